From an optimization exercise on the open Yosys and OpenROAD flow, aimed at small area, a short achievable clock period and few clock cycles; shortcuts taken in it are not production practice.
RTL that was checked went through simulation tests only; none was proved equivalent to the original.
Runs are listed by start time; runs that overlapped did not see each other's results, and the first one shown may already differ from the original design.
Not every run is shown, and edits may drop behaviour that the tests do not exercise.
For runs 6, 7 and 15, only the layout was checked, not whether the RTL still works.

==> flow/design.v <==
module sdrb_fround #(
    parameter W = 48                 
) (
    input  wire              sign,
    input  wire [W-1:0]      m,      
    input  wire signed [11:0] e,
    output reg  [31:0]       z
);
    reg [7:0]          lz;
    reg [63:0]         mp;
    reg [W-1:0]        mn;
    reg signed [11:0]  be;
    reg [11:0]         sh;
    reg [W-1:0]        md;
    reg                lost;
    reg [23:0]         m24;
    reg                g, s, rnd;
    reg [24:0]         m25;
    reg signed [11:0]  ex;
    always @* begin
        mp = {m, {(64-W){1'b0}}};
        lz = 8'd0;
        if (mp[63:32] == 32'd0) begin mp = mp << 32; lz = lz + 8'd32; end
        if (mp[63:48] == 16'd0) begin mp = mp << 16; lz = lz + 8'd16; end
        if (mp[63:56] == 8'd0)  begin mp = mp << 8;  lz = lz + 8'd8;  end
        if (mp[63:60] == 4'd0)  begin mp = mp << 4;  lz = lz + 8'd4;  end
        if (mp[63:62] == 2'd0)  begin mp = mp << 2;  lz = lz + 8'd2;  end
        if (mp[63]    == 1'b0)  begin mp = mp << 1;  lz = lz + 8'd1;  end
        mn = mp[63 -: W];
        be = (W - 1) + 127 + e - $signed({4'd0, lz});
        if (be >= 1) sh = 12'd0;
        else         sh = 12'd1 - be;
        if (sh > W) begin
            md   = {W{1'b0}};
            lost = |mn;
        end else begin
            md   = mn >> sh;
            lost = |(mn & ~({W{1'b1}} << sh));
        end
        m24 = md[W-1 -: 24];
        g   = md[W-25];
        s   = (|md[W-26:0]) | lost;
        rnd = g & (s | m24[0]);
        m25 = {1'b0, m24} + {24'd0, rnd};
        if (be >= 1) begin
            if (m25[24]) ex = be + 12'sd1;
            else         ex = be;
            if (ex >= 255)
                z = {sign, 8'hFF, 23'd0};
            else if (m25[24])
                z = {sign, ex[7:0], m25[23:1]};
            else
                z = {sign, ex[7:0], m25[22:0]};
        end else begin
            ex = 12'sd0;
            z  = {sign, 7'd0, m25[23], m25[22:0]};
        end
    end
endmodule
module sdrb_fmul (
    input  wire [31:0] a,
    input  wire [31:0] b,
    output reg  [31:0] z
);
    wire        sa = a[31], sb = b[31];
    wire [7:0]  ea = a[30:23], eb = b[30:23];
    wire [22:0] fa = a[22:0],  fb = b[22:0];
    wire a_nan  = (ea == 8'hFF) && (fa != 0);
    wire b_nan  = (eb == 8'hFF) && (fb != 0);
    wire a_inf  = (ea == 8'hFF) && (fa == 0);
    wire b_inf  = (eb == 8'hFF) && (fb == 0);
    wire a_zero = (ea == 8'h00) && (fa == 0);
    wire b_zero = (eb == 8'h00) && (fb == 0);
    wire sz     = sa ^ sb;
    wire [23:0] ma = {ea != 8'h00, fa};
    wire [23:0] mb = {eb != 8'h00, fb};
    wire [47:0] p  = ma * mb;
    wire signed [11:0] ep = $signed({4'd0, (ea == 8'h00) ? 8'd1 : ea})
                          + $signed({4'd0, (eb == 8'h00) ? 8'd1 : eb})
                          - 12'sd300;
    wire [31:0] rz;
    sdrb_fround #(.W(48)) u_round (.sign(sz), .m(p), .e(ep), .z(rz));
    always @* begin
        if (a_nan || b_nan || (a_inf && b_zero) || (a_zero && b_inf))
            z = 32'h7FC00000;
        else if (a_inf || b_inf)
            z = {sz, 8'hFF, 23'd0};
        else if (a_zero || b_zero)
            z = {sz, 31'd0};
        else
            z = rz;
    end
endmodule
module sdrb_fadd (
    input  wire [31:0] a,
    input  wire [31:0] b,
    output reg  [31:0] z
);
    wire a_nan  = (a[30:23] == 8'hFF) && (a[22:0] != 0);
    wire b_nan  = (b[30:23] == 8'hFF) && (b[22:0] != 0);
    wire a_inf  = (a[30:23] == 8'hFF) && (a[22:0] == 0);
    wire b_inf  = (b[30:23] == 8'hFF) && (b[22:0] == 0);
    wire a_zero = (a[30:0] == 0);
    wire b_zero = (b[30:0] == 0);
    wire        swap = b[30:0] > a[30:0];
    wire [31:0] x = swap ? b : a;
    wire [31:0] y = swap ? a : b;
    wire [7:0]  ex = (x[30:23] == 8'h00) ? 8'd1 : x[30:23];
    wire [7:0]  ey = (y[30:23] == 8'h00) ? 8'd1 : y[30:23];
    wire [7:0]  d  = ex - ey;
    wire [26:0] mx = {x[30:23] != 8'h00, x[22:0], 3'b000};
    wire [26:0] my = {y[30:23] != 8'h00, y[22:0], 3'b000};
    reg  [26:0] my_sh;
    reg         sticky;
    always @* begin
        if (d >= 8'd27) begin
            my_sh  = 27'd0;
            sticky = |my;
        end else begin
            my_sh  = my >> d;
            sticky = |(my & ~({27{1'b1}} << d));
        end
    end
    wire        sub = x[31] ^ y[31];
    wire [27:0] sum = sub ? ({1'b0, mx} - {1'b0, my_sh} - {27'd0, sticky})
                          : ({1'b0, mx} + {1'b0, my_sh});
    wire [27:0] m   = sum | {27'd0, sticky};
    wire signed [11:0] es = $signed({4'd0, ex}) - 12'sd153;
    wire [31:0] rz;
    sdrb_fround #(.W(28)) u_round (.sign(x[31]), .m(m), .e(es), .z(rz));
    always @* begin
        if (a_nan || b_nan || (a_inf && b_inf && (a[31] != b[31])))
            z = 32'h7FC00000;
        else if (a_inf)
            z = a;
        else if (b_inf)
            z = b;
        else if (a_zero && b_zero)
            z = {a[31] & b[31], 31'd0};
        else if (sum == 28'd0 && !sticky)
            z = 32'h00000000;
        else
            z = rz;
    end
endmodule
module sdrb (
    input  wire        clk,
    input  wire        rst_n,
    input  wire        cmd_valid,
    output wire        cmd_ready,
    input  wire [31:0] cmd_word,
    input  wire [31:0] cmd_arg0,
    input  wire [31:0] cmd_arg1,
    output wire        rsp_valid,
    input  wire        rsp_ready,
    output wire [31:0] rsp_data,
    output wire        rsp_err
);
    localparam NCH_MAX = 2;
    localparam CAP_MAX = 16;
    localparam BLK_MAX = 8;
    localparam RST_CAP = 16;
    localparam RST_NCH = 2;
    localparam [31:0] ZERO = 32'h00000000;
    localparam [31:0] HALF = 32'h3F000000;
    localparam [31:0] ONE  = 32'h3F800000;
    localparam [31:0] HW_ID = 32'h53440100;
    localparam [7:0] OP_NOP     = 8'h00, OP_INIT    = 8'h01,
                     OP_WRITE   = 8'h10, OP_READ    = 8'h11, OP_SETRP  = 8'h12,
                     OP_RBRESET = 8'h13, OP_RESIZE  = 8'h14, OP_GETCAP = 8'h15,
                     OP_SETCAPF = 8'h16, OP_STEP    = 8'h17, OP_GETWC  = 8'h18,
                     OP_GETRC   = 8'h19, OP_DERESET = 8'h20, OP_SETDLY = 8'h21,
                     OP_SETFB   = 8'h22, OP_SETMIX  = 8'h23, OP_MIXSTEP = 8'h24,
                     OP_PROCESS = 8'h25, OP_BLKWR   = 8'h30, OP_BLKRD  = 8'h31,
                     OP_REGRD   = 8'h40, OP_STATCLR = 8'h41;
    localparam [3:0] S_IDLE   = 4'd0,  S_EXEC  = 4'd1,  S_RSP   = 4'd2,
                     S_BLEND  = 4'd3,  S_PROC  = 4'd4,  S_PBLEND = 4'd5,
                     S_MODL   = 4'd6,  S_MODW  = 4'd7,  S_MUL   = 4'd8,
                     S_DIV    = 4'd9,  S_DLY   = 4'd10;
    reg  [3:0]  state;
    reg  [31:0] cmd_q, a0_q, a1_q;
    wire [7:0]  opc = cmd_q[31:24];
    wire [7:0]  chf = cmd_q[23:16];
    wire [15:0] idx = cmd_q[15:0];
    reg  [1:0]  channels;                    
    reg  [24:0] capacity;                    
    reg  [4:0]  alloc;                       
    reg  [24*NCH_MAX-1:0] wcur_v;            
    reg  [24*NCH_MAX-1:0] rcur_v;            
    reg  [31:0] feedback, mix;
    reg  [24:0] delay_samples;
    reg  [3:0]  st_warn;                     
    reg  [2:0]  st_err;                      
    reg  [31:0] err_cmd;
    reg  [32*NCH_MAX*CAP_MAX-1:0] store;
    reg  [32*NCH_MAX*BLK_MAX-1:0] blk;
    reg  [31:0] rsp_data_q;
    reg         rsp_err_q;
    reg  [31:0] wet_q;
    reg  [1:0]  pc;                          
    reg  [3:0]  pi;                          
    reg  [1:0]  nc_q;
    reg  [3:0]  ns_q;
    reg  [23:0] md_sh;                       
    reg  [7:0]  md_cnt;
    reg  [24:0] md_rem;
    reg  [24:0] lm_q;                        
    reg         mod_ch;
    reg  [61:0] mu_p, mu_a;                  
    reg  [30:0] mu_b;
    reg  [5:0]  mu_cnt;
    reg  [9:0]  dv_rem;
    assign cmd_ready = rst_n && (state == S_IDLE);
    assign rsp_valid = rst_n && (state == S_RSP);
    assign rsp_data  = rsp_data_q;
    assign rsp_err   = rsp_err_q;
    wire ch0  = (chf == 8'd0);
    wire idx0 = (idx == 16'd0);
    reg  legal;
    always @* begin
        case (opc)
            OP_NOP, OP_INIT, OP_RBRESET, OP_RESIZE, OP_GETCAP, OP_SETCAPF,
            OP_DERESET, OP_SETDLY, OP_SETFB, OP_SETMIX, OP_PROCESS, OP_STATCLR:
                legal = ch0 && idx0;
            OP_WRITE, OP_READ, OP_SETRP, OP_STEP, OP_GETWC, OP_GETRC, OP_MIXSTEP:
                legal = idx0;
            OP_BLKWR, OP_BLKRD:
                legal = 1'b1;
            OP_REGRD:
                legal = ch0 && (idx <= 16'd12);
            default:
                legal = 1'b0;
        endcase
    end
    wire        ch_valid = ({1'b0, chf} < {7'd0, channels});
    wire        c_sel    = chf[0];
    wire [23:0] wc_ch    = wcur_v[24*c_sel +: 24];
    wire [23:0] rc_ch    = rcur_v[24*c_sel +: 24];
    wire signed [31:0] s0 = a0_q;
    wire signed [31:0] s1 = a1_q;
    function [23:0] adv;
        input [3:0]  p;
        input [24:0] cap;
        reg   [4:0]  x;
        begin
            x = {1'b0, p} + 5'd1;
            if (cap > {20'd0, x}) adv = {19'd0, x};
            else                  adv = {19'd0, x % cap[4:0]};
        end
    endfunction
    reg         step_c;
    reg  [31:0] step_x, step_f;
    always @* begin
        if (state == S_PROC) begin
            step_c = pc[0];
            step_x = blk[32*(pc[0]*BLK_MAX + pi[2:0]) +: 32];
            step_f = feedback;
        end else begin
            step_c = c_sel;
            step_x = a0_q;
            step_f = (opc == OP_STEP) ? a1_q : feedback;
        end
    end
    wire [23:0] step_rc = rcur_v[24*step_c +: 24];
    wire [23:0] step_wc = wcur_v[24*step_c +: 24];
    wire        step_bad = (step_rc >= {19'd0, alloc}) || (step_wc >= {19'd0, alloc});
    wire [31:0] step_d = store[32*(step_c*CAP_MAX + step_rc[3:0]) +: 32];
    wire [31:0] fd, step_y;
    sdrb_fmul u_mul_fd (.a(step_f), .b(step_d), .z(fd));
    sdrb_fadd u_add_y  (.a(step_x), .b(fd), .z(step_y));
    wire [31:0] blend_x = (state == S_PBLEND) ? blk[32*(pc[0]*BLK_MAX + pi[2:0]) +: 32] : a0_q;
    wire [31:0] t1, t2, t3, blend_z;
    sdrb_fmul u_mul_t1 (.a(mix), .b(wet_q), .z(t1));
    sdrb_fadd u_sub_t2 (.a(ONE), .b({~mix[31], mix[30:0]}), .z(t2));
    sdrb_fmul u_mul_t3 (.a(t2), .b(blend_x), .z(t3));
    sdrb_fadd u_add_z  (.a(t1), .b(t3), .z(blend_z));
    reg [31:0] clamp_v;
    reg        clamp_out;
    always @* begin
        if (a0_q[30:23] == 8'hFF && a0_q[22:0] != 0) begin
            clamp_v = ONE;  clamp_out = 1'b1;
        end else if (a0_q[31] && a0_q[30:0] != 0) begin
            clamp_v = ZERO; clamp_out = 1'b1;
        end else if (a0_q[30:0] == 0) begin
            clamp_v = ZERO; clamp_out = 1'b0;
        end else if (a0_q[30:0] > ONE[30:0]) begin
            clamp_v = ONE;  clamp_out = 1'b1;
        end else begin
            clamp_v = a0_q; clamp_out = 1'b0;
        end
    end
    wire [7:0]  lag_e   = a0_q[30:23];
    wire        lag_bad = (a0_q == 32'h7F800000);
    wire        lag_int = !(lag_e == 8'hFF) && !a0_q[31] && (lag_e >= 8'd127);
    wire [23:0] lag_m   = {1'b1, a0_q[22:0]};
    wire [23:0] lag_head  = !lag_int ? 24'd0 :
                            (lag_e < 8'd150) ? (lag_m >> (8'd150 - lag_e)) : lag_m;
    wire [7:0]  lag_extra = (lag_int && lag_e >= 8'd150) ? (lag_e - 8'd150) : 8'd0;
    wire [25:0] md_r2   = {md_rem, md_sh[23]};
    wire [24:0] md_next = (md_r2 >= {1'b0, capacity}) ? md_r2 - {1'b0, capacity} : md_r2[24:0];
    wire [24:0] md_fin  = (md_rem >= lm_q) ? (md_rem - lm_q) : (md_rem + capacity - lm_q);
    wire [10:0] dv_r2 = {dv_rem, mu_p[61]};
    wire        dv_q  = (dv_r2 >= 11'd1000);
    wire [10:0] dv_n  = dv_q ? dv_r2 - 11'd1000 : dv_r2;
    task raise;
        input integer bitno;    
        begin
            if (st_err == 3'b000) err_cmd <= cmd_q;
            st_err[bitno] <= 1'b1;
            rsp_data_q <= 32'd0;
            rsp_err_q  <= 1'b1;
            state <= S_RSP;
        end
    endtask
    task respond;
        input [31:0] v;
        begin
            rsp_data_q <= v;
            rsp_err_q  <= 1'b0;
            state <= S_RSP;
        end
    endtask
    task clear_buffer;
        begin
            store <= {32*NCH_MAX*CAP_MAX{1'b0}};
            wcur_v <= {24*NCH_MAX{1'b0}};
            rcur_v <= {24*NCH_MAX{1'b0}};
        end
    endtask
    task do_step;
        begin
            store[32*(step_c*CAP_MAX + step_wc[3:0]) +: 32] <= step_y;
            rcur_v[24*step_c +: 24] <= adv(step_rc[3:0], capacity);
            wcur_v[24*step_c +: 24] <= adv(step_wc[3:0], capacity);
            wet_q <= step_y;
        end
    endtask
    always @(posedge clk) begin
        if (!rst_n) begin
            state         <= S_IDLE;
            channels      <= RST_NCH;
            capacity      <= RST_CAP;
            alloc         <= RST_CAP;
            feedback      <= HALF;
            mix           <= ONE;
            delay_samples <= 25'd0;
            st_warn       <= 4'd0;
            st_err        <= 3'd0;
            err_cmd       <= 32'd0;
            blk           <= {32*NCH_MAX*BLK_MAX{1'b0}};
            clear_buffer;
        end else begin
            case (state)
            S_IDLE: begin
                if (cmd_valid) begin
                    cmd_q <= cmd_word;
                    a0_q  <= cmd_arg0;
                    a1_q  <= cmd_arg1;
                    state <= S_EXEC;
                end
            end
            S_EXEC: begin
                if (!legal) begin
                    raise(0);
                end else begin
                    case (opc)
                    OP_NOP: respond(32'd0);
                    OP_INIT: begin
                        if (s0 < 1 || s0 > CAP_MAX || s1 < 1 || s1 > NCH_MAX) raise(1);
                        else begin
                            channels      <= a1_q[1:0];
                            alloc         <= a0_q[4:0];
                            capacity      <= {20'd0, a0_q[4:0]};
                            feedback      <= HALF;
                            mix           <= ONE;
                            delay_samples <= 25'd0;
                            clear_buffer;
                            respond(32'd0);
                        end
                    end
                    OP_WRITE: begin
                        if (!ch_valid) begin
                            st_warn[0] <= 1'b1;
                            respond(32'd0);
                        end else if (wc_ch >= {19'd0, alloc}) raise(2);
                        else begin
                            store[32*(c_sel*CAP_MAX + wc_ch[3:0]) +: 32] <= a0_q;
                            wcur_v[24*c_sel +: 24] <= adv(wc_ch[3:0], capacity);
                            respond(32'd0);
                        end
                    end
                    OP_READ: begin
                        if (!ch_valid) begin
                            st_warn[0] <= 1'b1;
                            respond(ZERO);
                        end else if (rc_ch >= {19'd0, alloc}) raise(2);
                        else begin
                            rcur_v[24*c_sel +: 24] <= adv(rc_ch[3:0], capacity);
                            respond(store[32*(c_sel*CAP_MAX + rc_ch[3:0]) +: 32]);
                        end
                    end
                    OP_SETRP: begin
                        if (!ch_valid) begin
                            st_warn[0] <= 1'b1;
                            respond(32'd0);
                        end else if (lag_bad) raise(1);
                        else begin
                            md_sh  <= lag_head;
                            md_cnt <= 8'd24 + lag_extra;
                            md_rem <= 25'd0;
                            mod_ch <= c_sel;
                            state  <= S_MODL;
                        end
                    end
                    OP_RBRESET: begin
                        clear_buffer;
                        respond(32'd0);
                    end
                    OP_RESIZE: begin
                        if (s0 < 1 || s0 > CAP_MAX) raise(1);
                        else begin
                            alloc    <= a0_q[4:0];
                            capacity <= {20'd0, a0_q[4:0]};
                            clear_buffer;
                            respond(32'd0);
                        end
                    end
                    OP_GETCAP: respond({7'd0, capacity});
                    OP_SETCAPF: begin
                        if (s0 < 1 || s0 > 32'sh01000000) raise(1);
                        else begin
                            capacity <= a0_q[24:0];
                            respond(32'd0);
                        end
                    end
                    OP_STEP: begin
                        if (!ch_valid) begin
                            st_warn[0] <= 1'b1;
                            respond(ZERO);
                        end else if (step_bad) raise(2);
                        else begin
                            do_step;
                            respond(step_y);
                        end
                    end
                    OP_GETWC: begin
                        if (!ch_valid) begin
                            st_warn[0] <= 1'b1;
                            respond(32'd0);
                        end else respond({8'd0, wc_ch});
                    end
                    OP_GETRC: begin
                        if (!ch_valid) begin
                            st_warn[0] <= 1'b1;
                            respond(32'd0);
                        end else respond({8'd0, rc_ch});
                    end
                    OP_DERESET, OP_SETDLY: begin
                        if (s0 < 0 || s1 < 0) raise(1);
                        else begin
                            mu_p   <= 62'd0;
                            mu_a   <= {31'd0, a0_q[30:0]};
                            mu_b   <= a1_q[30:0];
                            mu_cnt <= 6'd31;
                            state  <= S_MUL;
                        end
                    end
                    OP_SETFB: begin
                        feedback <= clamp_v;
                        if (clamp_out) st_warn[1] <= 1'b1;
                        respond(32'd0);
                    end
                    OP_SETMIX: begin
                        mix <= clamp_v;
                        if (clamp_out) st_warn[2] <= 1'b1;
                        respond(32'd0);
                    end
                    OP_MIXSTEP: begin
                        if (!ch_valid) begin
                            st_warn[0] <= 1'b1;
                            wet_q <= ZERO;
                            state <= S_BLEND;
                        end else if (step_bad) raise(2);
                        else begin
                            do_step;
                            state <= S_BLEND;
                        end
                    end
                    OP_PROCESS: begin
                        if (s0 < 0 || s0 > NCH_MAX || s1 < 0 || s1 > BLK_MAX) raise(1);
                        else begin
                            nc_q  <= a0_q[1:0];
                            ns_q  <= a1_q[3:0];
                            pc    <= 2'd0;
                            pi    <= 4'd0;
                            state <= S_PROC;
                        end
                    end
                    OP_BLKWR: begin
                        if (chf >= NCH_MAX || idx >= BLK_MAX) raise(1);
                        else begin
                            blk[32*(chf[0]*BLK_MAX + idx[2:0]) +: 32] <= a0_q;
                            respond(32'd0);
                        end
                    end
                    OP_BLKRD: begin
                        if (chf >= NCH_MAX || idx >= BLK_MAX) raise(1);
                        else respond(blk[32*(chf[0]*BLK_MAX + idx[2:0]) +: 32]);
                    end
                    OP_REGRD: begin
                        case (idx[3:0])
                            4'd0:  respond({21'd0, st_err, 4'd0, st_warn});
                            4'd1:  respond({7'd0, capacity});
                            4'd2:  respond({27'd0, alloc});
                            4'd3:  respond({30'd0, channels});
                            4'd4:  respond(feedback);
                            4'd5:  respond(mix);
                            4'd6:  respond({7'd0, delay_samples});
                            4'd7:  respond(err_cmd);
                            4'd8:  respond(32'd0);
                            4'd9:  respond(NCH_MAX);
                            4'd10: respond(CAP_MAX);
                            4'd11: respond(BLK_MAX);
                            default: respond(HW_ID);
                        endcase
                    end
                    OP_STATCLR: begin
                        st_warn <= 4'd0;
                        respond(32'd0);
                    end
                    default: raise(0);
                    endcase
                end
            end
            S_BLEND: respond(blend_z);
            S_PROC: begin
                if (pc >= nc_q || ns_q == 4'd0) respond(32'd0);
                else if (pc >= channels) begin
                    st_warn[0] <= 1'b1;
                    wet_q <= ZERO;
                    state <= S_PBLEND;
                end else if (step_bad) raise(2);
                else begin
                    do_step;
                    state <= S_PBLEND;
                end
            end
            S_PBLEND: begin
                blk[32*(pc[0]*BLK_MAX + pi[2:0]) +: 32] <= blend_z;
                if (pi + 4'd1 == ns_q) begin
                    pi <= 4'd0;
                    pc <= pc + 2'd1;
                end else begin
                    pi <= pi + 4'd1;
                end
                state <= S_PROC;
            end
            S_MODL: begin
                if (md_cnt != 8'd0) begin
                    md_rem <= md_next;
                    md_sh  <= {md_sh[22:0], 1'b0};
                    md_cnt <= md_cnt - 8'd1;
                end else begin
                    lm_q   <= md_rem;
                    md_sh  <= wcur_v[24*mod_ch +: 24];
                    md_cnt <= 8'd24;
                    md_rem <= 25'd0;
                    state  <= S_MODW;
                end
            end
            S_MODW: begin
                if (md_cnt != 8'd0) begin
                    md_rem <= md_next;
                    md_sh  <= {md_sh[22:0], 1'b0};
                    md_cnt <= md_cnt - 8'd1;
                end else begin
                    rcur_v[24*mod_ch +: 24] <= md_fin[23:0];
                    if (opc == OP_SETDLY && !mod_ch && channels > 2'd1) begin
                        mod_ch <= 1'b1;
                        md_sh  <= wcur_v[24*1 +: 24];
                        md_cnt <= 8'd24;
                        md_rem <= 25'd0;
                    end else begin
                        respond(32'd0);
                    end
                end
            end
            S_MUL: begin
                if (mu_cnt != 6'd0) begin
                    if (mu_b[0]) mu_p <= mu_p + mu_a;
                    mu_a   <= {mu_a[60:0], 1'b0};
                    mu_b   <= {1'b0, mu_b[30:1]};
                    mu_cnt <= mu_cnt - 6'd1;
                end else begin
                    dv_rem <= 10'd0;
                    mu_cnt <= 6'd62;
                    state  <= S_DIV;
                end
            end
            S_DIV: begin
                if (mu_cnt != 6'd0) begin
                    dv_rem <= dv_n[9:0];
                    mu_p   <= {mu_p[60:0], dv_q};
                    mu_cnt <= mu_cnt - 6'd1;
                end else begin
                    state <= S_DLY;
                end
            end
            S_DLY: begin
                if (opc == OP_DERESET) begin
                    if (mu_p < 62'd1 || mu_p > CAP_MAX) raise(1);
                    else begin
                        delay_samples <= {20'd0, mu_p[4:0]};
                        alloc         <= mu_p[4:0];
                        capacity      <= {20'd0, mu_p[4:0]};
                        clear_buffer;
                        respond(32'd0);
                    end
                end else begin
                    if (mu_p > {37'd0, capacity} - 62'd1) begin
                        st_warn[3]    <= 1'b1;
                        delay_samples <= capacity - 25'd1;
                        lm_q          <= capacity - 25'd1;
                    end else begin
                        delay_samples <= mu_p[24:0];
                        lm_q          <= mu_p[24:0];
                    end
                    mod_ch <= 1'b0;
                    md_sh  <= wcur_v[24*0 +: 24];
                    md_cnt <= 8'd24;
                    md_rem <= 25'd0;
                    state  <= S_MODW;
                end
            end
            S_RSP: begin
                if (rsp_ready) state <= S_IDLE;
            end
            default: state <= S_IDLE;
            endcase
        end
    end
endmodule
==> flow/run.sh <==
#!/bin/bash
# synth_recipe.tcl (not shown) runs the flow's synth.tcl, then flattens the netlist and writes it again
# the make line also repeats each setting of config.mk as NAME=value (left out here)
make -C /OpenROAD-flow-scripts/flow DESIGN_CONFIG=/design/flow/config.mk WORK_HOME=/design/flow/orfs CLKGATE_MAP_FILE= SYNTH_SCRIPT=/design/flow/synth_recipe.tcl finish
==> flow/config.mk <==
export PLATFORM = sky130hd
export DESIGN_NAME = sdrb
export DESIGN_NICKNAME = sdrb
export VERILOG_FILES = /design/flow/design.v
export SDC_FILE = /design/flow/constraint.sdc
export NUM_CORES = 8
export LEC_CHECK = 0
export CAP_MARGIN = 20
export CORE_MARGIN = 2
export CORE_UTILIZATION = 25
export SLEW_MARGIN = 20
==> flow/constraint.sdc <==
create_clock -name core_clock -period 60.0 [get_ports {clk}]
set_input_delay 12.0000 -clock core_clock [delete_from_list [all_inputs] [get_ports {clk}]]
set_output_delay 12.0000 -clock core_clock [all_outputs]
set_load 0.01 [all_outputs]
==> results of run 1 <==
==> routing by layer <==
layer  vias to the layer above  track usage, %  share of wire, %
met2                     21247            34.3                40
met1                    143375            30.9                38
met4                        46            17.3               8.8
met5                         -           0.118             0.036
li1                     125720               -                 -
met3                      4716            7.69                13
==> area by class of cell <==
class	instances	area, µm²	area share [%]
multi-input cells	28138	206000	68.4
flip-flops and latches	2223	48800	16.2
well taps	14400	18000	5.99
repair buffers	1418	11600	3.84
inverters	2115	7990	2.66
clock buffers	337	6910	2.30
clock inverters	123	1490	0.495
diodes	87	218	0.0723
==> cell families (layout without fill, tap and decap cells) <==
logic type      after synthesis  after routing  share of synthesized area, %
simple gates              12810          12810                          21.6
compound gates            10322          10322                          25.6
buf+inv                    4968           3993                          6.98
fa+ha+maj                  2792           2792                          17.0
flops                      2223           2223                          18.0
mux                        1544           1544                          8.61
xor+xnor                    668            668                          2.18
other cells                   2             89                       0.00277
==> layout by cell type, fill, tap and decap left out, drive strengths merged, types with 183 or more instances in the layout <==
cell | netlist | final
fa | 1491 | 1491
nand4 | 316 | 316
o211ai | 281 | 281
inv | 2098 | 2108
and2 | 875 | 875
a22oi | 1082 | 1082
nor4 | 271 | 271
edfxtp | 427 | 427
xor2 | 202 | 202
o221ai | 206 | 206
o21ai | 1689 | 1689
a221oi | 193 | 193
a21o | 331 | 331
mux4 | 610 | 610
a21oi | 2818 | 2818
o21a | 346 | 346
buf | 509 | 1282
a211oi | 432 | 432
nor3 | 658 | 658
nand2b | 243 | 243
a31oi | 349 | 349
nor2 | 3036 | 3036
ha | 1295 | 1295
mux2i | 708 | 708
o21bai | 183 | 183
a22o | 205 | 205
o22ai | 363 | 363
xnor2 | 462 | 462
nand3 | 1555 | 1555
nand2 | 4766 | 4766
a311oi | 261 | 261
mux2 | 226 | 226
dfxtp | 1796 | 1796
and3 | 350 | 350
clkbuf | 2344 | 339
==> registers in the layout, indices dropped and copies added (netlist names), 24 cells and up <==
name / flops
cmd_q: 32
rsp_data_q: 32
feedback: 32
mu_b: 31
wet_q: 32
mix: 32
md_rem: 25
a1_q: 32
rcur_v: 48
capacity: 25
store: 1024
blk: 512
mu_p: 62
md_sh: 24
wcur_v: 48
err_cmd: 32
lm_q: 25
delay_samples: 25
mu_a: 62
a0_q: 32
==> final timing paths <==
| path | slack, ns | cells after the start | end |
|---|---|---|---|
| setup / recovery | 3.27 | 189 | rsp_data_q[6] |
| hold / removal | 0.46 | 2 | st_warn[0] |
| setup reg to reg | 3.27 | 189 | rsp_data_q[6] |
| hold reg to reg | 0.46 | 2 | st_warn[0] |
==> tightest hold or removal path, delay by kind of cell, from the launching register on <==
kind	cells	cell delay (ns)
buffers and inverters	1	0.05
AO/OA/AOI/OAI	1	0.05
flip-flops	1	0.31
==> through the flow <==
step                utilization (%)  setup WS [ns]
finish                         27.8           3.27
global route                   27.8         -0.163
CTS                            27.7          0.481
detailed placement             26.9          0.725
global placement               26.9          0.826
floorplan                         -           3.84
==> cells in the mapped netlist (333+ instances only) <==
cell	instances	area, µm²
nand2_1	4764	17900
nor2_1	3028	11400
a21oi_1	2812	14100
clkbuf_1	2341	8790
inv_1	2079	7800
dfxtp_1	1796	36000
o21ai_0	1561	7810
nand3_1	1552	7770
fa_1	1491	29800
ha_1	1295	16200
a22oi_1	1081	8120
and2_1	851	5320
mux2i_1	708	7090
nor3_1	646	3230
mux4_2	610	13700
xnor2_1	461	4040
edfxtp_1	427	12800
a211oi_1	421	3160
o22ai_1	361	2260
and3_1	350	2190
o21a_1	344	2580
a31oi_1	342	2140
buf_1	333	1250
==> timing repair <==
item / in CTS / in global routing
endpoints found under the setup margin: 0 / 622
setup buffers: 0 / 41
resized for setup: 0 / 135
==> reports/metrics.csv, run 1 <==
stage,metric,value,unit
place,Post-Place Cell Area,291000,µm²
sta,Worst Clk Skew,0.183,ns
sta,Final Critical Period,56.73,ns
setup_path,reg-to-reg startpoint,state[2],
synthesis,net count after synthesis,38215,
clocking,clk root buf,clkbuf_16,
setup_path,Crit Path Category,reg2reg,
setup_path,Worst Path Arrival,57.54,ns
min_path,class of the worst hold path,reg2reg,
setup_path,crit path from,state[2],
synthesis,sequential-to-total area share from yosys stat,18.0,%
drt,via count,295104,
place,post-DP HPWL,1010000,µm
die,Rows,382,
sta,Final Cycle Share,94.5,%
setup_path,CP endpoint kind,flop,
job,Max Cap Viol,0,
drt,1st-pass router iterations,13,
global_routing,number of global-route vias before repair,273492,
place,Final Wtd Congestion,1.04,
clocking,cts bufs inserted,245,
die,total core area,1080000,µm²
final_layout,post-synthesis to final-layout area growth,10.9,%
synthesis,Yosys cell types,148,
setup_path,Critical Path Slowest Stage Cell,or4_1,
setup_path,crit path max fanout,52,
die,Total Die Area,1090000,µm²
clocking,clock sink count,2223,
sta,Slew @ Worst Pin,1.39,ns
setup_path,critical path's top delay family,compound AO/OA/AOI/OAI gates,
sta,setup violators final,0,
place,I/O Buffers,134,
synthesis,syn avg cell area,7.68,µm²
final_layout,Post-Layout Cell Count,48841,
drt,final WL,1410000,µm
min_path,hold_sp,st_warn[0],
synthesis,Synth async-reset ratio,0,%
clocking,later-pin clock latency in the skew report,1.11,ns
sta,TNS Setup,0,ns
synthesis,main flop type after synthesis,dfxtp_1,
setup_path,critical path's largest stage delay,0.91,ns
synthesis,Yosys warnings,5,
sta,Max transition margin,6.83,%
place,Post-Place Cells,48241,
drt,ANT nets after route,0,
sta,Final Hold Fails,0,
final_layout,fin area,301000,µm²
die,starting density of the core,25.1,%
final_layout,fraction of layout cells with a size suffix above 1,9.65,%
clocking,cts hold-fix bufs,0,
clocking,H-tree depth,4,
setup_path,Critical path buffers and inverters,26,
synthesis,Yosys reg bits,2223,
die,I/O pins,135,
clocking,Longest Clk Path Bufs,4,
die,die height,1050,µm
setup_path,"Data required, critical path",60.81,ns
drt,post-DR vias/cell,6.04,
drt,drt drc,0,
clocking,Clock Pin Slew Worst Setup and Hold Paths,0.07,ns
synthesis,Mapped Cells,35329,
clocking,CTS tree,built,
setup_path,Most common cell on crit path,o21ai_0,
global_routing,initial antenna violation count,115,
synthesis,synthesized area,271000,µm²
synthesis,Post-synth EDFFs,427,
setup_path,startpoint types,flop,
drt,initial drt markers,45872,
sta,Hold WS,0.460,ns
final_layout,fin nets,37027,
global_routing,Total Routing Usage GR,24.2,%
die,Die W,1050,µm
global_routing,global-route wire length before repair,1990000,µm
sta,Max Slew Vio Count,0,
global_routing,pin count of the biggest net entering global routing,206,
sta,fmax,17.6,MHz
drt,DR WL/cell,28.8,µm
global_routing,gr ovfl total,0,
outcome,outcome,timing/DRC/antenna clean,
final_layout,FILL cells,117765,
Testbench counts, summed over its fixed seeds: cycles 27,600.
Power of run 1 is left out: the tool's default activity adds up to more than one toggle a clock period on the data nets, which glitch-free logic cannot reach.
==> inputs of run 2 (changes only) <==
==> flow/design.v (replaced) <==
module sdrb_fmul (
    input  wire [31:0] a,
    input  wire [31:0] b,
    output reg  [31:0] z
);
    wire        sz   = a[31] ^ b[31];
    wire        a_e0 = (a[30:23] == 8'h00), b_e0 = (b[30:23] == 8'h00);
    wire        a_e1 = (a[30:23] == 8'hFF), b_e1 = (b[30:23] == 8'hFF);
    wire        a_fz = (a[22:0] == 23'd0),  b_fz = (b[22:0] == 23'd0);
    wire        a_zero = a_e0 & a_fz, b_zero = b_e0 & b_fz;
    wire [23:0] ms = a_e0 ? {1'b0, a[22:0]} : {~b_e0, b[22:0]};
    wire [23:0] mo = a_e0 ? {~b_e0, b[22:0]} : {1'b1, a[22:0]};
    reg  [4:0]  lz;
    reg  [23:0] mn;
    always @* begin
        mn = ms;
        lz = 5'd0;
        if (mn[23:8] == 16'd0) begin mn = mn << 16; lz = lz + 5'd16; end
        if (mn[23:16] == 8'd0) begin mn = mn << 8;  lz = lz + 5'd8;  end
        if (mn[23:20] == 4'd0) begin mn = mn << 4;  lz = lz + 5'd4;  end
        if (mn[23:22] == 2'd0) begin mn = mn << 2;  lz = lz + 5'd2;  end
        if (mn[23] == 1'b0)    begin mn = mn << 1;  lz = lz + 5'd1;  end
    end
    wire [47:0] p  = mn * mo;
    wire        hi = p[47];
    wire signed [9:0] be = $signed({2'b00, a[30:24], a[23] | a_e0})
                         + $signed({2'b00, b[30:24], b[23] | b_e0})
                         - $signed({5'd0, lz}) - 10'sd126 - {9'd0, ~hi};
    wire [23:0] m0 = hi ? p[47:24] : p[46:23];
    wire        g0 = hi ? p[23] : p[22];
    wire        s0 = (|p[21:0]) | (hi & p[22]);
    wire [9:0]  shw = 10'd1 - be;
    wire [4:0]  sh  = be[9] ? ((shw[9:5] != 5'd0) ? 5'd31 : shw[4:0])
                            : ((be == 10'sd0) ? 5'd1 : 5'd0);
    wire [24:0] v   = {m0, g0};
    wire [24:0] vs  = v >> sh;
    wire        lost = |(v & ~({25{1'b1}} << sh));
    wire        g   = vs[0];
    wire        st  = s0 | lost;
    wire        rnd = g & (st | vs[1]);
    wire        nrm = ~be[9] & (be != 10'sd0);
    wire [30:0] r   = {nrm ? be[7:0] : 8'd0, vs[23:1]} + {30'd0, rnd};
    always @* begin
        if ((a_e1 & ~a_fz) | (b_e1 & ~b_fz) | (a_e1 & b_zero) | (b_e1 & a_zero))
            z = 32'h7FC00000;
        else if (a_e1 | b_e1)
            z = {sz, 8'hFF, 23'd0};
        else if (a_zero | b_zero)
            z = {sz, 31'd0};
        else if (~be[9] & (be[8] | (be[7:0] == 8'hFF)))
            z = {sz, 8'hFF, 23'd0};
        else
            z = {sz, r};
    end
endmodule
module sdrb_fadd (
    input  wire [31:0] a,
    input  wire [31:0] b,
    output reg  [31:0] z
);
    wire a_e1 = (a[30:23] == 8'hFF), b_e1 = (b[30:23] == 8'hFF);
    wire a_fz = (a[22:0] == 23'd0),  b_fz = (b[22:0] == 23'd0);
    wire a_zero = (a[30:0] == 31'd0), b_zero = (b[30:0] == 31'd0);
    wire        swap = b[30:0] > a[30:0];
    wire [31:0] x = swap ? b : a;
    wire [31:0] y = swap ? a : b;
    wire        xn = (x[30:23] != 8'h00), yn = (y[30:23] != 8'h00);
    wire [7:0]  ex = {x[30:24], x[23] | ~xn};
    wire [7:0]  d  = ex - {y[30:24], y[23] | ~yn};
    wire [26:0] mx = {xn, x[22:0], 3'b000};
    wire [26:0] my = {yn, y[22:0], 3'b000};
    wire [4:0]  ds   = (d[7:5] != 3'd0) ? 5'd31 : d[4:0];
    wire [26:0] mys  = my >> ds;
    wire        stk  = |(my & ~({27{1'b1}} << ds));
    wire [26:0] myj  = {mys[26:1], mys[0] | stk};
    wire        sub = x[31] ^ y[31];
    wire [27:0] sum = sub ? ({1'b0, mx} - {1'b0, myj}) : ({1'b0, mx} + {1'b0, myj});
    reg  [4:0]  lz;
    reg  [26:0] t;
    always @* begin
        t = sum[26:0];
        lz = 5'd0;
        if (t[26:11] == 16'd0) begin t = t << 16; lz = lz + 5'd16; end
        if (t[26:19] == 8'd0)  begin t = t << 8;  lz = lz + 5'd8;  end
        if (t[26:23] == 4'd0)  begin t = t << 4;  lz = lz + 5'd4;  end
        if (t[26:25] == 2'd0)  begin t = t << 2;  lz = lz + 5'd2;  end
        if (t[26] == 1'b0)     begin t = t << 1;  lz = lz + 5'd1;  end
    end
    wire [7:0]  exm1 = ex - 8'd1;
    wire        lim  = {3'd0, lz} > exm1;
    wire [4:0]  ls   = lim ? exm1[4:0] : lz;
    wire [26:0] n    = sum[26:0] << ls;
    wire [7:0]  en   = lim ? 8'd0 : (ex - {3'd0, lz});
    wire [23:0] m   = sum[27] ? sum[27:4] : n[26:3];
    wire        g   = sum[27] ? sum[3] : n[2];
    wire        st  = sum[27] ? (|sum[2:0]) : (|n[1:0]);
    wire [7:0]  e   = sum[27] ? ex + 8'd1 : en;
    wire        rnd = g & (st | m[0]);
    wire [30:0] r   = {e, m[22:0]} + {30'd0, rnd};
    always @* begin
        if ((a_e1 & ~a_fz) | (b_e1 & ~b_fz) | (a_e1 & b_e1 & (a[31] ^ b[31])))
            z = 32'h7FC00000;
        else if (a_e1)
            z = a;
        else if (b_e1)
            z = b;
        else if (a_zero & b_zero)
            z = {a[31] & b[31], 31'd0};
        else if (sum == 28'd0)
            z = 32'h00000000;
        else if (sum[27] & (ex == 8'hFE))
            z = {x[31], 8'hFF, 23'd0};
        else
            z = {x[31], r};
    end
endmodule
module sdrb (
    input  wire        clk,
    input  wire        rst_n,
    input  wire        cmd_valid,
    output wire        cmd_ready,
    input  wire [31:0] cmd_word,
    input  wire [31:0] cmd_arg0,
    input  wire [31:0] cmd_arg1,
    output wire        rsp_valid,
    input  wire        rsp_ready,
    output wire [31:0] rsp_data,
    output wire        rsp_err
);
    localparam [31:0] HALF  = 32'h3F000000;
    localparam [31:0] ONE   = 32'h3F800000;
    localparam [31:0] HW_ID = 32'h53440100;
    localparam [7:0] OP_NOP     = 8'h00, OP_INIT    = 8'h01,
                     OP_WRITE   = 8'h10, OP_READ    = 8'h11, OP_SETRP  = 8'h12,
                     OP_RBRESET = 8'h13, OP_RESIZE  = 8'h14, OP_GETCAP = 8'h15,
                     OP_SETCAPF = 8'h16, OP_STEP    = 8'h17, OP_GETWC  = 8'h18,
                     OP_GETRC   = 8'h19, OP_DERESET = 8'h20, OP_SETDLY = 8'h21,
                     OP_SETFB   = 8'h22, OP_SETMIX  = 8'h23, OP_MIXSTEP = 8'h24,
                     OP_PROCESS = 8'h25, OP_BLKWR   = 8'h30, OP_BLKRD  = 8'h31,
                     OP_REGRD   = 8'h40, OP_STATCLR = 8'h41;
    localparam [2:0] S_IDLE = 3'd0, S_EXEC = 3'd1, S_HOLD = 3'd2, S_MIX2 = 3'd3,
                     S_SER  = 3'd4;
    localparam [2:0] P_MOD = 3'd0, P_MUL = 3'd1, P_DIV = 3'd2, P_DLY = 3'd3,
                     P_FIN0 = 3'd4, P_FIN1 = 3'd5;
    reg  [2:0]  state;
    reg  [31:0] cmd_q, a0_q, a1_q;
    wire [7:0]  opc = cmd_q[31:24];
    wire [7:0]  chf = cmd_q[23:16];
    wire [15:0] idx = cmd_q[15:0];
    wire        cc  = chf[0];
    reg         two_ch;                  
    reg  [24:0] capacity;
    reg  [4:0]  alloc;
    reg  [4:0]  wc0, wc1;                
    reg  [23:0] rc0, rc1;                
    reg  [31:0] feedback, mix, omix;     
    reg  [23:0] dsamp;
    reg  [3:0]  st_warn;
    reg  [2:0]  st_err;
    reg  [31:0] err_cmd;
    reg  [31:0] store [0:31];            
    reg  [31:0] sv;                      
    reg  [31:0] blk [0:15];              
    reg  [15:0] bv;                      
    reg  [31:0] rsp_q;
    reg         rsp_err_q;
    reg         eng_on, eng_ph;          
    reg         eng_c;
    reg  [2:0]  eng_i;
    reg  [3:0]  eng_n0, eng_n1;          
    reg         eng_inv1;                
    reg         omix_job;                
    reg  [31:0] x_q, y_q, t3_q;
    reg  [2:0]  sp;
    reg  [35:0] acc;
    reg         ovf;
    reg  [9:0]  rem;
    reg  [7:0]  cnt;
    assign cmd_ready = rst_n && (state == S_IDLE);
    wire ch0  = (chf == 8'd0);
    wire idx0 = (idx == 16'd0);
    reg  legal;
    always @* begin
        case (opc)
            OP_NOP, OP_INIT, OP_RBRESET, OP_RESIZE, OP_GETCAP, OP_SETCAPF,
            OP_DERESET, OP_SETDLY, OP_SETFB, OP_SETMIX, OP_PROCESS, OP_STATCLR:
                legal = ch0 && idx0;
            OP_WRITE, OP_READ, OP_SETRP, OP_STEP, OP_GETWC, OP_GETRC, OP_MIXSTEP:
                legal = idx0;
            OP_BLKWR, OP_BLKRD:
                legal = 1'b1;
            OP_REGRD:
                legal = ch0 && (idx <= 16'd12);
            default:
                legal = 1'b0;
        endcase
    end
    wire ch_valid = (chf == 8'd0) || (two_ch && chf == 8'd1);
    wire blk_ok   = (chf[7:1] == 7'd0) && (idx[15:3] == 13'd0);
    wire s0_neg   = a0_q[31];
    wire s1_neg   = a1_q[31];
    wire is_ring = (opc == OP_INIT)    || (opc == OP_WRITE)   || (opc == OP_READ)   ||
                   (opc == OP_SETRP)   || (opc == OP_RBRESET) || (opc == OP_RESIZE) ||
                   (opc == OP_SETCAPF) || (opc == OP_STEP)    || (opc == OP_GETWC)  ||
                   (opc == OP_GETRC)   || (opc == OP_DERESET) || (opc == OP_SETDLY) ||
                   (opc == OP_SETFB)   || (opc == OP_SETMIX)  || (opc == OP_MIXSTEP) ||
                   (opc == OP_PROCESS);
    wire is_blk  = (opc == OP_BLKWR) || (opc == OP_BLKRD);
    wire pend    = ({cc, idx[2:0]} >= {eng_c, eng_i});
    wire hazard  = legal && ((is_ring && (eng_on || omix_job)) ||
                             (is_blk && blk_ok && eng_on &&
                              (pend || (opc == OP_BLKRD && eng_ph))));
    wire [4:0]  wc_c  = cc ? wc1 : wc0;
    wire [23:0] rc_c  = cc ? rc1 : rc0;
    wire [4:0]  wc_e  = eng_c ? wc1 : wc0;
    wire [23:0] rc_e  = eng_c ? rc1 : rc0;
    wire        rc_c_bad = (rc_c[23:5] != 19'd0) || (rc_c[4:0] >= alloc);
    wire        wc_c_bad = (wc_c >= alloc);
    function [4:0] mod17;
        input [4:0]  x;
        input [24:0] cap;
        begin
            if (cap > {20'd0, x}) mod17 = x;
            else                  mod17 = x % cap[4:0];
        end
    endfunction
    wire [3:0]  ns_v = a1_q[3:0];
    wire        proc_arg = s0_neg || (a0_q[30:0] > 31'd2) || s1_neg || (a1_q[30:0] > 31'd8);
    wire        ok0 = (rc0[23:5] == 19'd0) && (rc0[4:0] < alloc) && (wc0 < alloc);
    wire        ok1 = (rc1[23:5] == 19'd0) && (rc1[4:0] < alloc) && (wc1 < alloc);
    wire        grow = (capacity > {20'd0, alloc});
    wire [4:0]  mx0 = (rc0[4:0] > wc0) ? rc0[4:0] : wc0;
    wire [4:0]  mx1 = (rc1[4:0] > wc1) ? rc1[4:0] : wc1;
    wire [4:0]  lim0 = !ok0 ? 5'd0 : (grow ? alloc - mx0 : 5'd16);
    wire [4:0]  lim1 = !ok1 ? 5'd0 : (grow ? alloc - mx1 : 5'd16);
    wire        act0 = (a0_q[1:0] != 2'd0) && (ns_v != 4'd0);
    wire        err0 = act0 && (lim0 < {1'b0, ns_v});
    wire        act1 = (a0_q[1:0] == 2'd2) && (ns_v != 4'd0) && !err0;
    wire        err1 = act1 && two_ch && (lim1 < {1'b0, ns_v});
    wire [3:0]  pn0 = !act0 ? 4'd0 : (err0 ? lim0[3:0] : ns_v);
    wire [3:0]  pn1 = !act1 ? 4'd0 : (err1 ? lim1[3:0] : ns_v);
    reg [31:0] clamp_v;
    reg        clamp_out;
    always @* begin
        if (a0_q[30:23] == 8'hFF && a0_q[22:0] != 0) begin
            clamp_v = ONE;  clamp_out = 1'b1;
        end else if (a0_q[31] && a0_q[30:0] != 0) begin
            clamp_v = 32'd0; clamp_out = 1'b1;
        end else if (a0_q[30:0] == 0) begin
            clamp_v = 32'd0; clamp_out = 1'b0;
        end else if (a0_q[30:0] > ONE[30:0]) begin
            clamp_v = ONE;  clamp_out = 1'b1;
        end else begin
            clamp_v = a0_q; clamp_out = 1'b0;
        end
    end
    wire [7:0]  lag_e   = a0_q[30:23];
    wire        lag_bad = (a0_q == 32'h7F800000);
    wire        lag_int = !(lag_e == 8'hFF) && !a0_q[31] && (lag_e >= 8'd127);
    wire [23:0] lag_m   = {1'b1, a0_q[22:0]};
    wire [23:0] lag_head  = !lag_int ? 24'd0 :
                            (lag_e < 8'd150) ? (lag_m >> (8'd150 - lag_e)) : lag_m;
    wire [7:0]  lag_extra = (lag_int && lag_e >= 8'd150) ? (lag_e - 8'd150) : 8'd0;
    wire        ex_go    = (state == S_EXEC) && !hazard;
    wire        ex_proc  = ex_go && legal && (opc == OP_PROCESS);
    wire        ph1_bg   = eng_on && !eng_ph;
    wire        ph2_bg   = eng_on && eng_ph;
    wire        fg_step  = ex_go && legal && (opc == OP_STEP || opc == OP_MIXSTEP);
    wire        nx_last  = ({1'b0, eng_i} + 4'd1 == (eng_c ? eng_n1 : eng_n0));
    wire        nx_c     = nx_last ? 1'b1 : eng_c;
    wire [2:0]  nx_i     = nx_last ? 3'd0 : eng_i + 3'd1;
    wire        nx_done  = nx_last && (eng_c || eng_n1 == 4'd0);
    reg  [3:0]  bsel;
    always @* begin
        if (ph2_bg)       bsel = {nx_c, nx_i};
        else if (ex_proc) bsel = 4'd0;
        else              bsel = {cc, idx[2:0]};
    end
    wire [31:0] blk_rd = bv[bsel] ? blk[bsel] : 32'd0;
    wire        sc       = ph1_bg ? eng_c : (ex_proc ? 1'b0 : cc);
    wire [4:0]  wc_s     = sc ? wc1 : wc0;
    wire [23:0] rc_s     = sc ? rc1 : rc0;
    wire [4:0]  srd      = {sc, rc_s[3:0]};
    wire [31:0] st_rd    = sv[srd] ? store[srd] : 32'd0;
    wire [4:0]  rc_adv   = mod17(rc_s[4:0] + 5'd1, capacity);
    wire [4:0]  wc_adv   = mod17(wc_s + 5'd1, capacity);
    wire        ph2      = ph2_bg || (state == S_MIX2);
    wire        ph_om    = omix_job && !eng_on && !fg_step && !ex_proc && (state != S_MIX2);
    wire [31:0] x_e      = fg_step ? a0_q : (ex_proc ? blk_rd : x_q);
    wire [31:0] m1_a     = ph2 ? mix : ph_om ? {~mix[31], mix[30:0]} :
                           (fg_step && opc == OP_STEP) ? a1_q : feedback;
    wire [31:0] m1_b     = ph2 ? y_q : ph_om ? ONE : st_rd;
    wire [31:0] ad_c     = ph2 ? t3_q : ph_om ? ONE : x_e;
    wire [31:0] m1_z, ad_z, m2_z;
    sdrb_fmul u_m1 (.a(m1_a), .b(m1_b), .z(m1_z));
    sdrb_fadd u_ad (.a(ad_c), .b(m1_z), .z(ad_z));
    sdrb_fmul u_m2 (.a(omix), .b(x_e), .z(m2_z));
    wire [25:0] md_r2   = {acc[24:0], a0_q[31]};
    wire [25:0] md_sub  = md_r2 - {1'b0, capacity};
    wire [24:0] md_next = md_sub[25] ? md_r2[24:0] : md_sub[24:0];
    wire [36:0] mu_next = {acc, 1'b0} + (a0_q[30] ? {6'd0, a1_q[30:0]} : 37'd0);
    wire [11:0] dv_v    = {rem, acc[35:34]};
    wire [1:0]  dv_q    = (dv_v >= 12'd3000) ? 2'd3 : (dv_v >= 12'd2000) ? 2'd2 :
                          (dv_v >= 12'd1000) ? 2'd1 : 2'd0;
    wire [11:0] dv_r    = dv_v - (dv_q == 2'd3 ? 12'd3000 : dv_q == 2'd2 ? 12'd2000 :
                                  dv_q == 2'd1 ? 12'd1000 : 12'd0);
    wire        fin_c   = (sp == P_FIN1) ? 1'b1 : (opc == OP_SETRP) ? cc : 1'b0;
    wire [4:0]  fin_wm  = mod17(fin_c ? wc1 : wc0, capacity);
    wire [24:0] fin_d   = acc[24:0] - {20'd0, fin_wm};
    wire [24:0] fin_r   = (acc[24:0] <= {20'd0, fin_wm}) ? {20'd0, fin_wm} - acc[24:0]
                                                         : capacity - fin_d;
    wire [35:0] cap_m1  = {11'd0, capacity} - 36'd1;
    reg  [31:0] ex_data;
    always @* begin
        ex_data = 32'd0;
        case (opc)
            OP_READ:   ex_data = ch_valid ? st_rd : 32'd0;
            OP_BLKRD:  ex_data = blk_rd;
            OP_GETCAP: ex_data = {7'd0, capacity};
            OP_GETWC:  ex_data = ch_valid ? {27'd0, wc_c} : 32'd0;
            OP_GETRC:  ex_data = ch_valid ? {8'd0, rc_c} : 32'd0;
            OP_REGRD:
                case (idx[3:0])
                    4'd0:  ex_data = {21'd0, st_err, 4'd0, st_warn};
                    4'd1:  ex_data = {7'd0, capacity};
                    4'd2:  ex_data = {27'd0, alloc};
                    4'd3:  ex_data = two_ch ? 32'd2 : 32'd1;
                    4'd4:  ex_data = feedback;
                    4'd5:  ex_data = mix;
                    4'd6:  ex_data = {8'd0, dsamp};
                    4'd7:  ex_data = err_cmd;
                    4'd8:  ex_data = 32'd0;
                    4'd9:  ex_data = 32'd2;
                    4'd10: ex_data = 32'd16;
                    4'd11: ex_data = 32'd8;
                    default: ex_data = HW_ID;
                endcase
            default: ex_data = 32'd0;
        endcase
    end
    reg  [2:0] ex_err;
    reg        ex_long;                  
    always @* begin
        ex_err  = 3'b000;
        ex_long = 1'b0;
        if (!legal) ex_err = 3'b001;
        else case (opc)
            OP_INIT:    if (s0_neg || a0_q[30:0] == 0 || a0_q[30:0] > 31'd16 ||
                            s1_neg || a1_q[30:0] == 0 || a1_q[30:0] > 31'd2) ex_err = 3'b010;
            OP_RESIZE:  if (s0_neg || a0_q[30:0] == 0 || a0_q[30:0] > 31'd16) ex_err = 3'b010;
            OP_SETCAPF: if (s0_neg || a0_q[30:0] == 0 || a0_q[30:0] > 31'h01000000) ex_err = 3'b010;
            OP_WRITE:   if (ch_valid && wc_c_bad) ex_err = 3'b100;
            OP_READ:    if (ch_valid && rc_c_bad) ex_err = 3'b100;
            OP_STEP, OP_MIXSTEP:
                        if (ch_valid && (rc_c_bad || wc_c_bad)) ex_err = 3'b100;
                        else if (ch_valid || opc == OP_MIXSTEP) ex_long = 1'b1;
            OP_SETRP:   if (ch_valid && lag_bad) ex_err = 3'b010;
                        else if (ch_valid) ex_long = 1'b1;
            OP_DERESET, OP_SETDLY:
                        if (s0_neg || s1_neg) ex_err = 3'b010;
                        else ex_long = 1'b1;
            OP_PROCESS: if (proc_arg) ex_err = 3'b010;
                        else if (err0 || err1) ex_err = 3'b100;
            OP_BLKWR, OP_BLKRD:
                        if (!blk_ok) ex_err = 3'b010;
            default: ;
        endcase
    end
    wire ex_rsp  = ex_go && !ex_long;
    assign rsp_valid = rst_n && (ex_rsp || state == S_HOLD);
    assign rsp_data  = (state == S_HOLD) ? rsp_q : (ex_err != 3'b000 ? 32'd0 : ex_data);
    assign rsp_err   = (state == S_HOLD) ? rsp_err_q : (ex_err != 3'b000);
    wire step_fg  = ex_go && ex_err == 3'b000 && ch_valid && (opc == OP_STEP || opc == OP_MIXSTEP);
    wire step_pr  = ex_proc && !proc_arg && pn0 != 4'd0;
    wire step_bg  = ph1_bg && !(eng_c && eng_inv1);
    wire step_do  = step_fg || step_pr || step_bg;
    integer k;
    always @(posedge clk) begin
        if (!rst_n) begin
            state    <= S_IDLE;
            two_ch   <= 1'b1;
            capacity <= 25'd16;
            alloc    <= 5'd16;
            wc0 <= 5'd0; wc1 <= 5'd0; rc0 <= 24'd0; rc1 <= 24'd0;
            feedback <= HALF;
            mix      <= ONE;
            omix     <= 32'd0;
            dsamp    <= 24'd0;
            st_warn  <= 4'd0;
            st_err   <= 3'd0;
            err_cmd  <= 32'd0;
            sv       <= 32'd0;
            bv       <= 16'd0;
            eng_on   <= 1'b0;
            omix_job <= 1'b0;
        end else begin
            if (step_do) begin
                store[{sc, wc_s[3:0]}] <= ad_z;
                sv[{sc, wc_s[3:0]}] <= 1'b1;
                if (sc) begin rc1 <= {19'd0, rc_adv}; wc1 <= wc_adv; end
                else    begin rc0 <= {19'd0, rc_adv}; wc0 <= wc_adv; end
            end
            if (ph1_bg || fg_step || ex_proc) begin
                y_q  <= step_do ? ad_z : 32'd0;
                t3_q <= m2_z;
            end
            if (ph1_bg) eng_ph <= 1'b1;
            if (ph2_bg) begin
                blk[{eng_c, eng_i}] <= ad_z;
                bv[{eng_c, eng_i}] <= 1'b1;
                x_q    <= blk_rd;
                eng_ph <= 1'b0;
                eng_c  <= nx_c;
                eng_i  <= nx_i;
                if (nx_done) eng_on <= 1'b0;
            end
            if (ph_om) begin
                omix     <= ad_z;
                omix_job <= 1'b0;
            end
            case (state)
            S_IDLE: begin
                if (cmd_valid) begin
                    cmd_q <= cmd_word;
                    a0_q  <= cmd_arg0;
                    a1_q  <= cmd_arg1;
                    state <= S_EXEC;
                end
            end
            S_EXEC: if (!hazard) begin
                rsp_q     <= (ex_err != 3'b000) ? 32'd0 : ex_data;
                rsp_err_q <= (ex_err != 3'b000);
                if (!ex_long) state <= rsp_ready ? S_IDLE : S_HOLD;
                if (ex_err != 3'b000) begin
                    if (st_err == 3'b000) err_cmd <= cmd_q;
                    st_err <= st_err | ex_err;
                end
                if (!legal) begin
                end else case (opc)
                OP_INIT: if (ex_err == 3'b000) begin
                    two_ch   <= a1_q[1];
                    alloc    <= a0_q[4:0];
                    capacity <= {20'd0, a0_q[4:0]};
                    feedback <= HALF;
                    mix      <= ONE;
                    omix     <= 32'd0;
                    omix_job <= 1'b0;
                    dsamp    <= 24'd0;
                    sv <= 32'd0;
                    wc0 <= 5'd0; wc1 <= 5'd0; rc0 <= 24'd0; rc1 <= 24'd0;
                end
                OP_WRITE: begin
                    if (!ch_valid) st_warn[0] <= 1'b1;
                    else if (ex_err == 3'b000) begin
                        store[{cc, wc_c[3:0]}] <= a0_q;
                        sv[{cc, wc_c[3:0]}] <= 1'b1;
                        if (cc) wc1 <= wc_adv; else wc0 <= wc_adv;
                    end
                end
                OP_READ: begin
                    if (!ch_valid) st_warn[0] <= 1'b1;
                    else if (ex_err == 3'b000) begin
                        if (cc) rc1 <= {19'd0, rc_adv}; else rc0 <= {19'd0, rc_adv};
                    end
                end
                OP_SETRP: begin
                    if (!ch_valid) st_warn[0] <= 1'b1;
                    else if (ex_err == 3'b000) begin
                        a0_q  <= {lag_head, 8'd0};
                        cnt   <= 8'd24 + lag_extra;
                        acc   <= 36'd0;
                        sp    <= P_MOD;
                        state <= S_SER;
                    end
                end
                OP_RBRESET: begin
                    sv <= 32'd0;
                    wc0 <= 5'd0; wc1 <= 5'd0; rc0 <= 24'd0; rc1 <= 24'd0;
                end
                OP_RESIZE: if (ex_err == 3'b000) begin
                    alloc    <= a0_q[4:0];
                    capacity <= {20'd0, a0_q[4:0]};
                    sv <= 32'd0;
                    wc0 <= 5'd0; wc1 <= 5'd0; rc0 <= 24'd0; rc1 <= 24'd0;
                end
                OP_SETCAPF: if (ex_err == 3'b000) capacity <= a0_q[24:0];
                OP_STEP: begin
                    if (!ch_valid) st_warn[0] <= 1'b1;
                    else if (ex_err == 3'b000) begin
                        rsp_q <= ad_z;
                        state <= S_HOLD;
                    end
                end
                OP_MIXSTEP: begin
                    if (!ch_valid) st_warn[0] <= 1'b1;
                    if (ex_err == 3'b000) state <= S_MIX2;
                end
                OP_GETWC, OP_GETRC: if (!ch_valid) st_warn[0] <= 1'b1;
                OP_DERESET, OP_SETDLY: if (ex_err == 3'b000) begin
                    acc   <= 36'd0;
                    ovf   <= 1'b0;
                    cnt   <= 8'd31;
                    sp    <= P_MUL;
                    state <= S_SER;
                end
                OP_SETFB: begin
                    feedback <= clamp_v;
                    if (clamp_out) st_warn[1] <= 1'b1;
                end
                OP_SETMIX: begin
                    mix <= clamp_v;
                    omix_job <= 1'b1;
                    if (clamp_out) st_warn[2] <= 1'b1;
                end
                OP_PROCESS: if (!proc_arg) begin
                    if (act1 && !two_ch) st_warn[0] <= 1'b1;
                    if (pn0 != 4'd0) begin
                        eng_on   <= 1'b1;
                        eng_ph   <= 1'b1;
                        eng_c    <= 1'b0;
                        eng_i    <= 3'd0;
                        eng_n0   <= pn0;
                        eng_n1   <= pn1;
                        eng_inv1 <= !two_ch;
                    end
                end
                OP_BLKWR: if (blk_ok) begin
                    blk[{cc, idx[2:0]}] <= a0_q;
                    bv[{cc, idx[2:0]}] <= 1'b1;
                end
                OP_STATCLR: st_warn <= 4'd0;
                default: ;
                endcase
            end
            S_MIX2: begin
                rsp_q     <= ad_z;
                rsp_err_q <= 1'b0;
                state     <= S_HOLD;
            end
            S_SER: begin
                case (sp)
                P_MOD: begin
                    if (cnt == 8'd0) sp <= P_FIN0;
                    else if (acc[24:0] == 25'd0 && a0_q[31:24] == 8'd0 && cnt >= 8'd8) begin
                        a0_q <= {a0_q[23:0], 8'd0};
                        cnt  <= cnt - 8'd8;
                    end else begin
                        acc[24:0] <= md_next;
                        a0_q <= {a0_q[30:0], 1'b0};
                        cnt  <= cnt - 8'd1;
                    end
                end
                P_MUL: begin
                    if (cnt == 8'd0) begin
                        sp  <= P_DIV;
                        cnt <= 8'd18;
                        rem <= 10'd0;
                    end else if (acc == 36'd0 && a0_q[30:23] == 8'd0 && cnt >= 8'd8) begin
                        a0_q <= {a0_q[31], a0_q[22:0], 8'd0};
                        cnt  <= cnt - 8'd8;
                    end else begin
                        acc  <= mu_next[35:0];
                        if (mu_next[36:35] != 2'd0) ovf <= 1'b1;
                        a0_q <= {a0_q[31], a0_q[29:0], 1'b0};
                        cnt  <= cnt - 8'd1;
                    end
                end
                P_DIV: begin
                    if (cnt == 8'd0) sp <= P_DLY;
                    else if (rem == 10'd0 && acc[35:28] == 8'd0 && cnt >= 8'd4) begin
                        acc <= {acc[27:0], 8'd0};
                        cnt <= cnt - 8'd4;
                    end else begin
                        acc <= {acc[33:0], dv_q};
                        rem <= dv_r[9:0];
                        cnt <= cnt - 8'd1;
                    end
                end
                P_DLY: begin
                    if (opc == OP_DERESET) begin
                        if (ovf || acc == 36'd0 || acc > 36'd16) begin
                            if (st_err == 3'b000) err_cmd <= cmd_q;
                            st_err[1] <= 1'b1;
                            rsp_q     <= 32'd0;
                            rsp_err_q <= 1'b1;
                            state     <= S_HOLD;
                        end else begin
                            dsamp    <= {19'd0, acc[4:0]};
                            alloc    <= acc[4:0];
                            capacity <= {20'd0, acc[4:0]};
                            sv <= 32'd0;
                            wc0 <= 5'd0; wc1 <= 5'd0; rc0 <= 24'd0; rc1 <= 24'd0;
                            rsp_q     <= 32'd0;
                            rsp_err_q <= 1'b0;
                            state     <= S_HOLD;
                        end
                    end else begin
                        if (ovf || acc > cap_m1) begin
                            st_warn[3] <= 1'b1;
                            dsamp <= cap_m1[23:0];
                            acc   <= cap_m1;
                        end else begin
                            dsamp <= acc[23:0];
                        end
                        sp <= P_FIN0;
                    end
                end
                P_FIN0, P_FIN1: begin
                    if (fin_c) rc1 <= fin_r[23:0]; else rc0 <= fin_r[23:0];
                    if (sp == P_FIN0 && opc == OP_SETDLY && two_ch) sp <= P_FIN1;
                    else begin
                        rsp_q     <= 32'd0;
                        rsp_err_q <= 1'b0;
                        state     <= S_HOLD;
                    end
                end
                default: ;
                endcase
            end
            S_HOLD: if (rsp_ready) state <= S_IDLE;
            default: state <= S_IDLE;
            endcase
        end
    end
endmodule
==> reports/metrics.csv, run 2 <==
stage,metric,value,unit,change
sta,Final Hold Fails,0,,unchanged
setup_path,critical path's largest stage delay,0.93,ns,+0.02 ns
final_layout,"commonest non-fill, non-tap cells in the layout","3312 x nand2_1, 1833 x edfxtp_1, 1412 x nor2_1",,
place,Post-Place Cells,28003,,-42%
clocking,later-pin clock latency in the skew report,1.01,ns,-0.10 ns
clocking,Post-CTS Resized,0,,unchanged
synthesis,Post-synth EDFFs,1833,,+330%
min_path,hold_sp,bv[13],,
global_routing,Total Routing Usage GR,21.3,%,-2.9 points
synthesis,Yosys reg bits,2134,,-4.0%
final_layout,Post-Layout Cell Count,28473,,-42%
drt,ANT nets after route,0,,unchanged
final_layout,post-synthesis to final-layout area growth,12.5,%,
final_layout,fin util,28.2,%,+0.39 points
final_layout,fraction of layout cells with a size suffix above 1,8.23,%,-1.4 points
min_path,class of the worst hold path,reg2reg,,
synthesis,most instantiated library cell after synthesis,nand2_1,,
drt,post-DR vias/cell,5.51,,-8.8%
die,Rows,306,,-20%
final_layout,fin nets,20895,,-44%
drt,DR WL/cell,27.6,µm,-4.3%
clocking,Longest Clk Path Bufs,4,,unchanged
place,I/O Buffers,134,,unchanged
final_layout,multi-input logic area,104000,µm²,-49%
sta,Worst Clk Skew,0.119,ns,-0.0642 ns
synthesis,post-synth top area cell,edfxtp_1,,
synthesis,Synth async-reset ratio,0,%,unchanged
drt,1st-pass router iterations,9,,-4
clocking,CTS tree,built,,
setup_path,Worst Path Arrival,51.91,ns,-5.63 ns
synthesis,synth cell count leaders,"3337 x nand2_1, 1833 x edfxtp_1, 1483 x nor2_1",,
job,Max Cap Viol,0,,unchanged
synthesis,Yosys cell types,126,,-15%
final_layout,FILL cells,73104,,-38%
setup_path,"Data required, critical path",60.71,ns,-0.10 ns
place,post-DP HPWL,563000,µm,-44%
clocking,Clock Pin Slew Worst Setup and Hold Paths,0.06,ns,about the same
final_layout,"most common cell after layout, fill and taps aside",nand2_1,,
die,I/O pins,135,,unchanged
global_routing,pin count of the biggest net entering global routing,171,,-17%
setup_path,Most common cell on crit path,a21oi_1,,
synthesis,synthesized area,174000,µm²,-36%
clocking,clock sink count,2134,,-4.0%
synthesis,"top cells by area, synth","edfxtp_1 32%, fa_1 11%, nand2_1 7.2%, ha_1 5.8%, dfxtp_1 3.5%",,
place,Final Wtd Congestion,1.02,,-2.3%
synthesis,main flop type after synthesis,edfxtp_1,,
drt,drt drc,0,,unchanged
sta,setup violators final,0,,unchanged
die,starting density of the core,25.1,%,about the same
sta,Max transition margin,10.2,%,+3.4 points
setup_path,critical path's top delay family,compound AO/OA/AOI/OAI gates,,
final_layout,fin area,196000,µm²,-35%
final_layout,register area,61100,µm²,+25%
clocking,clk root buf,clkbuf_16,,
synthesis,sequential-to-total area share from yosys stat,35.1,%,+17 points
global_routing,global-route wire length before repair,1110000,µm,-44%
place,Post-Place Cell Area,188000,µm²,-35%
synthesis,net count after synthesis,21191,,-45%
sta,fmax,19.5,MHz,+11%
setup_path,Critical path buffers and inverters,17,,-35%
setup_path,Critical Path Slowest Stage Cell,nor2_2,,
final_layout,max reg flops,1024,,unchanged
drt,via count,156862,,-47%
setup_path,startpoint types,flop,,
synthesis,syn avg cell area,9.00,µm²,+17%
die,Total Die Area,702000,µm²,-36%
clocking,cts hold-fix bufs,0,,unchanged
setup_path,crit path max fanout,65,,+25%
global_routing,number of global-route vias before repair,148613,,-46%
sta,Slew @ Worst Pin,1.33,ns,-0.0555 ns
drt,final WL,785000,µm,-44%
outcome,outcome,timing/DRC/antenna clean,,
sta,Final Cycle Share,85.3,%,-9.2 points
sta,TNS Setup,0,ns,unchanged
global_routing,gr ovfl total,0,,unchanged
clocking,post-CTS setup buffer count,0,,unchanged
synthesis,Yosys warnings,3,,-2
setup_path,reg-to-reg startpoint,eng_c,,
sta,Final Critical Period,51.19,ns,-5.54 ns
die,Die W,838,µm,-20%
die,die height,838,µm,-20%
global_routing,initial antenna violation count,83,,-28%
setup_path,crit path from,eng_c,,
drt,initial drt markers,20968,,-54%
clocking,H-tree depth,4,,unchanged
setup_path,CP endpoint kind,flop,,
synthesis,area share of the largest cell type after synthesis,31.7,%,+18 points
sta,RSZ-0062 raised after global routing,no,,
clocking,cts bufs inserted,232,,-5.3%
setup_path,Crit Path Category,reg2reg,,
synthesis,Mapped Cells,19298,,-45%
sta,Max Slew Vio Count,0,,unchanged
die,total core area,693000,µm²,-36%
[run 2: final cells by class]
cell class	instances	area share, %
clock buffers	286	3.12
clock inverters	142	0.689
repair buffers	732	3.03
well taps	9240	5.91
multi-input cells	14498	53.3
flip-flops and latches	2134	31.2
inverters	1404	2.70
diodes	37	0.0474
[run 2: path summary, 6_finish.rpt]
path	endpoint	slack, ns	cells past startpoint
setup reg to reg	store[18][30]	8.81	160
hold reg to reg	bv[13]	0.48	2
hold / removal	bv[13]	0.48	2
setup / recovery	store[18][30]	8.81	160
[run 2: worst min-delay path: stages, from the launching register on]
cell and delay (ns):
dfxtp_1 0.33, a221oi_1 0.05, nor2_1 0.07
[run 2: per-layer routing]
metal / track usage (%) / wire [µm] / part of all wire (%) / up-vias
met1: 27.8 / 308000 / 39 / 78203
li1: - / - / - / 67614
met5: 0 / 212 / 0.027 / -
met4: 12.3 / 54900 / 7.0 / 32
met2: 32.7 / 340000 / 43 / 9039
met3: 4.68 / 81300 / 10 / 1974
[run 2: kinds of logic (layout without fill, tap and decap cells)]
group,after synthesis,count (layout),synth area share (%)
and+or+nand+nor,7296,7296,18.9
AOI/OAI and AO/OA,4247,4247,15.8
buffers and inverters,2666,2564,5.88
DFF,2134,2134,35.1
adders and majority gates,1793,1793,17.2
muxes,774,774,5.13
xor gates and xnor gates,388,388,1.96
other,0,37,0
[run 2: metrics by stage]
step	setup WS (ns)	hold WS, ns
2_1_floorplan	19.99	0.433
3_3_place_gp	9.27	0.457
4_1_cts	9.07	0.477
3_5_place_dp	9.15	0.461
5_1_grt	5.75	0.503
6_report	8.81	0.482
Testbench counts for the RTL of run 2, summed over its fixed seeds: cycles 13,844.
Power of run 2 is not shown: the default activity estimate is doubtful for this run.
==> inputs of run 3 (changes only) <==
--- a/flow/design.v
+++ b/flow/design.v
@@ -1,3 +1,37 @@
+module sdrb_fround (
+    input  wire              sign,
+    input  wire [47:0]       p,
+    input  wire signed [9:0] be,
+    output wire [31:0]       z
+);
+    wire        hi   = p[47];
+    wire        sub1 = (be <= 10'sd0);           
+    wire        sub0 = (be <= 10'sd1);           
+    wire        ovf1 = (be >= 10'sd255);
+    wire        ovf0 = (be >= 10'sd256);
+    wire [9:0]  shw  = 10'd1 - be;
+    wire [4:0]  sh   = !sub0 ? 5'd0 : (shw[9:5] != 5'd0) ? 5'd31 : shw[4:0];
+    wire [7:0]  e1   = be[7:0];
+    wire [7:0]  e0   = be[7:0] - 8'd1;
+    wire [47:0] smask = ~({48{1'b1}} << ({1'b0, sh} + 6'd23));
+    wire [24:0] vs   = p[47:23] >> sh;
+    wire        ss   = |(p & smask);
+    reg  [22:0] f;
+    reg  [7:0]  e;
+    reg         g, s;
+    always @* begin
+        if (hi ? sub1 : sub0) begin
+            f = vs[23:1]; g = vs[0]; s = ss; e = 8'd0;
+        end else if (hi) begin
+            f = p[46:24]; g = p[23]; s = |p[22:0]; e = e1;
+        end else begin
+            f = p[45:23]; g = p[22]; s = |p[21:0]; e = e0;
+        end
+    end
+    wire        rnd = g & (s | f[0]);
+    wire [30:0] r   = {e, f} + {30'd0, rnd};
+    assign z = (hi ? ovf1 : ovf0) ? {sign, 8'hFF, 23'd0} : {sign, r};
+endmodule
 module sdrb_fmul (
     input  wire [31:0] a,
     input  wire [31:0] b,
@@ -22,24 +56,11 @@
         if (mn[23] == 1'b0)    begin mn = mn << 1;  lz = lz + 5'd1;  end
     end
     wire [47:0] p  = mn * mo;
-    wire        hi = p[47];
     wire signed [9:0] be = $signed({2'b00, a[30:24], a[23] | a_e0})
                          + $signed({2'b00, b[30:24], b[23] | b_e0})
-                         - $signed({5'd0, lz}) - 10'sd126 - {9'd0, ~hi};
-    wire [23:0] m0 = hi ? p[47:24] : p[46:23];
-    wire        g0 = hi ? p[23] : p[22];
-    wire        s0 = (|p[21:0]) | (hi & p[22]);
-    wire [9:0]  shw = 10'd1 - be;
-    wire [4:0]  sh  = be[9] ? ((shw[9:5] != 5'd0) ? 5'd31 : shw[4:0])
-                            : ((be == 10'sd0) ? 5'd1 : 5'd0);
-    wire [24:0] v   = {m0, g0};
-    wire [24:0] vs  = v >> sh;
-    wire        lost = |(v & ~({25{1'b1}} << sh));
-    wire        g   = vs[0];
-    wire        st  = s0 | lost;
-    wire        rnd = g & (st | vs[1]);
-    wire        nrm = ~be[9] & (be != 10'sd0);
-    wire [30:0] r   = {nrm ? be[7:0] : 8'd0, vs[23:1]} + {30'd0, rnd};
+                         - $signed({5'd0, lz}) - 10'sd126;
+    wire [31:0] rz;
+    sdrb_fround u_rnd (.sign(sz), .p(p), .be(be), .z(rz));
     always @* begin
         if ((a_e1 & ~a_fz) | (b_e1 & ~b_fz) | (a_e1 & b_zero) | (b_e1 & a_zero))
             z = 32'h7FC00000;
@@ -47,10 +68,66 @@
             z = {sz, 8'hFF, 23'd0};
         else if (a_zero | b_zero)
             z = {sz, 31'd0};
-        else if (~be[9] & (be[8] | (be[7:0] == 8'hFF)))
-            z = {sz, 8'hFF, 23'd0};
         else
-            z = {sz, r};
+            z = rz;
+    end
+endmodule
+module sdrb_fmul2 (
+    input  wire        clk,
+    input  wire        hi,
+    input  wire [31:0] a,
+    input  wire [31:0] b,
+    output reg  [31:0] z
+);
+    wire        b_e0 = (b[30:23] == 8'h00);
+    reg  [4:0]  lz;
+    reg  [23:0] mn;
+    always @* begin
+        mn = {~b_e0, b[22:0]};
+        lz = 5'd0;
+        if (mn[23:8] == 16'd0) begin mn = mn << 16; lz = lz + 5'd16; end
+        if (mn[23:16] == 8'd0) begin mn = mn << 8;  lz = lz + 5'd8;  end
+        if (mn[23:20] == 4'd0) begin mn = mn << 4;  lz = lz + 5'd4;  end
+        if (mn[23:22] == 2'd0) begin mn = mn << 2;  lz = lz + 5'd2;  end
+        if (mn[23] == 1'b0)    begin mn = mn << 1;  lz = lz + 5'd1;  end
+    end
+    reg  [35:0] pl;                    
+    reg  [11:0] bh;                    
+    reg  signed [9:0] be;
+    reg  [1:0]  kind;                  
+    reg         sz;
+    wire [23:0] ma  = {1'b1, a[22:0]};
+    wire [11:0] mul = hi ? bh : mn[11:0];
+    wire [35:0] add = hi ? {12'd0, pl[35:12]} : 36'd0;
+    wire [35:0] q   = ma * mul + add;
+    always @(posedge clk) begin
+        if (!hi) begin
+            pl <= q;
+            bh <= mn[23:12];
+            sz <= a[31] ^ b[31];
+            be <= $signed({2'b00, a[30:23]})
+                + $signed({2'b00, b[30:24], b[23] | b_e0})
+                - $signed({5'd0, lz}) - 10'sd126;
+            if (((a[30:23] == 8'hFF) & (a[22:0] != 0)) | ((b[30:23] == 8'hFF) & (b[22:0] != 0)) |
+                ((a[30:23] == 8'hFF) & (b[30:0] == 0)) | ((b[30:23] == 8'hFF) & (a[30:0] == 0)))
+                kind <= 2'd1;
+            else if ((a[30:23] == 8'hFF) | (b[30:23] == 8'hFF))
+                kind <= 2'd2;
+            else if ((a[30:0] == 0) | (b[30:0] == 0))
+                kind <= 2'd3;
+            else
+                kind <= 2'd0;
+        end
+    end
+    wire [31:0] rz;
+    sdrb_fround u_rnd (.sign(sz), .p({q, pl[11:0]}), .be(be), .z(rz));
+    always @* begin
+        case (kind)
+            2'd1:    z = 32'h7FC00000;
+            2'd2:    z = {sz, 8'hFF, 23'd0};
+            2'd3:    z = {sz, 31'd0};
+            default: z = rz;
+        endcase
     end
 endmodule
 module sdrb_fadd (
@@ -138,11 +215,14 @@
                      OP_SETFB   = 8'h22, OP_SETMIX  = 8'h23, OP_MIXSTEP = 8'h24,
                      OP_PROCESS = 8'h25, OP_BLKWR   = 8'h30, OP_BLKRD  = 8'h31,
                      OP_REGRD   = 8'h40, OP_STATCLR = 8'h41;
-    localparam [2:0] S_IDLE = 3'd0, S_EXEC = 3'd1, S_HOLD = 3'd2, S_MIX2 = 3'd3,
-                     S_SER  = 3'd4;
+    localparam [2:0] S_IDLE = 3'd0, S_EXEC = 3'd1, S_HOLD = 3'd2, S_B = 3'd3,
+                     S_C    = 3'd4, S_D    = 3'd5, S_SER  = 3'd6;
     localparam [2:0] P_MOD = 3'd0, P_MUL = 3'd1, P_DIV = 3'd2, P_DLY = 3'd3,
-                     P_FIN0 = 3'd4, P_FIN1 = 3'd5;
+                     P_FIN = 3'd4, P_FINB = 3'd5;
     reg  [2:0]  state;
+    reg         rst_q;                   
+    reg         rdy_q;                   
+    reg         is_step_q, is_proc_q;    
     reg  [31:0] cmd_q, a0_q, a1_q;
     wire [7:0]  opc = cmd_q[31:24];
     wire [7:0]  chf = cmd_q[23:16];
@@ -157,7 +237,7 @@
     reg  [23:0] dsamp;
     reg  [3:0]  st_warn;
     reg  [2:0]  st_err;
-    reg  [31:0] err_cmd;
+    reg  [31:0] err_cmd;                 
     reg  [31:0] store [0:31];            
     reg  [31:0] sv;                      
     reg  [31:0] blk [0:15];              
@@ -165,18 +245,24 @@
     reg  [31:0] rsp_q;
     reg         rsp_err_q;
     reg         eng_on, eng_ph;          
-    reg         eng_c;
-    reg  [2:0]  eng_i;
+    reg         ta_v, ta_c, ta_inv;
+    reg  [2:0]  ta_i;
+    reg         tc_v, tc_c, tc_inv;
+    reg  [2:0]  tc_i;
+    reg         td_v, td_c;
+    reg  [2:0]  td_i;
     reg  [3:0]  eng_n0, eng_n1;          
     reg         eng_inv1;                
     reg         omix_job;                
-    reg  [31:0] x_q, y_q, t3_q;
+    reg  [31:0] x_q, y_q, m1_q, t3_q;
     reg  [2:0]  sp;
     reg  [35:0] acc;
-    reg         ovf;
+    reg         ovf;                     
+    reg         clamp_q;                 
+    reg         fin_c;                   
     reg  [9:0]  rem;
     reg  [7:0]  cnt;
-    assign cmd_ready = rst_n && (state == S_IDLE);
+    assign cmd_ready = rst_n && rdy_q;
     wire ch0  = (chf == 8'd0);
     wire idx0 = (idx == 16'd0);
     reg  legal;
@@ -206,24 +292,18 @@
                    (opc == OP_SETFB)   || (opc == OP_SETMIX)  || (opc == OP_MIXSTEP) ||
                    (opc == OP_PROCESS);
     wire is_blk  = (opc == OP_BLKWR) || (opc == OP_BLKRD);
-    wire pend    = ({cc, idx[2:0]} >= {eng_c, eng_i});
+    wire       fr_c = td_v ? td_c : tc_v ? tc_c : ta_c;
+    wire [2:0] fr_i = td_v ? td_i : tc_v ? tc_i : ta_i;
+    wire pend    = ({cc, idx[2:0]} >= {fr_c, fr_i});
+    wire bg_even = eng_on && !eng_ph;
+    wire bg_odd  = eng_on && eng_ph;
     wire hazard  = legal && ((is_ring && (eng_on || omix_job)) ||
                              (is_blk && blk_ok && eng_on &&
-                              (pend || (opc == OP_BLKRD && eng_ph))));
+                              (pend || (opc == OP_BLKRD && !eng_ph && ta_v))));
     wire [4:0]  wc_c  = cc ? wc1 : wc0;
     wire [23:0] rc_c  = cc ? rc1 : rc0;
-    wire [4:0]  wc_e  = eng_c ? wc1 : wc0;
-    wire [23:0] rc_e  = eng_c ? rc1 : rc0;
     wire        rc_c_bad = (rc_c[23:5] != 19'd0) || (rc_c[4:0] >= alloc);
     wire        wc_c_bad = (wc_c >= alloc);
-    function [4:0] mod17;
-        input [4:0]  x;
-        input [24:0] cap;
-        begin
-            if (cap > {20'd0, x}) mod17 = x;
-            else                  mod17 = x % cap[4:0];
-        end
-    endfunction
     wire [3:0]  ns_v = a1_q[3:0];
     wire        proc_arg = s0_neg || (a0_q[30:0] > 31'd2) || s1_neg || (a1_q[30:0] > 31'd8);
     wire        ok0 = (rc0[23:5] == 19'd0) && (rc0[4:0] < alloc) && (wc0 < alloc);
@@ -257,59 +337,91 @@
     wire [7:0]  lag_e   = a0_q[30:23];
     wire        lag_bad = (a0_q == 32'h7F800000);
     wire        lag_int = !(lag_e == 8'hFF) && !a0_q[31] && (lag_e >= 8'd127);
-    wire [23:0] lag_m   = {1'b1, a0_q[22:0]};
-    wire [23:0] lag_head  = !lag_int ? 24'd0 :
-                            (lag_e < 8'd150) ? (lag_m >> (8'd150 - lag_e)) : lag_m;
-    wire [7:0]  lag_extra = (lag_int && lag_e >= 8'd150) ? (lag_e - 8'd150) : 8'd0;
     wire        ex_go    = (state == S_EXEC) && !hazard;
     wire        ex_proc  = ex_go && legal && (opc == OP_PROCESS);
-    wire        ph1_bg   = eng_on && !eng_ph;
-    wire        ph2_bg   = eng_on && eng_ph;
-    wire        fg_step  = ex_go && legal && (opc == OP_STEP || opc == OP_MIXSTEP);
-    wire        nx_last  = ({1'b0, eng_i} + 4'd1 == (eng_c ? eng_n1 : eng_n0));
-    wire        nx_c     = nx_last ? 1'b1 : eng_c;
-    wire [2:0]  nx_i     = nx_last ? 3'd0 : eng_i + 3'd1;
-    wire        nx_done  = nx_last && (eng_c || eng_n1 == 4'd0);
+    wire        ex_fg    = ex_go && legal && (opc == OP_STEP || opc == OP_MIXSTEP);
+    wire        st_B     = (state == S_B);
+    wire        st_C     = (state == S_C);
+    wire        st_D     = (state == S_D);
+    wire        a_c      = eng_on ? ta_c : (is_proc_q ? 1'b0 : cc);
+    wire [4:0]  wc_a     = a_c ? wc1 : wc0;
+    wire [23:0] rc_a     = a_c ? rc1 : rc0;
+    wire        doB      = (bg_odd && ta_v) || st_B;
+    wire        doC      = (bg_odd && tc_v) || st_C;
+    wire        doD      = (bg_even && td_v) || st_D;
+    wire        m2_hi    = bg_even || st_C;
+    wire        do_om    = omix_job && !doB && !doD;
     reg  [3:0]  bsel;
     always @* begin
-        if (ph2_bg)       bsel = {nx_c, nx_i};
-        else if (ex_proc) bsel = 4'd0;
+        if (bg_even && ta_v)          bsel = {ta_c, ta_i};
+        else if (is_proc_q && !eng_on) bsel = 4'd0;
         else              bsel = {cc, idx[2:0]};
     end
-    wire [31:0] blk_rd = bv[bsel] ? blk[bsel] : 32'd0;
-    wire        sc       = ph1_bg ? eng_c : (ex_proc ? 1'b0 : cc);
-    wire [4:0]  wc_s     = sc ? wc1 : wc0;
-    wire [23:0] rc_s     = sc ? rc1 : rc0;
-    wire [4:0]  srd      = {sc, rc_s[3:0]};
-    wire [31:0] st_rd    = sv[srd] ? store[srd] : 32'd0;
-    wire [4:0]  rc_adv   = mod17(rc_s[4:0] + 5'd1, capacity);
-    wire [4:0]  wc_adv   = mod17(wc_s + 5'd1, capacity);
-    wire        ph2      = ph2_bg || (state == S_MIX2);
-    wire        ph_om    = omix_job && !eng_on && !fg_step && !ex_proc && (state != S_MIX2);
-    wire [31:0] x_e      = fg_step ? a0_q : (ex_proc ? blk_rd : x_q);
-    wire [31:0] m1_a     = ph2 ? mix : ph_om ? {~mix[31], mix[30:0]} :
-                           (fg_step && opc == OP_STEP) ? a1_q : feedback;
-    wire [31:0] m1_b     = ph2 ? y_q : ph_om ? ONE : st_rd;
-    wire [31:0] ad_c     = ph2 ? t3_q : ph_om ? ONE : x_e;
+    wire [15:0] b_hot = bv & (16'd1 << bsel);
+    reg  [31:0] blk_rd;
+    integer kb;
+    always @* begin
+        blk_rd = 32'd0;
+        for (kb = 0; kb < 16; kb = kb + 1) blk_rd = blk_rd | (blk[kb] & {32{b_hot[kb]}});
+    end
+    wire [31:0] s_hot = sv & (32'd1 << {a_c, rc_a[3:0]});
+    reg  [31:0] st_rd;
+    integer ks;
+    always @* begin
+        st_rd = 32'd0;
+        for (ks = 0; ks < 32; ks = ks + 1) st_rd = st_rd | (store[ks] & {32{s_hot[ks]}});
+    end
+    wire        fin      = (state == S_SER);
+    wire [4:0]  adv_p    = fin ? (fin_c ? wc1 : wc0) : doB ? wc_a :
+                           (opc == OP_WRITE && !eng_on) ? wc_c : rc_a[4:0];
+    wire [4:0]  adv_x    = adv_p + {4'd0, !fin || clamp_q};
+    reg  [4:0]  adv;
+    always @* begin
+        adv = adv_x;
+        if (capacity[24:5] == 20'd0) begin
+            if (capacity[4:0] == 5'd1) adv = 5'd0;
+            else begin
+                if (capacity[4:0] <= 5'd2 && adv >= {capacity[1:0], 3'b000})
+                    adv = adv - {capacity[1:0], 3'b000};
+                if (capacity[4:0] <= 5'd4 && adv >= {capacity[2:0], 2'b00})
+                    adv = adv - {capacity[2:0], 2'b00};
+                if (capacity[4:0] <= 5'd8 && adv >= {capacity[3:0], 1'b0})
+                    adv = adv - {capacity[3:0], 1'b0};
+                if (adv >= capacity[4:0]) adv = adv - capacity[4:0];
+            end
+        end
+    end
+    wire [31:0] m1_a = doC ? mix : (is_step_q && !eng_on) ? a1_q : feedback;
+    wire [31:0] m1_b = doC ? y_q : st_rd;
+    wire [31:0] ad_a = doD ? t3_q : do_om ? ONE : x_q;
+    wire [31:0] ad_b = do_om ? {~mix[31], mix[30:0]} : m1_q;
     wire [31:0] m1_z, ad_z, m2_z;
-    sdrb_fmul u_m1 (.a(m1_a), .b(m1_b), .z(m1_z));
-    sdrb_fadd u_ad (.a(ad_c), .b(m1_z), .z(ad_z));
-    sdrb_fmul u_m2 (.a(omix), .b(x_e), .z(m2_z));
-    wire [25:0] md_r2   = {acc[24:0], a0_q[31]};
-    wire [25:0] md_sub  = md_r2 - {1'b0, capacity};
-    wire [24:0] md_next = md_sub[25] ? md_r2[24:0] : md_sub[24:0];
-    wire [36:0] mu_next = {acc, 1'b0} + (a0_q[30] ? {6'd0, a1_q[30:0]} : 37'd0);
+    sdrb_fmul  u_m1 (.a(m1_a), .b(m1_b), .z(m1_z));
+    sdrb_fadd  u_ad (.a(ad_a), .b(ad_b), .z(ad_z));
+    sdrb_fmul2 u_m2 (.clk(clk), .hi(m2_hi), .a(omix), .b(x_q), .z(m2_z));
+    wire        s_bit   = a0_q[31];
+    wire [23:0] rc_f    = fin_c ? rc1 : rc0;
+    reg  [36:0] as_p, as_q;
+    reg         as_inv, as_ci;
+    always @* begin
+        as_p = 37'd0; as_q = {12'd0, capacity}; as_inv = 1'b1; as_ci = 1'b1;
+        case (sp)
+            P_MOD:  as_p = {11'd0, acc[24:0], s_bit};
+            P_MUL:  begin as_p = {acc, 1'b0}; as_q = s_bit ? {6'd0, a1_q[30:0]} : 37'd0;
+                          as_inv = 1'b0; as_ci = 1'b0; end
+            P_DLY:  as_p = {1'b0, acc};
+            P_FIN:  if (clamp_q) begin as_p = {12'd0, capacity}; as_q = 37'd0; as_ci = 1'b0; end
+                    else begin as_p = {32'd0, adv}; as_q = {12'd0, acc[24:0]}; end
+            default: begin as_p = {13'd0, rc_f}; as_inv = 1'b0; as_ci = 1'b0; end
+        endcase
+    end
+    wire [37:0] as_z    = {1'b0, as_p} + {1'b0, as_inv ? ~as_q : as_q} + {37'd0, as_ci};
+    wire        as_ge   = as_z[37];      
     wire [11:0] dv_v    = {rem, acc[35:34]};
     wire [1:0]  dv_q    = (dv_v >= 12'd3000) ? 2'd3 : (dv_v >= 12'd2000) ? 2'd2 :
                           (dv_v >= 12'd1000) ? 2'd1 : 2'd0;
     wire [11:0] dv_r    = dv_v - (dv_q == 2'd3 ? 12'd3000 : dv_q == 2'd2 ? 12'd2000 :
                                   dv_q == 2'd1 ? 12'd1000 : 12'd0);
-    wire        fin_c   = (sp == P_FIN1) ? 1'b1 : (opc == OP_SETRP) ? cc : 1'b0;
-    wire [4:0]  fin_wm  = mod17(fin_c ? wc1 : wc0, capacity);
-    wire [24:0] fin_d   = acc[24:0] - {20'd0, fin_wm};
-    wire [24:0] fin_r   = (acc[24:0] <= {20'd0, fin_wm}) ? {20'd0, fin_wm} - acc[24:0]
-                                                         : capacity - fin_d;
-    wire [35:0] cap_m1  = {11'd0, capacity} - 36'd1;
     reg  [31:0] ex_data;
     always @* begin
         ex_data = 32'd0;
@@ -328,7 +440,7 @@
                     4'd4:  ex_data = feedback;
                     4'd5:  ex_data = mix;
                     4'd6:  ex_data = {8'd0, dsamp};
-                    4'd7:  ex_data = err_cmd;
+                    4'd7:  ex_data = (st_err != 3'd0) ? err_cmd : 32'd0;
                     4'd8:  ex_data = 32'd0;
                     4'd9:  ex_data = 32'd2;
                     4'd10: ex_data = 32'd16;
@@ -367,16 +479,24 @@
         endcase
     end
     wire ex_rsp  = ex_go && !ex_long;
-    assign rsp_valid = rst_n && (ex_rsp || state == S_HOLD);
-    assign rsp_data  = (state == S_HOLD) ? rsp_q : (ex_err != 3'b000 ? 32'd0 : ex_data);
-    assign rsp_err   = (state == S_HOLD) ? rsp_err_q : (ex_err != 3'b000);
-    wire step_fg  = ex_go && ex_err == 3'b000 && ch_valid && (opc == OP_STEP || opc == OP_MIXSTEP);
-    wire step_pr  = ex_proc && !proc_arg && pn0 != 4'd0;
-    wire step_bg  = ph1_bg && !(eng_c && eng_inv1);
-    wire step_do  = step_fg || step_pr || step_bg;
-    integer k;
+    wire ex_e    = (ex_err != 3'b000);
+    assign rsp_valid = rst_n && rst_q && (ex_rsp || state == S_HOLD);
+    assign rsp_data  = (state == S_HOLD) ? rsp_q : (ex_e ? 32'd0 : ex_data);
+    assign rsp_err   = (state == S_HOLD) ? rsp_err_q : ex_e;
+    wire doA     = (ex_fg && !ex_e && ch_valid) || (ex_proc && !proc_arg && pn0 != 4'd0) ||
+                   (bg_even && ta_v && !ta_inv);
+    wire doB_st  = (bg_odd && ta_v && !ta_inv) || (st_B && ch_valid);
+    wire        nx_last = ({1'b0, ta_i} + 4'd1 == (ta_c ? eng_n1 : eng_n0));
+    wire        nx_v    = !(nx_last && (ta_c || eng_n1 == 4'd0));
+    wire        nx_c    = nx_last ? 1'b1 : ta_c;
+    wire [2:0]  nx_i    = nx_last ? 3'd0 : ta_i + 3'd1;
     always @(posedge clk) begin
-        if (!rst_n) begin
+        m1_q  <= m1_z;
+        rst_q <= rst_n;
+        rdy_q <= rst_n && rst_q && (state == S_IDLE ? !(cmd_valid && rdy_q) :
+                                    state == S_EXEC ? ex_rsp && rsp_ready :
+                                    state == S_HOLD && rsp_ready);
+        if (!rst_q) begin
             state    <= S_IDLE;
             two_ch   <= 1'b1;
             capacity <= 25'd16;
@@ -388,56 +508,64 @@
             dsamp    <= 24'd0;
             st_warn  <= 4'd0;
             st_err   <= 3'd0;
-            err_cmd  <= 32'd0;
             sv       <= 32'd0;
             bv       <= 16'd0;
             eng_on   <= 1'b0;
             omix_job <= 1'b0;
         end else begin
-            if (step_do) begin
-                store[{sc, wc_s[3:0]}] <= ad_z;
-                sv[{sc, wc_s[3:0]}] <= 1'b1;
-                if (sc) begin rc1 <= {19'd0, rc_adv}; wc1 <= wc_adv; end
-                else    begin rc0 <= {19'd0, rc_adv}; wc0 <= wc_adv; end
-            end
-            if (ph1_bg || fg_step || ex_proc) begin
-                y_q  <= step_do ? ad_z : 32'd0;
-                t3_q <= m2_z;
+            if (doA) begin
+                if (a_c) rc1 <= {19'd0, adv}; else rc0 <= {19'd0, adv};
             end
-            if (ph1_bg) eng_ph <= 1'b1;
-            if (ph2_bg) begin
-                blk[{eng_c, eng_i}] <= ad_z;
-                bv[{eng_c, eng_i}] <= 1'b1;
-                x_q    <= blk_rd;
-                eng_ph <= 1'b0;
-                eng_c  <= nx_c;
-                eng_i  <= nx_i;
-                if (nx_done) eng_on <= 1'b0;
+            if (doB_st) begin
+                store[{a_c, wc_a[3:0]}] <= ad_z;
+                sv[{a_c, wc_a[3:0]}] <= 1'b1;
+                if (a_c) wc1 <= adv; else wc0 <= adv;
             end
-            if (ph_om) begin
+            if (doB) y_q <= doB_st ? ad_z : 32'd0;
+            if (m2_hi) t3_q <= m2_z;
+            if (do_om) begin
                 omix     <= ad_z;
                 omix_job <= 1'b0;
             end
+            if (bg_even) begin
+                if (ta_v) x_q <= blk_rd;
+                if (td_v) begin
+                    blk[{td_c, td_i}] <= ad_z;
+                    bv[{td_c, td_i}] <= 1'b1;
+                end
+                td_v   <= 1'b0;
+                eng_ph <= 1'b1;
+                if (!ta_v && !tc_v) eng_on <= 1'b0;
+            end
+            if (bg_odd) begin
+                td_v <= tc_v; td_c <= tc_c; td_i <= tc_i;
+                tc_v <= ta_v; tc_c <= ta_c; tc_i <= ta_i; tc_inv <= ta_inv;
+                ta_v <= ta_v && nx_v;
+                ta_c <= nx_c; ta_i <= nx_i;
+                ta_inv <= nx_c && eng_inv1;
+                eng_ph <= 1'b0;
+                if (!ta_v && !tc_v) eng_on <= 1'b0;
+            end
             case (state)
             S_IDLE: begin
-                if (cmd_valid) begin
-                    cmd_q <= cmd_word;
-                    a0_q  <= cmd_arg0;
-                    a1_q  <= cmd_arg1;
-                    state <= S_EXEC;
+                if (cmd_valid && rdy_q) begin
+                    cmd_q  <= cmd_word;
+                    a0_q   <= cmd_arg0;
+                    a1_q   <= cmd_arg1;
+                    is_step_q <= (cmd_word[31:24] == OP_STEP);
+                    is_proc_q <= (cmd_word[31:24] == OP_PROCESS);
+                    if (st_err == 3'd0) err_cmd <= cmd_word;
+                    state  <= S_EXEC;
                 end
             end
             S_EXEC: if (!hazard) begin
-                rsp_q     <= (ex_err != 3'b000) ? 32'd0 : ex_data;
-                rsp_err_q <= (ex_err != 3'b000);
+                rsp_q     <= ex_e ? 32'd0 : ex_data;
+                rsp_err_q <= ex_e;
                 if (!ex_long) state <= rsp_ready ? S_IDLE : S_HOLD;
-                if (ex_err != 3'b000) begin
-                    if (st_err == 3'b000) err_cmd <= cmd_q;
-                    st_err <= st_err | ex_err;
-                end
+                st_err <= st_err | ex_err;
                 if (!legal) begin
                 end else case (opc)
-                OP_INIT: if (ex_err == 3'b000) begin
+                OP_INIT: if (!ex_e) begin
                     two_ch   <= a1_q[1];
                     alloc    <= a0_q[4:0];
                     capacity <= {20'd0, a0_q[4:0]};
@@ -451,57 +579,58 @@
                 end
                 OP_WRITE: begin
                     if (!ch_valid) st_warn[0] <= 1'b1;
-                    else if (ex_err == 3'b000) begin
+                    else if (!ex_e) begin
                         store[{cc, wc_c[3:0]}] <= a0_q;
                         sv[{cc, wc_c[3:0]}] <= 1'b1;
-                        if (cc) wc1 <= wc_adv; else wc0 <= wc_adv;
+                        if (cc) wc1 <= adv; else wc0 <= adv;
                     end
                 end
                 OP_READ: begin
                     if (!ch_valid) st_warn[0] <= 1'b1;
-                    else if (ex_err == 3'b000) begin
-                        if (cc) rc1 <= {19'd0, rc_adv}; else rc0 <= {19'd0, rc_adv};
+                    else if (!ex_e) begin
+                        if (cc) rc1 <= {19'd0, adv}; else rc0 <= {19'd0, adv};
                     end
                 end
                 OP_SETRP: begin
                     if (!ch_valid) st_warn[0] <= 1'b1;
-                    else if (ex_err == 3'b000) begin
-                        a0_q  <= {lag_head, 8'd0};
-                        cnt   <= 8'd24 + lag_extra;
-                        acc   <= 36'd0;
-                        sp    <= P_MOD;
-                        state <= S_SER;
+                    else if (!ex_e) begin
+                        a0_q    <= {1'b1, a0_q[22:0], 8'd0};
+                        cnt     <= lag_int ? lag_e - 8'd126 : 8'd0;
+                        acc     <= 36'd0;
+                        clamp_q <= 1'b0;
+                        fin_c   <= cc;
+                        sp      <= P_MOD;
+                        state   <= S_SER;
                     end
                 end
                 OP_RBRESET: begin
                     sv <= 32'd0;
                     wc0 <= 5'd0; wc1 <= 5'd0; rc0 <= 24'd0; rc1 <= 24'd0;
                 end
-                OP_RESIZE: if (ex_err == 3'b000) begin
+                OP_RESIZE: if (!ex_e) begin
                     alloc    <= a0_q[4:0];
                     capacity <= {20'd0, a0_q[4:0]};
                     sv <= 32'd0;
                     wc0 <= 5'd0; wc1 <= 5'd0; rc0 <= 24'd0; rc1 <= 24'd0;
                 end
-                OP_SETCAPF: if (ex_err == 3'b000) capacity <= a0_q[24:0];
-                OP_STEP: begin
+                OP_SETCAPF: if (!ex_e) capacity <= a0_q[24:0];
+                OP_STEP, OP_MIXSTEP: begin
                     if (!ch_valid) st_warn[0] <= 1'b1;
-                    else if (ex_err == 3'b000) begin
-                        rsp_q <= ad_z;
-                        state <= S_HOLD;
+                    if (ex_long) begin
+                        x_q   <= a0_q;
+                        state <= S_B;
                     end
                 end
-                OP_MIXSTEP: begin
-                    if (!ch_valid) st_warn[0] <= 1'b1;
-                    if (ex_err == 3'b000) state <= S_MIX2;
-                end
                 OP_GETWC, OP_GETRC: if (!ch_valid) st_warn[0] <= 1'b1;
-                OP_DERESET, OP_SETDLY: if (ex_err == 3'b000) begin
-                    acc   <= 36'd0;
-                    ovf   <= 1'b0;
-                    cnt   <= 8'd31;
-                    sp    <= P_MUL;
-                    state <= S_SER;
+                OP_DERESET, OP_SETDLY: if (!ex_e) begin
+                    a0_q    <= {a0_q[30:0], 1'b0};
+                    acc     <= 36'd0;
+                    ovf     <= 1'b0;
+                    clamp_q <= 1'b0;
+                    fin_c   <= 1'b0;
+                    cnt     <= 8'd31;
+                    sp      <= P_MUL;
+                    state   <= S_SER;
                 end
                 OP_SETFB: begin
                     feedback <= clamp_v;
@@ -515,10 +644,15 @@
                 OP_PROCESS: if (!proc_arg) begin
                     if (act1 && !two_ch) st_warn[0] <= 1'b1;
                     if (pn0 != 4'd0) begin
+                        x_q      <= blk_rd;
                         eng_on   <= 1'b1;
                         eng_ph   <= 1'b1;
-                        eng_c    <= 1'b0;
-                        eng_i    <= 3'd0;
+                        ta_v     <= 1'b1;
+                        ta_c     <= 1'b0;
+                        ta_i     <= 3'd0;
+                        ta_inv   <= 1'b0;
+                        tc_v     <= 1'b0;
+                        td_v     <= 1'b0;
                         eng_n0   <= pn0;
                         eng_n1   <= pn1;
                         eng_inv1 <= !two_ch;
@@ -532,7 +666,13 @@
                 default: ;
                 endcase
             end
-            S_MIX2: begin
+            S_B: begin
+                rsp_q     <= ad_z;
+                rsp_err_q <= 1'b0;
+                state     <= (opc == OP_STEP) ? S_HOLD : S_C;
+            end
+            S_C: state <= S_D;
+            S_D: begin
                 rsp_q     <= ad_z;
                 rsp_err_q <= 1'b0;
                 state     <= S_HOLD;
@@ -540,12 +680,13 @@
             S_SER: begin
                 case (sp)
                 P_MOD: begin
-                    if (cnt == 8'd0) sp <= P_FIN0;
+                    if (cnt == 8'd0) sp <= P_FIN;
                     else if (acc[24:0] == 25'd0 && a0_q[31:24] == 8'd0 && cnt >= 8'd8) begin
                         a0_q <= {a0_q[23:0], 8'd0};
                         cnt  <= cnt - 8'd8;
                     end else begin
-                        acc[24:0] <= md_next;
+                        if (as_ge) acc[24:0] <= as_z[24:0];
+                        else       acc[24:0] <= {acc[23:0], s_bit};
                         a0_q <= {a0_q[30:0], 1'b0};
                         cnt  <= cnt - 8'd1;
                     end
@@ -555,13 +696,13 @@
                         sp  <= P_DIV;
                         cnt <= 8'd18;
                         rem <= 10'd0;
-                    end else if (acc == 36'd0 && a0_q[30:23] == 8'd0 && cnt >= 8'd8) begin
-                        a0_q <= {a0_q[31], a0_q[22:0], 8'd0};
+                    end else if (acc == 36'd0 && a0_q[31:24] == 8'd0 && cnt >= 8'd8) begin
+                        a0_q <= {a0_q[23:0], 8'd0};
                         cnt  <= cnt - 8'd8;
                     end else begin
-                        acc  <= mu_next[35:0];
-                        if (mu_next[36:35] != 2'd0) ovf <= 1'b1;
-                        a0_q <= {a0_q[31], a0_q[29:0], 1'b0};
+                        acc  <= as_z[35:0];
+                        if (as_z[36:35] != 2'd0) ovf <= 1'b1;
+                        a0_q <= {a0_q[30:0], 1'b0};
                         cnt  <= cnt - 8'd1;
                     end
                 end
@@ -579,7 +720,6 @@
                 P_DLY: begin
                     if (opc == OP_DERESET) begin
                         if (ovf || acc == 36'd0 || acc > 36'd16) begin
-                            if (st_err == 3'b000) err_cmd <= cmd_q;
                             st_err[1] <= 1'b1;
                             rsp_q     <= 32'd0;
                             rsp_err_q <= 1'b1;
@@ -595,20 +735,27 @@
                             state     <= S_HOLD;
                         end
                     end else begin
-                        if (ovf || acc > cap_m1) begin
+                        if (ovf || as_ge) begin
                             st_warn[3] <= 1'b1;
-                            dsamp <= cap_m1[23:0];
-                            acc   <= cap_m1;
+                            clamp_q    <= 1'b1;
                         end else begin
                             dsamp <= acc[23:0];
                         end
-                        sp <= P_FIN0;
+                        sp <= P_FIN;
                     end
                 end
-                P_FIN0, P_FIN1: begin
-                    if (fin_c) rc1 <= fin_r[23:0]; else rc0 <= fin_r[23:0];
-                    if (sp == P_FIN0 && opc == OP_SETDLY && two_ch) sp <= P_FIN1;
-                    else begin
+                P_FIN, P_FINB: begin
+                    if (sp == P_FIN && clamp_q) dsamp <= as_z[23:0];
+                    if (sp == P_FIN && clamp_q) begin
+                        if (fin_c) rc1 <= {19'd0, adv}; else rc0 <= {19'd0, adv};
+                    end else begin
+                        if (fin_c) rc1 <= as_z[23:0]; else rc0 <= as_z[23:0];
+                    end
+                    if (sp == P_FIN && !clamp_q && !as_ge) sp <= P_FINB;
+                    else if (opc == OP_SETDLY && !fin_c && two_ch) begin
+                        fin_c <= 1'b1;
+                        sp    <= P_FIN;
+                    end else begin
                         rsp_q     <= 32'd0;
                         rsp_err_q <= 1'b0;
                         state     <= S_HOLD;
==> reports/metrics.csv, run 3 <==
stage,metric,value,unit,change
die,total core area,616000,µm²,-11%
setup_path,crit path max fanout,3,,-95%
clocking,cts bufs inserted,232,,unchanged
drt,post-DR vias/cell,5.62,,+2.1%
final_layout,"commonest non-fill, non-tap cells in the layout","2168 x nand2_1, 1942 x edfxtp_1, 1216 x nor2_1",,
die,Die W,790,µm,-5.6%
sta,Worst Clk Skew,0.213,ns,+0.0935 ns
sta,Slew @ Worst Pin,1.31,ns,-0.0245 ns
clocking,post-CTS setup buffer count,0,,unchanged
drt,drt drc,0,,unchanged
clocking,Post-CTS Resized,0,,unchanged
synthesis,Yosys warnings,5,,+2
die,starting density of the core,25.1,%,+0.047 points
final_layout,fin util,28.3,%,+0.070 points
setup_path,worst path cell trace,"clkdlybuf4s50_1, nand2_1, nor2b_1, clkdlybuf4s50_1",,
global_routing,global-route wire length before repair,953000,µm,-14%
outcome,outcome,timing/DRC/antenna clean,,
sta,fmax,39.6,MHz,+100%
setup_path,Critical path buffers and inverters,2,,-15
synthesis,main flop type after synthesis,edfxtp_1,,
place,Final Wtd Congestion,1.00,,-1.5%
clocking,cts hold-fix bufs,0,,unchanged
sta,Max transition margin,12.5,%,+2.2 points
drt,1st-pass router iterations,13,,+4
drt,final WL,680000,µm,-13%
synthesis,Post-synth EDFFs,1942,,+5.9%
synthesis,Synth async-reset ratio,0,%,unchanged
sta,Max Slew Vio Count,0,,unchanged
clocking,Longest Clk Path Bufs,4,,unchanged
drt,via count,136120,,-13%
die,die height,790,µm,-5.6%
setup_path,critical path's top delay family,buffers and inverters,,
sta,Final Hold Fails,0,,unchanged
synthesis,area share of the largest cell type after synthesis,37.7,%,+6.0 points
sta,setup violators final,0,,unchanged
synthesis,post-synth top area cell,edfxtp_1,,
drt,ANT nets after route,0,,unchanged
global_routing,pin count of the biggest net entering global routing,69,,-60%
clocking,H-tree depth,4,,unchanged
sta,Final Critical Period,25.25,ns,-25.94 ns
clocking,Clock Pin Slew Worst Setup and Hold Paths,0.07,ns,about the same
setup_path,crit path from,rst_n,,
min_path,hold_sp,tc_c,,
drt,initial drt markers,20576,,-1.9%
synthesis,synthesized area,155000,µm²,-11%
die,Total Die Area,625000,µm²,-11%
synthesis,sequential-to-total area share from yosys stat,41.6,%,+6.5 points
synthesis,"top cells by area, synth","edfxtp_1 38%, fa_1 9.6%, nand2_1 5.3%, ha_1 4.5%, dfxtp_1 3.9%",,
final_layout,max reg flops,1024,,unchanged
job,Max Cap Viol,0,,unchanged
global_routing,number of global-route vias before repair,127300,,-14%
drt,DR WL/cell,28.1,µm,+2.0%
final_layout,"most common cell after layout, fill and taps aside",nand2_1,,
global_routing,gr ovfl total,0,,unchanged
final_layout,fraction of layout cells with a size suffix above 1,8.34,%,+0.12 points
final_layout,fin nets,17255,,-17%
synthesis,Mapped Cells,16133,,-16%
setup_path,CP endpoint kind,primary output,,
final_layout,post-synthesis to final-layout area growth,12.6,%,about the same
die,Rows,288,,-5.9%
setup_path,"Data required, critical path",48.00,ns,-12.71 ns
setup_path,critical path's largest stage delay,0.54,ns,-0.39 ns
synthesis,net count after synthesis,17532,,-17%
clocking,CTS tree,built,,
sta,TNS Setup,0,ns,unchanged
clocking,clock sink count,2245,,+5.2%
sta,Final Cycle Share,42.1,%,-43 points
synthesis,Yosys reg bits,2245,,+5.2%
die,I/O pins,135,,unchanged
setup_path,startpoint types,input port,,
global_routing,Total Routing Usage GR,20.8,%,-0.56 points
setup_path,Critical Path Slowest Stage Cell,clkdlybuf4s50_1,,
clocking,clk root buf,clkbuf_16,,
synthesis,most instantiated library cell after synthesis,nand2_1,,
place,I/O Buffers,134,,unchanged
setup_path,reg-to-reg startpoint,eng_on,,
clocking,later-pin clock latency in the skew report,1.05,ns,+0.04 ns
place,post-DP HPWL,462000,µm,-18%
synthesis,syn avg cell area,9.58,µm²,+6.4%
min_path,class of the worst hold path,reg2reg,,
setup_path,Most common cell on crit path,clkdlybuf4s50_1,,
synthesis,synth cell count leaders,"2188 x nand2_1, 1942 x edfxtp_1, 1269 x nor2_1",,
synthesis,Yosys cell types,129,,+2.4%
setup_path,Worst Path Arrival,13.25,ns,-38.66 ns
setup_path,Crit Path Category,in2out,,
sta,RSZ-0062 raised after global routing,no,,
global_routing,initial antenna violation count,77,,-7.2%
## run 3: cell families after synthesis
kind of cell	after synthesis	share of synthesized area (%)
AND/OR/NAND/NOR	5249	15.4
XOR/XNOR	325	1.85
adder cells (fa/ha/maj)	1299	14.1
multiplexers	482	3.29
AO/OA/AOI/OAI	4213	18.0
flip-flops	2245	41.6
buffers and inverters	2320	5.74
## run 3: path summary, 6_finish.rpt
path                         to  slack [ns]  cells past startpoint
setup / recovery      rsp_valid       34.75                      4
hold / removal             td_c        0.46                      0
setup reg to reg  store[31][27]       35.70                     82
hold reg to reg            td_c        0.46                      0
## run 3: cell type report
| cell class | count | area (µm²) |
|---|---|---|
| multi-input combinational | 11568 | 82500 |
| clock inverter | 112 | 1070 |
| tap | 8120 | 10200 |
| timing repair buffer | 636 | 5120 |
| sequential | 2245 | 64400 |
| inverter | 1173 | 4410 |
| fill | 64085 | 442000 |
| clock buffer | 303 | 6290 |
| antenna | 48 | 120 |
## run 3: per-layer routing
layer | GRT usage [%] | part of all wire, %
met5 | 0 | 0.11
met4 | 11.0 | 6.5
met3 | 6.43 | 13
met2 | 31.5 | 43
met1 | 26.5 | 37
## run 3: per-stage QoR
stage	hold slack, ns	std cells	setup WS, ns	area, µm²
2_1_floorplan	0.420	16133	35.75	155000
3_3_place_gp	0.425	23740	34.73	166000
3_5_place_dp	0.439	23741	34.75	166000
4_1_cts	0.455	24156	34.75	174000
5_1_grt	0.471	24165	34.20	174000
6_report	0.455	24205	34.75	174000
Testbench counts for the RTL of run 3, summed over its fixed seeds: cycles 14,754.
Power of run 3 is not shown: the default activity estimate is doubtful for this run.
==> inputs of run 4 (changes only) <==
--- a/flow/design.v
+++ b/flow/design.v
@@ -138,30 +138,28 @@
     wire a_e1 = (a[30:23] == 8'hFF), b_e1 = (b[30:23] == 8'hFF);
     wire a_fz = (a[22:0] == 23'd0),  b_fz = (b[22:0] == 23'd0);
     wire a_zero = (a[30:0] == 31'd0), b_zero = (b[30:0] == 31'd0);
+    wire an = (a[30:23] != 8'h00), bn = (b[30:23] != 8'h00);
+    wire [7:0] ea = {a[30:24], a[23] | ~an};
+    wire [7:0] eb = {b[30:24], b[23] | ~bn};
     wire        swap = b[30:0] > a[30:0];
-    wire [31:0] x = swap ? b : a;
-    wire [31:0] y = swap ? a : b;
-    wire        xn = (x[30:23] != 8'h00), yn = (y[30:23] != 8'h00);
-    wire [7:0]  ex = {x[30:24], x[23] | ~xn};
-    wire [7:0]  d  = ex - {y[30:24], y[23] | ~yn};
-    wire [26:0] mx = {xn, x[22:0], 3'b000};
-    wire [26:0] my = {yn, y[22:0], 3'b000};
+    wire [8:0]  dab  = {1'b0, ea} - {1'b0, eb};
+    wire [8:0]  dba  = {1'b0, eb} - {1'b0, ea};
+    wire [7:0]  d    = swap ? dba[7:0] : dab[7:0];
+    wire [7:0]  ex   = swap ? eb : ea;
+    wire        sx   = swap ? b[31] : a[31];
+    wire [26:0] mx   = swap ? {bn, b[22:0], 3'b000} : {an, a[22:0], 3'b000};
+    wire [26:0] my   = swap ? {an, a[22:0], 3'b000} : {bn, b[22:0], 3'b000};
     wire [4:0]  ds   = (d[7:5] != 3'd0) ? 5'd31 : d[4:0];
     wire [26:0] mys  = my >> ds;
     wire        stk  = |(my & ~({27{1'b1}} << ds));
     wire [26:0] myj  = {mys[26:1], mys[0] | stk};
-    wire        sub = x[31] ^ y[31];
+    wire        sub = a[31] ^ b[31];
     wire [27:0] sum = sub ? ({1'b0, mx} - {1'b0, myj}) : ({1'b0, mx} + {1'b0, myj});
     reg  [4:0]  lz;
-    reg  [26:0] t;
+    integer k;
     always @* begin
-        t = sum[26:0];
-        lz = 5'd0;
-        if (t[26:11] == 16'd0) begin t = t << 16; lz = lz + 5'd16; end
-        if (t[26:19] == 8'd0)  begin t = t << 8;  lz = lz + 5'd8;  end
-        if (t[26:23] == 4'd0)  begin t = t << 4;  lz = lz + 5'd4;  end
-        if (t[26:25] == 2'd0)  begin t = t << 2;  lz = lz + 5'd2;  end
-        if (t[26] == 1'b0)     begin t = t << 1;  lz = lz + 5'd1;  end
+        lz = 5'd27;
+        for (k = 0; k <= 26; k = k + 1) if (sum[k]) lz = 5'd26 - k[4:0];
     end
     wire [7:0]  exm1 = ex - 8'd1;
     wire        lim  = {3'd0, lz} > exm1;
@@ -186,9 +184,9 @@
         else if (sum == 28'd0)
             z = 32'h00000000;
         else if (sum[27] & (ex == 8'hFE))
-            z = {x[31], 8'hFF, 23'd0};
+            z = {sx, 8'hFF, 23'd0};
         else
-            z = {x[31], r};
+            z = {sx, r};
     end
 endmodule
 module sdrb (
@@ -223,11 +221,11 @@
     reg         rst_q;                   
     reg         rdy_q;                   
     reg         is_step_q, is_proc_q;    
-    reg  [31:0] cmd_q, a0_q, a1_q;
-    wire [7:0]  opc = cmd_q[31:24];
-    wire [7:0]  chf = cmd_q[23:16];
-    wire [15:0] idx = cmd_q[15:0];
-    wire        cc  = chf[0];
+    reg  [7:0]  opc;
+    reg         cc;                      
+    reg  [3:0]  idx;                     
+    reg  [31:0] a0_q, a1_q;
+    reg         legal, ch0, ch1, blk_ok, is_ring, is_blk;
     reg         two_ch;                  
     reg  [24:0] capacity;
     reg  [4:0]  alloc;
@@ -254,6 +252,8 @@
     reg  [3:0]  eng_n0, eng_n1;          
     reg         eng_inv1;                
     reg         omix_job;                
+    reg         spec_ok;
+    reg  [4:0]  spec_rc;                 
     reg  [31:0] x_q, y_q, m1_q, t3_q;
     reg  [2:0]  sp;
     reg  [35:0] acc;
@@ -263,43 +263,45 @@
     reg  [9:0]  rem;
     reg  [7:0]  cnt;
     assign cmd_ready = rst_n && rdy_q;
-    wire ch0  = (chf == 8'd0);
-    wire idx0 = (idx == 16'd0);
-    reg  legal;
+    wire [7:0]  opc_i  = cmd_word[31:24];
+    wire [7:0]  chf_i  = cmd_word[23:16];
+    wire [15:0] idx_i  = cmd_word[15:0];
+    wire        ch0_i  = (chf_i == 8'd0);
+    wire        idx0_i = (idx_i == 16'd0);
+    reg         legal_i;
     always @* begin
-        case (opc)
+        case (opc_i)
             OP_NOP, OP_INIT, OP_RBRESET, OP_RESIZE, OP_GETCAP, OP_SETCAPF,
             OP_DERESET, OP_SETDLY, OP_SETFB, OP_SETMIX, OP_PROCESS, OP_STATCLR:
-                legal = ch0 && idx0;
+                legal_i = ch0_i && idx0_i;
             OP_WRITE, OP_READ, OP_SETRP, OP_STEP, OP_GETWC, OP_GETRC, OP_MIXSTEP:
-                legal = idx0;
+                legal_i = idx0_i;
             OP_BLKWR, OP_BLKRD:
-                legal = 1'b1;
+                legal_i = 1'b1;
             OP_REGRD:
-                legal = ch0 && (idx <= 16'd12);
+                legal_i = ch0_i && (idx_i <= 16'd12);
             default:
-                legal = 1'b0;
+                legal_i = 1'b0;
         endcase
     end
-    wire ch_valid = (chf == 8'd0) || (two_ch && chf == 8'd1);
-    wire blk_ok   = (chf[7:1] == 7'd0) && (idx[15:3] == 13'd0);
+    wire ring_i = (opc_i == OP_INIT)    || (opc_i == OP_WRITE)   || (opc_i == OP_READ)   ||
+                  (opc_i == OP_SETRP)   || (opc_i == OP_RBRESET) || (opc_i == OP_RESIZE) ||
+                  (opc_i == OP_SETCAPF) || (opc_i == OP_STEP)    || (opc_i == OP_GETWC)  ||
+                  (opc_i == OP_GETRC)   || (opc_i == OP_DERESET) || (opc_i == OP_SETDLY) ||
+                  (opc_i == OP_SETFB)   || (opc_i == OP_SETMIX)  || (opc_i == OP_MIXSTEP) ||
+                  (opc_i == OP_PROCESS);
+    wire blk_ok_i = (chf_i[7:1] == 7'd0) && (idx_i[15:3] == 13'd0);
+    wire blk_i    = (opc_i == OP_BLKWR) || (opc_i == OP_BLKRD);
+    wire ch_valid = ch0 || (two_ch && ch1);
     wire s0_neg   = a0_q[31];
     wire s1_neg   = a1_q[31];
-    wire is_ring = (opc == OP_INIT)    || (opc == OP_WRITE)   || (opc == OP_READ)   ||
-                   (opc == OP_SETRP)   || (opc == OP_RBRESET) || (opc == OP_RESIZE) ||
-                   (opc == OP_SETCAPF) || (opc == OP_STEP)    || (opc == OP_GETWC)  ||
-                   (opc == OP_GETRC)   || (opc == OP_DERESET) || (opc == OP_SETDLY) ||
-                   (opc == OP_SETFB)   || (opc == OP_SETMIX)  || (opc == OP_MIXSTEP) ||
-                   (opc == OP_PROCESS);
-    wire is_blk  = (opc == OP_BLKWR) || (opc == OP_BLKRD);
     wire       fr_c = td_v ? td_c : tc_v ? tc_c : ta_c;
     wire [2:0] fr_i = td_v ? td_i : tc_v ? tc_i : ta_i;
     wire pend    = ({cc, idx[2:0]} >= {fr_c, fr_i});
     wire bg_even = eng_on && !eng_ph;
     wire bg_odd  = eng_on && eng_ph;
-    wire hazard  = legal && ((is_ring && (eng_on || omix_job)) ||
-                             (is_blk && blk_ok && eng_on &&
-                              (pend || (opc == OP_BLKRD && !eng_ph && ta_v))));
+    wire hazard  = (is_ring && (eng_on || omix_job)) ||
+                   (is_blk && eng_on && (pend || (!eng_ph && (opc[0] ? ta_v : td_v))));
     wire [4:0]  wc_c  = cc ? wc1 : wc0;
     wire [23:0] rc_c  = cc ? rc1 : rc0;
     wire        rc_c_bad = (rc_c[23:5] != 19'd0) || (rc_c[4:0] >= alloc);
@@ -343,10 +345,12 @@
     wire        st_B     = (state == S_B);
     wire        st_C     = (state == S_C);
     wire        st_D     = (state == S_D);
-    wire        a_c      = eng_on ? ta_c : (is_proc_q ? 1'b0 : cc);
+    wire        idle_s   = (state == S_IDLE);
+    wire        a_c      = eng_on ? ta_c : ((idle_s || is_proc_q) ? 1'b0 : cc);
     wire [4:0]  wc_a     = a_c ? wc1 : wc0;
     wire [23:0] rc_a     = a_c ? rc1 : rc0;
-    wire        doB      = (bg_odd && ta_v) || st_B;
+    wire        spec_go  = ex_proc && !proc_arg && pn0 != 4'd0 && spec_ok;
+    wire        doB      = (bg_odd && ta_v) || st_B || spec_go;
     wire        doC      = (bg_odd && tc_v) || st_C;
     wire        doD      = (bg_even && td_v) || st_D;
     wire        m2_hi    = bg_even || st_C;
@@ -354,7 +358,7 @@
     reg  [3:0]  bsel;
     always @* begin
         if (bg_even && ta_v)          bsel = {ta_c, ta_i};
-        else if (is_proc_q && !eng_on) bsel = 4'd0;
+        else if ((idle_s || is_proc_q) && !eng_on) bsel = 4'd0;
         else              bsel = {cc, idx[2:0]};
     end
     wire [15:0] b_hot = bv & (16'd1 << bsel);
@@ -373,7 +377,7 @@
     end
     wire        fin      = (state == S_SER);
     wire [4:0]  adv_p    = fin ? (fin_c ? wc1 : wc0) : doB ? wc_a :
-                           (opc == OP_WRITE && !eng_on) ? wc_c : rc_a[4:0];
+                           (state == S_EXEC && opc == OP_WRITE && !eng_on) ? wc_c : rc_a[4:0];
     wire [4:0]  adv_x    = adv_p + {4'd0, !fin || clamp_q};
     reg  [4:0]  adv;
     always @* begin
@@ -391,7 +395,7 @@
             end
         end
     end
-    wire [31:0] m1_a = doC ? mix : (is_step_q && !eng_on) ? a1_q : feedback;
+    wire [31:0] m1_a = doC ? mix : (is_step_q && !eng_on && !idle_s) ? a1_q : feedback;
     wire [31:0] m1_b = doC ? y_q : st_rd;
     wire [31:0] ad_a = doD ? t3_q : do_om ? ONE : x_q;
     wire [31:0] ad_b = do_om ? {~mix[31], mix[30:0]} : m1_q;
@@ -483,16 +487,29 @@
     assign rsp_valid = rst_n && rst_q && (ex_rsp || state == S_HOLD);
     assign rsp_data  = (state == S_HOLD) ? rsp_q : (ex_e ? 32'd0 : ex_data);
     assign rsp_err   = (state == S_HOLD) ? rsp_err_q : ex_e;
-    wire doA     = (ex_fg && !ex_e && ch_valid) || (ex_proc && !proc_arg && pn0 != 4'd0) ||
+    wire doA     = (ex_fg && !ex_e && ch_valid) || (ex_proc && !proc_arg && pn0 != 4'd0 && !spec_ok) ||
                    (bg_even && ta_v && !ta_inv);
-    wire doB_st  = (bg_odd && ta_v && !ta_inv) || (st_B && ch_valid);
+    wire doB_st  = (bg_odd && ta_v && !ta_inv) || (st_B && ch_valid) || spec_go;
     wire        nx_last = ({1'b0, ta_i} + 4'd1 == (ta_c ? eng_n1 : eng_n0));
     wire        nx_v    = !(nx_last && (ta_c || eng_n1 == 4'd0));
     wire        nx_c    = nx_last ? 1'b1 : ta_c;
     wire [2:0]  nx_i    = nx_last ? 3'd0 : ta_i + 3'd1;
+    wire        st_cmd = (state == S_EXEC) && (opc == OP_WRITE) && !eng_on;
+    wire        st_we  = doB_st || (ex_go && legal && opc == OP_WRITE && ch_valid && !ex_e);
+    wire [31:0] st_wd  = st_cmd ? a0_q : ad_z;
+    wire        bl_job = bg_even && td_v;
+    wire        bl_we  = bl_job || (ex_go && opc == OP_BLKWR && blk_ok);
+    wire [3:0]  bl_a   = bl_job ? {td_c, td_i} : {cc, idx[2:0]};
+    wire [31:0] bl_wd  = bl_job ? ad_z : a0_q;
+    always @(posedge clk) begin
+        if (st_we) store[{a_c, wc_a[3:0]}] <= st_wd;
+        if (bl_we) blk[bl_a] <= bl_wd;
+    end
     always @(posedge clk) begin
         m1_q  <= m1_z;
         rst_q <= rst_n;
+        spec_ok <= rst_q && idle_s && !eng_on;
+        spec_rc <= adv;
         rdy_q <= rst_n && rst_q && (state == S_IDLE ? !(cmd_valid && rdy_q) :
                                     state == S_EXEC ? ex_rsp && rsp_ready :
                                     state == S_HOLD && rsp_ready);
@@ -517,7 +534,6 @@
                 if (a_c) rc1 <= {19'd0, adv}; else rc0 <= {19'd0, adv};
             end
             if (doB_st) begin
-                store[{a_c, wc_a[3:0]}] <= ad_z;
                 sv[{a_c, wc_a[3:0]}] <= 1'b1;
                 if (a_c) wc1 <= adv; else wc0 <= adv;
             end
@@ -527,12 +543,11 @@
                 omix     <= ad_z;
                 omix_job <= 1'b0;
             end
+            if (idle_s && !eng_on) x_q <= blk_rd;
+            if (spec_go) rc0 <= {19'd0, spec_rc};
             if (bg_even) begin
                 if (ta_v) x_q <= blk_rd;
-                if (td_v) begin
-                    blk[{td_c, td_i}] <= ad_z;
-                    bv[{td_c, td_i}] <= 1'b1;
-                end
+                if (td_v) bv[{td_c, td_i}] <= 1'b1;
                 td_v   <= 1'b0;
                 eng_ph <= 1'b1;
                 if (!ta_v && !tc_v) eng_on <= 1'b0;
@@ -549,7 +564,15 @@
             case (state)
             S_IDLE: begin
                 if (cmd_valid && rdy_q) begin
-                    cmd_q  <= cmd_word;
+                    opc     <= opc_i;
+                    cc      <= chf_i[0];
+                    idx     <= idx_i[3:0];
+                    legal   <= legal_i;
+                    ch0     <= ch0_i;
+                    ch1     <= (chf_i == 8'd1);
+                    blk_ok  <= blk_ok_i;
+                    is_ring <= legal_i && ring_i;
+                    is_blk  <= blk_i && blk_ok_i;
                     a0_q   <= cmd_arg0;
                     a1_q   <= cmd_arg1;
                     is_step_q <= (cmd_word[31:24] == OP_STEP);
@@ -580,7 +603,6 @@
                 OP_WRITE: begin
                     if (!ch_valid) st_warn[0] <= 1'b1;
                     else if (!ex_e) begin
-                        store[{cc, wc_c[3:0]}] <= a0_q;
                         sv[{cc, wc_c[3:0]}] <= 1'b1;
                         if (cc) wc1 <= adv; else wc0 <= adv;
                     end
@@ -644,22 +666,33 @@
                 OP_PROCESS: if (!proc_arg) begin
                     if (act1 && !two_ch) st_warn[0] <= 1'b1;
                     if (pn0 != 4'd0) begin
-                        x_q      <= blk_rd;
                         eng_on   <= 1'b1;
-                        eng_ph   <= 1'b1;
-                        ta_v     <= 1'b1;
-                        ta_c     <= 1'b0;
-                        ta_i     <= 3'd0;
-                        ta_inv   <= 1'b0;
-                        tc_v     <= 1'b0;
                         td_v     <= 1'b0;
                         eng_n0   <= pn0;
                         eng_n1   <= pn1;
                         eng_inv1 <= !two_ch;
+                        if (spec_ok) begin
+                            eng_ph <= 1'b0;
+                            tc_v   <= 1'b1;
+                            tc_c   <= 1'b0;
+                            tc_i   <= 3'd0;
+                            tc_inv <= 1'b0;
+                            ta_v   <= (pn0 != 4'd1) || (pn1 != 4'd0);
+                            ta_c   <= (pn0 == 4'd1);
+                            ta_i   <= (pn0 == 4'd1) ? 3'd0 : 3'd1;
+                            ta_inv <= (pn0 == 4'd1) && !two_ch;
+                        end else begin
+                            x_q    <= blk_rd;
+                            eng_ph <= 1'b1;
+                            ta_v   <= 1'b1;
+                            ta_c   <= 1'b0;
+                            ta_i   <= 3'd0;
+                            ta_inv <= 1'b0;
+                            tc_v   <= 1'b0;
+                        end
                     end
                 end
                 OP_BLKWR: if (blk_ok) begin
-                    blk[{cc, idx[2:0]}] <= a0_q;
                     bv[{cc, idx[2:0]}] <= 1'b1;
                 end
                 OP_STATCLR: st_warn <= 4'd0;
==> flow/flow/run.sh (new file) <==
#!/bin/bash
# Layout flow: the standard flow (standard.sh) unchanged, except that the
# buffers ORFS puts on every input and output port at placement are
# sky130_fd_sc_hd__buf_2 cells instead of the cell buffer_ports picks itself.
# Runs in the work folder; the flow's full output goes to standard.log here.
set -o pipefail
export BUFFER_PORTS_ARGS="-buffer_cell sky130_fd_sc_hd__buf_2"
bash standard.sh > standard.log 2>&1
==> flow/standard.sh (new file) <==
#!/bin/bash
# synth_recipe.tcl (not shown) runs the flow's synth.tcl, then flattens the netlist and writes it again
# the make line also repeats each setting of config.mk as NAME=value (left out here)
make -C /OpenROAD-flow-scripts/flow DESIGN_CONFIG=/design/flow/config.mk WORK_HOME=/design/flow/orfs CLKGATE_MAP_FILE= SYNTH_SCRIPT=/design/flow/synth_recipe.tcl "${@:-finish}"
removed: flow/run.sh
==> reports/metrics.csv, run 4 <==
stage,metric,value,unit,change
place,Final Wtd Congestion,1.00,,+0.15%
synthesis,Yosys reg bits,2238,,-0.31%
synthesis,Yosys warnings,5,,unchanged
sta,Final Critical Period,26.97,ns,+1.71 ns
setup_path,Critical Path Slowest Stage Cell,o21ai_2,,
clocking,Post-CTS Resized,0,,unchanged
drt,final WL,668000,µm,-1.8%
sta,Max transition margin,8.91,%,-3.6 points
min_path,hold depth,2,,+2
setup_path,"Data required, critical path",60.56,ns,+12.56 ns
setup_path,crit path max fanout,66,,+63
synthesis,area share of the largest cell type after synthesis,39.0,%,+1.3 points
setup_path,r2r worst-path depth,83,,+1.2%
synthesis,main flop type after synthesis,edfxtp_1,,
synthesis,synthesized area,148000,µm²,-4.1%
global_routing,initial antenna violation count,69,,-10%
clocking,CTS tree,built,,
synthesis,Synth async-reset ratio,0,%,unchanged
global_routing,global-route wire length before repair,931000,µm,-2.3%
setup_path,CP endpoint kind,flop,,
synthesis,"top cells by area, synth","edfxtp_1 39%, fa_1 10%, ha_1 4.6%, nand2_1 4.3%, dfxtp_1 4.2%",,
die,Die W,774,µm,-2.0%
sta,Final Cycle Share,44.9,%,+2.9 points
setup_path,Worst Path Arrival,27.53,ns,+14.28 ns
global_routing,Total Routing Usage GR,21.3,%,+0.49 points
min_path,class of the worst hold path,reg2reg,,
sta,Max Slew Vio Count,0,,unchanged
setup_path,Crit path depth,83,,+79
die,Rows,282,,-2.1%
setup_path,critical path's largest stage delay,1.11,ns,+0.57 ns
sta,TNS Setup,0,ns,unchanged
synthesis,syn avg cell area,10.0,µm²,+4.7%
final_layout,post-synthesis to final-layout area growth,13.4,%,
die,I/O pins,135,,unchanged
setup_path,Crit Path Category,reg2reg,,
clocking,cts hold-fix bufs,0,,unchanged
clocking,H-tree depth,4,,unchanged
global_routing,number of global-route vias before repair,120432,,-5.4%
synthesis,Yosys cell types,127,,-1.6%
job,Max Cap Viol,0,,unchanged
synthesis,sequential-to-total area share from yosys stat,43.2,%,+1.6 points
synthesis,most instantiated library cell after synthesis,edfxtp_1,,
setup_path,Critical path buffers and inverters,10,,+8
clocking,cts bufs inserted,237,,+2.2%
outcome,outcome,timing/DRC/antenna clean,,
drt,DR WL/cell,29.4,µm,+4.5%
sta,Worst Clk Skew,0.139,ns,-0.0736 ns
synthesis,Mapped Cells,14781,,-8.4%
final_layout,fraction of layout cells with a size suffix above 1,9.79,%,+1.4 points
die,total core area,590000,µm²,-4.1%
clocking,Longest Clk Path Bufs,4,,unchanged
setup_path,critical path's top delay family,compound AO/OA/AOI/OAI gates,,
clocking,clock sink count,2238,,-0.31%
sta,RSZ-0062 raised after global routing,no,,
sta,Final Hold Fails,0,,unchanged
drt,ANT nets after route,0,,unchanged
drt,1st-pass router iterations,10,,-3
setup_path,Most common cell on crit path,ha_1,,
drt,via count,128413,,-5.7%
final_layout,max reg flops,1024,,unchanged
final_layout,"most common cell after layout, fill and taps aside",edfxtp_1,,
drt,drt drc,0,,unchanged
synthesis,post-synth top area cell,edfxtp_1,,
clocking,later-pin clock latency in the skew report,1.00,ns,-0.05 ns
sta,Slew @ Worst Pin,1.36,ns,+0.0484 ns
place,I/O Buffers,134,,unchanged
global_routing,pin count of the biggest net entering global routing,78,,+13%
die,die height,774,µm,-2.0%
place,post-DP HPWL,471000,µm,+1.8%
global_routing,gr ovfl total,0,,unchanged
drt,initial drt markers,20140,,-2.1%
synthesis,synth cell count leaders,"1929 x edfxtp_1, 1695 x nand2_1, 1150 x nor2_1",,
synthesis,net count after synthesis,16162,,-7.8%
drt,post-DR vias/cell,5.64,,+0.33%
final_layout,"commonest non-fill, non-tap cells in the layout","1929 x edfxtp_1, 1691 x nand2_1, 1087 x nor2_1",,
sta,setup violators final,0,,unchanged
synthesis,Post-synth EDFFs,1929,,-0.67%
clocking,clk root buf,clkbuf_16,,
sta,fmax,37.1,MHz,-6.3%
setup_path,startpoint types,flop,,
final_layout,fin nets,16083,,-6.8%
clocking,post-CTS setup buffer count,0,,unchanged
die,starting density of the core,25.1,%,about the same
die,Total Die Area,600000,µm²,-4.0%
clocking,Clock Pin Slew Worst Setup and Hold Paths,0.07,ns,about the same
## run 4: cell type report
cell class / instances / area [µm²]
Inverter: 1049 / 3940
Timing Repair Buffer: 650 / 4580
Antenna cell: 52 / 130
Sequential cell: 2238 / 64100
Multi-Input combinational cell: 10526 / 77800
Clock buffer: 283 / 6290
Clock inverter: 152 / 1520
Tap cell: 7810 / 9770
Fill cell: 61322 / 422000
## run 4: through the flow
step / worst slack [ns] / std cells / area, µm² / utilization (%) / hold slack, ns
2_1_floorplan: 35.78 / 14781 / 148000 / - / 0.431
3_3_place_gp: 33.75 / 22263 / 160000 / 27.1 / 0.442
3_5_place_dp: 33.71 / 22269 / 160000 / 27.1 / 0.446
4_1_cts: 33.67 / 22704 / 168000 / 28.4 / 0.453
5_1_grt: 31.65 / 22732 / 168000 / 28.5 / 0.480
6_report: 33.03 / 22760 / 168000 / 28.5 / 0.456
## run 4: path summary, 6_finish.rpt
check                 start             to  slack [ns]
hold / removal    dsamp[22]      dsamp[22]        0.46
setup reg to reg     wc0[2]  store[24][19]       33.03
setup / recovery     wc0[2]  store[24][19]       33.03
hold reg to reg   dsamp[22]      dsamp[22]        0.46
## run 4: cells by family after synthesis
logic type / share of synthesized area [%]
simple gates: 14.8
compound gates: 17.1
flops: 43.2
buf+inv: 5.23
fa+ha+maj: 14.6
mux: 3.02
xor+xnor: 2.12
## run 4: tightest hold or removal path, stage by stage (launching register included)
cell,delay [ns]
dfxtp_1,0.31
nand2_1,0.05
a21oi_1,0.05
## run 4: routing by layer
layer	track usage [%]	vias to the layer above	share of wire, %	routed length [µm]
met5	0	-	0.045	299
met4	11.1	42	6.1	41100
met3	6.13	1751	13	83800
met2	31.6	8484	42	284000
met1	28.0	64268	39	259000
li1	-	53868	-	-
Testbench counts for the RTL of run 4, summed over its fixed seeds: cycles 14,562.
Power of run 4 is not shown: the default activity estimate is doubtful for this run.
==> inputs of run 5 (changes only) <==
==> flow/run.sh (new file) <==
#!/bin/bash
# synth_recipe.tcl (not shown) runs the flow's synth.tcl, then flattens the netlist and writes it again
# the make line also repeats each setting of config.mk as NAME=value (left out here)
make -C /OpenROAD-flow-scripts/flow DESIGN_CONFIG=/design/flow/config.mk WORK_HOME=/design/flow/orfs CLKGATE_MAP_FILE= SYNTH_SCRIPT=/design/flow/synth_recipe.tcl finish
removed: flow/flow/run.sh
removed: flow/standard.sh
==> reports/metrics.csv, run 5 <==
stage,metric,value,unit,change
final_layout,"commonest non-fill, non-tap cells in the layout","1929 x edfxtp_1, 1692 x nand2_1, 1086 x nor2_1",,
final_layout,FILL cells,61343,,+0.034%
place,dpl ws,34.12,ns,+0.419 ns
global_routing,M2 GR Usage,31.9,%,+0.21 points
sta,Final Hold Fails,0,,unchanged
synthesis,area share of the largest cell type after synthesis,39.0,%,unchanged
die,Die W,774,µm,unchanged
sta,Final Critical Period,26.57,ns,-0.395 ns
final_layout,register area,64100,µm²,unchanged
setup_path,startpoint types,flop,,
drt,via count,127802,,-0.48%
synthesis,Yosys reg bits,2238,,unchanged
clocking,Clock Pin Slew Worst Setup and Hold Paths,0.07,ns,about the same
die,Total Die Area,600000,µm²,unchanged
synthesis,Yosys warnings,5,,unchanged
setup_path,Critical Path Slowest Stage Cell,o21ai_1,,
setup_path,Critical path buffers and inverters,12,,+2
final_layout,fin util,28.6,%,+0.064 points
final_layout,fraction of layout cells with a size suffix above 1,8.75,%,-1.0 points
setup_path,crit path max fanout,79,,+20%
die,die height,774,µm,unchanged
clocking,clock sink count,2238,,unchanged
synthesis,sequential-to-total area share from yosys stat,43.2,%,unchanged
sta,final worst setup slack,33.43,ns,+0.395 ns
sta,Max Slew Vio Count,0,,unchanged
final_layout,"most common cell after layout, fill and taps aside",edfxtp_1,,
global_routing,number of global-route vias before repair,119912,,-0.43%
setup_path,critical path's top delay family,compound AO/OA/AOI/OAI gates,,
clocking,CTS tree,built,,
drt,DR WL/cell,29.2,µm,-0.70%
global_routing,initial antenna violation count,59,,-14%
place,Final Wtd Congestion,0.993,,-0.89%
sta,Slew @ Worst Pin,1.43,ns,+0.0715 ns
synthesis,synthesized area,148000,µm²,unchanged
global_routing,global-route wire length before repair,924000,µm,-0.71%
place,Post-Place Cell Area,161000,µm²,+0.38%
clocking,cts bufs inserted,235,,-0.84%
sta,Final Cycle Share,44.3,%,-0.66 points
setup_path,Crit Path Category,reg2reg,,
sta,RSZ-0062 raised after global routing,no,,
clocking,later-pin clock latency in the skew report,0.99,ns,about the same
synthesis,main flop type after synthesis,edfxtp_1,,
sta,Worst Clk Skew,0.122,ns,-0.0173 ns
global_routing,busiest grt layer,met2,,
synthesis,Yosys cell types,127,,unchanged
global_routing,gr ovfl total,0,,unchanged
drt,drt drc,0,,unchanged
job,Max Cap Viol,0,,unchanged
outcome,outcome,timing/DRC/antenna clean,,
synthesis,"top cells by area, synth","edfxtp_1 39%, fa_1 10%, ha_1 4.6%, nand2_1 4.3%, dfxtp_1 4.2%",,
setup_path,"Data required, critical path",60.51,ns,-0.05 ns
sta,TNS Setup,0,ns,unchanged
synthesis,post-synth top area cell,edfxtp_1,,
final_layout,post-synthesis to final-layout area growth,13.6,%,
clocking,H-tree depth,4,,unchanged
drt,post-DR vias/cell,5.62,,-0.41%
die,total core area,590000,µm²,unchanged
global_routing,Total Routing Usage GR,21.1,%,-0.17 points
sta,setup violators final,0,,unchanged
global_routing,pin count of the biggest net entering global routing,95,,+22%
synthesis,most instantiated library cell after synthesis,edfxtp_1,,
sta,fmax,37.6,MHz,+1.5%
min_path,hold_sp,dsamp[11],,
clocking,post-CTS setup buffer count,0,,unchanged
drt,initial drt markers,19830,,-1.5%
setup_path,reg-to-reg startpoint,wc0[2],,
die,I/O pins,135,,unchanged
die,starting density of the core,25.1,%,unchanged
global_routing,met1 Use GR,27.6,%,-0.32 points
drt,final WL,663000,µm,-0.76%
setup_path,crit path from,wc0[2],,
final_layout,fin nets,16077,,-0.037%
synthesis,synth cell count leaders,"1929 x edfxtp_1, 1695 x nand2_1, 1150 x nor2_1",,
place,post-DP HPWL,464000,µm,-1.3%
final_layout,multi-input logic area,77800,µm²,about the same
final_layout,fin area,169000,µm²,+0.22%
final_layout,max reg flops,1024,,unchanged
synthesis,syn avg cell area,10.0,µm²,unchanged
synthesis,Synth async-reset ratio,0,%,unchanged
setup_path,critical path's largest stage delay,1.03,ns,-0.08 ns
synthesis,net count after synthesis,16162,,unchanged
place,I/O Buffers,134,,unchanged
synthesis,Mapped Cells,14781,,unchanged
clocking,clk root buf,clkbuf_16,,
clocking,Post-CTS Resized,0,,unchanged
drt,1st-pass router iterations,9,,-1
clocking,cts hold-fix bufs,0,,unchanged
setup_path,Most common cell on crit path,ha_1,,
synthesis,Post-synth EDFFs,1929,,unchanged
min_path,class of the worst hold path,reg2reg,,
setup_path,Reg2Reg Setup Slack,33.43,ns,+0.40 ns
drt,ANT nets after route,0,,unchanged
die,Rows,282,,unchanged
setup_path,Worst Path Arrival,27.08,ns,-0.45 ns
global_routing,met3 usage,5.97,%,-0.16 points
setup_path,CP endpoint kind,flop,,
clocking,Longest Clk Path Bufs,4,,unchanged
sta,Max transition margin,4.15,%,-4.8 points
run 5: routing by layer:
layer | routed length [µm] | up-vias
met1 | 261000 | 64013
met3 | 78400 | 1619
met5 | 408 | -
met2 | 285000 | 8307
met4 | 38100 | 44
li1 | - | 53819
run 5: cell type report:
class | count | share of cell area (%)
Multi-Input combinational cell | 10526 | 46.2
Inverter | 1049 | 2.34
Tap cell | 7810 | 5.80
Antenna cell | 44 | 0.0653
Clock inverter | 140 | 0.772
Timing Repair Buffer | 646 | 3.10
Clock buffer | 293 | 3.73
Sequential cell | 2238 | 38.0
run 5: tightest hold or removal path, stage by stage, from the launching register on:
cell	delay (ns)
dfxtp_1	0.31
nand2_1	0.05
a21oi_1	0.05
run 5: worst paths after layout:
path	endpoint	cells after the start
worst max-delay path	blk[9][29]	83
worst min-delay path	dsamp[11]	2
worst max register to register	blk[9][29]	83
worst min register to register	dsamp[11]	2
run 5: logic make-up after synthesis:
| group | after synthesis | share of synthesized area (%) |
|---|---|---|
| AO/OA/AOI/OAI | 3731 | 17.1 |
| XOR/XNOR | 357 | 2.12 |
| adder cells (fa/ha/maj) | 1288 | 14.6 |
| buffers and inverters | 2017 | 5.23 |
| flip-flops | 2238 | 43.2 |
| multiplexers | 434 | 3.02 |
| AND/OR/NAND/NOR | 4716 | 14.8 |
run 5: per-stage QoR:
step                      hold slack (ns)  instances
after detailed placement            0.446      22265
final                               0.455      22746
after floorplan                     0.431      14781
after global placement              0.444      22262
after CTS                           0.454      22698
after global routing                0.476      22708
Power of run 5 is not shown: the default activity estimate is doubtful for this run.
==> inputs of run 6 (changes only) <==
--- a/flow/design.v
+++ b/flow/design.v
@@ -101,23 +101,21 @@
     wire [35:0] add = hi ? {12'd0, pl[35:12]} : 36'd0;
     wire [35:0] q   = ma * mul + add;
     always @(posedge clk) begin
-        if (!hi) begin
-            pl <= q;
-            bh <= mn[23:12];
-            sz <= a[31] ^ b[31];
-            be <= $signed({2'b00, a[30:23]})
-                + $signed({2'b00, b[30:24], b[23] | b_e0})
-                - $signed({5'd0, lz}) - 10'sd126;
-            if (((a[30:23] == 8'hFF) & (a[22:0] != 0)) | ((b[30:23] == 8'hFF) & (b[22:0] != 0)) |
-                ((a[30:23] == 8'hFF) & (b[30:0] == 0)) | ((b[30:23] == 8'hFF) & (a[30:0] == 0)))
-                kind <= 2'd1;
-            else if ((a[30:23] == 8'hFF) | (b[30:23] == 8'hFF))
-                kind <= 2'd2;
-            else if ((a[30:0] == 0) | (b[30:0] == 0))
-                kind <= 2'd3;
-            else
-                kind <= 2'd0;
-        end
+        pl <= q;
+        bh <= mn[23:12];
+        sz <= a[31] ^ b[31];
+        be <= $signed({2'b00, a[30:23]})
+            + $signed({2'b00, b[30:24], b[23] | b_e0})
+            - $signed({5'd0, lz}) - 10'sd126;
+        if (((a[30:23] == 8'hFF) & (a[22:0] != 0)) | ((b[30:23] == 8'hFF) & (b[22:0] != 0)) |
+            ((a[30:23] == 8'hFF) & (b[30:0] == 0)) | ((b[30:23] == 8'hFF) & (a[30:0] == 0)))
+            kind <= 2'd1;
+        else if ((a[30:23] == 8'hFF) | (b[30:23] == 8'hFF))
+            kind <= 2'd2;
+        else if ((a[30:0] == 0) | (b[30:0] == 0))
+            kind <= 2'd3;
+        else
+            kind <= 2'd0;
     end
     wire [31:0] rz;
     sdrb_fround u_rnd (.sign(sz), .p({q, pl[11:0]}), .be(be), .z(rz));
@@ -220,7 +218,7 @@
     reg  [2:0]  state;
     reg         rst_q;                   
     reg         rdy_q;                   
-    reg         is_step_q, is_proc_q;    
+    reg         is_step_q;               
     reg  [7:0]  opc;
     reg         cc;                      
     reg  [3:0]  idx;                     
@@ -346,20 +344,19 @@
     wire        st_C     = (state == S_C);
     wire        st_D     = (state == S_D);
     wire        idle_s   = (state == S_IDLE);
-    wire        a_c      = eng_on ? ta_c : ((idle_s || is_proc_q) ? 1'b0 : cc);
+    wire        a_c      = eng_on ? ta_c : cc;
     wire [4:0]  wc_a     = a_c ? wc1 : wc0;
     wire [23:0] rc_a     = a_c ? rc1 : rc0;
     wire        spec_go  = ex_proc && !proc_arg && pn0 != 4'd0 && spec_ok;
     wire        doB      = (bg_odd && ta_v) || st_B || spec_go;
     wire        doC      = (bg_odd && tc_v) || st_C;
     wire        doD      = (bg_even && td_v) || st_D;
-    wire        m2_hi    = bg_even || st_C;
-    wire        do_om    = omix_job && !doB && !doD;
+    wire        m2_hi    = bg_odd || st_C;
+    wire        do_om    = omix_job;
     reg  [3:0]  bsel;
     always @* begin
-        if (bg_even && ta_v)          bsel = {ta_c, ta_i};
-        else if ((idle_s || is_proc_q) && !eng_on) bsel = 4'd0;
-        else              bsel = {cc, idx[2:0]};
+        if (bg_even && ta_v) bsel = {ta_c, ta_i};
+        else                 bsel = {cc, idx[2:0]};
     end
     wire [15:0] b_hot = bv & (16'd1 << bsel);
     reg  [31:0] blk_rd;
@@ -395,7 +392,7 @@
             end
         end
     end
-    wire [31:0] m1_a = doC ? mix : (is_step_q && !eng_on && !idle_s) ? a1_q : feedback;
+    wire [31:0] m1_a = doC ? mix : (is_step_q && !eng_on) ? a1_q : feedback;
     wire [31:0] m1_b = doC ? y_q : st_rd;
     wire [31:0] ad_a = doD ? t3_q : do_om ? ONE : x_q;
     wire [31:0] ad_b = do_om ? {~mix[31], mix[30:0]} : m1_q;
@@ -501,12 +498,30 @@
     wire        bl_we  = bl_job || (ex_go && opc == OP_BLKWR && blk_ok);
     wire [3:0]  bl_a   = bl_job ? {td_c, td_i} : {cc, idx[2:0]};
     wire [31:0] bl_wd  = bl_job ? ad_z : a0_q;
+    wire [31:0] st_hot = 32'd1 << {a_c, wc_a[3:0]};
+    wire [15:0] bl_hot = 16'd1 << bl_a;
+    wire        st_clr = (ex_go && legal && !ex_e &&
+                          (opc == OP_INIT || opc == OP_RBRESET || opc == OP_RESIZE)) ||
+                         (state == S_SER && sp == P_DLY && opc == OP_DERESET &&
+                          !(ovf || acc == 36'd0 || acc > 36'd16));
+    genvar gk;
+    generate
+        for (gk = 0; gk < 32; gk = gk + 1) begin : g_st
+            always @(posedge clk) if (st_we && st_hot[gk]) store[gk] <= st_wd;
+        end
+        for (gk = 0; gk < 16; gk = gk + 1) begin : g_bl
+            always @(posedge clk) if (bl_we && bl_hot[gk]) blk[gk] <= bl_wd;
+        end
+    endgenerate
     always @(posedge clk) begin
-        if (st_we) store[{a_c, wc_a[3:0]}] <= st_wd;
-        if (bl_we) blk[bl_a] <= bl_wd;
+        if (!rst_q || st_clr) sv <= 32'd0;
+        else if (st_we)       sv <= sv | st_hot;
+        if (!rst_q)           bv <= 16'd0;
+        else if (bl_we)       bv <= bv | bl_hot;
     end
     always @(posedge clk) begin
         m1_q  <= m1_z;
+        t3_q  <= m2_z;
         rst_q <= rst_n;
         spec_ok <= rst_q && idle_s && !eng_on;
         spec_rc <= adv;
@@ -515,6 +530,7 @@
                                     state == S_HOLD && rsp_ready);
         if (!rst_q) begin
             state    <= S_IDLE;
+            cc <= 1'b0; idx <= 4'd0; is_step_q <= 1'b0;
             two_ch   <= 1'b1;
             capacity <= 25'd16;
             alloc    <= 5'd16;
@@ -525,8 +541,6 @@
             dsamp    <= 24'd0;
             st_warn  <= 4'd0;
             st_err   <= 3'd0;
-            sv       <= 32'd0;
-            bv       <= 16'd0;
             eng_on   <= 1'b0;
             omix_job <= 1'b0;
         end else begin
@@ -534,11 +548,9 @@
                 if (a_c) rc1 <= {19'd0, adv}; else rc0 <= {19'd0, adv};
             end
             if (doB_st) begin
-                sv[{a_c, wc_a[3:0]}] <= 1'b1;
                 if (a_c) wc1 <= adv; else wc0 <= adv;
             end
             if (doB) y_q <= doB_st ? ad_z : 32'd0;
-            if (m2_hi) t3_q <= m2_z;
             if (do_om) begin
                 omix     <= ad_z;
                 omix_job <= 1'b0;
@@ -547,7 +559,6 @@
             if (spec_go) rc0 <= {19'd0, spec_rc};
             if (bg_even) begin
                 if (ta_v) x_q <= blk_rd;
-                if (td_v) bv[{td_c, td_i}] <= 1'b1;
                 td_v   <= 1'b0;
                 eng_ph <= 1'b1;
                 if (!ta_v && !tc_v) eng_on <= 1'b0;
@@ -576,7 +587,6 @@
                     a0_q   <= cmd_arg0;
                     a1_q   <= cmd_arg1;
                     is_step_q <= (cmd_word[31:24] == OP_STEP);
-                    is_proc_q <= (cmd_word[31:24] == OP_PROCESS);
                     if (st_err == 3'd0) err_cmd <= cmd_word;
                     state  <= S_EXEC;
                 end
@@ -585,6 +595,9 @@
                 rsp_q     <= ex_e ? 32'd0 : ex_data;
                 rsp_err_q <= ex_e;
                 if (!ex_long) state <= rsp_ready ? S_IDLE : S_HOLD;
+                if (!ex_long && rsp_ready) begin
+                    cc <= 1'b0; idx <= 4'd0; is_step_q <= 1'b0;
+                end
                 st_err <= st_err | ex_err;
                 if (!legal) begin
                 end else case (opc)
@@ -597,13 +610,11 @@
                     omix     <= 32'd0;
                     omix_job <= 1'b0;
                     dsamp    <= 24'd0;
-                    sv <= 32'd0;
                     wc0 <= 5'd0; wc1 <= 5'd0; rc0 <= 24'd0; rc1 <= 24'd0;
                 end
                 OP_WRITE: begin
                     if (!ch_valid) st_warn[0] <= 1'b1;
                     else if (!ex_e) begin
-                        sv[{cc, wc_c[3:0]}] <= 1'b1;
                         if (cc) wc1 <= adv; else wc0 <= adv;
                     end
                 end
@@ -626,13 +637,11 @@
                     end
                 end
                 OP_RBRESET: begin
-                    sv <= 32'd0;
                     wc0 <= 5'd0; wc1 <= 5'd0; rc0 <= 24'd0; rc1 <= 24'd0;
                 end
                 OP_RESIZE: if (!ex_e) begin
                     alloc    <= a0_q[4:0];
                     capacity <= {20'd0, a0_q[4:0]};
-                    sv <= 32'd0;
                     wc0 <= 5'd0; wc1 <= 5'd0; rc0 <= 24'd0; rc1 <= 24'd0;
                 end
                 OP_SETCAPF: if (!ex_e) capacity <= a0_q[24:0];
@@ -693,7 +702,6 @@
                     end
                 end
                 OP_BLKWR: if (blk_ok) begin
-                    bv[{cc, idx[2:0]}] <= 1'b1;
                 end
                 OP_STATCLR: st_warn <= 4'd0;
                 default: ;
@@ -725,11 +733,7 @@
                     end
                 end
                 P_MUL: begin
-                    if (cnt == 8'd0) begin
-                        sp  <= P_DIV;
-                        cnt <= 8'd18;
-                        rem <= 10'd0;
-                    end else if (acc == 36'd0 && a0_q[31:24] == 8'd0 && cnt >= 8'd8) begin
+                    if (acc == 36'd0 && a0_q[31:24] == 8'd0 && cnt >= 8'd8) begin
                         a0_q <= {a0_q[23:0], 8'd0};
                         cnt  <= cnt - 8'd8;
                     end else begin
@@ -738,10 +742,14 @@
                         a0_q <= {a0_q[30:0], 1'b0};
                         cnt  <= cnt - 8'd1;
                     end
+                    if (cnt == 8'd1 || (cnt == 8'd8 && acc == 36'd0 && a0_q[31:24] == 8'd0)) begin
+                        sp  <= P_DIV;
+                        cnt <= 8'd18;
+                        rem <= 10'd0;
+                    end
                 end
                 P_DIV: begin
-                    if (cnt == 8'd0) sp <= P_DLY;
-                    else if (rem == 10'd0 && acc[35:28] == 8'd0 && cnt >= 8'd4) begin
+                    if (rem == 10'd0 && acc[35:28] == 8'd0 && cnt >= 8'd4) begin
                         acc <= {acc[27:0], 8'd0};
                         cnt <= cnt - 8'd4;
                     end else begin
@@ -749,6 +757,8 @@
                         rem <= dv_r[9:0];
                         cnt <= cnt - 8'd1;
                     end
+                    if (cnt == 8'd1 || (cnt == 8'd4 && rem == 10'd0 && acc[35:28] == 8'd0))
+                        sp <= P_DLY;
                 end
                 P_DLY: begin
                     if (opc == OP_DERESET) begin
@@ -761,8 +771,7 @@
                             dsamp    <= {19'd0, acc[4:0]};
                             alloc    <= acc[4:0];
                             capacity <= {20'd0, acc[4:0]};
-                            sv <= 32'd0;
-                            wc0 <= 5'd0; wc1 <= 5'd0; rc0 <= 24'd0; rc1 <= 24'd0;
+                                    wc0 <= 5'd0; wc1 <= 5'd0; rc0 <= 24'd0; rc1 <= 24'd0;
                             rsp_q     <= 32'd0;
                             rsp_err_q <= 1'b0;
                             state     <= S_HOLD;
@@ -797,7 +806,10 @@
                 default: ;
                 endcase
             end
-            S_HOLD: if (rsp_ready) state <= S_IDLE;
+            S_HOLD: if (rsp_ready) begin
+                state <= S_IDLE;
+                cc <= 1'b0; idx <= 4'd0; is_step_q <= 1'b0;
+            end
             default: state <= S_IDLE;
             endcase
         end
==> flow/flow/run.sh (new file) <==
#!/bin/bash
# Layout flow: the standard flow (standard.sh) unchanged, except that the
# buffers ORFS puts on every input and output port at placement are
# sky130_fd_sc_hd__buf_2 cells instead of the cell buffer_ports picks itself.
# Runs in the work folder; the flow's full output goes to standard.log here.
set -o pipefail
export BUFFER_PORTS_ARGS="-buffer_cell sky130_fd_sc_hd__buf_2"
bash standard.sh > standard.log 2>&1
==> flow/standard.sh (new file) <==
#!/bin/bash
# synth_recipe.tcl (not shown) runs the flow's synth.tcl, then flattens the netlist and writes it again
# the make line also repeats each setting of config.mk as NAME=value (left out here)
make -C /OpenROAD-flow-scripts/flow DESIGN_CONFIG=/design/flow/config.mk WORK_HOME=/design/flow/orfs CLKGATE_MAP_FILE= SYNTH_SCRIPT=/design/flow/synth_recipe.tcl "${@:-finish}"
removed: flow/run.sh
==> reports/metrics.csv, run 6 <==
stage,metric,value,unit,change
synthesis,Yosys warnings,7,,+2
final_layout,fraction of layout cells with a size suffix above 1,10.2,%,+1.4 points
drt,via count,128835,,+0.81%
synthesis,syn avg cell area,10.0,µm²,-0.40%
synthesis,synth cell count leaders,"1829 x edfxtp_1, 1635 x nand2_1, 1144 x inv_1",,
setup_path,reg-to-reg startpoint,wc0[2],,
setup_path,r2r worst-path depth,83,,unchanged
place,Final Wtd Congestion,1.02,,+3.0%
clocking,H-tree depth,4,,unchanged
synthesis,net count after synthesis,16360,,+1.2%
setup_path,RR Endpoint,rsp_q[16],,
synthesis,Synth async-reset ratio,0,%,unchanged
place,post-DP HPWL,458000,µm,-1.4%
final_layout,post-synthesis to final-layout area growth,13.4,%,
setup_path,Reg2Reg Setup Slack,37.51,ns,+4.08 ns
min_path,hold depth,1,,-1
setup_path,crit path max fanout,3,,-96%
setup_path,critical path's largest stage delay,0.16,ns,-0.87 ns
sta,Worst Clk Skew,0.132,ns,+0.0106 ns
clocking,CTS tree,built,,
die,Rows,284,,+0.71%
outcome,outcome,timing/DRC/antenna clean,,
drt,drt drc,0,,unchanged
setup_path,Worst Path Arrival,12.48,ns,-14.60 ns
drt,post-DR vias/cell,5.55,,-1.2%
synthesis,post-synth top area cell,edfxtp_1,,
clocking,cts bufs inserted,234,,-0.43%
synthesis,Yosys reg bits,2237,,-0.045%
synthesis,sequential-to-total area share from yosys stat,42.1,%,-1.1 points
synthesis,Post-synth EDFFs,1829,,-5.2%
clocking,clk root buf,clkbuf_16,,
drt,ANT nets after route,0,,unchanged
job,Max Cap Viol,0,,unchanged
final_layout,"commonest non-fill, non-tap cells in the layout","1829 x edfxtp_1, 1633 x nand2_1, 1144 x inv_1",,
drt,initial drt markers,18548,,-6.5%
synthesis,synthesized area,150000,µm²,+1.0%
clocking,later-pin clock latency in the skew report,1.01,ns,+0.02 ns
sta,Final Cycle Share,40.8,%,-3.5 points
synthesis,Mapped Cells,14990,,+1.4%
final_layout,FILL cells,62444,,+1.8%
min_path,worst hold endpoint,t3_q[31],,
synthesis,Yosys cell types,128,,+0.79%
setup_path,Crit Path Category,in2out,,
sta,Max transition margin,9.71,%,+5.6 points
setup_path,startpoint types,input port,,
global_routing,Total Routing Usage GR,20.6,%,-0.45 points
sta,Final Hold Fails,0,,unchanged
setup_path,Critical Path Slowest Stage Cell,buf_2,,
sta,Slew @ Worst Pin,1.35,ns,-0.0828 ns
final_layout,max reg flops,1024,,unchanged
setup_path,critical path's top delay family,buffers and inverters,,
die,starting density of the core,25.1,%,-0.061 points
sta,Max Slew Vio Count,0,,unchanged
place,I/O Buffers,134,,unchanged
drt,1st-pass router iterations,7,,-2
final_layout,fin nets,16300,,+1.4%
die,total core area,598000,µm²,+1.3%
clocking,clock sink count,2237,,-0.045%
sta,TNS Setup,0,ns,unchanged
sta,RSZ-0062 raised after global routing,no,,
die,Die W,778,µm,+0.50%
drt,final WL,654000,µm,-1.4%
die,I/O pins,135,,unchanged
synthesis,"top cells by area, synth","edfxtp_1 37%, fa_1 9.9%, dfxtp_1 5.5%, ha_1 4.4%, nand2_1 4.1%",,
synthesis,main flop type after synthesis,edfxtp_1,,
global_routing,initial antenna violation count,82,,+39%
synthesis,area share of the largest cell type after synthesis,36.7,%,-2.4 points
die,Total Die Area,606000,µm²,+1.0%
global_routing,number of global-route vias before repair,121377,,+1.2%
final_layout,"most common cell after layout, fill and taps aside",edfxtp_1,,
sta,setup violators final,0,,unchanged
min_path,hold_sp,u_m2.sz,,
setup_path,CP endpoint kind,primary output,,
sta,Hold WS,0.434,ns,-0.0206 ns
setup_path,Critical path buffers and inverters,2,,-10
clocking,Post-CTS Resized,0,,unchanged
global_routing,gr ovfl total,0,,unchanged
setup_path,Most common cell on crit path,buf_2,,
clocking,cts hold-fix bufs,0,,unchanged
clocking,Longest Clk Path Bufs,4,,unchanged
setup_path,worst path cell trace,"buf_2, nand2_1, nor2_1, buf_2",,
min_path,class of the worst hold path,reg2reg,,
clocking,post-CTS setup buffer count,0,,unchanged
drt,DR WL/cell,28.2,µm,-3.3%
global_routing,pin count of the biggest net entering global routing,101,,+6.3%
die,die height,778,µm,+0.50%
global_routing,global-route wire length before repair,912000,µm,-1.3%
sta,fmax,40.8,MHz,+8.5%
setup_path,"Data required, critical path",48.00,ns,-12.51 ns
clocking,Clock Pin Slew Worst Setup and Hold Paths,0.05,ns,-0.02 ns
synthesis,most instantiated library cell after synthesis,edfxtp_1,,
sta,final worst setup slack,35.52,ns,+2.09 ns
place,dpl ws,35.51,ns,+1.39 ns
sta,Final Critical Period,24.48,ns,-2.09 ns
[run 6: cell count changes after synthesis, moves of 74 or more]
cell and delta:
inv_1 +106, a21oi_1 -188, edfxtp_1 -100, o21ai_0 -88, dfxtp_1 +99, a22oi_1 +98, nand2b_1 +74, and2_1 -78
a222oi_1 -81
[run 6: layer usage]
metal | part of all wire (%) | track usage, % | up-vias | wire length, µm
li1 | - | - | 54576 | -
met1 | 39 | 26.9 | 64422 | 255000
met2 | 42 | 30.8 | 8237 | 278000
met3 | 12 | 6.27 | 1562 | 80900
met4 | 6.2 | 10.6 | 38 | 40400
met5 | 0.074 | 0 | - | 481
[run 6: final cells by class]
class / instances / area, µm² / share of cell area (%)
Timing Repair Buffer: 653 / 4570 / 2.69
Tap cell: 8008 / 10000 / 5.90
Antenna cell: 75 / 188 / 0.110
Sequential cell: 2237 / 63100 / 37.1
Clock buffer: 280 / 6170 / 3.63
Inverter: 1160 / 4350 / 2.56
Multi-Input combinational cell: 10644 / 80100 / 47.1
Clock inverter: 154 / 1470 / 0.865
[run 6: kinds of logic after synthesis]
group / after synthesis / share of synthesized area [%]
adder cells (fa/ha/maj): 1270 / 14.3
AND/OR/NAND/NOR: 4816 / 15.3
multiplexers: 526 / 3.72
buffers and inverters: 2109 / 5.47
AO/OA/AOI/OAI: 3690 / 17.0
flip-flops: 2237 / 42.1
XOR/XNOR: 342 / 2.02
[run 6: worst max-delay path by stage]
stage | end | start | cells past startpoint | slack [ns]
3_5_place_dp | rsp_valid | rst_n | 4 | 35.51
2_1_floorplan | rsp_valid | rst_n | 2 | 35.76
3_3_place_gp | rsp_valid | rst_n | 4 | 35.52
4_1_cts | rsp_valid | rst_n | 4 | 35.51
6_report | rsp_valid | rst_n | 4 | 35.52
5_1_grt | rsp_valid | rst_n | 4 | 35.48
[run 6: through the flow]
step | instance area, µm² | instances | util [%]
detailed placement | 162000 | 22700 | 27.1
global placement | 162000 | 22697 | 27.1
CTS | 170000 | 23134 | 28.4
global route | 170000 | 23179 | 28.4
finish | 170000 | 23211 | 28.4
floorplan | 150000 | 14990 | -
Power of run 6 is not shown: the default activity estimate is doubtful for this run.
==> inputs of run 7 (changes only) <==
--- a/flow/config.mk
+++ b/flow/config.mk
@@ -7,5 +7,6 @@
 export LEC_CHECK = 0
 export CAP_MARGIN = 20
 export CORE_MARGIN = 2
-export CORE_UTILIZATION = 25
+export CORE_UTILIZATION = 40
+export CTS_BUF_LIST = sky130_fd_sc_hd__clkbuf_4 sky130_fd_sc_hd__clkbuf_8
 export SLEW_MARGIN = 20
==> reports/metrics.csv, run 7 <==
stage,metric,value,unit,change
drt,initial drt markers,19064,,+2.8%
synthesis,Yosys cell types,128,,unchanged
sta,Final Cycle Share,40.8,%,about the same
setup_path,Most common cell on crit path,buf_2,,
synthesis,synthesized area,150000,µm²,unchanged
drt,DR WL/cell,31.1,µm,+10%
final_layout,max reg flops,1024,,unchanged
final_layout,"commonest non-fill, non-tap cells in the layout","1829 x edfxtp_1, 1633 x nand2_1, 1144 x inv_1",,
outcome,outcome,timing/DRC/antenna clean,,
setup_path,reg-to-reg startpoint,ta_c,,
sta,TNS Setup,0,ns,unchanged
final_layout,fin util,44.5,%,+16 points
sta,Max Slew Vio Count,0,,unchanged
synthesis,area share of the largest cell type after synthesis,36.7,%,unchanged
setup_path,critical path's largest stage delay,0.17,ns,about the same
sta,RSZ-0062 raised after global routing,no,,
synthesis,main flop type after synthesis,edfxtp_1,,
final_layout,FILL cells,35567,,-43%
drt,ANT nets after route,0,,unchanged
die,total core area,372000,µm²,-38%
die,Total Die Area,379000,µm²,-37%
setup_path,crit path from,rst_n,,
min_path,hold_sp,u_m2.sz,,
synthesis,Yosys warnings,7,,unchanged
place,dpl ws,35.52,ns,+0.00750 ns
clocking,later-pin clock latency in the skew report,1.15,ns,+0.14 ns
global_routing,number of global-route vias before repair,120153,,-1.0%
min_path,class of the worst hold path,reg2reg,,
sta,final worst setup slack,35.50,ns,-0.0136 ns
synthesis,syn avg cell area,10.0,µm²,unchanged
global_routing,initial antenna violation count,61,,-26%
final_layout,fraction of layout cells with a size suffix above 1,11.6,%,+1.5 points
synthesis,most instantiated library cell after synthesis,edfxtp_1,,
global_routing,Total Routing Usage GR,32.3,%,+12 points
drt,via count,128662,,-0.13%
synthesis,synth cell count leaders,"1829 x edfxtp_1, 1635 x nand2_1, 1144 x inv_1",,
drt,1st-pass router iterations,10,,+3
place,Final Wtd Congestion,1.01,,-1.5%
clocking,Clock Pin Slew Worst Setup and Hold Paths,0.06,ns,about the same
synthesis,post-synth top area cell,edfxtp_1,,
synthesis,"top cells by area, synth","edfxtp_1 37%, fa_1 9.9%, dfxtp_1 5.5%, ha_1 4.4%, nand2_1 4.1%",,
sta,Slew @ Worst Pin,1.33,ns,-0.0125 ns
setup_path,Critical Path Slowest Stage Cell,nor2_1,,
drt,drt drc,0,,unchanged
final_layout,"most common cell after layout, fill and taps aside",edfxtp_1,,
clocking,H-tree depth,5,,+1
sta,setup violators final,0,,unchanged
setup_path,worst path cell trace,"buf_2, nand2_1, nor2_1, buf_2",,
clocking,CTS tree,built,,
sta,Hold WS,0.443,ns,+0.00876 ns
setup_path,crit path max fanout,3,,unchanged
final_layout,post-synthesis to final-layout area growth,10.7,%,
setup_path,Crit Path Category,in2out,,
synthesis,net count after synthesis,16360,,unchanged
clocking,Post-CTS Resized,0,,unchanged
sta,Worst Clk Skew,0.152,ns,+0.0192 ns
die,Rows,224,,-21%
drt,final WL,633000,µm,-3.2%
clocking,cts bufs inserted,375,,+60%
clocking,Longest Clk Path Bufs,4,,unchanged
sta,fmax,40.8,MHz,about the same
synthesis,Post-synth EDFFs,1829,,unchanged
place,post-DP HPWL,440000,µm,-3.9%
die,die height,616,µm,-21%
die,I/O pins,135,,unchanged
global_routing,gr ovfl total,0,,unchanged
die,Die W,616,µm,-21%
global_routing,global-route wire length before repair,888000,µm,-2.6%
setup_path,CP endpoint kind,primary output,,
final_layout,fin nets,16451,,+0.93%
sta,Max transition margin,10.2,%,+0.49 points
synthesis,sequential-to-total area share from yosys stat,42.1,%,unchanged
synthesis,Mapped Cells,14990,,unchanged
synthesis,Synth async-reset ratio,0,%,unchanged
synthesis,Yosys reg bits,2237,,unchanged
global_routing,pin count of the biggest net entering global routing,155,,+53%
clocking,post-CTS setup buffer count,0,,unchanged
die,starting density of the core,40.2,%,+15 points
clocking,cts hold-fix bufs,0,,unchanged
clocking,clock sink count,2237,,unchanged
setup_path,"Data required, critical path",48.00,ns,about the same
clocking,clk root buf,clkbuf_8,,
setup_path,startpoint types,input port,,
job,Max Cap Viol,0,,unchanged
drt,post-DR vias/cell,6.31,,+14%
sta,Final Critical Period,24.50,ns,+0.0136 ns
setup_path,Worst Path Arrival,12.50,ns,+0.02 ns
sta,Final Hold Fails,0,,unchanged
place,I/O Buffers,134,,unchanged
-- run 7: changes by cell type in the layout (fill, tap and decap cells not counted), sizes merged --
| cell | previous run | this run |
|---|---|---|
| clkbuf | 281 | 526 |
| clkinvlp | 9 | 7 |
| bufinv | 21 | 9 |
| inv | 1161 | 1173 |
| clkinv | 123 | 115 |
| diode | 75 | 42 |
| buf | 652 | 663 |
-- run 7: per-stage QoR --
| step | instance area [µm²] | instances |
|---|---|---|
| 2_1_floorplan | 150000 | 14990 |
| 3_3_place_gp | 158000 | 19669 |
| 3_5_place_dp | 158000 | 19673 |
| 4_1_cts | 166000 | 20343 |
| 5_1_grt | 166000 | 20367 |
| 6_report | 166000 | 20388 |
-- run 7: logic make-up (layout without fill, tap and decap cells) --
| group | count (synthesis) | count (layout) | share of synthesized area [%] |
|---|---|---|---|
| flops | 2237 | 2237 | 42.1 |
| xor+xnor | 342 | 342 | 2.02 |
| fa+ha+maj | 1270 | 1270 | 14.3 |
| simple gates | 4816 | 4816 | 15.3 |
| buf+inv | 2109 | 2493 | 5.47 |
| other cells | 0 | 42 | 0 |
| compound gates | 3690 | 3690 | 17.0 |
| mux | 526 | 526 | 3.72 |
-- run 7: critical path: cells and delay by family --
family,cells,cell delay [ns]
simple gates,2,0.24
buf+inv,2,0.25
-- run 7: path summary, 6_finish.rpt --
| kind | end | slack, ns | cells after the start |
|---|---|---|---|
| max | rsp_valid | 35.50 | 4 |
| min | t3_q[31] | 0.44 | 1 |
| max reg2reg | m1_q[25] | 36.80 | 65 |
| min reg2reg | t3_q[31] | 0.44 | 1 |
-- run 7: cell type report --
type | instances | area, µm² | area share, %
Antenna cell | 42 | 105 | 0.0634
Clock buffer | 526 | 6420 | 3.87
Clock inverter | 144 | 1050 | 0.634
Inverter | 1160 | 4350 | 2.62
Multi-Input combinational cell | 10644 | 79900 | 48.2
Sequential cell | 2237 | 63100 | 38.0
Tap cell | 4972 | 6220 | 3.75
Timing Repair Buffer | 663 | 4690 | 2.83
-- run 7: routing by layer --
| metal | wire [µm] | global-route usage [%] | vias to the layer above |
|---|---|---|---|
| met3 | 76500 | 8.40 | 1614 |
| li1 | - | - | 54939 |
| met1 | 245000 | 42.6 | 63644 |
| met5 | 80 | 0 | - |
| met4 | 43400 | 18.8 | 12 |
| met2 | 269000 | 47.7 | 8453 |
Power of run 7 is not shown: the default activity estimate is doubtful for this run.
==> inputs of run 8 (changes only) <==
--- a/flow/design.v
+++ b/flow/design.v
@@ -44,17 +44,18 @@
     wire        a_zero = a_e0 & a_fz, b_zero = b_e0 & b_fz;
     wire [23:0] ms = a_e0 ? {1'b0, a[22:0]} : {~b_e0, b[22:0]};
     wire [23:0] mo = a_e0 ? {~b_e0, b[22:0]} : {1'b1, a[22:0]};
-    reg  [4:0]  lz;
-    reg  [23:0] mn;
-    always @* begin
-        mn = ms;
-        lz = 5'd0;
-        if (mn[23:8] == 16'd0) begin mn = mn << 16; lz = lz + 5'd16; end
-        if (mn[23:16] == 8'd0) begin mn = mn << 8;  lz = lz + 5'd8;  end
-        if (mn[23:20] == 4'd0) begin mn = mn << 4;  lz = lz + 5'd4;  end
-        if (mn[23:22] == 2'd0) begin mn = mn << 2;  lz = lz + 5'd2;  end
-        if (mn[23] == 1'b0)    begin mn = mn << 1;  lz = lz + 5'd1;  end
-    end
+    function [4:0] clz23;
+        input [22:0] f;
+        integer k;
+        begin
+            clz23 = 5'd23;
+            for (k = 0; k <= 22; k = k + 1) if (f[k]) clz23 = 5'd23 - k[4:0];
+        end
+    endfunction
+    wire [4:0]  lz_a = clz23(a[22:0]);
+    wire [4:0]  lz_b = b_e0 ? clz23(b[22:0]) : 5'd0;
+    wire [4:0]  lz   = a_e0 ? lz_a : lz_b;
+    wire [23:0] mn   = ms << lz;
     wire [47:0] p  = mn * mo;
     wire signed [9:0] be = $signed({2'b00, a[30:24], a[23] | a_e0})
                          + $signed({2'b00, b[30:24], b[23] | b_e0})
@@ -365,13 +366,19 @@
         blk_rd = 32'd0;
         for (kb = 0; kb < 16; kb = kb + 1) blk_rd = blk_rd | (blk[kb] & {32{b_hot[kb]}});
     end
-    wire [31:0] s_hot = sv & (32'd1 << {a_c, rc_a[3:0]});
-    reg  [31:0] st_rd;
+    wire [15:0] s_hot0 = sv[15:0]  & (16'd1 << rc0[3:0]);
+    wire [15:0] s_hot1 = sv[31:16] & (16'd1 << rc1[3:0]);
+    reg  [31:0] st_rd0, st_rd1;
     integer ks;
     always @* begin
-        st_rd = 32'd0;
-        for (ks = 0; ks < 32; ks = ks + 1) st_rd = st_rd | (store[ks] & {32{s_hot[ks]}});
+        st_rd0 = 32'd0;
+        st_rd1 = 32'd0;
+        for (ks = 0; ks < 16; ks = ks + 1) begin
+            st_rd0 = st_rd0 | (store[ks]      & {32{s_hot0[ks]}});
+            st_rd1 = st_rd1 | (store[16 + ks] & {32{s_hot1[ks]}});
+        end
     end
+    wire [31:0] st_rd = a_c ? st_rd1 : st_rd0;
     wire        fin      = (state == S_SER);
     wire [4:0]  adv_p    = fin ? (fin_c ? wc1 : wc0) : doB ? wc_a :
                            (state == S_EXEC && opc == OP_WRITE && !eng_on) ? wc_c : rc_a[4:0];
==> flow/flow/run.sh (replaced) <==
#!/bin/bash
# Layout flow: the standard flow (standard.sh) with these changes:
#  - ABC maps the logic with flow/abc_map.script (delay target 20 ns, with
#    area recovery) instead of ORFS's abc_speed.script; everything else in
#    synthesis is ORFS's (synth_recipe.tcl), so the registers are the same;
#  - the port buffers ORFS inserts at placement are sky130_fd_sc_hd__buf_2;
#  - clock tree synthesis uses larger sink clusters and no dummy loads.
# Runs in the work folder; the flow's full output goes to standard.log here.
set -o pipefail
rm -rf scripts
cp -r "$FLOW_HOME/scripts" scripts
cp flow/abc_map.script scripts/abc_speed.script
export SCRIPTS_DIR="$PWD/scripts"
export BUFFER_PORTS_ARGS="-buffer_cell sky130_fd_sc_hd__buf_2"
export CTS_ARGS="-sink_clustering_enable -repair_clock_nets -dont_use_dummy_load -sink_clustering_size 20 -sink_clustering_max_diameter 100"
bash standard.sh > standard.log 2>&1
==> flow/flow/abc_map.script (new file) <==
&get -n
&st
&synch2
&dch -f
&nf -D 20000
&st
&dch -f
&nf -D 20000
&put
buffer -c
topo
stime -c
upsize -c
dnsize -c
--- a/flow/config.mk
+++ b/flow/config.mk
@@ -7,6 +7,5 @@
 export LEC_CHECK = 0
 export CAP_MARGIN = 20
 export CORE_MARGIN = 2
-export CORE_UTILIZATION = 40
-export CTS_BUF_LIST = sky130_fd_sc_hd__clkbuf_4 sky130_fd_sc_hd__clkbuf_8
+export CORE_UTILIZATION = 25
 export SLEW_MARGIN = 20
==> reports/metrics.csv, run 8 <==
stage,metric,value,unit,change
sta,RSZ-0062 raised after global routing,no,,
drt,met1 WL,227000,µm,-7.3%
setup_path,crit path max fanout,3,,unchanged
final_layout,fraction of layout cells with a size suffix above 1,8.99,%,-2.6 points
die,I/O pins,135,,unchanged
setup_path,CP endpoint kind,primary output,,
synthesis,syn avg cell area,10.2,µm²,+2.2%
clocking,Clock Pin Slew Worst Setup and Hold Paths,0.09,ns,+0.03 ns
setup_path,"Data required, critical path",48.00,ns,about the same
sta,Max Slew Vio Count,0,,unchanged
setup_path,Worst Path Arrival,12.49,ns,about the same
clocking,cts hold-fix bufs,0,,unchanged
setup_path,r2r worst-path depth,91,,+40%
place,Final Wtd Congestion,1.00,,-0.69%
synthesis,Yosys warnings,7,,unchanged
place,post-DP HPWL,407000,µm,-7.5%
setup_path,Crit Path Category,in2out,,
synthesis,synthesized area,142000,µm²,-5.0%
sta,Max transition margin,11.5,%,+1.3 points
sta,setup violators final,0,,unchanged
final_layout,max reg flops,1024,,unchanged
clocking,Post-CTS Resized,0,,unchanged
clocking,clk root buf,clkbuf_16,,
die,die height,758,µm,+23%
min_path,hold depth,1,,unchanged
synthesis,most instantiated library cell after synthesis,edfxtp_1,,
drt,met3 wire len,71600,µm,-6.3%
clocking,post-CTS setup buffer count,0,,unchanged
clocking,clock sink count,2237,,unchanged
drt,ANT nets after route,0,,unchanged
final_layout,fin area,158000,µm²,-5.0%
global_routing,gr ovfl total,0,,unchanged
clocking,Longest Clk Path Bufs,4,,unchanged
clocking,cts bufs inserted,143,,-62%
sta,Slew @ Worst Pin,1.32,ns,-0.0159 ns
synthesis,net count after synthesis,15298,,-6.5%
drt,DR WL/cell,27.2,µm,-12%
drt,initial drt markers,17834,,-6.5%
drt,drt drc,0,,unchanged
synthesis,Mapped Cells,13925,,-7.1%
drt,final WL,582000,µm,-8.0%
drt,Highest Signal Layer,met5,,
die,total core area,568000,µm²,+53%
drt,post-DR vias/cell,5.52,,-13%
clocking,CTS tree,built,,
die,Die W,758,µm,+23%
synthesis,main flop type after synthesis,edfxtp_1,,
final_layout,FILL cells,59139,,+66%
global_routing,initial antenna violation count,58,,-4.9%
final_layout,"commonest non-fill, non-tap cells in the layout","1829 x edfxtp_1, 1767 x nand2_1, 1076 x inv_1",,
synthesis,Synth async-reset ratio,0,%,unchanged
global_routing,Total Routing Usage GR,19.5,%,-13 points
drt,routed wl met2,244000,µm,-9.3%
die,starting density of the core,25.1,%,-15 points
drt,1st-pass router iterations,12,,+2
place,Post-Place Cell Area,154000,µm²,-2.7%
sta,Worst Clk Skew,0.144,ns,-0.00756 ns
place,dpl ws,35.51,ns,-0.0118 ns
drt,via count,118015,,-8.3%
clocking,later-pin clock latency in the skew report,0.93,ns,-0.22 ns
min_path,class of the worst hold path,reg2reg,,
synthesis,sequential-to-total area share from yosys stat,44.3,%,+2.2 points
sta,fmax,40.8,MHz,about the same
synthesis,"top cells by area, synth","edfxtp_1 39%, fa_1 10%, dfxtp_1 5.7%, ha_1 4.7%, nand2_1 4.7%",,
sta,Final Cycle Share,40.8,%,about the same
global_routing,global-route wire length before repair,823000,µm,-7.3%
sta,TNS Setup,0,ns,unchanged
sta,final worst setup slack,35.51,ns,+0.00540 ns
die,Rows,277,,+24%
synthesis,post-synth top area cell,edfxtp_1,,
synthesis,Yosys cell types,124,,-3.1%
job,Max Cap Viol,0,,unchanged
setup_path,startpoint types,input port,,
clocking,H-tree depth,4,,-1
die,Total Die Area,575000,µm²,+52%
final_layout,fin nets,15184,,-7.7%
final_layout,post-synthesis to final-layout area growth,10.7,%,about the same
global_routing,pin count of the biggest net entering global routing,151,,-2.6%
place,I/O Buffers,134,,unchanged
global_routing,number of global-route vias before repair,112023,,-6.8%
synthesis,Post-synth EDFFs,1829,,unchanged
sta,Final Hold Fails,0,,unchanged
synthesis,area share of the largest cell type after synthesis,38.6,%,+1.9 points
final_layout,"most common cell after layout, fill and taps aside",edfxtp_1,,
outcome,outcome,timing/DRC/antenna clean,,
synthesis,synth cell count leaders,"1829 x edfxtp_1, 1769 x nand2_1, 1076 x inv_1",,
sta,Final Critical Period,24.49,ns,-0.00540 ns
synthesis,Yosys reg bits,2237,,unchanged
## run 8: changes by cell type in the layout (fill, tap and decap cells not counted), sizes merged, moves of 119 or more
cell    previous run  this run
clkbuf           526       143
a22oi            554       255
a222oi            93       372
o21ai            605       747
nand2           1637      1770
mux2i            396       264
nand3            419       290
nand2b           166        47
## run 8: logic make-up after synthesis
group           after synthesis  synth area share [%]
buf+inv                    1959                  5.21
simple gates               4246                  13.5
compound gates             3515                  17.0
mux                         392                  2.91
xor+xnor                    303                  1.91
flops                      2237                  44.3
fa+ha+maj                  1273                  15.1
## run 8: routing by layer
| layer | global-route usage (%) | vias to the layer above |
|---|---|---|
| met5 | 0 | - |
| met4 | 11.0 | 44 |
| met3 | 5.64 | 1586 |
| met2 | 28.7 | 7401 |
| met1 | 25.4 | 58662 |
| li1 | - | 50322 |
## run 8: worst max-delay path: stages
cell,delay (ns)
buf_2,0.10
nand2_1,0.08
nor2_1,0.15
buf_2,0.16
## run 8: cell type report
class                           instances  area, µm²  share of cell area [%]
Multi-Input combinational cell       9729      73000                    46.3
Sequential cell                      2237      63100                    40.0
Tap cell                             7533       9430                    5.98
Timing Repair Buffer                  611       4280                    2.72
Inverter                             1089       4090                    2.59
Clock buffer                          143       3580                    2.27
Antenna cell                           36       90.1                  0.0572
## run 8: final timing paths
path,startpoint,end,slack [ns]
max,rst_n,rsp_valid,35.51
min,u_m2.sz,t3_q[31],0.45
max reg2reg,rc0[1],rsp_q[3],37.93
min reg2reg,u_m2.sz,t3_q[31],0.45
## run 8: metrics by stage
stage / util (%) / cells / hold WS (ns)
after CTS: 27.7 / 21341 / 0.447
after global placement: 27.1 / 21195 / 0.434
after global routing: 27.7 / 21347 / 0.454
after detailed placement: 27.1 / 21198 / 0.427
final: 27.7 / 21378 / 0.449
after floorplan: - / 13925 / 0.410
Testbench counts for the RTL of run 8, summed over its fixed seeds: cycles 14,546.
Power of run 8 is not shown: the default activity estimate is doubtful for this run.
==> inputs of run 9 (changes only) <==
==> flow/flow/abc_map.script (replaced) <==
&get -n
&st
&syn2
&synch2
&dch -f
&nf
&st
&dch -f
&nf
&put
topo
stime -c
upsize -c
dnsize -c
==> reports/metrics.csv, run 9 <==
stage,metric,value,unit,change
sta,Final Hold Fails,0,,unchanged
synthesis,most instantiated library cell after synthesis,edfxtp_1,,
final_layout,post-synthesis to final-layout area growth,13.3,%,
drt,drt drc,0,,unchanged
synthesis,xor and xnor fraction of the mapped netlist area,1.93,%,+0.021 points
die,I/O pins,135,,unchanged
synthesis,Post-synth EDFFs,1829,,unchanged
final_layout,max reg flops,1024,,unchanged
global_routing,pin count of the biggest net entering global routing,114,,-25%
setup_path,critical path's largest stage delay,0.24,ns,+0.08 ns
drt,initial drt markers,18785,,+5.3%
synthesis,Yosys cell types,111,,-10%
setup_path,Crit path depth,4,,unchanged
drt,DR WL/cell,27.7,µm,+1.8%
setup_path,critical path's top delay family,buffers and inverters,,
sta,Max transition margin,7.04,%,-4.5 points
global_routing,Total Routing Usage GR,20.1,%,+0.62 points
clocking,Clock Pin Slew Worst Setup and Hold Paths,0.09,ns,about the same
final_layout,"most common cell after layout, fill and taps aside",edfxtp_1,,
setup_path,Critical Path Slowest Stage Cell,nor3_1,,
die,total core area,552000,µm²,-2.8%
setup_path,Critical path buffers and inverters,2,,unchanged
job,Max Cap Viol,0,,unchanged
synthesis,largest family of logic cells by synthesized area,compound AO/OA/AOI/OAI gates,,
clocking,CTS tree,built,,
synthesis,Yosys reg bits,2237,,unchanged
setup_path,CP Capture Point,rsp_valid,,
die,Total Die Area,560000,µm²,-2.7%
outcome,outcome,timing/DRC/antenna clean,,
final_layout,FILL cells,57554,,-2.7%
place,Final Wtd Congestion,1.03,,+2.8%
synthesis,Synth async-reset ratio,0,%,unchanged
sta,TNS Setup,0,ns,unchanged
setup_path,CP endpoint kind,primary output,,
global_routing,initial antenna violation count,65,,+12%
setup_path,Most common cell on crit path,buf_2,,
setup_path,crit path max fanout,4,,+1
setup_path,Worst Path Arrival,12.61,ns,+0.12 ns
clocking,later-pin clock latency in the skew report,0.91,ns,-0.02 ns
place,I/O Buffers,134,,unchanged
synthesis,syn avg cell area,10.6,µm²,+3.8%
min_path,hold depth,2,,+1
clocking,cts hold-fix bufs,0,,unchanged
synthesis,Mapped Cells,13040,,-6.4%
setup_path,Reg2Reg Setup Slack,37.49,ns,-0.44 ns
place,post-DP HPWL,413000,µm,+1.4%
setup_path,r2r worst-path depth,67,,-26%
global_routing,global-route wire length before repair,826000,µm,+0.38%
clocking,cts bufs inserted,146,,+2.1%
synthesis,Adder-Cell Fraction of Synth Area,15.5,%,+0.43 points
global_routing,number of global-route vias before repair,111931,,-0.082%
min_path,hold_sp,feedback[31],,
clocking,post-CTS setup buffer count,0,,unchanged
synthesis,post-synthesis simple-gate area fraction,14.0,%,+0.49 points
die,Die W,748,µm,-1.4%
clocking,Longest Clk Path Bufs,4,,unchanged
synthesis,"top cells by area, synth","edfxtp_1 40%, fa_1 11%, dfxtp_1 5.9%, ha_1 4.8%, nand2_1 4.6%",,
final_layout,"commonest non-fill, non-tap cells in the layout","1829 x edfxtp_1, 1694 x nand2_1, 1105 x clkinv_1",,
final_layout,fin nets,15179,,-0.033%
synthesis,area share of the largest cell type after synthesis,39.7,%,+1.1 points
sta,Final Cycle Share,41.0,%,+0.19 points
place,Post-Place Cell Area,153000,µm²,-0.61%
synthesis,post-synthesis compound-gate area fraction,17.0,%,-0.061 points
sta,RSZ-0062 raised after global routing,no,,
synthesis,net count after synthesis,14413,,-5.8%
sta,Worst Clk Skew,0.117,ns,-0.0269 ns
final_layout,fin area,157000,µm²,-0.52%
sta,Final Critical Period,24.61,ns,+0.115 ns
min_path,class of the worst hold path,reg2reg,,
sta,Max Slew Vio Count,0,,unchanged
global_routing,gr ovfl total,0,,unchanged
clocking,Post-CTS Resized,0,,unchanged
clocking,H-tree depth,4,,unchanged
setup_path,worst path cell trace,"buf_2, nand2_1, nor3_1, buf_2",,
setup_path,startpoint types,input port,,
setup_path,RR Endpoint,blk[11][26],,
drt,1st-pass router iterations,10,,-2
synthesis,post-synth top area cell,edfxtp_1,,
synthesis,synthesized area,138000,µm²,-2.8%
drt,via count,117906,,-0.092%
drt,ANT nets after route,0,,unchanged
drt,final WL,586000,µm,+0.60%
sta,Slew @ Worst Pin,1.39,ns,+0.0709 ns
setup_path,reg-to-reg startpoint,eng_on,,
setup_path,"Data required, critical path",48.00,ns,about the same
die,die height,748,µm,-1.4%
die,Rows,273,,-1.4%
synthesis,Yosys warnings,7,,unchanged
sta,fmax,40.6,MHz,-0.47%
final_layout,fraction of layout cells with a size suffix above 1,7.54,%,-1.4 points
synthesis,sequential-to-total area share from yosys stat,45.6,%,+1.3 points
synthesis,synth cell count leaders,"1829 x edfxtp_1, 1697 x nand2_1, 1164 x nor2_1",,
die,starting density of the core,25.1,%,about the same
clocking,clk root buf,clkbuf_16,,
clocking,clock sink count,2237,,unchanged
synthesis,main flop type after synthesis,edfxtp_1,,
synthesis,post-synthesis mux area share,2.97,%,+0.063 points
sta,setup violators final,0,,unchanged
setup_path,crit path from,rst_n,,
drt,post-DR vias/cell,5.58,,+1.1%
setup_path,Crit Path Category,in2out,,
-- run 9: logic make-up after synthesis --
group	Yosys count
DFF	2237
adders and majority gates	1273
AOI/OAI and AO/OA	3441
and+or+nand+nor	4282
buffers and inverters	1108
xor gates and xnor gates	302
muxes	397
-- run 9: worst min path at each step --
| stage | endpoint | slack (ns) |
|---|---|---|
| after floorplan | t3_q[31] | 0.41 |
| after global placement | feedback[31] | 0.43 |
| after detailed placement | feedback[31] | 0.43 |
| after CTS | feedback[31] | 0.44 |
| after global routing | u_m2.sz | 0.46 |
| final | feedback[31] | 0.45 |
-- run 9: per-stage QoR --
step                worst slack [ns]  utilization (%)  std cells  hold slack [ns]
finish                         35.39             28.4      21132            0.446
global route                   35.34             28.4      21093            0.464
global placement               35.41             27.7      20936            0.427
detailed placement             35.42             27.7      20941            0.432
CTS                            35.41             28.4      21087            0.444
floorplan                      35.48                -      13040            0.410
-- run 9: layout make-up --
class	instances	area, µm²	share of cell area (%)
antenna	41	103	0.0654
multi-input combinational	9695	72300	46.1
clock buffer	146	3650	2.33
tap	7287	9120	5.82
sequential	2237	63100	40.2
inverter	1108	4160	2.65
timing repair buffer	618	4320	2.76
-- run 9: routing by layer --
layer / part of all wire (%) / GRT usage (%)
met1: 39 / 26.4
met2: 42 / 29.9
met3: 13 / 5.50
met4: 6.6 / 10.9
met5: 0.10 / 0
-- run 9: worst min-delay path, stage by stage, from the launching register on --
cell	delay, ns
dfxtp_1	0.32
clkinv_1	0.05
nor2_1	0.04
Power of run 9 is not shown: the default activity estimate is doubtful for this run.
==> inputs of run 10 (changes only) <==
--- a/flow/design.v
+++ b/flow/design.v
@@ -430,6 +430,10 @@
                           (dv_v >= 12'd1000) ? 2'd1 : 2'd0;
     wire [11:0] dv_r    = dv_v - (dv_q == 2'd3 ? 12'd3000 : dv_q == 2'd2 ? 12'd2000 :
                                   dv_q == 2'd1 ? 12'd1000 : 12'd0);
+    wire        mod_skip = acc[24:0] == 25'd0 && a0_q[31:24] == 8'd0 && cnt >= 8'd8;
+    wire        mul_skip = acc == 36'd0 && a0_q[31:24] == 8'd0 && cnt >= 8'd8;
+    wire        div_skip = rem == 10'd0 && acc[35:28] == 8'd0 && cnt >= 8'd4;
+    wire        de_err   = ovf || acc == 36'd0 || acc > 36'd16;
     reg  [31:0] ex_data;
     always @* begin
         ex_data = 32'd0;
@@ -509,8 +513,7 @@
     wire [15:0] bl_hot = 16'd1 << bl_a;
     wire        st_clr = (ex_go && legal && !ex_e &&
                           (opc == OP_INIT || opc == OP_RBRESET || opc == OP_RESIZE)) ||
-                         (state == S_SER && sp == P_DLY && opc == OP_DERESET &&
-                          !(ovf || acc == 36'd0 || acc > 36'd16));
+                         (state == S_SER && sp == P_DLY && opc == OP_DERESET && !de_err);
     genvar gk;
     generate
         for (gk = 0; gk < 32; gk = gk + 1) begin : g_st
@@ -520,12 +523,95 @@
             always @(posedge clk) if (bl_we && bl_hot[gk]) blk[gk] <= bl_wd;
         end
     endgenerate
+    wire        rd_ex  = ex_go && legal && opc == OP_READ && ch_valid && !ex_e;
+    wire        wr_ex  = ex_go && legal && opc == OP_WRITE && ch_valid && !ex_e;
+    wire        fin_w  = (state == S_SER) && (sp == P_FIN || sp == P_FINB);
+    wire        rc_adv = doA || rd_ex;
+    wire [23:0] rc_fin = (sp == P_FIN && clamp_q) ? {19'd0, adv} : as_z[23:0];
+    always @(posedge clk) begin
+        if (!rst_q || st_clr) begin
+            rc0 <= 24'd0; rc1 <= 24'd0; wc0 <= 5'd0; wc1 <= 5'd0;
+        end else begin
+            if ((rc_adv && !a_c) || spec_go || (fin_w && !fin_c))
+                rc0 <= fin_w ? rc_fin : spec_go ? {19'd0, spec_rc} : {19'd0, adv};
+            if ((rc_adv && a_c) || (fin_w && fin_c))
+                rc1 <= fin_w ? rc_fin : {19'd0, adv};
+            if ((doB_st || wr_ex) && !a_c) wc0 <= adv;
+            if ((doB_st || wr_ex) && a_c)  wc1 <= adv;
+        end
+    end
     always @(posedge clk) begin
         if (!rst_q || st_clr) sv <= 32'd0;
         else if (st_we)       sv <= sv | st_hot;
         if (!rst_q)           bv <= 16'd0;
         else if (bl_we)       bv <= bv | bl_hot;
     end
+    wire acc_go   = (state == S_IDLE) && cmd_valid && rdy_q;     
+    wire to_idle  = (ex_go && !ex_long && rsp_ready) || (state == S_HOLD && rsp_ready);
+    wire rp_start = ex_go && legal && (opc == OP_SETRP) && ch_valid && !ex_e;
+    wire dl_start = ex_go && legal && (opc == OP_DERESET || opc == OP_SETDLY) && !ex_e;
+    wire ser      = (state == S_SER);
+    always @(posedge clk) begin
+        if (acc_go) begin
+            opc     <= opc_i;
+            legal   <= legal_i;
+            ch0     <= ch0_i;
+            ch1     <= (chf_i == 8'd1);
+            blk_ok  <= blk_ok_i;
+            is_ring <= legal_i && ring_i;
+            is_blk  <= blk_i && blk_ok_i;
+            a1_q    <= cmd_arg1;
+        end
+        if (acc_go && st_err == 3'd0) err_cmd <= cmd_word;
+        if (!rst_q || to_idle) begin
+            cc <= 1'b0; idx <= 4'd0; is_step_q <= 1'b0;
+        end else if (acc_go) begin
+            cc <= chf_i[0]; idx <= idx_i[3:0]; is_step_q <= (opc_i == OP_STEP);
+        end
+    end
+    wire x_en = (idle_s && !eng_on) || (bg_even && ta_v) || ex_fg ||
+                (ex_proc && !proc_arg && pn0 != 4'd0 && !spec_ok);
+    always @(posedge clk) begin
+        if (x_en) x_q <= ex_fg ? a0_q : blk_rd;
+        if (doB)  y_q <= doB_st ? ad_z : 32'd0;
+    end
+    always @(posedge clk) begin
+        if (ex_go || st_B || st_D || ser) begin
+            rsp_q     <= ex_go ? (ex_e ? 32'd0 : ex_data) : (st_B || st_D) ? ad_z : 32'd0;
+            rsp_err_q <= ex_go ? ex_e : (ser && sp == P_DLY && opc == OP_DERESET && de_err);
+        end
+    end
+    wire a0_sh = ser && ((sp == P_MOD && cnt != 8'd0) || sp == P_MUL);
+    wire sh8   = (sp == P_MOD) ? mod_skip : mul_skip;
+    always @(posedge clk) begin
+        if (acc_go || rp_start || dl_start || a0_sh)
+            a0_q <= acc_go   ? cmd_arg0 :
+                    rp_start ? {1'b1, a0_q[22:0], 8'd0} :
+                    dl_start ? {a0_q[30:0], 1'b0} :
+                    sh8      ? {a0_q[23:0], 8'd0} : {a0_q[30:0], 1'b0};
+        if (rp_start || dl_start)
+            acc <= 36'd0;
+        else if (ser && sp == P_MOD && cnt != 8'd0 && !mod_skip)
+            acc <= {11'd0, as_ge ? as_z[24:0] : {acc[23:0], s_bit}};
+        else if (ser && sp == P_MUL && !mul_skip)
+            acc <= as_z[35:0];
+        else if (ser && sp == P_DIV)
+            acc <= div_skip ? {acc[27:0], 8'd0} : {acc[33:0], dv_q};
+        if (dl_start) ovf <= 1'b0;
+        else if (ser && sp == P_MUL && !mul_skip && as_z[36:35] != 2'd0) ovf <= 1'b1;
+        if (rp_start)
+            cnt <= lag_int ? lag_e - 8'd126 : 8'd0;
+        else if (dl_start)
+            cnt <= 8'd31;
+        else if (ser && sp == P_MUL && (cnt == 8'd1 || (cnt == 8'd8 && mul_skip)))
+            cnt <= 8'd18;
+        else if (ser && (sp == P_MUL || (sp == P_MOD && cnt != 8'd0)))
+            cnt <= sh8 ? cnt - 8'd8 : cnt - 8'd1;
+        else if (ser && sp == P_DIV)
+            cnt <= div_skip ? cnt - 8'd4 : cnt - 8'd1;
+        if (ser && sp == P_MUL) rem <= 10'd0;
+        else if (ser && sp == P_DIV && !div_skip) rem <= dv_r[9:0];
+    end
     always @(posedge clk) begin
         m1_q  <= m1_z;
         t3_q  <= m2_z;
@@ -537,11 +623,9 @@
                                     state == S_HOLD && rsp_ready);
         if (!rst_q) begin
             state    <= S_IDLE;
-            cc <= 1'b0; idx <= 4'd0; is_step_q <= 1'b0;
             two_ch   <= 1'b1;
             capacity <= 25'd16;
             alloc    <= 5'd16;
-            wc0 <= 5'd0; wc1 <= 5'd0; rc0 <= 24'd0; rc1 <= 24'd0;
             feedback <= HALF;
             mix      <= ONE;
             omix     <= 32'd0;
@@ -551,21 +635,11 @@
             eng_on   <= 1'b0;
             omix_job <= 1'b0;
         end else begin
-            if (doA) begin
-                if (a_c) rc1 <= {19'd0, adv}; else rc0 <= {19'd0, adv};
-            end
-            if (doB_st) begin
-                if (a_c) wc1 <= adv; else wc0 <= adv;
-            end
-            if (doB) y_q <= doB_st ? ad_z : 32'd0;
             if (do_om) begin
                 omix     <= ad_z;
                 omix_job <= 1'b0;
             end
-            if (idle_s && !eng_on) x_q <= blk_rd;
-            if (spec_go) rc0 <= {19'd0, spec_rc};
             if (bg_even) begin
-                if (ta_v) x_q <= blk_rd;
                 td_v   <= 1'b0;
                 eng_ph <= 1'b1;
                 if (!ta_v && !tc_v) eng_on <= 1'b0;
@@ -581,30 +655,10 @@
             end
             case (state)
             S_IDLE: begin
-                if (cmd_valid && rdy_q) begin
-                    opc     <= opc_i;
-                    cc      <= chf_i[0];
-                    idx     <= idx_i[3:0];
-                    legal   <= legal_i;
-                    ch0     <= ch0_i;
-                    ch1     <= (chf_i == 8'd1);
-                    blk_ok  <= blk_ok_i;
-                    is_ring <= legal_i && ring_i;
-                    is_blk  <= blk_i && blk_ok_i;
-                    a0_q   <= cmd_arg0;
-                    a1_q   <= cmd_arg1;
-                    is_step_q <= (cmd_word[31:24] == OP_STEP);
-                    if (st_err == 3'd0) err_cmd <= cmd_word;
-                    state  <= S_EXEC;
-                end
+                if (acc_go) state <= S_EXEC;
             end
             S_EXEC: if (!hazard) begin
-                rsp_q     <= ex_e ? 32'd0 : ex_data;
-                rsp_err_q <= ex_e;
                 if (!ex_long) state <= rsp_ready ? S_IDLE : S_HOLD;
-                if (!ex_long && rsp_ready) begin
-                    cc <= 1'b0; idx <= 4'd0; is_step_q <= 1'b0;
-                end
                 st_err <= st_err | ex_err;
                 if (!legal) begin
                 end else case (opc)
@@ -617,56 +671,35 @@
                     omix     <= 32'd0;
                     omix_job <= 1'b0;
                     dsamp    <= 24'd0;
-                    wc0 <= 5'd0; wc1 <= 5'd0; rc0 <= 24'd0; rc1 <= 24'd0;
                 end
                 OP_WRITE: begin
                     if (!ch_valid) st_warn[0] <= 1'b1;
-                    else if (!ex_e) begin
-                        if (cc) wc1 <= adv; else wc0 <= adv;
-                    end
                 end
                 OP_READ: begin
                     if (!ch_valid) st_warn[0] <= 1'b1;
-                    else if (!ex_e) begin
-                        if (cc) rc1 <= {19'd0, adv}; else rc0 <= {19'd0, adv};
-                    end
                 end
                 OP_SETRP: begin
                     if (!ch_valid) st_warn[0] <= 1'b1;
                     else if (!ex_e) begin
-                        a0_q    <= {1'b1, a0_q[22:0], 8'd0};
-                        cnt     <= lag_int ? lag_e - 8'd126 : 8'd0;
-                        acc     <= 36'd0;
                         clamp_q <= 1'b0;
                         fin_c   <= cc;
                         sp      <= P_MOD;
                         state   <= S_SER;
                     end
                 end
-                OP_RBRESET: begin
-                    wc0 <= 5'd0; wc1 <= 5'd0; rc0 <= 24'd0; rc1 <= 24'd0;
-                end
                 OP_RESIZE: if (!ex_e) begin
                     alloc    <= a0_q[4:0];
                     capacity <= {20'd0, a0_q[4:0]};
-                    wc0 <= 5'd0; wc1 <= 5'd0; rc0 <= 24'd0; rc1 <= 24'd0;
                 end
                 OP_SETCAPF: if (!ex_e) capacity <= a0_q[24:0];
                 OP_STEP, OP_MIXSTEP: begin
                     if (!ch_valid) st_warn[0] <= 1'b1;
-                    if (ex_long) begin
-                        x_q   <= a0_q;
-                        state <= S_B;
-                    end
+                    if (ex_long) state <= S_B;
                 end
                 OP_GETWC, OP_GETRC: if (!ch_valid) st_warn[0] <= 1'b1;
                 OP_DERESET, OP_SETDLY: if (!ex_e) begin
-                    a0_q    <= {a0_q[30:0], 1'b0};
-                    acc     <= 36'd0;
-                    ovf     <= 1'b0;
                     clamp_q <= 1'b0;
                     fin_c   <= 1'b0;
-                    cnt     <= 8'd31;
                     sp      <= P_MUL;
                     state   <= S_SER;
                 end
@@ -698,7 +731,6 @@
                             ta_i   <= (pn0 == 4'd1) ? 3'd0 : 3'd1;
                             ta_inv <= (pn0 == 4'd1) && !two_ch;
                         end else begin
-                            x_q    <= blk_rd;
                             eng_ph <= 1'b1;
                             ta_v   <= 1'b1;
                             ta_c   <= 1'b0;
@@ -714,73 +746,23 @@
                 default: ;
                 endcase
             end
-            S_B: begin
-                rsp_q     <= ad_z;
-                rsp_err_q <= 1'b0;
-                state     <= (opc == OP_STEP) ? S_HOLD : S_C;
-            end
+            S_B: state <= (opc == OP_STEP) ? S_HOLD : S_C;
             S_C: state <= S_D;
-            S_D: begin
-                rsp_q     <= ad_z;
-                rsp_err_q <= 1'b0;
-                state     <= S_HOLD;
-            end
+            S_D: state <= S_HOLD;
             S_SER: begin
                 case (sp)
-                P_MOD: begin
-                    if (cnt == 8'd0) sp <= P_FIN;
-                    else if (acc[24:0] == 25'd0 && a0_q[31:24] == 8'd0 && cnt >= 8'd8) begin
-                        a0_q <= {a0_q[23:0], 8'd0};
-                        cnt  <= cnt - 8'd8;
-                    end else begin
-                        if (as_ge) acc[24:0] <= as_z[24:0];
-                        else       acc[24:0] <= {acc[23:0], s_bit};
-                        a0_q <= {a0_q[30:0], 1'b0};
-                        cnt  <= cnt - 8'd1;
-                    end
-                end
-                P_MUL: begin
-                    if (acc == 36'd0 && a0_q[31:24] == 8'd0 && cnt >= 8'd8) begin
-                        a0_q <= {a0_q[23:0], 8'd0};
-                        cnt  <= cnt - 8'd8;
-                    end else begin
-                        acc  <= as_z[35:0];
-                        if (as_z[36:35] != 2'd0) ovf <= 1'b1;
-                        a0_q <= {a0_q[30:0], 1'b0};
-                        cnt  <= cnt - 8'd1;
-                    end
-                    if (cnt == 8'd1 || (cnt == 8'd8 && acc == 36'd0 && a0_q[31:24] == 8'd0)) begin
-                        sp  <= P_DIV;
-                        cnt <= 8'd18;
-                        rem <= 10'd0;
-                    end
-                end
-                P_DIV: begin
-                    if (rem == 10'd0 && acc[35:28] == 8'd0 && cnt >= 8'd4) begin
-                        acc <= {acc[27:0], 8'd0};
-                        cnt <= cnt - 8'd4;
-                    end else begin
-                        acc <= {acc[33:0], dv_q};
-                        rem <= dv_r[9:0];
-                        cnt <= cnt - 8'd1;
-                    end
-                    if (cnt == 8'd1 || (cnt == 8'd4 && rem == 10'd0 && acc[35:28] == 8'd0))
-                        sp <= P_DLY;
-                end
+                P_MOD: if (cnt == 8'd0) sp <= P_FIN;
+                P_MUL: if (cnt == 8'd1 || (cnt == 8'd8 && mul_skip)) sp <= P_DIV;
+                P_DIV: if (cnt == 8'd1 || (cnt == 8'd4 && div_skip)) sp <= P_DLY;
                 P_DLY: begin
                     if (opc == OP_DERESET) begin
-                        if (ovf || acc == 36'd0 || acc > 36'd16) begin
+                        if (de_err) begin
                             st_err[1] <= 1'b1;
-                            rsp_q     <= 32'd0;
-                            rsp_err_q <= 1'b1;
                             state     <= S_HOLD;
                         end else begin
                             dsamp    <= {19'd0, acc[4:0]};
                             alloc    <= acc[4:0];
                             capacity <= {20'd0, acc[4:0]};
-                                    wc0 <= 5'd0; wc1 <= 5'd0; rc0 <= 24'd0; rc1 <= 24'd0;
-                            rsp_q     <= 32'd0;
-                            rsp_err_q <= 1'b0;
                             state     <= S_HOLD;
                         end
                     end else begin
@@ -795,28 +777,16 @@
                 end
                 P_FIN, P_FINB: begin
                     if (sp == P_FIN && clamp_q) dsamp <= as_z[23:0];
-                    if (sp == P_FIN && clamp_q) begin
-                        if (fin_c) rc1 <= {19'd0, adv}; else rc0 <= {19'd0, adv};
-                    end else begin
-                        if (fin_c) rc1 <= as_z[23:0]; else rc0 <= as_z[23:0];
-                    end
                     if (sp == P_FIN && !clamp_q && !as_ge) sp <= P_FINB;
                     else if (opc == OP_SETDLY && !fin_c && two_ch) begin
                         fin_c <= 1'b1;
                         sp    <= P_FIN;
-                    end else begin
-                        rsp_q     <= 32'd0;
-                        rsp_err_q <= 1'b0;
-                        state     <= S_HOLD;
-                    end
+                    end else state <= S_HOLD;
                 end
                 default: ;
                 endcase
             end
-            S_HOLD: if (rsp_ready) begin
-                state <= S_IDLE;
-                cc <= 1'b0; idx <= 4'd0; is_step_q <= 1'b0;
-            end
+            S_HOLD: if (rsp_ready) state <= S_IDLE;
             default: state <= S_IDLE;
             endcase
         end
==> flow/flow/abc_map.script (replaced) <==
&get -n
&st
&synch2
&dch -f
&nf -D 20000
&st
&dch -f
&nf -D 20000
&put
buffer -c
topo
stime -c
upsize -c
dnsize -c
--- a/flow/config.mk
+++ b/flow/config.mk
@@ -8,4 +8,5 @@
 export CAP_MARGIN = 20
 export CORE_MARGIN = 2
 export CORE_UTILIZATION = 25
+export GPL_TIMING_DRIVEN = 0
 export SLEW_MARGIN = 20
==> reports/metrics.csv, run 10 <==
stage,metric,value,unit,change
outcome,outcome,timing/DRC/antenna clean,,
synthesis,Yosys warnings,7,,unchanged
synthesis,Post-synth EDFFs,1782,,-2.6%
drt,ANT nets after route,0,,unchanged
clocking,Longest Clk Path Bufs,4,,unchanged
synthesis,most instantiated library cell after synthesis,edfxtp_1,,
clocking,post-CTS setup buffer count,0,,unchanged
sta,Worst Clk Skew,0.127,ns,+0.0101 ns
clocking,clock sink count,2237,,unchanged
clocking,cts hold-fix bufs,0,,unchanged
global_routing,initial antenna violation count,61,,-6.2%
drt,post-DR vias/cell,5.49,,-1.5%
synthesis,sequential-to-total area share from yosys stat,44.7,%,-0.89 points
final_layout,fraction of layout cells with a size suffix above 1,6.60,%,-0.95 points
setup_path,Reg2Reg Setup Slack,37.55,ns,+0.06 ns
die,starting density of the core,25.1,%,+0.059 points
drt,1st-pass router iterations,11,,+1
synthesis,"top cells by area, synth","edfxtp_1 38%, fa_1 11%, dfxtp_1 6.5%, ha_1 4.7%, nand2_1 4.4%",,
sta,fmax,40.5,MHz,-0.38%
global_routing,gr ovfl total,0,,unchanged
die,Total Die Area,566000,µm²,+1.2%
sta,Slew @ Worst Pin,1.41,ns,+0.0181 ns
job,Max Cap Viol,0,,unchanged
clocking,Clock Pin Slew Worst Setup and Hold Paths,0.09,ns,about the same
global_routing,Total Routing Usage GR,20.8,%,+0.71 points
setup_path,Worst Path Arrival,12.70,ns,+0.09 ns
synthesis,post-synth top area cell,edfxtp_1,,
global_routing,number of global-route vias before repair,113398,,+1.3%
die,Die W,753,µm,+0.61%
setup_path,Crit Path Category,in2out,,
sta,setup violators final,0,,unchanged
die,die height,753,µm,+0.61%
sta,Max transition margin,6.26,%,-0.78 points
global_routing,global-route wire length before repair,860000,µm,+4.0%
die,Rows,274,,+0.37%
min_path,class of the worst hold path,reg2reg,,
final_layout,"most common cell after layout, fill and taps aside",edfxtp_1,,
setup_path,crit path max fanout,4,,unchanged
die,total core area,557000,µm²,+0.99%
setup_path,CP endpoint kind,primary output,,
place,post-DP HPWL,467000,µm,+13%
synthesis,Yosys cell types,132,,+19%
setup_path,"Data required, critical path",48.00,ns,about the same
synthesis,synthesized area,140000,µm²,+1.2%
sta,Hold WS,0.448,ns,+0.00216 ns
drt,DR WL/cell,28.3,µm,+1.9%
sta,TNS Setup,0,ns,unchanged
global_routing,pin count of the biggest net entering global routing,39,,-66%
sta,Final Cycle Share,41.2,%,+0.16 points
synthesis,syn avg cell area,10.1,µm²,-4.5%
place,Final Wtd Congestion,1.05,,+2.0%
final_layout,post-synthesis to final-layout area growth,13.4,%,
final_layout,"commonest non-fill, non-tap cells in the layout","1782 x edfxtp_1, 1657 x nand2_1, 1182 x nor2_1",,
drt,final WL,617000,µm,+5.3%
clocking,Post-CTS Resized,0,,unchanged
synthesis,main flop type after synthesis,edfxtp_1,,
place,I/O Buffers,134,,unchanged
setup_path,startpoint types,input port,,
clocking,CTS tree,built,,
synthesis,Mapped Cells,13822,,+6.0%
drt,initial drt markers,18291,,-2.6%
clocking,cts bufs inserted,146,,unchanged
sta,Final Critical Period,24.70,ns,+0.0932 ns
drt,via count,119887,,+1.7%
clocking,later-pin clock latency in the skew report,0.89,ns,-0.02 ns
final_layout,fin area,159000,µm²,+1.4%
final_layout,FILL cells,58295,,+1.3%
sta,Final Hold Fails,0,,unchanged
clocking,clk root buf,clkbuf_16,,
die,I/O pins,135,,unchanged
synthesis,Synth async-reset ratio,0,%,unchanged
sta,Max Slew Vio Count,0,,unchanged
synthesis,synth cell count leaders,"1782 x edfxtp_1, 1657 x nand2_1, 1232 x nor2_1",,
synthesis,area share of the largest cell type after synthesis,38.2,%,-1.5 points
place,Post-Place Cell Area,155000,µm²,+1.3%
clocking,H-tree depth,4,,unchanged
drt,drt drc,0,,unchanged
final_layout,max reg flops,1024,,unchanged
final_layout,fin nets,15670,,+3.2%
synthesis,Yosys reg bits,2237,,unchanged
synthesis,net count after synthesis,15192,,+5.4%
sta,RSZ-0062 raised after global routing,no,,
## run 10: cell types whose count changed after synthesis, moves of 52 or more
cell / change
a22oi_1: -55
inv_1: +1028
mux2_2: +84
and2_1: +256
buf_1: +100
o21a_1: -75
mux2_1: -103
nor2b_1: -52
clkbuf_1: +732
clkinv_1: -1102
a21oi_1: +135
nor2_1: +68
and2_0: -227
mux2i_1: -62
## run 10: final cells by class
cell class	count	area (µm²)	area share (%)
inverters	1043	3920	2.46
well taps	7452	9320	5.87
plain buffers	873	3440	2.16
repair buffers	330	4370	2.75
diodes	70	175	0.110
clock buffers	146	3650	2.30
multi-input cells	9669	71400	44.9
flip-flops and latches	2237	62600	39.4
## run 10: layer usage
layer	part of all wire (%)	track usage [%]	up-vias
li1	-	-	50761
met1	38	26.4	59615
met2	42	31.1	7854
met3	12	6.51	1627
met4	7.1	12.1	30
met5	0.028	0	-
## run 10: final timing paths
kind | start | cells past startpoint | to
worst max-delay path | rst_n | 3 | rsp_valid
worst min-delay path | u_m2.sz | 1 | t3_q[31]
worst max register to register | eng_on | 72 | m1_q[29]
worst min register to register | u_m2.sz | 1 | t3_q[31]
## run 10: through the flow
| step | utilization [%] | std cells | setup slack [ns] |
|---|---|---|---|
| after CTS | 28.4 | 21743 | 35.27 |
| final | 28.5 | 21820 | 35.30 |
| after global routing | 28.5 | 21768 | 35.30 |
| after detailed placement | 27.8 | 21597 | 35.27 |
| after floorplan | - | 13822 | 35.84 |
| after global placement | 26.9 | 21408 | 35.27 |
## run 10: cell families (layout without fill, tap and decap cells)
logic type	count (synthesis)	in the layout	share of synthesized area (%)
XOR/XNOR	301	301	1.96
flip-flops	2237	2237	44.7
AO/OA/AOI/OAI	3375	3375	16.1
multiplexers	320	320	2.40
buffers and inverters	1916	2392	5.22
other	0	70	0
adder cells (fa/ha/maj)	1270	1270	15.3
AND/OR/NAND/NOR	4403	4403	14.3
## run 10: critical path, cell delays in order
cell and delay [ns]:
buf_2 0.19, o211a_1 0.32, buf_2 0.18
Testbench counts for the RTL of run 10, summed over its fixed seeds: cycles 14,546.
Power of run 10 is not shown: the default activity estimate is doubtful for this run.
==> inputs of run 11 (changes only) <==
--- a/flow/config.mk
+++ b/flow/config.mk
@@ -8,5 +8,4 @@
 export CAP_MARGIN = 20
 export CORE_MARGIN = 2
 export CORE_UTILIZATION = 25
-export GPL_TIMING_DRIVEN = 0
 export SLEW_MARGIN = 20
==> reports/metrics.csv, run 11 <==
stage,metric,value,unit,change
synthesis,Synth async-reset ratio,0,%,unchanged
min_path,class of the worst hold path,reg2reg,,
outcome,outcome,timing/DRC/antenna clean,,
sta,Final Cycle Share,40.7,%,-0.51 points
synthesis,main flop type after synthesis,edfxtp_1,,
synthesis,post-synthesis mux area share,2.40,%,unchanged
setup_path,"Data required, critical path",48.00,ns,about the same
global_routing,global-route wire length before repair,786000,µm,-8.6%
synthesis,net count after synthesis,15192,,unchanged
final_layout,FILL cells,58515,,+0.38%
die,die height,753,µm,unchanged
final_layout,fraction of layout cells with a size suffix above 1,8.46,%,+1.9 points
clocking,clk root buf,clkbuf_16,,
global_routing,gr ovfl total,0,,unchanged
sta,Worst Clk Skew,0.111,ns,-0.0166 ns
synthesis,post-synthesis simple-gate area fraction,14.3,%,unchanged
synthesis,largest family of logic cells by synthesized area,compound AO/OA/AOI/OAI gates,,
global_routing,Total Routing Usage GR,18.7,%,-2.1 points
synthesis,Adder-Cell Fraction of Synth Area,15.3,%,unchanged
synthesis,synthesized area,140000,µm²,unchanged
setup_path,Crit path depth,3,,unchanged
global_routing,pin count of the biggest net entering global routing,105,,+170%
clocking,CTS tree,built,,
synthesis,xor and xnor fraction of the mapped netlist area,1.96,%,unchanged
die,I/O pins,135,,unchanged
setup_path,crit path max fanout,4,,unchanged
place,Final Wtd Congestion,1.00,,-4.6%
drt,post-DR vias/cell,5.38,,-2.0%
clocking,Longest Clk Path Bufs,4,,unchanged
setup_path,critical path's top delay family,buffers and inverters,,
drt,DR WL/cell,26.1,µm,-7.7%
sta,Final Critical Period,24.40,ns,-0.303 ns
final_layout,fin nets,15046,,-4.0%
setup_path,worst path cell trace,"buf_2, and2_1, buf_2",,
drt,1st-pass router iterations,10,,-1
final_layout,max reg flops,1024,,unchanged
synthesis,Yosys reg bits,2237,,unchanged
job,Max Cap Viol,0,,unchanged
clocking,Clock Pin Slew Worst Setup and Hold Paths,0.09,ns,about the same
drt,ANT nets after route,0,,unchanged
synthesis,syn avg cell area,10.1,µm²,unchanged
setup_path,Worst Path Arrival,12.40,ns,-0.30 ns
clocking,cts bufs inserted,143,,-2.1%
die,Die W,753,µm,unchanged
setup_path,Crit Path Category,in2out,,
synthesis,Mapped Cells,13822,,unchanged
sta,setup violators final,0,,unchanged
min_path,hold depth,1,,unchanged
setup_path,Critical path buffers and inverters,2,,unchanged
drt,final WL,552000,µm,-10%
synthesis,synth cell count leaders,"1782 x edfxtp_1, 1657 x nand2_1, 1232 x nor2_1",,
synthesis,post-synth top area cell,edfxtp_1,,
die,Total Die Area,566000,µm²,unchanged
setup_path,r2r worst-path depth,60,,-17%
setup_path,Critical Path Slowest Stage Cell,and2_1,,
synthesis,sequential-to-total area share from yosys stat,44.7,%,unchanged
place,I/O Buffers,134,,unchanged
drt,initial drt markers,16943,,-7.4%
synthesis,most instantiated library cell after synthesis,edfxtp_1,,
final_layout,post-synthesis to final-layout area growth,10.6,%,
place,post-DP HPWL,380000,µm,-19%
global_routing,number of global-route vias before repair,108192,,-4.6%
die,starting density of the core,25.1,%,unchanged
clocking,cts hold-fix bufs,0,,unchanged
final_layout,"most common cell after layout, fill and taps aside",edfxtp_1,,
clocking,Post-CTS Resized,0,,unchanged
setup_path,startpoint types,input port,,
drt,via count,114014,,-4.9%
setup_path,critical path's largest stage delay,0.15,ns,-0.17 ns
synthesis,Post-synth EDFFs,1782,,unchanged
sta,RSZ-0062 raised after global routing,no,,
synthesis,area share of the largest cell type after synthesis,38.2,%,unchanged
sta,Max Slew Vio Count,0,,unchanged
die,Rows,274,,unchanged
clocking,H-tree depth,4,,unchanged
global_routing,initial antenna violation count,66,,+8.2%
drt,drt drc,0,,unchanged
sta,Slew @ Worst Pin,1.30,ns,-0.111 ns
synthesis,post-synthesis compound-gate area fraction,16.1,%,unchanged
sta,Final Hold Fails,0,,unchanged
synthesis,Yosys warnings,7,,unchanged
sta,fmax,41.0,MHz,+1.2%
clocking,clock sink count,2237,,unchanged
sta,Max transition margin,13.0,%,+6.7 points
sta,TNS Setup,0,ns,unchanged
synthesis,"top cells by area, synth","edfxtp_1 38%, fa_1 11%, dfxtp_1 6.5%, ha_1 4.7%, nand2_1 4.4%",,
setup_path,Most common cell on crit path,buf_2,,
final_layout,"commonest non-fill, non-tap cells in the layout","1782 x edfxtp_1, 1655 x nand2_1, 1174 x nor2_1",,
clocking,later-pin clock latency in the skew report,0.89,ns,about the same
setup_path,CP endpoint kind,primary output,,
die,total core area,557000,µm²,unchanged
synthesis,Yosys cell types,132,,unchanged
clocking,post-CTS setup buffer count,0,,unchanged
[run 11: metal layers]
metal  up-vias  track usage [%]  wire (µm)
met5         -                0        472
met4        38             10.1      35500
met3      1255             5.08      64800
met2      6784             28.3     238000
met1     56502             24.2     214000
li1      49435                -          -
[run 11: path summary, 6_finish.rpt]
check                              start        end  slack, ns
worst max-delay path               rst_n  cmd_ready      35.60
worst min register to register  omix[31]    u_m2.sz       0.46
worst min-delay path            omix[31]    u_m2.sz       0.46
worst max register to register    eng_on  blk[0][9]      39.18
[run 11: metrics by stage]
stage / util [%] / hold WS (ns) / instances / setup slack (ns) / cell area (µm²)
floorplan: - / 0.410 / 13822 / 35.84 / 140000
global placement: 27.1 / 0.435 / 20982 / 35.58 / 151000
detailed placement: 27.1 / 0.443 / 20983 / 35.61 / 151000
CTS: 27.7 / 0.456 / 21126 / 35.60 / 155000
global route: 27.8 / 0.486 / 21139 / 35.59 / 155000
finish: 27.8 / 0.456 / 21179 / 35.60 / 155000
[run 11: cells by family after synthesis]
family	Yosys count
buffers and inverters	1916
AND/OR/NAND/NOR	4403
XOR/XNOR	301
adder cells (fa/ha/maj)	1270
flip-flops	2237
multiplexers	320
AO/OA/AOI/OAI	3375
[run 11: area by class of cell]
| type | count | area [µm²] | share of cell area (%) |
|---|---|---|---|
| diodes | 53 | 133 | 0.0856 |
| clock buffers | 143 | 3580 | 2.31 |
| inverters | 1043 | 3920 | 2.53 |
| multi-input cells | 9669 | 71300 | 46.0 |
| flip-flops and latches | 2237 | 62600 | 40.4 |
| well taps | 7452 | 9320 | 6.02 |
| repair buffers | 582 | 4040 | 2.61 |
[run 11: worst reg2reg max path: cells and delay by family, from the launching register on]
kind | cells | cell delay, ns
multiplexers | 3 | 0.97
AO/OA/AOI/OAI | 26 | 7.84
adder cells (fa/ha/maj) | 5 | 1.60
AND/OR/NAND/NOR | 18 | 6.07
buffers and inverters | 5 | 2.01
flip-flops | 1 | 0.77
XOR/XNOR | 3 | 1.23
Power of run 11 is not shown: the default activity estimate is doubtful for this run.
==> inputs of run 12 (changes only) <==
--- a/flow/flow/run.sh
+++ b/flow/flow/run.sh
@@ -12,5 +12,5 @@
 cp flow/abc_map.script scripts/abc_speed.script
 export SCRIPTS_DIR="$PWD/scripts"
 export BUFFER_PORTS_ARGS="-buffer_cell sky130_fd_sc_hd__buf_2"
-export CTS_ARGS="-sink_clustering_enable -repair_clock_nets -dont_use_dummy_load -sink_clustering_size 20 -sink_clustering_max_diameter 100"
+export CTS_ARGS="-sink_clustering_enable -repair_clock_nets -dont_use_dummy_load -sink_clustering_size 12 -sink_clustering_max_diameter 60 -buf_list sky130_fd_sc_hd__clkbuf_8"
 bash standard.sh > standard.log 2>&1
==> reports/metrics.csv, run 12 <==
stage,metric,value,unit,change
final_layout,max reg flops,1024,,unchanged
sta,Worst Clk Skew,0.225,ns,+0.114 ns
clocking,cts hold-fix bufs,0,,unchanged
synthesis,post-synth top area cell,edfxtp_1,,
min_path,hold depth,1,,unchanged
synthesis,Yosys warnings,7,,unchanged
synthesis,sequential-to-total area share from yosys stat,44.7,%,unchanged
drt,post-DR vias/cell,5.39,,about the same
setup_path,Most common cell on crit path,buf_2,,
die,I/O pins,135,,unchanged
final_layout,fin area,154000,µm²,-0.28%
global_routing,Total Routing Usage GR,18.7,%,about the same
synthesis,Mapped Cells,13822,,unchanged
setup_path,critical path's top delay family,buffers and inverters,,
sta,Max transition margin,10.4,%,-2.5 points
setup_path,startpoint types,input port,,
synthesis,synth cell count leaders,"1782 x edfxtp_1, 1657 x nand2_1, 1232 x nor2_1",,
place,I/O Buffers,134,,unchanged
sta,Final Cycle Share,40.7,%,about the same
die,total core area,557000,µm²,unchanged
final_layout,fin nets,15132,,+0.57%
sta,Slew @ Worst Pin,1.34,ns,+0.0420 ns
clocking,Longest Clk Path Bufs,4,,unchanged
global_routing,initial antenna violation count,74,,+12%
synthesis,most instantiated library cell after synthesis,edfxtp_1,,
clocking,clk root buf,clkbuf_8,,
sta,Final Hold Fails,0,,unchanged
sta,Hold WS,0.458,ns,+0.00147 ns
die,Total Die Area,566000,µm²,unchanged
sta,final worst setup slack,35.60,ns,-0.00120 ns
setup_path,CP endpoint kind,primary output,,
clocking,later-pin clock latency in the skew report,1.12,ns,+0.23 ns
place,Final Wtd Congestion,1.00,,unchanged
synthesis,area share of the largest cell type after synthesis,38.2,%,unchanged
synthesis,Post-synth EDFFs,1782,,unchanged
final_layout,post-synthesis to final-layout area growth,10.3,%,
die,Die W,753,µm,unchanged
clocking,clock sink count,2237,,unchanged
clocking,H-tree depth,4,,unchanged
drt,drt drc,0,,unchanged
synthesis,Yosys reg bits,2237,,unchanged
final_layout,"most common cell after layout, fill and taps aside",edfxtp_1,,
setup_path,worst path cell trace,"buf_2, and2_1, buf_2",,
drt,via count,114531,,+0.45%
drt,DR WL/cell,26.0,µm,-0.23%
outcome,outcome,timing/DRC/antenna clean,,
setup_path,crit path max fanout,4,,unchanged
die,Rows,274,,unchanged
setup_path,Critical Path Slowest Stage Cell,and2_1,,
sta,fmax,41.0,MHz,about the same
synthesis,"top cells by area, synth","edfxtp_1 38%, fa_1 11%, dfxtp_1 6.5%, ha_1 4.7%, nand2_1 4.4%",,
clocking,post-CTS setup buffer count,0,,unchanged
sta,RSZ-0062 raised after global routing,no,,
setup_path,"Data required, critical path",48.00,ns,about the same
global_routing,number of global-route vias before repair,108732,,+0.50%
setup_path,Worst Path Arrival,12.40,ns,about the same
clocking,cts bufs inserted,228,,+59%
min_path,class of the worst hold path,reg2reg,,
min_path,worst hold endpoint,u_m2.sz,,
sta,TNS Setup,0,ns,unchanged
sta,Max Slew Vio Count,0,,unchanged
place,dpl ws,35.61,ns,unchanged
place,post-DP HPWL,380000,µm,unchanged
synthesis,Yosys cell types,132,,unchanged
global_routing,pin count of the biggest net entering global routing,105,,unchanged
synthesis,Synth async-reset ratio,0,%,unchanged
synthesis,main flop type after synthesis,edfxtp_1,,
place,Post-Place Cell Area,151000,µm²,unchanged
setup_path,critical path's largest stage delay,0.15,ns,about the same
clocking,Post-CTS Resized,0,,unchanged
min_path,hold_sp,omix[31],,
setup_path,Reg2Reg Setup Slack,39.14,ns,-0.04 ns
setup_path,Critical path buffers and inverters,2,,unchanged
sta,setup violators final,0,,unchanged
drt,initial drt markers,16291,,-3.8%
final_layout,"commonest non-fill, non-tap cells in the layout","1782 x edfxtp_1, 1655 x nand2_1, 1174 x nor2_1",,
final_layout,fraction of layout cells with a size suffix above 1,9.06,%,+0.59 points
setup_path,reg-to-reg startpoint,rc1[0],,
clocking,CTS tree,built,,
job,Max Cap Viol,0,,unchanged
die,die height,753,µm,unchanged
sta,Final Critical Period,24.40,ns,+0.00120 ns
global_routing,global-route wire length before repair,787000,µm,+0.12%
drt,1st-pass router iterations,10,,unchanged
clocking,Clock Pin Slew Worst Setup and Hold Paths,0.08,ns,about the same
drt,final WL,553000,µm,+0.15%
setup_path,RR Endpoint,m1_q[29],,
global_routing,gr ovfl total,0,,unchanged
synthesis,synthesized area,140000,µm²,unchanged
setup_path,r2r worst-path depth,77,,+28%
synthesis,syn avg cell area,10.1,µm²,unchanged
synthesis,net count after synthesis,15192,,unchanged
setup_path,Crit Path Category,in2out,,
drt,ANT nets after route,0,,unchanged
die,starting density of the core,25.1,%,unchanged
## run 12: routing by layer
layer / vias up / GRT usage [%] / routed length (µm)
met5: - / 0 / 519
met4: 46 / 10.0 / 34700
met3: 1311 / 5.27 / 66100
met2: 6905 / 28.4 / 239000
met1: 56708 / 24.1 / 213000
li1: 49561 / - / -
## run 12: worst max path at each step
| stage | start | to | cells past startpoint |
|---|---|---|---|
| after global routing | rst_n | cmd_ready | 3 |
| after floorplan | rst_n | cmd_ready | 1 |
| after global placement | rst_n | cmd_ready | 3 |
| after detailed placement | rst_n | cmd_ready | 3 |
| after CTS | rst_n | cmd_ready | 3 |
| final | rst_n | cmd_ready | 3 |
## run 12: logic make-up (layout without fill, tap and decap cells)
kind of cell,Yosys count,after routing,synth area share [%]
muxes,320,320,2.40
adders and majority gates,1270,1270,15.3
DFF,2237,2237,44.7
and+or+nand+nor,4403,4403,14.3
AOI/OAI and AO/OA,3375,3375,16.1
buffers and inverters,1916,1854,5.22
other,0,49,0
xor gates and xnor gates,301,301,1.96
## run 12: layout make-up
cell class,count,area (µm²)
fill,58612,403000
multi-input combinational,9669,71300
sequential,2237,62600
tap,7452,9320
timing repair buffer,583,4050
inverter,1043,3920
clock buffer,228,3140
antenna,49,123
## run 12: metrics by stage
step                utilization, %  std cells
floorplan                        -      13822
global placement              27.1      20982
detailed placement            27.1      20983
CTS                           27.7      21211
global route                  27.7      21226
finish                        27.7      21261
Power of run 12 is not shown: the default activity estimate is doubtful for this run.
==> inputs of run 13 (changes only) <==
--- a/flow/flow/run.sh
+++ b/flow/flow/run.sh
@@ -12,5 +12,5 @@
 cp flow/abc_map.script scripts/abc_speed.script
 export SCRIPTS_DIR="$PWD/scripts"
 export BUFFER_PORTS_ARGS="-buffer_cell sky130_fd_sc_hd__buf_2"
-export CTS_ARGS="-sink_clustering_enable -repair_clock_nets -dont_use_dummy_load -sink_clustering_size 12 -sink_clustering_max_diameter 60 -buf_list sky130_fd_sc_hd__clkbuf_8"
+export CTS_ARGS="-sink_clustering_enable -repair_clock_nets -dont_use_dummy_load -sink_clustering_size 24 -sink_clustering_max_diameter 110"
 bash standard.sh > standard.log 2>&1
==> reports/metrics.csv, run 13 <==
stage,metric,value,unit,change
outcome,outcome,timing/DRC/antenna clean,,
setup_path,Worst Path Arrival,12.40,ns,about the same
drt,1st-pass router iterations,10,,unchanged
sta,Max transition margin,8.94,%,-1.5 points
global_routing,Total Routing Usage GR,18.6,%,-0.068 points
die,Rows,274,,unchanged
drt,ANT nets after route,0,,unchanged
setup_path,RR Endpoint,m1_q[29],,
place,dpl ws,35.61,ns,unchanged
setup_path,reg-to-reg startpoint,rc1[0],,
die,total core area,557000,µm²,unchanged
synthesis,Yosys warnings,7,,unchanged
sta,RSZ-0062 raised after global routing,no,,
setup_path,Crit Path Category,in2out,,
setup_path,"Data required, critical path",48.00,ns,about the same
clocking,cts hold-fix bufs,0,,unchanged
clocking,Longest Clk Path Bufs,3,,-1
clocking,Clock Pin Slew Worst Setup and Hold Paths,0.10,ns,+0.02 ns
global_routing,pin count of the biggest net entering global routing,105,,unchanged
die,Die W,753,µm,unchanged
synthesis,post-synth top area cell,edfxtp_1,,
setup_path,CP Capture Point,cmd_ready,,
synthesis,main flop type after synthesis,edfxtp_1,,
sta,Final Critical Period,24.40,ns,-0.00110 ns
final_layout,fraction of layout cells with a size suffix above 1,8.24,%,-0.81 points
sta,Worst Clk Skew,0.174,ns,-0.0505 ns
global_routing,number of global-route vias before repair,107929,,-0.74%
setup_path,critical path's top delay family,buffers and inverters,,
sta,Slew @ Worst Pin,1.36,ns,+0.0224 ns
final_layout,"commonest non-fill, non-tap cells in the layout","1782 x edfxtp_1, 1655 x nand2_1, 1174 x nor2_1",,
drt,final WL,551000,µm,-0.38%
clocking,cts bufs inserted,109,,-52%
final_layout,fin nets,15012,,-0.79%
setup_path,CP endpoint kind,primary output,,
final_layout,post-synthesis to final-layout area growth,9.96,%,
synthesis,sequential-to-total area share from yosys stat,44.7,%,unchanged
sta,Final Hold Fails,0,,unchanged
place,post-DP HPWL,380000,µm,unchanged
setup_path,worst path cell trace,"buf_2, and2_1, buf_2",,
setup_path,critical path's largest stage delay,0.15,ns,about the same
synthesis,Post-synth EDFFs,1782,,unchanged
global_routing,global-route wire length before repair,784000,µm,-0.34%
sta,final worst setup slack,35.60,ns,+0.00110 ns
clocking,CTS tree,built,,
sta,Hold WS,0.456,ns,-0.00137 ns
final_layout,max reg flops,1024,,unchanged
setup_path,Crit path depth,3,,unchanged
die,Total Die Area,566000,µm²,unchanged
synthesis,"top cells by area, synth","edfxtp_1 38%, fa_1 11%, dfxtp_1 6.5%, ha_1 4.7%, nand2_1 4.4%",,
setup_path,crit path from,rst_n,,
drt,drt drc,0,,unchanged
synthesis,Yosys cell types,132,,unchanged
synthesis,Synth async-reset ratio,0,%,unchanged
clocking,Post-CTS Resized,0,,unchanged
clocking,later-pin clock latency in the skew report,0.84,ns,-0.28 ns
synthesis,Mapped Cells,13822,,unchanged
global_routing,gr ovfl total,0,,unchanged
sta,TNS Setup,0,ns,unchanged
global_routing,initial antenna violation count,73,,-1.4%
setup_path,Critical path buffers and inverters,2,,unchanged
die,I/O pins,135,,unchanged
synthesis,Yosys reg bits,2237,,unchanged
drt,initial drt markers,17180,,+5.5%
setup_path,Most common cell on crit path,buf_2,,
setup_path,r2r worst-path depth,78,,+1.3%
synthesis,syn avg cell area,10.1,µm²,unchanged
die,starting density of the core,25.1,%,unchanged
min_path,hold_sp,omix[31],,
sta,Final Cycle Share,40.7,%,about the same
setup_path,crit path max fanout,4,,unchanged
sta,Max Slew Vio Count,0,,unchanged
die,die height,753,µm,unchanged
place,I/O Buffers,134,,unchanged
setup_path,startpoint types,input port,,
drt,via count,113912,,-0.54%
final_layout,FILL cells,58595,,-0.029%
place,Final Wtd Congestion,1.00,,unchanged
drt,DR WL/cell,26.1,µm,+0.19%
clocking,post-CTS setup buffer count,0,,unchanged
synthesis,area share of the largest cell type after synthesis,38.2,%,unchanged
sta,fmax,41.0,MHz,about the same
synthesis,synthesized area,140000,µm²,unchanged
job,Max Cap Viol,0,,unchanged
clocking,clock sink count,2237,,unchanged
sta,setup violators final,0,,unchanged
clocking,H-tree depth,3,,-1
clocking,clk root buf,clkbuf_16,,
setup_path,Reg2Reg Setup Slack,38.97,ns,-0.17 ns
drt,post-DR vias/cell,5.39,,about the same
final_layout,fin util,27.6,%,-0.077 points
final_layout,"most common cell after layout, fill and taps aside",edfxtp_1,,
synthesis,synth cell count leaders,"1782 x edfxtp_1, 1657 x nand2_1, 1232 x nor2_1",,
synthesis,net count after synthesis,15192,,unchanged
synthesis,most instantiated library cell after synthesis,edfxtp_1,,
min_path,class of the worst hold path,reg2reg,,
setup_path,Critical Path Slowest Stage Cell,and2_1,,
-- run 13: cell count changes in the layout (fill, tap and decap cells not counted) --
cell,before,now
clkbuf_16,0,109
clkbuf_8,229,0
and2_1,257,258
a31oi_1,118,119
a31oi_2,12,11
and2_2,2,1
-- run 13: metal layers --
layer / vias to the layer above / share of wire (%) / track usage (%)
met2: 6777 / 43 / 28.4
met4: 50 / 6.2 / 9.68
met5: - / 0.054 / 0
li1: 49366 / - / -
met1: 56441 / 39 / 24.3
met3: 1278 / 12 / 4.88
-- run 13: per-stage QoR --
step | cell area [µm²] | cells
2_1_floorplan | 140000 | 13822
3_3_place_gp | 151000 | 20982
3_5_place_dp | 151000 | 20983
4_1_cts | 154000 | 21092
5_1_grt | 154000 | 21103
6_report | 154000 | 21141
-- run 13: worst min path at each step --
| stage | to | slack (ns) | depth (start not counted) |
|---|---|---|---|
| after floorplan | t3_q[31] | 0.41 | 1 |
| after global placement | u_m2.sz | 0.43 | 1 |
| after detailed placement | u_m2.sz | 0.44 | 1 |
| after CTS | u_m2.sz | 0.46 | 1 |
| after global routing | t3_q[31] | 0.48 | 1 |
| final | u_m2.sz | 0.46 | 1 |
-- run 13: cell families after synthesis --
family / after synthesis / share of synthesized area (%)
fa+ha+maj: 1270 / 15.3
compound gates: 3375 / 16.1
flops: 2237 / 44.7
mux: 320 / 2.40
xor+xnor: 301 / 1.96
buf+inv: 1916 / 5.22
simple gates: 4403 / 14.3
-- run 13: area by class of cell --
type / instances / area (µm²) / area share [%]
sequential: 2237 / 62600 / 40.7
clock buffer: 109 / 2730 / 1.77
timing repair buffer: 582 / 4040 / 2.62
multi-input combinational: 9669 / 71300 / 46.3
inverter: 1043 / 3920 / 2.54
antenna: 49 / 123 / 0.0796
tap: 7452 / 9320 / 6.05
Power of run 13 is not shown: the default activity estimate is doubtful for this run.
==> inputs of run 14 (changes only) <==
--- a/flow/design.v
+++ b/flow/design.v
@@ -251,8 +251,12 @@
     reg  [3:0]  eng_n0, eng_n1;          
     reg         eng_inv1;                
     reg         omix_job;                
-    reg         spec_ok;
-    reg  [4:0]  spec_rc;                 
+    reg  [1:0]  pre;
+    reg  [4:0]  pre_rc1, pre_rc2;        
+    reg  [4:0]  pre_wc1;                 
+    reg         rd_c;                    
+    reg         rd_0;                    
+    reg         fg_wr;                   
     reg  [31:0] x_q, y_q, m1_q, t3_q;
     reg  [2:0]  sp;
     reg  [35:0] acc;
@@ -345,19 +349,35 @@
     wire        st_C     = (state == S_C);
     wire        st_D     = (state == S_D);
     wire        idle_s   = (state == S_IDLE);
+    wire        port_op  = opc == OP_WRITE || opc == OP_READ || opc == OP_STEP ||
+                           opc == OP_MIXSTEP || opc == OP_PROCESS;
+    wire        harmless = !port_op &&
+                           (!legal || ex_e || opc == OP_NOP || opc == OP_GETCAP ||
+                            opc == OP_GETWC || opc == OP_GETRC || opc == OP_REGRD ||
+                            opc == OP_STATCLR || opc == OP_BLKRD ||
+                            (opc == OP_BLKWR && (cc || idx[2:1] != 2'd0)));
+    wire        pre_run  = rst_q && !eng_on && !omix_job &&
+                           (idle_s || state == S_HOLD || (state == S_EXEC && harmless));
+    wire        pre_a0   = pre_run && idle_s && pre == 2'd0;
+    wire        pre_b0   = pre_run && pre == 2'd1;
+    wire        pre_a1   = pre_run && pre[1];
+    wire        proc_in  = idle_s && cmd_valid && rdy_q && opc_i == OP_PROCESS;
+    wire        go_proc  = ex_proc && !proc_arg && pn0 != 4'd0;
+    wire        go_pre   = go_proc && pre == 2'd3 && pn0 != 4'd1;
+    wire        go_plain = go_proc && !go_pre;
     wire        a_c      = eng_on ? ta_c : cc;
     wire [4:0]  wc_a     = a_c ? wc1 : wc0;
     wire [23:0] rc_a     = a_c ? rc1 : rc0;
-    wire        spec_go  = ex_proc && !proc_arg && pn0 != 4'd0 && spec_ok;
-    wire        doB      = (bg_odd && ta_v) || st_B || spec_go;
-    wire        doC      = (bg_odd && tc_v) || st_C;
+    wire        doB      = (bg_odd && ta_v) || st_B || go_pre;
+    wire        doC      = (bg_odd && tc_v) || st_C || go_pre;
     wire        doD      = (bg_even && td_v) || st_D;
-    wire        m2_hi    = bg_odd || st_C;
+    wire        m2_hi    = bg_odd || st_C || go_pre;
     wire        do_om    = omix_job;
     reg  [3:0]  bsel;
     always @* begin
-        if (bg_even && ta_v) bsel = {ta_c, ta_i};
-        else                 bsel = {cc, idx[2:0]};
+        if (bg_even && ta_v)     bsel = {ta_c, ta_i};
+        else if (idle_s && pre[1]) bsel = 4'd1;         
+        else                     bsel = {cc, idx[2:0]};
     end
     wire [15:0] b_hot = bv & (16'd1 << bsel);
     reg  [31:0] blk_rd;
@@ -366,7 +386,8 @@
         blk_rd = 32'd0;
         for (kb = 0; kb < 16; kb = kb + 1) blk_rd = blk_rd | (blk[kb] & {32{b_hot[kb]}});
     end
-    wire [15:0] s_hot0 = sv[15:0]  & (16'd1 << rc0[3:0]);
+    wire [3:0]  rd0_a  = (pre[1] && !rd_0) ? pre_rc1 : rc0[3:0];
+    wire [15:0] s_hot0 = sv[15:0]  & (16'd1 << rd0_a);
     wire [15:0] s_hot1 = sv[31:16] & (16'd1 << rc1[3:0]);
     reg  [31:0] st_rd0, st_rd1;
     integer ks;
@@ -378,10 +399,16 @@
             st_rd1 = st_rd1 | (store[16 + ks] & {32{s_hot1[ks]}});
         end
     end
-    wire [31:0] st_rd = a_c ? st_rd1 : st_rd0;
+    wire [31:0] st_rd = (eng_on ? ta_c : rd_c) ? st_rd1 : st_rd0;
     wire        fin      = (state == S_SER);
-    wire [4:0]  adv_p    = fin ? (fin_c ? wc1 : wc0) : doB ? wc_a :
-                           (state == S_EXEC && opc == OP_WRITE && !eng_on) ? wc_c : rc_a[4:0];
+    wire        st_job   = bg_even && tc_v && !tc_inv;      
+    wire        wc_use   = st_job || fg_wr || (state == S_EXEC && opc == OP_WRITE && !eng_on);
+    wire [4:0]  adv_p    = fin ? (fin_c ? wc1 : wc0) :
+                           st_job ? (tc_c ? wc1 : wc0) :
+                           wc_use ? wc_c :
+                           pre_b0 ? wc0 :
+                           pre_a1 ? pre_rc1 :
+                           bg_odd ? (ta_c ? rc1[4:0] : rc0[4:0]) : rc_a[4:0];
     wire [4:0]  adv_x    = adv_p + {4'd0, !fin || clamp_q};
     reg  [4:0]  adv;
     always @* begin
@@ -400,7 +427,10 @@
         end
     end
     wire [31:0] m1_a = doC ? mix : (is_step_q && !eng_on) ? a1_q : feedback;
-    wire [31:0] m1_b = doC ? y_q : st_rd;
+    wire        fwd  = (bg_even && ta_v && tc_v && !tc_inv && ta_c == tc_c &&
+                        (ta_c ? rc1[3:0] == wc1[3:0] : rc0[3:0] == wc0[3:0])) ||
+                       (pre_a1 && pre_rc1 == wc0[3:0]);
+    wire [31:0] m1_b = (doC || fwd) ? y_q : st_rd;
     wire [31:0] ad_a = doD ? t3_q : do_om ? ONE : x_q;
     wire [31:0] ad_b = do_om ? {~mix[31], mix[30:0]} : m1_q;
     wire [31:0] m1_z, ad_z, m2_z;
@@ -495,21 +525,23 @@
     assign rsp_valid = rst_n && rst_q && (ex_rsp || state == S_HOLD);
     assign rsp_data  = (state == S_HOLD) ? rsp_q : (ex_e ? 32'd0 : ex_data);
     assign rsp_err   = (state == S_HOLD) ? rsp_err_q : ex_e;
-    wire doA     = (ex_fg && !ex_e && ch_valid) || (ex_proc && !proc_arg && pn0 != 4'd0 && !spec_ok) ||
-                   (bg_even && ta_v && !ta_inv);
-    wire doB_st  = (bg_odd && ta_v && !ta_inv) || (st_B && ch_valid) || spec_go;
+    wire doA     = (ex_fg && !ex_e && ch_valid) || go_plain || (bg_even && ta_v && !ta_inv);
+    wire doB_y   = (bg_odd && ta_v && !ta_inv) || (st_B && ch_valid) || go_pre;
     wire        nx_last = ({1'b0, ta_i} + 4'd1 == (ta_c ? eng_n1 : eng_n0));
     wire        nx_v    = !(nx_last && (ta_c || eng_n1 == 4'd0));
     wire        nx_c    = nx_last ? 1'b1 : ta_c;
     wire [2:0]  nx_i    = nx_last ? 3'd0 : ta_i + 3'd1;
     wire        st_cmd = (state == S_EXEC) && (opc == OP_WRITE) && !eng_on;
-    wire        st_we  = doB_st || (ex_go && legal && opc == OP_WRITE && ch_valid && !ex_e);
-    wire [31:0] st_wd  = st_cmd ? a0_q : ad_z;
+    wire        st_we  = st_job || go_pre || fg_wr ||
+                         (ex_go && legal && opc == OP_WRITE && ch_valid && !ex_e);
+    wire [31:0] st_wd  = st_cmd ? a0_q : y_q;
+    wire        st_ch  = st_job ? tc_c : cc;
+    wire [4:0]  st_wc  = st_ch ? wc1 : wc0;
     wire        bl_job = bg_even && td_v;
     wire        bl_we  = bl_job || (ex_go && opc == OP_BLKWR && blk_ok);
     wire [3:0]  bl_a   = bl_job ? {td_c, td_i} : {cc, idx[2:0]};
     wire [31:0] bl_wd  = bl_job ? ad_z : a0_q;
-    wire [31:0] st_hot = 32'd1 << {a_c, wc_a[3:0]};
+    wire [31:0] st_hot = 32'd1 << {st_ch, st_wc[3:0]};
     wire [15:0] bl_hot = 16'd1 << bl_a;
     wire        st_clr = (ex_go && legal && !ex_e &&
                           (opc == OP_INIT || opc == OP_RBRESET || opc == OP_RESIZE)) ||
@@ -526,18 +558,21 @@
     wire        rd_ex  = ex_go && legal && opc == OP_READ && ch_valid && !ex_e;
     wire        wr_ex  = ex_go && legal && opc == OP_WRITE && ch_valid && !ex_e;
     wire        fin_w  = (state == S_SER) && (sp == P_FIN || sp == P_FINB);
-    wire        rc_adv = doA || rd_ex;
+    wire        rc_bg  = bg_odd && ta_v && !ta_inv;
+    wire        rc_fg  = rd_ex || (ex_fg && !ex_e && ch_valid);
+    wire        rc_ch  = rc_bg ? ta_c : cc;
     wire [23:0] rc_fin = (sp == P_FIN && clamp_q) ? {19'd0, adv} : as_z[23:0];
     always @(posedge clk) begin
         if (!rst_q || st_clr) begin
             rc0 <= 24'd0; rc1 <= 24'd0; wc0 <= 5'd0; wc1 <= 5'd0;
         end else begin
-            if ((rc_adv && !a_c) || spec_go || (fin_w && !fin_c))
-                rc0 <= fin_w ? rc_fin : spec_go ? {19'd0, spec_rc} : {19'd0, adv};
-            if ((rc_adv && a_c) || (fin_w && fin_c))
+            if (((rc_bg || rc_fg) && !rc_ch) || go_pre || (fin_w && !fin_c))
+                rc0 <= fin_w ? rc_fin : go_pre ? {19'd0, pre_rc2} : {19'd0, adv};
+            if (((rc_bg || rc_fg) && rc_ch) || (fin_w && fin_c))
                 rc1 <= fin_w ? rc_fin : {19'd0, adv};
-            if ((doB_st || wr_ex) && !a_c) wc0 <= adv;
-            if ((doB_st || wr_ex) && a_c)  wc1 <= adv;
+            if (go_pre) wc0 <= pre_wc1;
+            else if ((st_job || fg_wr || wr_ex) && !st_ch) wc0 <= adv;
+            if ((st_job || fg_wr || wr_ex) && st_ch)  wc1 <= adv;
         end
     end
     always @(posedge clk) begin
@@ -564,16 +599,18 @@
         end
         if (acc_go && st_err == 3'd0) err_cmd <= cmd_word;
         if (!rst_q || to_idle) begin
-            cc <= 1'b0; idx <= 4'd0; is_step_q <= 1'b0;
+            cc <= 1'b0; idx <= 4'd0; is_step_q <= 1'b0; rd_c <= 1'b0; rd_0 <= 1'b0;
         end else if (acc_go) begin
             cc <= chf_i[0]; idx <= idx_i[3:0]; is_step_q <= (opc_i == OP_STEP);
+            rd_c <= chf_i[0] && (opc_i == OP_READ || opc_i == OP_STEP || opc_i == OP_MIXSTEP);
+            rd_0 <= opc_i == OP_READ || opc_i == OP_STEP || opc_i == OP_MIXSTEP ||
+                    opc_i == OP_PROCESS;
         end
     end
-    wire x_en = (idle_s && !eng_on) || (bg_even && ta_v) || ex_fg ||
-                (ex_proc && !proc_arg && pn0 != 4'd0 && !spec_ok);
+    wire x_en = pre_a0 || (pre_a1 && idle_s && proc_in) || (bg_even && ta_v) || ex_fg || go_plain;
     always @(posedge clk) begin
         if (x_en) x_q <= ex_fg ? a0_q : blk_rd;
-        if (doB)  y_q <= doB_st ? ad_z : 32'd0;
+        if (doB || pre_b0) y_q <= (doB_y || pre_b0) ? ad_z : 32'd0;
     end
     always @(posedge clk) begin
         if (ex_go || st_B || st_D || ser) begin
@@ -616,8 +653,14 @@
         m1_q  <= m1_z;
         t3_q  <= m2_z;
         rst_q <= rst_n;
-        spec_ok <= rst_q && idle_s && !eng_on;
-        spec_rc <= adv;
+        if (!pre_run || (state == S_EXEC && opc == OP_PROCESS)) pre <= 2'd0;
+        else if (pre_a0)               pre <= 2'd1;
+        else if (pre_b0)               pre <= 2'd2;
+        else if (pre_a1)               pre <= 2'd3;
+        if (pre_a0) pre_rc1 <= adv;
+        if (pre_b0) pre_wc1 <= adv;
+        if (pre_a1) pre_rc2 <= adv;
+        fg_wr <= rst_q && st_B && ch_valid;
         rdy_q <= rst_n && rst_q && (state == S_IDLE ? !(cmd_valid && rdy_q) :
                                     state == S_EXEC ? ex_rsp && rsp_ready :
                                     state == S_HOLD && rsp_ready);
@@ -720,16 +763,19 @@
                         eng_n0   <= pn0;
                         eng_n1   <= pn1;
                         eng_inv1 <= !two_ch;
-                        if (spec_ok) begin
+                        if (go_pre) begin
                             eng_ph <= 1'b0;
+                            td_v   <= 1'b1;
+                            td_c   <= 1'b0;
+                            td_i   <= 3'd0;
                             tc_v   <= 1'b1;
                             tc_c   <= 1'b0;
-                            tc_i   <= 3'd0;
+                            tc_i   <= 3'd1;
                             tc_inv <= 1'b0;
-                            ta_v   <= (pn0 != 4'd1) || (pn1 != 4'd0);
-                            ta_c   <= (pn0 == 4'd1);
-                            ta_i   <= (pn0 == 4'd1) ? 3'd0 : 3'd1;
-                            ta_inv <= (pn0 == 4'd1) && !two_ch;
+                            ta_v   <= (pn0 != 4'd2) || (pn1 != 4'd0);
+                            ta_c   <= (pn0 == 4'd2);
+                            ta_i   <= (pn0 == 4'd2) ? 3'd0 : 3'd2;
+                            ta_inv <= (pn0 == 4'd2) && !two_ch;
                         end else begin
                             eng_ph <= 1'b1;
                             ta_v   <= 1'b1;
--- a/flow/flow/run.sh
+++ b/flow/flow/run.sh
@@ -12,5 +12,5 @@
 cp flow/abc_map.script scripts/abc_speed.script
 export SCRIPTS_DIR="$PWD/scripts"
 export BUFFER_PORTS_ARGS="-buffer_cell sky130_fd_sc_hd__buf_2"
-export CTS_ARGS="-sink_clustering_enable -repair_clock_nets -dont_use_dummy_load -sink_clustering_size 24 -sink_clustering_max_diameter 110"
+export CTS_ARGS="-sink_clustering_enable -repair_clock_nets -dont_use_dummy_load -sink_clustering_size 20 -sink_clustering_max_diameter 100"
 bash standard.sh > standard.log 2>&1
==> reports/metrics.csv, run 14 <==
stage,metric,value,unit,change
outcome,outcome,timing/DRC/antenna clean,,
sta,RSZ-0062 raised after global routing,no,,
synthesis,Yosys cell types,112,,-15%
place,Final Wtd Congestion,0.989,,-1.3%
final_layout,max reg flops,1024,,unchanged
synthesis,Yosys reg bits,2252,,+0.67%
drt,initial drt markers,17893,,+4.2%
sta,Worst Clk Skew,0.0961,ns,-0.0779 ns
setup_path,critical path's largest stage delay,0.15,ns,about the same
final_layout,fraction of layout cells with a size suffix above 1,8.18,%,-0.059 points
setup_path,Crit Path Category,in2out,,
setup_path,"Data required, critical path",48.00,ns,about the same
min_path,hold depth,1,,unchanged
synthesis,sequential-to-total area share from yosys stat,44.9,%,+0.17 points
sta,Final Cycle Share,40.8,%,+0.12 points
setup_path,critical path's top delay family,buffers and inverters,,
synthesis,post-synth top area cell,edfxtp_1,,
sta,Final Critical Period,24.47,ns,+0.0723 ns
synthesis,net count after synthesis,15021,,-1.1%
clocking,cts hold-fix bufs,0,,unchanged
die,I/O pins,135,,unchanged
global_routing,gr ovfl total,0,,unchanged
die,Rows,275,,+0.36%
sta,setup violators final,0,,unchanged
synthesis,main flop type after synthesis,edfxtp_1,,
clocking,CTS tree,built,,
final_layout,post-synthesis to final-layout area growth,10.3,%,
setup_path,worst path cell trace,"buf_2, nand2_1, nor2_1, buf_2",,
die,Die W,754,µm,+0.18%
synthesis,Synth async-reset ratio,0,%,unchanged
synthesis,area share of the largest cell type after synthesis,38.4,%,+0.21 points
setup_path,Critical Path Slowest Stage Cell,nor2_1,,
final_layout,"commonest non-fill, non-tap cells in the layout","1798 x edfxtp_1, 1499 x nand2_1, 1078 x inv_1",,
clocking,later-pin clock latency in the skew report,0.89,ns,+0.05 ns
clocking,H-tree depth,4,,+1
clocking,Longest Clk Path Bufs,4,,+1
sta,Slew @ Worst Pin,1.34,ns,-0.0148 ns
drt,final WL,566000,µm,+2.6%
synthesis,synth cell count leaders,"1798 x edfxtp_1, 1504 x nand2_1, 1107 x nor2_1",,
clocking,Clock Pin Slew Worst Setup and Hold Paths,0.08,ns,-0.02 ns
place,I/O Buffers,134,,unchanged
setup_path,Reg2Reg Setup Slack,37.11,ns,-1.86 ns
drt,via count,115116,,+1.1%
sta,Final Hold Fails,0,,unchanged
synthesis,post-synthesis mux area share,3.22,%,+0.82 points
die,starting density of the core,25.1,%,-0.049 points
drt,ANT nets after route,0,,unchanged
synthesis,xor and xnor fraction of the mapped netlist area,1.80,%,-0.16 points
sta,TNS Setup,0,ns,unchanged
sta,fmax,40.9,MHz,-0.30%
global_routing,pin count of the biggest net entering global routing,151,,+44%
synthesis,largest family of logic cells by synthesized area,compound AO/OA/AOI/OAI gates,,
final_layout,register area,63100,µm²,+0.74%
sta,Max Slew Vio Count,0,,unchanged
synthesis,syn avg cell area,10.3,µm²,+1.6%
global_routing,number of global-route vias before repair,108039,,+0.10%
die,die height,754,µm,+0.18%
clocking,clock sink count,2252,,+0.67%
drt,post-DR vias/cell,5.47,,+1.6%
drt,DR WL/cell,26.9,µm,+3.2%
setup_path,r2r worst-path depth,89,,+14%
clocking,clk root buf,clkbuf_16,,
setup_path,startpoint types,input port,,
final_layout,FILL cells,58550,,-0.077%
min_path,class of the worst hold path,reg2reg,,
drt,1st-pass router iterations,14,,+4
clocking,post-CTS setup buffer count,0,,unchanged
setup_path,Critical path buffers and inverters,2,,unchanged
drt,drt drc,0,,unchanged
final_layout,"most common cell after layout, fill and taps aside",edfxtp_1,,
clocking,Post-CTS Resized,0,,unchanged
synthesis,Yosys warnings,7,,unchanged
final_layout,multi-input logic area,71100,µm²,-0.28%
setup_path,CP endpoint kind,primary output,,
synthesis,post-synthesis simple-gate area fraction,13.1,%,-1.2 points
synthesis,post-synthesis compound-gate area fraction,16.5,%,+0.44 points
synthesis,Adder-Cell Fraction of Synth Area,15.3,%,-0.054 points
setup_path,Worst Path Arrival,12.47,ns,+0.07 ns
setup_path,Crit path depth,4,,+1
synthesis,Post-synth EDFFs,1798,,+0.90%
place,post-DP HPWL,395000,µm,+4.0%
clocking,cts bufs inserted,140,,+28%
die,total core area,561000,µm²,+0.55%
synthesis,"top cells by area, synth","edfxtp_1 38%, fa_1 11%, dfxtp_1 6.5%, ha_1 4.7%, nand2_1 4.0%",,
global_routing,initial antenna violation count,86,,+18%
sta,Max transition margin,9.59,%,+0.65 points
die,Total Die Area,568000,µm²,+0.35%
global_routing,Total Routing Usage GR,19.0,%,+0.38 points
setup_path,crit path max fanout,3,,-1
final_layout,fin nets,14866,,-0.97%
setup_path,Most common cell on crit path,buf_2,,
synthesis,most instantiated library cell after synthesis,edfxtp_1,,
job,Max Cap Viol,0,,unchanged
global_routing,global-route wire length before repair,799000,µm,+2.0%
synthesis,synthesized area,141000,µm²,+0.36%
synthesis,Mapped Cells,13651,,-1.2%
[run 14: cell count changes in the layout (fill, tap and decap cells not counted), moves of 31 or more]
cell | previous run | this run
nand2_1 | 1655 | 1499
nor2_1 | 1174 | 1048
and2_1 | 258 | 163
mux2i_1 | 218 | 297
nor2b_1 | 62 | 135
nor3_1 | 239 | 173
inv_1 | 1027 | 1078
o21ai_1 | 90 | 44
buf_4 | 447 | 411
mux2_2 | 88 | 123
o21ai_0 | 628 | 662
clkbuf_16 | 109 | 140
[run 14: final cells by class]
type                    instances  share of cell area, %
clock buffers                 140                   2.26
multi-input cells            9468                   45.8
inverters                    1086                   2.63
well taps                    7479                   6.03
repair buffers                548                   2.46
flip-flops and latches       2252                   40.7
diodes                         56                 0.0904
[run 14: cells by family (layout without fill, tap and decap cells)]
family / after synthesis / in the layout
AO/OA/AOI/OAI: 3452 / 3452
XOR/XNOR: 287 / 287
adder cells (fa/ha/maj): 1270 / 1270
buffers and inverters: 1931 / 1774
flip-flops: 2252 / 2252
multiplexers: 434 / 434
other: 0 / 56
AND/OR/NAND/NOR: 4025 / 4025
[run 14: path summary, 6_finish.rpt]
kind                start        end
setup / recovery    rst_n  rsp_valid
setup reg to reg   wc0[3]   m1_q[30]
hold reg to reg   u_m2.sz   t3_q[31]
hold / removal    u_m2.sz   t3_q[31]
[run 14: per-stage QoR]
stage	worst slack [ns]	utilization [%]	hold WS, ns	instance area (µm²)	instances
floorplan	35.76	-	0.410	141000	13651
global placement	35.57	27.0	0.424	151000	20830
detailed placement	35.53	27.0	0.422	151000	20831
CTS	35.53	27.6	0.443	155000	20971
global route	35.50	27.6	0.458	155000	20984
finish	35.53	27.7	0.445	155000	21029
[run 14: layer usage]
layer  part of all wire (%)  track usage, %
met5                  0.082               0
met4                    5.5            8.86
met3                     13            6.39
met2                     41            27.6
met1                     40            25.4
Testbench counts for the RTL of run 14, summed over its fixed seeds: cycles 14,162.
Power of run 14 is not shown: the default activity estimate is doubtful for this run.
==> inputs of run 15 (changes only) <==
--- a/flow/design.v
+++ b/flow/design.v
@@ -358,17 +358,20 @@
                             (opc == OP_BLKWR && (cc || idx[2:1] != 2'd0)));
     wire        pre_run  = rst_q && !eng_on && !omix_job &&
                            (idle_s || state == S_HOLD || (state == S_EXEC && harmless));
-    wire        pre_a0   = pre_run && idle_s && pre == 2'd0;
+    wire        pre_a0   = rst_q && !eng_on && idle_s && pre == 2'd0;
     wire        pre_b0   = pre_run && pre == 2'd1;
     wire        pre_a1   = pre_run && pre[1];
     wire        proc_in  = idle_s && cmd_valid && rdy_q && opc_i == OP_PROCESS;
     wire        go_proc  = ex_proc && !proc_arg && pn0 != 4'd0;
     wire        go_pre   = go_proc && pre == 2'd3 && pn0 != 4'd1;
     wire        go_plain = go_proc && !go_pre;
+    wire        mfast    = ex_go && legal && opc == OP_MIXSTEP && ch0 && !ex_e && pre == 2'd1;
+    wire        fg_in    = idle_s && !eng_on && cmd_valid && rdy_q &&
+                           (opc_i == OP_STEP || opc_i == OP_MIXSTEP);
     wire        a_c      = eng_on ? ta_c : cc;
     wire [4:0]  wc_a     = a_c ? wc1 : wc0;
     wire [23:0] rc_a     = a_c ? rc1 : rc0;
-    wire        doB      = (bg_odd && ta_v) || st_B || go_pre;
+    wire        doB      = (bg_odd && ta_v) || st_B || go_pre || mfast;
     wire        doC      = (bg_odd && tc_v) || st_C || go_pre;
     wire        doD      = (bg_even && td_v) || st_D;
     wire        m2_hi    = bg_odd || st_C || go_pre;
@@ -526,7 +529,7 @@
     assign rsp_data  = (state == S_HOLD) ? rsp_q : (ex_e ? 32'd0 : ex_data);
     assign rsp_err   = (state == S_HOLD) ? rsp_err_q : ex_e;
     wire doA     = (ex_fg && !ex_e && ch_valid) || go_plain || (bg_even && ta_v && !ta_inv);
-    wire doB_y   = (bg_odd && ta_v && !ta_inv) || (st_B && ch_valid) || go_pre;
+    wire doB_y   = (bg_odd && ta_v && !ta_inv) || (st_B && ch_valid) || go_pre || mfast;
     wire        nx_last = ({1'b0, ta_i} + 4'd1 == (ta_c ? eng_n1 : eng_n0));
     wire        nx_v    = !(nx_last && (ta_c || eng_n1 == 4'd0));
     wire        nx_c    = nx_last ? 1'b1 : ta_c;
@@ -607,9 +610,10 @@
                     opc_i == OP_PROCESS;
         end
     end
-    wire x_en = pre_a0 || (pre_a1 && idle_s && proc_in) || (bg_even && ta_v) || ex_fg || go_plain;
+    wire x_en = pre_a0 || fg_in || (pre_a1 && idle_s && proc_in) || (bg_even && ta_v) ||
+                (ex_fg && !mfast) || go_plain;
     always @(posedge clk) begin
-        if (x_en) x_q <= ex_fg ? a0_q : blk_rd;
+        if (x_en) x_q <= fg_in ? cmd_arg0 : ex_fg ? a0_q : blk_rd;
         if (doB || pre_b0) y_q <= (doB_y || pre_b0) ? ad_z : 32'd0;
     end
     always @(posedge clk) begin
@@ -653,14 +657,14 @@
         m1_q  <= m1_z;
         t3_q  <= m2_z;
         rst_q <= rst_n;
-        if (!pre_run || (state == S_EXEC && opc == OP_PROCESS)) pre <= 2'd0;
-        else if (pre_a0)               pre <= 2'd1;
+        if (pre_a0)                    pre <= 2'd1;
+        else if (!pre_run || (state == S_EXEC && opc == OP_PROCESS)) pre <= 2'd0;
         else if (pre_b0)               pre <= 2'd2;
         else if (pre_a1)               pre <= 2'd3;
         if (pre_a0) pre_rc1 <= adv;
         if (pre_b0) pre_wc1 <= adv;
         if (pre_a1) pre_rc2 <= adv;
-        fg_wr <= rst_q && st_B && ch_valid;
+        fg_wr <= rst_q && ((st_B && ch_valid) || mfast);
         rdy_q <= rst_n && rst_q && (state == S_IDLE ? !(cmd_valid && rdy_q) :
                                     state == S_EXEC ? ex_rsp && rsp_ready :
                                     state == S_HOLD && rsp_ready);
@@ -737,7 +741,7 @@
                 OP_SETCAPF: if (!ex_e) capacity <= a0_q[24:0];
                 OP_STEP, OP_MIXSTEP: begin
                     if (!ch_valid) st_warn[0] <= 1'b1;
-                    if (ex_long) state <= S_B;
+                    if (ex_long) state <= mfast ? S_C : S_B;
                 end
                 OP_GETWC, OP_GETRC: if (!ch_valid) st_warn[0] <= 1'b1;
                 OP_DERESET, OP_SETDLY: if (!ex_e) begin
--- a/flow/flow/run.sh
+++ b/flow/flow/run.sh
@@ -12,5 +12,5 @@
 cp flow/abc_map.script scripts/abc_speed.script
 export SCRIPTS_DIR="$PWD/scripts"
 export BUFFER_PORTS_ARGS="-buffer_cell sky130_fd_sc_hd__buf_2"
-export CTS_ARGS="-sink_clustering_enable -repair_clock_nets -dont_use_dummy_load -sink_clustering_size 20 -sink_clustering_max_diameter 100"
+export CTS_ARGS="-sink_clustering_enable -repair_clock_nets -dont_use_dummy_load -sink_clustering_size 24 -sink_clustering_max_diameter 110"
 bash standard.sh > standard.log 2>&1
==> reports/metrics.csv, run 15 <==
stage,metric,value,unit,change
outcome,outcome,timing/DRC/antenna clean,,
synthesis,net count after synthesis,15280,,+1.7%
setup_path,critical path's largest stage delay,0.80,ns,+0.65 ns
global_routing,Total Routing Usage GR,19.6,%,+0.54 points
die,I/O pins,135,,unchanged
drt,1st-pass router iterations,10,,-4
synthesis,area share of the largest cell type after synthesis,38.2,%,-0.20 points
job,Max Cap Viol,0,,unchanged
drt,drt drc,0,,unchanged
setup_path,Worst Path Arrival,25.37,ns,+12.90 ns
sta,RSZ-0062 raised after global routing,no,,
sta,setup violators final,0,,unchanged
clocking,later-pin clock latency in the skew report,0.95,ns,+0.06 ns
drt,initial drt markers,17661,,-1.3%
clocking,clock sink count,2252,,unchanged
synthesis,"top cells by area, synth","edfxtp_1 38%, fa_1 10%, dfxtp_1 6.4%, ha_1 4.7%, nand2_1 4.6%",,
final_layout,"commonest non-fill, non-tap cells in the layout","1798 x edfxtp_1, 1741 x nand2_1, 1122 x inv_1",,
global_routing,gr ovfl total,0,,unchanged
drt,ANT nets after route,0,,unchanged
setup_path,Critical Path Slowest Stage Cell,mux2i_2,,
min_path,hold_sp,bv[1],,
synthesis,syn avg cell area,10.2,µm²,-1.3%
place,I/O Buffers,134,,unchanged
synthesis,main flop type after synthesis,edfxtp_1,,
synthesis,Yosys warnings,7,,unchanged
setup_path,critical path's top delay family,compound AO/OA/AOI/OAI gates,,
sta,Hold WS,0.467,ns,+0.0227 ns
setup_path,crit path max fanout,33,,+30
final_layout,max reg flops,1024,,unchanged
min_path,class of the worst hold path,reg2reg,,
die,Rows,276,,+0.36%
setup_path,Most common cell on crit path,o21ai_0,,
drt,DR WL/cell,27.3,µm,+1.6%
sta,final worst setup slack,35.38,ns,-0.147 ns
global_routing,number of global-route vias before repair,110123,,+1.9%
die,total core area,564000,µm²,+0.61%
final_layout,post-synthesis to final-layout area growth,10.2,%,
sta,fmax,40.6,MHz,-0.60%
synthesis,most instantiated library cell after synthesis,edfxtp_1,,
sta,Max transition margin,9.81,%,+0.22 points
synthesis,Post-synth EDFFs,1798,,unchanged
sta,Final Critical Period,24.62,ns,+0.147 ns
sta,Max Slew Vio Count,0,,unchanged
sta,TNS Setup,0,ns,unchanged
setup_path,Reg2Reg Setup Slack,35.38,ns,-1.73 ns
min_path,hold depth,1,,unchanged
synthesis,Yosys cell types,116,,+3.6%
die,Total Die Area,571000,µm²,+0.52%
final_layout,"most common cell after layout, fill and taps aside",edfxtp_1,,
drt,final WL,582000,µm,+2.9%
setup_path,startpoint types,flop,,
place,post-DP HPWL,413000,µm,+4.4%
global_routing,initial antenna violation count,43,,-50%
clocking,Clock Pin Slew Worst Setup and Hold Paths,0.11,ns,+0.03 ns
clocking,Post-CTS Resized,0,,unchanged
clocking,clk root buf,clkbuf_16,,
clocking,cts bufs inserted,114,,-19%
global_routing,pin count of the biggest net entering global routing,100,,-34%
setup_path,r2r worst-path depth,93,,+4.5%
clocking,CTS tree,built,,
min_path,worst hold endpoint,bv[1],,
place,Final Wtd Congestion,1.08,,+8.8%
setup_path,CP endpoint kind,flop,,
synthesis,sequential-to-total area share from yosys stat,44.6,%,-0.23 points
setup_path,RR Endpoint,m1_q[21],,
final_layout,fin nets,15144,,+1.9%
die,die height,756,µm,+0.26%
setup_path,Critical path buffers and inverters,13,,+11
clocking,cts hold-fix bufs,0,,unchanged
clocking,H-tree depth,3,,-1
sta,Slew @ Worst Pin,1.34,ns,-0.000867 ns
global_routing,global-route wire length before repair,820000,µm,+2.6%
die,starting density of the core,25.1,%,about the same
setup_path,Crit Path Category,reg2reg,,
synthesis,synth cell count leaders,"1798 x edfxtp_1, 1744 x nand2_1, 1139 x nor2_1",,
die,Die W,756,µm,+0.26%
sta,Worst Clk Skew,0.127,ns,+0.0310 ns
synthesis,Mapped Cells,13910,,+1.9%
synthesis,Synth async-reset ratio,0,%,unchanged
clocking,Longest Clk Path Bufs,4,,unchanged
drt,post-DR vias/cell,5.45,,-0.45%
setup_path,reg-to-reg startpoint,wc0[3],,
synthesis,post-synth top area cell,edfxtp_1,,
synthesis,Yosys reg bits,2252,,unchanged
place,dpl ws,35.58,ns,+0.0483 ns
final_layout,FILL cells,58962,,+0.70%
clocking,post-CTS setup buffer count,0,,unchanged
sta,Final Cycle Share,41.0,%,+0.25 points
setup_path,"Data required, critical path",60.76,ns,+12.76 ns
drt,via count,116102,,+0.86%
synthesis,synthesized area,141000,µm²,+0.53%
final_layout,fraction of layout cells with a size suffix above 1,8.19,%,+0.0091 points
sta,Final Hold Fails,0,,unchanged
[run 15: worst max path at each step]
| stage | from | slack [ns] | end | depth (start not counted) |
|---|---|---|---|---|
| floorplan | rst_n | 35.77 | rsp_valid | 2 |
| global placement | rst_n | 35.57 | rsp_valid | 4 |
| detailed placement | rst_n | 35.58 | rsp_valid | 4 |
| CTS | rst_n | 35.58 | rsp_valid | 4 |
| global route | wc0[3] | 34.00 | m1_q[21] | 96 |
| finish | wc0[3] | 35.38 | m1_q[21] | 93 |
[run 15: area by class of cell]
type | instances | area (µm²) | area share [%]
multi-input combinational | 9681 | 71900 | 46.2
sequential | 2252 | 63100 | 40.5
tap | 7506 | 9390 | 6.03
inverter | 1131 | 4250 | 2.73
timing repair buffer | 594 | 4150 | 2.66
clock buffer | 114 | 2850 | 1.83
antenna | 28 | 70.1 | 0.0450
[run 15: kinds of logic (layout without fill, tap and decap cells)]
family,Yosys count,count (layout),synth area share (%)
other,0,28,0
buffers and inverters,1977,1839,5.30
AO/OA/AOI/OAI,3424,3424,16.4
flip-flops,2252,2252,44.6
multiplexers,406,406,2.99
AND/OR/NAND/NOR,4272,4272,13.5
XOR/XNOR,309,309,1.95
adder cells (fa/ha/maj),1270,1270,15.2
[run 15: metal layers]
layer	vias up	wire length (µm)	global-route usage, %
met3	1410	61600	4.31
li1	49759	-	-
met2	6899	252000	29.8
met5	-	121	0
met1	58014	229000	25.5
met4	20	39900	11.4
[run 15: per-stage QoR]
step | utilization [%] | area (µm²) | cells
floorplan | - | 141000 | 13910
global placement | 27.1 | 153000 | 21158
detailed placement | 27.1 | 153000 | 21159
CTS | 27.6 | 155000 | 21273
global route | 27.6 | 156000 | 21282
finish | 27.6 | 156000 | 21306
[run 15: worst reg2reg max path: cells and delay by family (launching register included)]
family	cells	cell delay, ns
compound gates	35	8.10
simple gates	28	6.09
mux	4	1.70
flops	1	0.65
xor+xnor	1	0.18
fa+ha+maj	12	5.26
buf+inv	13	2.42
Power of run 15 is not shown: the default activity estimate is doubtful for this run.
==> inputs of run 16 (changes only) <==
==> flow/design.v: back to that of run 14 <==
==> flow/flow/run.sh (replaced) <==
#!/bin/bash
# Layout flow: the standard flow (standard.sh) with these changes:
#  - ABC maps the logic with flow/abc_map.script (fewer delay-driven
#    restructuring rounds, more area recovery) instead of ORFS's
#    abc_speed.script; the rest of synthesis is ORFS's (synth_recipe.tcl), so
#    the registers are the standard synthesis's;
#  - flow/fa_polarity.py then removes inverters around full adders in the
#    synthesized netlist (it rewires, never changes a register);
#  - the port buffers ORFS inserts at placement are sky130_fd_sc_hd__buf_2;
#  - clock tree synthesis uses larger sink clusters and no dummy loads.
# Runs in the work folder; each tool's full output goes to a log file here.
set -eo pipefail
rm -rf scripts
cp -r "$FLOW_HOME/scripts" scripts
cp flow/abc_map.script scripts/abc_speed.script
export SCRIPTS_DIR="$PWD/scripts"
export BUFFER_PORTS_ARGS="-buffer_cell sky130_fd_sc_hd__buf_2"
export CTS_ARGS="-sink_clustering_enable -repair_clock_nets -dont_use_dummy_load -sink_clustering_size 20 -sink_clustering_max_diameter 100"
R="$PWD/orfs/results/$FLOW_PLATFORM/sdrb/base"
bash standard.sh "$R/1_2_yosys.v" > synth.log 2>&1
cp "$R/1_2_yosys.v" yosys_netlist_before_fa_polarity.v
python3 flow/fa_polarity.py yosys_netlist_before_fa_polarity.v "$R/1_2_yosys.v" > fa_polarity.log 2>&1
bash standard.sh > standard.log 2>&1
==> flow/flow/fa_polarity.py (new file) <==
#!/usr/bin/env python3
"""Remove inverters around full adders in a flat Yosys gate netlist.

A full adder is self-dual: fa(~a, ~b, ~c) = (~cout, ~sum). Yosys's extract_fa
often leaves a full adder with inverted inputs or outputs, each through an
inverter cell. This pass flips such adders (the cell itself is unchanged; its
inputs and outputs are rewired through or past inverters) whenever that
removes more inverters than it adds, then removes inverter pairs. Registers and
every other cell are untouched, so the netlist keeps its function.

usage: fa_polarity.py IN.v OUT.v
"""
import re
import sys
from collections import defaultdict

FA_RE = re.compile(r'sky130_fd_sc_hd__fa_\d+$')
INV_RE = re.compile(r'sky130_fd_sc_hd__(clk)?inv_\d+$')
INV_CELL = 'sky130_fd_sc_hd__inv_1'
OUT_PINS = {'X', 'Y', 'Q', 'Q_N', 'SUM', 'COUT', 'HI', 'LO'}


def parse(text):
    m = re.search(r'\bmodule\b.*?;', text, re.S)
    head_end = m.end()
    body = text[head_end:]
    cells = {}
    order = []
    decls = []
    pos = 0
    cell_re = re.compile(r'\s*(sky130_fd_sc_hd__\w+)\s+(\S+)\s*\((.*?)\);', re.S)
    pin_re = re.compile(r'\.(\w+)\(\s*(.*?)\s*\)\s*(?:,|$)', re.S)
    for stmt in re.finditer(r'[^;]*;', body):
        s = stmt.group(0)
        cm = cell_re.match(s)
        if cm:
            typ, name, pins = cm.groups()
            pd = {}
            for pm in pin_re.finditer(pins.strip()):
                pd[pm.group(1)] = pm.group(2)
            cells[name] = [typ, pd]
            order.append(name)
        else:
            decls.append(s)
    return text[:head_end], decls, cells, order


def build(cells):
    drv = {}
    loads = defaultdict(list)
    for name, (typ, pins) in cells.items():
        for p, n in pins.items():
            if p in OUT_PINS:
                drv[n] = (name, p)
            else:
                loads[n].append((name, p))
    return drv, loads


def optimise(cells, ports):
    new_id = [0]
    new_wires = []

    def fresh_net():
        new_id[0] += 1
        n = '_fap_%d_' % new_id[0]
        new_wires.append(n)
        return n

    def fresh_cell():
        new_id[0] += 1
        return '_fapc_%d_' % new_id[0]

    removed = 0
    added = 0
    changed = True
    rounds = 0
    while changed and rounds < 20:
        changed = False
        rounds += 1
        drv, loads = build(cells)
        inv_of = defaultdict(list)          # net -> inverters driven by it
        for name, (typ, pins) in cells.items():
            if INV_RE.match(typ):
                inv_of[pins['A']].append(name)
        touched = set()
        for name in list(cells):
            if name not in cells or name in touched:
                continue
            typ, pins = cells[name]
            if not FA_RE.match(typ):
                continue
            gain = 0
            in_plan = []
            ok = True
            for p in ('A', 'B', 'CIN'):
                n = pins[p]
                d = drv.get(n)
                if d and INV_RE.match(cells[d[0]][0]) and d[0] not in touched:
                    src = cells[d[0]][1]['A']
                    if len(loads[n]) == 1 and n not in ports:
                        in_plan.append((p, 'bypass_rm', d[0], src))
                        gain += 1
                    else:
                        in_plan.append((p, 'bypass', d[0], src))
                else:
                    invs = [i for i in inv_of.get(n, []) if i not in touched]
                    if invs:
                        in_plan.append((p, 'use', invs[0], cells[invs[0]][1]['Y']))
                    else:
                        in_plan.append((p, 'new', None, n))
                        gain -= 1
            out_plan = []
            for p in ('SUM', 'COUT'):
                n = pins[p]
                ls = loads.get(n, [])
                invs = [c for c, cp in ls if INV_RE.match(cells[c][0]) and c not in touched]
                others = [(c, cp) for c, cp in ls if not (INV_RE.match(cells[c][0]) and c not in touched)]
                if n in ports:
                    ok = False
                    break
                if not ls:
                    out_plan.append((p, 'none', [], []))
                elif not others:
                    out_plan.append((p, 'rm_all', invs, []))
                    gain += len(invs)
                elif invs:
                    out_plan.append((p, 'keep_one', invs, others))
                    gain += len(invs) - 1
                else:
                    out_plan.append((p, 'new', [], others))
                    gain -= 1
            if not ok or gain <= 0:
                continue
            # apply the flip
            for p, kind, inv, net in in_plan:
                if kind == 'bypass_rm':
                    pins[p] = net
                    del cells[inv]
                    removed += 1
                    touched.add(inv)
                elif kind in ('bypass', 'use'):
                    pins[p] = net
                    touched.add(inv)
                else:   # new inverter: FA input takes ~n
                    m = fresh_net()
                    c = fresh_cell()
                    cells[c] = [INV_CELL, {'A': net, 'Y': m}]
                    touched.add(c)
                    pins[p] = m
                    added += 1
            for p, kind, invs, others in out_plan:
                n = pins[p]              # now carries the inverted value
                if kind == 'rm_all':
                    for i in invs:
                        y = cells[i][1]['Y']
                        for c2, p2 in loads.get(y, []):
                            if c2 in cells:
                                cells[c2][1][p2] = n
                        if y in ports:
                            raise RuntimeError('inverter drives a port')
                        del cells[i]
                        removed += 1
                        touched.add(i)
                elif kind == 'keep_one':
                    keep = invs[0]
                    ky = cells[keep][1]['Y']
                    # loads that wanted ~old (the inverters' loads) now read n
                    for i in invs:
                        y = cells[i][1]['Y']
                        for c2, p2 in loads.get(y, []):
                            if c2 in cells:
                                cells[c2][1][p2] = n
                        if i != keep:
                            del cells[i]
                            removed += 1
                        touched.add(i)
                    # loads that wanted old read the kept inverter (its output
                    # is old again)
                    for c2, p2 in others:
                        cells[c2][1][p2] = ky
                elif kind == 'new':
                    m = fresh_net()
                    c = fresh_cell()
                    cells[c] = [INV_CELL, {'A': n, 'Y': m}]
                    touched.add(c)
                    for c2, p2 in others:
                        cells[c2][1][p2] = m
                    added += 1
            touched.add(name)
            changed = True
            # the maps are stale now: rebuild them for the next adder
            drv, loads = build(cells)
            inv_of = defaultdict(list)
            for n2, (t2, p2) in cells.items():
                if INV_RE.match(t2):
                    inv_of[p2['A']].append(n2)
    # inverter pairs: inv(inv(x)) with a single-load middle net
    drv, loads = build(cells)
    for name in list(cells):
        if name not in cells:
            continue
        typ, pins = cells[name]
        if not INV_RE.match(typ):
            continue
        d = drv.get(pins['A'])
        if not d or d[0] not in cells or not INV_RE.match(cells[d[0]][0]):
            continue
        mid = pins['A']
        if len(loads[mid]) != 1 or mid in ports or pins['Y'] in ports:
            continue
        x = cells[d[0]][1]['A']
        y = pins['Y']
        for c2, p2 in loads.get(y, []):
            if c2 in cells:
                cells[c2][1][p2] = x
        del cells[name]
        del cells[d[0]]
        removed += 2
        drv, loads = build(cells)
    return removed, added, new_wires


def main():
    text = open(sys.argv[1]).read()
    head, decls, cells, order = parse(text)
    ports = set()
    for s in decls:
        m = re.match(r'\s*(input|output)\s+(\[(\d+):(\d+)\]\s*)?(\S+)\s*;', s)
        if m:
            if m.group(2):
                hi, lo = int(m.group(3)), int(m.group(4))
                for i in range(min(hi, lo), max(hi, lo) + 1):
                    ports.add('%s[%d]' % (m.group(5), i))
            ports.add(m.group(5))
    removed, added, new_wires = optimise(cells, ports)
    out = [head, '\n']
    for s in decls:
        if s.strip() == 'endmodule' or s.strip().startswith('endmodule'):
            continue
        out.append(s)
    for w in new_wires:
        out.append('\n  wire %s;' % w)
    for name in order + [n for n in cells if n not in order]:
        if name not in cells:
            continue
        typ, pins = cells[name]
        # (an escaped identifier ends at white space)
        pl = ',\n'.join('    .%s(%s%s)' % (p, n, ' ' if n.startswith('\\') else '')
                        for p, n in pins.items())
        out.append('\n  %s %s (\n%s\n  );' % (typ, name, pl))
    out.append('\nendmodule\n')
    open(sys.argv[2], 'w').write(''.join(out))
    sys.stderr.write('fa_polarity: removed %d inverters, added %d\n' % (removed, added))


if __name__ == '__main__':
    main()
==> reports/metrics.csv, run 16 <==
stage,metric,value,unit,change
sta,Max transition margin,10.1,%,+0.32 points
global_routing,pin count of the biggest net entering global routing,140,,+40%
synthesis,Mapped Cells,13265,,-4.6%
drt,1st-pass router iterations,9,,-1
global_routing,global-route wire length before repair,798000,µm,-2.6%
setup_path,Crit Path Category,in2out,,
place,Final Wtd Congestion,0.988,,-8.2%
outcome,outcome,timing/DRC/antenna clean,,
place,I/O Buffers,134,,unchanged
synthesis,syn avg cell area,10.5,µm²,+3.2%
final_layout,post-synthesis to final-layout area growth,10.5,%,
clocking,clock sink count,2252,,unchanged
die,Total Die Area,563000,µm²,-1.5%
synthesis,Yosys warnings,7,,unchanged
setup_path,"Data required, critical path",48.00,ns,-12.76 ns
drt,final WL,566000,µm,-2.8%
clocking,CTS tree,built,,
drt,post-DR vias/cell,5.47,,+0.45%
final_layout,FILL cells,57807,,-2.0%
clocking,Post-CTS Resized,0,,unchanged
sta,TNS Setup,0,ns,unchanged
sta,Max Slew Vio Count,0,,unchanged
clocking,Clock Pin Slew Worst Setup and Hold Paths,0.06,ns,-0.05 ns
drt,DR WL/cell,27.4,µm,+0.25%
final_layout,"commonest non-fill, non-tap cells in the layout","1798 x edfxtp_1, 1499 x nand2_1, 1050 x nor2_1",,
sta,setup violators final,0,,unchanged
sta,Final Cycle Share,40.7,%,-0.28 points
die,die height,750,µm,-0.77%
drt,ANT nets after route,0,,unchanged
sta,RSZ-0062 raised after global routing,no,,
clocking,later-pin clock latency in the skew report,0.92,ns,-0.03 ns
setup_path,reg-to-reg startpoint,wc0[3],,
final_layout,register area,63100,µm²,unchanged
final_layout,fin area,154000,µm²,-1.2%
global_routing,gr ovfl total,0,,unchanged
setup_path,Reg2Reg Setup Slack,36.82,ns,+1.44 ns
clocking,post-CTS setup buffer count,0,,unchanged
setup_path,CP endpoint kind,primary output,,
drt,drt drc,0,,unchanged
sta,fmax,40.9,MHz,+0.69%
sta,Hold WS,0.372,ns,-0.0952 ns
final_layout,multi-input logic area,71100,µm²,-1.1%
synthesis,synthesized area,139000,µm²,-1.5%
min_path,hold_sp,u_m2.sz,,
final_layout,fraction of layout cells with a size suffix above 1,8.41,%,+0.22 points
clocking,clk root buf,clkbuf_16,,
die,I/O pins,135,,unchanged
global_routing,number of global-route vias before repair,107246,,-2.6%
min_path,class of the worst hold path,reg2reg,,
die,Die W,750,µm,-0.77%
sta,Final Critical Period,24.45,ns,-0.168 ns
final_layout,"most common cell after layout, fill and taps aside",edfxtp_1,,
die,total core area,556000,µm²,-1.5%
place,post-DP HPWL,403000,µm,-2.5%
clocking,Longest Clk Path Bufs,4,,unchanged
drt,initial drt markers,16580,,-6.1%
drt,via count,113031,,-2.6%
die,Rows,274,,-0.72%
sta,Final Hold Fails,0,,unchanged
global_routing,Total Routing Usage GR,19.3,%,-0.26 points
final_layout,max reg flops,1024,,unchanged
sta,Slew @ Worst Pin,1.35,ns,+0.00428 ns
synthesis,net count after synthesis,14635,,-4.2%
clocking,cts bufs inserted,143,,+25%
setup_path,crit path max fanout,3,,-91%
final_layout,fin nets,14483,,-4.4%
job,Max Cap Viol,0,,unchanged
place,Post-Place Cell Area,150000,µm²,-1.8%
sta,Worst Clk Skew,0.177,ns,+0.0501 ns
setup_path,Worst Path Arrival,12.45,ns,-12.92 ns
clocking,cts hold-fix bufs,0,,unchanged
die,starting density of the core,25.0,%,about the same
setup_path,startpoint types,input port,,
setup_path,crit path from,rst_n,,
clocking,H-tree depth,4,,+1
global_routing,initial antenna violation count,70,,+63%
==> run 16: changes by cell type in the layout (fill, tap and decap cells not counted), moves of 29 or more <==
cell,change
a21boi_0,-56
a21oi_1,+58
a22oi_1,+29
and3_1,+51
buf_4,-44
clkbuf_16,+29
diode_2,+58
inv_1,-430
mux2_2,+58
nand2_1,-242
nand3_1,-64
nor3b_1,+67
==> run 16: metal layers <==
layer | part of all wire, % | global-route usage [%]
met4 | 5.3 | 8.55
met3 | 13 | 6.08
met5 | 0.080 | 0.365
met1 | 40 | 25.7
met2 | 42 | 28.6
==> run 16: through the flow <==
stage	util, %	instances	setup WS (ns)
2_1_floorplan	-	13265	35.76
3_3_place_gp	27.0	20416	35.57
3_5_place_dp	27.0	20416	35.55
4_1_cts	27.6	20559	35.55
5_1_grt	27.6	20574	35.19
6_report	27.7	20649	35.55
==> run 16: layout make-up <==
| cell class | count | area share [%] |
|---|---|---|
| multi-input cells | 9468 | 46.2 |
| flip-flops and latches | 2252 | 41.0 |
| well taps | 7452 | 6.06 |
| repair buffers | 548 | 2.48 |
| clock buffers | 143 | 2.33 |
| inverters | 700 | 1.71 |
| diodes | 86 | 0.140 |
==> run 16: critical path, stage by stage <==
cell and delay, ns:
buf_2 0.10, nand2_1 0.08, nor2_1 0.13, buf_2 0.15
==> run 16: worst paths after layout <==
check / end / cells past startpoint
min reg2reg: t3_q[31] / 1
max reg2reg: m1_q[30] / 88
min: t3_q[31] / 1
max: rsp_valid / 4
Testbench counts for the RTL of run 16, summed over its fixed seeds: cycles 14,162.
Power of run 16 is not shown: the default activity estimate is doubtful for this run.
==> inputs of run 17 (changes only) <==
--- a/flow/flow/run.sh
+++ b/flow/flow/run.sh
@@ -15,7 +15,7 @@
 cp flow/abc_map.script scripts/abc_speed.script
 export SCRIPTS_DIR="$PWD/scripts"
 export BUFFER_PORTS_ARGS="-buffer_cell sky130_fd_sc_hd__buf_2"
-export CTS_ARGS="-sink_clustering_enable -repair_clock_nets -dont_use_dummy_load -sink_clustering_size 20 -sink_clustering_max_diameter 100"
+export CTS_ARGS="-sink_clustering_enable -repair_clock_nets -dont_use_dummy_load -sink_clustering_size 12 -sink_clustering_max_diameter 60 -buf_list sky130_fd_sc_hd__clkbuf_8"
 R="$PWD/orfs/results/$FLOW_PLATFORM/sdrb/base"
 bash standard.sh "$R/1_2_yosys.v" > synth.log 2>&1
 cp "$R/1_2_yosys.v" yosys_netlist_before_fa_polarity.v
==> flow/flow/abc_map.script (replaced) <==
&get -n
&st
&synch2
&dch -f
&nf -D 20000
&st
&dch -f
&nf -D 20000
&put
topo
stime -c
upsize -c
dnsize -c
==> reports/metrics.csv, run 17 <==
stage,metric,value,unit,change
min_path,class of the worst hold path,reg2reg,,
setup_path,Critical Path Slowest Stage Cell,buf_2,,
drt,ANT nets after route,0,,unchanged
final_layout,fraction of layout cells with a size suffix above 1,8.43,%,+0.018 points
sta,Max transition margin,12.6,%,+2.5 points
clocking,cts hold-fix bufs,0,,unchanged
clocking,clock sink count,2252,,unchanged
place,Final Wtd Congestion,1.01,,+2.6%
setup_path,Crit path depth,4,,unchanged
global_routing,global-route wire length before repair,814000,µm,+2.0%
sta,fmax,40.9,MHz,about the same
clocking,post-CTS setup buffer count,0,,unchanged
synthesis,Yosys warnings,7,,unchanged
clocking,Post-CTS Resized,0,,unchanged
final_layout,"commonest non-fill, non-tap cells in the layout","1798 x edfxtp_1, 1501 x nand2_1, 1048 x nor2_1",,
die,Die W,741,µm,-1.2%
synthesis,Mapped Cells,12420,,-6.4%
die,starting density of the core,25.1,%,+0.067 points
global_routing,Total Routing Usage GR,20.3,%,+0.95 points
drt,1st-pass router iterations,10,,+1
die,Total Die Area,549000,µm²,-2.4%
global_routing,number of global-route vias before repair,108697,,+1.4%
final_layout,fin area,154000,µm²,about the same
final_layout,fin nets,14656,,+1.2%
drt,initial drt markers,16612,,+0.19%
final_layout,max reg flops,1024,,unchanged
sta,Worst Clk Skew,0.187,ns,+0.00940 ns
setup_path,worst path cell trace,"buf_2, nand2_1, nor2_1, buf_2",,
outcome,outcome,timing/DRC/antenna clean,,
synthesis,syn avg cell area,10.9,µm²,+4.2%
final_layout,post-synthesis to final-layout area growth,13.1,%,
global_routing,gr ovfl total,0,,unchanged
die,Rows,270,,-1.5%
drt,drt drc,0,,unchanged
setup_path,"Data required, critical path",48.00,ns,about the same
job,Max Cap Viol,0,,unchanged
sta,Hold WS,0.436,ns,+0.0638 ns
clocking,Longest Clk Path Bufs,4,,unchanged
sta,Final Cycle Share,40.7,%,about the same
setup_path,critical path's largest stage delay,0.19,ns,+0.04 ns
place,post-DP HPWL,409000,µm,+1.5%
sta,RSZ-0062 raised after global routing,no,,
drt,final WL,579000,µm,+2.4%
sta,Final Critical Period,24.44,ns,-0.00730 ns
sta,Max Slew Vio Count,0,,unchanged
global_routing,initial antenna violation count,52,,-26%
clocking,clk root buf,clkbuf_8,,
drt,via count,114461,,+1.3%
sta,Slew @ Worst Pin,1.31,ns,-0.0373 ns
clocking,later-pin clock latency in the skew report,1.12,ns,+0.20 ns
setup_path,critical path's top delay family,buffers and inverters,,
die,I/O pins,135,,unchanged
final_layout,"most common cell after layout, fill and taps aside",edfxtp_1,,
setup_path,Worst Path Arrival,12.44,ns,about the same
synthesis,net count after synthesis,13790,,-5.8%
die,die height,741,µm,-1.2%
synthesis,synthesized area,136000,µm²,-2.4%
die,total core area,541000,µm²,-2.7%
clocking,Clock Pin Slew Worst Setup and Hold Paths,0.08,ns,+0.02 ns
clocking,cts bufs inserted,234,,+64%
place,I/O Buffers,134,,unchanged
sta,TNS Setup,0,ns,unchanged
min_path,hold depth,1,,unchanged
setup_path,Critical path buffers and inverters,2,,unchanged
setup_path,startpoint types,input port,,
setup_path,crit path max fanout,3,,unchanged
setup_path,CP endpoint kind,primary output,,
clocking,CTS tree,built,,
drt,post-DR vias/cell,5.56,,+1.6%
sta,Final Hold Fails,0,,unchanged
sta,setup violators final,0,,unchanged
setup_path,Most common cell on crit path,buf_2,,
drt,DR WL/cell,28.1,µm,+2.7%
clocking,H-tree depth,4,,unchanged
setup_path,Crit Path Category,in2out,,
setup_path,r2r worst-path depth,86,,-2.3%
place,Post-Place Cell Area,150000,µm²,+0.13%
global_routing,pin count of the biggest net entering global routing,79,,-44%
[run 17: worst reg2reg max path: cells and delay by family (launching register included)]
kind,cells,cell delay (ns)
buf+inv,11,2.97
xor+xnor,1,0.09
compound gates,38,9.72
simple gates,21,4.74
fa+ha+maj,12,4.88
mux,3,0.86
flops,1,0.58
[run 17: path summary, 6_finish.rpt]
path / start / to / slack (ns)
worst max-delay path: rst_n / rsp_valid / 35.56
worst min-delay path: u_m2.sz / t3_q[31] / 0.44
worst max register to register: wc0[1] / m1_q[30] / 36.04
worst min register to register: u_m2.sz / t3_q[31] / 0.44
[run 17: per-stage QoR]
stage	setup WS (ns)	std cells	utilization, %
6_report	35.56	20585	28.4
5_1_grt	34.03	20556	28.4
4_1_cts	35.57	20487	28.3
3_5_place_dp	35.57	20253	27.7
3_3_place_gp	35.59	20249	27.7
2_1_floorplan	35.66	12420	-
[run 17: layout make-up]
class	count	area [µm²]
antenna	93	233
clock buffer	234	3220
fill	56193	387000
inverter	700	2630
multi-input combinational	9468	71000
sequential	2252	63100
tap	7208	9020
timing repair buffer	630	4400
[run 17: layer usage]
metal | GRT usage (%) | vias up | part of all wire, %
met5 | 0 | - | 0.035
met4 | 10.5 | 28 | 5.9
met3 | 5.62 | 1284 | 12
met2 | 30.4 | 7093 | 43
met1 | 26.6 | 57220 | 39
li1 | - | 48836 | -
Power of run 17 is not shown: the default activity estimate is doubtful for this run.
==> inputs of run 18 (changes only) <==
==> flow/flow/abc_map.script (replaced) <==
&get -n
&st
&synch2
&dch -f
&nf -D 20000
&st
&dch -f
&nf -D 20000
&put
buffer -c
topo
stime -c
upsize -c
dnsize -c
==> reports/metrics.csv, run 18 <==
stage,metric,value,unit,change
clocking,CTS tree,built,,
clocking,post-CTS setup buffer count,0,,unchanged
final_layout,fin nets,14566,,-0.61%
job,Max Cap Viol,0,,unchanged
sta,Max transition margin,9.39,%,-3.2 points
drt,ANT nets after route,0,,unchanged
setup_path,startpoint types,input port,,
clocking,Longest Clk Path Bufs,4,,unchanged
sta,Slew @ Worst Pin,1.36,ns,+0.0484 ns
drt,post-DR vias/cell,5.48,,-1.5%
global_routing,global-route wire length before repair,800000,µm,-1.8%
drt,DR WL/cell,27.3,µm,-2.8%
sta,Final Hold Fails,0,,unchanged
setup_path,"Data required, critical path",48.00,ns,about the same
setup_path,Reg2Reg Setup Slack,36.76,ns,+0.72 ns
drt,via count,113524,,-0.82%
global_routing,initial antenna violation count,73,,+40%
clocking,H-tree depth,4,,unchanged
synthesis,net count after synthesis,14635,,+6.1%
drt,final WL,567000,µm,-2.1%
place,Final Wtd Congestion,0.988,,-2.5%
die,Rows,274,,+1.5%
place,I/O Buffers,134,,unchanged
sta,RSZ-0062 raised after global routing,no,,
global_routing,Total Routing Usage GR,19.3,%,-0.91 points
drt,drt drc,0,,unchanged
min_path,class of the worst hold path,reg2reg,,
die,total core area,556000,µm²,+2.7%
synthesis,Mapped Cells,13265,,+6.8%
synthesis,Yosys warnings,7,,unchanged
final_layout,"most common cell after layout, fill and taps aside",edfxtp_1,,
setup_path,Crit Path Category,in2out,,
die,starting density of the core,25.0,%,-0.067 points
final_layout,FILL cells,57901,,+3.0%
place,post-DP HPWL,403000,µm,-1.5%
setup_path,Worst Path Arrival,12.44,ns,about the same
clocking,clk root buf,clkbuf_8,,
die,I/O pins,135,,unchanged
final_layout,post-synthesis to final-layout area growth,10.2,%,
drt,1st-pass router iterations,12,,+2
sta,setup violators final,0,,unchanged
clocking,later-pin clock latency in the skew report,1.08,ns,-0.04 ns
die,Total Die Area,563000,µm²,+2.5%
setup_path,CP endpoint kind,primary output,,
clocking,cts hold-fix bufs,0,,unchanged
sta,Max Slew Vio Count,0,,unchanged
die,Die W,750,µm,+1.2%
clocking,cts bufs inserted,227,,-3.0%
final_layout,"commonest non-fill, non-tap cells in the layout","1798 x edfxtp_1, 1499 x nand2_1, 1050 x nor2_1",,
clocking,Clock Pin Slew Worst Setup and Hold Paths,0.08,ns,about the same
sta,TNS Setup,0,ns,unchanged
global_routing,number of global-route vias before repair,107815,,-0.81%
global_routing,gr ovfl total,0,,unchanged
drt,initial drt markers,16320,,-1.8%
sta,fmax,40.9,MHz,about the same
final_layout,fraction of layout cells with a size suffix above 1,9.00,%,+0.57 points
sta,Worst Clk Skew,0.202,ns,+0.0153 ns
sta,Final Critical Period,24.44,ns,+0.00340 ns
outcome,outcome,timing/DRC/antenna clean,,
final_layout,max reg flops,1024,,unchanged
setup_path,crit path max fanout,3,,unchanged
clocking,clock sink count,2252,,unchanged
global_routing,pin count of the biggest net entering global routing,140,,+77%
die,die height,750,µm,+1.2%
synthesis,synthesized area,139000,µm²,+2.5%
clocking,Post-CTS Resized,0,,unchanged
sta,Final Cycle Share,40.7,%,about the same
synthesis,syn avg cell area,10.5,µm²,-4.1%
run 18: cell count changes in the layout (fill, tap and decap cells not counted), moves of 44 or more:
cell / change
clkinv_1: -521
or2_2: +44
inv_1: +527
or2_0: -47
buf_4: -81
and2_0: -161
mux2_1: -102
mux2_2: +102
and2_1: +161
run 18: through the flow:
| stage | hold WS [ns] | setup WS (ns) | area, µm² | cells | util (%) |
|---|---|---|---|---|---|
| finish | 0.425 | 35.56 | 153000 | 20727 | 27.6 |
| global route | 0.440 | 35.15 | 153000 | 20657 | 27.6 |
| CTS | 0.433 | 35.55 | 153000 | 20643 | 27.5 |
| detailed placement | 0.424 | 35.55 | 150000 | 20416 | 27.0 |
| global placement | 0.426 | 35.57 | 150000 | 20416 | 27.0 |
| floorplan | 0.410 | 35.76 | 139000 | 13265 | - |
run 18: final cells by class:
type | count | area, µm² | share of cell area [%]
Multi-Input combinational cell | 9468 | 71100 | 46.4
Sequential cell | 2252 | 63100 | 41.2
Tap cell | 7452 | 9320 | 6.08
Timing Repair Buffer | 547 | 3800 | 2.48
Clock buffer | 227 | 3120 | 2.04
Inverter | 700 | 2630 | 1.72
Antenna cell | 81 | 203 | 0.132
run 18: final timing paths:
check             cells past startpoint   endpoint      from
setup reg to reg                     88   m1_q[30]    wc0[3]
hold / removal                        1    u_m2.sz  omix[31]
hold reg to reg                       1    u_m2.sz  omix[31]
setup / recovery                      4  rsp_valid     rst_n
run 18: worst max-delay path, stage by stage:
cell and delay (ns):
buf_2 0.10, nand2_1 0.08, nor2_1 0.13, buf_2 0.15
run 18: metal layers:
metal / wire length [µm] / up-vias / share of wire (%) / global-route usage (%)
li1: - / 48623 / - / -
met1: 226000 / 56606 / 40 / 25.7
met2: 239000 / 6974 / 42 / 28.7
met3: 71700 / 1271 / 13 / 6.17
met4: 29700 / 50 / 5.2 / 8.64
met5: 442 / - / 0.078 / 0.178
Power of run 18 is not shown: the default activity estimate is doubtful for this run.
==> inputs of run 19 (changes only) <==
--- a/flow/flow/run.sh
+++ b/flow/flow/run.sh
@@ -15,7 +15,7 @@
 cp flow/abc_map.script scripts/abc_speed.script
 export SCRIPTS_DIR="$PWD/scripts"
 export BUFFER_PORTS_ARGS="-buffer_cell sky130_fd_sc_hd__buf_2"
-export CTS_ARGS="-sink_clustering_enable -repair_clock_nets -dont_use_dummy_load -sink_clustering_size 12 -sink_clustering_max_diameter 60 -buf_list sky130_fd_sc_hd__clkbuf_8"
+export CTS_ARGS="-sink_clustering_enable -repair_clock_nets -dont_use_dummy_load -sink_clustering_size 20 -sink_clustering_max_diameter 100"
 R="$PWD/orfs/results/$FLOW_PLATFORM/sdrb/base"
 bash standard.sh "$R/1_2_yosys.v" > synth.log 2>&1
 cp "$R/1_2_yosys.v" yosys_netlist_before_fa_polarity.v
--- a/flow/config.mk
+++ b/flow/config.mk
@@ -7,5 +7,5 @@
 export LEC_CHECK = 0
 export CAP_MARGIN = 20
 export CORE_MARGIN = 2
-export CORE_UTILIZATION = 25
+export CORE_UTILIZATION = 40
 export SLEW_MARGIN = 20
==> reports/metrics.csv, run 19 <==
stage,metric,value,unit,change
outcome,outcome,timing/DRC/antenna clean,,
setup_path,worst path cell trace,"buf_2, nand2_1, nor2_1, buf_2",,
clocking,H-tree depth,4,,unchanged
place,post-DP HPWL,394000,µm,-2.1%
place,I/O Buffers,134,,unchanged
global_routing,gr ovfl total,0,,unchanged
setup_path,"Data required, critical path",48.00,ns,about the same
sta,Max transition margin,11.3,%,+1.9 points
clocking,Post-CTS Resized,0,,unchanged
setup_path,crit path max fanout,3,,unchanged
drt,ANT nets after route,0,,unchanged
final_layout,FILL cells,32845,,-43%
sta,TNS Setup,0,ns,unchanged
clocking,post-CTS setup buffer count,0,,unchanged
die,Die W,594,µm,-21%
job,Max Cap Viol,0,,unchanged
clocking,Longest Clk Path Bufs,4,,unchanged
drt,via count,113044,,-0.42%
drt,initial drt markers,17907,,+9.7%
drt,post-DR vias/cell,6.38,,+17%
clocking,later-pin clock latency in the skew report,0.92,ns,-0.16 ns
drt,final WL,561000,µm,-1.0%
final_layout,fin nets,14471,,-0.65%
clocking,Clock Pin Slew Worst Setup and Hold Paths,0.05,ns,-0.03 ns
sta,Final Hold Fails,0,,unchanged
final_layout,"most common cell after layout, fill and taps aside",edfxtp_1,,
clocking,cts hold-fix bufs,0,,unchanged
final_layout,register area,63100,µm²,unchanged
setup_path,Most common cell on crit path,buf_2,,
final_layout,post-synthesis to final-layout area growth,7.75,%,
die,Rows,216,,-21%
global_routing,global-route wire length before repair,790000,µm,-1.3%
global_routing,number of global-route vias before repair,105807,,-1.9%
clocking,cts bufs inserted,144,,-37%
drt,DR WL/cell,31.7,µm,+16%
sta,Hold WS,0.456,ns,+0.0310 ns
setup_path,Crit Path Category,in2out,,
final_layout,"commonest non-fill, non-tap cells in the layout","1798 x edfxtp_1, 1499 x nand2_1, 1049 x nor2_1",,
setup_path,Critical Path Slowest Stage Cell,buf_2,,
synthesis,syn avg cell area,10.5,µm²,unchanged
setup_path,critical path's largest stage delay,0.16,ns,about the same
final_layout,fraction of layout cells with a size suffix above 1,8.46,%,-0.54 points
clocking,clk root buf,clkbuf_16,,
die,total core area,346000,µm²,-38%
global_routing,pin count of the biggest net entering global routing,79,,-44%
sta,Max Slew Vio Count,0,,unchanged
setup_path,startpoint types,input port,,
synthesis,synthesized area,139000,µm²,unchanged
sta,setup violators final,0,,unchanged
setup_path,Critical path buffers and inverters,2,,unchanged
synthesis,Mapped Cells,13265,,unchanged
sta,Final Critical Period,24.38,ns,-0.0600 ns
die,I/O pins,135,,unchanged
final_layout,multi-input logic area,71100,µm²,about the same
die,starting density of the core,40.2,%,+15 points
sta,Slew @ Worst Pin,1.32,ns,-0.0375 ns
drt,1st-pass router iterations,10,,-2
place,Final Wtd Congestion,1.08,,+8.9%
drt,drt drc,0,,unchanged
sta,Worst Clk Skew,0.151,ns,-0.0512 ns
setup_path,Worst Path Arrival,12.38,ns,-0.06 ns
global_routing,Total Routing Usage GR,30.9,%,+12 points
final_layout,max reg flops,1024,,unchanged
synthesis,Yosys warnings,7,,unchanged
min_path,class of the worst hold path,reg2reg,,
setup_path,critical path's top delay family,buffers and inverters,,
die,Total Die Area,353000,µm²,-37%
synthesis,net count after synthesis,14635,,unchanged
clocking,CTS tree,built,,
clocking,clock sink count,2252,,unchanged
global_routing,initial antenna violation count,48,,-34%
sta,Final Cycle Share,40.6,%,-0.10 points
sta,fmax,41.0,MHz,+0.25%
die,die height,594,µm,-21%
sta,RSZ-0062 raised after global routing,no,,
setup_path,CP endpoint kind,primary output,,
==> run 19: path summary, 6_finish.rpt <==
path | startpoint | to | slack [ns] | depth (start not counted)
min reg2reg | sv[0] | sv[0] | 0.46 | 2
min | sv[0] | sv[0] | 0.46 | 2
max reg2reg | wc0[2] | m1_q[30] | 36.48 | 89
max | rst_n | rsp_valid | 35.62 | 4
==> run 19: worst reg2reg max path, delay by kind of cell, from the launching register on <==
family                   cells  cell delay [ns]
AO/OA/AOI/OAI               39             9.05
adder cells (fa/ha/maj)     13             5.13
flip-flops                   1             0.68
buffers and inverters       11             2.93
multiplexers                 3             0.69
XOR/XNOR                     1             0.14
AND/OR/NAND/NOR             22             4.73
==> run 19: stage by stage <==
step	utilization, %	cells	instance area (µm²)	worst slack (ns)
6_report	43.3	17711	150000	35.62
5_1_grt	43.3	17697	150000	34.93
3_3_place_gp	42.2	17531	146000	35.59
2_1_floorplan	-	13265	139000	35.76
4_1_cts	43.3	17676	150000	35.61
3_5_place_dp	42.2	17532	146000	35.61
==> run 19: final cells by class <==
| cell class | count | area share [%] |
|---|---|---|
| Timing Repair Buffer | 535 | 2.46 |
| Tap cell | 4578 | 3.82 |
| Multi-Input combinational cell | 9468 | 47.4 |
| Sequential cell | 2252 | 42.1 |
| Inverter | 700 | 1.75 |
| Antenna cell | 34 | 0.0568 |
| Clock buffer | 144 | 2.40 |
==> run 19: routing by layer <==
metal | share of wire, % | global-route usage [%] | up-vias
met5 | 0.016 | 0 | -
met4 | 6.6 | 17.1 | 14
met3 | 12 | 8.07 | 1223
met2 | 43 | 45.8 | 6924
met1 | 39 | 40.9 | 56494
li1 | - | - | 48389
Power of run 19 is not shown: the default activity estimate is doubtful for this run.
==> inputs of run 20 (changes only) <==
--- a/flow/flow/run.sh
+++ b/flow/flow/run.sh
@@ -15,7 +15,7 @@
 cp flow/abc_map.script scripts/abc_speed.script
 export SCRIPTS_DIR="$PWD/scripts"
 export BUFFER_PORTS_ARGS="-buffer_cell sky130_fd_sc_hd__buf_2"
-export CTS_ARGS="-sink_clustering_enable -repair_clock_nets -dont_use_dummy_load -sink_clustering_size 20 -sink_clustering_max_diameter 100"
+export CTS_ARGS="-sink_clustering_enable -repair_clock_nets -dont_use_dummy_load -sink_clustering_size 12 -sink_clustering_max_diameter 60 -buf_list sky130_fd_sc_hd__clkbuf_8"
 R="$PWD/orfs/results/$FLOW_PLATFORM/sdrb/base"
 bash standard.sh "$R/1_2_yosys.v" > synth.log 2>&1
 cp "$R/1_2_yosys.v" yosys_netlist_before_fa_polarity.v
==> reports/metrics.csv, run 20 <==
stage,metric,value,unit,change
synthesis,synthesized area,139000,µm²,unchanged
job,Max Cap Viol,0,,unchanged
drt,via count,113464,,+0.37%
sta,Max transition margin,13.5,%,+2.3 points
clocking,Clock Pin Slew Worst Setup and Hold Paths,0.07,ns,+0.02 ns
die,Total Die Area,353000,µm²,unchanged
synthesis,syn avg cell area,10.5,µm²,unchanged
drt,1st-pass router iterations,13,,+3
final_layout,"commonest non-fill, non-tap cells in the layout","1798 x edfxtp_1, 1499 x nand2_1, 1049 x nor2_1",,
clocking,H-tree depth,4,,unchanged
die,I/O pins,135,,unchanged
sta,Worst Clk Skew,0.207,ns,+0.0563 ns
place,Final Wtd Congestion,1.08,,unchanged
final_layout,max reg flops,1024,,unchanged
global_routing,initial antenna violation count,52,,+8.3%
sta,setup violators final,0,,unchanged
drt,ANT nets after route,0,,unchanged
synthesis,Yosys warnings,7,,unchanged
global_routing,global-route wire length before repair,792000,µm,+0.34%
drt,initial drt markers,17863,,-0.25%
die,Die W,594,µm,unchanged
final_layout,FILL cells,32926,,+0.25%
final_layout,"most common cell after layout, fill and taps aside",edfxtp_1,,
clocking,CTS tree,built,,
drt,post-DR vias/cell,6.37,,-0.12%
setup_path,crit path max fanout,3,,unchanged
clocking,Post-CTS Resized,0,,unchanged
clocking,cts hold-fix bufs,0,,unchanged
global_routing,Total Routing Usage GR,31.0,%,+0.11 points
die,Rows,216,,unchanged
setup_path,Crit Path Category,in2out,,
place,I/O Buffers,134,,unchanged
clocking,post-CTS setup buffer count,0,,unchanged
drt,final WL,563000,µm,+0.42%
die,total core area,346000,µm²,unchanged
die,starting density of the core,40.2,%,unchanged
clocking,Longest Clk Path Bufs,4,,unchanged
clocking,cts bufs inserted,234,,+63%
final_layout,fraction of layout cells with a size suffix above 1,9.08,%,+0.62 points
sta,Final Hold Fails,0,,unchanged
setup_path,"Data required, critical path",48.00,ns,about the same
clocking,clk root buf,clkbuf_8,,
sta,fmax,41.0,MHz,about the same
clocking,later-pin clock latency in the skew report,1.17,ns,+0.25 ns
sta,Slew @ Worst Pin,1.29,ns,-0.0324 ns
setup_path,CP endpoint kind,primary output,,
global_routing,gr ovfl total,0,,unchanged
synthesis,net count after synthesis,14635,,unchanged
min_path,class of the worst hold path,reg2reg,,
drt,drt drc,0,,unchanged
sta,Final Critical Period,24.39,ns,+0.00220 ns
setup_path,Worst Path Arrival,12.39,ns,about the same
sta,RSZ-0062 raised after global routing,no,,
sta,TNS Setup,0,ns,unchanged
setup_path,startpoint types,input port,,
final_layout,fin nets,14562,,+0.63%
global_routing,pin count of the biggest net entering global routing,79,,unchanged
place,post-DP HPWL,394000,µm,unchanged
synthesis,Mapped Cells,13265,,unchanged
drt,DR WL/cell,31.6,µm,about the same
sta,Max Slew Vio Count,0,,unchanged
die,die height,594,µm,unchanged
outcome,outcome,timing/DRC/antenna clean,,
sta,Final Cycle Share,40.6,%,about the same
clocking,clock sink count,2252,,unchanged
final_layout,post-synthesis to final-layout area growth,7.47,%,
global_routing,number of global-route vias before repair,106414,,+0.57%
setup_path,Reg2Reg Setup Slack,36.47,ns,about the same
==> run 20: cell type report <==
class / instances / area (µm²) / area share, %
inverter: 700 / 2630 / 1.76
sequential: 2252 / 63100 / 42.2
clock buffer: 234 / 3220 / 2.15
antenna: 31 / 77.6 / 0.0519
timing repair buffer: 536 / 3690 / 2.47
tap: 4578 / 5730 / 3.83
multi-input combinational: 9468 / 71100 / 47.5
==> run 20: per-layer routing <==
layer / GRT usage (%) / up-vias / routed length (µm)
li1: - / 48496 / -
met1: 41.1 / 56376 / 217000
met2: 45.5 / 7274 / 238000
met3: 8.14 / 1296 / 68900
met4: 18.0 / 22 / 38500
met5: 0.325 / - / 280
==> run 20: worst paths after layout <==
path / endpoint / startpoint / cells past startpoint
setup / recovery: rsp_valid / rst_n / 4
hold reg to reg: u_m2.sz / omix[31] / 1
setup reg to reg: m1_q[30] / wc0[2] / 89
hold / removal: u_m2.sz / omix[31] / 1
==> run 20: worst max-delay path, cell delays in order <==
cell     delay (ns)
buf_2          0.11
nand2_1        0.08
nor2_1         0.04
buf_2          0.16
==> run 20: stage by stage <==
step	util, %	instances	area [µm²]	worst slack (ns)	hold slack, ns
3_5_place_dp	42.2	17532	146000	35.61	0.444
5_1_grt	43.2	17786	150000	34.83	0.476
6_report	43.2	17799	150000	35.61	0.459
2_1_floorplan	-	13265	139000	35.76	0.410
3_3_place_gp	42.2	17531	146000	35.59	0.438
4_1_cts	43.1	17766	149000	35.61	0.453
Power of run 20 is not shown: the default activity estimate is doubtful for this run.
==> inputs of run 21 (changes only) <==
--- a/flow/config.mk
+++ b/flow/config.mk
@@ -7,5 +7,5 @@
 export LEC_CHECK = 0
 export CAP_MARGIN = 20
 export CORE_MARGIN = 2
-export CORE_UTILIZATION = 40
+export CORE_UTILIZATION = 50
 export SLEW_MARGIN = 20
==> reports/metrics.csv, run 21 <==
stage,metric,value,unit,change
clocking,Longest Clk Path Bufs,4,,unchanged
setup_path,Reg2Reg Setup Slack,36.38,ns,-0.09 ns
sta,Final Hold Fails,0,,unchanged
die,total core area,277000,µm²,-20%
setup_path,crit path from,rst_n,,
sta,TNS Setup,0,ns,unchanged
setup_path,Worst Path Arrival,12.48,ns,+0.09 ns
final_layout,fraction of layout cells with a size suffix above 1,9.06,%,-0.023 points
clocking,later-pin clock latency in the skew report,1.09,ns,-0.08 ns
final_layout,"most common cell after layout, fill and taps aside",edfxtp_1,,
setup_path,Most common cell on crit path,buf_2,,
final_layout,fin nets,14573,,+0.076%
final_layout,FILL cells,24387,,-26%
clocking,Post-CTS Resized,0,,unchanged
die,Total Die Area,283000,µm²,-20%
die,starting density of the core,50.3,%,+10 points
die,Rows,193,,-11%
place,post-DP HPWL,414000,µm,+5.1%
drt,drt drc,0,,unchanged
setup_path,"Data required, critical path",48.00,ns,about the same
global_routing,initial antenna violation count,69,,+33%
setup_path,Critical path buffers and inverters,2,,unchanged
sta,fmax,40.9,MHz,-0.38%
die,I/O pins,135,,unchanged
sta,Max Slew Vio Count,0,,unchanged
global_routing,Total Routing Usage GR,40.3,%,+9.3 points
clocking,CTS tree,built,,
setup_path,startpoint types,input port,,
setup_path,critical path's top delay family,buffers and inverters,,
setup_path,CP endpoint kind,primary output,,
sta,Final Critical Period,24.48,ns,+0.0918 ns
clocking,post-CTS setup buffer count,0,,unchanged
synthesis,net count after synthesis,14635,,unchanged
setup_path,r2r worst-path depth,88,,-1.1%
clocking,clock sink count,2252,,unchanged
sta,Worst Clk Skew,0.208,ns,+0.00143 ns
min_path,class of the worst hold path,reg2reg,,
drt,initial drt markers,17905,,+0.24%
sta,Final Cycle Share,40.8,%,+0.15 points
clocking,H-tree depth,4,,unchanged
setup_path,Critical Path Slowest Stage Cell,buf_2,,
setup_path,Crit path depth,4,,unchanged
synthesis,syn avg cell area,10.5,µm²,unchanged
clocking,cts hold-fix bufs,0,,unchanged
setup_path,crit path max fanout,3,,unchanged
setup_path,reg-to-reg startpoint,wc0[2],,
final_layout,"commonest non-fill, non-tap cells in the layout","1798 x edfxtp_1, 1500 x nand2_1, 1046 x nor2_1",,
drt,post-DR vias/cell,6.84,,+7.2%
synthesis,synthesized area,139000,µm²,unchanged
final_layout,max reg flops,1024,,unchanged
drt,via count,115916,,+2.2%
sta,Max transition margin,8.45,%,-5.1 points
global_routing,number of global-route vias before repair,111654,,+4.9%
global_routing,pin count of the biggest net entering global routing,153,,+94%
sta,Slew @ Worst Pin,1.37,ns,+0.0796 ns
place,I/O Buffers,134,,unchanged
global_routing,gr ovfl total,0,,unchanged
drt,ANT nets after route,0,,unchanged
drt,final WL,586000,µm,+4.0%
final_layout,fin area,149000,µm²,-0.58%
sta,RSZ-0062 raised after global routing,no,,
sta,final worst setup slack,35.52,ns,-0.0918 ns
setup_path,RR Endpoint,m1_q[30],,
final_layout,post-synthesis to final-layout area growth,6.85,%,
die,Die W,532,µm,-10%
place,Post-Place Cell Area,145000,µm²,-0.65%
setup_path,Crit Path Category,in2out,,
sta,setup violators final,0,,unchanged
synthesis,Mapped Cells,13265,,unchanged
place,dpl ws,35.51,ns,-0.0957 ns
setup_path,CP Capture Point,rsp_valid,,
clocking,cts bufs inserted,232,,-0.85%
place,Final Wtd Congestion,1.05,,-2.0%
job,Max Cap Viol,0,,unchanged
drt,DR WL/cell,34.5,µm,+9.2%
outcome,outcome,timing/DRC/antenna clean,,
setup_path,worst path cell trace,"buf_2, nand2_1, nor2_1, buf_2",,
clocking,Clock Pin Slew Worst Setup and Hold Paths,0.06,ns,about the same
clocking,clk root buf,clkbuf_8,,
die,die height,532,µm,-10%
min_path,hold depth,1,,unchanged
global_routing,global-route wire length before repair,821000,µm,+3.7%
synthesis,Yosys warnings,7,,unchanged
drt,1st-pass router iterations,8,,-5
setup_path,critical path's largest stage delay,0.15,ns,about the same
-- run 21: layout make-up --
class / instances / area (µm²) / area share [%]
antenna: 49 / 123 / 0.0825
tap: 3705 / 4640 / 3.12
clock buffer: 232 / 3190 / 2.15
inverter: 700 / 2630 / 1.77
multi-input combinational: 9468 / 71200 / 47.9
timing repair buffer: 549 / 3830 / 2.58
sequential: 2252 / 63100 / 42.4
-- run 21: how the worst min path moves through the flow --
stage	slack, ns	to	start
finish	0.46	u_m2.sz	omix[31]
detailed placement	0.43	t3_q[31]	u_m2.sz
CTS	0.46	u_m2.sz	omix[31]
global placement	0.43	t3_q[31]	u_m2.sz
floorplan	0.41	t3_q[31]	u_m2.sz
global route	0.49	bv[3]	bv[3]
-- run 21: metal layers --
metal / vias to the layer above / global-route usage [%] / wire length, µm
met2: 8085 / 60.7 / 255000
met5: - / 0 / 222
met4: 32 / 25.8 / 44800
li1: 48518 / - / -
met3: 1884 / 10.4 / 70000
met1: 57397 / 51.6 / 216000
-- run 21: stage by stage --
step	util [%]	hold WS, ns	std cells
global route	53.7	0.485	16920
finish	53.7	0.463	16955
floorplan	-	0.410	13265
global placement	52.5	0.425	16669
CTS	53.6	0.459	16902
detailed placement	52.5	0.431	16670
-- run 21: worst reg2reg max path, delay by kind of cell, from the launching register on --
kind                       cells  cell delay [ns]
buffers and inverters         11             3.02
and+or+nand+nor               21             4.80
adders and majority gates     13             5.07
xor gates and xnor gates       1             0.14
muxes                          3             0.80
DFF                            1             0.68
AOI/OAI and AO/OA             39             9.00
Power of run 21 is not shown: the default activity estimate is doubtful for this run.
==> inputs of run 22 (changes only) <==
--- a/flow/flow/run.sh
+++ b/flow/flow/run.sh
@@ -15,7 +15,7 @@
 cp flow/abc_map.script scripts/abc_speed.script
 export SCRIPTS_DIR="$PWD/scripts"
 export BUFFER_PORTS_ARGS="-buffer_cell sky130_fd_sc_hd__buf_2"
-export CTS_ARGS="-sink_clustering_enable -repair_clock_nets -dont_use_dummy_load -sink_clustering_size 12 -sink_clustering_max_diameter 60 -buf_list sky130_fd_sc_hd__clkbuf_8"
+export CTS_ARGS="-sink_clustering_enable -repair_clock_nets -dont_use_dummy_load -sink_clustering_size 16 -sink_clustering_max_diameter 50 -buf_list sky130_fd_sc_hd__clkbuf_8"
 R="$PWD/orfs/results/$FLOW_PLATFORM/sdrb/base"
 bash standard.sh "$R/1_2_yosys.v" > synth.log 2>&1
 cp "$R/1_2_yosys.v" yosys_netlist_before_fa_polarity.v
--- a/flow/config.mk
+++ b/flow/config.mk
@@ -7,5 +7,5 @@
 export LEC_CHECK = 0
 export CAP_MARGIN = 20
 export CORE_MARGIN = 2
-export CORE_UTILIZATION = 50
+export CORE_UTILIZATION = 40
 export SLEW_MARGIN = 20
==> reports/metrics.csv, run 22 <==
stage,metric,value,unit,change
synthesis,Mapped Cells,13265,,unchanged
synthesis,net count after synthesis,14635,,unchanged
setup_path,RR Endpoint,m1_q[30],,
sta,Final Cycle Share,40.6,%,-0.16 points
global_routing,M2 GR Usage,45.7,%,-15 points
final_layout,fraction of layout cells with a size suffix above 1,9.28,%,+0.22 points
sta,RSZ-0062 raised after global routing,no,,
die,I/O pins,135,,unchanged
setup_path,"Data required, critical path",48.00,ns,about the same
place,Final Wtd Congestion,1.08,,+2.1%
setup_path,r2r worst-path depth,89,,+1.1%
min_path,class of the worst hold path,reg2reg,,
die,Die W,594,µm,+12%
global_routing,global-route wire length before repair,792000,µm,-3.6%
die,total core area,346000,µm²,+25%
global_routing,busiest grt layer,met2,,
clocking,Clock Pin Slew Worst Setup and Hold Paths,0.06,ns,about the same
die,Rows,216,,+12%
sta,Max Slew Vio Count,0,,unchanged
setup_path,Reg2Reg Setup Slack,36.51,ns,+0.13 ns
clocking,cts hold-fix bufs,0,,unchanged
clocking,later-pin clock latency in the skew report,1.13,ns,+0.04 ns
setup_path,reg-to-reg startpoint,wc0[2],,
global_routing,Total Routing Usage GR,30.9,%,-9.3 points
setup_path,Crit Path Category,in2out,,
synthesis,syn avg cell area,10.5,µm²,unchanged
setup_path,crit path from,rst_n,,
final_layout,"commonest non-fill, non-tap cells in the layout","1798 x edfxtp_1, 1499 x nand2_1, 1049 x nor2_1",,
die,starting density of the core,40.2,%,-10 points
setup_path,CP Capture Point,rsp_valid,,
global_routing,met3 usage,7.94,%,-2.5 points
job,Max Cap Viol,0,,unchanged
die,Total Die Area,353000,µm²,+25%
sta,Slew @ Worst Pin,1.33,ns,-0.0389 ns
final_layout,Post-Layout Cell Count,17829,,+5.2%
place,Post-Place Cell Area,146000,µm²,+0.66%
place,Post-Place Cells,17532,,+5.2%
clocking,Post-CTS Resized,0,,unchanged
synthesis,synthesized area,139000,µm²,unchanged
synthesis,Yosys warnings,7,,unchanged
clocking,H-tree depth,5,,+1
sta,Worst Clk Skew,0.182,ns,-0.0262 ns
final_layout,post-synthesis to final-layout area growth,7.75,%,
clocking,CTS tree,built,,
final_layout,"most common cell after layout, fill and taps aside",edfxtp_1,,
global_routing,pin count of the biggest net entering global routing,79,,-48%
final_layout,max reg flops,1024,,unchanged
sta,Final Hold Fails,0,,unchanged
drt,via count,113785,,-1.8%
drt,DR WL/cell,31.6,µm,-8.6%
drt,ANT nets after route,0,,unchanged
sta,setup violators final,0,,unchanged
final_layout,fin nets,14590,,+0.12%
sta,fmax,41.0,MHz,+0.39%
setup_path,CP endpoint kind,primary output,,
setup_path,startpoint types,input port,,
die,die height,594,µm,+12%
sta,Max transition margin,10.8,%,+2.3 points
global_routing,initial antenna violation count,48,,-30%
global_routing,met1 Use GR,41.1,%,-10 points
clocking,post-CTS setup buffer count,0,,unchanged
drt,final WL,563000,µm,-3.9%
clocking,clk root buf,clkbuf_8,,
place,post-DP HPWL,394000,µm,-4.8%
place,I/O Buffers,134,,unchanged
final_layout,register area,63100,µm²,unchanged
sta,Final Critical Period,24.38,ns,-0.0940 ns
clocking,Longest Clk Path Bufs,4,,unchanged
global_routing,gr ovfl total,0,,unchanged
clocking,cts bufs inserted,262,,+13%
clocking,clock sink count,2252,,unchanged
drt,post-DR vias/cell,6.38,,-6.7%
final_layout,multi-input logic area,71100,µm²,about the same
final_layout,FILL cells,32916,,+35%
global_routing,number of global-route vias before repair,106645,,-4.5%
sta,TNS Setup,0,ns,unchanged
setup_path,Worst Path Arrival,12.38,ns,-0.10 ns
drt,initial drt markers,18344,,+2.5%
setup_path,crit path max fanout,3,,unchanged
final_layout,fin area,150000,µm²,+0.85%
outcome,outcome,timing/DRC/antenna clean,,
drt,1st-pass router iterations,10,,+2
drt,drt drc,0,,unchanged
==> run 22: changes by cell type in the layout (fill, tap and decap cells not counted), sizes merged <==
cell / previous run / this run
clkbuf: 232 / 263
diode: 49 / 33
buf: 549 / 535
==> run 22: layer usage <==
metal	vias up	routed length [µm]	share of wire, %
met5	-	137	0.024
met4	20	38200	6.8
met3	1340	67100	12
met2	7120	239000	42
met1	56743	218000	39
li1	48562	-	-
==> run 22: stage by stage <==
| stage | hold WS, ns | util [%] | setup slack, ns |
|---|---|---|---|
| after floorplan | 0.410 | - | 35.76 |
| after global placement | 0.438 | 42.2 | 35.59 |
| after detailed placement | 0.444 | 42.2 | 35.61 |
| after CTS | 0.454 | 43.3 | 35.61 |
| after global routing | 0.469 | 43.3 | 34.90 |
| final | 0.457 | 43.3 | 35.62 |
==> run 22: area by class of cell <==
cell class / count / area share, %
inverters: 700 / 1.75
flip-flops and latches: 2252 / 42.1
diodes: 33 / 0.0551
clock buffers: 262 / 2.41
well taps: 4578 / 3.82
multi-input cells: 9468 / 47.4
repair buffers: 536 / 2.46
==> run 22: worst max-delay path, stage by stage <==
cell	delay [ns]
buf_2	0.11
nand2_1	0.08
nor2_1	0.04
buf_2	0.16
==> run 22: worst min path at each step <==
stage | from | endpoint | cells past startpoint | slack [ns]
floorplan | u_m2.sz | t3_q[31] | 1 | 0.41
global placement | bv[13] | bv[13] | 1 | 0.44
detailed placement | bv[3] | bv[3] | 1 | 0.44
CTS | omix[31] | u_m2.sz | 1 | 0.45
global route | bv[8] | bv[8] | 1 | 0.47
finish | bv[8] | bv[8] | 1 | 0.46
Power of run 22 is not shown: the default activity estimate is doubtful for this run.
==> inputs of run 23 (changes only) <==
--- a/flow/flow/run.sh
+++ b/flow/flow/run.sh
@@ -7,7 +7,9 @@
 #  - flow/fa_polarity.py then removes inverters around full adders in the
 #    synthesized netlist (it rewires, never changes a register);
 #  - the port buffers ORFS inserts at placement are sky130_fd_sc_hd__buf_2;
-#  - clock tree synthesis uses larger sink clusters and no dummy loads.
+#  - clock tree synthesis builds the tree from sky130_fd_sc_hd__clkbuf_8
+#    cells, with sink clusters of at most 12 registers within 60 um, and
+#    inserts no dummy loads.
 # Runs in the work folder; each tool's full output goes to a log file here.
 set -eo pipefail
 rm -rf scripts
@@ -15,7 +17,7 @@
 cp flow/abc_map.script scripts/abc_speed.script
 export SCRIPTS_DIR="$PWD/scripts"
 export BUFFER_PORTS_ARGS="-buffer_cell sky130_fd_sc_hd__buf_2"
-export CTS_ARGS="-sink_clustering_enable -repair_clock_nets -dont_use_dummy_load -sink_clustering_size 16 -sink_clustering_max_diameter 50 -buf_list sky130_fd_sc_hd__clkbuf_8"
+export CTS_ARGS="-sink_clustering_enable -repair_clock_nets -dont_use_dummy_load -sink_clustering_size 12 -sink_clustering_max_diameter 60 -buf_list sky130_fd_sc_hd__clkbuf_8"
 R="$PWD/orfs/results/$FLOW_PLATFORM/sdrb/base"
 bash standard.sh "$R/1_2_yosys.v" > synth.log 2>&1
 cp "$R/1_2_yosys.v" yosys_netlist_before_fa_polarity.v
==> reports/metrics.csv, run 23 <==
stage,metric,value,unit,change
min_path,class of the worst hold path,reg2reg,,
drt,1st-pass router iterations,13,,+3
sta,RSZ-0062 raised after global routing,no,,
die,starting density of the core,40.2,%,unchanged
setup_path,CP Capture Point,rsp_valid,,
final_layout,max reg flops,1024,,unchanged
sta,setup violators final,0,,unchanged
synthesis,net count after synthesis,14635,,unchanged
clocking,Clock Pin Slew Worst Setup and Hold Paths,0.07,ns,about the same
final_layout,fin util,43.2,%,-0.11 points
sta,Max Slew Vio Count,0,,unchanged
global_routing,global-route wire length before repair,792000,µm,about the same
setup_path,"Data required, critical path",48.00,ns,about the same
clocking,Post-CTS Resized,0,,unchanged
sta,TNS Setup,0,ns,unchanged
clocking,H-tree depth,4,,-1
sta,fmax,41.0,MHz,about the same
global_routing,number of global-route vias before repair,106414,,-0.22%
die,I/O pins,135,,unchanged
clocking,Longest Clk Path Bufs,4,,unchanged
synthesis,Mapped Cells,13265,,unchanged
sta,Max transition margin,13.5,%,+2.7 points
outcome,outcome,timing/DRC/antenna clean,,
sta,Worst Clk Skew,0.207,ns,+0.0248 ns
drt,drt drc,0,,unchanged
setup_path,crit path from,rst_n,,
min_path,hold depth,1,,unchanged
global_routing,Total Routing Usage GR,31.0,%,about the same
global_routing,gr ovfl total,0,,unchanged
sta,final worst setup slack,35.61,ns,-0.00220 ns
drt,initial drt markers,17863,,-2.6%
die,die height,594,µm,unchanged
final_layout,post-synthesis to final-layout area growth,7.47,%,
clocking,cts hold-fix bufs,0,,unchanged
setup_path,Crit Path Category,in2out,,
synthesis,syn avg cell area,10.5,µm²,unchanged
sta,Final Hold Fails,0,,unchanged
final_layout,FILL cells,32926,,+0.030%
global_routing,initial antenna violation count,52,,+8.3%
place,Final Wtd Congestion,1.08,,unchanged
clocking,CTS tree,built,,
place,dpl ws,35.61,ns,unchanged
synthesis,synthesized area,139000,µm²,unchanged
clocking,cts bufs inserted,234,,-11%
drt,ANT nets after route,0,,unchanged
final_layout,"commonest non-fill, non-tap cells in the layout","1798 x edfxtp_1, 1499 x nand2_1, 1049 x nor2_1",,
die,total core area,346000,µm²,unchanged
setup_path,startpoint types,input port,,
clocking,post-CTS setup buffer count,0,,unchanged
final_layout,register area,63100,µm²,unchanged
global_routing,pin count of the biggest net entering global routing,79,,unchanged
setup_path,CP endpoint kind,primary output,,
die,Total Die Area,353000,µm²,unchanged
place,post-DP HPWL,394000,µm,unchanged
drt,via count,113464,,-0.28%
die,Rows,216,,unchanged
drt,post-DR vias/cell,6.37,,-0.11%
final_layout,fin nets,14562,,-0.19%
sta,Slew @ Worst Pin,1.29,ns,-0.0407 ns
final_layout,multi-input logic area,71100,µm²,about the same
sta,Final Critical Period,24.39,ns,+0.00220 ns
setup_path,RR Endpoint,m1_q[30],,
clocking,later-pin clock latency in the skew report,1.17,ns,+0.04 ns
sta,Final Cycle Share,40.6,%,about the same
place,I/O Buffers,134,,unchanged
setup_path,r2r worst-path depth,89,,unchanged
setup_path,reg-to-reg startpoint,wc0[2],,
job,Max Cap Viol,0,,unchanged
setup_path,Worst Path Arrival,12.39,ns,about the same
final_layout,"most common cell after layout, fill and taps aside",edfxtp_1,,
setup_path,Reg2Reg Setup Slack,36.47,ns,-0.04 ns
setup_path,crit path max fanout,3,,unchanged
clocking,clk root buf,clkbuf_8,,
final_layout,fraction of layout cells with a size suffix above 1,9.08,%,-0.20 points
clocking,clock sink count,2252,,unchanged
drt,final WL,563000,µm,about the same
drt,DR WL/cell,31.6,µm,+0.21%
die,Die W,594,µm,unchanged
synthesis,Yosys warnings,7,,unchanged
-- run 23: worst min path at each step --
stage                  start  slack (ns)        to
floorplan            u_m2.sz        0.41  t3_q[31]
global placement      bv[13]        0.44    bv[13]
detailed placement     bv[3]        0.44     bv[3]
CTS                 omix[31]        0.45   u_m2.sz
global route           bv[8]        0.48     bv[8]
finish              omix[31]        0.46   u_m2.sz
-- run 23: worst max-delay path, stage by stage --
cell,delay [ns]
buf_2,0.11
nand2_1,0.08
nor2_1,0.04
buf_2,0.16
-- run 23: stage by stage --
stage          cells  hold slack, ns  cell area (µm²)
5_1_grt        17786           0.476           150000
4_1_cts        17766           0.453           149000
6_report       17799           0.459           150000
3_3_place_gp   17531           0.438           146000
3_5_place_dp   17532           0.444           146000
2_1_floorplan  13265           0.410           139000
-- run 23: metal layers --
layer,share of wire [%],global-route usage (%),vias to the layer above
li1,-,-,48496
met1,39,41.1,56376
met2,42,45.5,7274
met3,12,8.14,1296
met4,6.8,18.0,22
met5,0.050,0.325,-
-- run 23: cell type report --
type	count	share of cell area, %
multi-input combinational	9468	47.5
timing repair buffer	536	2.47
clock buffer	234	2.15
tap	4578	3.83
antenna	31	0.0519
sequential	2252	42.2
inverter	700	1.76
Power of run 23 is not shown: the default activity estimate is doubtful for this run.

static timing again, ports no longer ideal:
In the flow no input, the clock included, has a driving cell. The finished layouts below were timed again as built, in two steps. Step 1: set_driving_cell puts a clkbuf_16 on clk and a buf_2 on each other input, an assumption about the parent block. Step 2 adds t to the input delays and takes it off the output delays; t is the mean of the earliest and latest rising clock arrival at the registers after step 1. Input paths then give back, and output paths get back, about the clock's delay inside the block. Slacks: ideal ports / drivers / drivers and shift; pairs: ideal ports / drivers.
| run | shift t [ns] | setup WS [ns] | cell pins on the clock port's net |
|---|---|---|---|
| run 1 | 1.137 | 3.272 / 3.272 / 3.272 | 1 |
| run 2 | 1.058 | 8.807 / 8.807 / 8.807 | 1 |
| run 3 | 1.063 | 34.746 / 34.721 / 34.721 | 1 |
| run 4 | 1.018 | 33.034 / 33.034 / 33.034 | 1 |
| run 5 | 1.013 | 33.429 / 33.429 / 33.429 | 1 |
| run 6 | 1.032 | 35.518 / 35.494 / 35.494 | 1 |
| run 7 | 1.194 | 35.504 / 35.481 / 35.481 | 1 |
| run 8 | 0.979 | 35.509 / 35.475 / 35.475 | 1 |
| run 9 | 0.952 | 35.394 / 35.370 / 35.370 | 1 |
| run 10 | 0.915 | 35.301 / 35.280 / 35.280 | 1 |
| run 11 | 0.910 | 35.604 / 35.580 / 35.580 | 1 |
| run 12 | 1.078 | 35.603 / 35.579 / 35.579 | 1 |
| run 13 | 0.840 | 35.604 / 35.581 / 35.581 | 1 |
| run 14 | 0.942 | 35.532 / 35.504 / 35.504 | 1 |
| run 15 | 1.002 | 35.384 / 35.384 / 35.384 | 1 |
| run 16 | 0.938 | 35.552 / 35.531 / 35.531 | 1 |
| run 17 | 1.148 | 35.559 / 35.540 / 35.540 | 1 |
| run 18 | 1.075 | 35.556 / 35.535 / 35.535 | 1 |
| run 19 | 0.956 | 35.616 / 35.593 / 35.593 | 1 |
| run 20 | 1.192 | 35.614 / 35.592 / 35.592 | 1 |
| run 21 | 1.103 | 35.522 / 35.498 / 35.498 | 1 |
| run 22 | 1.144 | 35.616 / 35.593 / 35.593 | 1 |
| run 23 | 1.192 | 35.614 / 35.592 / 35.592 | 1 |
After both steps every run listed still meets setup and hold. For run 8, which loses most, drivers alone change the setup slack by -0.034 ns; drivers and shift together by -0.034 ns.
